Context: an optimization exercise on an open-source flow, tuned for small area, a short achievable clock period and few clock cycles per item. The choices shown serve that exercise and are no tape-out recipe.
Function was checked by simulation only, so behaviour that the tests miss may differ from the original.
Order is by start time. A run may have started before the one above it ended, and the first run may already hold edits.
Some runs may be left out. An edit can pass the tests and still lose a function that they never use.
Power figures rest on the tool's default switching activity, not on a simulated workload.

## design/flow/constraint.sdc

```tcl
create_clock -name core_clock -period 14.0 [get_ports {clk}]
set_input_delay 2.8000 -clock core_clock [delete_from_list [all_inputs] [get_ports {clk}]]
set_output_delay 2.8000 -clock core_clock [all_outputs]
set_load 0.01 [all_outputs]
```

## design/flow/design.v

```verilog
module bitwidth16 (
    input  wire [15:0] v,
    output reg  [4:0]  bits
);
    integer i;
    always @* begin
        bits = 5'd0;
        for (i = 0; i < 16; i = i + 1)
            if (v[i])
                bits = i + 1;
    end
endmodule
module lpf_unit (
    input  wire        clk,
    input  wire        rst,
    input  wire        do_init,      
    input  wire        do_setc,      
    input  wire        do_clear,     
    input  wire        do_step,      
    input  wire [15:0] data,         
    output reg         cfg,
    output wire [15:0] y             
);
    reg [15:0] alpha;
    reg [15:0] oma;
    reg [15:0] last;
    wire [15:0] new_alpha = data + 16'd1;
    wire [15:0] new_oma   = 16'd127 - new_alpha;
    wire [31:0] p1  = alpha * data;
    wire [31:0] p2  = oma * last;
    wire [31:0] acc = p1 + p2;
    assign y = acc[22:7];
    always @(posedge clk) begin
        if (!rst && (do_init || do_setc)) begin
            alpha <= new_alpha;
            oma   <= new_oma;
        end
    end
    always @(posedge clk) begin
        if (rst) begin
            cfg  <= 1'b0;
            last <= 16'd0;
        end else begin
            if (do_init || do_setc)
                cfg <= 1'b1;
            if (do_init || do_clear)
                last <= 16'd0;
            else if (do_step)
                last <= y;
        end
    end
endmodule
module nlpf_unit (
    input  wire        clk,
    input  wire        rst,
    input  wire        do_init,
    input  wire        do_setc,
    input  wire        do_clear,
    input  wire        do_step,
    input  wire [15:0] data,
    output reg         cfg,
    output wire [15:0] y
);
    reg [5:0]  alpha;
    reg [3:0]  ash;
    reg [15:0] last;
    wire [4:0]  raw_bits;
    bitwidth16 u_bw_raw (.v(data), .bits(raw_bits));
    wire [3:0]  new_ash   = (raw_bits > 5'd6) ? raw_bits - 5'd6 : 4'd0;
    wire [15:0] raw_shift = data >> new_ash;
    wire [5:0]  new_alpha = raw_shift[5:0];
    wire [4:0] x_bits;
    wire [4:0] l_bits;
    bitwidth16 u_bw_x (.v(data), .bits(x_bits));
    bitwidth16 u_bw_l (.v(last), .bits(l_bits));
    wire [2:0]  si = (x_bits > 5'd10) ? x_bits - 5'd10 : 3'd0;
    wire [2:0]  sl = (l_bits > 5'd10) ? l_bits - 5'd10 : 3'd0;
    wire [15:0] xs_full = data >> si;
    wire [15:0] ls_full = last >> sl;
    wire [9:0]  xs = xs_full[9:0];
    wire [9:0]  ls = ls_full[9:0];
    wire [6:0]  oma = 7'd64 - {1'b0, alpha};
    wire [15:0] p1  = alpha * xs;
    wire [16:0] p2  = oma * ls;
    wire [31:0] acc = ({16'd0, p1} << ash) + ({15'd0, p2} << ash);
    wire [2:0]  rsh = 3'd6 - si;
    wire [31:0] r   = acc >> rsh;
    assign y = (r[31:16] != 16'd0) ? 16'hFFFF : r[15:0];
    always @(posedge clk) begin
        if (!rst && (do_init || do_setc)) begin
            alpha <= new_alpha;
            ash   <= new_ash;
        end
    end
    always @(posedge clk) begin
        if (rst) begin
            cfg  <= 1'b0;
            last <= 16'd0;
        end else begin
            if (do_init || do_setc)
                cfg <= 1'b1;
            if (do_init || do_clear)
                last <= 16'd0;
            else if (do_step)
                last <= y;
        end
    end
endmodule
module filtcore (
    input  wire        clk,
    input  wire        rst,
    input  wire        cmd_valid,
    output wire        cmd_ready,
    input  wire [31:0] cmd_word,
    output wire        rsp_valid,
    input  wire        rsp_ready,
    output wire [31:0] rsp_word,
    output wire [1:0]  err_sticky
);
    localparam [1:0] UNIT_LPF  = 2'b00;
    localparam [1:0] UNIT_HPF  = 2'b01;
    localparam [1:0] UNIT_NLPF = 2'b10;
    localparam [1:0] OP_INIT    = 2'b00;
    localparam [1:0] OP_PROCESS = 2'b01;
    localparam [1:0] OP_SETC    = 2'b10;
    localparam [1:0] OP_RESET   = 2'b11;
    localparam [1:0] ST_OK      = 2'b00;
    localparam [1:0] ST_ILLEGAL = 2'b01;
    localparam [1:0] ST_UNCFG   = 2'b10;
    reg        rsp_valid_q;
    reg [1:0]  rsp_status_q;
    reg [15:0] rsp_result_q;
    reg [1:0]  err_q;
    assign cmd_ready = !rst && (!rsp_valid_q || rsp_ready);
    wire accept = cmd_valid && cmd_ready;
    wire [1:0]  unit = cmd_word[19:18];
    wire [1:0]  op   = cmd_word[17:16];
    wire [15:0] data = cmd_word[15:0];
    wire illegal = (cmd_word[31:20] != 12'd0) || (unit == 2'b11) ||
                   (op == OP_RESET && data != 16'd0);
    wire legal = accept && !illegal;
    wire sel_lpf  = legal && unit == UNIT_LPF;
    wire sel_hpf  = legal && unit == UNIT_HPF;
    wire sel_nlpf = legal && unit == UNIT_NLPF;
    wire is_init  = op == OP_INIT;
    wire is_proc  = op == OP_PROCESS;
    wire is_setc  = op == OP_SETC;
    wire is_reset = op == OP_RESET;
    wire        lpf_cfg, hpf_cfg, nlpf_cfg;
    wire [15:0] lpf_y, hpf_low, nlpf_y;
    lpf_unit u_lpf (
        .clk(clk), .rst(rst),
        .do_init (sel_lpf && is_init),
        .do_setc (sel_lpf && is_setc),
        .do_clear(sel_lpf && is_reset),
        .do_step (sel_lpf && is_proc && lpf_cfg),
        .data(data), .cfg(lpf_cfg), .y(lpf_y)
    );
    lpf_unit u_hpf_lp (
        .clk(clk), .rst(rst),
        .do_init (sel_hpf && is_init),
        .do_setc (sel_hpf && is_setc),
        .do_clear(sel_hpf && is_reset),
        .do_step (sel_hpf && is_proc && hpf_cfg),
        .data(data), .cfg(hpf_cfg), .y(hpf_low)
    );
    wire [15:0] hpf_y = (data >= hpf_low) ? data - hpf_low : 16'd0;
    nlpf_unit u_nlpf (
        .clk(clk), .rst(rst),
        .do_init (sel_nlpf && is_init),
        .do_setc (sel_nlpf && is_setc),
        .do_clear(sel_nlpf && is_reset),
        .do_step (sel_nlpf && is_proc && nlpf_cfg),
        .data(data), .cfg(nlpf_cfg), .y(nlpf_y)
    );
    reg        unit_cfg;
    reg [15:0] unit_y;
    always @* begin
        case (unit)
            UNIT_LPF:  begin unit_cfg = lpf_cfg;  unit_y = lpf_y;  end
            UNIT_HPF:  begin unit_cfg = hpf_cfg;  unit_y = hpf_y;  end
            default:   begin unit_cfg = nlpf_cfg; unit_y = nlpf_y; end
        endcase
    end
    reg [1:0]  next_status;
    reg [15:0] next_result;
    always @* begin
        next_status = ST_OK;
        next_result = 16'd0;
        if (illegal)
            next_status = ST_ILLEGAL;
        else if (is_proc && !unit_cfg)
            next_status = ST_UNCFG;
        else if (is_proc)
            next_result = unit_y;
    end
    always @(posedge clk) begin
        if (rst) begin
            rsp_valid_q  <= 1'b0;
            rsp_status_q <= 2'b00;
            rsp_result_q <= 16'd0;
            err_q        <= 2'b00;
        end else begin
            if (accept) begin
                rsp_valid_q  <= 1'b1;
                rsp_status_q <= next_status;
                rsp_result_q <= next_result;
                if (next_status == ST_ILLEGAL) err_q[0] <= 1'b1;
                if (next_status == ST_UNCFG)   err_q[1] <= 1'b1;
            end else if (rsp_ready) begin
                rsp_valid_q  <= 1'b0;
            end
        end
    end
    assign rsp_valid  = rsp_valid_q && !rst;
    assign rsp_word   = {14'd0, rsp_status_q, rsp_result_q};
    assign err_sticky = err_q;
endmodule
```

## design/flow/config.mk

```make
export PLATFORM = sky130hd
export DESIGN_NAME = filtcore
export DESIGN_NICKNAME = filtcore
export VERILOG_FILES = /design/flow/design.v
export SDC_FILE = /design/flow/constraint.sdc
export NUM_CORES = 4
export LEC_CHECK = 0
export CAP_MARGIN = 20
export CORE_MARGIN = 2
export CORE_UTILIZATION = 40
export SETUP_SLACK_MARGIN = 0.8
export SLEW_MARGIN = 20
```

## design/flow/run.sh

```bash
#!/bin/bash
# synth_recipe.tcl (not shown) runs the flow's synth.tcl, then flattens the netlist and writes it again
# the make line also repeats each setting of config.mk as NAME=value (left out here)
make -C /OpenROAD-flow-scripts/flow DESIGN_CONFIG=/design/flow/config.mk WORK_HOME=/design/flow/orfs CLKGATE_MAP_FILE= SYNTH_SCRIPT=/design/flow/synth_recipe.tcl finish
```

==> metrics.log, run 1 <==
INFO  metric first_global_vias = approximately 35000
INFO  metric global_route.usage.total = about 23%
INFO  metric drcViolationCount = 0
INFO  metric ir_drop = roughly 0.31 mV
INFO  metric numPlacedInstances = 6344
INFO  metric total_clock_buffers_created_by_cts = 17
INFO  metric synth_async_sr_flop_share = 0%
INFO  metric synth_top_area_share = 36.3%
INFO  metric cts.htree.levels = 4
INFO  metric rsz0062_at_grt = no
INFO  metric slowest_stage = or4_1
INFO  metric floorplan.initialDensity = between 40 and 50%
INFO  metric post_layout_nonfiller_instances = roughly 6400
INFO  metric timing_hold_violations_final = 0
INFO  metric max_cap_violations = 0
INFO  metric power.leakage = 0.0216 uW
INFO  metric yosys-top-cells-count = inv_1, fa_1, nand2_1, and2_1, ha_1
INFO  metric design.die.area = 111000 sq um
INFO  metric overflow = 0
INFO  metric period_needed = between 10 and 15 ns
INFO  metric postLayoutSetupSlackWorst = approximately 1.3 ns
INFO  metric finalSetupViolations = 0
INFO  metric setup_clock_skew_after_layout = 0.0125 ns
INFO  metric total_power = roughly 7000 uW
INFO  metric avgSynthCellArea = 8.56 sq um
INFO  metric worst_setup_hold_path_clk_slew = 0.07 ns
INFO  metric io_buf_count = 57
INFO  metric grt_start_max_net_pins = 46
INFO  metric p_int = slightly below 3000 uW
INFO  metric total_wirelength = around 130 mm
INFO  metric core_area = roughly 110000 sq um
INFO  metric switchingPower = between 3000 and 4000 uW
INFO  metric post-synth-top-area-cell = fa_1
INFO  metric cts_tree = built
INFO  metric routed-via-count = roughly 34000
INFO  metric synth-edff-count = 72
INFO  metric finish.net_count = 6148
INFO  metric drv_slew = 0
INFO  metric p_per_area = around 150 nW/um^2
INFO  metric run_status = timing/DRC/antenna clean
INFO  metric clockBufferDepth = 2
INFO  metric crit_fanout = 45
INFO  metric setup.worst_path.start_class = input port
INFO  metric floorplan.io_pins = 72
INFO  metric timing.critical_path.to_type = flop
INFO  metric synthMostInstantiatedCell = inv_1
INFO  metric first_pass_grt_wire_length = 200 mm
INFO  metric arrival = ~13 ns
INFO  metric first_pass_iters = 5
INFO  metric area_delta_synth_final = 6.08%
INFO  metric maxClockFrequency = 78.9 MHz
INFO  metric post_synth_main_area_contributors = fa_1, ha_1, inv_1
INFO  metric ys_types = between 90 and 100
INFO  metric yosysWarningCount = 4
INFO  metric drive_gt1_share = ~4.8%
INFO  metric synthesis.instances = around 5100
INFO  metric die_height = roughly 330 microns
INFO  metric power_switching_share = 57.5%
INFO  metric horizontal_die_dimension = 333 microns
INFO  metric routed_vias_inst = about 5.3
INFO  metric gp_congestion = 0.890
INFO  metric pre_cts_ws = -0.0709 ns
INFO  metric ys_seq_elements = around 140
INFO  metric ys_seq_area_share = approximately 8.3%
INFO  metric min_path_type = reg -> reg
INFO  metric power.sequential.fraction = about 6.4%
INFO  metric worst_ep_required_time = 14.31 ns
INFO  metric cpPeakStageDelay = 0.55 ns
INFO  metric layout.core_utilization = between 40% and 50%
INFO  metric wl_per_cell = a little under 20 microns
INFO  metric final_min_period_over_clock_period = 90.5%
INFO  metric p_comb_share = slightly below 90%
INFO  metric antenna_left = 0
INFO  metric tightestPinTransition = about 1.1 ns
INFO  metric ys_dominant_reg_cell = edfxtp_1
INFO  metric critPathKind = in -> reg
INFO  metric p_clk_share = roughly 6.5%
INFO  metric first_iter_violations = 2198
INFO  metric headroom_to_the_max_slew_limit = about a quarter
INFO  metric row_count = 120
INFO  metric clkSinkCount = approximately 140
INFO  metric clk_latency = around 0.45 ns
INFO  metric hpwl_after_detailed_placement = 101 mm
INFO  metric syn-cell-area = between 40000 and 50000 sq um
INFO  metric antenna_found_initial = 2
INFO  metric cts.root.buffer_cell = clkbuf_16
[cells in the final DEF (no fill, tap or decap), types with 43 or more instances in the layout]
master,synthesis,routed
edfxtp_1,72,72
nor2_1,234,232
xnor2_1,139,139
xor2_1,57,56
fa_1,784,784
dfxtp_1,72,72
a21oi_1,159,158
nor3_1,43,43
and2_1,363,363
nand2b_1,44,44
mux2i_1,102,102
buf_4,19,89
ha_1,357,355
inv_1,971,971
nand2_1,752,752
o21ai_0,108,104
[final timing paths]
| kind | endpoint | from | depth (start not counted) | slack [ns] |
|---|---|---|---|---|
| max | rsp_result_q[7]$_SDFFE_PP0P_ | cmd_word[2] | 40 | 1.33 |
| min | rsp_result_q[14]$_SDFFE_PP0P_ | rsp_result_q[14]$_SDFFE_PP0P_ | 2 | 0.47 |
| max reg2reg | rsp_result_q[7]$_SDFFE_PP0P_ | u_nlpf.last[2]$_SDFFE_PP0P_ | 39 | 2.10 |
| min reg2reg | rsp_result_q[14]$_SDFFE_PP0P_ | rsp_result_q[14]$_SDFFE_PP0P_ | 2 | 0.47 |
[sequential cells by signal, indices dropped and copies added, names as in the netlist]
name	flops
rsp_result_q	16
u_nlpf.alpha	6
u_hpf_lp.alpha	15
rsp_valid_q	1
u_hpf_lp.oma	16
u_lpf.oma	16
u_lpf.alpha	15
u_nlpf.ash	4
u_nlpf.cfg	1
u_lpf.cfg	1
u_nlpf.last	16
u_hpf_lp.last	16
err_q	2
rsp_status_q	2
u_lpf.last	16
u_hpf_lp.cfg	1
[worst max-delay path: cells and delay by family]
kind	cells	cell delay (ns)
compound gates	20	4.70
mux	2	0.62
fa+ha+maj	5	2.13
buf+inv	5	1.01
simple gates	8	1.66
[routing by layer]
metal	track usage, %	up-vias	wire, microns
met5	0	-	13
met4	6.33	2	3470
met1	31.6	17300	56000
li1	-	15500	-
met2	38.0	917	58800
met3	2.66	157	6730
[power groups by stage]
stage | Combinational (uW) | Clock, uW | Sequential [uW]
finish | 6030 | 448 | 445
global route | 6580 | 470 | 445
CTS | 5990 | 454 | 445
detailed placement | 5920 | 0 | 454
global placement | 5880 | 0 | 454
floorplan | 4090 | 0 | 454
[what timing repair did]
item                                    in CTS  in global routing
gates cloned                                 1                  1
resized for setup                            5                 26
endpoints found under the setup margin      32                 32
pin swaps                                    3                  5
setup buffers                                2                  7
hold buffers                                 0                  0
[logic make-up (layout without fill, tap and decap cells)]
logic type / Yosys count / count (layout) / share of synthesized area (%)
buf+inv: 1244 / 1158 / 11.1
xor+xnor: 197 / 197 / 4.01
flops: 144 / 144 / 8.33
mux: 138 / 138 / 3.59
other cells: 1 / 16 / 0.00867
simple gates: 1626 / 1628 / 17.8
compound gates: 564 / 564 / 8.64
fa+ha+maj: 1141 / 1141 / 46.6
[layout make-up]
cell class	count	area, sq um
clock buffers	18	439
repair buffers	150	1250
flip-flops and latches	144	3600
diodes	2	5.00
inverters	976	3670
fillers	10800	61300
well taps	1403	1760
multi-input cells	3682	35000
clock inverters	14	125
[per-stage QoR]
stage	instance area [sq um]	setup TNS (ns)	hold WS, ns
after floorplan	43300	0	0.435
after detailed placement	45100	-0.756	0.453
final	45900	0	0.466
after global routing	45900	0	0.499
after CTS	45700	0	0.469
after global placement	45100	-0.350	0.446
Testbench counts, summed over its fixed seeds: cycles 16,008, items 16,000.
==> run 2: changes to the inputs <==
==> design/flow/design.v (replaced) <==
module bitwidth16 (
    input  wire [15:0] v,
    output reg  [4:0]  bits
);
    integer i;
    always @* begin
        bits = 5'd0;
        for (i = 0; i < 16; i = i + 1)
            if (v[i])
                bits = i + 1;
    end
endmodule
module filtcore (
    input  wire        clk,
    input  wire        rst,
    input  wire        cmd_valid,
    output wire        cmd_ready,
    input  wire [31:0] cmd_word,
    output wire        rsp_valid,
    input  wire        rsp_ready,
    output wire [31:0] rsp_word,
    output wire [1:0]  err_sticky
);
    reg        va;               
    reg [1:0]  ua;               
    reg [1:0]  oa;               
    reg        ia;               
    reg [15:0] xa;               
    reg [2:0]  sia;              
    reg        rv;               
    reg [1:0]  rs;
    reg [15:0] rr;
    reg [1:0]  err_q;
    reg [15:0] al_l, al_h;       
    reg [8:0]  oh_l, oh_h;       
    reg        big_l, big_h;     
    reg        cfg_l, cfg_h;
    reg [15:0] last_l, last_h;
    reg [5:0]  al_n;
    reg [3:0]  ash_n;
    reg        cfg_n;
    reg [9:0]  ls_n;             
    reg [1:0]  ph;               
    reg [15:0] acc;              
    wire done;
    wire out_free = !rv || rsp_ready;
    wire fire     = va && done && out_free;
    assign cmd_ready = !rst && (!va || fire);
    wire accept   = cmd_valid && cmd_ready;
    wire [1:0]  cu = cmd_word[19:18];
    wire [1:0]  co = cmd_word[17:16];
    wire [15:0] cd = cmd_word[15:0];
    wire cill = (cmd_word[31:20] != 12'd0) || (cu == 2'd3) ||
                (co == 2'd3 && cd != 16'd0);
    wire [4:0] cx_bits;
    bitwidth16 u_bw_x (.v(cd), .bits(cx_bits));
    wire [2:0]  csi = (cx_bits > 5'd10) ? cx_bits - 5'd10 : 3'd0;
    wire [15:0] cxs = cd >> csi;
    wire cnorm = (cu == 2'd2) && (co == 2'd1);
    always @(posedge clk) begin
        if (rst)
            va <= 1'b0;
        else if (accept)
            va <= 1'b1;
        else if (fire)
            va <= 1'b0;
    end
    always @(posedge clk) begin
        if (accept) begin
            ua  <= cu;
            oa  <= co;
            ia  <= cill;
            xa  <= cnorm ? {6'd0, cxs[9:0]} : cd;
            sia <= csi;
        end
    end
    wire basic   = !ua[1];
    wire is_init = oa == 2'd0;
    wire is_proc = oa == 2'd1;
    wire is_setc = oa == 2'd2;
    wire is_rst  = oa == 2'd3;
    wire [15:0] al_s  = ua[0] ? al_h  : al_l;
    wire [8:0]  oh_s  = ua[0] ? oh_h  : oh_l;
    wire        big_s = ua[0] ? big_h : big_l;
    wire        cfg_s = ua[1] ? cfg_n : (ua[0] ? cfg_h : cfg_l);
    wire [15:0] last_s = ua[0] ? last_h : last_l;
    wire step = !ia && is_proc && cfg_s;
    wire slow = step && basic && big_s;
    assign done = !slow || ph == 2'd2;
    reg [6:0] op_a, op_b;
    always @* begin
        if (!basic) begin
            op_a = {1'b0, al_n};
            op_b = 7'd64 - {1'b0, al_n};
        end else if (slow && ph == 2'd0) begin
            op_a = {5'd0, al_s[15:14]};
            op_b = {5'd0, oh_s[8:7]};
        end else if (slow && ph == 2'd1) begin
            op_a = al_s[13:7];
            op_b = oh_s[6:0];
        end else begin
            op_a = al_s[6:0];
            op_b = ~al_s[6:0];
        end
    end
    wire [15:0] op_l = basic ? last_s : {6'd0, ls_n};
    wire [22:0] t = op_a * xa + op_b * op_l + {acc, 7'd0};
    wire [15:0] yb = t[22:7];
    wire [15:0] hb = (xa >= yb) ? xa - yb : 16'd0;
    wire [15:0] s  = t[15:0];
    wire [4:0]  e  = {1'b0, ash_n} + {2'd0, sia};
    wire [31:0] sh = {16'd0, s} << e;
    wire [15:0] yn = (sh[31:22] != 10'd0) ? 16'hFFFF : sh[21:6];
    wire [4:0]  yn_bits;
    bitwidth16 u_bw_y (.v(yn), .bits(yn_bits));
    wire [2:0]  yn_sl = (yn_bits > 5'd10) ? yn_bits - 5'd10 : 3'd0;
    wire [15:0] yn_ls = yn >> yn_sl;
    wire [4:0]  raw_bits;
    bitwidth16 u_bw_raw (.v(xa), .bits(raw_bits));
    wire [3:0]  new_ash = (raw_bits > 5'd6) ? raw_bits - 5'd6 : 4'd0;
    wire [15:0] raw_sh  = xa >> new_ash;
    wire [15:0] new_al = xa + 16'd1;
    reg [1:0]  nst;
    reg [15:0] nres;
    always @* begin
        nst  = 2'd0;
        nres = 16'd0;
        if (ia)
            nst = 2'd1;
        else if (is_proc && !cfg_s)
            nst = 2'd2;
        else if (is_proc)
            nres = !basic ? yn : (ua[0] ? hb : yb);
    end
    wire wr_l = fire && !ia && ua == 2'd0;
    wire wr_h = fire && !ia && ua == 2'd1;
    wire wr_n = fire && !ia && ua == 2'd2;
    always @(posedge clk) begin
        if (!rst && (wr_l || wr_h) && (is_init || is_setc)) begin
            if (wr_l) begin
                al_l  <= new_al;
                oh_l  <= 9'd0 - new_al[15:7];
                big_l <= new_al[15:7] != 9'd0;
            end else begin
                al_h  <= new_al;
                oh_h  <= 9'd0 - new_al[15:7];
                big_h <= new_al[15:7] != 9'd0;
            end
        end
        if (!rst && wr_n && (is_init || is_setc)) begin
            al_n  <= raw_sh[5:0];
            ash_n <= new_ash;
        end
    end
    always @(posedge clk) begin
        if (rst) begin
            cfg_l  <= 1'b0;
            cfg_h  <= 1'b0;
            cfg_n  <= 1'b0;
            last_l <= 16'd0;
            last_h <= 16'd0;
            ls_n   <= 10'd0;
        end else begin
            if (wr_l) begin
                if (is_init || is_setc) cfg_l <= 1'b1;
                if (is_init || is_rst) last_l <= 16'd0;
                else if (step) last_l <= yb;
            end
            if (wr_h) begin
                if (is_init || is_setc) cfg_h <= 1'b1;
                if (is_init || is_rst) last_h <= 16'd0;
                else if (step) last_h <= yb;
            end
            if (wr_n) begin
                if (is_init || is_setc) cfg_n <= 1'b1;
                if (is_init || is_rst) ls_n <= 10'd0;
                else if (step) ls_n <= yn_ls[9:0];
            end
        end
    end
    always @(posedge clk) begin
        if (rst) begin
            ph  <= 2'd0;
            acc <= 16'd0;
        end else if (va && slow && !done) begin
            ph  <= ph + 2'd1;
            acc <= t[15:0];
        end else if (fire) begin
            ph  <= 2'd0;
            acc <= 16'd0;
        end
    end
    always @(posedge clk) begin
        if (rst) begin
            rv    <= 1'b0;
            rs    <= 2'd0;
            rr    <= 16'd0;
            err_q <= 2'd0;
        end else if (fire) begin
            rv <= 1'b1;
            rs <= nst;
            rr <= nres;
            if (nst == 2'd1) err_q[0] <= 1'b1;
            if (nst == 2'd2) err_q[1] <= 1'b1;
        end else if (rsp_ready) begin
            rv <= 1'b0;
        end
    end
    assign rsp_valid  = rv && !rst;
    assign rsp_word   = {14'd0, rs, rr};
    assign err_sticky = err_q;
endmodule
==> run 2 against run 1 <==
Effect of this change: still clean; non-clock buffer count decreased by 44; utilization up 1.6 points; clock power rose by 9.8%; sequential cell count rose by 25; critical path depth decreased by 1; worst setup slack better by 0.13 ns.
==> metrics.log, run 2 <==
INFO  metric run_status = timing/DRC/antenna clean (unchanged)
INFO  metric floorplan.io_pins = 72 (unchanged)
INFO  metric horizontal_die_dimension = 225 microns (was 333 microns)
INFO  metric drcViolationCount = 0 (unchanged)
INFO  metric syn-cell-area = 19500 sq um (was 43200 sq um)
INFO  metric first_pass_iters = 5 (unchanged)
INFO  metric area_delta_synth_final = 9.27% (was 6.08%)
INFO  metric arrival = 12.86 ns (was 12.97 ns)
INFO  metric clkSinkCount = 169 (was 144)
INFO  metric synth.mux.area_fraction = 5.02% (was 3.59%)
INFO  metric row_count = 80 (was 120)
INFO  metric cts_tree = built (unchanged)
INFO  metric min_path_type = reg -> reg (unchanged)
INFO  metric ys_types = 102 (was 97)
INFO  metric timing_hold_violations_final = 0 (unchanged)
INFO  metric routed_vias_inst = 5.80 (was 5.29)
INFO  metric critical_path_buf_inv_count = 5 (unchanged)
INFO  metric yosys-top-cells-count = inv_1, nand2_1, fa_1, nor2_1, a21oi_1 (was inv_1, fa_1, nand2_1, and2_1, ha_1)
INFO  metric final_min_period_over_clock_period = 89.5% (was 90.5%)
INFO  metric whs = 0.457 ns (was 0.466 ns)
INFO  metric worst_ep_required_time = 14.33 ns (was 14.31 ns)
INFO  metric synthSimpleGateAreaFrac = 18.2% (was 17.8%)
INFO  metric tightestPinTransition = 1.07 ns (was 1.12 ns)
INFO  metric post_synth_main_area_contributors = fa_1, edfxtp_1, dfxtp_1 (was fa_1, ha_1, inv_1)
INFO  metric gp_congestion = 0.932 (was 0.890)
INFO  metric synth-compound-area-share = 17.6% (was 8.64%)
INFO  metric fillers = 4722 (was 10800)
INFO  metric mostFrequentLayoutCells = inv_1, nand2_1, fa_1 (was inv_1, fa_1, nand2_1)
INFO  metric routed-via-count = 16900 (was 33800)
INFO  metric ys_seq_area_share = 21.7% (was 8.33%)
INFO  metric ir_drop = 0.103 mV (was 0.308 mV)
INFO  metric synth_async_sr_flop_share = 0% (unchanged)
INFO  metric worst_setup_hold_path_clk_slew = 0.07 ns (about the same)
INFO  metric headroom_to_the_max_slew_limit = 28.4% (was 24.8%)
INFO  metric period_needed = 12.53 ns (was 12.67 ns)
INFO  metric die_height = 225 microns (was 333 microns)
INFO  metric io_buf_count = 57 (unchanged)
INFO  metric timing.critical_path.max_delay_family = compound AO/OA/AOI/OAI gates (unchanged)
INFO  metric p_per_area = 134 nW/um^2 (was 151 nW/um^2)
INFO  metric first_pass_grt_wire_length = 94.6 mm (was 200 mm)
INFO  metric synth_top_area_share = 20.0% (was 36.3%)
INFO  metric synth_xor_area_share = 2.55% (was 4.01%)
INFO  metric drive_gt1_share = 7.20% (was 4.84%)
INFO  metric fin_setup_tns = 0 ns (unchanged)
INFO  metric finalSetupViolations = 0 (unchanged)
INFO  metric critPathKind = reg -> reg (was in -> reg)
INFO  metric power.leakage = 0.00893 uW (was 0.0216 uW)
INFO  metric yosysWarningCount = 2 (was 4)
INFO  metric total_clock_buffers_created_by_cts = 17 (unchanged)
INFO  metric clockBufferDepth = 2 (unchanged)
INFO  metric post_synth_fa_ha_maj_area_fraction = 26.3% (was 46.6%)
INFO  metric core_area = 47800 sq um (was 107000 sq um)
INFO  metric cpPeakStageDelay = 0.73 ns (was 0.55 ns)
INFO  metric largest_family_of_logic_cells_by_synthesized_area = adder cells (unchanged)
INFO  metric postCtsSetupRepairBufs = 0 (was 2)
INFO  metric post-synth-top-area-cell = fa_1 (unchanged)
INFO  metric synthesis.instances = 2293 (was 5055)
INFO  metric clk_latency = 0.45 ns (about the same)
INFO  metric total_wirelength = 59.9 mm (was 125 mm)
INFO  metric slowest_stage = a2111oi_0 (was or4_1)
INFO  metric maxClockFrequency = 79.8 MHz (was 78.9 MHz)
INFO  metric grt_start_max_net_pins = 86 (was 46)
INFO  metric cts.htree.levels = 4 (unchanged)
INFO  metric global_route.usage.total = 24.2% (was 22.9%)
INFO  metric avgSynthCellArea = 8.48 sq um (was 8.56 sq um)
INFO  metric synth-edff-count = 84 (was 72)
INFO  metric overflow = 0 (unchanged)
INFO  metric setup_clock_skew_after_layout = 0.00892 ns (was 0.0125 ns)
INFO  metric design.die.area = 50400 sq um (was 111000 sq um)
INFO  metric hpwl_after_detailed_placement = 47.0 mm (was 101 mm)
INFO  metric ys_seq_elements = 169 (was 144)
INFO  metric crit_fanout = 21 (was 45)
INFO  metric drv_slew = 0 (unchanged)
INFO  metric rsz0062_at_grt = no (unchanged)
INFO  metric antenna_found_initial = 0 (was 2)
INFO  metric max_cap_violations = 0 (unchanged)
INFO  metric most_frequent_standard_cell_in_the_layout_excluding_fill_and_tap_cells = inv_1 (unchanged)
INFO  metric first_global_vias = 16900 (was 35300)
INFO  metric synthMostInstantiatedCell = inv_1 (unchanged)
INFO  metric finish.net_count = 2622 (was 6148)
INFO  metric timing.critical_path.mode_cell = fa_1
INFO  metric total_power = 2840 uW (was 6930 uW)
INFO  metric wl_per_cell = 20.5 microns (was 19.6 microns)
INFO  metric ys_dominant_reg_cell = dfxtp_1 (was edfxtp_1)
INFO  metric timing.critical_path.to_type = flop (unchanged)
INFO  metric first_iter_violations = 1323 (was 2198)
INFO  metric setup.worst_path.start_class = flop (was input port)
INFO  metric floorplan.initialDensity = 40.7% (was 40.3%)
INFO  metric antenna_left = 0 (unchanged)
INFO  metric cts.root.buffer_cell = clkbuf_16 (unchanged)
[run 2: changes by cell type in the layout (fill, tap and decap cells not counted), moves of 41 or more]
cell     delta
inv_1     -695
fa_1      -590
nand2_1   -490
and2_1    -305
ha_1      -256
xnor2_1   -102
nand3_1    +42
nor2_1     -41
xor2_1     -41
[run 2: per-stage QoR]
stage / instance area (sq um) / utilization, % / instances / setup slack [ns]
6_report: 21300 / 44.4 / 2922 / 1.47
3_3_place_gp: 20600 / 43.1 / 2888 / 1.38
3_5_place_dp: 20600 / 43.1 / 2888 / 1.17
4_1_cts: 21200 / 44.4 / 2920 / 1.10
5_1_grt: 21300 / 44.4 / 2921 / 0.819
2_1_floorplan: 19500 / - / 2306 / 3.55
[run 2: worst register-to-register path, delay by kind of cell, from the launching register on]
family | cells | cell delay [ns]
AO/OA/AOI/OAI | 14 | 4.28
AND/OR/NAND/NOR | 11 | 3.52
adder cells (fa/ha/maj) | 8 | 3.51
buffers and inverters | 5 | 0.53
flip-flops | 1 | 0.44
multiplexers | 1 | 0.16
[run 2: path summary, 6_finish.rpt]
check	from	depth (start not counted)	end	slack (ns)
worst min register to register	rr[3]$_SDFFE_PP0P_	2	rr[3]$_SDFFE_PP0P_	0.46
worst max register to register	ua[0]$_DFFE_PP_	39	ls_n[7]$_SDFFE_PP0P_	1.47
worst min-delay path	rr[3]$_SDFFE_PP0P_	2	rr[3]$_SDFFE_PP0P_	0.46
worst max-delay path	ua[0]$_DFFE_PP_	39	ls_n[7]$_SDFFE_PP0P_	1.47
[run 2: layout make-up]
class / count / area [sq um] / share of cell area, %
repair buffers: 106 / 933 / 4.39
clock buffers: 17 / 425 / 2.00
multi-input cells: 1720 / 13700 / 64.3
flip-flops and latches: 169 / 4220 / 19.9
diodes: 1 / 2.50 / 0.0118
inverters: 279 / 1050 / 4.93
clock inverters: 15 / 176 / 0.830
well taps: 615 / 769 / 3.62
[run 2: cells by family (layout without fill, tap and decap cells)]
group | count (synthesis) | in the layout
simple gates | 762 | 762
compound gates | 507 | 507
buf+inv | 417 | 417
fa+ha+maj | 293 | 293
flops | 169 | 169
mux | 89 | 89
xor+xnor | 55 | 55
other cells | 1 | 15
[run 2: power by group]
part           internal, uW  switching [uW]
clock                   271             221
combinational           640            1180
sequential              526            4.25
[run 2: timing repair]
action | in CTS | in global routing
hold buffers | 0 | 0
endpoints found under the hold margin | 0 | 0
setup endpoints to repair | 0 | 14
resized for setup | 0 | 5
[run 2: metal layers]
metal / vias to the layer above / GRT usage (%) / share of wire (%)
met4: 0 / 8.48 / 3.1
li1: 7826 / - / -
met2: 624 / 40.5 / 48
met1: 8383 / 32.2 / 42
met3: 107 / 3.36 / 6.3
met5: - / 0 / 0
Testbench counts for the RTL of run 2, summed over its fixed seeds: cycles 16,016, items 16,000.
==> run 3: changes to the inputs <==
--- a/design/flow/config.mk
+++ b/design/flow/config.mk
@@ -9,4 +9,4 @@
 export CORE_MARGIN = 2
-export CORE_UTILIZATION = 40
-export SETUP_SLACK_MARGIN = 0.8
+export CORE_UTILIZATION = 50
+export SETUP_SLACK_MARGIN = 5
 export SLEW_MARGIN = 20
==> run 3 against run 2 <==
Effect of this change: still clean; worst setup slack better by 2.1 ns; sequential power hardly changed; count of clock-buffer cells in the layout is 3 higher; sequential cell count stayed put; synthesized cell count stayed put; utilization is 18 points higher; fmax is 20% higher; cell area is 13% higher; worst hold slack worse by 0.0028 ns; largest cell class unchanged; highest routed layer unchanged.
==> metrics.log, run 3 <==
INFO  metric run_status = timing/DRC/antenna clean (unchanged)
INFO  metric yosysWarningCount = 2 (unchanged)
INFO  metric syn-cell-area = 19500 sq um (unchanged)
INFO  metric ys_types = 102 (unchanged)
INFO  metric critPathKind = reg -> reg (unchanged)
INFO  metric area_delta_synth_final = 23.9% (was 9.27%)
INFO  metric first_global_vias = 18000 (was 16900)
INFO  metric p_per_area = 164 nW/um^2 (was 134 nW/um^2)
INFO  metric post-synth-top-area-cell = fa_1 (unchanged)
INFO  metric headroom_to_the_max_slew_limit = 35.4% (was 28.4%)
INFO  metric first_pass_grt_wire_length = 99.3 mm (was 94.6 mm)
INFO  metric global_route.usage.total = 31.4% (was 24.2%)
INFO  metric period_needed = 10.45 ns (was 12.53 ns)
INFO  metric cts.htree.levels = 4 (unchanged)
INFO  metric fillers = 3398 (was 4722)
INFO  metric antenna_left = 0 (unchanged)
INFO  metric final_min_period_over_clock_period = 74.7% (was 89.5%)
INFO  metric number_of_hold_buffers_added_after_cts = 0 (unchanged)
INFO  metric cts.root.buffer_cell = clkbuf_16 (unchanged)
INFO  metric post_synth_main_area_contributors = fa_1, edfxtp_1, dfxtp_1 (unchanged)
INFO  metric core_area = 38600 sq um (was 47800 sq um)
INFO  metric routed_vias_inst = 6.01 (was 5.80)
INFO  metric io_buf_count = 57 (unchanged)
INFO  metric busiest_layer_in_global_routing = met2 (unchanged)
INFO  metric clk_latency = 0.45 ns (about the same)
INFO  metric finish.net_count = 2778 (was 2622)
INFO  metric die_height = 201 microns (was 225 microns)
INFO  metric synth_async_sr_flop_share = 0% (unchanged)
INFO  metric first_iter_violations = 1510 (was 1323)
INFO  metric post_route_standard_cell_area_excluding_fillers = 24100 sq um (was 21300 sq um)
INFO  metric floorplan.initialDensity = 50.5% (was 40.7%)
INFO  metric total_wirelength = 64.2 mm (was 59.9 mm)
INFO  metric drv_slew = 0 (unchanged)
INFO  metric rsz0062_at_grt = yes (was no)
INFO  metric startpoint = ua[0]$_DFFE_PP_ (unchanged)
INFO  metric power.leakage = 0.0101 uW (was 0.00893 uW)
INFO  metric use_met3 = 3.92% (was 3.36%)
INFO  metric ys_dominant_reg_cell = dfxtp_1 (unchanged)
INFO  metric drive_gt1_share = 21.0% (was 7.20%)
INFO  metric wl_per_cell = 21.5 microns (was 20.5 microns)
INFO  metric cpPeakStageDelay = 0.58 ns (was 0.73 ns)
INFO  metric cts_tree = built (unchanged)
INFO  metric numPlacedInstances = 2790 (was 2888)
INFO  metric setup_clock_skew_after_layout = 0.0121 ns (was 0.00892 ns)
INFO  metric crit_fanout = 8 (was 21)
INFO  metric fin_setup_tns = 0 ns (unchanged)
INFO  metric worst_ep_required_time = 14.32 ns (was 14.33 ns)
INFO  metric gp_congestion = 0.915 (was 0.932)
INFO  metric timing.critical_path.to_type = flop (unchanged)
INFO  metric finalSetupViolations = 0 (unchanged)
INFO  metric worst_r2r_startpoint = ua[0]$_DFFE_PP_ (unchanged)
INFO  metric use_met1 = 40.4% (was 32.2%)
INFO  metric overflow = 0 (unchanged)
INFO  metric arrival = 10.78 ns (was 12.86 ns)
INFO  metric worst_setup_hold_path_clk_slew = 0.08 ns (was 0.07 ns)
INFO  metric timing.critical_path.max_delay_family = adder cells (was compound AO/OA/AOI/OAI gates)
INFO  metric synth-edff-count = 84 (unchanged)
INFO  metric design.die.area = 40500 sq um (was 50400 sq um)
INFO  metric maxClockFrequency = 95.7 MHz (was 79.8 MHz)
INFO  metric clockBufferDepth = 2 (unchanged)
INFO  metric grtUsageMet2 = 54.9% (was 40.5%)
INFO  metric min_path_type = reg -> reg (unchanged)
INFO  metric synthMostInstantiatedCell = inv_1 (unchanged)
INFO  metric synth_top_area_share = 20.0% (unchanged)
INFO  metric setup.worst_path.start_class = flop (unchanged)
INFO  metric timing_hold_violations_final = 0 (unchanged)
INFO  metric avgSynthCellArea = 8.48 sq um (unchanged)
INFO  metric row_count = 72 (was 80)
INFO  metric slowest_stage = fa_2 (was a2111oi_0)
INFO  metric ys_seq_elements = 169 (unchanged)
INFO  metric yosys-top-cells-count = inv_1, nand2_1, fa_1, nor2_1, a21oi_1 (unchanged)
INFO  metric hpwl_after_detailed_placement = 46.3 mm (was 47.0 mm)
INFO  metric grt_start_max_net_pins = 70 (was 86)
INFO  metric first_pass_iters = 7 (was 5)
INFO  metric clkSinkCount = 169 (unchanged)
INFO  metric most_frequent_standard_cell_in_the_layout_excluding_fill_and_tap_cells = inv_1 (unchanged)
INFO  metric ys_seq_area_share = 21.7% (unchanged)
INFO  metric tightestPinTransition = 0.969 ns (was 1.07 ns)
INFO  metric hold_start = rr[0]$_SDFFE_PP0P_ (was rr[3]$_SDFFE_PP0P_)
INFO  metric horizontal_die_dimension = 201 microns (was 225 microns)
INFO  metric mostFrequentLayoutCells = inv_1, nand2_1, fa_1 (unchanged)
INFO  metric max_cap_violations = 0 (unchanged)
INFO  metric total_clock_buffers_created_by_cts = 17 (unchanged)
INFO  metric drcViolationCount = 0 (unchanged)
INFO  metric routed-via-count = 17900 (was 16900)
INFO  metric floorplan.io_pins = 72 (unchanged)
INFO  metric synthesis.instances = 2293 (unchanged)
INFO  metric critical_path_buf_inv_count = 7 (was 5)
INFO  metric detailed_place.area = 20700 sq um (was 20600 sq um)
INFO  metric antenna_found_initial = 0 (unchanged)
INFO  metric ir_drop = 0.117 mV (was 0.103 mV)
INFO  metric post_layout_nonfiller_instances = 2980 (was 2922)
INFO  metric num_antenna_cells = 0 (was 1)
## run 3: cell types whose count changed in the layout (fill, tap and decap cells not counted), moves of 11 or more
cell | before | now
buf_4 | 49 | 157
o21ai_0 | 84 | 47
buf_6 | 0 | 31
a21oi_1 | 169 | 147
a21oi_2 | 3 | 19
o21ai_2 | 1 | 17
ha_1 | 99 | 84
o21ai_1 | 4 | 19
inv_1 | 276 | 262
nor2_1 | 191 | 178
ha_4 | 0 | 11
## run 3: routing by layer
layer | share of wire [%] | up-vias
met1 | 41 | 8871
met5 | 0 | -
met2 | 50 | 753
li1 | - | 8135
met3 | 6.2 | 142
met4 | 3.6 | 0
## run 3: where the power goes
group	total, uW	leakage [uW]	internal [uW]	switching (uW)
combinational	2920	0.00833	1280	1630
clock	494	0.000304	279	215
sequential	531	0.00144	527	4.60
## run 3: timing repair
| action | CTS | global route |
|---|---|---|
| resized for setup | 191 | 133 |
| endpoints found under the setup margin | 36 | 32 |
| gates cloned | 5 | 2 |
| pin swaps | 106 | 100 |
| setup buffers | 116 | 35 |
## run 3: cells by family (layout without fill, tap and decap cells)
kind of cell | Yosys count | after routing | synth area share (%)
simple gates | 762 | 765 | 18.2
flops | 169 | 169 | 21.7
fa+ha+maj | 293 | 293 | 26.3
mux | 89 | 89 | 5.02
xor+xnor | 55 | 55 | 2.55
compound gates | 507 | 507 | 17.6
other cells | 1 | 14 | 0.0193
buf+inv | 417 | 570 | 8.52
## run 3: metrics by stage
step                      worst slack, ns  util [%]  hold slack [ns]  power, uW
after detailed placement             1.83      53.8            0.443       2380
final                                3.55      62.5            0.454       3940
after floorplan                      4.25         -            0.425       1950
after global placement               2.12      53.8            0.432       2370
after CTS                            3.77      60.1            0.456       3470
after global routing                 3.19      62.5            0.472       4140
## run 3: final cells by class
| type | instances | area (sq um) | share of cell area [%] |
|---|---|---|---|
| repair buffers | 259 | 2410 | 10.0 |
| clock buffers | 20 | 457 | 1.89 |
| clock inverters | 12 | 159 | 0.659 |
| well taps | 518 | 648 | 2.69 |
| inverters | 279 | 1060 | 4.40 |
| multi-input cells | 1723 | 15100 | 62.8 |
| flip-flops and latches | 169 | 4220 | 17.5 |
## run 3: final timing paths
path	cells past startpoint	to	slack, ns
setup / recovery	42	ls_n[7]$_SDFFE_PP0P_	3.55
hold / removal	2	rr[0]$_SDFFE_PP0P_	0.45
setup reg to reg	42	ls_n[7]$_SDFFE_PP0P_	3.55
hold reg to reg	2	rr[0]$_SDFFE_PP0P_	0.45
## run 3: worst register-to-register path, delay by kind of cell (launching register included)
family	cells	cell delay, ns
compound gates	16	3.15
buf+inv	7	0.65
mux	1	0.28
flops	1	0.43
simple gates	10	2.37
fa+ha+maj	8	3.45
==> run 4: changes to the inputs <==
==> design/flow/design.v (replaced) <==
module bitwidth16 (
    input  wire [15:0] v,
    output reg  [4:0]  bits
);
    integer i;
    always @* begin
        bits = 5'd0;
        for (i = 0; i < 16; i = i + 1)
            if (v[i])
                bits = i + 1;
    end
endmodule
module filtcore (
    input  wire        clk,
    input  wire        rst,
    input  wire        cmd_valid,
    output wire        cmd_ready,
    input  wire [31:0] cmd_word,
    output wire        rsp_valid,
    input  wire        rsp_ready,
    output wire [31:0] rsp_word,
    output wire [1:0]  err_sticky
);
    reg [15:0] al_l, al_h;       
    reg        cfg_l, cfg_h;
    reg [15:0] last_l, last_h;
    reg [5:0]  al_n;
    reg [3:0]  ash_n;
    reg        cfg_n;
    reg [9:0]  ls_n;             
    reg [1:0]  err_q;
    reg        va;               
    reg [1:0]  ua, oa;
    reg        ia;
    reg [15:0] xa;
    reg [1:0]  kp;               
    reg        ve;               
    reg [1:0]  ue;
    reg        e_fin;            
    reg        e_step;           
    reg        e_clr;            
    reg [1:0]  est;              
    reg [22:0] ep;               
    reg [6:0]  eb;               
    reg [15:0] ex;               
    reg [15:0] acc;              
    reg        rv;               
    reg [1:0]  rs;
    reg [15:0] rr;
    wire en = !rv || rsp_ready;
    wire [1:0]  cu = cmd_word[19:18];
    wire [1:0]  co = cmd_word[17:16];
    wire [15:0] cd = cmd_word[15:0];
    wire cill = (cmd_word[31:20] != 12'd0) || (cu == 2'd3) ||
                (co == 2'd3 && cd != 16'd0);
    wire p_go;
    wire a_rel;
    assign cmd_ready = !rst && (!va || a_rel);
    wire accept = cmd_valid && cmd_ready;
    always @(posedge clk) begin
        if (rst)
            va <= 1'b0;
        else if (accept)
            va <= 1'b1;
        else if (a_rel)
            va <= 1'b0;
    end
    always @(posedge clk) begin
        if (accept) begin
            ua <= cu;
            oa <= co;
            ia <= cill;
            xa <= cd;
        end
    end
    wire basic   = !ua[1];
    wire is_init = oa == 2'd0;
    wire is_proc = oa == 2'd1;
    wire is_setc = oa == 2'd2;
    wire is_rst  = oa == 2'd3;
    wire [15:0] al_s  = ua[0] ? al_h : al_l;
    wire        cfg_s = ua[1] ? cfg_n : (ua[0] ? cfg_h : cfg_l);
    wire [8:0]  oh_s  = 9'd0 - al_s[15:7];       
    wire        big_s = al_s[15:7] != 9'd0;
    wire step = !ia && is_proc && cfg_s;
    wire slow = step && basic && big_s;
    assign p_go  = va && en;
    assign a_rel = p_go && (!slow || kp == 2'd2);
    wire [4:0]  x_bits;
    bitwidth16 u_bw_x (.v(xa), .bits(x_bits));
    wire [2:0]  si  = (x_bits > 5'd10) ? x_bits - 5'd10 : 3'd0;
    wire [15:0] xsf = xa >> si;
    reg [6:0]  pa, pb;
    reg [15:0] px;
    always @* begin
        if (!basic) begin
            pa = {1'b0, al_n};
            pb = 7'd64 - {1'b0, al_n};
            px = {6'd0, xsf[9:0]};
        end else begin
            px = xa;
            if (slow && kp == 2'd0) begin
                pa = {5'd0, al_s[15:14]};
                pb = {5'd0, oh_s[8:7]};
            end else if (slow && kp == 2'd1) begin
                pa = al_s[13:7];
                pb = oh_s[6:0];
            end else begin
                pa = al_s[6:0];
                pb = ~al_s[6:0];
            end
        end
    end
    wire [22:0] prod = pa * px;
    wire [4:0]  nsh  = {1'b0, ash_n} + {2'd0, si};
    reg [1:0] pst;
    always @* begin
        if (ia)                    pst = 2'd1;
        else if (is_proc && !cfg_s) pst = 2'd2;
        else                       pst = 2'd0;
    end
    wire [15:0] new_al = xa + 16'd1;
    wire [4:0]  raw_bits;
    bitwidth16 u_bw_raw (.v(xa), .bits(raw_bits));
    wire [3:0]  new_ash = (raw_bits > 5'd6) ? raw_bits - 5'd6 : 4'd0;
    wire [15:0] raw_sh  = xa >> new_ash;
    wire cw = p_go && !ia && (is_init || is_setc);
    always @(posedge clk) begin
        if (!rst && cw && ua == 2'd0) al_l <= new_al;
        if (!rst && cw && ua == 2'd1) al_h <= new_al;
        if (!rst && cw && ua == 2'd2) begin
            al_n  <= raw_sh[5:0];
            ash_n <= new_ash;
        end
    end
    always @(posedge clk) begin
        if (rst) begin
            cfg_l <= 1'b0;
            cfg_h <= 1'b0;
            cfg_n <= 1'b0;
            kp    <= 2'd0;
            err_q <= 2'd0;
        end else begin
            if (cw && ua == 2'd0) cfg_l <= 1'b1;
            if (cw && ua == 2'd1) cfg_h <= 1'b1;
            if (cw && ua == 2'd2) cfg_n <= 1'b1;
            if (p_go && slow)
                kp <= (kp == 2'd2) ? 2'd0 : kp + 2'd1;
            if (p_go && pst == 2'd1) err_q[0] <= 1'b1;
            if (p_go && pst == 2'd2) err_q[1] <= 1'b1;
        end
    end
    always @(posedge clk) begin
        if (rst)
            ve <= 1'b0;
        else if (en)
            ve <= p_go;
    end
    always @(posedge clk) begin
        if (p_go) begin
            ue     <= ua;
            e_fin  <= !slow || kp == 2'd2;
            e_step <= step;
            e_clr  <= !ia && (is_init || is_rst);
            est    <= pst;
            ep     <= prod;
            eb     <= pb;
            ex     <= basic ? xa : {11'd0, nsh};
        end
    end
    wire e_go = ve && en;
    wire [15:0] el = ue[1] ? {6'd0, ls_n} : (ue[0] ? last_h : last_l);
    wire [22:0] t  = eb * el + ep + {acc, 7'd0};
    wire [15:0] yb = t[22:7];
    wire [15:0] hb = (ex >= yb) ? ex - yb : 16'd0;
    wire [15:0] s   = t[15:0];
    wire [4:0]  e   = ex[4:0];
    wire [31:0] sh  = {16'd0, s} << e;
    wire        sat = sh[31:22] != 10'd0;
    wire [15:0] yn  = sat ? 16'hFFFF : sh[21:6];
    wire [4:0]  sb;
    bitwidth16 u_bw_s (.v(s), .bits(sb));
    wire [5:0]  ub  = {1'b0, sb} + {1'b0, e};        
    wire [15:0] top_r = s >> (sb - 5'd10);
    wire [15:0] top_l = s << (5'd10 - sb);
    wire [9:0]  top = (sb >= 5'd10) ? top_r[9:0] : top_l[9:0];
    wire [9:0]  ls_next = sat ? 10'h3FF : (ub > 6'd16) ? top : sh[15:6];
    always @(posedge clk) begin
        if (rst) begin
            last_l <= 16'd0;
            last_h <= 16'd0;
            ls_n   <= 10'd0;
            acc    <= 16'd0;
        end else if (e_go) begin
            if (!e_fin)
                acc <= t[15:0];
            else begin
                acc <= 16'd0;
                if (ue == 2'd0) begin
                    if (e_clr) last_l <= 16'd0;
                    else if (e_step) last_l <= yb;
                end
                if (ue == 2'd1) begin
                    if (e_clr) last_h <= 16'd0;
                    else if (e_step) last_h <= yb;
                end
                if (ue == 2'd2) begin
                    if (e_clr) ls_n <= 10'd0;
                    else if (e_step) ls_n <= ls_next;
                end
            end
        end
    end
    always @(posedge clk) begin
        if (rst)
            rv <= 1'b0;
        else if (en)
            rv <= e_go && e_fin;
    end
    always @(posedge clk) begin
        if (e_go && e_fin) begin
            rs <= est;
            rr <= !e_step ? 16'd0 : ue[1] ? yn : (ue[0] ? hb : yb);
        end
    end
    assign rsp_valid  = rv && !rst;
    assign rsp_word   = {14'd0, rs, rr};
    assign err_sticky = err_q;
endmodule
==> run 4 against run 3 <==
Effect of this change: combinational power shrank 27%; clock skew grew 0.0083 ns; utilization shrank 7.6 points; cell count grew 0.23%; non-clock buffer count shrank 158.
==> metrics.log, run 4 <==
INFO  metric timing.critical_path.to_type = flop (unchanged)
INFO  metric drcViolationCount = 0 (unchanged)
INFO  metric grt_start_max_net_pins = 77 (was 70)
INFO  metric rsz0062_at_grt = yes (unchanged)
INFO  metric rr_worst_depth = 30 (was 42)
INFO  metric startpoint = ue[0]$_DFFE_PP_ (was ua[0]$_DFFE_PP_)
INFO  metric first_global_vias = 17800 (was 18000)
INFO  metric max_flop_register = ep
INFO  metric headroom_to_the_max_slew_limit = 29.6% (was 35.4%)
INFO  metric critPathKind = reg -> reg (unchanged)
INFO  metric slowest_stage = fa_1 (was fa_2)
INFO  metric run_status = timing/DRC/antenna clean (unchanged)
INFO  metric setup.worst_path.start_class = flop (unchanged)
INFO  metric multi_input_area = 14800 sq um (was 15100 sq um)
INFO  metric num_antenna_cells = 0 (unchanged)
INFO  metric cpPeakStageDelay = 0.51 ns (was 0.58 ns)
INFO  metric period_needed = 8.67 ns (was 10.45 ns)
INFO  metric largest_family_of_logic_cells_by_synthesized_area = adder cells (unchanged)
INFO  metric ys_seq_elements = 202 (was 169)
INFO  metric synth-compound-area-share = 15.7% (was 17.6%)
INFO  metric layout.core_utilization = 55.0% (was 62.5%)
INFO  metric finish.net_count = 2726 (was 2778)
INFO  metric setup_clock_skew_after_layout = 0.0204 ns (was 0.0121 ns)
INFO  metric largest_reg_flops = 23
INFO  metric max_cap_violations = 0 (unchanged)
INFO  metric worst_setup_hold_path_clk_slew = 0.06 ns (was 0.08 ns)
INFO  metric area_delta_synth_final = 9.17% (was 23.9%)
INFO  metric io_buf_count = 57 (unchanged)
INFO  metric avgSynthCellArea = 9.04 sq um (was 8.48 sq um)
INFO  metric p_per_area = 149 nW/um^2 (was 164 nW/um^2)
INFO  metric synth_xor_area_share = 3.02% (was 2.55%)
INFO  metric first_iter_violations = 1470 (was 1510)
INFO  metric total_clock_buffers_created_by_cts = 24 (was 17)
INFO  metric ir_drop = 0.0848 mV (was 0.117 mV)
INFO  metric pre_cts_ws = 4.17 ns (was 1.83 ns)
INFO  metric ys_dominant_reg_cell = edfxtp_1 (was dfxtp_1)
INFO  metric maxClockFrequency = 115 MHz (was 95.7 MHz)
INFO  metric floorplan.initialDensity = 50.3% (was 50.5%)
INFO  metric cts_tree = built (unchanged)
INFO  metric yosys-top-cells-count = inv_1, nor2_1, fa_1, nand2_1, edfxtp_1 (was inv_1, nand2_1, fa_1, nor2_1, a21oi_1)
INFO  metric clockBufferDepth = 3 (was 2)
INFO  metric arrival = 9.08 ns (was 10.78 ns)
INFO  metric first_pass_iters = 6 (was 7)
INFO  metric horizontal_die_dimension = 212 microns (was 201 microns)
INFO  metric crit_fanout = 23 (was 8)
INFO  metric die_height = 212 microns (was 201 microns)
INFO  metric fillers = 3978 (was 3398)
INFO  metric wl_per_cell = 22.4 microns (was 21.5 microns)
INFO  metric cts.root.buffer_cell = clkbuf_16 (unchanged)
INFO  metric tightestPinTransition = 1.03 ns (was 0.969 ns)
INFO  metric first_pass_grt_wire_length = 105 mm (was 99.3 mm)
INFO  metric finalSetupViolations = 0 (unchanged)
INFO  metric global_route.usage.total = 30.5% (was 31.4%)
INFO  metric mostFrequentLayoutCells = inv_1, nor2_1, fa_1 (was inv_1, nand2_1, fa_1)
INFO  metric area.sequential = 5390 sq um (was 4220 sq um)
INFO  metric drv_slew = 0 (unchanged)
INFO  metric routed_vias_inst = 6.00 (was 6.01)
INFO  metric design.die.area = 44900 sq um (was 40500 sq um)
INFO  metric hold_start = est[1]$_DFFE_PP_ (was rr[0]$_SDFFE_PP0P_)
INFO  metric overflow = 0 (unchanged)
INFO  metric fin_setup_tns = 0 ns (unchanged)
INFO  metric worst_ep_required_time = 14.41 ns (was 14.32 ns)
INFO  metric post_synth_main_area_contributors = edfxtp_1, fa_1, ha_1 (was fa_1, edfxtp_1, dfxtp_1)
INFO  metric total_wirelength = 67.0 mm (was 64.2 mm)
INFO  metric ys_types = 98 (was 102)
INFO  metric synth_top_area_share = 18.6% (was 20.0%)
INFO  metric timing_hold_violations_final = 0 (unchanged)
INFO  metric core_area = 42900 sq um (was 38600 sq um)
INFO  metric synthSimpleGateAreaFrac = 17.4% (was 18.2%)
INFO  metric antenna_found_initial = 0 (unchanged)
INFO  metric final_min_period_over_clock_period = 61.9% (was 74.7%)
INFO  metric post_synth_fa_ha_maj_area_fraction = 23.9% (was 26.3%)
INFO  metric drive_gt1_share = 8.12% (was 21.0%)
INFO  metric ys_seq_area_share = 24.9% (was 21.7%)
INFO  metric regToRegSetupSlack = 5.33 ns (was 3.55 ns)
INFO  metric synth.mux.area_fraction = 7.67% (was 5.02%)
INFO  metric cts.htree.levels = 1 (was 4)
INFO  metric synthMostInstantiatedCell = inv_1 (unchanged)
INFO  metric hpwl_after_detailed_placement = 52.3 mm (was 46.3 mm)
INFO  metric power.leakage = 0.00997 uW (was 0.0101 uW)
INFO  metric worst_r2r_startpoint = ue[0]$_DFFE_PP_ (was ua[0]$_DFFE_PP_)
INFO  metric syn-cell-area = 21600 sq um (was 19500 sq um)
INFO  metric gp_congestion = 0.992 (was 0.915)
INFO  metric min_path_type = reg -> reg (unchanged)
INFO  metric synth-edff-count = 134 (was 84)
INFO  metric most_frequent_standard_cell_in_the_layout_excluding_fill_and_tap_cells = inv_1 (unchanged)
INFO  metric postLayoutSetupSlackWorst = 5.33 ns (was 3.55 ns)
INFO  metric floorplan.io_pins = 72 (unchanged)
INFO  metric routed-via-count = 17900 (about the same)
INFO  metric clk_latency = 0.54 ns (was 0.45 ns)
INFO  metric holdPathStages = 0 (was 2)
INFO  metric synthesis.instances = 2388 (was 2293)
INFO  metric clkSinkCount = 202 (was 169)
INFO  metric synth_async_sr_flop_share = 0% (unchanged)
INFO  metric row_count = 76 (was 72)
INFO  metric post-synth-top-area-cell = edfxtp_1 (was fa_1)
INFO  metric yosysWarningCount = 2 (unchanged)
INFO  metric antenna_left = 0 (unchanged)
INFO  metric timing.critical_path.mode_cell = fa_1
-- run 4: changes by cell type after synthesis, sizes merged, moves of 31 or more --
cell and change:
a21oi -48, ha +31, nand2b +31, mux2i +33
nor3 +41, edfxtp +50, nand2 -96, nand3 -36
-- run 4: cells by family (layout without fill, tap and decap cells) --
kind of cell | Yosys count | count (layout)
other cells | 1 | 14
buf+inv | 400 | 401
flops | 202 | 202
fa+ha+maj | 306 | 306
mux | 138 | 138
compound gates | 503 | 503
simple gates | 765 | 765
xor+xnor | 73 | 73
-- run 4: cell type report --
cell class                      count  area share (%)
Clock inverter                     13           0.780
Sequential cell                   202            22.8
Timing Repair Buffer              101            3.82
Tap cell                          585            3.11
Clock buffer                       31            2.70
Inverter                          256            4.12
Multi-Input combinational cell   1799            62.6
-- run 4: per-layer routing --
metal / track usage [%] / up-vias / wire [microns]
li1: - / 8266 / -
met1: 38.4 / 8762 / 26800
met2: 51.8 / 706 / 32200
met3: 2.97 / 188 / 3780
met4: 16.9 / 0 / 4230
met5: 0 / - / 0
-- run 4: path summary, 6_finish.rpt --
| kind | endpoint |
|---|---|
| max | ls_n[9]$_SDFFE_PP0P_ |
| min | rs[1]$_DFFE_PP_ |
| max reg2reg | ls_n[9]$_SDFFE_PP0P_ |
| min reg2reg | rs[1]$_DFFE_PP_ |
-- run 4: critical path: cells and delay by family, from the launching register on --
kind | cells | cell delay, ns
AO/OA/AOI/OAI | 9 | 1.93
adder cells (fa/ha/maj) | 7 | 3.04
buffers and inverters | 5 | 0.99
flip-flops | 1 | 0.33
multiplexers | 1 | 0.30
AND/OR/NAND/NOR | 8 | 1.92
-- run 4: report_power, final --
| part | switching, uW | internal [uW] |
|---|---|---|
| Clock | 253 | 397 |
| Combinational | 1330 | 793 |
| Sequential | 41.8 | 694 |
-- run 4: what timing repair did --
action | 4_1_cts | 5_1_grt
endpoints found under the setup margin | 11 | 29
gates resized for setup | 14 | 24
setup buffers | 3 | 5
hold endpoints to repair | 0 | 0
pin swaps | 2 | 0
hold buffers | 0 | 0
-- run 4: metrics by stage --
step	hold slack, ns	area, sq um	total power [uW]	instances
finish	0.418	23600	3510	2987
global route	0.444	23600	3730	2987
floorplan	0.400	21600	2190	2401
CTS	0.421	23400	3450	2981
global placement	0.405	22600	2780	2934
detailed placement	0.407	22600	2770	2934
Testbench counts for the RTL of run 4, summed over its fixed seeds: cycles 16,024, items 16,000.
==> run 5: changes to the inputs <==
==> design/flow/flow/run.sh (new file) <==
#!/bin/bash
set -euo pipefail
bash standard.sh SETUP_SLACK_MARGIN=7.8 finish > standard.log 2>&1
==> design/flow/standard.sh (new file) <==
#!/bin/bash
# synth_recipe.tcl (not shown) runs the flow's synth.tcl, then flattens the netlist and writes it again
# the make line also repeats each setting of config.mk as NAME=value (left out here)
make -C /OpenROAD-flow-scripts/flow DESIGN_CONFIG=/design/flow/config.mk WORK_HOME=/design/flow/orfs CLKGATE_MAP_FILE= SYNTH_SCRIPT=/design/flow/synth_recipe.tcl "${@:-finish}"
--- a/design/flow/config.mk
+++ b/design/flow/config.mk
@@ -10,3 +10,2 @@
 export CORE_UTILIZATION = 50
-export SETUP_SLACK_MARGIN = 5
 export SLEW_MARGIN = 20
removed: design/flow/run.sh
==> run 5 against run 4 <==
Effect of this change: die area unchanged; non-clock buffer count increased by 198; clock power decreased by 4.6%; clock skew decreased by 0.0017 ns; sequential cell count unchanged; fmax increased by 13%; sequential share of layout area decreased by 3.0 points; global-route usage increased by 2.1 points; count of clock-buffer cells in the layout unchanged; cell area increased by 15%; first-iteration DRC count increased by 6.1%; synthesized cell count unchanged.
==> metrics.log, run 5 <==
INFO  metric fin_setup_tns = 0 ns (unchanged)
INFO  metric cpPeakStageDelay = 0.55 ns (was 0.51 ns)
INFO  metric clockBufferDepth = 3 (unchanged)
INFO  metric rsz0062_at_grt = yes (unchanged)
INFO  metric avgSynthCellArea = 9.04 sq um (unchanged)
INFO  metric number_of_hold_buffers_added_after_cts = 0 (unchanged)
INFO  metric headroom_to_the_max_slew_limit = 24.3% (was 29.6%)
INFO  metric cts.htree.levels = 1 (unchanged)
INFO  metric holdPathStages = 0 (unchanged)
INFO  metric slowest_stage = fa_1 (unchanged)
INFO  metric most_frequent_standard_cell_in_the_layout_excluding_fill_and_tap_cells = inv_1 (unchanged)
INFO  metric tightestPinTransition = 1.13 ns (was 1.03 ns)
INFO  metric period_needed = 7.65 ns (was 8.67 ns)
INFO  metric ys_types = 98 (unchanged)
INFO  metric cts.root.buffer_cell = clkbuf_16 (unchanged)
INFO  metric floorplan.io_pins = 72 (unchanged)
INFO  metric timing_hold_violations_final = 0 (unchanged)
INFO  metric regToRegSetupSlack = 6.35 ns (was 5.33 ns)
INFO  metric synth_async_sr_flop_share = 0% (unchanged)
INFO  metric p_per_area = 149 nW/um^2 (about the same)
INFO  metric timing.critical_path.mode_cell = buf_6 (was fa_1)
INFO  metric ys_seq_area_share = 24.9% (unchanged)
INFO  metric maxClockFrequency = 131 MHz (was 115 MHz)
INFO  metric critical_path_buf_inv_count = 7 (was 5)
INFO  metric hold_end = rs[1]$_DFFE_PP_ (unchanged)
INFO  metric yosysWarningCount = 2 (unchanged)
INFO  metric syn-cell-area = 21600 sq um (unchanged)
INFO  metric min_path_type = reg -> reg (unchanged)
INFO  metric finalSetupViolations = 0 (unchanged)
INFO  metric detailed_place.area = 22900 sq um (was 22600 sq um)
INFO  metric wl_per_cell = 22.8 microns (was 22.4 microns)
INFO  metric finish.net_count = 2927 (was 2726)
INFO  metric drive_gt1_share = 24.0% (was 8.12%)
INFO  metric first_pass_iters = 5 (was 6)
INFO  metric drv_slew = 0 (unchanged)
INFO  metric antenna_found_initial = 0 (unchanged)
INFO  metric ir_drop = 0.100 mV (was 0.0848 mV)
INFO  metric run_status = timing/DRC/antenna clean (unchanged)
INFO  metric critPathKind = reg -> reg (unchanged)
INFO  metric rr_worst_depth = 30 (unchanged)
INFO  metric max_cap_violations = 0 (unchanged)
INFO  metric grt_start_max_net_pins = 77 (unchanged)
INFO  metric ys_seq_elements = 202 (unchanged)
INFO  metric core_area = 42900 sq um (unchanged)
INFO  metric first_iter_violations = 1559 (was 1470)
INFO  metric antenna_left = 0 (unchanged)
INFO  metric drcViolationCount = 0 (unchanged)
INFO  metric crit_fanout = 7 (was 23)
INFO  metric gp_congestion = 0.991 (was 0.992)
INFO  metric post_synth_main_area_contributors = edfxtp_1, fa_1, ha_1 (unchanged)
INFO  metric total_wirelength = 72.6 mm (was 67.0 mm)
INFO  metric setup.worst_path.start_class = flop (unchanged)
INFO  metric die_height = 212 microns (unchanged)
INFO  metric cts_tree = built (unchanged)
INFO  metric synth_top_area_share = 18.6% (unchanged)
INFO  metric worst_r2r_startpoint = ue[0]$_DFFE_PP_ (unchanged)
INFO  metric clkSinkCount = 202 (unchanged)
INFO  metric largest_reg_flops = 23 (unchanged)
INFO  metric horizontal_die_dimension = 212 microns (unchanged)
INFO  metric timing.critical_path.max_delay_family = adder cells (unchanged)
INFO  metric total_clock_buffers_created_by_cts = 24 (unchanged)
INFO  metric row_count = 76 (unchanged)
INFO  metric timing.rr.end = rr[12]$_SDFFCE_PN0P_ (was ls_n[9]$_SDFFE_PP0P_)
INFO  metric layout.core_utilization = 63.1% (was 55.0%)
INFO  metric first_global_vias = 19300 (was 17800)
INFO  metric whs = 0.428 ns (was 0.418 ns)
INFO  metric design.die.area = 44900 sq um (unchanged)
INFO  metric ys_dominant_reg_cell = edfxtp_1 (unchanged)
INFO  metric floorplan.initialDensity = 50.3% (unchanged)
INFO  metric hpwl_after_detailed_placement = 51.9 mm (was 52.3 mm)
INFO  metric num_antenna_cells = 0 (unchanged)
INFO  metric final_min_period_over_clock_period = 54.7% (was 61.9%)
INFO  metric worst_setup_hold_path_clk_slew = 0.06 ns (about the same)
INFO  metric area_delta_synth_final = 25.4% (was 9.17%)
INFO  metric yosys-top-cells-count = inv_1, nor2_1, fa_1, nand2_1, edfxtp_1 (unchanged)
INFO  metric power.leakage = 0.0112 uW (was 0.00997 uW)
INFO  metric first_pass_grt_wire_length = 112 mm (was 105 mm)
INFO  metric post-synth-top-area-cell = edfxtp_1 (unchanged)
INFO  metric clk_latency = 0.54 ns (about the same)
INFO  metric io_buf_count = 57 (unchanged)
INFO  metric synthesis.instances = 2388 (unchanged)
INFO  metric global_route.usage.total = 32.6% (was 30.5%)
INFO  metric routed-via-count = 19200 (was 17900)
INFO  metric arrival = 7.89 ns (was 9.08 ns)
INFO  metric synth-edff-count = 134 (unchanged)
INFO  metric max_flop_register = ep (unchanged)
INFO  metric routed_vias_inst = 6.03 (was 6.00)
INFO  metric post_route_standard_cell_area_excluding_fillers = 27100 sq um (was 23600 sq um)
INFO  metric setup_clock_skew_after_layout = 0.0188 ns (was 0.0204 ns)
INFO  metric hold_start = est[1]$_DFFE_PP_ (unchanged)
INFO  metric synthMostInstantiatedCell = inv_1 (unchanged)
INFO  metric mostFrequentLayoutCells = inv_1, nor2_1, buf_4 (was inv_1, nor2_1, fa_1)
INFO  metric overflow = 0 (unchanged)
INFO  metric timing.critical_path.to_type = flop (unchanged)
INFO  metric worst_ep_required_time = 14.24 ns (was 14.41 ns)
[run 5: changes by cell type in the layout (fill, tap and decap cells not counted), moves of 17 or more]
cell | before | now
buf_4 | 43 | 196
buf_6 | 1 | 30
ha_1 | 129 | 101
a21oi_1 | 124 | 97
ha_4 | 0 | 21
mux2i_1 | 101 | 80
o21ai_0 | 75 | 55
a21oi_2 | 2 | 20
nor2_1 | 217 | 200
[run 5: logic make-up after synthesis]
family	count (synthesis)	synth area share (%)
XOR/XNOR	73	3.02
other	1	0.0174
flip-flops	202	24.9
buffers and inverters	400	7.45
multiplexers	138	7.67
adder cells (fa/ha/maj)	306	23.9
AND/OR/NAND/NOR	765	17.4
AO/OA/AOI/OAI	503	15.7
[run 5: worst max-delay path by stage]
stage / startpoint / endpoint / slack, ns / cells after the start
after floorplan: ue[0]$_DFFE_PP_ / ls_n[4]$_SDFFE_PP0P_ / 6.72 / 31
after global placement: ue[0]$_DFFE_PP_ / ls_n[6]$_SDFFE_PP0P_ / 5.05 / 27
after detailed placement: ue[0]$_DFFE_PP_ / ls_n[6]$_SDFFE_PP0P_ / 4.94 / 27
after CTS: ue[0]$_DFFE_PP_ / ls_n[4]$_SDFFE_PP0P_ / 6.48 / 32
after global routing: ue[0]$_DFFE_PP_ / ls_n[4]$_SDFFE_PP0P_ / 6.12 / 33
final: ue[0]$_DFFE_PP_ / rr[12]$_SDFFCE_PN0P_ / 6.35 / 30
[run 5: area by class of cell]
cell class	instances	area, sq um
well taps	585	732
repair buffers	299	2720
fillers	3615	15800
clock buffers	31	637
clock inverters	13	145
inverters	256	1030
multi-input cells	1802	16400
flip-flops and latches	202	5390
[run 5: power breakdown]
part | leakage, uW | total, uW | internal, uW | switching, uW
Combinational | 0.00908 | 2690 | 1150 | 1540
Sequential | 0.00179 | 733 | 694 | 39.0
Clock | 0.000371 | 620 | 362 | 258
Total | 0.0112 | 4040 | 2200 | 1840
[run 5: metrics by stage]
step,setup WS (ns),total power (uW),instances
4_1_cts,6.48,3840,3142
2_1_floorplan,6.72,2260,2401
6_report,6.35,4040,3188
3_5_place_dp,4.94,2800,2926
3_3_place_gp,5.05,2800,2926
5_1_grt,6.12,4250,3188
[run 5: metal layers]
| layer | GRT usage, % | wire, microns |
|---|---|---|
| met1 | 39.6 | 27900 |
| met2 | 56.8 | 35600 |
| met3 | 3.95 | 4200 |
| met4 | 17.2 | 4890 |
| met5 | 0 | 0 |
[run 5: timing repair]
item                                    CTS  global route
setup buffers                           162            46
pin swaps                               124            92
hold endpoints to repair                  0             0
gates cloned                             10             0
endpoints found under the setup margin   61            50
resized for setup                       291            71
[run 5: worst register-to-register path: cells and delay by family, from the launching register on]
kind	cells	cell delay [ns]
compound gates	10	2.32
fa+ha+maj	6	2.53
buf+inv	7	0.91
flops	1	0.42
mux	1	0.20
simple gates	6	0.96
==> run 6: changes to the inputs <==
--- a/design/flow/design.v
+++ b/design/flow/design.v
@@ -34,6 +34,8 @@
     reg        ia;
-    reg [15:0] xa;
-    reg [1:0]  kp;               
+    reg [15:0] xa;               
+    reg [2:0]  sia;              
+    reg        k_hi, k_mid, k_lo;    
     reg        ve;               
-    reg [1:0]  ue;
+    reg        e_l, e_h, e_n;    
+    reg        e_cin;            
     reg        e_fin;            
@@ -45,3 +47,2 @@
     reg [15:0] ex;               
-    reg [15:0] acc;              
     reg        rv;               
@@ -67,8 +68,32 @@
     end
+    wire        cw;
+    wire [15:0] new_al;
+    wire        fw      = cw && ua == {1'b0, cu[0]};
+    wire        big_new = new_al[15:7] != 9'd0;
+    wire        big_c   = fw ? big_new : (cu[0] ? al_h[15:7] != 9'd0 : al_l[15:7] != 9'd0);
+    wire        cfg_c   = fw || (cu[0] ? cfg_h : cfg_l);
+    wire        slow_c  = !cill && !cu[1] && co == 2'd1 && cfg_c && big_c;
+    wire [4:0]  cx_bits;
+    bitwidth16 u_bw_x (.v(cd), .bits(cx_bits));
+    wire [2:0]  csi   = (cx_bits > 5'd10) ? cx_bits - 5'd10 : 3'd0;
+    wire [15:0] cxs   = cd >> csi;
+    wire        cnorm = cu == 2'd2 && co == 2'd1;
     always @(posedge clk) begin
         if (accept) begin
-            ua <= cu;
-            oa <= co;
-            ia <= cill;
-            xa <= cd;
+            ua  <= cu;
+            oa  <= co;
+            ia  <= cill;
+            xa  <= cnorm ? {6'd0, cxs[9:0]} : cd;
+            sia <= csi;
+        end
+    end
+    always @(posedge clk) begin
+        if (accept) begin
+            k_hi  <= slow_c;
+            k_mid <= 1'b0;
+            k_lo  <= 1'b0;
+        end else if (p_go) begin
+            k_hi  <= 1'b0;
+            k_mid <= k_hi;
+            k_lo  <= k_mid;
         end
@@ -83,11 +108,6 @@
     wire [8:0]  oh_s  = 9'd0 - al_s[15:7];       
-    wire        big_s = al_s[15:7] != 9'd0;
     wire step = !ia && is_proc && cfg_s;
-    wire slow = step && basic && big_s;
+    wire fin  = !k_hi && !k_mid;
     assign p_go  = va && en;
-    assign a_rel = p_go && (!slow || kp == 2'd2);
-    wire [4:0]  x_bits;
-    bitwidth16 u_bw_x (.v(xa), .bits(x_bits));
-    wire [2:0]  si  = (x_bits > 5'd10) ? x_bits - 5'd10 : 3'd0;
-    wire [15:0] xsf = xa >> si;
+    assign a_rel = p_go && fin;
     reg [6:0]  pa, pb;
@@ -98,9 +118,9 @@
             pb = 7'd64 - {1'b0, al_n};
-            px = {6'd0, xsf[9:0]};
+            px = xa;
         end else begin
             px = xa;
-            if (slow && kp == 2'd0) begin
+            if (k_hi) begin
                 pa = {5'd0, al_s[15:14]};
                 pb = {5'd0, oh_s[8:7]};
-            end else if (slow && kp == 2'd1) begin
+            end else if (k_mid) begin
                 pa = al_s[13:7];
@@ -113,4 +133,5 @@
     end
-    wire [22:0] prod = pa * px;
-    wire [4:0]  nsh  = {1'b0, ash_n} + {2'd0, si};
+    wire [22:0] prod;
+    mac7x16 u_mac_p (.b(pa), .l(px), .p(23'd0), .c(23'd0), .t(prod));
+    wire [4:0]  nsh  = {1'b0, ash_n} + {2'd0, sia};
     reg [1:0] pst;
@@ -121,3 +142,3 @@
     end
-    wire [15:0] new_al = xa + 16'd1;
+    assign new_al = xa + 16'd1;
     wire [4:0]  raw_bits;
@@ -126,3 +147,3 @@
     wire [15:0] raw_sh  = xa >> new_ash;
-    wire cw = p_go && !ia && (is_init || is_setc);
+    assign cw = p_go && !ia && (is_init || is_setc);
     always @(posedge clk) begin
@@ -140,3 +161,2 @@
             cfg_n <= 1'b0;
-            kp    <= 2'd0;
             err_q <= 2'd0;
@@ -146,4 +166,2 @@
             if (cw && ua == 2'd2) cfg_n <= 1'b1;
-            if (p_go && slow)
-                kp <= (kp == 2'd2) ? 2'd0 : kp + 2'd1;
             if (p_go && pst == 2'd1) err_q[0] <= 1'b1;
@@ -160,4 +178,7 @@
         if (p_go) begin
-            ue     <= ua;
-            e_fin  <= !slow || kp == 2'd2;
+            e_l    <= ua == 2'd0;
+            e_h    <= ua == 2'd1;
+            e_n    <= ua[1];
+            e_cin  <= k_mid || k_lo;
+            e_fin  <= fin;
             e_step <= step;
@@ -171,6 +192,10 @@
     wire e_go = ve && en;
-    wire [15:0] el = ue[1] ? {6'd0, ls_n} : (ue[0] ? last_h : last_l);
-    wire [22:0] t  = eb * el + ep + {acc, 7'd0};
+    wire [15:0] el = ({16{e_l}} & last_l) | ({16{e_h}} & last_h) |
+                     ({16{e_n}} & {6'd0, ls_n});
+    wire [15:0] ec = {16{e_cin}} & rr;
+    wire [22:0] t;
+    mac7x16 u_mac_e (.b(eb), .l(el), .p(ep), .c({ec, 7'd0}), .t(t));
     wire [15:0] yb = t[22:7];
-    wire [15:0] hb = (ex >= yb) ? ex - yb : 16'd0;
+    wire [16:0] hd = {1'b0, ex} - {1'b0, yb};
+    wire [15:0] hb = hd[16] ? 16'd0 : hd[15:0];
     wire [15:0] s   = t[15:0];
@@ -192,9 +217,5 @@
             ls_n   <= 10'd0;
-            acc    <= 16'd0;
         end else if (e_go) begin
-            if (!e_fin)
-                acc <= t[15:0];
-            else begin
-                acc <= 16'd0;
-                if (ue == 2'd0) begin
+            if (e_fin) begin
+                if (e_l) begin
                     if (e_clr) last_l <= 16'd0;
@@ -202,3 +223,3 @@
                 end
-                if (ue == 2'd1) begin
+                if (e_h) begin
                     if (e_clr) last_h <= 16'd0;
@@ -206,3 +227,3 @@
                 end
-                if (ue == 2'd2) begin
+                if (e_n) begin
                     if (e_clr) ls_n <= 10'd0;
@@ -220,5 +241,8 @@
     always @(posedge clk) begin
-        if (e_go && e_fin) begin
+        if (e_go) begin
             rs <= est;
-            rr <= !e_step ? 16'd0 : ue[1] ? yn : (ue[0] ? hb : yb);
+            if (!e_fin)
+                rr <= t[15:0];
+            else
+                rr <= !e_step ? 16'd0 : e_n ? yn : (e_h ? hb : yb);
         end
@@ -229 +253,31 @@
 endmodule
+module mac7x16 (
+    input  wire [6:0]  b,
+    input  wire [15:0] l,
+    input  wire [22:0] p,
+    input  wire [22:0] c,
+    output wire [22:0] t
+);
+    wire [22:0] r0 = b[0] ? {7'd0, l}       : 23'd0;
+    wire [22:0] r1 = b[1] ? {6'd0, l, 1'd0} : 23'd0;
+    wire [22:0] r2 = b[2] ? {5'd0, l, 2'd0} : 23'd0;
+    wire [22:0] r3 = b[3] ? {4'd0, l, 3'd0} : 23'd0;
+    wire [22:0] r4 = b[4] ? {3'd0, l, 4'd0} : 23'd0;
+    wire [22:0] r5 = b[5] ? {2'd0, l, 5'd0} : 23'd0;
+    wire [22:0] r6 = b[6] ? {1'd0, l, 6'd0} : 23'd0;
+    wire [22:0] s1a = r0 ^ r1 ^ r2;
+    wire [22:0] c1a = {(r0 & r1 | r0 & r2 | r1 & r2), 1'b0};
+    wire [22:0] s1b = r3 ^ r4 ^ r5;
+    wire [22:0] c1b = {(r3 & r4 | r3 & r5 | r4 & r5), 1'b0};
+    wire [22:0] s1c = r6 ^ p ^ c;
+    wire [22:0] c1c = {(r6 & p | r6 & c | p & c), 1'b0};
+    wire [22:0] s2a = s1a ^ c1a ^ s1b;
+    wire [22:0] c2a = {(s1a & c1a | s1a & s1b | c1a & s1b), 1'b0};
+    wire [22:0] s2b = c1b ^ s1c ^ c1c;
+    wire [22:0] c2b = {(c1b & s1c | c1b & c1c | s1c & c1c), 1'b0};
+    wire [22:0] s3 = s2a ^ c2a ^ s2b;
+    wire [22:0] c3 = {(s2a & c2a | s2a & s2b | c2a & s2b), 1'b0};
+    wire [22:0] s4 = s3 ^ c3 ^ c2b;
+    wire [22:0] c4 = {(s3 & c3 | s3 & c2b | c3 & c2b), 1'b0};
+    assign t = s4 + c4;
+endmodule
==> design/flow/run.sh (new file) <==
#!/bin/bash
# synth_recipe.tcl (not shown) runs the flow's synth.tcl, then flattens the netlist and writes it again
# the make line also repeats each setting of config.mk as NAME=value (left out here)
make -C /OpenROAD-flow-scripts/flow DESIGN_CONFIG=/design/flow/config.mk WORK_HOME=/design/flow/orfs CLKGATE_MAP_FILE= SYNTH_SCRIPT=/design/flow/synth_recipe.tcl finish
--- a/design/flow/config.mk
+++ b/design/flow/config.mk
@@ -10,2 +10,3 @@
 export CORE_UTILIZATION = 50
+export SETUP_SLACK_MARGIN = 5
 export SLEW_MARGIN = 20
removed: design/flow/flow/run.sh
removed: design/flow/standard.sh
==> run 6 against run 5 <==
Effect of this change: synthesized cell count is 1.3% higher; count of clock-buffer cells in the layout shrank 12; synthesized area grew 0.67%; first-iteration DRC count is 18% higher; largest power group unchanged; fmax down 12%; cell count shrank 5.6%; sequential share of layout area is 2.4 points higher; still clean on timing, DRC and antenna.
==> metrics.log, run 6 <==
INFO  metric cts_tree = built (unchanged)
INFO  metric drv_slew = 0 (unchanged)
INFO  metric die_height = 213 microns (was 212 microns)
INFO  metric arrival = 8.83 ns (was 7.89 ns)
INFO  metric post-synth-top-area-cell = edfxtp_1 (unchanged)
INFO  metric synth-edff-count = 140 (was 134)
INFO  metric yosys-top-cells-count = inv_1, nor2_1, fa_1, and2_1, a21oi_1 (was inv_1, nor2_1, fa_1, nand2_1, edfxtp_1)
INFO  metric antenna_left = 0 (unchanged)
INFO  metric tightestPinTransition = 1.17 ns (was 1.13 ns)
INFO  metric horizontal_die_dimension = 213 microns (was 212 microns)
INFO  metric synth_top_area_share = 19.3% (was 18.6%)
INFO  metric fillers = 4021 (was 3615)
INFO  metric pre_cts_ws = 4.09 ns (was 4.94 ns)
INFO  metric ys_seq_elements = 192 (was 202)
INFO  metric final_min_period_over_clock_period = 61.8% (was 54.7%)
INFO  metric setup_clock_skew_after_layout = 0.0123 ns (was 0.0188 ns)
INFO  metric antenna_found_initial = 0 (unchanged)
INFO  metric syn-cell-area = 21700 sq um (was 21600 sq um)
INFO  metric clkSinkCount = 192 (was 202)
INFO  metric critPathKind = reg -> reg (unchanged)
INFO  metric timing.critical_path.mode_cell = fa_1 (was buf_6)
INFO  metric design.die.area = 45200 sq um (was 44900 sq um)
INFO  metric hpwl_after_detailed_placement = 54.8 mm (was 51.9 mm)
INFO  metric fin_setup_tns = 0 ns (unchanged)
INFO  metric area_delta_synth_final = 8.42% (was 25.4%)
INFO  metric avgSynthCellArea = 8.99 sq um (was 9.04 sq um)
INFO  metric max_cap_violations = 0 (unchanged)
INFO  metric floorplan.io_pins = 72 (unchanged)
INFO  metric post_route_standard_cell_area_excluding_fillers = 23600 sq um (was 27100 sq um)
INFO  metric worst_setup_hold_path_clk_slew = 0.08 ns (was 0.06 ns)
INFO  metric cts.root.buffer_cell = clkbuf_16 (unchanged)
INFO  metric core_area = 43000 sq um (was 42900 sq um)
INFO  metric first_iter_violations = 1845 (was 1559)
INFO  metric finish.net_count = 2745 (was 2927)
INFO  metric overflow = 0 (unchanged)
INFO  metric io_buf_count = 57 (unchanged)
INFO  metric drcViolationCount = 0 (unchanged)
INFO  metric post_synth_main_area_contributors = edfxtp_1, fa_1, ha_1 (unchanged)
INFO  metric p_per_area = 217 nW/um^2 (was 149 nW/um^2)
INFO  metric layout.core_utilization = 54.8% (was 63.1%)
INFO  metric maxClockFrequency = 116 MHz (was 131 MHz)
INFO  metric ys_types = 111 (was 98)
INFO  metric yosysWarningCount = 2 (unchanged)
INFO  metric synthMostInstantiatedCell = inv_1 (unchanged)
INFO  metric timing.rr.end = rr[8]$_DFFE_PP_ (was rr[12]$_SDFFCE_PN0P_)
INFO  metric rr_worst_depth = 29 (was 30)
INFO  metric hold_end = rs[1]$_DFFE_PP_ (unchanged)
INFO  metric timing.critical_path.to_type = flop (unchanged)
INFO  metric timing_hold_violations_final = 0 (unchanged)
INFO  metric number_of_hold_buffers_added_after_cts = 0 (unchanged)
INFO  metric row_count = 76 (unchanged)
INFO  metric slowest_stage = fa_1 (unchanged)
INFO  metric worst_r2r_startpoint = e_n$_DFFE_PP_ (was ue[0]$_DFFE_PP_)
INFO  metric post_layout_nonfiller_instances = 3009 (was 3188)
INFO  metric routed-via-count = 18300 (was 19200)
INFO  metric detailed_place.area = 22800 sq um (was 22900 sq um)
INFO  metric first_pass_grt_wire_length = 107 mm (was 112 mm)
INFO  metric numPlacedInstances = 2966 (was 2926)
INFO  metric floorplan.initialDensity = 50.6% (was 50.3%)
INFO  metric first_global_vias = 17800 (was 19300)
INFO  metric first_pass_iters = 6 (was 5)
INFO  metric cpPeakStageDelay = 0.51 ns (was 0.55 ns)
INFO  metric holdPathStages = 0 (unchanged)
INFO  metric grt_start_max_net_pins = 49 (was 77)
INFO  metric run_status = timing/DRC/antenna clean (unchanged)
INFO  metric clk_latency = 0.45 ns (was 0.54 ns)
INFO  metric mostFrequentLayoutCells = inv_1, nor2_1, fa_1 (was inv_1, nor2_1, buf_4)
INFO  metric rsz0062_at_grt = no (was yes)
INFO  metric most_frequent_standard_cell_in_the_layout_excluding_fill_and_tap_cells = inv_1 (unchanged)
INFO  metric wl_per_cell = 23.1 microns (was 22.8 microns)
INFO  metric power.leakage = 0.00976 uW (was 0.0112 uW)
INFO  metric total_clock_buffers_created_by_cts = 17 (was 24)
INFO  metric min_path_type = reg -> reg (unchanged)
INFO  metric postLayoutSetupSlackWorst = 5.35 ns (was 6.35 ns)
INFO  metric synth_async_sr_flop_share = 0% (unchanged)
INFO  metric gp_congestion = 0.955 (was 0.991)
INFO  metric crit_fanout = 30 (was 7)
INFO  metric total_wirelength = 69.5 mm (was 72.6 mm)
INFO  metric setup.worst_path.start_class = flop (unchanged)
INFO  metric ys_seq_area_share = 24.1% (was 24.9%)
INFO  metric hold_start = est[1]$_DFFE_PP_ (unchanged)
INFO  metric period_needed = 8.65 ns (was 7.65 ns)
INFO  metric clockBufferDepth = 2 (was 3)
INFO  metric worst_ep_required_time = 14.18 ns (was 14.24 ns)
INFO  metric regToRegSetupSlack = 5.35 ns (was 6.35 ns)
INFO  metric routed_vias_inst = 6.07 (was 6.03)
INFO  metric drive_gt1_share = 7.05% (was 24.0%)
INFO  metric largest_reg_flops = 23 (unchanged)
INFO  metric cts.htree.levels = 4 (was 1)
INFO  metric finalSetupViolations = 0 (unchanged)
INFO  metric max_flop_register = ep (unchanged)
INFO  metric ir_drop = 0.244 mV (was 0.100 mV)
INFO  metric synthesis.instances = 2419 (was 2388)
INFO  metric global_route.usage.total = 31.2% (was 32.6%)
INFO  metric num_antenna_cells = 0 (unchanged)
INFO  metric headroom_to_the_max_slew_limit = 21.4% (was 24.3%)
INFO  metric ys_dominant_reg_cell = edfxtp_1 (unchanged)
run 6: metal layers:
metal / track usage [%] / vias to the layer above / share of wire [%]
met5: 0 / - / 0
met4: 9.28 / 0 / 3.0
met3: 4.02 / 108 / 6.2
met2: 51.7 / 678 / 47
met1: 42.8 / 9122 / 43
li1: - / 8370 / -
run 6: timing repair:
action / in CTS / in global routing
setup buffers: 8 / 3
pin swaps: 3 / 1
hold endpoints to repair: 0 / 0
resized for setup: 2 / 20
setup endpoints to repair: 25 / 22
run 6: metrics by stage:
stage                     power (uW)  hold WS [ns]
after global routing            5420         0.454
after global placement          4480         0.403
after detailed placement        4440         0.405
after floorplan                 3330         0.400
final                           5110         0.428
after CTS                       4980         0.426
run 6: how the worst max path moves through the flow:
stage	from	to	slack, ns	cells past startpoint
final	e_n$_DFFE_PP_	rr[8]$_DFFE_PP_	5.35	29
after global routing	e_l$_DFFE_PP_	ls_n[8]$_SDFFE_PP0P_	5.01	33
after CTS	e_n$_DFFE_PP_	ls_n[8]$_SDFFE_PP0P_	5.05	32
after detailed placement	e_l$_DFFE_PP_	ls_n[8]$_SDFFE_PP0P_	4.09	28
after global placement	e_l$_DFFE_PP_	ls_n[8]$_SDFFE_PP0P_	4.29	30
after floorplan	e_h$_DFFE_PP_	ls_n[8]$_SDFFE_PP0P_	6.14	35
run 6: final cells by class:
class | instances | area, sq um | area share, %
multi-input cells | 1830 | 15000 | 63.7
flip-flops and latches | 192 | 5250 | 22.3
inverters | 261 | 991 | 4.20
repair buffers | 109 | 977 | 4.15
well taps | 585 | 732 | 3.11
clock buffers | 19 | 433 | 1.84
clock inverters | 13 | 180 | 0.765
run 6: cells by family (layout without fill, tap and decap cells):
| group | count (synthesis) | after routing | synth area share (%) |
|---|---|---|---|
| other cells | 1 | 14 | 0.0173 |
| mux | 106 | 106 | 5.51 |
| xor+xnor | 75 | 75 | 3.06 |
| compound gates | 543 | 543 | 17.4 |
| simple gates | 793 | 793 | 18.7 |
| flops | 192 | 192 | 24.1 |
| buf+inv | 410 | 402 | 7.69 |
| fa+ha+maj | 299 | 299 | 23.4 |
run 6: worst max-delay path, delay by kind of cell (launching register included):
family	cells	cell delay, ns
AO/OA/AOI/OAI	14	3.54
adder cells (fa/ha/maj)	6	2.67
AND/OR/NAND/NOR	4	1.01
buffers and inverters	4	0.45
flip-flops	1	0.36
XOR/XNOR	1	0.33
run 6: report_power, final:
| group | switching (uW) | leakage (uW) | internal (uW) |
|---|---|---|---|
| logic | 2480 | 0.00775 | 1360 |
| registers | 64.7 | 0.00172 | 681 |
| clock network | 234 | 0.000290 | 286 |
Testbench counts for the RTL of run 6, summed over its fixed seeds: cycles 16,024, items 16,000.
==> run 7: changes to the inputs <==
--- a/design/flow/design.v
+++ b/design/flow/design.v
@@ -133,4 +133,3 @@
     end
-    wire [22:0] prod;
-    mac7x16 u_mac_p (.b(pa), .l(px), .p(23'd0), .c(23'd0), .t(prod));
+    wire [22:0] prod = pa * px;
     wire [4:0]  nsh  = {1'b0, ash_n} + {2'd0, sia};
@@ -195,7 +194,5 @@
     wire [15:0] ec = {16{e_cin}} & rr;
-    wire [22:0] t;
-    mac7x16 u_mac_e (.b(eb), .l(el), .p(ep), .c({ec, 7'd0}), .t(t));
+    wire [22:0] t  = eb * el + ep + {ec, 7'd0};
     wire [15:0] yb = t[22:7];
-    wire [16:0] hd = {1'b0, ex} - {1'b0, yb};
-    wire [15:0] hb = hd[16] ? 16'd0 : hd[15:0];
+    wire [15:0] hb = (ex >= yb) ? ex - yb : 16'd0;
     wire [15:0] s   = t[15:0];
@@ -253,31 +250 @@
 endmodule
-module mac7x16 (
-    input  wire [6:0]  b,
-    input  wire [15:0] l,
-    input  wire [22:0] p,
-    input  wire [22:0] c,
-    output wire [22:0] t
-);
-    wire [22:0] r0 = b[0] ? {7'd0, l}       : 23'd0;
-    wire [22:0] r1 = b[1] ? {6'd0, l, 1'd0} : 23'd0;
-    wire [22:0] r2 = b[2] ? {5'd0, l, 2'd0} : 23'd0;
-    wire [22:0] r3 = b[3] ? {4'd0, l, 3'd0} : 23'd0;
-    wire [22:0] r4 = b[4] ? {3'd0, l, 4'd0} : 23'd0;
-    wire [22:0] r5 = b[5] ? {2'd0, l, 5'd0} : 23'd0;
-    wire [22:0] r6 = b[6] ? {1'd0, l, 6'd0} : 23'd0;
-    wire [22:0] s1a = r0 ^ r1 ^ r2;
-    wire [22:0] c1a = {(r0 & r1 | r0 & r2 | r1 & r2), 1'b0};
-    wire [22:0] s1b = r3 ^ r4 ^ r5;
-    wire [22:0] c1b = {(r3 & r4 | r3 & r5 | r4 & r5), 1'b0};
-    wire [22:0] s1c = r6 ^ p ^ c;
-    wire [22:0] c1c = {(r6 & p | r6 & c | p & c), 1'b0};
-    wire [22:0] s2a = s1a ^ c1a ^ s1b;
-    wire [22:0] c2a = {(s1a & c1a | s1a & s1b | c1a & s1b), 1'b0};
-    wire [22:0] s2b = c1b ^ s1c ^ c1c;
-    wire [22:0] c2b = {(c1b & s1c | c1b & c1c | s1c & c1c), 1'b0};
-    wire [22:0] s3 = s2a ^ c2a ^ s2b;
-    wire [22:0] c3 = {(s2a & c2a | s2a & s2b | c2a & s2b), 1'b0};
-    wire [22:0] s4 = s3 ^ c3 ^ c2b;
-    wire [22:0] c4 = {(s3 & c3 | s3 & c2b | c3 & c2b), 1'b0};
-    assign t = s4 + c4;
-endmodule
==> run 7 against run 6 <==
Effect of this change: still clean; power up 6.4%; sequential share of layout area down 0.40 points; wire length rose by 5.5%; combinational power is 8.3% higher; count of clock-buffer cells in the layout did not move; via count increased by 3.7%; cell count grew 2.2%; synthesized cell count grew 1.9%; clock power rose by 2%; critical path depth up 1; synthesized area increased by 0.44%; highest routed layer unchanged.
==> metrics.log, run 7 <==
INFO  metric run_status = timing/DRC/antenna clean (unchanged)
INFO  metric finalSetupViolations = 0 (unchanged)
INFO  metric tightestPinTransition = 1.17 ns (about the same)
INFO  metric global_route.usage.total = 32.8% (was 31.2%)
INFO  metric ys_seq_elements = 192 (unchanged)
INFO  metric io_buf_count = 57 (unchanged)
INFO  metric overflow = 0 (unchanged)
INFO  metric fillers = 4030 (was 4021)
INFO  metric ys_seq_area_share = 24.0% (was 24.1%)
INFO  metric antenna_left = 0 (unchanged)
INFO  metric rsz0062_at_grt = no (unchanged)
INFO  metric ys_types = 93 (was 111)
INFO  metric gp_congestion = 0.992 (was 0.955)
INFO  metric regToRegSetupSlack = 5.23 ns (was 5.35 ns)
INFO  metric die_height = 213 microns (about the same)
INFO  metric synth_async_sr_flop_share = 0% (unchanged)
INFO  metric cpPeakStageDelay = 0.55 ns (was 0.51 ns)
INFO  metric drcViolationCount = 0 (unchanged)
INFO  metric cts_tree = built (unchanged)
INFO  metric arrival = 8.98 ns (was 8.83 ns)
INFO  metric synth-edff-count = 140 (unchanged)
INFO  metric layout.core_utilization = 55.7% (was 54.8%)
INFO  metric finish.net_count = 2811 (was 2745)
INFO  metric antenna_found_initial = 0 (unchanged)
INFO  metric yosys-top-cells-count = inv_1, nand2_1, fa_1, nor2_1, edfxtp_1 (was inv_1, nor2_1, fa_1, and2_1, a21oi_1)
INFO  metric max_cap_violations = 0 (unchanged)
INFO  metric whs = 0.433 ns (was 0.428 ns)
INFO  metric core_area = 43100 sq um (was 43000 sq um)
INFO  metric syn-cell-area = 21800 sq um (was 21700 sq um)
INFO  metric clkSinkCount = 192 (unchanged)
INFO  metric routed_vias_inst = 6.16 (was 6.07)
INFO  metric row_count = 76 (unchanged)
INFO  metric drv_slew = 0 (unchanged)
INFO  metric ys_dominant_reg_cell = edfxtp_1 (unchanged)
INFO  metric headroom_to_the_max_slew_limit = 21.1% (was 21.4%)
INFO  metric most_frequent_standard_cell_in_the_layout_excluding_fill_and_tap_cells = inv_1 (unchanged)
INFO  metric total_wirelength = 73.4 mm (was 69.5 mm)
INFO  metric first_pass_grt_wire_length = 112 mm (was 107 mm)
INFO  metric synthesis.instances = 2465 (was 2419)
INFO  metric max_flop_register = ep (unchanged)
INFO  metric post-synth-top-area-cell = edfxtp_1 (unchanged)
INFO  metric grt_start_max_net_pins = 47 (was 49)
INFO  metric final_min_period_over_clock_period = 62.7% (was 61.8%)
INFO  metric hpwl_after_detailed_placement = 56.6 mm (was 54.8 mm)
INFO  metric slowest_stage = fa_1 (unchanged)
INFO  metric fin_setup_tns = 0 ns (unchanged)
INFO  metric period_needed = 8.77 ns (was 8.65 ns)
INFO  metric p_per_area = 226 nW/um^2 (was 217 nW/um^2)
INFO  metric first_global_vias = 19000 (was 17800)
INFO  metric total_power = 5430 uW (was 5110 uW)
INFO  metric timing.critical_path.to_type = flop (unchanged)
INFO  metric timing_hold_violations_final = 0 (unchanged)
INFO  metric horizontal_die_dimension = 213 microns (about the same)
INFO  metric synth_top_area_share = 19.3% (about the same)
INFO  metric area_delta_synth_final = 9.94% (was 8.42%)
INFO  metric first_iter_violations = 1654 (was 1845)
INFO  metric critical_path_buf_inv_count = 8 (was 4)
INFO  metric avgSynthCellArea = 8.86 sq um (was 8.99 sq um)
INFO  metric ir_drop = 0.252 mV (was 0.244 mV)
INFO  metric maxClockFrequency = 114 MHz (was 116 MHz)
INFO  metric post_synth_main_area_contributors = edfxtp_1, fa_1, ha_1 (unchanged)
INFO  metric first_pass_iters = 7 (was 6)
INFO  metric crit_fanout = 28 (was 30)
INFO  metric clk_latency = 0.47 ns (was 0.45 ns)
INFO  metric cts.htree.levels = 4 (unchanged)
INFO  metric drive_gt1_share = 8.71% (was 7.05%)
INFO  metric min_path_type = reg -> reg (unchanged)
INFO  metric worst_ep_required_time = 14.20 ns (was 14.18 ns)
INFO  metric critPathKind = reg -> reg (unchanged)
INFO  metric floorplan.io_pins = 72 (unchanged)
INFO  metric floorplan.initialDensity = 50.7% (was 50.6%)
INFO  metric worst_setup_hold_path_clk_slew = 0.08 ns (about the same)
INFO  metric wl_per_cell = 23.8 microns (was 23.1 microns)
INFO  metric synthMostInstantiatedCell = inv_1 (unchanged)
INFO  metric largest_reg_flops = 23 (unchanged)
INFO  metric design.die.area = 45400 sq um (was 45200 sq um)
INFO  metric cts.root.buffer_cell = clkbuf_16 (unchanged)
INFO  metric timing.critical_path.max_delay_family = compound AO/OA/AOI/OAI gates (unchanged)
INFO  metric mostFrequentLayoutCells = inv_1, nand2_1, fa_1 (was inv_1, nor2_1, fa_1)
INFO  metric routed-via-count = 19000 (was 18300)
INFO  metric total_clock_buffers_created_by_cts = 17 (unchanged)
INFO  metric clockBufferDepth = 2 (unchanged)
INFO  metric power.leakage = 0.00996 uW (was 0.00976 uW)
INFO  metric setup_clock_skew_after_layout = 0.0203 ns (was 0.0123 ns)
INFO  metric yosysWarningCount = 2 (unchanged)
INFO  metric setup.worst_path.start_class = flop (unchanged)
-- run 7: cell count changes in the layout (fill, tap and decap cells not counted), moves of 33 or more --
cell,previous run,this run
a21oi_1,159,126
and2_1,165,70
buf_4,50,87
nand2_1,154,229
nor2_1,184,149
nor2b_1,69,119
-- run 7: timing repair --
item / CTS / global route
endpoints found under the setup margin: 26 / 26
gates resized for setup: 12 / 25
hold buffers: 0 / 0
pin swaps: 9 / 6
setup buffers: 21 / 16
gates cloned: 0 / 2
-- run 7: metrics by stage --
stage | area (sq um) | std cells | setup slack [ns]
2_1_floorplan | 21900 | 2478 | 5.52
3_3_place_gp | 22900 | 3004 | 4.33
3_5_place_dp | 22900 | 3004 | 3.99
4_1_cts | 23700 | 3057 | 5.02
5_1_grt | 24000 | 3075 | 4.97
6_report | 24000 | 3076 | 5.23
-- run 7: routing by layer --
layer	vias up	share of wire (%)	global-route usage, %
met2	735	49	56.6
met1	9337	39	38.9
met4	0	6.5	20.1
li1	8679	-	-
met3	202	5.4	4.22
met5	-	0	0
-- run 7: cells by family after synthesis --
kind of cell               after synthesis  synth area share, %
adders and majority gates              302                 23.3
xor gates and xnor gates                81                 3.25
buffers and inverters                  415                 7.49
other                                    1               0.0172
AOI/OAI and AO/OA                      565                 18.2
DFF                                    192                 24.0
and+or+nand+nor                        819                 19.0
muxes                                   90                 4.77
-- run 7: report_power, final --
part	total (uW)	switching, uW	internal, uW
clock	530	245	286
sequential	738	53.9	684
combinational	4160	2650	1510
-- run 7: final cells by class --
cell class | count | area, sq um | area share (%)
Antenna cell | 1 | 2.50 | 0.0104
Clock buffer | 19 | 464 | 1.93
Clock inverter | 13 | 169 | 0.704
Inverter | 247 | 936 | 3.90
Multi-Input combinational cell | 1873 | 15200 | 63.3
Sequential cell | 192 | 5250 | 21.9
Tap cell | 585 | 732 | 3.05
Timing Repair Buffer | 146 | 1260 | 5.27
-- run 7: path summary, 6_finish.rpt --
| path | start | to | cells past startpoint |
|---|---|---|---|
| worst max-delay path | e_h$_DFFE_PP_ | rr[9]$_DFFE_PP_ | 30 |
| worst min-delay path | est[1]$_DFFE_PP_ | rs[1]$_DFFE_PP_ | 0 |
| worst max register to register | e_h$_DFFE_PP_ | rr[9]$_DFFE_PP_ | 30 |
| worst min register to register | est[1]$_DFFE_PP_ | rs[1]$_DFFE_PP_ | 0 |
Testbench counts for the RTL of run 7, summed over its fixed seeds: cycles 16,024, items 16,000.
==> run 8: changes to the inputs <==
--- a/design/flow/design.v
+++ b/design/flow/design.v
@@ -49,3 +49,5 @@
     reg [1:0]  rs;
-    reg [15:0] rr;
+    reg [15:0] rr;               
+    reg [15:0] rx;               
+    reg        r_h, r_n;         
     wire en = !rv || rsp_ready;
@@ -133,3 +135,4 @@
     end
-    wire [22:0] prod = pa * px;
+    wire [22:0] prod;
+    mac7x16 u_mac_p (.b(pa), .l(px), .p(23'd0), .c(23'd0), .t(prod));
     wire [4:0]  nsh  = {1'b0, ash_n} + {2'd0, sia};
@@ -194,5 +197,5 @@
     wire [15:0] ec = {16{e_cin}} & rr;
-    wire [22:0] t  = eb * el + ep + {ec, 7'd0};
+    wire [22:0] t;
+    mac7x16 u_mac_e (.b(eb), .l(el), .p(ep), .c({ec, 7'd0}), .t(t));
     wire [15:0] yb = t[22:7];
-    wire [15:0] hb = (ex >= yb) ? ex - yb : 16'd0;
     wire [15:0] s   = t[15:0];
@@ -201,3 +204,2 @@
     wire        sat = sh[31:22] != 10'd0;
-    wire [15:0] yn  = sat ? 16'hFFFF : sh[21:6];
     wire [4:0]  sb;
@@ -239,12 +241,52 @@
         if (e_go) begin
-            rs <= est;
-            if (!e_fin)
+            rs  <= est;
+            rx  <= ex;
+            r_h <= e_fin && e_step && e_h;
+            r_n <= e_fin && e_step && e_n;
+            if (e_fin && !e_step)
+                rr <= 16'd0;
+            else if (e_fin && !e_n)
+                rr <= yb;
+            else
                 rr <= t[15:0];
-            else
-                rr <= !e_step ? 16'd0 : e_n ? yn : (e_h ? hb : yb);
-        end
-    end
+        end
+    end
+    wire [16:0] hd  = {1'b0, rx} - {1'b0, rr};
+    wire [15:0] hb  = hd[16] ? 16'd0 : hd[15:0];
+    wire [31:0] rsh = {16'd0, rr} << rx[4:0];
+    wire [15:0] yn  = (rsh[31:22] != 10'd0) ? 16'hFFFF : rsh[21:6];
+    wire [15:0] res = r_h ? hb : r_n ? yn : rr;
     assign rsp_valid  = rv && !rst;
-    assign rsp_word   = {14'd0, rs, rr};
+    assign rsp_word   = {14'd0, rs, res};
     assign err_sticky = err_q;
 endmodule
+module mac7x16 (
+    input  wire [6:0]  b,
+    input  wire [15:0] l,
+    input  wire [22:0] p,
+    input  wire [22:0] c,
+    output wire [22:0] t
+);
+    wire [22:0] r0 = b[0] ? {7'd0, l}       : 23'd0;
+    wire [22:0] r1 = b[1] ? {6'd0, l, 1'd0} : 23'd0;
+    wire [22:0] r2 = b[2] ? {5'd0, l, 2'd0} : 23'd0;
+    wire [22:0] r3 = b[3] ? {4'd0, l, 3'd0} : 23'd0;
+    wire [22:0] r4 = b[4] ? {3'd0, l, 4'd0} : 23'd0;
+    wire [22:0] r5 = b[5] ? {2'd0, l, 5'd0} : 23'd0;
+    wire [22:0] r6 = b[6] ? {1'd0, l, 6'd0} : 23'd0;
+    wire [22:0] s1a = r0 ^ r1 ^ r2;
+    wire [22:0] c1a = {(r0 & r1 | r0 & r2 | r1 & r2), 1'b0};
+    wire [22:0] s1b = r3 ^ r4 ^ r5;
+    wire [22:0] c1b = {(r3 & r4 | r3 & r5 | r4 & r5), 1'b0};
+    wire [22:0] s1c = r6 ^ p ^ c;
+    wire [22:0] c1c = {(r6 & p | r6 & c | p & c), 1'b0};
+    wire [22:0] s2a = s1a ^ c1a ^ s1b;
+    wire [22:0] c2a = {(s1a & c1a | s1a & s1b | c1a & s1b), 1'b0};
+    wire [22:0] s2b = c1b ^ s1c ^ c1c;
+    wire [22:0] c2b = {(c1b & s1c | c1b & c1c | s1c & c1c), 1'b0};
+    wire [22:0] s3 = s2a ^ c2a ^ s2b;
+    wire [22:0] c3 = {(s2a & c2a | s2a & s2b | c2a & s2b), 1'b0};
+    wire [22:0] s4 = s3 ^ c3 ^ c2b;
+    wire [22:0] c4 = {(s3 & c3 | s3 & c2b | c3 & c2b), 1'b0};
+    assign t = s4 + c4;
+endmodule
==> design/flow/flow/run.sh (new file) <==
#!/bin/bash
set -euo pipefail
bash standard.sh SETUP_SLACK_MARGIN=7.5 finish > standard.log 2>&1
==> design/flow/standard.sh (new file) <==
#!/bin/bash
# synth_recipe.tcl (not shown) runs the flow's synth.tcl, then flattens the netlist and writes it again
# the make line also repeats each setting of config.mk as NAME=value (left out here)
make -C /OpenROAD-flow-scripts/flow DESIGN_CONFIG=/design/flow/config.mk WORK_HOME=/design/flow/orfs CLKGATE_MAP_FILE= SYNTH_SCRIPT=/design/flow/synth_recipe.tcl "${@:-finish}"
--- a/design/flow/config.mk
+++ b/design/flow/config.mk
@@ -10,3 +10,2 @@
 export CORE_UTILIZATION = 50
-export SETUP_SLACK_MARGIN = 5
 export SLEW_MARGIN = 20
removed: design/flow/run.sh
==> run 8 against run 7 <==
Effect of this change: still clean; cell area is 14% higher; power is 8.3% higher; worst hold slack worse by 0.016 ns; utilization is 5.8 points higher; clock power is 16% higher.
==> metrics.log, run 8 <==
INFO  metric period_needed = 7.59 ns (was 8.77 ns)
INFO  metric routed-via-count = 19400 (was 19000)
INFO  metric post_route_standard_cell_area_excluding_fillers = 27300 sq um (was 24000 sq um)
INFO  metric synth-edff-count = 158 (was 140)
INFO  metric busiest_layer_in_global_routing = met2 (unchanged)
INFO  metric worst_ep_required_time = 14.41 ns (was 14.20 ns)
INFO  metric max_flop_register = ep (unchanged)
INFO  metric grtUsageMet2 = 48.2% (was 56.6%)
INFO  metric ys_dominant_reg_cell = edfxtp_1 (unchanged)
INFO  metric timing.rr.end = ls_n[7]$_SDFFE_PP0P_ (was rr[9]$_DFFE_PP_)
INFO  metric detailed_place.area = 23800 sq um (was 22900 sq um)
INFO  metric avgSynthCellArea = 9.02 sq um (was 8.86 sq um)
INFO  metric row_count = 77 (was 76)
INFO  metric overflow = 0 (unchanged)
INFO  metric io_buf_count = 57 (unchanged)
INFO  metric regToRegSetupSlack = 6.41 ns (was 5.23 ns)
INFO  metric ys_types = 95 (was 93)
INFO  metric cts_tree = built (unchanged)
INFO  metric global_route.usage.total = 29.7% (was 32.8%)
INFO  metric cpPeakStageDelay = 0.50 ns (was 0.55 ns)
INFO  metric mostFrequentLayoutCells = inv_1, nor2_1, nand2_1 (was inv_1, nand2_1, fa_1)
INFO  metric antenna_left = 0 (unchanged)
INFO  metric routed_vias_inst = 5.93 (was 6.16)
INFO  metric ys_seq_area_share = 25.6% (was 24.0%)
INFO  metric core_area = 44400 sq um (was 43100 sq um)
INFO  metric finalSetupViolations = 0 (unchanged)
INFO  metric max_cap_violations = 0 (unchanged)
INFO  metric design.die.area = 47000 sq um (was 45400 sq um)
INFO  metric post_synth_main_area_contributors = edfxtp_1, fa_1, ha_1 (unchanged)
INFO  metric ir_drop = 0.239 mV (was 0.252 mV)
INFO  metric run_status = timing/DRC/antenna clean (unchanged)
INFO  metric hold_end = rx[6]$_DFFE_PP_ (was rs[1]$_DFFE_PP_)
INFO  metric yosysWarningCount = 2 (unchanged)
INFO  metric timing.critical_path.to_type = flop (unchanged)
INFO  metric yosys-top-cells-count = inv_1, nand2_1, nor2_1, fa_1, and2_1 (was inv_1, nand2_1, fa_1, nor2_1, edfxtp_1)
INFO  metric worst_r2r_startpoint = e_l$_DFFE_PP_ (was e_h$_DFFE_PP_)
INFO  metric hold_start = ex[6]$_SDFFCE_PP0P_ (was est[1]$_DFFE_PP_)
INFO  metric headroom_to_the_max_slew_limit = 31.8% (was 21.1%)
INFO  metric synth_async_sr_flop_share = 0% (unchanged)
INFO  metric first_iter_violations = 1610 (was 1654)
INFO  metric total_clock_buffers_created_by_cts = 24 (was 17)
INFO  metric multi_input_area = 16700 sq um (was 15200 sq um)
INFO  metric number_of_hold_buffers_added_after_cts = 0 (unchanged)
INFO  metric whs = 0.417 ns (was 0.433 ns)
INFO  metric ys_seq_elements = 210 (was 192)
INFO  metric clockBufferDepth = 3 (was 2)
INFO  metric fillers = 3848 (was 4030)
INFO  metric horizontal_die_dimension = 217 microns (was 213 microns)
INFO  metric cts.root.buffer_cell = clkbuf_16 (unchanged)
INFO  metric slowest_stage = fa_1 (unchanged)
INFO  metric rsz0062_at_grt = yes (was no)
INFO  metric power.leakage = 0.0113 uW (was 0.00996 uW)
INFO  metric setup_clock_skew_after_layout = 0.0251 ns (was 0.0203 ns)
INFO  metric drcViolationCount = 0 (unchanged)
INFO  metric synth_top_area_share = 21.0% (was 19.3%)
INFO  metric first_pass_iters = 7 (unchanged)
INFO  metric first_global_vias = 19000 (about the same)
INFO  metric timing.critical_path.mode_cell = fa_1
INFO  metric setup.worst_path.start_class = flop (unchanged)
INFO  metric floorplan.initialDensity = 50.9% (was 50.7%)
INFO  metric timing_hold_violations_final = 0 (unchanged)
INFO  metric maxClockFrequency = 132 MHz (was 114 MHz)
INFO  metric finish.net_count = 2996 (was 2811)
INFO  metric min_path_type = reg -> reg (unchanged)
INFO  metric cts.htree.levels = 1 (was 4)
INFO  metric clk_latency = 0.54 ns (was 0.47 ns)
INFO  metric arrival = 8.00 ns (was 8.98 ns)
INFO  metric synthMostInstantiatedCell = inv_1 (unchanged)
INFO  metric most_frequent_standard_cell_in_the_layout_excluding_fill_and_tap_cells = inv_1 (unchanged)
INFO  metric syn-cell-area = 22600 sq um (was 21800 sq um)
INFO  metric hpwl_after_detailed_placement = 51.7 mm (was 56.6 mm)
INFO  metric first_pass_grt_wire_length = 108 mm (was 112 mm)
INFO  metric use_met3 = 5.31% (was 4.22%)
INFO  metric wl_per_cell = 22.0 microns (was 23.8 microns)
INFO  metric holdPathStages = 0 (unchanged)
INFO  metric drv_slew = 0 (unchanged)
INFO  metric synthesis.instances = 2509 (was 2465)
INFO  metric pre_cts_ws = 4.81 ns (was 3.99 ns)
INFO  metric p_per_area = 215 nW/um^2 (was 226 nW/um^2)
INFO  metric crit_fanout = 7 (was 28)
INFO  metric final_min_period_over_clock_period = 54.2% (was 62.7%)
INFO  metric postLayoutSetupSlackWorst = 6.41 ns (was 5.23 ns)
INFO  metric drive_gt1_share = 19.9% (was 8.71%)
INFO  metric clkSinkCount = 210 (was 192)
INFO  metric floorplan.io_pins = 72 (unchanged)
INFO  metric rr_worst_depth = 34 (was 30)
INFO  metric critPathKind = reg -> reg (unchanged)
INFO  metric tightestPinTransition = 1.01 ns (was 1.17 ns)
INFO  metric total_wirelength = 72.0 mm (was 73.4 mm)
INFO  metric area.sequential = 5790 sq um (was 5250 sq um)
INFO  metric gp_congestion = 0.936 (was 0.992)
INFO  metric grt_start_max_net_pins = 47 (unchanged)
INFO  metric area_delta_synth_final = 20.9% (was 9.94%)
INFO  metric post-synth-top-area-cell = edfxtp_1 (unchanged)
INFO  metric fin_setup_tns = 0 ns (unchanged)
INFO  metric worst_setup_hold_path_clk_slew = 0.06 ns (was 0.08 ns)
INFO  metric largest_reg_flops = 23 (unchanged)
INFO  metric antenna_found_initial = 2 (was 0)
INFO  metric use_met1 = 40.9% (was 38.9%)
INFO  metric die_height = 217 microns (was 213 microns)
[run 8: area by class of cell]
class                   count  area share (%)
repair buffers            257            8.22
inverters                 281            3.91
flip-flops and latches    210            21.2
clock buffers              33            2.39
well taps                 592            2.71
diodes                      2          0.0183
clock inverters            11           0.444
multi-input cells        1885            61.1
[run 8: layer usage]
layer	up-vias	part of all wire, %
met5	-	0
met4	0	2.7
met3	126	7.3
met2	734	47
met1	9594	43
li1	8944	-
[run 8: power breakdown]
group          internal [uW]  switching, uW  total (uW)
combinational           1870           2570        4430
clock                    365            250         615
sequential               747           87.1         834
total                   2980           2910        5880
[run 8: kinds of logic after synthesis]
kind of cell	Yosys count	share of synthesized area, %
compound gates	533	15.6
xor+xnor	77	2.98
fa+ha+maj	301	22.7
buf+inv	428	7.38
flops	210	25.6
mux	134	7.43
other cells	1	0.0166
simple gates	825	18.4
[run 8: timing repair]
item,4_1_cts,5_1_grt
setup endpoints to repair,58,38
gates resized for setup,253,135
pin swaps,60,76
setup buffers,103,63
gates cloned,2,1
[run 8: how the worst max path moves through the flow]
stage,startpoint,endpoint,slack [ns],cells past startpoint
2_1_floorplan,e_l$_DFFE_PP_,ls_n[8]$_SDFFE_PP0P_,6.24,31
3_3_place_gp,e_l$_DFFE_PP_,ls_n[8]$_SDFFE_PP0P_,5.09,28
3_5_place_dp,e_l$_DFFE_PP_,ls_n[1]$_SDFFE_PP0P_,4.81,26
4_1_cts,e_l$_DFFE_PP_,ls_n[8]$_SDFFE_PP0P_,6.54,30
5_1_grt,e_l$_DFFE_PP_,ls_n[7]$_SDFFE_PP0P_,6.19,34
6_report,e_l$_DFFE_PP_,ls_n[7]$_SDFFE_PP0P_,6.41,34
[run 8: critical path: cells and delay by family (launching register included)]
family,cells,cell delay [ns]
AND/OR/NAND/NOR,6,0.69
AO/OA/AOI/OAI,11,2.65
adder cells (fa/ha/maj),7,2.60
flip-flops,1,0.40
buffers and inverters,10,1.12
[run 8: stage by stage]
step | instances | util (%) | total power (uW)
finish | 3271 | 61.5 | 5880
global placement | 3056 | 53.6 | 4310
global route | 3270 | 61.5 | 6210
detailed placement | 3056 | 53.6 | 4320
floorplan | 2522 | - | 3370
CTS | 3205 | 58.9 | 5450
Testbench counts for the RTL of run 8, summed over its fixed seeds: cycles 16,024, items 16,000.
==> run 9: changes to the inputs <==
--- a/design/flow/design.v
+++ b/design/flow/design.v
@@ -51,3 +51,3 @@
     reg [15:0] rx;               
-    reg        r_h, r_n;         
+    reg        r_h;              
     wire en = !rv || rsp_ready;
@@ -204,2 +204,3 @@
     wire        sat = sh[31:22] != 10'd0;
+    wire [15:0] yn  = sat ? 16'hFFFF : sh[21:6];
     wire [4:0]  sb;
@@ -244,6 +245,7 @@
             r_h <= e_fin && e_step && e_h;
-            r_n <= e_fin && e_step && e_n;
             if (e_fin && !e_step)
                 rr <= 16'd0;
-            else if (e_fin && !e_n)
+            else if (e_fin && e_n)
+                rr <= yn;
+            else if (e_fin)
                 rr <= yb;
@@ -255,5 +257,3 @@
     wire [15:0] hb  = hd[16] ? 16'd0 : hd[15:0];
-    wire [31:0] rsh = {16'd0, rr} << rx[4:0];
-    wire [15:0] yn  = (rsh[31:22] != 10'd0) ? 16'hFFFF : rsh[21:6];
-    wire [15:0] res = r_h ? hb : r_n ? yn : rr;
+    wire [15:0] res = r_h ? hb : rr;
     assign rsp_valid  = rv && !rst;
==> run 9 against run 8 <==
Effect of this change: cell area down 2.2%; critical endpoint is now ls_n[1]$_SDFFE_PP0P_; fmax grew 2.8%; still clean on timing, DRC and antenna; critical path type unchanged; count of clock-buffer cells in the layout down 2; power down 0.51%; non-clock buffer count grew 23.
==> metrics.log, run 9 <==
INFO  metric post-synth-top-area-cell = edfxtp_1 (unchanged)
INFO  metric post_synth_main_area_contributors = edfxtp_1, fa_1, ha_1 (unchanged)
INFO  metric core_area = 42800 sq um (was 44400 sq um)
INFO  metric p_per_area = 219 nW/um^2 (was 215 nW/um^2)
INFO  metric ys_seq_elements = 209 (was 210)
INFO  metric global_route.usage.total = 30.9% (was 29.7%)
INFO  metric timing.critical_path.mode_cell = fa_1 (unchanged)
INFO  metric clk_latency = 0.54 ns (about the same)
INFO  metric post_layout_nonfiller_instances = 3094 (was 3271)
INFO  metric cts_tree = built (unchanged)
INFO  metric run_status = timing/DRC/antenna clean (unchanged)
INFO  metric setup.worst_path.start_class = flop (unchanged)
INFO  metric finalSetupViolations = 0 (unchanged)
INFO  metric total_clock_buffers_created_by_cts = 25 (was 24)
INFO  metric io_buf_count = 57 (unchanged)
INFO  metric ir_drop = 0.197 mV (was 0.239 mV)
INFO  metric antenna_left = 0 (unchanged)
INFO  metric total_power = 5850 uW (was 5880 uW)
INFO  metric grt_start_max_net_pins = 47 (unchanged)
INFO  metric synth-edff-count = 157 (was 158)
INFO  metric drcViolationCount = 0 (unchanged)
INFO  metric cts.htree.levels = 1 (unchanged)
INFO  metric slowest_stage = fa_1 (unchanged)
INFO  metric setup_clock_skew_after_layout = 0.0194 ns (was 0.0251 ns)
INFO  metric finish.net_count = 2866 (was 2996)
INFO  metric wl_per_cell = 23.0 microns (was 22.0 microns)
INFO  metric worst_ep_required_time = 14.46 ns (was 14.41 ns)
INFO  metric area_delta_synth_final = 24.0% (was 20.9%)
INFO  metric floorplan.initialDensity = 50.4% (was 50.9%)
INFO  metric ys_dominant_reg_cell = edfxtp_1 (unchanged)
INFO  metric gp_congestion = 0.966 (was 0.936)
INFO  metric layout.core_utilization = 62.5% (was 61.5%)
INFO  metric postLayoutSetupSlackWorst = 6.62 ns (was 6.41 ns)
INFO  metric routed-via-count = 18800 (was 19400)
INFO  metric first_pass_grt_wire_length = 106 mm (was 108 mm)
INFO  metric first_global_vias = 18400 (was 19000)
INFO  metric power.leakage = 0.0111 uW (was 0.0113 uW)
INFO  metric drive_gt1_share = 21.9% (was 19.9%)
INFO  metric crit_fanout = 16 (was 7)
INFO  metric maxClockFrequency = 136 MHz (was 132 MHz)
INFO  metric avgSynthCellArea = 9.19 sq um (was 9.02 sq um)
INFO  metric final_min_period_over_clock_period = 52.7% (was 54.2%)
INFO  metric design.die.area = 44800 sq um (was 47000 sq um)
INFO  metric synthesis.instances = 2345 (was 2509)
INFO  metric critPathKind = reg -> reg (unchanged)
INFO  metric most_frequent_standard_cell_in_the_layout_excluding_fill_and_tap_cells = inv_1 (unchanged)
INFO  metric mostFrequentLayoutCells = inv_1, buf_4, fa_1 (was inv_1, nor2_1, nand2_1)
INFO  metric pre_cts_ws = 4.69 ns (was 4.81 ns)
INFO  metric total_wirelength = 71.2 mm (was 72.0 mm)
INFO  metric overflow = 0 (unchanged)
INFO  metric first_iter_violations = 1896 (was 1610)
INFO  metric cpPeakStageDelay = 0.54 ns (was 0.50 ns)
INFO  metric routed_vias_inst = 6.08 (was 5.93)
INFO  metric yosysWarningCount = 2 (unchanged)
INFO  metric synthMostInstantiatedCell = inv_1 (unchanged)
INFO  metric clkSinkCount = 209 (was 210)
INFO  metric number_of_hold_buffers_added_after_cts = 0 (unchanged)
INFO  metric synth_top_area_share = 21.9% (was 21.0%)
INFO  metric rsz0062_at_grt = yes (unchanged)
INFO  metric first_pass_iters = 6 (was 7)
INFO  metric timing_hold_violations_final = 0 (unchanged)
INFO  metric hpwl_after_detailed_placement = 50.6 mm (was 51.7 mm)
INFO  metric antenna_found_initial = 1 (was 2)
INFO  metric tightestPinTransition = 1.42 ns (was 1.01 ns)
INFO  metric syn-cell-area = 21600 sq um (was 22600 sq um)
INFO  metric synth_async_sr_flop_share = 0% (unchanged)
INFO  metric period_needed = 7.38 ns (was 7.59 ns)
INFO  metric min_path_type = reg -> reg (unchanged)
INFO  metric timing.critical_path.to_type = flop (unchanged)
INFO  metric clockBufferDepth = 3 (unchanged)
INFO  metric floorplan.io_pins = 72 (unchanged)
INFO  metric arrival = 7.84 ns (was 8.00 ns)
INFO  metric headroom_to_the_max_slew_limit = 5.63% (was 31.8%)
INFO  metric cts.root.buffer_cell = clkbuf_16 (unchanged)
INFO  metric yosys-top-cells-count = inv_1, fa_1, and2_1, nand2_1, edfxtp_1 (was inv_1, nand2_1, nor2_1, fa_1, and2_1)
INFO  metric ys_types = 85 (was 95)
INFO  metric num_antenna_cells = 0 (was 2)
INFO  metric ys_seq_area_share = 26.7% (was 25.6%)
INFO  metric numPlacedInstances = 2865 (was 3056)
INFO  metric horizontal_die_dimension = 212 microns (was 217 microns)
INFO  metric row_count = 76 (was 77)
INFO  metric regToRegSetupSlack = 6.62 ns (was 6.41 ns)
INFO  metric max_flop_register = ep (unchanged)
INFO  metric largest_reg_flops = 23 (unchanged)
INFO  metric max_cap_violations = 0 (unchanged)
INFO  metric drv_slew = 0 (unchanged)
INFO  metric worst_setup_hold_path_clk_slew = 0.06 ns (about the same)
INFO  metric fin_setup_tns = 0 ns (unchanged)
INFO  metric die_height = 212 microns (was 217 microns)
run 9: area by class of cell:
type	instances	area (sq um)
clock buffer	31	668
clock inverter	15	170
fill	3569	16100
inverter	275	1040
multi-input combinational	1738	15900
sequential	209	5760
tap	546	683
timing repair buffer	280	2470
run 9: power by group:
part / leakage, uW / switching, uW / internal [uW]
Combinational: 0.00878 / 2570 / 1800
Sequential: 0.00188 / 76.5 / 741
Clock: 0.000414 / 261 / 397
Total: 0.0111 / 2910 / 2940
run 9: stage by stage:
| stage | instance area (sq um) | hold WS (ns) |
|---|---|---|
| 2_1_floorplan | 21800 | 0.400 |
| 3_3_place_gp | 22700 | 0.404 |
| 3_5_place_dp | 22700 | 0.405 |
| 4_1_cts | 25800 | 0.420 |
| 5_1_grt | 26700 | 0.428 |
| 6_report | 26700 | 0.419 |
run 9: metal layers:
layer / routed length (microns) / global-route usage, %
met3: 4880 / 3.65
met5: 0 / 0
met4: 3590 / 14.0
met1: 28100 / 39.5
met2: 34600 / 52.8
run 9: kinds of logic after synthesis:
| group | count (synthesis) | share of synthesized area, % |
|---|---|---|
| buffers and inverters | 413 | 7.56 |
| adder cells (fa/ha/maj) | 303 | 23.9 |
| flip-flops | 209 | 26.7 |
| AND/OR/NAND/NOR | 736 | 17.3 |
| AO/OA/AOI/OAI | 506 | 15.9 |
| multiplexers | 96 | 5.39 |
| XOR/XNOR | 81 | 3.29 |
| other | 1 | 0.0174 |
run 9: worst paths after layout:
| check | from | endpoint | depth (start not counted) |
|---|---|---|---|
| setup reg to reg | e_n$_DFFE_PP_ | ls_n[1]$_SDFFE_PP0P_ | 28 |
| hold reg to reg | ex[6]$_SDFFCE_PP0P_ | rx[6]$_DFFE_PP_ | 0 |
| setup / recovery | e_n$_DFFE_PP_ | ls_n[1]$_SDFFE_PP0P_ | 28 |
| hold / removal | ex[6]$_SDFFCE_PP0P_ | rx[6]$_DFFE_PP_ | 0 |
run 9: timing repair:
action                     CTS  global route
setup buffers              135            43
gates cloned                 4             1
pin swaps                   90            75
gates resized for setup    313           114
setup endpoints to repair   63            47
run 9: worst max-delay path: cells and delay by family (launching register included):
family / cells / cell delay (ns)
AOI/OAI and AO/OA: 10 / 2.49
adders and majority gates: 6 / 2.47
and+or+nand+nor: 4 / 0.69
buffers and inverters: 5 / 0.68
xor gates and xnor gates: 3 / 0.51
DFF: 1 / 0.44
Testbench counts for the RTL of run 9, summed over its fixed seeds: cycles 16,024, items 16,000.
==> run 10: changes to the inputs <==
==> design/flow/flow/run.sh (replaced) <==
#!/bin/bash
set -euo pipefail
bash standard.sh SETUP_SLACK_MARGIN=6 finish > standard.log 2>&1
--- a/design/flow/config.mk
+++ b/design/flow/config.mk
@@ -9,3 +9,4 @@
 export CORE_MARGIN = 2
-export CORE_UTILIZATION = 50
+export CORE_UTILIZATION = 60
+export PLACE_DENSITY = 0.7
 export SLEW_MARGIN = 20
==> run 10 against run 9 <==
Effect of this change: still clean; synthesized area is the same; sequential power is essentially flat; synthesized cell count is the same; global-route usage grew 3.1 points; fmax shrank 5.7%; power shrank 14%; critical path depth grew 1; worst hold slack gained 0.00082 ns; highest routed layer unchanged.
==> metrics.log, run 10 <==
INFO  metric drive_gt1_share = 10.1% (was 21.9%)
INFO  metric synth-edff-count = 157 (unchanged)
INFO  metric antenna_left = 0 (unchanged)
INFO  metric largest_reg_flops = 23 (unchanged)
INFO  metric synth_top_area_share = 21.9% (unchanged)
INFO  metric cts_tree = built (unchanged)
INFO  metric first_iter_violations = 1786 (was 1896)
INFO  metric final_min_period_over_clock_period = 55.9% (was 52.7%)
INFO  metric routed-via-count = 18200 (was 18800)
INFO  metric row_count = 69 (was 76)
INFO  metric first_pass_iters = 7 (was 6)
INFO  metric setup.worst_path.start_class = flop (unchanged)
INFO  metric total_clock_buffers_created_by_cts = 24 (was 25)
INFO  metric clockBufferDepth = 3 (unchanged)
INFO  metric tightestPinTransition = 1.14 ns (was 1.42 ns)
INFO  metric area_delta_synth_final = 11.7% (was 24.0%)
INFO  metric global_route.usage.total = 34.1% (was 30.9%)
INFO  metric cts.htree.levels = 1 (unchanged)
INFO  metric arrival = 8.21 ns (was 7.84 ns)
INFO  metric fin_setup_tns = 0 ns (unchanged)
INFO  metric clk_latency = 0.53 ns (was 0.54 ns)
INFO  metric p_per_area = 209 nW/um^2 (was 219 nW/um^2)
INFO  metric gp_congestion = 1.00 (was 0.966)
INFO  metric period_needed = 7.82 ns (was 7.38 ns)
INFO  metric run_status = timing/DRC/antenna clean (unchanged)
INFO  metric overflow = 0 (unchanged)
INFO  metric headroom_to_the_max_slew_limit = 23.6% (was 5.63%)
INFO  metric synthMostInstantiatedCell = inv_1 (unchanged)
INFO  metric finish.net_count = 2736 (was 2866)
INFO  metric ys_dominant_reg_cell = edfxtp_1 (unchanged)
INFO  metric number_of_hold_buffers_added_after_cts = 0 (unchanged)
INFO  metric horizontal_die_dimension = 194 microns (was 212 microns)
INFO  metric ys_types = 85 (unchanged)
INFO  metric timing.critical_path.to_type = flop (unchanged)
INFO  metric grt_start_max_net_pins = 46 (was 47)
INFO  metric ys_seq_area_share = 26.7% (unchanged)
INFO  metric post_synth_main_area_contributors = edfxtp_1, fa_1, ha_1 (unchanged)
INFO  metric floorplan.io_pins = 72 (unchanged)
INFO  metric floorplan.initialDensity = 60.8% (was 50.4%)
INFO  metric yosysWarningCount = 2 (unchanged)
INFO  metric worst_ep_required_time = 14.39 ns (was 14.46 ns)
INFO  metric antenna_found_initial = 0 (was 1)
INFO  metric ys_seq_elements = 209 (unchanged)
INFO  metric maxClockFrequency = 128 MHz (was 136 MHz)
INFO  metric routed_vias_inst = 6.34 (was 6.08)
INFO  metric clkSinkCount = 209 (unchanged)
INFO  metric first_pass_grt_wire_length = 101 mm (was 106 mm)
INFO  metric avgSynthCellArea = 9.19 sq um (unchanged)
INFO  metric max_cap_violations = 0 (unchanged)
INFO  metric design.die.area = 37500 sq um (was 44800 sq um)
INFO  metric fillers = 2817 (was 3569)
INFO  metric ir_drop = 0.178 mV (was 0.197 mV)
INFO  metric mostFrequentLayoutCells = inv_1, fa_1, and2_1 (was inv_1, buf_4, fa_1)
INFO  metric num_antenna_cells = 0 (unchanged)
INFO  metric post-synth-top-area-cell = edfxtp_1 (unchanged)
INFO  metric wl_per_cell = 22.3 microns (was 23.0 microns)
INFO  metric area.sequential = 5760 sq um (unchanged)
INFO  metric timing_hold_violations_final = 0 (unchanged)
INFO  metric rsz0062_at_grt = yes (unchanged)
INFO  metric multi_input_area = 14600 sq um (was 15900 sq um)
INFO  metric pre_cts_ws = 4.55 ns (was 4.69 ns)
INFO  metric most_frequent_standard_cell_in_the_layout_excluding_fill_and_tap_cells = inv_1 (unchanged)
INFO  metric finalSetupViolations = 0 (unchanged)
INFO  metric die_height = 194 microns (was 212 microns)
INFO  metric io_buf_count = 57 (unchanged)
INFO  metric drv_slew = 0 (unchanged)
INFO  metric yosys-top-cells-count = inv_1, fa_1, and2_1, nand2_1, edfxtp_1 (unchanged)
INFO  metric power.leakage = 0.0101 uW (was 0.0111 uW)
INFO  metric postLayoutSetupSlackWorst = 6.18 ns (was 6.62 ns)
INFO  metric setup_clock_skew_after_layout = 0.0208 ns (was 0.0194 ns)
INFO  metric slowest_stage = xnor2_1 (was fa_1)
INFO  metric synthesis.instances = 2345 (unchanged)
INFO  metric timing.critical_path.mode_cell = buf_4 (was fa_1)
INFO  metric synth_async_sr_flop_share = 0% (unchanged)
INFO  metric syn-cell-area = 21600 sq um (unchanged)
INFO  metric hpwl_after_detailed_placement = 48.8 mm (was 50.6 mm)
INFO  metric max_flop_register = ep (unchanged)
INFO  metric cpPeakStageDelay = 0.72 ns (was 0.54 ns)
INFO  metric cts.root.buffer_cell = clkbuf_16 (unchanged)
INFO  metric crit_fanout = 14 (was 16)
INFO  metric first_global_vias = 17900 (was 18400)
INFO  metric core_area = 35500 sq um (was 42800 sq um)
INFO  metric total_wirelength = 64.3 mm (was 71.2 mm)
INFO  metric worst_setup_hold_path_clk_slew = 0.06 ns (about the same)
INFO  metric drcViolationCount = 0 (unchanged)
INFO  metric critPathKind = reg -> reg (unchanged)
INFO  metric min_path_type = reg -> reg (unchanged)
==> run 10: changes by cell type in the layout (fill, tap and decap cells not counted), moves of 11 or more <==
cell and change:
a21oi_1 +15, a21oi_2 -13, buf_4 -90, buf_6 -37, clkdlybuf4s50_1 +20, ha_4 -12, o21ai_0 +17, o21ai_2 -13
o22ai_1 +27, o22ai_2 -16, o22ai_4 -11
==> run 10: per-stage QoR <==
stage / hold slack, ns / cells / instance area (sq um) / total power (uW) / util [%]
finish: 0.419 / 2878 / 24100 / 5030 / 67.9
global route: 0.430 / 2878 / 24100 / 5300 / 67.9
CTS: 0.420 / 2837 / 23600 / 4600 / 66.4
detailed placement: 0.406 / 2773 / 22400 / 3770 / 63.3
global placement: 0.407 / 2773 / 22400 / 3790 / 63.3
floorplan: 0.400 / 2358 / 21600 / 2950 / -
==> run 10: critical path: cells and delay by family, from the launching register on <==
family          cells  cell delay [ns]
compound gates      8             1.89
xor+xnor            2             0.86
fa+ha+maj           6             2.40
buf+inv             9             1.26
flops               1             0.41
mux                 1             0.41
simple gates        3             0.44
==> run 10: where the power goes <==
part	switching (uW)	internal [uW]
registers	80.2	741
logic	2120	1450
clock network	259	380
total	2460	2570
==> run 10: area by class of cell <==
cell class / count / area share [%]
timing repair buffer: 153 / 5.51
clock inverter: 12 / 0.649
sequential: 209 / 23.9
tap: 461 / 2.39
inverter: 275 / 4.33
multi-input combinational: 1736 / 60.6
clock buffer: 32 / 2.66
==> run 10: repair_timing <==
action                                  in CTS  in global routing
endpoints found under the setup margin      26                 29
pin swaps                                    6                 24
gates cloned                                 0                  1
resized for setup                           34                 51
setup buffers                               20                 40
==> run 10: per-layer routing <==
layer / share of wire, % / vias to the layer above / GRT usage, %
met1: 41 / 8957 / 46.3
met3: 8.3 / 180 / 5.16
met5: 0 / - / 0
met2: 46 / 885 / 55.0
li1: - / 8214 / -
met4: 4.6 / 0 / 13.8
==> run 10: worst paths after layout <==
path | startpoint | endpoint | slack (ns) | cells past startpoint
setup reg to reg | e_l$_DFFE_PP_ | ls_n[8]$_SDFFE_PP0P_ | 6.18 | 29
hold reg to reg | ex[11]$_SDFFCE_PP0P_ | rx[11]$_DFFE_PP_ | 0.42 | 0
hold / removal | ex[11]$_SDFFCE_PP0P_ | rx[11]$_DFFE_PP_ | 0.42 | 0
setup / recovery | e_l$_DFFE_PP_ | ls_n[8]$_SDFFE_PP0P_ | 6.18 | 29
==> run 10: cell families (layout without fill, tap and decap cells) <==
group	after synthesis	after routing	synth area share, %
simple gates	736	736	17.3
compound gates	506	506	15.9
buf+inv	413	472	7.56
fa+ha+maj	303	303	23.9
flops	209	209	26.7
mux	96	96	5.39
xor+xnor	81	81	3.29
other cells	1	14	0.0174
==> run 11: changes to the inputs <==
--- a/design/flow/design.v
+++ b/design/flow/design.v
@@ -27,2 +27,3 @@
     reg [5:0]  al_n;
+    reg [6:0]  om_n;             
     reg [3:0]  ash_n;
@@ -119,3 +120,3 @@
             pa = {1'b0, al_n};
-            pb = 7'd64 - {1'b0, al_n};
+            pb = 7'd0;                   
             px = xa;
@@ -155,2 +156,3 @@
             al_n  <= raw_sh[5:0];
+            om_n  <= 7'd64 - {1'b0, raw_sh[5:0]};
             ash_n <= new_ash;
@@ -194,4 +196,3 @@
     wire e_go = ve && en;
-    wire [15:0] el = ({16{e_l}} & last_l) | ({16{e_h}} & last_h) |
-                     ({16{e_n}} & {6'd0, ls_n});
+    wire [15:0] el = e_h ? last_h : last_l;
     wire [15:0] ec = {16{e_cin}} & rr;
@@ -200,3 +201,4 @@
     wire [15:0] yb = t[22:7];
-    wire [15:0] s   = t[15:0];
+    wire [15:0] s;
+    mac7x10 u_mac_n (.b(om_n), .l(ls_n), .p(ep[15:0]), .t(s));
     wire [4:0]  e   = ex[4:0];
@@ -291,2 +293,29 @@
     assign t = s4 + c4;
+endmodule
+module mac7x10 (
+    input  wire [6:0]  b,
+    input  wire [9:0]  l,
+    input  wire [15:0] p,
+    output wire [15:0] t
+);
+    wire [15:0] r0 = b[0] ? {6'd0, l}       : 16'd0;
+    wire [15:0] r1 = b[1] ? {5'd0, l, 1'd0} : 16'd0;
+    wire [15:0] r2 = b[2] ? {4'd0, l, 2'd0} : 16'd0;
+    wire [15:0] r3 = b[3] ? {3'd0, l, 3'd0} : 16'd0;
+    wire [15:0] r4 = b[4] ? {2'd0, l, 4'd0} : 16'd0;
+    wire [15:0] r5 = b[5] ? {1'd0, l, 5'd0} : 16'd0;
+    wire [15:0] r6 = b[6] ? {l, 6'd0}       : 16'd0;
+    wire [15:0] s1a = r0 ^ r1 ^ r2;
+    wire [15:0] c1a = {(r0 & r1 | r0 & r2 | r1 & r2), 1'b0};
+    wire [15:0] s1b = r3 ^ r4 ^ r5;
+    wire [15:0] c1b = {(r3 & r4 | r3 & r5 | r4 & r5), 1'b0};
+    wire [15:0] s2a = s1a ^ c1a ^ s1b;
+    wire [15:0] c2a = {(s1a & c1a | s1a & s1b | c1a & s1b), 1'b0};
+    wire [15:0] s2b = c1b ^ r6 ^ p;
+    wire [15:0] c2b = {(c1b & r6 | c1b & p | r6 & p), 1'b0};
+    wire [15:0] s3 = s2a ^ c2a ^ s2b;
+    wire [15:0] c3 = {(s2a & c2a | s2a & s2b | c2a & s2b), 1'b0};
+    wire [15:0] s4 = s3 ^ c3 ^ c2b;
+    wire [15:0] c4 = {(s3 & c3 | s3 & c2b | c3 & c2b), 1'b0};
+    assign t = s4 + c4;
 endmodule
==> design/flow/flow/run.sh (replaced) <==
#!/bin/bash
set -euo pipefail
bash standard.sh SETUP_SLACK_MARGIN=7.5 finish > standard.log 2>&1
--- a/design/flow/config.mk
+++ b/design/flow/config.mk
@@ -9,4 +9,3 @@
 export CORE_MARGIN = 2
-export CORE_UTILIZATION = 60
-export PLACE_DENSITY = 0.7
+export CORE_UTILIZATION = 50
 export SLEW_MARGIN = 20
==> run 11 against run 10 <==
Effect of this change: via count grew 12%; cell count grew 22%; register-to-register slack gained 0.94 ns; count of clock-buffer cells in the layout is the same; fmax grew 14%; worst setup slack gained 0.94 ns; sequential power grew 2%; wire length grew 19%; cell area grew 22%; synthesized cell count grew 14%; critical path depth shrank 4; critical path type unchanged; largest power group unchanged.
==> metrics.log, run 11 <==
INFO  metric cts.htree.levels = 1 (unchanged)
INFO  metric synthMostInstantiatedCell = inv_1 (unchanged)
INFO  metric row_count = 81 (was 69)
INFO  metric cpPeakStageDelay = 0.57 ns (was 0.72 ns)
INFO  metric worst_ep_required_time = 14.28 ns (was 14.39 ns)
INFO  metric first_iter_violations = 1617 (was 1786)
INFO  metric met1_length = 32.0 mm (was 26.1 mm)
INFO  metric p_comb_share = 69.6% (was 71.0%)
INFO  metric critical_path_buf_inv_count = 8 (was 9)
INFO  metric most_frequent_standard_cell_in_the_layout_excluding_fill_and_tap_cells = inv_1 (unchanged)
INFO  metric clockBufferDepth = 3 (unchanged)
INFO  metric total_wirelength = 76.7 mm (was 64.3 mm)
INFO  metric design.die.area = 51100 sq um (was 37500 sq um)
INFO  metric core_area = 48800 sq um (was 35500 sq um)
INFO  metric run_status = timing/DRC/antenna clean (unchanged)
INFO  metric number_of_hold_buffers_added_after_cts = 0 (unchanged)
INFO  metric ys_dominant_reg_cell = edfxtp_1 (unchanged)
INFO  metric drcViolationCount = 0 (unchanged)
INFO  metric max_flop_register = ep (unchanged)
INFO  metric floorplan.initialDensity = 50.5% (was 60.8%)
INFO  metric cts.root.buffer_cell = clkbuf_16 (unchanged)
INFO  metric timing_hold_violations_final = 0 (unchanged)
INFO  metric p_int = 2560 uW (was 2570 uW)
INFO  metric crit_fanout = 5 (was 14)
INFO  metric finalSetupViolations = 0 (unchanged)
INFO  metric routed_vias_inst = 5.83 (was 6.34)
INFO  metric synth_async_sr_flop_share = 0% (unchanged)
INFO  metric timing.critical_path.mode_cell = fa_1 (was buf_4)
INFO  metric post_synth_main_area_contributors = edfxtp_1, fa_1, ha_1 (unchanged)
INFO  metric max_cap_violations = 0 (unchanged)
INFO  metric clk_latency = 0.56 ns (was 0.53 ns)
INFO  metric avgSynthCellArea = 9.23 sq um (was 9.19 sq um)
INFO  metric first_global_vias = 20600 (was 17900)
INFO  metric maxClockFrequency = 145 MHz (was 128 MHz)
INFO  metric min_path_type = reg -> reg (unchanged)
INFO  metric floorplan.io_pins = 72 (unchanged)
INFO  metric total_power = 4880 uW (was 5030 uW)
INFO  metric setup.worst_path.start_class = flop (unchanged)
INFO  metric first_pass_iters = 5 (was 7)
INFO  metric wl_per_cell = 21.9 microns (was 22.3 microns)
INFO  metric cts_tree = built (unchanged)
INFO  metric arrival = 7.17 ns (was 8.21 ns)
INFO  metric mostFrequentLayoutCells = inv_1, fa_1, nand2_1 (was inv_1, fa_1, and2_1)
INFO  metric topRoutingLayerUsed = met4 (unchanged)
INFO  metric ys_types = 102 (was 85)
INFO  metric first_pass_grt_wire_length = 118 mm (was 101 mm)
INFO  metric routed-via-count = 20400 (was 18200)
INFO  metric area_delta_synth_final = 19.4% (was 11.7%)
INFO  metric yosys-top-cells-count = inv_1, fa_1, nand2_1, and2_1, edfxtp_1 (was inv_1, fa_1, and2_1, nand2_1, edfxtp_1)
INFO  metric ys_seq_elements = 215 (was 209)
INFO  metric gp_congestion = 0.928 (was 1.00)
INFO  metric switchingPower = 2310 uW (was 2460 uW)
INFO  metric overflow = 0 (unchanged)
INFO  metric finish.net_count = 3236 (was 2736)
INFO  metric synthesis.instances = 2674 (was 2345)
INFO  metric wl_met2 = 36.8 mm (was 29.9 mm)
INFO  metric final_min_period_over_clock_period = 49.2% (was 55.9%)
INFO  metric ir_drop = 0.171 mV (was 0.178 mV)
INFO  metric die_height = 226 microns (was 194 microns)
INFO  metric synth_top_area_share = 19.8% (was 21.9%)
INFO  metric p_per_area = 166 nW/um^2 (was 209 nW/um^2)
INFO  metric grt_start_max_net_pins = 52 (was 46)
INFO  metric post-synth-top-area-cell = edfxtp_1 (unchanged)
INFO  metric wl_met3 = 5.04 mm (was 5.34 mm)
INFO  metric p_clk_share = 13.2% (was 12.7%)
INFO  metric ys_seq_area_share = 24.1% (was 26.7%)
INFO  metric timing.critical_path.to_type = flop (unchanged)
INFO  metric total_clock_buffers_created_by_cts = 25 (was 24)
INFO  metric syn-cell-area = 24700 sq um (was 21600 sq um)
INFO  metric largest_reg_flops = 23 (unchanged)
INFO  metric yosysWarningCount = 2 (unchanged)
INFO  metric power.sequential.fraction = 17.2% (was 16.3%)
INFO  metric setup_clock_skew_after_layout = 0.0154 ns (was 0.0208 ns)
INFO  metric critPathKind = reg -> reg (unchanged)
INFO  metric power_switching_share = 47.5% (was 49.0%)
INFO  metric global_route.usage.total = 30.2% (was 34.1%)
INFO  metric slowest_stage = fa_1 (was xnor2_1)
INFO  metric tightestPinTransition = 1.15 ns (was 1.14 ns)
INFO  metric worst_setup_hold_path_clk_slew = 0.06 ns (about the same)
INFO  metric horizontal_die_dimension = 226 microns (was 194 microns)
INFO  metric drive_gt1_share = 18.3% (was 10.1%)
INFO  metric timing.critical_path.max_delay_family = adder cells (unchanged)
INFO  metric fin_setup_tns = 0 ns (unchanged)
INFO  metric headroom_to_the_max_slew_limit = 23.1% (was 23.6%)
INFO  metric io_buf_count = 57 (unchanged)
INFO  metric period_needed = 6.89 ns (was 7.82 ns)
INFO  metric clkSinkCount = 215 (was 209)
INFO  metric antenna_found_initial = 1 (was 0)
INFO  metric rsz0062_at_grt = yes (unchanged)
INFO  metric hpwl_after_detailed_placement = 57.5 mm (was 48.8 mm)
INFO  metric power.leakage = 0.0123 uW (was 0.0101 uW)
INFO  metric antenna_left = 0 (unchanged)
INFO  metric drv_slew = 0 (unchanged)
INFO  metric synth-edff-count = 163 (was 157)
-- run 11: cell count changes in the layout (fill, tap and decap cells not counted), sizes merged, moves of 21 or more --
cell / delta
fa: +54
nand2: +64
ha: +29
inv: +62
a21oi: +25
nor3: -21
and2: +58
buf: +104
-- run 11: final cells by class --
cell class / count / area (sq um)
inverters: 337 / 1280
repair buffers: 243 / 2170
multi-input cells: 1994 / 18400
clock inverters: 14 / 93.8
flip-flops and latches: 215 / 5950
well taps: 664 / 831
diodes: 1 / 2.50
clock buffers: 32 / 704
fillers: 4254 / 19400
-- run 11: power groups by stage --
stage | Clock [uW] | Combinational, uW | Sequential [uW]
after floorplan | 0 | 1890 | 797
after global placement | 0 | 2570 | 850
after detailed placement | 0 | 2570 | 851
after CTS | 656 | 3070 | 839
after global routing | 682 | 3620 | 844
final | 643 | 3390 | 839
-- run 11: worst reg2reg max path, delay by kind of cell (launching register included) --
family | cells | cell delay [ns]
adder cells (fa/ha/maj) | 5 | 2.22
AO/OA/AOI/OAI | 7 | 1.38
buffers and inverters | 8 | 0.97
XOR/XNOR | 1 | 0.24
AND/OR/NAND/NOR | 4 | 1.36
flip-flops | 1 | 0.45
-- run 11: layer usage --
metal / vias to the layer above / global-route usage, %
met4: 0 / 10.0
met3: 163 / 5.41
li1: 9363 / -
met2: 665 / 50.5
met1: 10200 / 39.5
met5: - / 0
-- run 11: timing repair --
item | 4_1_cts | 5_1_grt
resized for setup | 299 | 84
setup endpoints to repair | 58 | 52
pin swaps | 68 | 54
gates cloned | 3 | 2
setup buffers | 107 | 38
-- run 11: stage by stage --
stage	setup WS (ns)	util, %	cells	area, sq um	hold slack, ns
final	7.11	60.3	3500	29500	0.418
after global routing	6.96	60.3	3499	29400	0.423
after CTS	7.37	58.6	3459	28600	0.420
after detailed placement	6.11	53.1	3303	25900	0.405
after global placement	6.19	53.1	3303	25900	0.401
after floorplan	7.45	-	2687	24900	0.400
-- run 11: cell families after synthesis --
| kind of cell | synth area share (%) |
|---|---|
| AND/OR/NAND/NOR | 18.0 |
| buffers and inverters | 7.61 |
| adder cells (fa/ha/maj) | 26.7 |
| flip-flops | 24.1 |
| XOR/XNOR | 3.69 |
| multiplexers | 6.05 |
| other | 0.0152 |
| AO/OA/AOI/OAI | 13.9 |
-- run 11: final timing paths --
path,start,endpoint,slack [ns],cells after the start
worst max-delay path,om_n[2]$_DFFE_PP_,rr[11]$_SDFFCE_PP0P_,7.11,25
worst min-delay path,ex[9]$_SDFFCE_PP0P_,rx[9]$_DFFE_PP_,0.42,0
worst max register to register,om_n[2]$_DFFE_PP_,rr[11]$_SDFFCE_PP0P_,7.11,25
worst min register to register,ex[9]$_SDFFCE_PP0P_,rx[9]$_DFFE_PP_,0.42,0
Testbench counts for the RTL of run 11, summed over its fixed seeds: cycles 16,024, items 16,000.
==> run 12: changes to the inputs <==
--- a/design/flow/design.v
+++ b/design/flow/design.v
@@ -27,3 +27,2 @@
     reg [5:0]  al_n;
-    reg [6:0]  om_n;             
     reg [3:0]  ash_n;
@@ -120,3 +119,3 @@
             pa = {1'b0, al_n};
-            pb = 7'd0;                   
+            pb = 7'd64 - {1'b0, al_n};
             px = xa;
@@ -156,3 +155,2 @@
             al_n  <= raw_sh[5:0];
-            om_n  <= 7'd64 - {1'b0, raw_sh[5:0]};
             ash_n <= new_ash;
@@ -196,3 +194,4 @@
     wire e_go = ve && en;
-    wire [15:0] el = e_h ? last_h : last_l;
+    wire [15:0] el = ({16{e_l}} & last_l) | ({16{e_h}} & last_h) |
+                     ({16{e_n}} & {6'd0, ls_n});
     wire [15:0] ec = {16{e_cin}} & rr;
@@ -201,4 +200,3 @@
     wire [15:0] yb = t[22:7];
-    wire [15:0] s;
-    mac7x10 u_mac_n (.b(om_n), .l(ls_n), .p(ep[15:0]), .t(s));
+    wire [15:0] s   = t[15:0];
     wire [4:0]  e   = ex[4:0];
@@ -293,29 +291,2 @@
     assign t = s4 + c4;
-endmodule
-module mac7x10 (
-    input  wire [6:0]  b,
-    input  wire [9:0]  l,
-    input  wire [15:0] p,
-    output wire [15:0] t
-);
-    wire [15:0] r0 = b[0] ? {6'd0, l}       : 16'd0;
-    wire [15:0] r1 = b[1] ? {5'd0, l, 1'd0} : 16'd0;
-    wire [15:0] r2 = b[2] ? {4'd0, l, 2'd0} : 16'd0;
-    wire [15:0] r3 = b[3] ? {3'd0, l, 3'd0} : 16'd0;
-    wire [15:0] r4 = b[4] ? {2'd0, l, 4'd0} : 16'd0;
-    wire [15:0] r5 = b[5] ? {1'd0, l, 5'd0} : 16'd0;
-    wire [15:0] r6 = b[6] ? {l, 6'd0}       : 16'd0;
-    wire [15:0] s1a = r0 ^ r1 ^ r2;
-    wire [15:0] c1a = {(r0 & r1 | r0 & r2 | r1 & r2), 1'b0};
-    wire [15:0] s1b = r3 ^ r4 ^ r5;
-    wire [15:0] c1b = {(r3 & r4 | r3 & r5 | r4 & r5), 1'b0};
-    wire [15:0] s2a = s1a ^ c1a ^ s1b;
-    wire [15:0] c2a = {(s1a & c1a | s1a & s1b | c1a & s1b), 1'b0};
-    wire [15:0] s2b = c1b ^ r6 ^ p;
-    wire [15:0] c2b = {(c1b & r6 | c1b & p | r6 & p), 1'b0};
-    wire [15:0] s3 = s2a ^ c2a ^ s2b;
-    wire [15:0] c3 = {(s2a & c2a | s2a & s2b | c2a & s2b), 1'b0};
-    wire [15:0] s4 = s3 ^ c3 ^ c2b;
-    wire [15:0] c4 = {(s3 & c3 | s3 & c2b | c3 & c2b), 1'b0};
-    assign t = s4 + c4;
 endmodule
==> design/flow/flow/run.sh (replaced) <==
#!/bin/bash
set -euo pipefail
bash standard.sh ADDER_MAP_FILE= SETUP_SLACK_MARGIN=7 finish > standard.log 2>&1
--- a/design/flow/config.mk
+++ b/design/flow/config.mk
@@ -9,3 +9,4 @@
 export CORE_MARGIN = 2
-export CORE_UTILIZATION = 50
+export CORE_UTILIZATION = 60
+export PLACE_DENSITY = 0.7
 export SLEW_MARGIN = 20
==> run 12 against run 11 <==
Effect of this change: cell area decreased by 13%; via count increased by 5.8%; sequential share of layout area increased by 2.2 points; fmax decreased by 23%; power decreased by 20%; register-to-register slack got worse by 0.05 ns; clock skew increased by 0.0083 ns; critical endpoint is now rsp_word[4]; still clean.
==> metrics.log, run 12 <==
INFO  metric first_iter_violations = 1909 (was 1617)
INFO  metric mostFrequentLayoutCells = nand2_1, xnor2_1, nor2_1 (was inv_1, fa_1, nand2_1)
INFO  metric setup_clock_skew_after_layout = 0.0237 ns (was 0.0154 ns)
INFO  metric ir_drop = 0.144 mV (was 0.171 mV)
INFO  metric power.leakage = 0.00930 uW (was 0.0123 uW)
INFO  metric multi_input_area = 16500 sq um (was 18400 sq um)
INFO  metric routed_vias_inst = 6.33 (was 5.83)
INFO  metric power_switching_share = 47.6% (was 47.5%)
INFO  metric floorplan.initialDensity = 60.5% (was 50.5%)
INFO  metric synth_top_area_share = 20.8% (was 19.8%)
INFO  metric yosysWarningCount = 2 (unchanged)
INFO  metric p_per_area = 152 nW/um^2 (was 166 nW/um^2)
INFO  metric clk_latency = 0.54 ns (was 0.56 ns)
INFO  metric final_min_period_over_clock_period = 63.8% (was 49.2%)
INFO  metric cts_tree = built (unchanged)
INFO  metric io_buf_count = 57 (unchanged)
INFO  metric maxClockFrequency = 112 MHz (was 145 MHz)
INFO  metric cts.root.buffer_cell = clkbuf_16 (unchanged)
INFO  metric postLayoutSetupSlackWorst = 5.06 ns (was 7.11 ns)
INFO  metric clockBufferDepth = 3 (unchanged)
INFO  metric worst_ep_required_time = 11.20 ns (was 14.28 ns)
INFO  metric rsz0062_at_grt = yes (unchanged)
INFO  metric grt_start_max_net_pins = 50 (was 52)
INFO  metric synth_async_sr_flop_share = 0% (unchanged)
INFO  metric avgSynthCellArea = 8.03 sq um (was 9.23 sq um)
INFO  metric rr_worst_depth = 28 (was 25)
INFO  metric power.sequential.fraction = 20.4% (was 17.2%)
INFO  metric post_synth_main_area_contributors = edfxtp_1, xnor2_1, nand2_1 (was edfxtp_1, fa_1, ha_1)
INFO  metric arrival = 6.14 ns (was 7.17 ns)
INFO  metric core_area = 37400 sq um (was 48800 sq um)
INFO  metric timing.critical_path.to_type = output pin (was flop)
INFO  metric topRoutingLayerUsed = met4 (unchanged)
INFO  metric ys_dominant_reg_cell = edfxtp_1 (unchanged)
INFO  metric headroom_to_the_max_slew_limit = 33.1% (was 23.1%)
INFO  metric overflow = 0 (unchanged)
INFO  metric most_frequent_standard_cell_in_the_layout_excluding_fill_and_tap_cells = nand2_1 (was inv_1)
INFO  metric wl_per_cell = 21.0 microns (was 21.9 microns)
INFO  metric wl_met2 = 33.8 mm (was 36.8 mm)
INFO  metric finish.net_count = 2914 (was 3236)
INFO  metric first_pass_iters = 7 (was 5)
INFO  metric first_pass_grt_wire_length = 108 mm (was 118 mm)
INFO  metric global_route.usage.total = 34.9% (was 30.2%)
INFO  metric drv_slew = 0 (unchanged)
INFO  metric p_int = 2040 uW (was 2560 uW)
INFO  metric die_height = 198 microns (was 226 microns)
INFO  metric synthMostInstantiatedCell = nand2_1 (was inv_1)
INFO  metric gp_congestion = 0.968 (was 0.928)
INFO  metric area_delta_synth_final = 13.4% (was 19.4%)
INFO  metric ys_seq_elements = 209 (was 215)
INFO  metric wl_met3 = 5.23 mm (was 5.04 mm)
INFO  metric largest_reg_flops = 23 (unchanged)
INFO  metric synth-edff-count = 157 (was 163)
INFO  metric setup.worst_path.start_class = flop (unchanged)
INFO  metric number_of_hold_buffers_added_after_cts = 0 (unchanged)
INFO  metric horizontal_die_dimension = 198 microns (was 226 microns)
INFO  metric max_cap_violations = 0 (unchanged)
INFO  metric run_status = timing/DRC/antenna clean (unchanged)
INFO  metric num_antenna_cells = 0 (was 1)
INFO  metric drive_gt1_share = 13.1% (was 18.3%)
INFO  metric design.die.area = 39300 sq um (was 51100 sq um)
INFO  metric ys_types = 110 (was 102)
INFO  metric p_comb_share = 64.9% (was 69.6%)
INFO  metric worst_setup_hold_path_clk_slew = 0.06 ns (about the same)
INFO  metric p_clk_share = 14.7% (was 13.2%)
INFO  metric first_global_vias = 19900 (was 20600)
INFO  metric fin_setup_tns = 0 ns (unchanged)
INFO  metric switchingPower = 1850 uW (was 2310 uW)
INFO  metric critPathKind = reg -> out (was reg -> reg)
INFO  metric drcViolationCount = 0 (unchanged)
INFO  metric clkSinkCount = 209 (was 215)
INFO  metric routed-via-count = 21600 (was 20400)
INFO  metric ys_seq_area_share = 25.4% (was 24.1%)
INFO  metric antenna_found_initial = 1 (unchanged)
INFO  metric tightestPinTransition = 1.00 ns (was 1.15 ns)
INFO  metric met1_length = 27.9 mm (was 32.0 mm)
INFO  metric row_count = 71 (was 81)
INFO  metric floorplan.io_pins = 72 (unchanged)
INFO  metric area.sequential = 5760 sq um (was 5950 sq um)
INFO  metric crit_fanout = 6 (was 5)
INFO  metric hpwl_after_detailed_placement = 51.8 mm (was 57.5 mm)
INFO  metric holdPathStages = 0 (unchanged)
INFO  metric antenna_left = 0 (unchanged)
INFO  metric yosys-top-cells-count = nand2_1, xnor2_1, nor2_1, a21oi_1, edfxtp_1 (was inv_1, fa_1, nand2_1, and2_1, edfxtp_1)
INFO  metric total_wirelength = 71.4 mm (was 76.7 mm)
INFO  metric timing_hold_violations_final = 0 (unchanged)
INFO  metric fillers = 3045 (was 4254)
INFO  metric synthesis.instances = 2816 (was 2674)
INFO  metric pre_cts_ws = 4.96 ns (was 6.11 ns)
INFO  metric max_flop_register = ep (unchanged)
INFO  metric min_path_type = reg -> reg (unchanged)
INFO  metric syn-cell-area = 22600 sq um (was 24700 sq um)
INFO  metric cts.htree.levels = 1 (unchanged)
INFO  metric period_needed = 8.94 ns (was 6.89 ns)
INFO  metric total_clock_buffers_created_by_cts = 23 (was 25)
INFO  metric post-synth-top-area-cell = edfxtp_1 (unchanged)
INFO  metric finalSetupViolations = 0 (unchanged)
## run 12: cell type report
type / count / area share [%]
multi-input combinational: 2357 / 64.4
sequential: 209 / 22.4
timing repair buffer: 192 / 6.57
tap: 511 / 2.49
clock buffer: 28 / 2.32
inverter: 95 / 1.41
clock inverter: 14 / 0.414
## run 12: final timing paths
| path | start | endpoint | slack [ns] |
|---|---|---|---|
| worst max-delay path | rx[0]$_DFFE_PP_ | rsp_word[4] | 5.06 |
| worst min-delay path | ex[15]$_SDFFCE_PP0P_ | rx[15]$_DFFE_PP_ | 0.42 |
| worst max register to register | e_l$_DFFE_PP_ | rr[11]$_SDFFCE_PP0P_ | 7.06 |
| worst min register to register | ex[15]$_SDFFCE_PP0P_ | rx[15]$_DFFE_PP_ | 0.42 |
## run 12: logic make-up after synthesis
logic type	synth area share (%)
compound gates	18.9
mux	4.24
other cells	0.0166
flops	25.4
xor+xnor	20.1
fa+ha+maj	5.68
buf+inv	4.79
simple gates	20.9
## run 12: power groups by stage
stage	clock [uW]	sequential, uW	combinational (uW)
4_1_cts	578	790	2300
3_5_place_dp	0	804	2240
6_report	574	793	2530
3_3_place_gp	0	803	2220
2_1_floorplan	0	765	1700
5_1_grt	602	795	2670
## run 12: stage by stage
stage                     total power [uW]  cell area, sq um  util [%]  hold slack (ns)  std cells
after floorplan                       2460             22800         -            0.400       2829
after global placement                3030             23700      63.4            0.401       3285
after detailed placement              3040             23700      63.4            0.405       3285
after CTS                             3670             24800      66.3            0.419       3355
after global routing                  4070             25700      68.6            0.424       3406
final                                 3890             25700      68.6            0.419       3406
## run 12: layer usage
metal	GRT usage (%)	vias up
li1	-	10100
met3	4.58	227
met2	60.4	970
met5	0	-
met1	43.0	10300
met4	16.9	0
## run 12: critical path, stage by stage (launching register included)
cell      delay [ns]
edfxtp_1        0.38
nand2b_4        0.15
maj3_2          0.31
maj3_2          0.33
maj3_2          0.32
maj3_2          0.33
maj3_2          0.33
maj3_2          0.31
maj3_2          0.31
maj3_2          0.31
maj3_2          0.31
maj3_2          0.31
maj3_2          0.32
maj3_2          0.32
maj3_2          0.36
nor2_4          0.12
o21ai_2         0.07
nor2_2          0.10
o21a_4          0.16
buf_6           0.12
buf_12          0.13
nor2_4          0.04
buf_6           0.13
## run 12: what timing repair did
item	4_1_cts	5_1_grt
endpoints found under the setup margin	54	48
resized for setup	104	98
pin swaps	28	56
setup buffers	28	48
cloned	0	3
Testbench counts for the RTL of run 12, summed over its fixed seeds: cycles 16,024, items 16,000.
==> run 13: changes to the inputs <==
==> design/flow/flow/run.sh (replaced) <==
#!/bin/bash
set -euo pipefail
bash standard.sh SETUP_SLACK_MARGIN=6.5 finish > standard.log 2>&1
--- a/design/flow/config.mk
+++ b/design/flow/config.mk
@@ -9,4 +9,4 @@
 export CORE_MARGIN = 2
-export CORE_UTILIZATION = 60
-export PLACE_DENSITY = 0.7
+export CORE_UTILIZATION = 65
+export PLACE_DENSITY = 0.75
 export SLEW_MARGIN = 20
==> run 13 against run 12 <==
Effect of this change: die area down 12%; sequential cell count stayed put; cell area down 0.41%; register-to-register slack got worse by 1.1 ns; non-clock buffer count up 31; largest cell class unchanged; largest power group unchanged; highest routed layer unchanged.
==> metrics.log, run 13 <==
INFO  metric p_per_area = 221 nW/um^2 (was 152 nW/um^2)
INFO  metric timing.critical_path.mode_cell = buf_4 (was maj3_2)
INFO  metric finish.net_count = 2807 (was 2914)
INFO  metric avgSynthCellArea = 9.19 sq um (was 8.03 sq um)
INFO  metric yosys-top-cells-count = inv_1, fa_1, and2_1, nand2_1, edfxtp_1 (was nand2_1, xnor2_1, nor2_1, a21oi_1, edfxtp_1)
INFO  metric cts_tree = built (unchanged)
INFO  metric mostFrequentLayoutCells = inv_1, fa_1, and2_1 (was nand2_1, xnor2_1, nor2_1)
INFO  metric yosysWarningCount = 2 (unchanged)
INFO  metric final_min_period_over_clock_period = 57.6% (was 63.8%)
INFO  metric synthesis.instances = 2345 (was 2816)
INFO  metric total_wirelength = 69.3 mm (was 71.4 mm)
INFO  metric synth_async_sr_flop_share = 0% (unchanged)
INFO  metric post_synth_main_area_contributors = edfxtp_1, fa_1, ha_1 (was edfxtp_1, xnor2_1, nand2_1)
INFO  metric ys_seq_elements = 209 (unchanged)
INFO  metric ys_seq_area_share = 26.7% (was 25.4%)
INFO  metric tightestPinTransition = 1.12 ns (was 1.00 ns)
INFO  metric worst_r2r_startpoint = e_n$_DFFE_PP_ (was e_l$_DFFE_PP_)
INFO  metric maxClockFrequency = 124 MHz (was 112 MHz)
INFO  metric row_count = 66 (was 71)
INFO  metric rr_worst_depth = 31 (was 28)
INFO  metric cpPeakStageDelay = 0.77 ns (was 0.38 ns)
INFO  metric max_cap_violations = 0 (unchanged)
INFO  metric setup_clock_skew_after_layout = 0.00740 ns (was 0.0237 ns)
INFO  metric syn-cell-area = 21600 sq um (was 22600 sq um)
INFO  metric ys_dominant_reg_cell = edfxtp_1 (unchanged)
INFO  metric first_pass_iters = 6 (was 7)
INFO  metric headroom_to_the_max_slew_limit = 25.6% (was 33.1%)
INFO  metric clkSinkCount = 209 (unchanged)
INFO  metric postLayoutSetupSlackWorst = 5.93 ns (was 5.06 ns)
INFO  metric post_route_standard_cell_area_excluding_fillers = 25600 sq um (was 25700 sq um)
INFO  metric first_pass_grt_wire_length = 103 mm (was 108 mm)
INFO  metric ir_drop = 0.289 mV (was 0.144 mV)
INFO  metric die_height = 186 microns (was 198 microns)
INFO  metric post-synth-top-area-cell = edfxtp_1 (unchanged)
INFO  metric design.die.area = 34600 sq um (was 39300 sq um)
INFO  metric power.leakage = 0.0107 uW (was 0.00930 uW)
INFO  metric pre_cts_ws = 4.64 ns (was 4.96 ns)
INFO  metric gp_congestion = 1.04 (was 0.968)
INFO  metric timing.critical_path.to_type = flop (was output pin)
INFO  metric synth_top_area_share = 21.9% (was 20.8%)
INFO  metric hpwl_after_detailed_placement = 47.6 mm (was 51.8 mm)
INFO  metric most_frequent_standard_cell_in_the_layout_excluding_fill_and_tap_cells = inv_1 (was nand2_1)
INFO  metric global_route.usage.total = 39.2% (was 34.9%)
INFO  metric crit_fanout = 30 (was 6)
INFO  metric fin_setup_tns = 0 ns (unchanged)
INFO  metric number_of_hold_buffers_added_after_cts = 0 (unchanged)
INFO  metric largest_reg_flops = 23 (unchanged)
INFO  metric critPathKind = reg -> reg (was reg -> out)
INFO  metric detailed_place.area = 22500 sq um (was 23700 sq um)
INFO  metric worstSetupEndpoint = ls_n[3]$_SDFFE_PP0P_ (was rsp_word[4])
INFO  metric io_buf_count = 57 (unchanged)
INFO  metric arrival = 8.44 ns (was 6.14 ns)
INFO  metric grt_start_max_net_pins = 46 (was 50)
INFO  metric routed_vias_inst = 6.56 (was 6.33)
INFO  metric regToRegSetupSlack = 5.93 ns (was 7.06 ns)
INFO  metric first_iter_violations = 2279 (was 1909)
INFO  metric drv_slew = 0 (unchanged)
INFO  metric startpoint = e_n$_DFFE_PP_ (was rx[0]$_DFFE_PP_)
INFO  metric period_needed = 8.07 ns (was 8.94 ns)
INFO  metric antenna_left = 0 (unchanged)
INFO  metric total_clock_buffers_created_by_cts = 24 (was 23)
INFO  metric synth-edff-count = 157 (unchanged)
INFO  metric floorplan.initialDensity = 66.1% (was 60.5%)
INFO  metric antenna_found_initial = 0 (was 1)
INFO  metric run_status = timing/DRC/antenna clean (unchanged)
INFO  metric synthMostInstantiatedCell = inv_1 (was nand2_1)
INFO  metric clockBufferDepth = 3 (unchanged)
INFO  metric num_antenna_cells = 0 (unchanged)
INFO  metric overflow = 0 (unchanged)
INFO  metric drive_gt1_share = 16.8% (was 13.1%)
INFO  metric rsz0062_at_grt = yes (unchanged)
INFO  metric setup.worst_path.start_class = flop (unchanged)
INFO  metric cts.htree.levels = 1 (unchanged)
INFO  metric timing_hold_violations_final = 0 (unchanged)
INFO  metric clk_latency = 0.53 ns (was 0.54 ns)
INFO  metric floorplan.io_pins = 72 (unchanged)
INFO  metric layout.core_utilization = 78.3% (was 68.6%)
INFO  metric worst_setup_hold_path_clk_slew = 0.06 ns (about the same)
INFO  metric drcViolationCount = 0 (unchanged)
INFO  metric total_power = 5640 uW (was 3890 uW)
INFO  metric cts.root.buffer_cell = clkbuf_16 (unchanged)
INFO  metric core_area = 32600 sq um (was 37400 sq um)
INFO  metric min_path_type = reg -> reg (unchanged)
INFO  metric max_flop_register = ep (unchanged)
INFO  metric routed-via-count = 19200 (was 21600)
INFO  metric worst_ep_required_time = 14.37 ns (was 11.20 ns)
INFO  metric wl_per_cell = 23.6 microns (was 21.0 microns)
INFO  metric area_delta_synth_final = 18.5% (was 13.4%)
INFO  metric horizontal_die_dimension = 186 microns (was 198 microns)
INFO  metric timing.rr.end = ls_n[3]$_SDFFE_PP0P_ (was rr[11]$_SDFFCE_PP0P_)
INFO  metric finalSetupViolations = 0 (unchanged)
INFO  metric ys_types = 85 (was 110)
INFO  metric first_global_vias = 18700 (was 19900)
INFO  metric slowest_stage = a311oi_2 (was edfxtp_1)
-- run 13: cell count changes in the layout (fill, tap and decap cells not counted), moves of 61 or more --
cell and delta:
maj3_1 -103, nor2_1 -104, and2_1 +129, xnor2_1 -220, fa_1 +175, xor2_1 -87
nand2_1 -241, inv_1 +176, ha_1 +106, a21oi_1 -61, o21ai_0 -68
-- run 13: per-stage QoR --
step | std cells | hold WS [ns]
2_1_floorplan | 2358 | 0.400
3_3_place_gp | 2754 | 0.401
3_5_place_dp | 2756 | 0.405
4_1_cts | 2866 | 0.414
5_1_grt | 2930 | 0.426
6_report | 2930 | 0.414
-- run 13: worst max-delay path: cells and delay by family (launching register included) --
kind            cells  cell delay [ns]
compound gates      8             2.38
simple gates        5             1.24
flops               1             0.36
xor+xnor            1             0.15
fa+ha+maj           6             2.27
buf+inv            11             1.46
-- run 13: cells by family (layout without fill, tap and decap cells) --
group	after synthesis	in the layout	share of synthesized area [%]
mux	96	96	5.39
xor+xnor	81	81	3.29
simple gates	736	736	17.3
buf+inv	413	542	7.56
compound gates	506	507	15.9
other cells	1	14	0.0174
fa+ha+maj	303	303	23.9
flops	209	209	26.7
-- run 13: area by class of cell --
| cell class | count | area, sq um |
|---|---|---|
| Multi-Input combinational cell | 1737 | 15400 |
| Fill cell | 2066 | 7060 |
| Sequential cell | 209 | 5760 |
| Timing Repair Buffer | 223 | 2010 |
| Inverter | 275 | 1050 |
| Clock buffer | 31 | 678 |
| Tap cell | 442 | 553 |
| Clock inverter | 13 | 131 |
-- run 13: worst min-delay path by stage --
stage	end	cells after the start	startpoint	slack (ns)
after floorplan	rs[0]$_DFFE_PP_	0	est[0]$_DFFE_PP_	0.40
after global placement	rx[14]$_DFFE_PP_	0	ex[14]$_SDFFCE_PP0P_	0.40
after detailed placement	rx[14]$_DFFE_PP_	0	ex[14]$_SDFFCE_PP0P_	0.40
after CTS	rx[14]$_DFFE_PP_	0	ex[14]$_SDFFCE_PP0P_	0.41
after global routing	rx[8]$_DFFE_PP_	0	ex[8]$_SDFFCE_PP0P_	0.43
final	rx[14]$_DFFE_PP_	0	ex[14]$_SDFFCE_PP0P_	0.41
-- run 13: what timing repair did --
action | CTS | global route
endpoints found under the setup margin | 46 | 46
setup buffers | 65 | 63
cloned | 1 | 1
gates resized for setup | 99 | 148
pin swaps | 38 | 71
hold endpoints to repair | 0 | 0
-- run 13: metal layers --
metal | vias to the layer above | global-route usage [%] | part of all wire (%)
li1 | 8359 | - | -
met1 | 9316 | 48.9 | 36
met2 | 1192 | 63.9 | 46
met3 | 361 | 8.63 | 10
met4 | 0 | 20.9 | 7.1
met5 | - | 0 | 0
-- run 13: report_power, final --
group	switching, uW	total, uW	internal, uW
Clock	264	644	380
Sequential	48.5	789	740
Combinational	2480	4210	1730
==> run 14: changes to the inputs <==
--- a/design/flow/design.v
+++ b/design/flow/design.v
@@ -50,4 +50,2 @@
     reg [15:0] rr;               
-    reg [15:0] rx;               
-    reg        r_h;              
     wire en = !rv || rsp_ready;
@@ -136,3 +134,6 @@
     wire [22:0] prod;
-    mac7x16 u_mac_p (.b(pa), .l(px), .p(23'd0), .c(23'd0), .t(prod));
+    wire [22:0] pca, pcb;
+    wire [23:0] prod24;
+    mac7x16 u_mac_p (.b(pa), .l(px), .p(23'd0), .c(23'd0), .sa(pca), .sb(pcb), .t(prod24));
+    assign prod = prod24[22:0];
     wire [4:0]  nsh  = {1'b0, ash_n} + {2'd0, sia};
@@ -198,3 +199,15 @@
     wire [22:0] t;
-    mac7x16 u_mac_e (.b(eb), .l(el), .p(ep), .c({ec, 7'd0}), .t(t));
+    wire [22:0] ta, tb;          
+    wire [23:0] t24;
+    mac7x16 u_mac_e (.b(eb), .l(el), .p(ep), .c({ec, 7'd0}), .sa(ta), .sb(tb), .t(t24));
+    assign t = t24[22:0];
+    wire        c7  = ({1'b0, ta[6:0]} + {1'b0, tb[6:0]}) >> 7;
+    wire [17:0] hx  = {2'b00, ex};
+    wire [17:0] hna = {2'b11, ~ta[22:7]};
+    wire [17:0] hnb = {2'b11, ~tb[22:7]};
+    wire [17:0] hs  = hx ^ hna ^ hnb;
+    wire [17:0] hc  = {(hx & hna | hx & hnb | hna & hnb), 1'b1};
+    wire [17:0] hd  = hs + hc + {17'd0, !c7};           
+    wire        hneg = t24[23] ? (hd[17] && !hd[16]) : hd[17];
+    wire [15:0] hb  = hneg ? 16'd0 : hd[15:0];
     wire [15:0] yb = t[22:7];
@@ -243,4 +256,2 @@
             rs  <= est;
-            rx  <= ex;
-            r_h <= e_fin && e_step && e_h;
             if (e_fin && !e_step)
@@ -249,2 +260,4 @@
                 rr <= yn;
+            else if (e_fin && e_h)
+                rr <= hb;
             else if (e_fin)
@@ -255,7 +268,4 @@
     end
-    wire [16:0] hd  = {1'b0, rx} - {1'b0, rr};
-    wire [15:0] hb  = hd[16] ? 16'd0 : hd[15:0];
-    wire [15:0] res = r_h ? hb : rr;
     assign rsp_valid  = rv && !rst;
-    assign rsp_word   = {14'd0, rs, res};
+    assign rsp_word   = {14'd0, rs, rr};
     assign err_sticky = err_q;
@@ -267,3 +277,5 @@
     input  wire [22:0] c,
-    output wire [22:0] t
+    output wire [22:0] sa,
+    output wire [22:0] sb,
+    output wire [23:0] t
 );
@@ -290,3 +302,5 @@
     wire [22:0] c4 = {(s3 & c3 | s3 & c2b | c3 & c2b), 1'b0};
-    assign t = s4 + c4;
+    assign sa = s4;
+    assign sb = c4;
+    assign t  = {1'b0, s4} + {1'b0, c4};
 endmodule
==> design/flow/flow/run.sh (replaced) <==
#!/bin/bash
set -euo pipefail
bash standard.sh SETUP_SLACK_MARGIN=6 finish > standard.log 2>&1
--- a/design/flow/config.mk
+++ b/design/flow/config.mk
@@ -9,4 +9,4 @@
 export CORE_MARGIN = 2
-export CORE_UTILIZATION = 65
-export PLACE_DENSITY = 0.75
+export CORE_UTILIZATION = 60
+export PLACE_DENSITY = 0.7
 export SLEW_MARGIN = 20
==> run 14 against run 13 <==
Effect of this change: still clean on timing, DRC and antenna; utilization decreased by 11 points; via count increased by 1.1%; non-clock buffer count decreased by 78; count of clock-buffer cells in the layout decreased by 13; critical endpoint is now rr[15]$_SDFFCE_PP0P_; largest cell class unchanged; largest power group unchanged.
==> metrics.log, run 14 <==
INFO  metric use_met3 = 6.08% (was 8.63%)
INFO  metric first_pass_grt_wire_length = 109 mm (was 103 mm)
INFO  metric row_count = 70 (was 66)
INFO  metric cts_tree = built (unchanged)
INFO  metric cts.htree.levels = 4 (was 1)
INFO  metric wl_per_cell = 23.2 microns (was 23.6 microns)
INFO  metric post_layout_nonfiller_instances = 3019 (was 2930)
INFO  metric synthesis.instances = 2506 (was 2345)
INFO  metric routed-via-count = 19400 (was 19200)
INFO  metric synth_top_area_share = 18.8% (was 21.9%)
INFO  metric clkSinkCount = 192 (was 209)
INFO  metric clk_latency = 0.45 ns (was 0.53 ns)
INFO  metric max_cap_violations = 0 (unchanged)
INFO  metric synthMostInstantiatedCell = inv_1 (unchanged)
INFO  metric number_of_hold_buffers_added_after_cts = 0 (unchanged)
INFO  metric first_iter_violations = 1776 (was 2279)
INFO  metric synth_async_sr_flop_share = 0% (unchanged)
INFO  metric use_met1 = 43.3% (was 48.9%)
INFO  metric total_clock_buffers_created_by_cts = 17 (was 24)
INFO  metric first_pass_iters = 6 (unchanged)
INFO  metric yosysWarningCount = 2 (unchanged)
INFO  metric antenna_left = 0 (unchanged)
INFO  metric core_area = 36700 sq um (was 32600 sq um)
INFO  metric timing_hold_violations_final = 0 (unchanged)
INFO  metric power.leakage = 0.0102 uW (was 0.0107 uW)
INFO  metric cts.root.buffer_cell = clkbuf_16 (unchanged)
INFO  metric avgSynthCellArea = 8.95 sq um (was 9.19 sq um)
INFO  metric routed_vias_inst = 6.44 (was 6.56)
INFO  metric arrival = 7.99 ns (was 8.44 ns)
INFO  metric syn-cell-area = 22400 sq um (was 21600 sq um)
INFO  metric crit_fanout = 14 (was 30)
INFO  metric mostFrequentLayoutCells = inv_1, fa_1, nand2_1 (was inv_1, fa_1, and2_1)
INFO  metric num_antenna_cells = 0 (unchanged)
INFO  metric finalSetupViolations = 0 (unchanged)
INFO  metric worst_ep_required_time = 14.14 ns (was 14.37 ns)
INFO  metric clockBufferDepth = 2 (was 3)
INFO  metric horizontal_die_dimension = 197 microns (was 186 microns)
INFO  metric yosys-top-cells-count = inv_1, fa_1, nand2_1, nor2_1, and2_1 (was inv_1, fa_1, and2_1, nand2_1, edfxtp_1)
INFO  metric gp_congestion = 1.04 (about the same)
INFO  metric timing.critical_path.to_type = flop (unchanged)
INFO  metric most_frequent_standard_cell_in_the_layout_excluding_fill_and_tap_cells = inv_1 (unchanged)
INFO  metric ys_seq_elements = 192 (was 209)
INFO  metric total_wirelength = 70.0 mm (was 69.3 mm)
INFO  metric io_buf_count = 57 (unchanged)
INFO  metric floorplan.initialDensity = 61.1% (was 66.1%)
INFO  metric rsz0062_at_grt = yes (unchanged)
INFO  metric post-synth-top-area-cell = edfxtp_1 (unchanged)
INFO  metric synth-edff-count = 140 (was 157)
INFO  metric fin_setup_tns = 0 ns (unchanged)
INFO  metric overflow = 0 (unchanged)
INFO  metric worst_setup_hold_path_clk_slew = 0.08 ns (was 0.06 ns)
INFO  metric ir_drop = 0.166 mV (was 0.289 mV)
INFO  metric largest_reg_flops = 23 (unchanged)
INFO  metric whs = 0.441 ns (was 0.414 ns)
INFO  metric maxClockFrequency = 127 MHz (was 124 MHz)
INFO  metric drv_slew = 0 (unchanged)
INFO  metric post_synth_main_area_contributors = edfxtp_1, fa_1, ha_1 (unchanged)
INFO  metric min_path_type = reg -> reg (unchanged)
INFO  metric floorplan.io_pins = 72 (unchanged)
INFO  metric setup.worst_path.start_class = flop (unchanged)
INFO  metric busiest_layer_in_global_routing = met2 (unchanged)
INFO  metric ys_dominant_reg_cell = edfxtp_1 (unchanged)
INFO  metric numPlacedInstances = 2928 (was 2756)
INFO  metric die_height = 197 microns (was 186 microns)
INFO  metric total_power = 5420 uW (was 5640 uW)
INFO  metric finish.net_count = 2892 (was 2807)
INFO  metric ys_seq_area_share = 23.4% (was 26.7%)
INFO  metric hpwl_after_detailed_placement = 53.9 mm (was 47.6 mm)
INFO  metric tightestPinTransition = 1.23 ns (was 1.12 ns)
INFO  metric period_needed = 7.85 ns (was 8.07 ns)
INFO  metric headroom_to_the_max_slew_limit = 17.7% (was 25.6%)
INFO  metric global_route.usage.total = 36.5% (was 39.2%)
INFO  metric ys_types = 109 (was 85)
INFO  metric final_min_period_over_clock_period = 56.0% (was 57.6%)
INFO  metric max_flop_register = ep (unchanged)
INFO  metric grt_start_max_net_pins = 61 (was 46)
INFO  metric grtUsageMet2 = 62.8% (was 63.9%)
INFO  metric critPathKind = reg -> reg (unchanged)
INFO  metric first_global_vias = 19400 (was 18700)
INFO  metric p_per_area = 219 nW/um^2 (was 221 nW/um^2)
INFO  metric drive_gt1_share = 10.7% (was 16.8%)
INFO  metric area_delta_synth_final = 10.4% (was 18.5%)
INFO  metric antenna_found_initial = 0 (unchanged)
INFO  metric run_status = timing/DRC/antenna clean (unchanged)
INFO  metric drcViolationCount = 0 (unchanged)
INFO  metric setup_clock_skew_after_layout = 0.0120 ns (was 0.00740 ns)
INFO  metric design.die.area = 38900 sq um (was 34600 sq um)
-- run 14: area by class of cell --
cell class	instances	area [sq um]
Timing Repair Buffer	145	1260
Sequential cell	192	5250
Clock inverter	14	160
Multi-Input combinational cell	1892	16000
Inverter	290	1100
Clock buffer	18	429
Tap cell	468	586
Fill cell	2967	12000
-- run 14: per-stage QoR --
step           utilization [%]  cell area, sq um  setup slack (ns)
2_1_floorplan                -             22500              6.00
3_3_place_gp              63.3             23200              4.30
3_5_place_dp              63.3             23200              4.04
4_1_cts                   66.2             24300              6.00
5_1_grt                   67.4             24700              5.92
6_report                  67.4             24700              6.15
-- run 14: final timing paths --
path / start / end / slack (ns) / cells past startpoint
setup reg to reg: e_l$_DFFE_PP_ / rr[15]$_SDFFCE_PP0P_ / 6.15 / 22
setup / recovery: e_l$_DFFE_PP_ / rr[15]$_SDFFCE_PP0P_ / 6.15 / 22
hold / removal: est[1]$_DFFE_PP_ / rs[1]$_DFFE_PP_ / 0.44 / 0
hold reg to reg: est[1]$_DFFE_PP_ / rs[1]$_DFFE_PP_ / 0.44 / 0
-- run 14: power breakdown --
part           leakage, uW  internal, uW  switching [uW]
logic              0.00821          1630            2560
clock network     0.000291           256             241
registers          0.00172           679            54.2
total               0.0102          2570            2860
-- run 14: logic make-up (layout without fill, tap and decap cells) --
group           Yosys count  after routing  share of synthesized area, %
other cells               1             14                        0.0167
compound gates          567            569                          17.8
flops                   192            192                          23.4
simple gates            820            820                          18.8
buf+inv                 437            467                          7.84
fa+ha+maj               318            318                          24.3
xor+xnor                 71             71                          2.81
mux                     100            100                          5.01
-- run 14: metal layers --
layer | vias up | part of all wire, %
met5 | - | 0
li1 | 8766 | -
met1 | 9466 | 37
met4 | 0 | 6.7
met3 | 284 | 7.3
met2 | 923 | 49
-- run 14: critical path, cell delays in order (launching register included) --
cell and delay [ns]:
edfxtp_1 0.42, buf_4 0.18, a222oi_1 0.39, buf_4 0.21, nor2b_1 0.05, fa_1 0.45
fa_1 0.52, inv_1 0.05, fa_1 0.53, inv_1 0.05, fa_2 0.56, ha_4 0.23
a211o_1 0.35, a211o_4 0.36, buf_4 0.15, a221oi_4 0.70, a221oi_1 0.32, o221a_2 0.37
a222oi_1 0.49, o2111a_1 0.34, a211oi_4 0.10, nor2_4 0.43, a311oi_2 0.27
-- run 14: timing repair --
item / CTS / global route
resized for setup: 55 / 50
pin swaps: 17 / 21
cloned: 1 / 1
hold endpoints to repair: 0 / 0
endpoints found under the setup margin: 26 / 26
setup buffers: 29 / 28
Testbench counts for the RTL of run 14, summed over its fixed seeds: cycles 16,024, items 16,000.
==> run 15: changes to the inputs <==
--- a/design/flow/design.v
+++ b/design/flow/design.v
@@ -40,2 +40,3 @@
     reg        e_cin;            
+    reg [15:0] lc;               
     reg        e_fin;            
@@ -195,4 +196,3 @@
     wire e_go = ve && en;
-    wire [15:0] el = ({16{e_l}} & last_l) | ({16{e_h}} & last_h) |
-                     ({16{e_n}} & {6'd0, ls_n});
+    wire [15:0] el = lc;
     wire [15:0] ec = {16{e_cin}} & rr;
@@ -225,2 +225,10 @@
     wire [9:0]  ls_next = sat ? 10'h3FF : (ub > 6'd16) ? top : sh[15:6];
+    wire        e_same = (e_l && ua == 2'd0) || (e_h && ua == 2'd1) || (e_n && ua == 2'd2);
+    wire        e_wr   = ve && e_fin && (e_clr || e_step);
+    wire [15:0] e_new  = e_clr ? 16'd0 : e_n ? {6'd0, ls_next} : yb;
+    wire [15:0] a_last = ua[1] ? {6'd0, ls_n} : (ua[0] ? last_h : last_l);
+    always @(posedge clk) begin
+        if (p_go)
+            lc <= (e_same && e_wr) ? e_new : a_last;
+    end
     always @(posedge clk) begin
==> run 15 against run 14 <==
Effect of this change: still clean; worst hold slack worse by 0.015 ns; first-iteration DRC count increased by 23%; clock skew grew 0.0064 ns; cell area rose by 3.0%; synthesized area is 3.0% higher; synthesized cell count is 3.0% higher; critical path type unchanged; critical endpoint is now lc[8]$_DFFE_PP_; highest routed layer unchanged.
==> metrics.log, run 15 <==
INFO  metric run_status = timing/DRC/antenna clean (unchanged)
INFO  metric post_route_standard_cell_area_excluding_fillers = 25500 sq um (was 24700 sq um)
INFO  metric cts_tree = built (unchanged)
INFO  metric holdPathStages = 0 (unchanged)
INFO  metric total_clock_buffers_created_by_cts = 23 (was 17)
INFO  metric yosysWarningCount = 2 (unchanged)
INFO  metric rr_worst_depth = 28 (was 22)
INFO  metric use_met1 = 51.1% (was 43.3%)
INFO  metric timing_hold_violations_final = 0 (unchanged)
INFO  metric synth_top_area_share = 20.3% (was 18.8%)
INFO  metric drv_slew = 0 (unchanged)
INFO  metric finish.net_count = 2955 (was 2892)
INFO  metric antenna_left = 0 (unchanged)
INFO  metric largest_reg_flops = 23 (unchanged)
INFO  metric most_frequent_standard_cell_in_the_layout_excluding_fill_and_tap_cells = inv_1 (unchanged)
INFO  metric timing.critical_path.to_type = flop (unchanged)
INFO  metric rsz0062_at_grt = yes (unchanged)
INFO  metric max_flop_register = ep (unchanged)
INFO  metric yosys-top-cells-count = inv_1, nand2_1, fa_1, a21oi_1, and2_1 (was inv_1, fa_1, nand2_1, nor2_1, and2_1)
INFO  metric fin_setup_tns = 0 ns (unchanged)
INFO  metric cts.htree.levels = 1 (was 4)
INFO  metric first_pass_iters = 6 (unchanged)
INFO  metric worst_ep_required_time = 14.25 ns (was 14.14 ns)
INFO  metric timing.critical_path.max_delay_family = adder cells (was compound AO/OA/AOI/OAI gates)
INFO  metric synth-edff-count = 156 (was 140)
INFO  metric clkSinkCount = 208 (was 192)
INFO  metric max_cap_violations = 0 (unchanged)
INFO  metric worst_r2r_startpoint = lc[1]$_DFFE_PP_ (was e_l$_DFFE_PP_)
INFO  metric horizontal_die_dimension = 200 microns (was 197 microns)
INFO  metric mostFrequentLayoutCells = inv_1, nand2_1, fa_1 (was inv_1, fa_1, nand2_1)
INFO  metric critical_path_buf_inv_count = 6 (was 5)
INFO  metric fillers = 3084 (was 2967)
INFO  metric busiest_layer_in_global_routing = met2 (unchanged)
INFO  metric syn-cell-area = 23100 sq um (was 22400 sq um)
INFO  metric num_antenna_cells = 0 (unchanged)
INFO  metric ys_dominant_reg_cell = edfxtp_1 (unchanged)
INFO  metric row_count = 71 (was 70)
INFO  metric post_synth_main_area_contributors = edfxtp_1, fa_1, ha_1 (unchanged)
INFO  metric floorplan.io_pins = 72 (unchanged)
INFO  metric setup_clock_skew_after_layout = 0.0184 ns (was 0.0120 ns)
INFO  metric timing.critical_path.mode_cell = fa_1
INFO  metric cpPeakStageDelay = 0.53 ns (was 0.70 ns)
INFO  metric avgSynthCellArea = 8.95 sq um (about the same)
INFO  metric setup.worst_path.start_class = flop (unchanged)
INFO  metric routed-via-count = 19900 (was 19400)
INFO  metric finalSetupViolations = 0 (unchanged)
INFO  metric clk_latency = 0.55 ns (was 0.45 ns)
INFO  metric total_wirelength = 72.3 mm (was 70.0 mm)
INFO  metric routed_vias_inst = 6.35 (was 6.44)
INFO  metric crit_fanout = 18 (was 14)
INFO  metric drcViolationCount = 0 (unchanged)
INFO  metric startpoint = lc[1]$_DFFE_PP_ (was e_l$_DFFE_PP_)
INFO  metric first_iter_violations = 2185 (was 1776)
INFO  metric area.sequential = 5730 sq um (was 5250 sq um)
INFO  metric headroom_to_the_max_slew_limit = 30.1% (was 17.7%)
INFO  metric gp_congestion = 0.948 (was 1.04)
INFO  metric drive_gt1_share = 8.94% (was 10.7%)
INFO  metric maxClockFrequency = 127 MHz (about the same)
INFO  metric die_height = 200 microns (was 197 microns)
INFO  metric design.die.area = 40100 sq um (was 38900 sq um)
INFO  metric slowest_stage = fa_1 (was a221oi_4)
INFO  metric tightestPinTransition = 1.04 ns (was 1.23 ns)
INFO  metric final_min_period_over_clock_period = 56.0% (about the same)
INFO  metric worst_setup_hold_path_clk_slew = 0.07 ns (was 0.08 ns)
INFO  metric area_delta_synth_final = 10.4% (about the same)
INFO  metric hold_start = est[0]$_DFFE_PP_ (was est[1]$_DFFE_PP_)
INFO  metric overflow = 0 (unchanged)
INFO  metric cts.root.buffer_cell = clkbuf_16 (unchanged)
INFO  metric layout.core_utilization = 67.5% (was 67.4%)
INFO  metric wl_per_cell = 23.1 microns (was 23.2 microns)
INFO  metric hold_end = rs[0]$_DFFE_PP_ (was rs[1]$_DFFE_PP_)
INFO  metric synthesis.instances = 2580 (was 2506)
INFO  metric arrival = 8.10 ns (was 7.99 ns)
INFO  metric regToRegSetupSlack = 6.16 ns (was 6.15 ns)
INFO  metric period_needed = 7.84 ns (was 7.85 ns)
INFO  metric post-synth-top-area-cell = edfxtp_1 (unchanged)
INFO  metric min_path_type = reg -> reg (unchanged)
INFO  metric detailed_place.area = 24000 sq um (was 23200 sq um)
INFO  metric timing.rr.end = lc[8]$_DFFE_PP_ (was rr[15]$_SDFFCE_PP0P_)
INFO  metric synth_async_sr_flop_share = 0% (unchanged)
INFO  metric grtUsageMet2 = 54.7% (was 62.8%)
INFO  metric ys_seq_elements = 208 (was 192)
INFO  metric ys_types = 101 (was 109)
INFO  metric floorplan.initialDensity = 61.1% (about the same)
INFO  metric synthMostInstantiatedCell = inv_1 (unchanged)
INFO  metric clockBufferDepth = 3 (was 2)
INFO  metric first_global_vias = 19500 (was 19400)
INFO  metric hpwl_after_detailed_placement = 55.3 mm (was 53.9 mm)
INFO  metric ys_seq_area_share = 24.8% (was 23.4%)
INFO  metric core_area = 37800 sq um (was 36700 sq um)
INFO  metric first_pass_grt_wire_length = 112 mm (was 109 mm)
INFO  metric multi_input_area = 16100 sq um (was 16000 sq um)
INFO  metric critPathKind = reg -> reg (unchanged)
INFO  metric use_met3 = 8.09% (was 6.08%)
INFO  metric global_route.usage.total = 36.0% (was 36.5%)
INFO  metric io_buf_count = 57 (unchanged)
INFO  metric antenna_found_initial = 0 (unchanged)
INFO  metric grt_start_max_net_pins = 70 (was 61)
run 15: cell count changes after synthesis, sizes merged, moves of 8 or more:
cell | previous run | this run
a211o | 17 | 7
a21oi | 152 | 197
a22oi | 25 | 4
a31oi | 25 | 13
and2 | 151 | 189
clkbuf | 109 | 117
edfxtp | 140 | 156
mux2i | 78 | 110
nand3 | 52 | 41
nor2 | 161 | 172
nor2b | 66 | 38
o22ai | 5 | 13
run 15: logic make-up (layout without fill, tap and decap cells):
| family | after synthesis | in the layout | synth area share [%] |
|---|---|---|---|
| AND/OR/NAND/NOR | 818 | 818 | 17.9 |
| AO/OA/AOI/OAI | 569 | 570 | 16.4 |
| buffers and inverters | 456 | 480 | 7.90 |
| adder cells (fa/ha/maj) | 319 | 319 | 23.7 |
| flip-flops | 208 | 208 | 24.8 |
| multiplexers | 132 | 132 | 6.33 |
| XOR/XNOR | 77 | 77 | 3.02 |
| other | 1 | 14 | 0.0162 |
run 15: layout make-up:
class	count	area share, %
Clock buffer	31	2.38
Clock inverter	11	0.427
Inverter	296	4.44
Multi-Input combinational cell	1930	63.0
Sequential cell	208	22.5
Tap cell	511	2.51
Timing Repair Buffer	142	4.81
run 15: worst max-delay path by stage:
stage | slack (ns) | endpoint | cells after the start
2_1_floorplan | 6.55 | lc[2]$_DFFE_PP_ | 31
3_3_place_gp | 4.65 | lc[0]$_DFFE_PP_ | 28
3_5_place_dp | 4.62 | ls_n[6]$_SDFFE_PP0P_ | 28
4_1_cts | 6.00 | lc[8]$_DFFE_PP_ | 31
5_1_grt | 5.93 | lc[3]$_DFFE_PP_ | 31
6_report | 6.16 | lc[8]$_DFFE_PP_ | 28
run 15: stage by stage:
step                      setup WS (ns)  hold WS, ns  instances
after floorplan                    6.55        0.400       2593
after detailed placement           4.62        0.411       3043
final                              6.16        0.426       3129
after global routing               5.93        0.440       3129
after CTS                          6.00        0.425       3115
after global placement             4.65        0.406       3043
run 15: what timing repair did:
action                                  in CTS  in global routing
setup buffers                               30                 13
hold buffers                                 0                  0
pin swaps                                    6                 14
gates cloned                                 0                  1
resized for setup                           36                 50
endpoints found under the setup margin      20                 24
run 15: routing by layer:
layer / vias up / share of wire, %
li1: 8947 / -
met1: 9801 / 41
met3: 155 / 11
met5: - / 0
met4: 0 / 3.7
met2: 980 / 44
Testbench counts for the RTL of run 15, summed over its fixed seeds: cycles 16,024, items 16,000.
Power of run 15 is left out: the tool's default activity adds up to more than one toggle a clock period on the data nets, which glitch-free logic cannot reach.
==> run 16: changes to the inputs <==
--- a/design/flow/design.v
+++ b/design/flow/design.v
@@ -40,3 +40,2 @@
     reg        e_cin;            
-    reg [15:0] lc;               
     reg        e_fin;            
@@ -196,3 +195,4 @@
     wire e_go = ve && en;
-    wire [15:0] el = lc;
+    wire [15:0] el = ({16{e_l}} & last_l) | ({16{e_h}} & last_h) |
+                     ({16{e_n}} & {6'd0, ls_n});
     wire [15:0] ec = {16{e_cin}} & rr;
@@ -225,10 +225,2 @@
     wire [9:0]  ls_next = sat ? 10'h3FF : (ub > 6'd16) ? top : sh[15:6];
-    wire        e_same = (e_l && ua == 2'd0) || (e_h && ua == 2'd1) || (e_n && ua == 2'd2);
-    wire        e_wr   = ve && e_fin && (e_clr || e_step);
-    wire [15:0] e_new  = e_clr ? 16'd0 : e_n ? {6'd0, ls_next} : yb;
-    wire [15:0] a_last = ua[1] ? {6'd0, ls_n} : (ua[0] ? last_h : last_l);
-    always @(posedge clk) begin
-        if (p_go)
-            lc <= (e_same && e_wr) ? e_new : a_last;
-    end
     always @(posedge clk) begin
--- a/design/flow/config.mk
+++ b/design/flow/config.mk
@@ -7,3 +7,3 @@
 export LEC_CHECK = 0
-export CAP_MARGIN = 20
+export CAP_MARGIN = 5
 export CORE_MARGIN = 2
@@ -11,2 +11,2 @@
 export PLACE_DENSITY = 0.7
-export SLEW_MARGIN = 20
+export SLEW_MARGIN = 5
==> run 16 against run 15 <==
Effect of this change: still clean; utilization decreased by 0.097 points; critical path depth decreased by 6; die area decreased by 2.8%; cell count decreased by 3.5%; worst hold slack improved by 0.013 ns; sequential share of layout area decreased by 1.3 points; synthesized cell count decreased by 2.9%; register-to-register slack got worse by 0.02 ns; sequential cell count decreased by 16; count of clock-buffer cells in the layout decreased by 13.
==> metrics.log, run 16 <==
INFO  metric run_status = timing/DRC/antenna clean (unchanged)
INFO  metric tightestPinTransition = 1.22 ns (was 1.04 ns)
INFO  metric first_iter_violations = 1808 (was 2185)
INFO  metric routed_vias_inst = 6.46 (was 6.35)
INFO  metric die_height = 197 microns (was 200 microns)
INFO  metric regToRegSetupSlack = 6.14 ns (was 6.16 ns)
INFO  metric routed-via-count = 19500 (was 19900)
INFO  metric wl_per_cell = 23.2 microns (was 23.1 microns)
INFO  metric ys_seq_elements = 192 (was 208)
INFO  metric slowest_stage = a221oi_4 (was fa_1)
INFO  metric antenna_left = 0 (unchanged)
INFO  metric yosysWarningCount = 2 (unchanged)
INFO  metric gp_congestion = 1.04 (was 0.948)
INFO  metric max_cap_violations = 0 (unchanged)
INFO  metric hpwl_after_detailed_placement = 53.9 mm (was 55.3 mm)
INFO  metric finish.net_count = 2892 (was 2955)
INFO  metric total_wirelength = 70.0 mm (was 72.3 mm)
INFO  metric synthesis.instances = 2506 (was 2580)
INFO  metric floorplan.initialDensity = 61.1% (about the same)
INFO  metric p_per_area = about 220 nW/um^2
INFO  metric io_buf_count = 57 (unchanged)
INFO  metric min_path_type = reg -> reg (unchanged)
INFO  metric worst_setup_hold_path_clk_slew = 0.08 ns (was 0.07 ns)
INFO  metric whs = 0.439 ns (was 0.426 ns)
INFO  metric largest_reg_flops = 23 (unchanged)
INFO  metric cpPeakStageDelay = 0.69 ns (was 0.53 ns)
INFO  metric ys_dominant_reg_cell = edfxtp_1 (unchanged)
INFO  metric drive_gt1_share = 10.7% (was 8.94%)
INFO  metric setup.worst_path.start_class = flop (unchanged)
INFO  metric setup_clock_skew_after_layout = 0.0124 ns (was 0.0184 ns)
INFO  metric avgSynthCellArea = 8.95 sq um (about the same)
INFO  metric startpoint = e_l$_DFFE_PP_ (was lc[1]$_DFFE_PP_)
INFO  metric headroom_to_the_max_slew_limit = 17.6% (was 30.1%)
INFO  metric synth_top_area_share = 18.8% (was 20.3%)
INFO  metric worstPathCellList = buf_4 -> a222oi_1 -> buf_4 -> nor2b_1 -> fa_1 -> fa_1 -> inv_1 -> fa_1 -> inv_1 -> fa_2 -> ha_4 -> a211o_1 -> a211o_4 -> buf_4 -> a221oi_4 -> a221oi_1 -> o221a_2 -> a222oi_1 -> o2111a_1 -> a211oi_4 -> nor2_4 -> a311oi_2
INFO  metric finalSetupViolations = 0 (unchanged)
INFO  metric yosys-top-cells-count = inv_1, fa_1, nand2_1, nor2_1, and2_1 (was inv_1, nand2_1, fa_1, a21oi_1, and2_1)
INFO  metric core_area = 36700 sq um (was 37800 sq um)
INFO  metric synth-edff-count = 140 (was 156)
INFO  metric arrival = 8.01 ns (was 8.10 ns)
INFO  metric ir_drop = between 0.15 and 0.2 mV
INFO  metric first_pass_grt_wire_length = 109 mm (was 112 mm)
INFO  metric mostFrequentLayoutCells = inv_1, fa_1, nand2_1 (was inv_1, nand2_1, fa_1)
INFO  metric final_min_period_over_clock_period = 56.2% (was 56.0%)
INFO  metric max_flop_register = ep (unchanged)
INFO  metric period_needed = 7.86 ns (was 7.84 ns)
INFO  metric grt_start_max_net_pins = 61 (was 70)
INFO  metric timing.critical_path.to_type = flop (unchanged)
INFO  metric worst_ep_required_time = 14.14 ns (was 14.25 ns)
INFO  metric first_pass_iters = 5 (was 6)
INFO  metric clkSinkCount = 192 (was 208)
INFO  metric worst_r2r_startpoint = e_l$_DFFE_PP_ (was lc[1]$_DFFE_PP_)
INFO  metric crit_fanout = 14 (was 18)
INFO  metric most_frequent_standard_cell_in_the_layout_excluding_fill_and_tap_cells = inv_1 (unchanged)
INFO  metric ys_types = 109 (was 101)
INFO  metric cts.htree.levels = 4 (was 1)
INFO  metric fillers = 2970 (was 3084)
INFO  metric cts_tree = built (unchanged)
INFO  metric power.leakage = roughly 0.01 uW
INFO  metric horizontal_die_dimension = 197 microns (was 200 microns)
INFO  metric cts.root.buffer_cell = clkbuf_16 (unchanged)
INFO  metric synth_async_sr_flop_share = 0% (unchanged)
INFO  metric area_delta_synth_final = 10.3% (was 10.4%)
INFO  metric num_antenna_cells = 0 (unchanged)
INFO  metric antenna_found_initial = 0 (unchanged)
INFO  metric clk_latency = 0.45 ns (was 0.55 ns)
INFO  metric post_synth_main_area_contributors = edfxtp_1, fa_1, ha_1 (unchanged)
INFO  metric timing_hold_violations_final = 0 (unchanged)
INFO  metric maxClockFrequency = 127 MHz (about the same)
INFO  metric overflow = 0 (unchanged)
INFO  metric drv_slew = 0 (unchanged)
INFO  metric design.die.area = 38900 sq um (was 40100 sq um)
INFO  metric synthMostInstantiatedCell = inv_1 (unchanged)
INFO  metric global_route.usage.total = 36.5% (was 36.0%)
INFO  metric hold_start = est[1]$_DFFE_PP_ (was est[0]$_DFFE_PP_)
INFO  metric first_global_vias = 19400 (was 19500)
INFO  metric floorplan.io_pins = 72 (unchanged)
INFO  metric critPathKind = reg -> reg (unchanged)
INFO  metric syn-cell-area = 22400 sq um (was 23100 sq um)
INFO  metric rsz0062_at_grt = yes (unchanged)
INFO  metric row_count = 70 (was 71)
INFO  metric ys_seq_area_share = 23.4% (was 24.8%)
INFO  metric post-synth-top-area-cell = edfxtp_1 (unchanged)
INFO  metric total_clock_buffers_created_by_cts = 17 (was 23)
INFO  metric clockBufferDepth = 2 (was 3)
INFO  metric drcViolationCount = 0 (unchanged)
INFO  metric fin_setup_tns = 0 ns (unchanged)
==> run 16: logic make-up after synthesis <==
kind of cell / after synthesis / share of synthesized area (%)
adder cells (fa/ha/maj): 318 / 24.3
XOR/XNOR: 71 / 2.81
AO/OA/AOI/OAI: 567 / 17.8
buffers and inverters: 437 / 7.84
flip-flops: 192 / 23.4
multiplexers: 100 / 5.01
AND/OR/NAND/NOR: 820 / 18.8
other: 1 / 0.0167
==> run 16: report_power, final <==
group,switching [uW],internal [uW]
Combinational,2560,1630
Clock,241,256
Sequential,54.5,679
Total,2860,2570
==> run 16: final timing paths <==
check | end | cells past startpoint
setup / recovery | rr[15]$_SDFFCE_PP0P_ | 22
hold / removal | rs[1]$_DFFE_PP_ | 0
setup reg to reg | rr[15]$_SDFFCE_PP0P_ | 22
hold reg to reg | rs[1]$_DFFE_PP_ | 0
==> run 16: area by class of cell <==
| cell class | instances | area, sq um | share of cell area, % |
|---|---|---|---|
| multi-input cells | 1892 | 16000 | 64.5 |
| flip-flops and latches | 192 | 5250 | 21.2 |
| clock buffers | 18 | 429 | 1.73 |
| clock inverters | 14 | 160 | 0.647 |
| inverters | 290 | 1100 | 4.43 |
| well taps | 468 | 586 | 2.37 |
| repair buffers | 145 | 1260 | 5.08 |
==> run 16: per-layer routing <==
layer  global-route usage [%]  vias up  wire [microns]
li1                         -     8771               -
met1                     43.3     9515           26000
met2                     62.8      927           34100
met3                     6.08      293            5130
met4                     21.2        0            4760
met5                        0        -               0
==> run 16: critical path: cells and delay by family, from the launching register on <==
kind,cells,cell delay (ns)
AO/OA/AOI/OAI,10,3.69
adder cells (fa/ha/maj),5,2.31
buffers and inverters,5,0.65
AND/OR/NAND/NOR,2,0.48
flip-flops,1,0.42
==> run 16: what timing repair did <==
action                     CTS  global route
pin swaps                   17            21
gates cloned                 1             1
resized for setup           55            50
hold buffers                 0             0
setup buffers               29            28
setup endpoints to repair   26            26
==> run 16: stage by stage <==
| step | util (%) | instance area [sq um] | power [uW] | setup slack (ns) | instances |
|---|---|---|---|---|---|
| 2_1_floorplan | - | 22500 | 3490 | 6.00 | 2519 |
| 3_3_place_gp | 63.3 | 23200 | 4410 | 4.30 | 2928 |
| 5_1_grt | 67.4 | 24700 | 5770 | 5.92 | 3019 |
| 3_5_place_dp | 63.3 | 23200 | 4420 | 4.04 | 2928 |
| 4_1_cts | 66.2 | 24300 | 5130 | 6.00 | 2990 |
| 6_report | 67.4 | 24700 | 5430 | 6.14 | 3019 |
Testbench counts for the RTL of run 16, summed over its fixed seeds: cycles 16,024, items 16,000.
==> run 17: changes to the inputs <==
--- a/design/flow/design.v
+++ b/design/flow/design.v
@@ -216,11 +216,24 @@
     wire [31:0] sh  = {16'd0, s} << e;
-    wire        sat = sh[31:22] != 10'd0;
+    reg  [15:0] m_sat, m_big;
+    integer i;
+    always @* begin
+        for (i = 0; i < 16; i = i + 1) begin
+            m_sat[i] = i + e >= 22;
+            m_big[i] = i + e >= 16;
+        end
+    end
+    wire        sat = (s & m_sat) != 16'd0;
+    wire        big = (s & m_big) != 16'd0;
     wire [15:0] yn  = sat ? 16'hFFFF : sh[21:6];
-    wire [4:0]  sb;
-    bitwidth16 u_bw_s (.v(s), .bits(sb));
-    wire [5:0]  ub  = {1'b0, sb} + {1'b0, e};        
-    wire [15:0] top_r = s >> (sb - 5'd10);
-    wire [15:0] top_l = s << (5'd10 - sb);
-    wire [9:0]  top = (sb >= 5'd10) ? top_r[9:0] : top_l[9:0];
-    wire [9:0]  ls_next = sat ? 10'h3FF : (ub > 6'd16) ? top : sh[15:6];
+    reg  [3:0]  s_msb;           
+    integer k;
+    always @* begin
+        s_msb = 4'd0;
+        for (k = 0; k < 16; k = k + 1)
+            if (s[k])
+                s_msb = k;
+    end
+    wire [15:0] nrm = s << (~s_msb);
+    wire [9:0]  top = nrm[15:6];
+    wire [9:0]  ls_next = sat ? 10'h3FF : big ? top : sh[15:6];
     always @(posedge clk) begin
==> design/flow/flow/run.sh (replaced) <==
#!/bin/bash
set -euo pipefail
bash standard.sh ADDER_MAP_FILE= SETUP_SLACK_MARGIN=7.5 finish > standard.log 2>&1
--- a/design/flow/config.mk
+++ b/design/flow/config.mk
@@ -7,3 +7,3 @@
 export LEC_CHECK = 0
-export CAP_MARGIN = 5
+export CAP_MARGIN = 20
 export CORE_MARGIN = 2
@@ -11,2 +11,2 @@
 export PLACE_DENSITY = 0.7
-export SLEW_MARGIN = 5
+export SLEW_MARGIN = 20
==> run 17 against run 16 <==
Effect of this change: register-to-register slack gained 1.3 ns; non-clock buffer count up 39; combinational power is 32% lower; synthesized area up 2.6%; worst setup slack improved by 1.3 ns; first-iteration DRC count rose by 12%; power down 25%; sequential share of layout area fell by 1.0 points; global-route usage is 0.75 points lower; worst hold slack got worse by 0.015 ns.
==> metrics.log, run 17 <==
INFO  metric cts.root.buffer_cell = clkbuf_16 (unchanged)
INFO  metric total_wirelength = 73.5 mm (was 70.0 mm)
INFO  metric routed-via-count = 22200 (was 19500)
INFO  metric wl_per_cell = 21.4 microns (was 23.2 microns)
INFO  metric pre_cts_ws = 6.76 ns (was 4.04 ns)
INFO  metric worstPathCellList = buf_12 -> a222oi_1 -> buf_4 -> nor2_1 -> xnor3_2 -> xnor3_1 -> xnor3_2 -> o31ai_1 -> o31a_1 -> nand2b_1 -> a21oi_1 -> and2_1 -> o31ai_4 -> a211oi_2 -> o31ai_4 -> a31oi_4 -> a2111oi_4 -> o31ai_2 -> a311o_1 -> o31ai_1 -> nand3_1 -> a21oi_2 -> o221a_1 (was buf_4 -> a222oi_1 -> buf_4 -> nor2b_1 -> fa_1 -> fa_1 -> inv_1 -> fa_1 -> inv_1 -> fa_2 -> ha_4 -> a211o_1 -> a211o_4 -> buf_4 -> a221oi_4 -> a221oi_1 -> o221a_2 -> a222oi_1 -> o2111a_1 -> a211oi_4 -> nor2_4 -> a311oi_2)
INFO  metric horizontal_die_dimension = 200 microns (was 197 microns)
INFO  metric yosysWarningCount = 2 (unchanged)
INFO  metric clockBufferDepth = 2 (unchanged)
INFO  metric postLayoutSetupSlackWorst = 7.45 ns (was 6.14 ns)
INFO  metric core_area = 37800 sq um (was 36700 sq um)
INFO  metric crit_fanout = 20 (was 14)
INFO  metric p_per_area = 157 nW/um^2 (was 219 nW/um^2)
INFO  metric routed_vias_inst = 6.46 (about the same)
INFO  metric cpPeakStageDelay = 0.46 ns (was 0.69 ns)
INFO  metric drv_slew = 0 (unchanged)
INFO  metric switchingPower = 2000 uW (was 2860 uW)
INFO  metric timing_hold_violations_final = 0 (unchanged)
INFO  metric rsz0062_at_grt = yes (unchanged)
INFO  metric synth_top_area_share = 18.3% (was 18.8%)
INFO  metric tightestPinTransition = 1.04 ns (was 1.22 ns)
INFO  metric yosys-top-cells-count = nor2_1, nand2_1, xnor2_1, a21oi_1, o21ai_0 (was inv_1, fa_1, nand2_1, nor2_1, and2_1)
INFO  metric timing.rr.end = rr[14]$_SDFFCE_PP0P_ (was rr[15]$_SDFFCE_PP0P_)
INFO  metric ys_dominant_reg_cell = edfxtp_1 (unchanged)
INFO  metric cts.htree.levels = 4 (unchanged)
INFO  metric holdPathStages = 0 (unchanged)
INFO  metric max_cap_violations = 0 (unchanged)
INFO  metric timing.critical_path.to_type = flop (unchanged)
INFO  metric clk_latency = 0.45 ns (about the same)
INFO  metric power_switching_share = 48.9% (was 52.7%)
INFO  metric first_iter_violations = 2029 (was 1808)
INFO  metric antenna_left = 0 (unchanged)
INFO  metric period_needed = 6.55 ns (was 7.86 ns)
INFO  metric grt_start_max_net_pins = 62 (was 61)
INFO  metric regToRegSetupSlack = 7.45 ns (was 6.14 ns)
INFO  metric hpwl_after_detailed_placement = 53.3 mm (was 53.9 mm)
INFO  metric hold_start = est[1]$_DFFE_PP_ (unchanged)
INFO  metric ys_seq_elements = 192 (unchanged)
INFO  metric die_height = 200 microns (was 197 microns)
INFO  metric ys_types = 98 (was 109)
INFO  metric hold_end = rs[1]$_DFFE_PP_ (unchanged)
INFO  metric drcViolationCount = 0 (unchanged)
INFO  metric gp_congestion = 0.977 (was 1.04)
INFO  metric power.leakage = 0.00960 uW (was 0.0102 uW)
INFO  metric critPathKind = reg -> reg (unchanged)
INFO  metric setup_clock_skew_after_layout = 0.0182 ns (was 0.0124 ns)
INFO  metric first_pass_grt_wire_length = 111 mm (was 109 mm)
INFO  metric synth_async_sr_flop_share = 0% (unchanged)
INFO  metric arrival = 6.84 ns (was 8.01 ns)
INFO  metric largest_reg_flops = 23 (unchanged)
INFO  metric row_count = 71 (was 70)
INFO  metric worst_r2r_startpoint = e_h$_DFFE_PP_ (was e_l$_DFFE_PP_)
INFO  metric post_route_standard_cell_area_excluding_fillers = 26000 sq um (was 24700 sq um)
INFO  metric max_flop_register = ep (unchanged)
INFO  metric run_status = timing/DRC/antenna clean (unchanged)
INFO  metric maxClockFrequency = 153 MHz (was 127 MHz)
INFO  metric floorplan.io_pins = 72 (unchanged)
INFO  metric min_path_type = reg -> reg (unchanged)
INFO  metric ys_seq_area_share = 22.8% (was 23.4%)
INFO  metric io_buf_count = 57 (unchanged)
INFO  metric area_delta_synth_final = 12.9% (was 10.3%)
INFO  metric cts_tree = built (unchanged)
INFO  metric drive_gt1_share = 12.7% (was 10.7%)
INFO  metric power.sequential.fraction = 18.1% (was 13.5%)
INFO  metric slowest_stage = xnor3_1 (was a221oi_4)
INFO  metric p_comb_share = 69.8% (was 77.3%)
INFO  metric mostFrequentLayoutCells = nor2_1, nand2_1, xnor2_1 (was inv_1, fa_1, nand2_1)
INFO  metric most_frequent_standard_cell_in_the_layout_excluding_fill_and_tap_cells = nor2_1 (was inv_1)
INFO  metric first_pass_iters = 8 (was 5)
INFO  metric final_min_period_over_clock_period = 46.8% (was 56.2%)
INFO  metric finalSetupViolations = 0 (unchanged)
INFO  metric floorplan.initialDensity = 60.9% (was 61.1%)
INFO  metric clkSinkCount = 192 (unchanged)
INFO  metric num_antenna_cells = 0 (unchanged)
INFO  metric post-synth-top-area-cell = edfxtp_1 (unchanged)
INFO  metric ir_drop = 0.105 mV (was 0.167 mV)
INFO  metric finish.net_count = 2949 (was 2892)
INFO  metric detailed_place.area = 24000 sq um (was 23200 sq um)
INFO  metric synthesis.instances = 2879 (was 2506)
INFO  metric total_clock_buffers_created_by_cts = 17 (unchanged)
INFO  metric synth-edff-count = 140 (unchanged)
INFO  metric post_synth_main_area_contributors = edfxtp_1, xnor2_1, nor2_1 (was edfxtp_1, fa_1, ha_1)
INFO  metric p_int = 2090 uW (was 2570 uW)
INFO  metric rr_worst_depth = 23 (was 22)
INFO  metric setup.worst_path.start_class = flop (unchanged)
INFO  metric worst_ep_required_time = 14.30 ns (was 14.14 ns)
INFO  metric global_route.usage.total = 35.8% (was 36.5%)
INFO  metric first_global_vias = 20300 (was 19400)
INFO  metric worst_setup_hold_path_clk_slew = 0.08 ns (about the same)
INFO  metric avgSynthCellArea = 7.99 sq um (was 8.95 sq um)
INFO  metric p_clk_share = 12.1% (was 9.2%)
INFO  metric fin_setup_tns = 0 ns (unchanged)
INFO  metric headroom_to_the_max_slew_limit = 30.7% (was 17.6%)
INFO  metric antenna_found_initial = 0 (unchanged)
INFO  metric design.die.area = 39900 sq um (was 38900 sq um)
INFO  metric overflow = 0 (unchanged)
INFO  metric syn-cell-area = 23000 sq um (was 22400 sq um)
INFO  metric synthMostInstantiatedCell = nor2_1 (was inv_1)
INFO  metric fillers = 3135 (was 2970)
[run 17: layout make-up]
| class | count | area, sq um | area share (%) |
|---|---|---|---|
| multi-input cells | 2441 | 17500 | 67.5 |
| repair buffers | 184 | 1650 | 6.34 |
| well taps | 511 | 639 | 2.46 |
| flip-flops and latches | 192 | 5250 | 20.2 |
| clock inverters | 15 | 181 | 0.699 |
| clock buffers | 17 | 425 | 1.64 |
| inverters | 76 | 294 | 1.13 |
| repair inverters | 1 | 7.51 | 0.0289 |
[run 17: cell families after synthesis]
logic type	count (synthesis)	synth area share [%]
AOI/OAI and AO/OA	763	21.8
xor gates and xnor gates	421	20.4
adders and majority gates	122	5.34
buffers and inverters	259	4.57
DFF	192	22.8
muxes	89	4.19
other	1	0.0163
and+or+nand+nor	1032	20.8
[run 17: critical path, delay by kind of cell (launching register included)]
kind | cells | cell delay [ns]
AO/OA/AOI/OAI | 14 | 3.46
XOR/XNOR | 3 | 1.33
buffers and inverters | 2 | 0.47
flip-flops | 1 | 0.45
AND/OR/NAND/NOR | 4 | 0.68
[run 17: how the worst max path moves through the flow]
stage / slack (ns) / startpoint / endpoint / cells after the start
2_1_floorplan: 7.79 / rst / rsp_valid / 3
3_3_place_gp: 6.51 / e_l$_DFFE_PP_ / ls_n[0]$_SDFFE_PP0P_ / 20
3_5_place_dp: 6.76 / eb[0]$_DFFE_PP_ / rr[0]$_SDFFCE_PP0P_ / 21
4_1_cts: 7.51 / e_l$_DFFE_PP_ / rr[14]$_SDFFCE_PP0P_ / 24
5_1_grt: 7.29 / e_h$_DFFE_PP_ / rr[14]$_SDFFCE_PP0P_ / 24
6_report: 7.45 / e_h$_DFFE_PP_ / rr[14]$_SDFFCE_PP0P_ / 23
[run 17: metrics by stage]
step           hold WS, ns  std cells  power (uW)  util [%]
6_report             0.424       3437        4080      68.8
4_1_cts              0.425       3395        3830      66.6
5_1_grt              0.429       3437        4300      68.8
3_5_place_dp         0.409       3338        3200      63.6
3_3_place_gp         0.405       3336        3170      63.5
2_1_floorplan        0.400       2892        2590         -
[run 17: power by group through the flow]
stage	Combinational, uW	Sequential (uW)	Clock, uW
global placement	2430	747	0
floorplan	1880	715	0
global route	3040	742	520
detailed placement	2450	749	0
CTS	2600	736	499
finish	2850	740	494
[run 17: metal layers]
layer / vias up / share of wire (%) / track usage [%]
li1: 10400 / - / -
met1: 10600 / 39 / 44.8
met2: 1014 / 47 / 59.3
met3: 237 / 7.9 / 4.59
met4: 0 / 6.0 / 21.2
met5: - / 0 / 0
[run 17: timing repair]
action                                  4_1_cts  5_1_grt
endpoints found under the setup margin       39       37
pin swaps                                    17       47
endpoints found under the hold margin         0        0
setup buffers                                23       40
gates resized for setup                      71      105
hold buffers                                  0        0
gates cloned                                  2        2
Testbench counts for the RTL of run 17, summed over its fixed seeds: cycles 16,024, items 16,000.
==> run 18: changes to the inputs <==
==> design/flow/flow/run.sh (replaced) <==
#!/bin/bash
set -euo pipefail
bash standard.sh SETUP_SLACK_MARGIN=7 finish > standard.log 2>&1
--- a/design/flow/config.mk
+++ b/design/flow/config.mk
@@ -7,2 +7,3 @@
 export LEC_CHECK = 0
+export ABC_AREA = 1
 export CAP_MARGIN = 20
==> run 18 against run 17 <==
Effect of this change: still clean; register-to-register slack worse by 0.20 ns; worst hold slack better by 0.0066 ns; global-route usage down 1.4 points; non-clock buffer count down 99; sequential share of layout area up 2.5 points; clock power about the same; combinational power about the same; sequential power about the same; critical path depth down 17; cell count down 2.4%; wire length down 13%.
==> metrics.log, run 18 <==
INFO  metric mostFrequentLayoutCells = nand2_1, inv_1, nor2_1 (was nor2_1, nand2_1, xnor2_1)
INFO  metric ys_dominant_reg_cell = edfxtp_1 (unchanged)
INFO  metric headroom_to_the_max_slew_limit = 27.5% (was 30.7%)
INFO  metric crit_fanout = 3 (was 20)
INFO  metric run_status = timing/DRC/antenna clean (unchanged)
INFO  metric max_cap_violations = 0 (unchanged)
INFO  metric max_flop_register = ep (unchanged)
INFO  metric final_min_period_over_clock_period = 49.1% (was 46.8%)
INFO  metric first_pass_grt_wire_length = 102 mm (was 111 mm)
INFO  metric finish.net_count = 3244 (was 2949)
INFO  metric setup_clock_skew_after_layout = 0.0185 ns (was 0.0182 ns)
INFO  metric floorplan.io_pins = 72 (unchanged)
INFO  metric num_antenna_cells = 0 (unchanged)
INFO  metric row_count = 69 (was 71)
INFO  metric synth_async_sr_flop_share = 0% (unchanged)
INFO  metric worstPathCellList = clkdlybuf4s50_1 -> nor2_4 -> inv_1 -> a21oi_1 -> nor2_1 -> dlygate4sd2_1 (was buf_12 -> a222oi_1 -> buf_4 -> nor2_1 -> xnor3_2 -> xnor3_1 -> xnor3_2 -> o31ai_1 -> o31a_1 -> nand2b_1 -> a21oi_1 -> and2_1 -> o31ai_4 -> a211oi_2 -> o31ai_4 -> a31oi_4 -> a2111oi_4 -> o31ai_2 -> a311o_1 -> o31ai_1 -> nand3_1 -> a21oi_2 -> o221a_1)
INFO  metric post_synth_fa_ha_maj_area_fraction = 25.7% (was 5.34%)
INFO  metric horizontal_die_dimension = 194 microns (was 200 microns)
INFO  metric slowest_stage = clkdlybuf4s50_1 (was xnor3_1)
INFO  metric post-synth-top-area-cell = edfxtp_1 (unchanged)
INFO  metric p_per_area = 175 nW/um^2 (was 157 nW/um^2)
INFO  metric tightestPinTransition = 1.08 ns (was 1.04 ns)
INFO  metric cpPeakStageDelay = 0.44 ns (was 0.46 ns)
INFO  metric rsz0062_at_grt = no (was yes)
INFO  metric syn-cell-area = 21600 sq um (was 23000 sq um)
INFO  metric drcViolationCount = 0 (unchanged)
INFO  metric synthMostInstantiatedCell = nand2_1 (was nor2_1)
INFO  metric wl_per_cell = 19.1 microns (was 21.4 microns)
INFO  metric ys_types = 67 (was 98)
INFO  metric first_iter_violations = 1709 (was 2029)
INFO  metric clkSinkCount = 192 (unchanged)
INFO  metric critPathKind = in -> out (was reg -> reg)
INFO  metric power.leakage = 0.0109 uW (was 0.00960 uW)
INFO  metric min_path_type = reg -> reg (unchanged)
INFO  metric die_height = 194 microns (was 200 microns)
INFO  metric arrival = 4.07 ns (was 6.84 ns)
INFO  metric timing_hold_violations_final = 0 (unchanged)
INFO  metric antenna_left = 0 (unchanged)
INFO  metric avgSynthCellArea = 7.50 sq um (was 7.99 sq um)
INFO  metric antenna_found_initial = 0 (unchanged)
INFO  metric drv_slew = 0 (unchanged)
INFO  metric largest_family_of_logic_cells_by_synthesized_area = adder cells (was compound AO/OA/AOI/OAI gates)
INFO  metric ys_seq_area_share = 24.3% (was 22.8%)
INFO  metric cts_tree = built (unchanged)
INFO  metric number_of_hold_buffers_added_after_cts = 0 (unchanged)
INFO  metric largest_reg_flops = 23 (unchanged)
INFO  metric detailed_place.area = 22400 sq um (was 24000 sq um)
INFO  metric grt_start_max_net_pins = 60 (was 62)
INFO  metric finalSetupViolations = 0 (unchanged)
INFO  metric clockBufferDepth = 2 (unchanged)
INFO  metric yosysWarningCount = 2 (unchanged)
INFO  metric post_layout_nonfiller_instances = 3355 (was 3437)
INFO  metric fin_setup_tns = 0 ns (unchanged)
INFO  metric period_needed = 6.87 ns (was 6.55 ns)
INFO  metric yosys-top-cells-count = nand2_1, inv_1, nor2_1, fa_1, o21ai_0 (was nor2_1, nand2_1, xnor2_1, a21oi_1, o21ai_0)
INFO  metric synth-edff-count = 140 (unchanged)
INFO  metric overflow = 0 (unchanged)
INFO  metric first_pass_iters = 6 (was 8)
INFO  metric synthesis.instances = 2876 (was 2879)
INFO  metric routed_vias_inst = 5.78 (was 6.46)
INFO  metric total_clock_buffers_created_by_cts = 17 (unchanged)
INFO  metric timing.critical_path.max_delay_family = buffers and inverters (was compound AO/OA/AOI/OAI gates)
INFO  metric ir_drop = 0.231 mV (was 0.105 mV)
INFO  metric synth_top_area_share = 19.5% (was 18.3%)
INFO  metric setup.worst_path.start_class = input port (was flop)
INFO  metric synth.mux.area_fraction = 0.232% (was 4.19%)
INFO  metric floorplan.initialDensity = 60.8% (was 60.9%)
INFO  metric critical_path_buf_inv_count = 3 (was 2)
INFO  metric first_global_vias = 19600 (was 20300)
INFO  metric io_buf_count = 57 (unchanged)
INFO  metric synthSimpleGateAreaFrac = 22.9% (was 20.8%)
INFO  metric gp_congestion = 0.975 (was 0.977)
INFO  metric design.die.area = 37500 sq um (was 39900 sq um)
INFO  metric hpwl_after_detailed_placement = 50.9 mm (was 53.3 mm)
INFO  metric post_synth_main_area_contributors = edfxtp_1, fa_1, nand2_1 (was edfxtp_1, xnor2_1, nor2_1)
INFO  metric drive_gt1_share = 5.94% (was 12.7%)
INFO  metric global_route.usage.total = 34.3% (was 35.8%)
INFO  metric cts.root.buffer_cell = clkbuf_16 (unchanged)
INFO  metric cts.htree.levels = 4 (unchanged)
INFO  metric routed-via-count = 19400 (was 22200)
INFO  metric clk_latency = 0.46 ns (was 0.45 ns)
INFO  metric ys_seq_elements = 192 (unchanged)
INFO  metric post_route_standard_cell_area_excluding_fillers = 23100 sq um (was 26000 sq um)
INFO  metric numPlacedInstances = 3314 (was 3338)
INFO  metric worst_setup_hold_path_clk_slew = 0.08 ns (about the same)
INFO  metric timing.critical_path.to_type = output pin (was flop)
INFO  metric synth-compound-area-share = 12.9% (was 21.8%)
INFO  metric area_delta_synth_final = 7.13% (was 12.9%)
INFO  metric core_area = 35500 sq um (was 37800 sq um)
INFO  metric most_frequent_standard_cell_in_the_layout_excluding_fill_and_tap_cells = nand2_1 (was nor2_1)
INFO  metric maxClockFrequency = 146 MHz (was 153 MHz)
INFO  metric synth_xor_area_share = 2.63% (was 20.4%)
INFO  metric worst_ep_required_time = 11.20 ns (was 14.30 ns)
INFO  metric total_wirelength = 64.0 mm (was 73.5 mm)
## run 18: cell types whose count changed after synthesis, moves of 96 or more
cell,previous run,this run
inv_1,71,473
nand2_1,301,622
xnor2_1,235,7
fa_1,0,195
ha_1,0,132
maj3_1,116,0
nand3_1,55,151
## run 18: path summary, 6_finish.rpt
kind,end,slack (ns),cells after the start,from
max,cmd_ready,7.13,6,rsp_ready
max reg2reg,rr[14]$_SDFFCE_PP0P_,7.25,25,e_l$_DFFE_PP_
min,rs[1]$_DFFE_PP_,0.43,0,est[1]$_DFFE_PP_
min reg2reg,rs[1]$_DFFE_PP_,0.43,0,est[1]$_DFFE_PP_
## run 18: what timing repair did
item,CTS,global route
setup buffers,2,6
hold endpoints to repair,0,0
gates resized for setup,4,14
pin swaps,0,2
setup endpoints to repair,8,33
gates cloned,0,1
## run 18: power breakdown
part / switching, uW / internal [uW]
Combinational: 1890 / 929
Sequential: 51.8 / 685
Clock: 251 / 240
## run 18: final cells by class
type	instances	area, sq um
clock buffer	17	425
clock inverter	15	168
fill	3150	12400
inverter	503	1890
multi-input combinational	2082	14000
sequential	192	5250
tap	461	577
timing repair buffer	85	772
## run 18: through the flow
stage / util, % / power, uW / worst slack, ns / hold slack, ns
after floorplan: - / 2780 / 7.67 / 0.400
after detailed placement: 63.1 / 3470 / 6.69 / 0.421
after global routing: 65.2 / 4390 / 7.00 / 0.438
final: 65.2 / 4050 / 7.13 / 0.431
after global placement: 63.1 / 3420 / 6.74 / 0.404
after CTS: 64.9 / 3970 / 7.00 / 0.437
## run 18: per-layer routing
layer / vias to the layer above / wire length (microns) / global-route usage [%]
li1: 9173 / - / -
met1: 9246 / 25100 / 41.2
met2: 776 / 31400 / 59.9
met3: 202 / 3900 / 4.87
met4: 0 / 3580 / 18.4
met5: - / 0 / 0
## run 18: cell families after synthesis
| family | count (synthesis) |
|---|---|
| xor gates and xnor gates | 64 |
| AOI/OAI and AO/OA | 494 |
| and+or+nand+nor | 1177 |
| muxes | 5 |
| buffers and inverters | 616 |
| adders and majority gates | 327 |
| DFF | 192 |
| other | 1 |
==> run 19: changes to the inputs <==
==> design/flow/flow/run.sh (replaced) <==
#!/bin/bash
set -euo pipefail
bash standard.sh SETUP_SLACK_MARGIN=7.6 finish > standard.log 2>&1
==> run 19 against run 18 <==
Effect of this change: power up 9.0%; sequential cell count unchanged; first-iteration DRC count down 5.0%; register-to-register slack better by 0.45 ns; global-route usage up 0.34 points; count of clock-buffer cells in the layout unchanged; critical path type unchanged.
==> metrics.log, run 19 <==
INFO  metric horizontal_die_dimension = 194 microns (unchanged)
INFO  metric avgSynthCellArea = 7.50 sq um (unchanged)
INFO  metric ys_dominant_reg_cell = edfxtp_1 (unchanged)
INFO  metric synthMostInstantiatedCell = nand2_1 (unchanged)
INFO  metric drive_gt1_share = 11.3% (was 5.94%)
INFO  metric area_delta_synth_final = 12.4% (was 7.13%)
INFO  metric die_height = 194 microns (unchanged)
INFO  metric ys_seq_elements = 192 (unchanged)
INFO  metric antenna_found_initial = 0 (unchanged)
INFO  metric power_switching_share = 53.3% (was 54.2%)
INFO  metric most_frequent_standard_cell_in_the_layout_excluding_fill_and_tap_cells = nand2_1 (unchanged)
INFO  metric headroom_to_the_max_slew_limit = 28.4% (was 27.5%)
INFO  metric clockBufferDepth = 2 (unchanged)
INFO  metric first_pass_grt_wire_length = 103 mm (was 102 mm)
INFO  metric post-synth-top-area-cell = edfxtp_1 (unchanged)
INFO  metric fin_setup_tns = 0 ns (unchanged)
INFO  metric crit_fanout = 3 (unchanged)
INFO  metric design.die.area = 37500 sq um (unchanged)
INFO  metric core_area = 35500 sq um (unchanged)
INFO  metric total_clock_buffers_created_by_cts = 17 (unchanged)
INFO  metric clkSinkCount = 192 (unchanged)
INFO  metric synthesis.instances = 2876 (unchanged)
INFO  metric post_synth_main_area_contributors = edfxtp_1, fa_1, nand2_1 (unchanged)
INFO  metric power.sequential.fraction = 16.7% (was 18.2%)
INFO  metric grt_start_max_net_pins = 60 (unchanged)
INFO  metric cts_tree = built (unchanged)
INFO  metric finish.net_count = 3298 (was 3244)
INFO  metric period_needed = 6.34 ns (was 6.87 ns)
INFO  metric p_per_area = 182 nW/um^2 (was 175 nW/um^2)
INFO  metric switchingPower = 2350 uW (was 2190 uW)
INFO  metric postLayoutSetupSlackWorst = 7.66 ns (was 7.13 ns)
INFO  metric tightestPinTransition = 1.07 ns (was 1.08 ns)
INFO  metric mostFrequentLayoutCells = nand2_1, inv_1, nor2_1 (unchanged)
INFO  metric critPathKind = in -> out (unchanged)
INFO  metric cts.root.buffer_cell = clkbuf_16 (unchanged)
INFO  metric setup_clock_skew_after_layout = 0.0208 ns (was 0.0185 ns)
INFO  metric final_min_period_over_clock_period = 45.3% (was 49.1%)
INFO  metric yosys-top-cells-count = nand2_1, inv_1, nor2_1, fa_1, o21ai_0 (unchanged)
INFO  metric floorplan.io_pins = 72 (unchanged)
INFO  metric yosysWarningCount = 2 (unchanged)
INFO  metric synthSimpleGateAreaFrac = 22.9% (unchanged)
INFO  metric first_iter_violations = 1623 (was 1709)
INFO  metric synth_async_sr_flop_share = 0% (unchanged)
INFO  metric timing.critical_path.to_type = output pin (unchanged)
INFO  metric worst_ep_required_time = 11.20 ns (about the same)
INFO  metric antenna_left = 0 (unchanged)
INFO  metric hpwl_after_detailed_placement = 50.9 mm (unchanged)
INFO  metric p_int = 2060 uW (was 1850 uW)
INFO  metric worst_setup_hold_path_clk_slew = 0.08 ns (about the same)
INFO  metric cts.htree.levels = 4 (unchanged)
INFO  metric p_clk_share = 11.1% (was 12.1%)
INFO  metric synth-edff-count = 140 (unchanged)
INFO  metric pre_cts_ws = 6.69 ns (unchanged)
INFO  metric largest_family_of_logic_cells_by_synthesized_area = adder cells (unchanged)
INFO  metric total_wirelength = 66.2 mm (was 64.0 mm)
INFO  metric min_path_type = reg -> reg (unchanged)
INFO  metric p_comb_share = 72.2% (was 69.7%)
INFO  metric drv_slew = 0 (unchanged)
INFO  metric maxClockFrequency = 158 MHz (was 146 MHz)
INFO  metric synth.mux.area_fraction = 0.232% (unchanged)
INFO  metric row_count = 69 (unchanged)
INFO  metric first_global_vias = 19700 (was 19600)
INFO  metric rsz0062_at_grt = no (unchanged)
INFO  metric gp_congestion = 0.975 (unchanged)
INFO  metric arrival = 3.54 ns (was 4.07 ns)
INFO  metric largest_reg_flops = 23 (unchanged)
INFO  metric power.leakage = 0.0113 uW (was 0.0109 uW)
INFO  metric floorplan.initialDensity = 60.8% (unchanged)
INFO  metric overflow = 0 (unchanged)
INFO  metric drcViolationCount = 0 (unchanged)
INFO  metric global_route.usage.total = 34.7% (was 34.3%)
INFO  metric max_flop_register = ep (unchanged)
INFO  metric routed-via-count = 19900 (was 19400)
INFO  metric first_pass_iters = 5 (was 6)
INFO  metric synth_top_area_share = 19.5% (unchanged)
INFO  metric wl_per_cell = 19.4 microns (was 19.1 microns)
INFO  metric number_of_hold_buffers_added_after_cts = 0 (unchanged)
INFO  metric layout.core_utilization = 68.4% (was 65.2%)
INFO  metric num_antenna_cells = 0 (unchanged)
INFO  metric synth-compound-area-share = 12.9% (unchanged)
INFO  metric clk_latency = 0.46 ns (about the same)
INFO  metric max_cap_violations = 0 (unchanged)
INFO  metric run_status = timing/DRC/antenna clean (unchanged)
INFO  metric post_synth_fa_ha_maj_area_fraction = 25.7% (unchanged)
INFO  metric timing_hold_violations_final = 0 (unchanged)
INFO  metric synth_xor_area_share = 2.63% (unchanged)
INFO  metric setup.worst_path.start_class = input port (unchanged)
INFO  metric finalSetupViolations = 0 (unchanged)
INFO  metric ys_seq_area_share = 24.3% (unchanged)
INFO  metric io_buf_count = 57 (unchanged)
INFO  metric syn-cell-area = 21600 sq um (unchanged)
INFO  metric ir_drop = 0.252 mV (was 0.231 mV)
INFO  metric ys_types = 67 (unchanged)
INFO  metric routed_vias_inst = 5.84 (was 5.78)
-- run 19: power by group through the flow --
stage | logic (uW) | clock network, uW | registers [uW]
finish | 3190 | 492 | 736
global placement | 2670 | 0 | 750
detailed placement | 2720 | 0 | 750
floorplan | 2060 | 0 | 720
global route | 3490 | 515 | 739
CTS | 2800 | 494 | 736
-- run 19: cell families (layout without fill, tap and decap cells) --
family / after synthesis / in the layout
XOR/XNOR: 64 / 64
multiplexers: 5 / 5
AO/OA/AOI/OAI: 494 / 495
AND/OR/NAND/NOR: 1177 / 1177
adder cells (fa/ha/maj): 327 / 327
other: 1 / 14
flip-flops: 192 / 192
buffers and inverters: 616 / 674
-- run 19: cell type report --
class,instances,area [sq um]
Tap cell,461,577
Clock inverter,15,168
Inverter,503,1900
Sequential cell,192,5250
Clock buffer,17,425
Timing Repair Buffer,139,1270
Multi-Input combinational cell,2082,14700
Fill cell,2993,11200
-- run 19: metal layers --
metal  wire length, microns  share of wire, %  vias up  GRT usage [%]
met4                   3810               5.8        0           19.0
met5                      0                 0        -              0
met2                  32600                49      836           60.4
li1                       -                 -     9296              -
met1                  25600                39     9544           41.4
met3                   4180               6.3      228           5.06
-- run 19: path summary, 6_finish.rpt --
kind                     from  cells after the start  slack [ns]                    to
max                 rsp_ready                      6        7.66             cmd_ready
max reg2reg     e_n$_DFFE_PP_                     26        7.70  ls_n[9]$_SDFFE_PP0P_
min reg2reg  est[1]$_DFFE_PP_                      0        0.43       rs[1]$_DFFE_PP_
min          est[1]$_DFFE_PP_                      0        0.43       rs[1]$_DFFE_PP_
-- run 19: critical path, cell delays in order --
cell and delay [ns]:
clkdlybuf4s15_1 0.20, nor2_4 0.11, inv_2 0.06, a21oi_2 0.16
nor2_1 0.08, buf_2 0.15
-- run 19: metrics by stage --
stage / instance area, sq um / std cells / total power (uW) / hold WS (ns)
floorplan: 21600 / 2889 / 2780 / 0.400
global placement: 22400 / 3314 / 3420 / 0.404
detailed placement: 22400 / 3314 / 3470 / 0.421
CTS: 23300 / 3359 / 4030 / 0.437
global route: 24300 / 3409 / 4740 / 0.440
finish: 24300 / 3409 / 4410 / 0.435
-- run 19: repair_timing --
action,CTS,global route
endpoints found under the hold margin,0,0
gates resized for setup,52,143
setup endpoints to repair,40,32
setup buffers,12,49
gates cloned,1,1
pin swaps,8,67
==> run 20: changes to the inputs <==
--- a/design/flow/design.v
+++ b/design/flow/design.v
@@ -37,2 +37,3 @@
     reg        k_hi, k_mid, k_lo;    
+    reg [6:0]  pa;               
     reg        ve;               
@@ -47,5 +48,10 @@
     reg [15:0] ex;               
+    reg        qv;               
+    reg [1:0]  qs;
+    reg [15:0] qy;               
+    reg [15:0] qx;               
+    reg        qh;               
     reg        rv;               
     reg [1:0]  rs;
-    reg [15:0] rr;               
+    reg [15:0] rr;
     wire en = !rv || rsp_ready;
@@ -58,3 +64,4 @@
     wire a_rel;
-    assign cmd_ready = !rst && (!va || a_rel);
+    reg rdy_x, rdy_y;
+    assign cmd_ready = !rst && (rdy_x || (rdy_y && rsp_ready));
     wire accept = cmd_valid && cmd_ready;
@@ -75,2 +82,7 @@
     wire        slow_c  = !cill && !cu[1] && co == 2'd1 && cfg_c && big_c;
+    wire [15:0] al_c    = fw ? new_al : (cu[0] ? al_h : al_l);
+    wire        fwn     = cw && ua == 2'd2;
+    wire [5:0]  new_aln;
+    wire [6:0]  pa_c    = cu[1] ? {1'b0, fwn ? new_aln : al_n} :
+                          slow_c ? {5'd0, al_c[15:14]} : al_c[6:0];
     wire [4:0]  cx_bits;
@@ -94,2 +106,3 @@
             k_lo  <= 1'b0;
+            pa    <= pa_c;
         end else if (p_go) begin
@@ -98,2 +111,6 @@
             k_lo  <= k_mid;
+            if (k_hi)
+                pa <= al_s[13:7];
+            else if (k_mid)
+                pa <= al_s[6:0];
         end
@@ -112,22 +129,13 @@
     assign a_rel = p_go && fin;
-    reg [6:0]  pa, pb;
-    reg [15:0] px;
+    reg [6:0]  pb;
+    wire [15:0] px = xa;
     always @* begin
-        if (!basic) begin
-            pa = {1'b0, al_n};
+        if (!basic)
             pb = 7'd64 - {1'b0, al_n};
-            px = xa;
-        end else begin
-            px = xa;
-            if (k_hi) begin
-                pa = {5'd0, al_s[15:14]};
-                pb = {5'd0, oh_s[8:7]};
-            end else if (k_mid) begin
-                pa = al_s[13:7];
-                pb = oh_s[6:0];
-            end else begin
-                pa = al_s[6:0];
-                pb = ~al_s[6:0];
-            end
-        end
+        else if (k_hi)
+            pb = {5'd0, oh_s[8:7]};
+        else if (k_mid)
+            pb = oh_s[6:0];
+        else
+            pb = ~al_s[6:0];
     end
@@ -150,3 +158,4 @@
     wire [15:0] raw_sh  = xa >> new_ash;
-    assign cw = p_go && !ia && (is_init || is_setc);
+    assign new_aln = raw_sh[5:0];
+    assign cw = va && !ia && (is_init || is_setc);
     always @(posedge clk) begin
@@ -169,4 +178,4 @@
             if (cw && ua == 2'd2) cfg_n <= 1'b1;
-            if (p_go && pst == 2'd1) err_q[0] <= 1'b1;
-            if (p_go && pst == 2'd2) err_q[1] <= 1'b1;
+            if (va && pst == 2'd1) err_q[0] <= 1'b1;
+            if (va && pst == 2'd2) err_q[1] <= 1'b1;
         end
@@ -197,3 +206,3 @@
                      ({16{e_n}} & {6'd0, ls_n});
-    wire [15:0] ec = {16{e_cin}} & rr;
+    wire [15:0] ec = {16{e_cin}} & qy;
     wire [22:0] t;
@@ -203,11 +212,2 @@
     assign t = t24[22:0];
-    wire        c7  = ({1'b0, ta[6:0]} + {1'b0, tb[6:0]}) >> 7;
-    wire [17:0] hx  = {2'b00, ex};
-    wire [17:0] hna = {2'b11, ~ta[22:7]};
-    wire [17:0] hnb = {2'b11, ~tb[22:7]};
-    wire [17:0] hs  = hx ^ hna ^ hnb;
-    wire [17:0] hc  = {(hx & hna | hx & hnb | hna & hnb), 1'b1};
-    wire [17:0] hd  = hs + hc + {17'd0, !c7};           
-    wire        hneg = t24[23] ? (hd[17] && !hd[16]) : hd[17];
-    wire [15:0] hb  = hneg ? 16'd0 : hd[15:0];
     wire [15:0] yb = t[22:7];
@@ -261,6 +261,18 @@
     always @(posedge clk) begin
-        if (rst)
+        if (rst) begin
+            qv <= 1'b0;
             rv <= 1'b0;
-        else if (en)
-            rv <= e_go && e_fin;
+        end else if (en) begin
+            qv <= e_go && e_fin;
+            rv <= qv;
+        end
+    end
+    wire va_n    = !rst && (accept || (va && !a_rel));
+    wire k_hi_n  = accept ? slow_c : (p_go ? 1'b0 : k_hi);
+    wire k_mid_n = accept ? 1'b0 : (p_go ? k_hi : k_mid);
+    wire rv_n    = !rst && (en ? qv : rv);
+    wire fin_n   = !k_hi_n && !k_mid_n;
+    always @(posedge clk) begin
+        rdy_x <= !va_n || (fin_n && !rv_n);
+        rdy_y <= fin_n;
     end
@@ -268,13 +280,20 @@
         if (e_go) begin
-            rs  <= est;
+            qs <= est;
+            qx <= ex;
+            qh <= e_fin && e_step && e_h;
             if (e_fin && !e_step)
-                rr <= 16'd0;
+                qy <= 16'd0;
             else if (e_fin && e_n)
-                rr <= yn;
-            else if (e_fin && e_h)
-                rr <= hb;
+                qy <= yn;
             else if (e_fin)
-                rr <= yb;
+                qy <= yb;
             else
-                rr <= t[15:0];
+                qy <= t[15:0];
+        end
+    end
+    wire [16:0] hd = {1'b0, qx} - {1'b0, qy};
+    always @(posedge clk) begin
+        if (en && qv) begin
+            rs <= qs;
+            rr <= !qh ? qy : hd[16] ? 16'd0 : hd[15:0];
         end
==> run 20 against run 19 <==
Effect of this change: still clean on timing, DRC and antenna; wire length increased by 1.4%; worst setup slack better by 0.13 ns; fmax up 2.0%; non-clock buffer count down 42; die area is 8.1% higher; largest power group unchanged.
==> metrics.log, run 20 <==
INFO  metric finish.net_count = 3457 (was 3298)
INFO  metric num_antenna_cells = 0 (unchanged)
INFO  metric antenna_found_initial = 0 (unchanged)
INFO  metric clkSinkCount = 237 (was 192)
INFO  metric yosys-top-cells-count = nand2_1, inv_1, nor2_1, o21ai_0, edfxtp_1 (was nand2_1, inv_1, nor2_1, fa_1, o21ai_0)
INFO  metric setup.worst_path.start_class = input port (unchanged)
INFO  metric worst_setup_hold_path_clk_slew = 0.07 ns (was 0.08 ns)
INFO  metric numPlacedInstances = 3578 (was 3314)
INFO  metric most_frequent_standard_cell_in_the_layout_excluding_fill_and_tap_cells = nand2_1 (unchanged)
INFO  metric wl_per_cell = 18.4 microns (was 19.4 microns)
INFO  metric first_pass_iters = 6 (was 5)
INFO  metric whs = 0.411 ns (was 0.435 ns)
INFO  metric timing.critical_path.max_delay_family = buffers and inverters (unchanged)
INFO  metric finalSetupViolations = 0 (unchanged)
INFO  metric cts_tree = built (unchanged)
INFO  metric crit_fanout = 20 (was 3)
INFO  metric yosysWarningCount = 2 (unchanged)
INFO  metric ys_dominant_reg_cell = edfxtp_1 (unchanged)
INFO  metric timing_hold_violations_final = 0 (unchanged)
INFO  metric critical_path_buf_inv_count = 2 (was 3)
INFO  metric layout.core_utilization = 66.0% (was 68.4%)
INFO  metric drive_gt1_share = 6.58% (was 11.3%)
INFO  metric clk_latency = 0.56 ns (was 0.46 ns)
INFO  metric final_min_period_over_clock_period = 44.4% (was 45.3%)
INFO  metric rsz0062_at_grt = yes (was no)
INFO  metric overflow = 0 (unchanged)
INFO  metric routed_vias_inst = 5.66 (was 5.84)
INFO  metric antenna_left = 0 (unchanged)
INFO  metric core_area = 38600 sq um (was 35500 sq um)
INFO  metric ir_drop = 0.124 mV (was 0.252 mV)
INFO  metric post-synth-top-area-cell = edfxtp_1 (unchanged)
INFO  metric headroom_to_the_max_slew_limit = 33.3% (was 28.4%)
INFO  metric critPathKind = in -> out (unchanged)
INFO  metric routed-via-count = 20600 (was 19900)
INFO  metric total_clock_buffers_created_by_cts = 27 (was 17)
INFO  metric mostFrequentLayoutCells = nand2_1, inv_1, nor2_1 (unchanged)
INFO  metric avgSynthCellArea = 7.54 sq um (was 7.50 sq um)
INFO  metric largest_reg_flops = 23 (unchanged)
INFO  metric p_per_area = 182 nW/um^2 (about the same)
INFO  metric synth-edff-count = 181 (was 140)
INFO  metric tightestPinTransition = 0.996 ns (was 1.07 ns)
INFO  metric global_route.usage.total = 33.5% (was 34.7%)
INFO  metric first_pass_grt_wire_length = 108 mm (was 103 mm)
INFO  metric worstPathCellList = buf_4 -> nor2_1 -> dlygate4sd2_1 (was clkdlybuf4s15_1 -> nor2_4 -> inv_2 -> a21oi_2 -> nor2_1 -> buf_2)
INFO  metric horizontal_die_dimension = 201 microns (was 194 microns)
INFO  metric design.die.area = 40500 sq um (was 37500 sq um)
INFO  metric die_height = 201 microns (was 194 microns)
INFO  metric floorplan.initialDensity = 60.6% (was 60.8%)
INFO  metric hpwl_after_detailed_placement = 52.6 mm (was 50.9 mm)
INFO  metric cpPeakStageDelay = 0.28 ns (was 0.20 ns)
INFO  metric gp_congestion = 0.969 (was 0.975)
INFO  metric ys_seq_elements = 237 (was 192)
INFO  metric total_power = 4620 uW (was 4410 uW)
INFO  metric post_layout_nonfiller_instances = 3649 (was 3409)
INFO  metric ys_types = 65 (was 67)
INFO  metric timing.critical_path.to_type = output pin (unchanged)
INFO  metric post_synth_main_area_contributors = edfxtp_1, fa_1, nand2_1 (unchanged)
INFO  metric fin_setup_tns = 0 ns (unchanged)
INFO  metric syn-cell-area = 23400 sq um (was 21600 sq um)
INFO  metric arrival = 3.42 ns (was 3.54 ns)
INFO  metric first_global_vias = 20600 (was 19700)
INFO  metric floorplan.io_pins = 72 (unchanged)
INFO  metric total_wirelength = 67.2 mm (was 66.2 mm)
INFO  metric slowest_stage = dlygate4sd2_1 (was clkdlybuf4s15_1)
INFO  metric ys_seq_area_share = 28.1% (was 24.3%)
INFO  metric synthMostInstantiatedCell = nand2_1 (unchanged)
INFO  metric drcViolationCount = 0 (unchanged)
INFO  metric setup_clock_skew_after_layout = 0.0174 ns (was 0.0208 ns)
INFO  metric number_of_hold_buffers_added_after_cts = 0 (unchanged)
INFO  metric maxClockFrequency = 161 MHz (was 158 MHz)
INFO  metric worst_ep_required_time = 11.20 ns (about the same)
INFO  metric synth_async_sr_flop_share = 0% (unchanged)
INFO  metric min_path_type = reg -> reg (unchanged)
INFO  metric power.leakage = 0.0125 uW (was 0.0113 uW)
INFO  metric max_flop_register = ep (unchanged)
INFO  metric run_status = timing/DRC/antenna clean (unchanged)
INFO  metric synthesis.instances = 3097 (was 2876)
INFO  metric clockBufferDepth = 3 (was 2)
INFO  metric cts.htree.levels = 1 (was 4)
INFO  metric cts.root.buffer_cell = clkbuf_16 (unchanged)
INFO  metric period_needed = 6.22 ns (was 6.34 ns)
INFO  metric grt_start_max_net_pins = 60 (unchanged)
INFO  metric drv_slew = 0 (unchanged)
INFO  metric synth_top_area_share = 23.3% (was 19.5%)
INFO  metric area_delta_synth_final = 8.90% (was 12.4%)
INFO  metric first_iter_violations = 1664 (was 1623)
INFO  metric max_cap_violations = 0 (unchanged)
INFO  metric io_buf_count = 57 (unchanged)
INFO  metric row_count = 72 (was 69)
run 20: cell count changes in the layout (fill, tap and decap cells not counted), moves of 12 or more:
cell and delta:
o22ai_1 +21, nand3_1 +23, buf_4 -26, edfxtp_1 +41
a21oi_1 +14, o21ai_1 -13, ha_1 +16, nand2_2 -25
buf_6 -12, inv_1 +127, nor2_1 -80, nand2_1 +169
inv_2 -23
run 20: final cells by class:
cell class	instances	area, sq um
multi-input combinational	2137	14200
clock buffer	28	679
timing repair buffer	97	877
fill	3442	13100
inverter	610	2320
clock inverter	22	194
tap	518	648
sequential	237	6560
run 20: cell families after synthesis:
group           Yosys count  share of synthesized area, %
xor+xnor                 68                          2.71
flops                   237                          28.1
mux                       8                         0.343
compound gates          484                          11.5
buf+inv                 736                          12.4
simple gates           1252                          22.5
fa+ha+maj               311                          22.4
other cells               1                        0.0161
run 20: power by group:
part           total (uW)  switching (uW)  internal, uW
registers             974            87.7           886
logic                2960            1960           993
clock network         694             299           395
run 20: routing by layer:
metal / GRT usage, % / wire length [microns]
met3: 4.00 / 4860
met5: 0 / 0
met4: 17.6 / 3720
met2: 58.5 / 32700
met1: 40.7 / 25900
run 20: path summary, 6_finish.rpt:
| kind | start | to | slack (ns) | cells after the start |
|---|---|---|---|---|
| worst min-delay path | ex[9]$_SDFFCE_PP0P_ | qx[9]$_DFFE_PP_ | 0.41 | 0 |
| worst max register to register | e_h$_DFFE_PP_ | qy[12]$_SDFFCE_PP0P_ | 7.86 | 29 |
| worst max-delay path | rst | rsp_valid | 7.78 | 3 |
| worst min register to register | ex[9]$_SDFFCE_PP0P_ | qx[9]$_DFFE_PP_ | 0.41 | 0 |
run 20: repair_timing:
action,4_1_cts,5_1_grt
pin swaps,0,4
setup endpoints to repair,24,27
setup buffers,8,13
gates resized for setup,14,51
hold endpoints to repair,0,0
run 20: metrics by stage:
stage | instance area, sq um | setup WS (ns)
global route | 25400 | 7.55
detailed placement | 24200 | 6.55
CTS | 25100 | 7.48
floorplan | 23400 | 7.61
global placement | 24200 | 6.57
finish | 25400 | 7.78
Testbench counts for the RTL of run 20, summed over its fixed seeds: cycles 16,032, items 16,000.
==> run 21: changes to the inputs <==
==> design/flow/design.v: back to that of run 17 <==
--- a/design/flow/config.mk
+++ b/design/flow/config.mk
@@ -13 +13,2 @@
 export SLEW_MARGIN = 20
+export TNS_END_PERCENT = 5
==> run 21 against run 20 <==
Effect of this change: still clean; sequential share of layout area fell by 3.9 points; clock skew barely moved; combinational power rose by 4%; clock power fell by 29%; non-clock buffer count rose by 35; sequential power fell by 24%; register-to-register slack got worse by 0.22 ns; critical path type is now reg -> reg.
==> metrics.log, run 21 <==
INFO  metric run_status = timing/DRC/antenna clean (unchanged)
INFO  metric clockBufferDepth = 2 (was 3)
INFO  metric first_pass_grt_wire_length = 103 mm (was 108 mm)
INFO  metric total_wirelength = 65.5 mm (was 67.2 mm)
INFO  metric post_route_standard_cell_area_excluding_fillers = 24000 sq um (was 25400 sq um)
INFO  metric wl_met3 = 4.18 mm (was 4.86 mm)
INFO  metric max_flop_register = ep (unchanged)
INFO  metric horizontal_die_dimension = 194 microns (was 201 microns)
INFO  metric p_per_area = 180 nW/um^2 (was 182 nW/um^2)
INFO  metric antenna_found_initial = 0 (unchanged)
INFO  metric min_path_type = reg -> reg (unchanged)
INFO  metric floorplan.io_pins = 72 (unchanged)
INFO  metric drv_slew = 0 (unchanged)
INFO  metric syn-cell-area = 21600 sq um (was 23400 sq um)
INFO  metric critPathKind = reg -> reg (was in -> out)
INFO  metric topRoutingLayerUsed = met4 (unchanged)
INFO  metric setup.worst_path.start_class = flop (was input port)
INFO  metric clk_latency = 0.46 ns (was 0.56 ns)
INFO  metric clkSinkCount = 192 (was 237)
INFO  metric design.die.area = 37500 sq um (was 40500 sq um)
INFO  metric routed-via-count = 19800 (was 20600)
INFO  metric whs = 0.431 ns (was 0.411 ns)
INFO  metric first_pass_iters = 6 (unchanged)
INFO  metric yosys-top-cells-count = nand2_1, inv_1, nor2_1, fa_1, o21ai_0 (was nand2_1, inv_1, nor2_1, o21ai_0, edfxtp_1)
INFO  metric post-synth-top-area-cell = edfxtp_1 (unchanged)
INFO  metric drcViolationCount = 0 (unchanged)
INFO  metric mostFrequentLayoutCells = nand2_1, inv_1, nor2_1 (unchanged)
INFO  metric power.leakage = 0.0113 uW (was 0.0125 uW)
INFO  metric timing_hold_violations_final = 0 (unchanged)
INFO  metric num_antenna_cells = 0 (unchanged)
INFO  metric critical_path_depth = 25 (was 3)
INFO  metric ys_seq_elements = 192 (was 237)
INFO  metric post_synth_main_area_contributors = edfxtp_1, fa_1, nand2_1 (unchanged)
INFO  metric first_iter_violations = 1664 (unchanged)
INFO  metric ys_types = 67 (was 65)
INFO  metric setup_clock_skew_after_layout = 0.0178 ns (was 0.0174 ns)
INFO  metric ys_dominant_reg_cell = edfxtp_1 (unchanged)
INFO  metric cts_tree = built (unchanged)
INFO  metric routed_vias_inst = 5.82 (was 5.66)
INFO  metric wl_met2 = 32.1 mm (was 32.7 mm)
INFO  metric core_area = 35500 sq um (was 38600 sq um)
INFO  metric synthesis.instances = 2876 (was 3097)
INFO  metric multi_input_area = 14400 sq um (was 14200 sq um)
INFO  metric critical_path_buf_inv_count = 7 (was 2)
INFO  metric area_delta_synth_final = 11.0% (was 8.90%)
INFO  metric synth-edff-count = 140 (was 181)
INFO  metric wl_per_cell = 19.3 microns (was 18.4 microns)
INFO  metric met1_length = 25.4 mm (was 25.9 mm)
INFO  metric grt_start_max_net_pins = 60 (unchanged)
INFO  metric synthMostInstantiatedCell = nand2_1 (unchanged)
INFO  metric timing.critical_path.max_delay_family = adder cells (was buffers and inverters)
INFO  metric gp_congestion = 0.975 (was 0.969)
INFO  metric hpwl_after_detailed_placement = 50.9 mm (was 52.6 mm)
INFO  metric drive_gt1_share = 9.66% (was 6.58%)
INFO  metric ir_drop = 0.235 mV (was 0.124 mV)
INFO  metric worst_setup_hold_path_clk_slew = 0.08 ns (was 0.07 ns)
INFO  metric final_min_period_over_clock_period = 45.4% (was 44.4%)
INFO  metric fillers = 3047 (was 3442)
INFO  metric rsz0062_at_grt = yes (unchanged)
INFO  metric crit_fanout = 7 (was 20)
INFO  metric slowest_stage = edfxtp_1 (was dlygate4sd2_1)
INFO  metric floorplan.initialDensity = 60.8% (was 60.6%)
INFO  metric tightestPinTransition = 1.08 ns (was 0.996 ns)
INFO  metric most_frequent_standard_cell_in_the_layout_excluding_fill_and_tap_cells = nand2_1 (unchanged)
INFO  metric total_power = 4320 uW (was 4620 uW)
INFO  metric fin_setup_tns = 0 ns (unchanged)
INFO  metric worst_ep_required_time = 14.35 ns (was 11.20 ns)
INFO  metric ys_seq_area_share = 24.3% (was 28.1%)
INFO  metric overflow = 0 (unchanged)
INFO  metric avgSynthCellArea = 7.50 sq um (was 7.54 sq um)
INFO  metric yosysWarningCount = 2 (unchanged)
INFO  metric finalSetupViolations = 0 (unchanged)
INFO  metric global_route.usage.total = 34.4% (was 33.5%)
INFO  metric max_cap_violations = 0 (unchanged)
INFO  metric synth_async_sr_flop_share = 0% (unchanged)
INFO  metric holdPathStages = 0 (unchanged)
INFO  metric cts.htree.levels = 4 (was 1)
INFO  metric die_height = 194 microns (was 201 microns)
INFO  metric total_clock_buffers_created_by_cts = 17 (was 27)
INFO  metric timing.critical_path.to_type = flop (was output pin)
INFO  metric layout.core_utilization = 67.5% (was 66.0%)
INFO  metric io_buf_count = 57 (unchanged)
INFO  metric period_needed = 6.36 ns (was 6.22 ns)
INFO  metric headroom_to_the_max_slew_limit = 28.0% (was 33.3%)
INFO  metric largest_reg_flops = 23 (unchanged)
INFO  metric synth_top_area_share = 19.5% (was 23.3%)
INFO  metric antenna_left = 0 (unchanged)
INFO  metric finish.net_count = 3291 (was 3457)
INFO  metric first_global_vias = 19600 (was 20600)
INFO  metric detailed_place.area = 22400 sq um (was 24200 sq um)
INFO  metric area.sequential = 5250 sq um (was 6560 sq um)
INFO  metric rr_worst_depth = 25 (was 29)
INFO  metric row_count = 69 (was 72)
INFO  metric maxClockFrequency = 157 MHz (was 161 MHz)
INFO  metric cts.root.buffer_cell = clkbuf_16 (unchanged)
INFO  metric arrival = 6.71 ns (was 3.42 ns)
INFO  metric number_of_hold_buffers_added_after_cts = 0 (unchanged)
INFO  metric cpPeakStageDelay = 0.54 ns (was 0.28 ns)
-- run 21: path summary, 6_finish.rpt --
kind / startpoint / endpoint / slack (ns)
min reg2reg: est[1]$_DFFE_PP_ / rs[1]$_DFFE_PP_ / 0.43
min: est[1]$_DFFE_PP_ / rs[1]$_DFFE_PP_ / 0.43
max reg2reg: e_n$_DFFE_PP_ / ls_n[9]$_SDFFE_PP0P_ / 7.64
max: e_n$_DFFE_PP_ / ls_n[9]$_SDFFE_PP0P_ / 7.64
-- run 21: report_power, final --
group / switching, uW / total (uW) / internal (uW)
registers: 51.2 / 737 / 685
logic: 2010 / 3090 / 1080
clock network: 252 / 492 / 240
total: 2310 / 4320 / 2010
-- run 21: routing by layer --
| layer | track usage [%] | vias to the layer above |
|---|---|---|
| met4 | 18.2 | 0 |
| met5 | 0 | - |
| met3 | 4.80 | 222 |
| met2 | 60.1 | 863 |
| met1 | 41.2 | 9421 |
| li1 | - | 9279 |
-- run 21: timing repair --
item                       4_1_cts  5_1_grt
setup buffers                    5       50
gates cloned                     0        1
setup endpoints to repair       40       34
hold endpoints to repair         0        0
gates resized for setup         16      119
pin swaps                        3       49
-- run 21: kinds of logic (layout without fill, tap and decap cells) --
logic type      after synthesis  count (layout)  synth area share (%)
simple gates               1177            1177                  22.9
buf+inv                     616             667                  11.3
compound gates              494             495                  12.9
fa+ha+maj                   327             327                  25.7
flops                       192             192                  24.3
xor+xnor                     64              64                  2.63
mux                           5               5                 0.232
other cells                   1              14                0.0174
-- run 21: cell type report --
cell class | instances | area share, %
clock buffer | 17 | 1.78
clock inverter | 15 | 0.700
timing repair buffer | 132 | 4.95
tap | 461 | 2.41
inverter | 503 | 7.95
multi-input combinational | 2082 | 60.3
sequential | 192 | 21.9
-- run 21: stage by stage --
step,cells,worst slack (ns)
2_1_floorplan,2889,7.67
3_3_place_gp,3314,6.74
3_5_place_dp,3314,6.69
4_1_cts,3351,7.31
5_1_grt,3402,7.39
6_report,3402,7.64
Testbench counts for the RTL of run 21, summed over its fixed seeds: cycles 16,024, items 16,000.
==> run 22: changes to the inputs <==
--- a/design/flow/design.v
+++ b/design/flow/design.v
@@ -37,2 +37,3 @@
     reg        k_hi, k_mid, k_lo;    
+    reg [6:0]  pa;               
     reg        ve;               
@@ -47,5 +48,10 @@
     reg [15:0] ex;               
+    reg        qv;               
+    reg [1:0]  qs;
+    reg [15:0] qy;               
+    reg [15:0] qx;               
+    reg        qh;               
     reg        rv;               
     reg [1:0]  rs;
-    reg [15:0] rr;               
+    reg [15:0] rr;
     wire en = !rv || rsp_ready;
@@ -58,3 +64,4 @@
     wire a_rel;
-    assign cmd_ready = !rst && (!va || a_rel);
+    reg rdy_x, rdy_y;
+    assign cmd_ready = !rst && (rdy_x || (rdy_y && rsp_ready));
     wire accept = cmd_valid && cmd_ready;
@@ -75,6 +82,14 @@
     wire        slow_c  = !cill && !cu[1] && co == 2'd1 && cfg_c && big_c;
+    wire [15:0] al_c    = fw ? new_al : (cu[0] ? al_h : al_l);
+    wire        fwn     = cw && ua == 2'd2;
+    wire [5:0]  new_aln;
+    wire [6:0]  pa_c    = cu[1] ? {1'b0, fwn ? new_aln : al_n} :
+                          slow_c ? {5'd0, al_c[15:14]} : al_c[6:0];
     wire [4:0]  cx_bits;
     bitwidth16 u_bw_x (.v(cd), .bits(cx_bits));
-    wire [2:0]  csi   = (cx_bits > 5'd10) ? cx_bits - 5'd10 : 3'd0;
-    wire [15:0] cxs   = cd >> csi;
+    wire        ncoef = cu == 2'd2 && !co[0];
+    wire [4:0]  ck    = ncoef ? 5'd6 : 5'd10;
+    wire [3:0]  csa   = (cx_bits > ck) ? cx_bits - ck : 4'd0;
+    wire [15:0] cxs   = cd >> csa;
+    wire [2:0]  csi   = csa[2:0];
     wire        cnorm = cu == 2'd2 && co == 2'd1;
@@ -85,3 +100,3 @@
             ia  <= cill;
-            xa  <= cnorm ? {6'd0, cxs[9:0]} : cd;
+            xa  <= cnorm ? {6'd0, cxs[9:0]} : ncoef ? {6'd0, csa, cxs[5:0]} : cd;
             sia <= csi;
@@ -94,2 +109,3 @@
             k_lo  <= 1'b0;
+            pa    <= pa_c;
         end else if (p_go) begin
@@ -98,2 +114,6 @@
             k_lo  <= k_mid;
+            if (k_hi)
+                pa <= al_s[13:7];
+            else if (k_mid)
+                pa <= al_s[6:0];
         end
@@ -112,22 +132,13 @@
     assign a_rel = p_go && fin;
-    reg [6:0]  pa, pb;
-    reg [15:0] px;
+    reg [6:0]  pb;
+    wire [15:0] px = xa;
     always @* begin
-        if (!basic) begin
-            pa = {1'b0, al_n};
+        if (!basic)
             pb = 7'd64 - {1'b0, al_n};
-            px = xa;
-        end else begin
-            px = xa;
-            if (k_hi) begin
-                pa = {5'd0, al_s[15:14]};
-                pb = {5'd0, oh_s[8:7]};
-            end else if (k_mid) begin
-                pa = al_s[13:7];
-                pb = oh_s[6:0];
-            end else begin
-                pa = al_s[6:0];
-                pb = ~al_s[6:0];
-            end
-        end
+        else if (k_hi)
+            pb = {5'd0, oh_s[8:7]};
+        else if (k_mid)
+            pb = oh_s[6:0];
+        else
+            pb = ~al_s[6:0];
     end
@@ -146,7 +157,4 @@
     assign new_al = xa + 16'd1;
-    wire [4:0]  raw_bits;
-    bitwidth16 u_bw_raw (.v(xa), .bits(raw_bits));
-    wire [3:0]  new_ash = (raw_bits > 5'd6) ? raw_bits - 5'd6 : 4'd0;
-    wire [15:0] raw_sh  = xa >> new_ash;
-    assign cw = p_go && !ia && (is_init || is_setc);
+    assign new_aln = xa[5:0];
+    assign cw = va && !ia && (is_init || is_setc);
     always @(posedge clk) begin
@@ -155,4 +163,4 @@
         if (!rst && cw && ua == 2'd2) begin
-            al_n  <= raw_sh[5:0];
-            ash_n <= new_ash;
+            al_n  <= xa[5:0];
+            ash_n <= xa[9:6];
         end
@@ -169,4 +177,4 @@
             if (cw && ua == 2'd2) cfg_n <= 1'b1;
-            if (p_go && pst == 2'd1) err_q[0] <= 1'b1;
-            if (p_go && pst == 2'd2) err_q[1] <= 1'b1;
+            if (va && pst == 2'd1) err_q[0] <= 1'b1;
+            if (va && pst == 2'd2) err_q[1] <= 1'b1;
         end
@@ -197,3 +205,3 @@
                      ({16{e_n}} & {6'd0, ls_n});
-    wire [15:0] ec = {16{e_cin}} & rr;
+    wire [15:0] ec = {16{e_cin}} & qy;
     wire [22:0] t;
@@ -203,11 +211,2 @@
     assign t = t24[22:0];
-    wire        c7  = ({1'b0, ta[6:0]} + {1'b0, tb[6:0]}) >> 7;
-    wire [17:0] hx  = {2'b00, ex};
-    wire [17:0] hna = {2'b11, ~ta[22:7]};
-    wire [17:0] hnb = {2'b11, ~tb[22:7]};
-    wire [17:0] hs  = hx ^ hna ^ hnb;
-    wire [17:0] hc  = {(hx & hna | hx & hnb | hna & hnb), 1'b1};
-    wire [17:0] hd  = hs + hc + {17'd0, !c7};           
-    wire        hneg = t24[23] ? (hd[17] && !hd[16]) : hd[17];
-    wire [15:0] hb  = hneg ? 16'd0 : hd[15:0];
     wire [15:0] yb = t[22:7];
@@ -261,6 +260,18 @@
     always @(posedge clk) begin
-        if (rst)
+        if (rst) begin
+            qv <= 1'b0;
             rv <= 1'b0;
-        else if (en)
-            rv <= e_go && e_fin;
+        end else if (en) begin
+            qv <= e_go && e_fin;
+            rv <= qv;
+        end
+    end
+    wire va_n    = !rst && (accept || (va && !a_rel));
+    wire k_hi_n  = accept ? slow_c : (p_go ? 1'b0 : k_hi);
+    wire k_mid_n = accept ? 1'b0 : (p_go ? k_hi : k_mid);
+    wire rv_n    = !rst && (en ? qv : rv);
+    wire fin_n   = !k_hi_n && !k_mid_n;
+    always @(posedge clk) begin
+        rdy_x <= !va_n || (fin_n && !rv_n);
+        rdy_y <= fin_n;
     end
@@ -268,13 +279,20 @@
         if (e_go) begin
-            rs  <= est;
+            qs <= est;
+            qx <= ex;
+            qh <= e_fin && e_step && e_h;
             if (e_fin && !e_step)
-                rr <= 16'd0;
+                qy <= 16'd0;
             else if (e_fin && e_n)
-                rr <= yn;
-            else if (e_fin && e_h)
-                rr <= hb;
+                qy <= yn;
             else if (e_fin)
-                rr <= yb;
+                qy <= yb;
             else
-                rr <= t[15:0];
+                qy <= t[15:0];
+        end
+    end
+    wire [16:0] hd = {1'b0, qx} - {1'b0, qy};
+    always @(posedge clk) begin
+        if (en && qv) begin
+            rs <= qs;
+            rr <= !qh ? qy : hd[16] ? 16'd0 : hd[15:0];
         end
--- a/design/flow/config.mk
+++ b/design/flow/config.mk
@@ -13,2 +13 @@
 export SLEW_MARGIN = 20
-export TNS_END_PERCENT = 5
==> run 22 against run 21 <==
Effect of this change: non-clock buffer count is 48 lower; largest power group unchanged; register-to-register slack improved by 0.25 ns; wire length grew 2.5%; first-iteration DRC count up 9.2%; critical endpoint is now cmd_ready; fmax barely moved; sequential cell count grew 45; power is 10% higher; clock skew down 0.0081 ns; clock power increased by 58%; sequential share of layout area increased by 4.2 points.
==> metrics.log, run 22 <==
INFO  metric total_clock_buffers_created_by_cts = 27 (was 17)
INFO  metric avgSynthCellArea = 7.74 sq um (was 7.50 sq um)
INFO  metric horizontal_die_dimension = 200 microns (was 194 microns)
INFO  metric largest_reg_flops = 23 (unchanged)
INFO  metric ys_seq_area_share = 28.3% (was 24.3%)
INFO  metric die_height = 200 microns (was 194 microns)
INFO  metric synthesis.instances = 2989 (was 2876)
INFO  metric final_min_period_over_clock_period = 45.5% (was 45.4%)
INFO  metric headroom_to_the_max_slew_limit = 22.3% (was 28.0%)
INFO  metric finish.net_count = 3340 (was 3291)
INFO  metric detailed_place.area = 23800 sq um (was 22400 sq um)
INFO  metric timing.rr.end = qy[10]$_SDFFCE_PP0P_ (was ls_n[9]$_SDFFE_PP0P_)
INFO  metric routed_vias_inst = 5.70 (was 5.82)
INFO  metric worst_r2r_startpoint = e_h$_DFFE_PP_ (was e_n$_DFFE_PP_)
INFO  metric max_flop_register = ep (unchanged)
INFO  metric first_pass_iters = 8 (was 6)
INFO  metric hpwl_after_detailed_placement = 52.2 mm (was 50.9 mm)
INFO  metric row_count = 71 (was 69)
INFO  metric holdPathStages = 0 (unchanged)
INFO  metric design.die.area = 40100 sq um (was 37500 sq um)
INFO  metric synthMostInstantiatedCell = nand2_1 (unchanged)
INFO  metric num_antenna_cells = 0 (unchanged)
INFO  metric total_wirelength = 67.1 mm (was 65.5 mm)
INFO  metric max_cap_violations = 0 (unchanged)
INFO  metric first_pass_grt_wire_length = 106 mm (was 103 mm)
INFO  metric antenna_left = 0 (unchanged)
INFO  metric setup.worst_path.start_class = input port (was flop)
INFO  metric cts.htree.levels = 1 (was 4)
INFO  metric ir_drop = 0.175 mV (was 0.235 mV)
INFO  metric timing.critical_path.to_type = output pin (was flop)
INFO  metric post_synth_main_area_contributors = edfxtp_1, fa_1, nand2_1 (unchanged)
INFO  metric timing_hold_violations_final = 0 (unchanged)
INFO  metric number_of_hold_buffers_added_after_cts = 0 (unchanged)
INFO  metric fillers = 3237 (was 3047)
INFO  metric regToRegSetupSlack = 7.89 ns (was 7.64 ns)
INFO  metric run_status = timing/DRC/antenna clean (unchanged)
INFO  metric ys_types = 66 (was 67)
INFO  metric setup_clock_skew_after_layout = 0.00968 ns (was 0.0178 ns)
INFO  metric hold_start = ex[14]$_SDFFCE_PP0P_ (was est[1]$_DFFE_PP_)
INFO  metric area.sequential = 6560 sq um (was 5250 sq um)
INFO  metric synth_top_area_share = 23.5% (was 19.5%)
INFO  metric cpPeakStageDelay = 0.31 ns (was 0.54 ns)
INFO  metric drcViolationCount = 0 (unchanged)
INFO  metric worstPathCellList = dlygate4sd2_1 -> buf_12 -> a21oi_2 -> buf_2
INFO  metric mostFrequentLayoutCells = nand2_1, inv_1, nor2_1 (unchanged)
INFO  metric drive_gt1_share = 6.07% (was 9.66%)
INFO  metric worst_setup_hold_path_clk_slew = 0.06 ns (was 0.08 ns)
INFO  metric slowest_stage = dlygate4sd2_1 (was edfxtp_1)
INFO  metric drv_slew = 0 (unchanged)
INFO  metric floorplan.initialDensity = 61.1% (was 60.8%)
INFO  metric routed-via-count = 20100 (was 19800)
INFO  metric wl_per_cell = 19.0 microns (was 19.3 microns)
INFO  metric rr_worst_depth = 29 (was 25)
INFO  metric post_route_standard_cell_area_excluding_fillers = 25100 sq um (was 24000 sq um)
INFO  metric post-synth-top-area-cell = edfxtp_1 (unchanged)
INFO  metric area_delta_synth_final = 8.43% (was 11.0%)
INFO  metric cts_tree = built (unchanged)
INFO  metric critical_path_buf_inv_count = 3 (was 7)
INFO  metric most_frequent_standard_cell_in_the_layout_excluding_fill_and_tap_cells = nand2_1 (unchanged)
INFO  metric floorplan.io_pins = 72 (unchanged)
INFO  metric fin_setup_tns = 0 ns (unchanged)
INFO  metric timing.critical_path.max_delay_family = buffers and inverters (was adder cells)
INFO  metric synth_async_sr_flop_share = 0% (unchanged)
INFO  metric ys_seq_elements = 237 (was 192)
INFO  metric overflow = 0 (unchanged)
INFO  metric global_route.usage.total = 33.5% (was 34.4%)
INFO  metric multi_input_area = 13700 sq um (was 14400 sq um)
INFO  metric first_global_vias = 19900 (was 19600)
INFO  metric cts.root.buffer_cell = clkbuf_16 (unchanged)
INFO  metric core_area = 37800 sq um (was 35500 sq um)
INFO  metric clk_latency = 0.56 ns (was 0.46 ns)
INFO  metric synth-edff-count = 181 (was 140)
INFO  metric period_needed = 6.36 ns (about the same)
INFO  metric tightestPinTransition = 1.16 ns (was 1.08 ns)
INFO  metric worst_ep_required_time = 11.20 ns (was 14.35 ns)
INFO  metric power.leakage = 0.0124 uW (was 0.0113 uW)
INFO  metric finalSetupViolations = 0 (unchanged)
INFO  metric clkSinkCount = 237 (was 192)
INFO  metric io_buf_count = 57 (unchanged)
INFO  metric p_per_area = 190 nW/um^2 (was 180 nW/um^2)
INFO  metric crit_fanout = 10 (was 7)
INFO  metric yosys-top-cells-count = nand2_1, inv_1, nor2_1, edfxtp_1, fa_1 (was nand2_1, inv_1, nor2_1, fa_1, o21ai_0)
INFO  metric ys_dominant_reg_cell = edfxtp_1 (unchanged)
INFO  metric min_path_type = reg -> reg (unchanged)
INFO  metric syn-cell-area = 23100 sq um (was 21600 sq um)
INFO  metric clockBufferDepth = 3 (was 2)
INFO  metric critPathKind = in -> out (was reg -> reg)
INFO  metric maxClockFrequency = 157 MHz (about the same)
INFO  metric first_iter_violations = 1817 (was 1664)
INFO  metric hold_end = qx[14]$_DFFE_PP_ (was rs[1]$_DFFE_PP_)
INFO  metric antenna_found_initial = 0 (unchanged)
INFO  metric arrival = 3.56 ns (was 6.71 ns)
INFO  metric yosysWarningCount = 2 (unchanged)
INFO  metric grt_start_max_net_pins = 56 (was 60)
INFO  metric rsz0062_at_grt = no (was yes)
INFO  metric layout.core_utilization = 66.3% (was 67.5%)
INFO  metric gp_congestion = 0.934 (was 0.975)
run 22: cells by family after synthesis:
group                      count (synthesis)  share of synthesized area (%)
AOI/OAI and AO/OA                        492                           12.1
xor gates and xnor gates                  59                           2.27
adders and majority gates                312                           22.8
buffers and inverters                    752                           13.3
DFF                                      237                           28.3
muxes                                      6                          0.260
other                                      1                         0.0162
and+or+nand+nor                         1130                           20.9
run 22: worst max path at each step:
stage,from,to,slack [ns],cells after the start
3_3_place_gp,cmd_word[19],xa[1]$_DFFE_PP_,6.92,19
3_5_place_dp,cmd_word[19],xa[1]$_DFFE_PP_,6.90,19
6_report,rst,cmd_ready,7.64,4
2_1_floorplan,rst,rsp_valid,7.84,3
4_1_cts,rsp_ready,cmd_ready,7.56,4
5_1_grt,e_h$_DFFE_PP_,ls_n[4]$_SDFFE_PP0P_,7.56,31
run 22: cell type report:
type                       instances  share of cell area [%]
multi-input combinational       2013                    54.5
sequential                       237                    26.1
inverter                         629                    9.49
timing repair buffer              84                    3.44
clock buffer                      29                    2.76
tap                              511                    2.55
clock inverter                    21                    1.12
run 22: worst reg2reg max path: cells and delay by family, from the launching register on:
kind / cells / cell delay (ns)
buffers and inverters: 6 / 0.61
AOI/OAI and AO/OA: 7 / 1.05
DFF: 1 / 0.48
and+or+nand+nor: 11 / 1.24
adders and majority gates: 5 / 2.41
run 22: what timing repair did:
action / 4_1_cts / 5_1_grt
setup endpoints to repair: 22 / 36
setup buffers: 7 / 3
pin swaps: 1 / 4
gates resized for setup: 13 / 26
gates cloned: 1 / 0
run 22: per-layer routing:
layer	GRT usage [%]	vias up	routed length [microns]
met2	57.8	890	32200
li1	-	9439	-
met5	0	-	0
met1	41.0	9515	25900
met4	18.3	0	4220
met3	4.21	237	4830
run 22: power by group:
part / switching (uW) / total, uW / internal [uW]
Clock: 306 / 777 / 471
Combinational: 2010 / 3010 / 1000
Sequential: 90.2 / 980 / 890
Total: 2410 / 4770 / 2360
run 22: metrics by stage:
stage | setup WS (ns) | instances | hold slack (ns) | total power, uW
CTS | 7.56 | 3521 | 0.421 | 4670
finish | 7.64 | 3524 | 0.419 | 4770
floorplan | 7.84 | 3002 | 0.400 | 3090
global route | 7.56 | 3524 | 0.423 | 5120
detailed placement | 6.90 | 3463 | 0.407 | 3860
global placement | 6.92 | 3463 | 0.401 | 3810
Testbench counts for the RTL of run 22, summed over its fixed seeds: cycles 16,032, items 16,000.
==> run 23: changes to the inputs <==
--- a/design/flow/design.v
+++ b/design/flow/design.v
@@ -37,3 +37,2 @@
     reg        k_hi, k_mid, k_lo;    
-    reg [6:0]  pa;               
     reg        ve;               
@@ -48,10 +47,5 @@
     reg [15:0] ex;               
-    reg        qv;               
-    reg [1:0]  qs;
-    reg [15:0] qy;               
-    reg [15:0] qx;               
-    reg        qh;               
     reg        rv;               
     reg [1:0]  rs;
-    reg [15:0] rr;
+    reg [15:0] rr;               
     wire en = !rv || rsp_ready;
@@ -82,7 +76,2 @@
     wire        slow_c  = !cill && !cu[1] && co == 2'd1 && cfg_c && big_c;
-    wire [15:0] al_c    = fw ? new_al : (cu[0] ? al_h : al_l);
-    wire        fwn     = cw && ua == 2'd2;
-    wire [5:0]  new_aln;
-    wire [6:0]  pa_c    = cu[1] ? {1'b0, fwn ? new_aln : al_n} :
-                          slow_c ? {5'd0, al_c[15:14]} : al_c[6:0];
     wire [4:0]  cx_bits;
@@ -109,3 +98,2 @@
             k_lo  <= 1'b0;
-            pa    <= pa_c;
         end else if (p_go) begin
@@ -114,6 +102,2 @@
             k_lo  <= k_mid;
-            if (k_hi)
-                pa <= al_s[13:7];
-            else if (k_mid)
-                pa <= al_s[6:0];
         end
@@ -132,13 +116,22 @@
     assign a_rel = p_go && fin;
-    reg [6:0]  pb;
-    wire [15:0] px = xa;
+    reg [6:0]  pa, pb;
+    reg [15:0] px;
     always @* begin
-        if (!basic)
+        if (!basic) begin
+            pa = {1'b0, al_n};
             pb = 7'd64 - {1'b0, al_n};
-        else if (k_hi)
-            pb = {5'd0, oh_s[8:7]};
-        else if (k_mid)
-            pb = oh_s[6:0];
-        else
-            pb = ~al_s[6:0];
+            px = xa;
+        end else begin
+            px = xa;
+            if (k_hi) begin
+                pa = {5'd0, al_s[15:14]};
+                pb = {5'd0, oh_s[8:7]};
+            end else if (k_mid) begin
+                pa = al_s[13:7];
+                pb = oh_s[6:0];
+            end else begin
+                pa = al_s[6:0];
+                pb = ~al_s[6:0];
+            end
+        end
     end
@@ -157,3 +150,2 @@
     assign new_al = xa + 16'd1;
-    assign new_aln = xa[5:0];
     assign cw = va && !ia && (is_init || is_setc);
@@ -205,3 +197,3 @@
                      ({16{e_n}} & {6'd0, ls_n});
-    wire [15:0] ec = {16{e_cin}} & qy;
+    wire [15:0] ec = {16{e_cin}} & rr;
     wire [22:0] t;
@@ -211,2 +203,11 @@
     assign t = t24[22:0];
+    wire        c7  = ({1'b0, ta[6:0]} + {1'b0, tb[6:0]}) >> 7;
+    wire [17:0] hx  = {2'b00, ex};
+    wire [17:0] hna = {2'b11, ~ta[22:7]};
+    wire [17:0] hnb = {2'b11, ~tb[22:7]};
+    wire [17:0] hs  = hx ^ hna ^ hnb;
+    wire [17:0] hc  = {(hx & hna | hx & hnb | hna & hnb), 1'b1};
+    wire [17:0] hd  = hs + hc + {17'd0, !c7};           
+    wire        hneg = t24[23] ? (hd[17] && !hd[16]) : hd[17];
+    wire [15:0] hb  = hneg ? 16'd0 : hd[15:0];
     wire [15:0] yb = t[22:7];
@@ -260,9 +261,6 @@
     always @(posedge clk) begin
-        if (rst) begin
-            qv <= 1'b0;
+        if (rst)
             rv <= 1'b0;
-        end else if (en) begin
-            qv <= e_go && e_fin;
-            rv <= qv;
-        end
+        else if (en)
+            rv <= e_go && e_fin;
     end
@@ -271,3 +269,3 @@
     wire k_mid_n = accept ? 1'b0 : (p_go ? k_hi : k_mid);
-    wire rv_n    = !rst && (en ? qv : rv);
+    wire rv_n    = !rst && (en ? (e_go && e_fin) : rv);
     wire fin_n   = !k_hi_n && !k_mid_n;
@@ -279,20 +277,13 @@
         if (e_go) begin
-            qs <= est;
-            qx <= ex;
-            qh <= e_fin && e_step && e_h;
+            rs  <= est;
             if (e_fin && !e_step)
-                qy <= 16'd0;
+                rr <= 16'd0;
             else if (e_fin && e_n)
-                qy <= yn;
+                rr <= yn;
+            else if (e_fin && e_h)
+                rr <= hb;
             else if (e_fin)
-                qy <= yb;
+                rr <= yb;
             else
-                qy <= t[15:0];
-        end
-    end
-    wire [16:0] hd = {1'b0, qx} - {1'b0, qy};
-    always @(posedge clk) begin
-        if (en && qv) begin
-            rs <= qs;
-            rr <= !qh ? qy : hd[16] ? 16'd0 : hd[15:0];
+                rr <= t[15:0];
         end
==> run 23 against run 22 <==
Effect of this change: combinational power fell by 5%; register-to-register slack got worse by 0.20 ns; sequential share of layout area shrank 4.3 points; clock power decreased by 35%; highest routed layer is now met5; non-clock buffer count is 71 higher.
==> metrics.log, run 23 <==
INFO  metric critPathKind = reg -> reg (was in -> out)
INFO  metric avgSynthCellArea = 7.59 sq um (was 7.74 sq um)
INFO  metric clk_latency = 0.45 ns (was 0.56 ns)
INFO  metric crit_fanout = 8 (was 10)
INFO  metric power.leakage = 0.0113 uW (was 0.0124 uW)
INFO  metric slowest_stage = fa_1 (was dlygate4sd2_1)
INFO  metric period_needed = 6.31 ns (was 6.36 ns)
INFO  metric drive_gt1_share = 11.0% (was 6.07%)
INFO  metric timing_hold_violations_final = 0 (unchanged)
INFO  metric synth_async_sr_flop_share = 0% (unchanged)
INFO  metric cts_tree = built (unchanged)
INFO  metric regToRegSetupSlack = 7.69 ns (was 7.89 ns)
INFO  metric core_area = 35300 sq um (was 37800 sq um)
INFO  metric p_clk_share = 12.3% (was 16.3%)
INFO  metric p_int = 1970 uW (was 2360 uW)
INFO  metric largest_family_of_logic_cells_by_synthesized_area = adder cells (unchanged)
INFO  metric hpwl_after_detailed_placement = 50.8 mm (was 52.2 mm)
INFO  metric clockBufferDepth = 2 (was 3)
INFO  metric grtUsageMet2 = 61.9% (was 57.8%)
INFO  metric synthesis.instances = 2808 (was 2989)
INFO  metric use_met3 = 5.06% (was 4.21%)
INFO  metric most_frequent_standard_cell_in_the_layout_excluding_fill_and_tap_cells = nand2_1 (unchanged)
INFO  metric routed-via-count = 19600 (was 20100)
INFO  metric finish.net_count = 3259 (was 3340)
INFO  metric floorplan.initialDensity = 60.4% (was 61.1%)
INFO  metric synth.mux.area_fraction = 0.235% (was 0.260%)
INFO  metric global_route.usage.total = 35.8% (was 33.5%)
INFO  metric power_switching_share = 51.7% (was 50.5%)
INFO  metric switchingPower = 2110 uW (was 2410 uW)
INFO  metric busiest_layer_in_global_routing = met2 (unchanged)
INFO  metric first_pass_grt_wire_length = 102 mm (was 106 mm)
INFO  metric drcViolationCount = 0 (unchanged)
INFO  metric cts.root.buffer_cell = clkbuf_16 (unchanged)
INFO  metric use_met1 = 43.2% (was 41.0%)
INFO  metric ys_seq_area_share = 24.7% (was 28.3%)
INFO  metric maxClockFrequency = 159 MHz (was 157 MHz)
INFO  metric synth-compound-area-share = 12.1% (about the same)
INFO  metric io_buf_count = 57 (unchanged)
INFO  metric setup.worst_path.start_class = flop (was input port)
INFO  metric ys_dominant_reg_cell = edfxtp_1 (unchanged)
INFO  metric timing.critical_path.mode_cell = nand2_1
INFO  metric num_antenna_cells = 0 (unchanged)
INFO  metric p_comb_share = 70.2% (was 63.2%)
INFO  metric gp_congestion = 1.00 (was 0.934)
INFO  metric setup_clock_skew_after_layout = 0.0232 ns (was 0.00968 ns)
INFO  metric antenna_left = 0 (unchanged)
INFO  metric drv_slew = 0 (unchanged)
INFO  metric synth_xor_area_share = 2.71% (was 2.27%)
INFO  metric cts.htree.levels = 4 (was 1)
INFO  metric synthSimpleGateAreaFrac = 22.6% (was 20.9%)
INFO  metric timing.critical_path.to_type = flop (was output pin)
INFO  metric antenna_found_initial = 1 (was 0)
INFO  metric multi_input_area = 14400 sq um (was 13700 sq um)
INFO  metric fillers = 2917 (was 3237)
INFO  metric total_wirelength = 67.8 mm (was 67.1 mm)
INFO  metric tightestPinTransition = 1.01 ns (was 1.16 ns)
INFO  metric post_synth_main_area_contributors = edfxtp_1, fa_1, nand2_1 (unchanged)
INFO  metric p_per_area = 169 nW/um^2 (was 190 nW/um^2)
INFO  metric first_iter_violations = 1851 (was 1817)
INFO  metric max_cap_violations = 0 (unchanged)
INFO  metric power.sequential.fraction = 17.5% (was 20.5%)
INFO  metric routed_vias_inst = 5.82 (was 5.70)
INFO  metric design.die.area = 37100 sq um (was 40100 sq um)
INFO  metric fin_setup_tns = 0 ns (unchanged)
INFO  metric run_status = timing/DRC/antenna clean (unchanged)
INFO  metric number_of_hold_buffers_added_after_cts = 0 (unchanged)
INFO  metric first_global_vias = 19000 (was 19900)
INFO  metric overflow = 0 (unchanged)
INFO  metric synth_top_area_share = 19.6% (was 23.5%)
INFO  metric worst_setup_hold_path_clk_slew = 0.09 ns (was 0.06 ns)
INFO  metric critical_path_buf_inv_count = 5 (was 3)
INFO  metric floorplan.io_pins = 72 (unchanged)
INFO  metric first_pass_iters = 6 (was 8)
INFO  metric row_count = 69 (was 71)
INFO  metric detailed_place.area = 22200 sq um (was 23800 sq um)
INFO  metric total_clock_buffers_created_by_cts = 17 (was 27)
INFO  metric ys_types = 67 (was 66)
INFO  metric rsz0062_at_grt = yes (was no)
INFO  metric largest_reg_flops = 23 (unchanged)
INFO  metric ir_drop = 0.242 mV (was 0.175 mV)
INFO  metric arrival = 6.51 ns (was 3.56 ns)
INFO  metric area.sequential = 5280 sq um (was 6560 sq um)
INFO  metric yosysWarningCount = 2 (unchanged)
INFO  metric post-synth-top-area-cell = edfxtp_1 (unchanged)
INFO  metric ys_seq_elements = 194 (was 237)
INFO  metric area_delta_synth_final = 13.4% (was 8.43%)
INFO  metric synth-edff-count = 139 (was 181)
INFO  metric timing.critical_path.max_delay_family = adder cells (was buffers and inverters)
INFO  metric horizontal_die_dimension = 193 microns (was 200 microns)
INFO  metric min_path_type = reg -> reg (unchanged)
INFO  metric worst_ep_required_time = 14.21 ns (was 11.20 ns)
INFO  metric mostFrequentLayoutCells = nand2_1, inv_1, nor2_1 (unchanged)
INFO  metric wl_per_cell = 20.1 microns (was 19.0 microns)
INFO  metric cpPeakStageDelay = 0.60 ns (was 0.31 ns)
INFO  metric headroom_to_the_max_slew_limit = 32.6% (was 22.3%)
INFO  metric post_synth_fa_ha_maj_area_fraction = 26.1% (was 22.8%)
INFO  metric max_flop_register = ep (unchanged)
INFO  metric yosys-top-cells-count = nand2_1, inv_1, nor2_1, fa_1, o21ai_0 (was nand2_1, inv_1, nor2_1, edfxtp_1, fa_1)
INFO  metric die_height = 193 microns (was 200 microns)
INFO  metric final_min_period_over_clock_period = 45.0% (was 45.5%)
INFO  metric synthMostInstantiatedCell = nand2_1 (unchanged)
INFO  metric syn-cell-area = 21300 sq um (was 23100 sq um)
INFO  metric post_route_standard_cell_area_excluding_fillers = 24200 sq um (was 25100 sq um)
INFO  metric finalSetupViolations = 0 (unchanged)
INFO  metric grt_start_max_net_pins = 54 (was 56)
INFO  metric clkSinkCount = 194 (was 237)
==> run 23: cell type report <==
cell class | count | area share (%)
Tap cell | 461 | 2.38
Timing Repair inverter | 2 | 0.0414
Clock buffer | 17 | 1.76
Multi-Input combinational cell | 2010 | 59.4
Timing Repair Buffer | 155 | 5.71
Inverter | 516 | 8.15
Sequential cell | 194 | 21.8
Clock inverter | 15 | 0.745
==> run 23: worst paths after layout <==
check / cells after the start / end / from
max: 27 / rr[2]$_SDFFCE_PP0P_ / e_h$_DFFE_PP_
min: 0 / rs[0]$_DFFE_PP_ / est[0]$_DFFE_PP_
max reg2reg: 27 / rr[2]$_SDFFCE_PP0P_ / e_h$_DFFE_PP_
min reg2reg: 0 / rs[0]$_DFFE_PP_ / est[0]$_DFFE_PP_
==> run 23: power groups by stage <==
| stage | sequential [uW] | combinational [uW] | clock [uW] |
|---|---|---|---|
| after global routing | 716 | 3140 | 529 |
| after global placement | 727 | 2330 | 0 |
| after detailed placement | 727 | 2370 | 0 |
| after floorplan | 707 | 1820 | 0 |
| after CTS | 713 | 2470 | 507 |
| final | 713 | 2860 | 503 |
==> run 23: worst reg2reg max path, stage by stage, from the launching register on <==
cell,delay (ns)
edfxtp_1,0.50
clkbuf_4,0.24
nand2_1,0.15
nand3_4,0.13
nand2_1,0.08
inv_1,0.07
fa_1,0.55
inv_1,0.06
fa_1,0.46
fa_1,0.52
fa_1,0.60
ha_4,0.35
nand2_1,0.12
nor2_1,0.16
nand3_1,0.14
nand3_1,0.11
nand2_1,0.09
nand2_4,0.16
clkinvlp_4,0.26
nand2_1,0.15
o32ai_1,0.08
nor2_1,0.14
nand2_2,0.16
nor2_4,0.24
buf_4,0.15
nand2_1,0.14
o21ai_1,0.19
a31oi_1,0.06
==> run 23: cells by family (layout without fill, tap and decap cells) <==
logic type | count (synthesis) | in the layout
buffers and inverters | 619 | 705
multiplexers | 5 | 5
AND/OR/NAND/NOR | 1137 | 1139
XOR/XNOR | 66 | 66
flip-flops | 194 | 194
other | 1 | 14
adder cells (fa/ha/maj) | 327 | 327
AO/OA/AOI/OAI | 459 | 459
==> run 23: per-layer routing <==
| layer | share of wire [%] | wire, microns |
|---|---|---|
| met5 | 0.018 | 12 |
| met2 | 48 | 32800 |
| met3 | 7.3 | 4960 |
| met1 | 38 | 26000 |
| met4 | 6.0 | 4040 |
==> run 23: per-stage QoR <==
step	total power [uW]	instances	utilization, %	hold slack (ns)	setup WS [ns]
after floorplan	2530	2821	-	0.400	7.67
after global placement	3060	3254	62.8	0.414	6.72
after detailed placement	3100	3254	62.8	0.408	6.65
after CTS	3690	3304	65.3	0.427	7.56
after global routing	4380	3370	68.5	0.436	7.35
final	4080	3370	68.5	0.433	7.69
==> run 23: repair_timing <==
action	in CTS	in global routing
setup buffers	17	58
endpoints found under the setup margin	38	35
pin swaps	7	45
gates cloned	1	8
gates resized for setup	49	141
Testbench counts for the RTL of run 23, summed over its fixed seeds: cycles 16,024, items 16,000.
==> run 24: changes to the inputs <==
==> design/flow/flow/run.sh (replaced) <==
#!/bin/bash
set -euo pipefail
bash standard.sh SYNTH_ARGS=-noabc SETUP_SLACK_MARGIN=7.6 finish > standard.log 2>&1
==> run 24 against run 23 <==
Effect of this change: via count fell by 4.2%; synthesized area decreased by 1.4%; worst hold slack lost 0.0076 ns; wire length decreased by 7.0%; power is 7.9% lower; cell area decreased by 4.5%; utilization down 1.7 points; non-clock buffer count decreased by 42; first-iteration DRC count shrank 5.4%; highest routed layer is now met4.
==> metrics.log, run 24 <==
INFO  metric run_status = timing/DRC/antenna clean (unchanged)
INFO  metric max_cap_violations = 0 (unchanged)
INFO  metric synth-edff-count = 139 (unchanged)
INFO  metric first_pass_iters = 6 (unchanged)
INFO  metric post_synth_main_area_contributors = edfxtp_1, fa_1, nand2_1 (unchanged)
INFO  metric avgSynthCellArea = 7.85 sq um (was 7.59 sq um)
INFO  metric headroom_to_the_max_slew_limit = 32.1% (was 32.6%)
INFO  metric regToRegSetupSlack = 7.76 ns (was 7.69 ns)
INFO  metric ys_dominant_reg_cell = edfxtp_1 (unchanged)
INFO  metric mostFrequentLayoutCells = nand2_1, inv_1, nor2_1 (unchanged)
INFO  metric hpwl_after_detailed_placement = 49.0 mm (was 50.8 mm)
INFO  metric wl_met3 = 4.57 mm (was 4.96 mm)
INFO  metric horizontal_die_dimension = 191 microns (was 193 microns)
INFO  metric power.sequential.fraction = 18.7% (was 17.5%)
INFO  metric total_clock_buffers_created_by_cts = 17 (unchanged)
INFO  metric synthMostInstantiatedCell = nand2_1 (unchanged)
INFO  metric cpPeakStageDelay = 0.59 ns (was 0.60 ns)
INFO  metric post_route_standard_cell_area_excluding_fillers = 23100 sq um (was 24200 sq um)
INFO  metric core_area = 34500 sq um (was 35300 sq um)
INFO  metric row_count = 68 (was 69)
INFO  metric finalSetupViolations = 0 (unchanged)
INFO  metric worst_setup_hold_path_clk_slew = 0.09 ns (about the same)
INFO  metric yosys-top-cells-count = nand2_1, inv_1, nor2_1, fa_1, o21ai_0 (unchanged)
INFO  metric antenna_found_initial = 0 (was 1)
INFO  metric antenna_left = 0 (unchanged)
INFO  metric ys_seq_area_share = 25.1% (was 24.7%)
INFO  metric post-synth-top-area-cell = edfxtp_1 (unchanged)
INFO  metric arrival = 6.40 ns (was 6.51 ns)
INFO  metric area_delta_synth_final = 9.86% (was 13.4%)
INFO  metric total_power = 3760 uW (was 4080 uW)
INFO  metric clockBufferDepth = 2 (unchanged)
INFO  metric cts.root.buffer_cell = clkbuf_16 (unchanged)
INFO  metric routed-via-count = 18800 (was 19600)
INFO  metric io_buf_count = 57 (unchanged)
INFO  metric routed_vias_inst = 5.89 (was 5.82)
INFO  metric slowest_stage = fa_1 (unchanged)
INFO  metric p_comb_share = 67.7% (was 70.2%)
INFO  metric final_min_period_over_clock_period = 44.6% (was 45.0%)
INFO  metric cts_tree = built (unchanged)
INFO  metric drv_slew = 0 (unchanged)
INFO  metric post_synth_fa_ha_maj_area_fraction = 27.6% (was 26.1%)
INFO  metric p_clk_share = 13.6% (was 12.3%)
INFO  metric clkSinkCount = 194 (unchanged)
INFO  metric finish.net_count = 3106 (was 3259)
INFO  metric power.leakage = 0.0114 uW (was 0.0113 uW)
INFO  metric critPathKind = reg -> reg (unchanged)
INFO  metric clk_latency = 0.45 ns (about the same)
INFO  metric yosysWarningCount = 2 (unchanged)
INFO  metric switchingPower = 1960 uW (was 2110 uW)
INFO  metric first_global_vias = 18000 (was 19000)
INFO  metric period_needed = 6.24 ns (was 6.31 ns)
INFO  metric p_per_area = 163 nW/um^2 (was 169 nW/um^2)
INFO  metric synthSimpleGateAreaFrac = 22.9% (was 22.6%)
INFO  metric drcViolationCount = 0 (unchanged)
INFO  metric min_path_type = reg -> reg (unchanged)
INFO  metric timing.critical_path.max_delay_family = adder cells (unchanged)
INFO  metric cts.htree.levels = 4 (unchanged)
INFO  metric ir_drop = 0.159 mV (was 0.242 mV)
INFO  metric number_of_hold_buffers_added_after_cts = 0 (unchanged)
INFO  metric maxClockFrequency = 160 MHz (was 159 MHz)
INFO  metric postLayoutSetupSlackWorst = 7.76 ns (was 7.69 ns)
INFO  metric layout.core_utilization = 66.8% (was 68.5%)
INFO  metric ys_types = 67 (unchanged)
INFO  metric p_int = 1800 uW (was 1970 uW)
INFO  metric grt_start_max_net_pins = 58 (was 54)
INFO  metric timing_hold_violations_final = 0 (unchanged)
INFO  metric crit_fanout = 7 (was 8)
INFO  metric floorplan.io_pins = 72 (unchanged)
INFO  metric setup_clock_skew_after_layout = 0.0178 ns (was 0.0232 ns)
INFO  metric tightestPinTransition = 1.02 ns (was 1.01 ns)
INFO  metric largest_reg_flops = 23 (unchanged)
INFO  metric synth.mux.area_fraction = 0.190% (was 0.235%)
INFO  metric largest_family_of_logic_cells_by_synthesized_area = adder cells (unchanged)
INFO  metric fin_setup_tns = 0 ns (unchanged)
INFO  metric topRoutingLayerUsed = met4 (was met5)
INFO  metric pre_cts_ws = 6.72 ns (was 6.65 ns)
INFO  metric timing.critical_path.to_type = flop (unchanged)
INFO  metric drive_gt1_share = 8.04% (was 11.0%)
INFO  metric overflow = 0 (unchanged)
INFO  metric global_route.usage.total = 34.8% (was 35.8%)
INFO  metric total_wirelength = 63.0 mm (was 67.8 mm)
INFO  metric gp_congestion = 1.01 (was 1.00)
INFO  metric synth_xor_area_share = 2.84% (was 2.71%)
INFO  metric worst_ep_required_time = 14.16 ns (was 14.21 ns)
INFO  metric floorplan.initialDensity = 60.8% (was 60.4%)
INFO  metric wl_met2 = 29.7 mm (was 32.8 mm)
INFO  metric die_height = 191 microns (was 193 microns)
INFO  metric critical_path_buf_inv_count = 4 (was 5)
INFO  metric first_iter_violations = 1751 (was 1851)
INFO  metric design.die.area = 36500 sq um (was 37100 sq um)
INFO  metric ys_seq_elements = 194 (unchanged)
INFO  metric first_pass_grt_wire_length = 97.5 mm (was 102 mm)
INFO  metric synth_top_area_share = 19.9% (was 19.6%)
INFO  metric power_switching_share = 52.2% (was 51.7%)
INFO  metric rsz0062_at_grt = yes (unchanged)
INFO  metric met1_length = 25.1 mm (was 26.0 mm)
INFO  metric syn-cell-area = 21000 sq um (was 21300 sq um)
INFO  metric num_antenna_cells = 0 (unchanged)
INFO  metric detailed_place.area = 21900 sq um (was 22200 sq um)
INFO  metric wl_per_cell = 19.7 microns (was 20.1 microns)
INFO  metric max_flop_register = ep (unchanged)
INFO  metric most_frequent_standard_cell_in_the_layout_excluding_fill_and_tap_cells = nand2_1 (unchanged)
INFO  metric synth_async_sr_flop_share = 0% (unchanged)
INFO  metric synthesis.instances = 2679 (was 2808)
INFO  metric setup.worst_path.start_class = flop (unchanged)
INFO  metric synth-compound-area-share = 12.1% (about the same)
[run 24: cell types whose count changed after synthesis, sizes merged, moves of 5 or more]
cell    previous run  this run
a22o               1         6
inv              504       370
xnor2              9        15
o22ai             18        12
ha               131       149
xor2              57        51
nand2            604       585
o31ai              4         9
nor2             297       312
a21oi            168       149
nand3            167       172
o211ai            31        20
nand4             12        17
a211oi             0         6
[run 24: area by class of cell]
| class | instances | area (sq um) |
|---|---|---|
| timing repair buffer | 113 | 1010 |
| tap | 455 | 569 |
| sequential | 194 | 5280 |
| clock inverter | 15 | 183 |
| inverter | 380 | 1450 |
| clock buffer | 17 | 425 |
| multi-input combinational | 2018 | 14200 |
| fill | 2938 | 11500 |
[run 24: logic make-up after synthesis]
kind of cell | after synthesis
AOI/OAI and AO/OA | 445
xor gates and xnor gates | 66
adders and majority gates | 346
buffers and inverters | 482
DFF | 194
muxes | 4
other | 1
and+or+nand+nor | 1141
[run 24: per-stage QoR]
stage	hold slack, ns	std cells
2_1_floorplan	0.400	2692
3_3_place_gp	0.405	3120
3_5_place_dp	0.408	3120
4_1_cts	0.427	3171
5_1_grt	0.430	3192
6_report	0.426	3192
[run 24: power groups by stage]
| stage | logic (uW) | clock network (uW) | registers, uW |
|---|---|---|---|
| floorplan | 1730 | 0 | 701 |
| global placement | 2240 | 0 | 717 |
| detailed placement | 2270 | 0 | 717 |
| CTS | 2330 | 513 | 702 |
| global route | 2770 | 535 | 706 |
| finish | 2540 | 511 | 703 |
[run 24: final timing paths]
kind	cells after the start	endpoint	from
worst max-delay path	25	rr[5]$_SDFFCE_PP0P_	e_n$_DFFE_PP_
worst min-delay path	0	rs[0]$_DFFE_PP_	est[0]$_DFFE_PP_
worst max register to register	25	rr[5]$_SDFFCE_PP0P_	e_n$_DFFE_PP_
worst min register to register	0	rs[0]$_DFFE_PP_	est[0]$_DFFE_PP_
[run 24: timing repair]
| item | in CTS | in global routing |
|---|---|---|
| setup buffers | 19 | 19 |
| resized for setup | 34 | 72 |
| cloned | 0 | 2 |
| endpoints found under the setup margin | 33 | 37 |
| endpoints found under the hold margin | 0 | 0 |
| pin swaps | 2 | 14 |
[run 24: layer usage]
metal	vias to the layer above	global-route usage, %
met1	8982	43.4
met4	0	19.7
met2	856	57.1
met3	182	6.30
met5	-	0
li1	8776	-
==> run 25: changes to the inputs <==
--- a/design/flow/design.v
+++ b/design/flow/design.v
@@ -203,11 +203,4 @@
     assign t = t24[22:0];
-    wire        c7  = ({1'b0, ta[6:0]} + {1'b0, tb[6:0]}) >> 7;
-    wire [17:0] hx  = {2'b00, ex};
-    wire [17:0] hna = {2'b11, ~ta[22:7]};
-    wire [17:0] hnb = {2'b11, ~tb[22:7]};
-    wire [17:0] hs  = hx ^ hna ^ hnb;
-    wire [17:0] hc  = {(hx & hna | hx & hnb | hna & hnb), 1'b1};
-    wire [17:0] hd  = hs + hc + {17'd0, !c7};           
-    wire        hneg = t24[23] ? (hd[17] && !hd[16]) : hd[17];
-    wire [15:0] hb  = hneg ? 16'd0 : hd[15:0];
+    wire [16:0] hd  = {1'b0, ex} - {1'b0, t[22:7]};
+    wire [15:0] hb  = hd[16] ? 16'd0 : hd[15:0];
     wire [15:0] yb = t[22:7];
==> run 25 against run 24 <==
Effect of this change: fmax fell by 4.3%; sequential cell count unchanged; synthesized area is 5.1% lower; clock skew grew 0.0034 ns; register-to-register slack lost 0.28 ns; die area fell by 5.0%; synthesized cell count shrank 5.1%; non-clock buffer count grew 23; count of clock-buffer cells in the layout unchanged; sequential share of layout area grew 0.32 points; largest power group unchanged.
==> metrics.log, run 25 <==
INFO  metric overflow = 0 (unchanged)
INFO  metric slowest_stage = fa_1 (unchanged)
INFO  metric pre_cts_ws = 6.57 ns (was 6.72 ns)
INFO  metric drv_slew = 0 (unchanged)
INFO  metric post_route_standard_cell_area_excluding_fillers = 22800 sq um (was 23100 sq um)
INFO  metric hpwl_after_detailed_placement = 46.9 mm (was 49.0 mm)
INFO  metric final_min_period_over_clock_period = 46.6% (was 44.6%)
INFO  metric whs = 0.427 ns (was 0.426 ns)
INFO  metric synth-compound-area-share = 11.5% (was 12.1%)
INFO  metric global_route.usage.total = 35.2% (was 34.8%)
INFO  metric wl_per_cell = 20.3 microns (was 19.7 microns)
INFO  metric worst_r2r_startpoint = e_l$_DFFE_PP_ (was e_n$_DFFE_PP_)
INFO  metric mostFrequentLayoutCells = nand2_1, nor2_1, inv_1 (was nand2_1, inv_1, nor2_1)
INFO  metric antenna_found_initial = 0 (unchanged)
INFO  metric detailed_place.area = 20800 sq um (was 21900 sq um)
INFO  metric worst_setup_hold_path_clk_slew = 0.08 ns (was 0.09 ns)
INFO  metric ys_types = 61 (was 67)
INFO  metric fin_setup_tns = 0 ns (unchanged)
INFO  metric timing.critical_path.to_type = flop (unchanged)
INFO  metric synth_xor_area_share = 3.22% (was 2.84%)
INFO  metric max_flop_register = ep (unchanged)
INFO  metric postLayoutSetupSlackWorst = 7.48 ns (was 7.76 ns)
INFO  metric largest_family_of_logic_cells_by_synthesized_area = adder cells (unchanged)
INFO  metric rsz0062_at_grt = yes (unchanged)
INFO  metric ys_dominant_reg_cell = edfxtp_1 (unchanged)
INFO  metric syn-cell-area = 20000 sq um (was 21000 sq um)
INFO  metric drive_gt1_share = 11.5% (was 8.04%)
INFO  metric multi_input_area = 14000 sq um (was 14200 sq um)
INFO  metric routed_vias_inst = 5.98 (was 5.89)
INFO  metric post_synth_main_area_contributors = edfxtp_1, fa_1, nand2_1 (unchanged)
INFO  metric die_height = 186 microns (was 191 microns)
INFO  metric synthMostInstantiatedCell = nand2_1 (unchanged)
INFO  metric ys_seq_area_share = 26.4% (was 25.1%)
INFO  metric setup.worst_path.start_class = flop (unchanged)
INFO  metric area.sequential = 5280 sq um (unchanged)
INFO  metric fillers = 2606 (was 2938)
INFO  metric horizontal_die_dimension = 186 microns (was 191 microns)
INFO  metric first_iter_violations = 1785 (was 1751)
INFO  metric total_wirelength = 62.2 mm (was 63.0 mm)
INFO  metric maxClockFrequency = 153 MHz (was 160 MHz)
INFO  metric first_pass_grt_wire_length = 96.3 mm (was 97.5 mm)
INFO  metric headroom_to_the_max_slew_limit = 28.6% (was 32.1%)
INFO  metric synth.mux.area_fraction = 0.0502% (was 0.190%)
INFO  metric run_status = timing/DRC/antenna clean (unchanged)
INFO  metric cts.root.buffer_cell = clkbuf_16 (unchanged)
INFO  metric ys_seq_elements = 194 (unchanged)
INFO  metric post_layout_nonfiller_instances = 3069 (was 3192)
INFO  metric first_pass_iters = 6 (unchanged)
INFO  metric power.leakage = 0.0110 uW (was 0.0114 uW)
INFO  metric timing.critical_path.max_delay_family = adder cells (unchanged)
INFO  metric antenna_left = 0 (unchanged)
INFO  metric yosysWarningCount = 2 (unchanged)
INFO  metric grt_start_max_net_pins = 61 (was 58)
INFO  metric period_needed = 6.52 ns (was 6.24 ns)
INFO  metric floorplan.initialDensity = 61.2% (was 60.8%)
INFO  metric arrival = 6.79 ns (was 6.40 ns)
INFO  metric core_area = 32600 sq um (was 34500 sq um)
INFO  metric io_buf_count = 57 (unchanged)
INFO  metric synth_async_sr_flop_share = 0% (unchanged)
INFO  metric avgSynthCellArea = 7.85 sq um (about the same)
INFO  metric synthSimpleGateAreaFrac = 24.3% (was 22.9%)
INFO  metric area_delta_synth_final = 14.1% (was 9.86%)
INFO  metric synth_top_area_share = 20.9% (was 19.9%)
INFO  metric yosys-top-cells-count = nand2_1, nor2_1, inv_1, fa_1, nand3_1 (was nand2_1, inv_1, nor2_1, fa_1, o21ai_0)
INFO  metric regToRegSetupSlack = 7.48 ns (was 7.76 ns)
INFO  metric synth-edff-count = 139 (unchanged)
INFO  metric hold_start = est[1]$_DFFE_PP_ (was est[0]$_DFFE_PP_)
INFO  metric post-synth-top-area-cell = edfxtp_1 (unchanged)
INFO  metric setup_clock_skew_after_layout = 0.0212 ns (was 0.0178 ns)
INFO  metric largest_reg_flops = 23 (unchanged)
INFO  metric min_path_type = reg -> reg (unchanged)
INFO  metric worst_ep_required_time = 14.27 ns (was 14.16 ns)
INFO  metric most_frequent_standard_cell_in_the_layout_excluding_fill_and_tap_cells = nand2_1 (unchanged)
INFO  metric finish.net_count = 2965 (was 3106)
INFO  metric row_count = 66 (was 68)
INFO  metric numPlacedInstances = 2974 (was 3120)
INFO  metric timing_hold_violations_final = 0 (unchanged)
INFO  metric crit_fanout = 5 (was 7)
INFO  metric critPathKind = reg -> reg (unchanged)
INFO  metric first_global_vias = 17900 (was 18000)
INFO  metric tightestPinTransition = 1.07 ns (was 1.02 ns)
INFO  metric synthesis.instances = 2542 (was 2679)
INFO  metric post_synth_fa_ha_maj_area_fraction = 26.5% (was 27.6%)
INFO  metric routed-via-count = 18400 (was 18800)
INFO  metric cts.htree.levels = 4 (unchanged)
INFO  metric critical_path_buf_inv_count = 7 (was 4)
INFO  metric floorplan.io_pins = 72 (unchanged)
INFO  metric finalSetupViolations = 0 (unchanged)
INFO  metric cpPeakStageDelay = 0.58 ns (was 0.59 ns)
INFO  metric num_antenna_cells = 0 (unchanged)
INFO  metric p_per_area = 156 nW/um^2 (was 163 nW/um^2)
INFO  metric drcViolationCount = 0 (unchanged)
INFO  metric clockBufferDepth = 2 (unchanged)
INFO  metric max_cap_violations = 0 (unchanged)
INFO  metric cts_tree = built (unchanged)
INFO  metric gp_congestion = 0.983 (was 1.01)
INFO  metric clk_latency = 0.46 ns (was 0.45 ns)
INFO  metric ir_drop = 0.111 mV (was 0.159 mV)
INFO  metric clkSinkCount = 194 (unchanged)
INFO  metric design.die.area = 34700 sq um (was 36500 sq um)
INFO  metric total_clock_buffers_created_by_cts = 17 (unchanged)
INFO  metric startpoint = e_l$_DFFE_PP_ (was e_n$_DFFE_PP_)
run 25: cell count changes after synthesis, sizes merged, moves of 7 or more:
cell	delta
inv	-82
o21ai	-18
nand3	-7
o31ai	-7
nand2	+39
ha	-16
o221ai	+7
fa	-16
xnor2	+7
run 25: kinds of logic after synthesis:
group,count (synthesis)
buffers and inverters,396
DFF,194
muxes,1
other,1
AOI/OAI and AO/OA,402
and+or+nand+nor,1165
adders and majority gates,314
xor gates and xnor gates,69
run 25: cell type report:
cell class                 count  share of cell area, %
clock inverter                14                  0.819
tap                          442                   2.43
clock buffer                  17                   1.87
inverter                     301                   5.07
sequential                   194                   23.2
timing repair buffer         136                   5.28
multi-input combinational   1965                   61.4
run 25: worst register-to-register path, delay by kind of cell (launching register included):
kind                       cells  cell delay (ns)
DFF                            1             0.40
buffers and inverters          7             0.79
and+or+nand+nor               13             1.40
xor gates and xnor gates       1             0.20
adders and majority gates      6             2.68
AOI/OAI and AO/OA              6             0.89
run 25: worst paths after layout:
| kind | endpoint | cells past startpoint |
|---|---|---|
| max reg2reg | rr[5]$_SDFFCE_PP0P_ | 33 |
| max | rr[5]$_SDFFCE_PP0P_ | 33 |
| min reg2reg | rs[1]$_DFFE_PP_ | 0 |
| min | rs[1]$_DFFE_PP_ | 0 |
run 25: what timing repair did:
| action | CTS | global route |
|---|---|---|
| pin swaps | 25 | 49 |
| gates resized for setup | 88 | 117 |
| setup buffers | 29 | 35 |
| setup endpoints to repair | 42 | 41 |
| hold buffers | 0 | 0 |
run 25: report_power, final:
part	internal, uW	switching, uW	total (uW)
sequential	668	30.4	698
combinational	849	1470	2320
clock	272	247	519
run 25: metrics by stage:
step	util, %	power (uW)
floorplan	-	2150
global placement	63.7	2590
detailed placement	63.8	2600
CTS	67.4	3210
global route	69.8	3780
finish	69.8	3540
run 25: routing by layer:
metal,global-route usage (%),part of all wire [%],up-vias
li1,-,-,8438
met4,20.9,6.5,0
met3,4.14,6.5,236
met5,0,0,-
met2,60.2,49,913
met1,43.0,38,8767
Testbench counts for the RTL of run 25, summed over its fixed seeds: cycles 16,024, items 16,000.
==> run 26: changes to the inputs <==
==> design/flow/flow/run.sh (replaced) <==
#!/bin/bash
set -euo pipefail
bash standard.sh SYNTH_ARGS=-noabc SETUP_SLACK_MARGIN=7.9 finish > standard.log 2>&1
==> run 26 against run 25 <==
Effect of this change: count of clock-buffer cells in the layout increased by 1; clock power down 3%; sequential cell count unchanged; die area did not move; critical path type unchanged; clock skew down 0.0043 ns; register-to-register slack worse by 0.13 ns.
==> metrics.log, run 26 <==
INFO  metric timing.critical_path.to_type = flop (unchanged)
INFO  metric first_global_vias = 18200 (was 17900)
INFO  metric design.die.area = 34700 sq um (unchanged)
INFO  metric first_pass_grt_wire_length = 97.8 mm (was 96.3 mm)
INFO  metric floorplan.initialDensity = 61.2% (unchanged)
INFO  metric avgSynthCellArea = 7.85 sq um (unchanged)
INFO  metric drv_slew = 0 (unchanged)
INFO  metric finish.net_count = 3012 (was 2965)
INFO  metric total_clock_buffers_created_by_cts = 17 (unchanged)
INFO  metric io_buf_count = 57 (unchanged)
INFO  metric detailed_place.area = 20900 sq um (was 20800 sq um)
INFO  metric horizontal_die_dimension = 186 microns (unchanged)
INFO  metric largest_reg_flops = 23 (unchanged)
INFO  metric max_flop_register = ep (unchanged)
INFO  metric floorplan.io_pins = 72 (unchanged)
INFO  metric routed-via-count = 18800 (was 18400)
INFO  metric post_route_standard_cell_area_excluding_fillers = 23300 sq um (was 22800 sq um)
INFO  metric cpPeakStageDelay = 0.52 ns (was 0.58 ns)
INFO  metric ys_seq_elements = 194 (unchanged)
INFO  metric tightestPinTransition = 1.04 ns (was 1.07 ns)
INFO  metric worst_ep_required_time = 14.15 ns (was 14.27 ns)
INFO  metric power.leakage = 0.0113 uW (was 0.0110 uW)
INFO  metric drive_gt1_share = 13.9% (was 11.5%)
INFO  metric post-synth-top-area-cell = edfxtp_1 (unchanged)
INFO  metric yosys-top-cells-count = nand2_1, nor2_1, inv_1, fa_1, nand3_1 (unchanged)
INFO  metric yosysWarningCount = 2 (unchanged)
INFO  metric arrival = 6.79 ns (about the same)
INFO  metric die_height = 186 microns (unchanged)
INFO  metric first_iter_violations = 2326 (was 1785)
INFO  metric critPathKind = reg -> reg (unchanged)
INFO  metric maxClockFrequency = 150 MHz (was 153 MHz)
INFO  metric hpwl_after_detailed_placement = 47.3 mm (was 46.9 mm)
INFO  metric drcViolationCount = 0 (unchanged)
INFO  metric core_area = 32600 sq um (unchanged)
INFO  metric wl_per_cell = 20.7 microns (was 20.3 microns)
INFO  metric worst_r2r_startpoint = e_l$_DFFE_PP_ (unchanged)
INFO  metric area_delta_synth_final = 16.9% (was 14.1%)
INFO  metric setup_clock_skew_after_layout = 0.0169 ns (was 0.0212 ns)
INFO  metric fin_setup_tns = 0 ns (unchanged)
INFO  metric timing.critical_path.mode_cell = nand2_1
INFO  metric pre_cts_ws = 6.66 ns (was 6.57 ns)
INFO  metric post_layout_nonfiller_instances = 3117 (was 3069)
INFO  metric synth-edff-count = 139 (unchanged)
INFO  metric total_wirelength = 64.5 mm (was 62.2 mm)
INFO  metric timing_hold_violations_final = 0 (unchanged)
INFO  metric max_cap_violations = 0 (unchanged)
INFO  metric overflow = 0 (unchanged)
INFO  metric postLayoutSetupSlackWorst = 7.35 ns (was 7.48 ns)
INFO  metric hold_start = est[0]$_DFFE_PP_ (was est[1]$_DFFE_PP_)
INFO  metric global_route.usage.total = 35.7% (was 35.2%)
INFO  metric synth_top_area_share = 20.9% (unchanged)
INFO  metric run_status = timing/DRC/antenna clean (unchanged)
INFO  metric final_min_period_over_clock_period = 47.5% (was 46.6%)
INFO  metric routed_vias_inst = 6.04 (was 5.98)
INFO  metric most_frequent_standard_cell_in_the_layout_excluding_fill_and_tap_cells = nand2_1 (unchanged)
INFO  metric cts_tree = built (unchanged)
INFO  metric worst_setup_hold_path_clk_slew = 0.08 ns (about the same)
INFO  metric finalSetupViolations = 0 (unchanged)
INFO  metric slowest_stage = edfxtp_1 (was fa_1)
INFO  metric clkSinkCount = 194 (unchanged)
INFO  metric startpoint = e_l$_DFFE_PP_ (unchanged)
INFO  metric synth_async_sr_flop_share = 0% (unchanged)
INFO  metric antenna_left = 0 (unchanged)
INFO  metric cts.root.buffer_cell = clkbuf_16 (unchanged)
INFO  metric grt_start_max_net_pins = 54 (was 61)
INFO  metric rsz0062_at_grt = yes (unchanged)
INFO  metric post_synth_main_area_contributors = edfxtp_1, fa_1, nand2_1 (unchanged)
INFO  metric layout.core_utilization = 71.5% (was 69.8%)
INFO  metric number_of_hold_buffers_added_after_cts = 0 (unchanged)
INFO  metric synthesis.instances = 2542 (unchanged)
INFO  metric clk_latency = 0.45 ns (was 0.46 ns)
INFO  metric ys_types = 61 (unchanged)
INFO  metric antenna_found_initial = 0 (unchanged)
INFO  metric synthMostInstantiatedCell = nand2_1 (unchanged)
INFO  metric headroom_to_the_max_slew_limit = 30.3% (was 28.6%)
INFO  metric first_pass_iters = 6 (unchanged)
INFO  metric p_per_area = 158 nW/um^2 (was 156 nW/um^2)
INFO  metric setup.worst_path.start_class = flop (unchanged)
INFO  metric gp_congestion = 0.996 (was 0.983)
INFO  metric min_path_type = reg -> reg (unchanged)
INFO  metric ir_drop = 0.147 mV (was 0.111 mV)
INFO  metric mostFrequentLayoutCells = nand2_1, nor2_1, inv_1 (unchanged)
INFO  metric ys_seq_area_share = 26.4% (unchanged)
INFO  metric crit_fanout = 6 (was 5)
INFO  metric period_needed = 6.65 ns (was 6.52 ns)
INFO  metric clockBufferDepth = 2 (unchanged)
INFO  metric row_count = 66 (unchanged)
INFO  metric ys_dominant_reg_cell = edfxtp_1 (unchanged)
INFO  metric cts.htree.levels = 4 (unchanged)
INFO  metric numPlacedInstances = 2974 (unchanged)
INFO  metric num_antenna_cells = 0 (unchanged)
INFO  metric syn-cell-area = 20000 sq um (unchanged)
[run 26: worst max-delay path: cells and delay by family, from the launching register on]
kind,cells,cell delay [ns]
compound gates,5,0.64
simple gates,16,1.47
xor+xnor,1,0.15
flops,1,0.52
buf+inv,7,0.77
fa+ha+maj,7,2.79
[run 26: worst paths after layout]
check / endpoint / slack (ns) / depth (start not counted)
max: rr[14]$_SDFFCE_PP0P_ / 7.35 / 36
min: rs[0]$_DFFE_PP_ / 0.43 / 0
max reg2reg: rr[14]$_SDFFCE_PP0P_ / 7.35 / 36
min reg2reg: rs[0]$_DFFE_PP_ / 0.43 / 0
[run 26: layout make-up]
| class | count | area (sq um) |
|---|---|---|
| sequential | 194 | 5280 |
| inverter | 301 | 1170 |
| multi-input combinational | 1967 | 14100 |
| tap | 442 | 553 |
| timing repair inverter | 1 | 5.00 |
| timing repair buffer | 180 | 1640 |
| fill | 2563 | 9290 |
| clock buffer | 18 | 439 |
| clock inverter | 14 | 166 |
[run 26: report_power, final]
group | total [uW] | switching, uW | internal [uW]
sequential | 698 | 30.2 | 668
combinational | 2480 | 1550 | 937
clock | 505 | 245 | 261
total | 3690 | 1820 | 1870
[run 26: metal layers]
metal / vias to the layer above / track usage [%] / wire, microns / part of all wire [%]
met1: 8942 / 43.6 / 24000 / 37
met5: - / 0 / 0 / 0
met2: 1088 / 63.0 / 31900 / 49
met4: 0 / 16.6 / 3570 / 5.5
met3: 250 / 4.81 / 5150 / 8.0
li1: 8541 / - / - / -
[run 26: cells by family (layout without fill, tap and decap cells)]
family | Yosys count | after routing | synth area share [%]
xor gates and xnor gates | 69 | 69 | 3.22
AOI/OAI and AO/OA | 402 | 402 | 11.5
DFF | 194 | 194 | 26.4
other | 1 | 14 | 0.0188
and+or+nand+nor | 1165 | 1167 | 24.3
muxes | 1 | 1 | 0.0502
adders and majority gates | 314 | 314 | 26.5
buffers and inverters | 396 | 514 | 7.99
[run 26: what timing repair did]
| action | CTS | global route |
|---|---|---|
| gates cloned | 0 | 5 |
| setup buffers | 51 | 55 |
| endpoints found under the hold margin | 0 | 0 |
| gates resized for setup | 117 | 123 |
| pin swaps | 31 | 71 |
| endpoints found under the setup margin | 48 | 42 |
[run 26: metrics by stage]
step / power [uW] / hold slack [ns]
after floorplan: 2160 / 0.400
after global placement: 2640 / 0.402
after detailed placement: 2660 / 0.419
after CTS: 3340 / 0.434
after global routing: 3900 / 0.448
final: 3690 / 0.426
==> run 27: changes to the inputs <==
--- a/design/flow/design.v
+++ b/design/flow/design.v
@@ -203,4 +203,11 @@
     assign t = t24[22:0];
-    wire [16:0] hd  = {1'b0, ex} - {1'b0, t[22:7]};
-    wire [15:0] hb  = hd[16] ? 16'd0 : hd[15:0];
+    wire        c7  = ({1'b0, ta[6:0]} + {1'b0, tb[6:0]}) >> 7;
+    wire [17:0] hx  = {2'b00, ex};
+    wire [17:0] hna = {2'b11, ~ta[22:7]};
+    wire [17:0] hnb = {2'b11, ~tb[22:7]};
+    wire [17:0] hs  = hx ^ hna ^ hnb;
+    wire [17:0] hc  = {(hx & hna | hx & hnb | hna & hnb), 1'b1};
+    wire [17:0] hd  = hs + hc + {17'd0, !c7};           
+    wire        hneg = t24[23] ? (hd[17] && !hd[16]) : hd[17];
+    wire [15:0] hb  = hneg ? 16'd0 : hd[15:0];
     wire [15:0] yb = t[22:7];
==> design/flow/flow/run.sh (replaced) <==
#!/bin/bash
set -euo pipefail
bash standard.sh SYNTH_ARGS=-noabc SETUP_SLACK_MARGIN=7.6 finish > standard.log 2>&1
--- a/design/flow/config.mk
+++ b/design/flow/config.mk
@@ -10,4 +10,4 @@
 export CORE_MARGIN = 2
-export CORE_UTILIZATION = 60
-export PLACE_DENSITY = 0.7
+export CORE_UTILIZATION = 70
+export PLACE_DENSITY = 0.8
 export SLEW_MARGIN = 20
==> run 27 against run 26 <==
Effect of this change: first-iteration DRC count rose by 6.8%; non-clock buffer count is 41 lower; synthesized area grew 5.3%; wire length is 8.6% higher; sequential cell count unchanged; register-to-register slack gained 0.22 ns; critical path type unchanged; largest power group unchanged; highest routed layer unchanged.
==> metrics.log, run 27 <==
INFO  metric post_route_standard_cell_area_excluding_fillers = 23300 sq um (about the same)
INFO  metric critPathKind = reg -> reg (unchanged)
INFO  metric yosysWarningCount = 2 (unchanged)
INFO  metric floorplan.io_pins = 72 (unchanged)
INFO  metric first_pass_iters = 6 (unchanged)
INFO  metric synth_async_sr_flop_share = 0% (unchanged)
INFO  metric grt_start_max_net_pins = 59 (was 54)
INFO  metric ys_seq_elements = 194 (unchanged)
INFO  metric synthesis.instances = 2679 (was 2542)
INFO  metric critical_path_depth = 24 (was 36)
INFO  metric wl_per_cell = 22.2 microns (was 20.7 microns)
INFO  metric first_pass_grt_wire_length = 104 mm (was 97.8 mm)
INFO  metric area_delta_synth_final = 11.0% (was 16.9%)
INFO  metric tightestPinTransition = 1.09 ns (was 1.04 ns)
INFO  metric drv_slew = 0 (unchanged)
INFO  metric synth-edff-count = 139 (unchanged)
INFO  metric finish.net_count = 3130 (was 3012)
INFO  metric p_per_area = 167 nW/um^2 (was 158 nW/um^2)
INFO  metric setup_clock_skew_after_layout = 0.0173 ns (was 0.0169 ns)
INFO  metric fin_setup_tns = 0 ns (unchanged)
INFO  metric post_synth_main_area_contributors = edfxtp_1, fa_1, nand2_1 (unchanged)
INFO  metric critical_path_buf_inv_count = 4 (was 7)
INFO  metric floorplan.initialDensity = 70.9% (was 61.2%)
INFO  metric num_antenna_cells = 0 (unchanged)
INFO  metric period_needed = 6.42 ns (was 6.65 ns)
INFO  metric ir_drop = 0.108 mV (was 0.147 mV)
INFO  metric slowest_stage = fa_1 (was edfxtp_1)
INFO  metric final_min_period_over_clock_period = 45.9% (was 47.5%)
INFO  metric worst_ep_required_time = 14.21 ns (was 14.15 ns)
INFO  metric mostFrequentLayoutCells = nand2_1, inv_1, nor2_1 (was nand2_1, nor2_1, inv_1)
INFO  metric overflow = 0 (unchanged)
INFO  metric routed-via-count = 20500 (was 18800)
INFO  metric max_cap_violations = 0 (unchanged)
INFO  metric gp_congestion = 1.03 (was 0.996)
INFO  metric drive_gt1_share = 9.24% (was 13.9%)
INFO  metric worstSetupEndpoint = rr[6]$_SDFFCE_PP0P_ (was rr[14]$_SDFFCE_PP0P_)
INFO  metric hpwl_after_detailed_placement = 50.6 mm (was 47.3 mm)
INFO  metric power.leakage = 0.0115 uW (was 0.0113 uW)
INFO  metric regToRegSetupSlack = 7.58 ns (was 7.35 ns)
INFO  metric design.die.area = 31400 sq um (was 34700 sq um)
INFO  metric timing.critical_path.to_type = flop (unchanged)
INFO  metric synth_top_area_share = 19.9% (was 20.9%)
INFO  metric run_status = timing/DRC/antenna clean (unchanged)
INFO  metric fillers = 1938 (was 2563)
INFO  metric ys_seq_area_share = 25.1% (was 26.4%)
INFO  metric first_global_vias = 19800 (was 18200)
INFO  metric ys_types = 67 (was 61)
INFO  metric finalSetupViolations = 0 (unchanged)
INFO  metric post-synth-top-area-cell = edfxtp_1 (unchanged)
INFO  metric rr_worst_depth = 24 (was 36)
INFO  metric clockBufferDepth = 2 (unchanged)
INFO  metric setup.worst_path.start_class = flop (unchanged)
INFO  metric headroom_to_the_max_slew_limit = 27.2% (was 30.3%)
INFO  metric avgSynthCellArea = 7.85 sq um (about the same)
INFO  metric multi_input_area = 14300 sq um (was 14100 sq um)
INFO  metric cts_tree = built (unchanged)
INFO  metric most_frequent_standard_cell_in_the_layout_excluding_fill_and_tap_cells = nand2_1 (unchanged)
INFO  metric die_height = 177 microns (was 186 microns)
INFO  metric drcViolationCount = 0 (unchanged)
INFO  metric max_flop_register = ep (unchanged)
INFO  metric rsz0062_at_grt = no (was yes)
INFO  metric routed_vias_inst = 6.50 (was 6.04)
INFO  metric antenna_found_initial = 0 (unchanged)
INFO  metric yosys-top-cells-count = nand2_1, inv_1, nor2_1, fa_1, o21ai_0 (was nand2_1, nor2_1, inv_1, fa_1, nand3_1)
INFO  metric min_path_type = reg -> reg (unchanged)
INFO  metric worst_r2r_startpoint = e_l$_DFFE_PP_ (unchanged)
INFO  metric ys_dominant_reg_cell = edfxtp_1 (unchanged)
INFO  metric worstPathCellList = buf_4 -> buf_4 -> a22o_1 -> inv_4 -> nor2_1 -> fa_1 -> fa_1 -> fa_1 -> fa_2 -> fa_1 -> inv_1 -> ha_1 -> a21oi_2 -> nor2_1 -> a211oi_2 -> o211ai_1 -> nand3_1 -> nand2_1 -> a2bb2oi_2 -> nand2_2 -> nand2_4 -> o22ai_1 -> a211oi_2 -> nor2_1
INFO  metric io_buf_count = 57 (unchanged)
INFO  metric arrival = 6.63 ns (was 6.79 ns)
INFO  metric worst_setup_hold_path_clk_slew = 0.09 ns (was 0.08 ns)
INFO  metric first_iter_violations = 2485 (was 2326)
INFO  metric timing_hold_violations_final = 0 (unchanged)
INFO  metric cts.htree.levels = 4 (unchanged)
INFO  metric numPlacedInstances = 3057 (was 2974)
INFO  metric maxClockFrequency = 156 MHz (was 150 MHz)
INFO  metric whs = 0.425 ns (was 0.426 ns)
INFO  metric timing.rr.end = rr[6]$_SDFFCE_PP0P_ (was rr[14]$_SDFFCE_PP0P_)
INFO  metric syn-cell-area = 21000 sq um (was 20000 sq um)
INFO  metric global_route.usage.total = 43.3% (was 35.7%)
INFO  metric crit_fanout = 10 (was 6)
INFO  metric row_count = 63 (was 66)
INFO  metric timing.critical_path.max_delay_family = adder cells (unchanged)
INFO  metric clk_latency = 0.47 ns (was 0.45 ns)
INFO  metric synthMostInstantiatedCell = nand2_1 (unchanged)
INFO  metric cts.root.buffer_cell = clkbuf_16 (unchanged)
INFO  metric total_wirelength = 70.1 mm (was 64.5 mm)
INFO  metric horizontal_die_dimension = 177 microns (was 186 microns)
INFO  metric clkSinkCount = 194 (unchanged)
INFO  metric total_clock_buffers_created_by_cts = 17 (unchanged)
INFO  metric largest_reg_flops = 23 (unchanged)
INFO  metric timing.critical_path.mode_cell = fa_1 (was nand2_1)
INFO  metric antenna_left = 0 (unchanged)
INFO  metric detailed_place.area = 21800 sq um (was 20900 sq um)
INFO  metric core_area = 29600 sq um (was 32600 sq um)
INFO  metric post_layout_nonfiller_instances = 3151 (was 3117)
INFO  metric area.sequential = 5280 sq um (about the same)
INFO  metric startpoint = e_l$_DFFE_PP_ (unchanged)
INFO  metric cpPeakStageDelay = 0.56 ns (was 0.52 ns)
==> run 27: repair_timing <==
| item | 4_1_cts | 5_1_grt |
|---|---|---|
| setup buffers | 36 | 25 |
| endpoints found under the setup margin | 33 | 36 |
| hold buffers | 0 | 0 |
| hold endpoints to repair | 0 | 0 |
| pin swaps | 4 | 17 |
| gates resized for setup | 45 | 85 |
| gates cloned | 0 | 1 |
==> run 27: per-layer routing <==
layer / global-route usage (%) / part of all wire [%]
met3: 7.22 / 10
met1: 51.4 / 34
met2: 72.3 / 47
met4: 29.4 / 8.4
met5: 0 / 0
==> run 27: metrics by stage <==
| stage | total power [uW] | setup slack [ns] | utilization, % |
|---|---|---|---|
| after CTS | 3560 | 7.61 | 77.0 |
| after detailed placement | 3000 | 6.66 | 73.5 |
| final | 3890 | 7.58 | 78.7 |
| after global placement | 2930 | 6.73 | 73.5 |
| after global routing | 4110 | 7.40 | 78.7 |
| after floorplan | 2430 | 7.69 | - |
==> run 27: report_power, final <==
part | switching (uW) | internal [uW] | total (uW)
Sequential | 35.1 | 672 | 707
Combinational | 1740 | 931 | 2670
Clock | 262 | 254 | 517
==> run 27: layout make-up <==
| type | instances | area share [%] |
|---|---|---|
| inverters | 380 | 6.21 |
| well taps | 390 | 2.09 |
| flip-flops and latches | 194 | 22.6 |
| clock buffers | 18 | 1.93 |
| repair buffers | 139 | 5.24 |
| multi-input cells | 2016 | 61.2 |
| clock inverters | 14 | 0.767 |
==> run 27: worst min-delay path by stage <==
stage,startpoint,cells after the start,end
floorplan,est[0]$_DFFE_PP_,0,rs[0]$_DFFE_PP_
global placement,est[0]$_DFFE_PP_,0,rs[0]$_DFFE_PP_
detailed placement,est[0]$_DFFE_PP_,0,rs[0]$_DFFE_PP_
CTS,est[0]$_DFFE_PP_,0,rs[0]$_DFFE_PP_
global route,est[1]$_DFFE_PP_,0,rs[1]$_DFFE_PP_
finish,est[0]$_DFFE_PP_,0,rs[0]$_DFFE_PP_
==> run 27: cell families (layout without fill, tap and decap cells) <==
family / after synthesis / after routing / synth area share (%)
AOI/OAI and AO/OA: 445 / 445 / 12.1
adders and majority gates: 346 / 346 / 27.6
DFF: 194 / 194 / 25.1
and+or+nand+nor: 1141 / 1141 / 22.9
xor gates and xnor gates: 66 / 66 / 2.84
other: 1 / 14 / 0.0178
buffers and inverters: 482 / 551 / 9.16
muxes: 4 / 4 / 0.191
Testbench counts for the RTL of run 27, summed over its fixed seeds: cycles 16,024, items 16,000.
==> run 28: changes to the inputs <==
==> design/flow/flow/run.sh (replaced) <==
#!/bin/bash
set -euo pipefail
bash standard.sh SYNTH_ARGS=-noabc SETUP_SLACK_MARGIN=7.9 finish > standard.log 2>&1
--- a/design/flow/config.mk
+++ b/design/flow/config.mk
@@ -10,4 +10,4 @@
 export CORE_MARGIN = 2
-export CORE_UTILIZATION = 70
-export PLACE_DENSITY = 0.8
+export CORE_UTILIZATION = 60
+export PLACE_DENSITY = 0.7
 export SLEW_MARGIN = 20
==> run 28 against run 27 <==
Effect of this change: largest power group unchanged; wire length fell by 5.6%; non-clock buffer count rose by 39; still clean on timing, DRC and antenna; combinational power rose by 11%.
==> metrics.log, run 28 <==
INFO  metric overflow = 0 (unchanged)
INFO  metric post_layout_nonfiller_instances = 3259 (was 3151)
INFO  metric antenna_found_initial = 0 (unchanged)
INFO  metric horizontal_die_dimension = 191 microns (was 177 microns)
INFO  metric worst_ep_required_time = 14.31 ns (was 14.21 ns)
INFO  metric clk_latency = 0.46 ns (was 0.47 ns)
INFO  metric power.sequential.fraction = 16.9% (was 18.2%)
INFO  metric post_synth_main_area_contributors = edfxtp_1, fa_1, nand2_1 (unchanged)
INFO  metric first_global_vias = 18500 (was 19800)
INFO  metric worst_setup_hold_path_clk_slew = 0.08 ns (was 0.09 ns)
INFO  metric largest_reg_flops = 23 (unchanged)
INFO  metric arrival = 6.44 ns (was 6.63 ns)
INFO  metric headroom_to_the_max_slew_limit = 24.1% (was 27.2%)
INFO  metric synth_top_area_share = 19.9% (unchanged)
INFO  metric hpwl_after_detailed_placement = 49.4 mm (was 50.6 mm)
INFO  metric antenna_left = 0 (unchanged)
INFO  metric routed_vias_inst = 5.98 (was 6.50)
INFO  metric cts.htree.levels = 4 (unchanged)
INFO  metric synthMostInstantiatedCell = nand2_1 (unchanged)
INFO  metric number_of_hold_buffers_added_after_cts = 0 (unchanged)
INFO  metric yosys-top-cells-count = nand2_1, inv_1, nor2_1, fa_1, o21ai_0 (unchanged)
INFO  metric fillers = 2670 (was 1938)
INFO  metric setup_clock_skew_after_layout = 0.0118 ns (was 0.0173 ns)
INFO  metric routed-via-count = 19500 (was 20500)
INFO  metric maxClockFrequency = 163 MHz (was 156 MHz)
INFO  metric area_delta_synth_final = 16.3% (was 11.0%)
INFO  metric clockBufferDepth = 2 (unchanged)
INFO  metric use_met1 = 45.0% (was 51.4%)
INFO  metric rsz0062_at_grt = yes (was no)
INFO  metric largest_family_of_logic_cells_by_synthesized_area = adder cells (unchanged)
INFO  metric total_clock_buffers_created_by_cts = 17 (unchanged)
INFO  metric first_iter_violations = 2123 (was 2485)
INFO  metric core_area = 34500 sq um (was 29600 sq um)
INFO  metric power_switching_share = 51.0% (was 52.3%)
INFO  metric run_status = timing/DRC/antenna clean (unchanged)
INFO  metric cts_tree = built (unchanged)
INFO  metric timing_hold_violations_final = 0 (unchanged)
INFO  metric io_buf_count = 57 (unchanged)
INFO  metric p_comb_share = 70.9% (was 68.6%)
INFO  metric ys_seq_elements = 194 (unchanged)
INFO  metric fin_setup_tns = 0 ns (unchanged)
INFO  metric drive_gt1_share = 14.6% (was 9.24%)
INFO  metric wl_per_cell = 20.3 microns (was 22.2 microns)
INFO  metric finalSetupViolations = 0 (unchanged)
INFO  metric switchingPower = 2130 uW (was 2040 uW)
INFO  metric die_height = 191 microns (was 177 microns)
INFO  metric setup.worst_path.start_class = flop (unchanged)
INFO  metric first_pass_iters = 8 (was 6)
INFO  metric grtUsageMet2 = 59.8% (was 72.3%)
INFO  metric ir_drop = 0.142 mV (was 0.108 mV)
INFO  metric max_cap_violations = 0 (unchanged)
INFO  metric total_wirelength = 66.2 mm (was 70.1 mm)
INFO  metric use_met3 = 3.51% (was 7.22%)
INFO  metric p_int = 2050 uW (was 1860 uW)
INFO  metric ys_types = 67 (unchanged)
INFO  metric tightestPinTransition = 1.13 ns (was 1.09 ns)
INFO  metric critPathKind = reg -> reg (unchanged)
INFO  metric post-synth-top-area-cell = edfxtp_1 (unchanged)
INFO  metric p_clk_share = 12.2% (was 13.3%)
INFO  metric drv_slew = 0 (unchanged)
INFO  metric final_min_period_over_clock_period = 43.8% (was 45.9%)
INFO  metric floorplan.io_pins = 72 (unchanged)
INFO  metric design.die.area = 36500 sq um (was 31400 sq um)
INFO  metric synthSimpleGateAreaFrac = 22.9% (unchanged)
INFO  metric avgSynthCellArea = 7.85 sq um (unchanged)
INFO  metric synthesis.instances = 2679 (unchanged)
INFO  metric floorplan.initialDensity = 60.8% (was 70.9%)
INFO  metric first_pass_grt_wire_length = 99.3 mm (was 104 mm)
INFO  metric synth_xor_area_share = 2.84% (unchanged)
INFO  metric synth.mux.area_fraction = 0.190% (unchanged)
INFO  metric p_per_area = 171 nW/um^2 (was 167 nW/um^2)
INFO  metric post_synth_fa_ha_maj_area_fraction = 27.6% (unchanged)
INFO  metric global_route.usage.total = 35.3% (was 43.3%)
INFO  metric power.leakage = 0.0119 uW (was 0.0115 uW)
INFO  metric ys_seq_area_share = 25.1% (unchanged)
INFO  metric ys_dominant_reg_cell = edfxtp_1 (unchanged)
INFO  metric num_antenna_cells = 0 (unchanged)
INFO  metric period_needed = 6.13 ns (was 6.42 ns)
INFO  metric drcViolationCount = 0 (unchanged)
INFO  metric grt_start_max_net_pins = 59 (unchanged)
INFO  metric yosysWarningCount = 2 (unchanged)
INFO  metric row_count = 68 (was 63)
INFO  metric timing.critical_path.to_type = flop (unchanged)
INFO  metric most_frequent_standard_cell_in_the_layout_excluding_fill_and_tap_cells = nand2_1 (unchanged)
INFO  metric synth_async_sr_flop_share = 0% (unchanged)
INFO  metric clkSinkCount = 194 (unchanged)
INFO  metric min_path_type = reg -> reg (unchanged)
INFO  metric gp_congestion = 1.05 (was 1.03)
INFO  metric finish.net_count = 3173 (was 3130)
INFO  metric crit_fanout = 7 (was 10)
INFO  metric busiest_layer_in_global_routing = met2 (unchanged)
INFO  metric numPlacedInstances = 3123 (was 3057)
INFO  metric synth-compound-area-share = 12.1% (unchanged)
INFO  metric synth-edff-count = 139 (unchanged)
INFO  metric cts.root.buffer_cell = clkbuf_16 (unchanged)
INFO  metric max_flop_register = ep (unchanged)
INFO  metric layout.core_utilization = 70.7% (was 78.7%)
INFO  metric syn-cell-area = 21000 sq um (unchanged)
INFO  metric mostFrequentLayoutCells = nand2_1, inv_1, nor2_1 (unchanged)
run 28: cell counts after synthesis:
No cell type changed its count.
run 28: path summary, 6_finish.rpt:
kind	depth (start not counted)	to	slack, ns	startpoint
max reg2reg	25	rr[10]$_SDFFCE_PP0P_	7.87	e_l$_DFFE_PP_
max	25	rr[10]$_SDFFCE_PP0P_	7.87	e_l$_DFFE_PP_
min reg2reg	0	rs[1]$_DFFE_PP_	0.42	est[1]$_DFFE_PP_
min	0	rs[1]$_DFFE_PP_	0.42	est[1]$_DFFE_PP_
run 28: worst max-delay path, stage by stage (launching register included):
cell       delay (ns)
edfxtp_1         0.44
buf_6            0.19
buf_8            0.15
a22o_1           0.26
inv_2            0.15
nor2_1           0.08
fa_1             0.47
fa_1             0.58
fa_1             0.44
fa_1             0.50
fa_1             0.51
inv_1            0.05
ha_1             0.36
inv_1            0.10
nor3_2           0.22
inv_1            0.08
o211ai_1         0.25
nand3_1          0.17
nand2_2          0.12
a2bb2oi_2        0.06
nand2_2          0.11
nand2_4          0.08
buf_4            0.16
o22ai_1          0.22
a211oi_2         0.07
nor2_1           0.13
run 28: stage by stage:
stage                     hold WS [ns]  worst slack [ns]  power (uW)  area, sq um
after floorplan                  0.400              7.92        2430        21100
after global placement           0.402              6.73        2970        21900
after detailed placement         0.405              6.72        3000        21900
after CTS                        0.424              7.90        3660        23100
after global routing             0.431              7.58        4440        24400
final                            0.424              7.87        4180        24400
run 28: layer usage:
| metal | wire length, microns | vias to the layer above | part of all wire, % |
|---|---|---|---|
| li1 | - | 8921 | - |
| met1 | 25900 | 9382 | 39 |
| met2 | 31900 | 958 | 48 |
| met3 | 4520 | 219 | 6.8 |
| met4 | 3920 | 0 | 5.9 |
| met5 | 0 | - | 0 |
run 28: layout make-up:
| type | count | area, sq um | area share [%] |
|---|---|---|---|
| clock buffer | 17 | 425 | 1.74 |
| clock inverter | 15 | 173 | 0.707 |
| inverter | 380 | 1470 | 6.02 |
| multi-input combinational | 2019 | 14900 | 61.0 |
| sequential | 194 | 5280 | 21.6 |
| tap | 455 | 569 | 2.33 |
| timing repair buffer | 178 | 1600 | 6.56 |
| timing repair inverter | 1 | 5.00 | 0.0205 |
run 28: kinds of logic after synthesis:
| group | Yosys count |
|---|---|
| simple gates | 1141 |
| xor+xnor | 66 |
| other cells | 1 |
| mux | 4 |
| fa+ha+maj | 346 |
| flops | 194 |
| buf+inv | 482 |
| compound gates | 445 |
run 28: power by group through the flow:
| stage | combinational [uW] | clock, uW | sequential (uW) |
|---|---|---|---|
| after detailed placement | 2280 | 0 | 718 |
| after floorplan | 1730 | 0 | 701 |
| final | 2960 | 509 | 705 |
| after CTS | 2450 | 505 | 703 |
| after global placement | 2250 | 0 | 718 |
| after global routing | 3210 | 529 | 708 |
run 28: repair_timing:
item,CTS,global route
pin swaps,16,75
gates resized for setup,93,219
setup buffers,40,57
setup endpoints to repair,37,40
gates cloned,1,6
==> run 29: changes to the inputs <==
==> design/flow/flow/run.sh (replaced) <==
#!/bin/bash
set -euo pipefail
bash standard.sh SYNTH_ARGS=-noabc 'BUFFER_PORTS_ARGS=-buffer_cell sky130_fd_sc_hd__buf_1' \
    SETUP_SLACK_MARGIN=7.6 finish > standard.log 2>&1
==> run 29 against run 28 <==
Effect of this change: synthesized cell count unchanged; worst hold slack better by 0.0043 ns; critical path type unchanged; still clean; largest cell class unchanged; critical endpoint unchanged; count of clock-buffer cells in the layout grew 3; fmax is 2.0% lower.
==> metrics.log, run 29 <==
INFO  metric tightestPinTransition = 1.10 ns (was 1.13 ns)
INFO  metric ir_drop = 0.234 mV (was 0.142 mV)
INFO  metric overflow = 0 (unchanged)
INFO  metric timing.critical_path.mode_cell = nand2_1 (was fa_1)
INFO  metric fin_setup_tns = 0 ns (unchanged)
INFO  metric drv_slew = 0 (unchanged)
INFO  metric hpwl_after_detailed_placement = 51.8 mm (was 49.4 mm)
INFO  metric cts_tree = built (unchanged)
INFO  metric yosysWarningCount = 2 (unchanged)
INFO  metric yosys-top-cells-count = nand2_1, inv_1, nor2_1, fa_1, o21ai_0 (unchanged)
INFO  metric finalSetupViolations = 0 (unchanged)
INFO  metric ys_seq_elements = 194 (unchanged)
INFO  metric clk_latency = 0.46 ns (about the same)
INFO  metric ys_types = 67 (unchanged)
INFO  metric detailed_place.area = 21500 sq um (was 21900 sq um)
INFO  metric run_status = timing/DRC/antenna clean (unchanged)
INFO  metric p_int = 1870 uW (was 2050 uW)
INFO  metric switchingPower = 1960 uW (was 2130 uW)
INFO  metric routed-via-count = 19200 (was 19500)
INFO  metric synth-edff-count = 139 (unchanged)
INFO  metric cts.htree.levels = 4 (unchanged)
INFO  metric setup_clock_skew_after_layout = 0.0138 ns (was 0.0118 ns)
INFO  metric critical_path_buf_inv_count = 3 (was 7)
INFO  metric timing.critical_path.max_delay_family = adder cells (unchanged)
INFO  metric setup.worst_path.start_class = flop (unchanged)
INFO  metric drive_gt1_share = 8.63% (was 14.6%)
INFO  metric routed_vias_inst = 5.97 (was 5.98)
INFO  metric ys_dominant_reg_cell = edfxtp_1 (unchanged)
INFO  metric grtUsageMet2 = 60.8% (was 59.8%)
INFO  metric design.die.area = 36500 sq um (unchanged)
INFO  metric number_of_hold_buffers_added_after_cts = 0 (unchanged)
INFO  metric die_height = 191 microns (unchanged)
INFO  metric cts.root.buffer_cell = clkbuf_16 (unchanged)
INFO  metric core_area = 34500 sq um (unchanged)
INFO  metric p_comb_share = 67.2% (was 70.9%)
INFO  metric timing_hold_violations_final = 0 (unchanged)
INFO  metric clkSinkCount = 194 (unchanged)
INFO  metric synthMostInstantiatedCell = nand2_1 (unchanged)
INFO  metric synthesis.instances = 2679 (unchanged)
INFO  metric arrival = 6.46 ns (was 6.44 ns)
INFO  metric horizontal_die_dimension = 191 microns (unchanged)
INFO  metric most_frequent_standard_cell_in_the_layout_excluding_fill_and_tap_cells = nand2_1 (unchanged)
INFO  metric fillers = 2962 (was 2670)
INFO  metric maxClockFrequency = 160 MHz (was 163 MHz)
INFO  metric floorplan.initialDensity = 60.8% (unchanged)
INFO  metric drcViolationCount = 0 (unchanged)
INFO  metric clockBufferDepth = 2 (unchanged)
INFO  metric row_count = 68 (unchanged)
INFO  metric critPathKind = reg -> reg (unchanged)
INFO  metric power.sequential.fraction = 18.4% (was 16.9%)
INFO  metric power.leakage = 0.0114 uW (was 0.0119 uW)
INFO  metric headroom_to_the_max_slew_limit = 26.6% (was 24.1%)
INFO  metric p_per_area = 167 nW/um^2 (was 171 nW/um^2)
INFO  metric crit_fanout = 7 (unchanged)
INFO  metric global_route.usage.total = 36.5% (was 35.3%)
INFO  metric total_clock_buffers_created_by_cts = 17 (unchanged)
INFO  metric final_min_period_over_clock_period = 44.7% (was 43.8%)
INFO  metric finish.net_count = 3127 (was 3173)
INFO  metric worst_ep_required_time = 14.20 ns (was 14.31 ns)
INFO  metric use_met1 = 45.9% (was 45.0%)
INFO  metric num_antenna_cells = 0 (unchanged)
INFO  metric first_iter_violations = 1935 (was 2123)
INFO  metric first_pass_grt_wire_length = 102 mm (was 99.3 mm)
INFO  metric post-synth-top-area-cell = edfxtp_1 (unchanged)
INFO  metric total_wirelength = 65.6 mm (was 66.2 mm)
INFO  metric busiest_layer_in_global_routing = met2 (unchanged)
INFO  metric use_met3 = 5.10% (was 3.51%)
INFO  metric synth_top_area_share = 19.9% (unchanged)
INFO  metric min_path_type = reg -> reg (unchanged)
INFO  metric area_delta_synth_final = 9.36% (was 16.3%)
INFO  metric slowest_stage = fa_1 (unchanged)
INFO  metric max_flop_register = ep (unchanged)
INFO  metric mostFrequentLayoutCells = nand2_1, inv_1, nor2_1 (unchanged)
INFO  metric p_clk_share = 14.4% (was 12.2%)
INFO  metric io_buf_count = 57 (unchanged)
INFO  metric max_cap_violations = 0 (unchanged)
INFO  metric power_switching_share = 51.1% (was 51.0%)
INFO  metric first_pass_iters = 6 (was 8)
INFO  metric gp_congestion = 1.02 (was 1.05)
INFO  metric largest_reg_flops = 23 (unchanged)
INFO  metric post_route_standard_cell_area_excluding_fillers = 23000 sq um (was 24400 sq um)
INFO  metric total_power = 3830 uW (was 4180 uW)
INFO  metric cpPeakStageDelay = 0.59 ns (was 0.58 ns)
INFO  metric synth_async_sr_flop_share = 0% (unchanged)
INFO  metric wl_per_cell = 20.4 microns (was 20.3 microns)
INFO  metric antenna_found_initial = 0 (unchanged)
INFO  metric avgSynthCellArea = 7.85 sq um (unchanged)
INFO  metric worst_setup_hold_path_clk_slew = 0.08 ns (about the same)
INFO  metric antenna_left = 0 (unchanged)
INFO  metric floorplan.io_pins = 72 (unchanged)
INFO  metric timing.critical_path.to_type = flop (unchanged)
INFO  metric post_synth_main_area_contributors = edfxtp_1, fa_1, nand2_1 (unchanged)
INFO  metric rsz0062_at_grt = yes (unchanged)
INFO  metric ys_seq_area_share = 25.1% (unchanged)
INFO  metric period_needed = 6.25 ns (was 6.13 ns)
INFO  metric grt_start_max_net_pins = 58 (was 59)
INFO  metric first_global_vias = 18500 (about the same)
INFO  metric syn-cell-area = 21000 sq um (unchanged)
run 29: worst paths after layout:
path | to | cells past startpoint | from | slack (ns)
worst max-delay path | rr[10]$_SDFFCE_PP0P_ | 26 | e_n$_DFFE_PP_ | 7.75
worst min-delay path | rs[0]$_DFFE_PP_ | 0 | est[0]$_DFFE_PP_ | 0.43
worst max register to register | rr[10]$_SDFFCE_PP0P_ | 26 | e_n$_DFFE_PP_ | 7.75
worst min register to register | rs[0]$_DFFE_PP_ | 0 | est[0]$_DFFE_PP_ | 0.43
run 29: what timing repair did:
action | 4_1_cts | 5_1_grt
setup buffers | 31 | 28
pin swaps | 3 | 10
gates resized for setup | 25 | 74
endpoints found under the setup margin | 33 | 29
run 29: layout make-up:
cell class / count / area (sq um) / area share [%]
multi-input combinational: 2016 / 14200 / 61.7
inverter: 380 / 1450 / 6.30
clock buffer: 20 / 500 / 2.18
timing repair buffer: 136 / 827 / 3.60
clock inverter: 12 / 176 / 0.768
sequential: 194 / 5280 / 22.9
tap: 455 / 569 / 2.48
run 29: metrics by stage:
| step | worst slack (ns) | hold slack (ns) | instances | utilization [%] |
|---|---|---|---|---|
| final | 7.75 | 0.428 | 3213 | 66.5 |
| after global routing | 7.55 | 0.452 | 3213 | 66.5 |
| after CTS | 7.54 | 0.429 | 3184 | 65.2 |
| after detailed placement | 6.66 | 0.411 | 3121 | 62.3 |
| after global placement | 6.72 | 0.405 | 3121 | 62.3 |
| after floorplan | 7.69 | 0.400 | 2692 | - |
run 29: layer usage:
| metal | wire, microns | vias up |
|---|---|---|
| met4 | 3930 | 0 |
| met3 | 4840 | 219 |
| met1 | 25500 | 9220 |
| met5 | 0 | - |
| met2 | 31400 | 939 |
| li1 | - | 8812 |
run 29: cell families after synthesis:
logic type / Yosys count / share of synthesized area, %
simple gates: 1141 / 22.9
other cells: 1 / 0.0178
fa+ha+maj: 346 / 27.6
xor+xnor: 66 / 2.84
flops: 194 / 25.1
compound gates: 445 / 12.1
buf+inv: 482 / 9.16
mux: 4 / 0.191
run 29: power groups by stage:
stage | sequential [uW] | clock, uW | combinational, uW
after floorplan | 701 | 0 | 1730
after global placement | 721 | 0 | 2260
after detailed placement | 721 | 0 | 2290
after CTS | 706 | 555 | 2340
after global routing | 709 | 575 | 2790
final | 707 | 552 | 2570
==> run 30: changes to the inputs <==
==> design/flow/flow/run.sh (replaced) <==
#!/bin/bash
set -euo pipefail
bash standard.sh SYNTH_ARGS=-noabc 'BUFFER_PORTS_ARGS=-buffer_cell sky130_fd_sc_hd__buf_1' \
    SETUP_SLACK_MARGIN=7.45 finish > standard.log 2>&1
==> run 30 against run 29 <==
Effect of this change: count of clock-buffer cells in the layout is the same; sequential cell count unchanged; sequential power about the same; clock power hardly changed; critical path type is now in -> out; synthesized area is the same; still clean; largest cell class unchanged; highest routed layer unchanged; largest power group unchanged; utilization shrank 0.95 points.
==> metrics.log, run 30 <==
INFO  metric post_route_standard_cell_area_excluding_fillers = 22700 sq um (was 23000 sq um)
INFO  metric ir_drop = 0.221 mV (was 0.234 mV)
INFO  metric ys_types = 67 (unchanged)
INFO  metric tightestPinTransition = 1.08 ns (was 1.10 ns)
INFO  metric switchingPower = 1910 uW (was 1960 uW)
INFO  metric first_pass_grt_wire_length = 101 mm (was 102 mm)
INFO  metric final_min_period_over_clock_period = 46.0% (was 44.7%)
INFO  metric critical_path_buf_inv_count = 2 (was 3)
INFO  metric area.sequential = 5280 sq um (unchanged)
INFO  metric largest_reg_flops = 23 (unchanged)
INFO  metric drv_slew = 0 (unchanged)
INFO  metric headroom_to_the_max_slew_limit = 28.0% (was 26.6%)
INFO  metric setup.worst_path.start_class = input port (was flop)
INFO  metric cts.root.buffer_cell = clkbuf_16 (unchanged)
INFO  metric fin_setup_tns = 0 ns (unchanged)
INFO  metric ys_seq_area_share = 25.1% (unchanged)
INFO  metric p_comb_share = 66.1% (was 67.2%)
INFO  metric wl_per_cell = 20.4 microns (about the same)
INFO  metric first_iter_violations = 1947 (was 1935)
INFO  metric post-synth-top-area-cell = edfxtp_1 (unchanged)
INFO  metric detailed_place.area = 21500 sq um (unchanged)
INFO  metric drive_gt1_share = 7.06% (was 8.63%)
INFO  metric setup_clock_skew_after_layout = 0.0133 ns (was 0.0138 ns)
INFO  metric maxClockFrequency = 155 MHz (was 160 MHz)
INFO  metric critPathKind = in -> out (was reg -> reg)
INFO  metric rsz0062_at_grt = yes (unchanged)
INFO  metric avgSynthCellArea = 7.85 sq um (unchanged)
INFO  metric clk_latency = 0.46 ns (about the same)
INFO  metric ys_dominant_reg_cell = edfxtp_1 (unchanged)
INFO  metric total_wirelength = 65.2 mm (was 65.6 mm)
INFO  metric core_area = 34500 sq um (unchanged)
INFO  metric design.die.area = 36500 sq um (unchanged)
INFO  metric cpPeakStageDelay = 0.38 ns (was 0.59 ns)
INFO  metric routed-via-count = 19000 (was 19200)
INFO  metric finish.net_count = 3103 (was 3127)
INFO  metric mostFrequentLayoutCells = nand2_1, inv_1, nor2_1 (unchanged)
INFO  metric slowest_stage = clkdlybuf4s15_2 (was fa_1)
INFO  metric grt_start_max_net_pins = 58 (unchanged)
INFO  metric synth_top_area_share = 19.9% (unchanged)
INFO  metric p_clk_share = 14.9% (was 14.4%)
INFO  metric whs = 0.428 ns (about the same)
INFO  metric min_path_type = reg -> reg (unchanged)
INFO  metric worstPathCellList = clkdlybuf4s15_2 -> a21oi_1 -> buf_1
INFO  metric num_antenna_cells = 0 (unchanged)
INFO  metric gp_congestion = 1.02 (unchanged)
INFO  metric multi_input_area = 14100 sq um (was 14200 sq um)
INFO  metric fillers = 3014 (was 2962)
INFO  metric run_status = timing/DRC/antenna clean (unchanged)
INFO  metric clkSinkCount = 194 (unchanged)
INFO  metric p_per_area = 164 nW/um^2 (was 167 nW/um^2)
INFO  metric synthMostInstantiatedCell = nand2_1 (unchanged)
INFO  metric max_cap_violations = 0 (unchanged)
INFO  metric synth-edff-count = 139 (unchanged)
INFO  metric ys_seq_elements = 194 (unchanged)
INFO  metric power.leakage = 0.0113 uW (was 0.0114 uW)
INFO  metric global_route.usage.total = 36.3% (was 36.5%)
INFO  metric overflow = 0 (unchanged)
INFO  metric yosysWarningCount = 2 (unchanged)
INFO  metric syn-cell-area = 21000 sq um (unchanged)
INFO  metric antenna_found_initial = 0 (unchanged)
INFO  metric cts_tree = built (unchanged)
INFO  metric routed_vias_inst = 5.96 (was 5.97)
INFO  metric antenna_left = 0 (unchanged)
INFO  metric synth_async_sr_flop_share = 0% (unchanged)
INFO  metric row_count = 68 (unchanged)
INFO  metric max_flop_register = ep (unchanged)
INFO  metric io_buf_count = 57 (unchanged)
INFO  metric worst_setup_hold_path_clk_slew = 0.07 ns (was 0.08 ns)
INFO  metric yosys-top-cells-count = nand2_1, inv_1, nor2_1, fa_1, o21ai_0 (unchanged)
INFO  metric finalSetupViolations = 0 (unchanged)
INFO  metric worst_ep_required_time = 11.20 ns (was 14.20 ns)
INFO  metric timing.critical_path.to_type = output pin (was flop)
INFO  metric cts.htree.levels = 4 (unchanged)
INFO  metric p_int = 1790 uW (was 1870 uW)
INFO  metric area_delta_synth_final = 7.80% (was 9.36%)
INFO  metric most_frequent_standard_cell_in_the_layout_excluding_fill_and_tap_cells = nand2_1 (unchanged)
INFO  metric floorplan.initialDensity = 60.8% (unchanged)
INFO  metric power_switching_share = 51.6% (was 51.1%)
INFO  metric die_height = 191 microns (unchanged)
INFO  metric synthesis.instances = 2679 (unchanged)
INFO  metric post_synth_main_area_contributors = edfxtp_1, fa_1, nand2_1 (unchanged)
INFO  metric horizontal_die_dimension = 191 microns (unchanged)
INFO  metric clockBufferDepth = 2 (unchanged)
INFO  metric timing_hold_violations_final = 0 (unchanged)
INFO  metric first_global_vias = 18400 (was 18500)
INFO  metric floorplan.io_pins = 72 (unchanged)
INFO  metric first_pass_iters = 6 (unchanged)
INFO  metric hpwl_after_detailed_placement = 51.8 mm (unchanged)
INFO  metric power.sequential.fraction = 19.1% (was 18.4%)
INFO  metric timing.critical_path.max_delay_family = buffers and inverters (was adder cells)
INFO  metric crit_fanout = 19 (was 7)
INFO  metric total_clock_buffers_created_by_cts = 17 (unchanged)
INFO  metric arrival = 3.64 ns (was 6.46 ns)
INFO  metric drcViolationCount = 0 (unchanged)
INFO  metric period_needed = 6.44 ns (was 6.25 ns)
[run 30: path summary, 6_finish.rpt]
kind / startpoint / end / slack [ns] / cells after the start
setup / recovery: rst / cmd_ready / 7.56 / 3
hold / removal: est[0]$_DFFE_PP_ / rs[0]$_DFFE_PP_ / 0.43 / 0
setup reg to reg: e_h$_DFFE_PP_ / ls_n[2]$_SDFFE_PP0P_ / 7.64 / 27
hold reg to reg: est[0]$_DFFE_PP_ / rs[0]$_DFFE_PP_ / 0.43 / 0
[run 30: stage by stage]
stage          utilization (%)  power (uW)  instances  setup slack, ns
4_1_cts                   65.1        3600       3181             7.43
2_1_floorplan                -        2430       2692             7.69
3_5_place_dp              62.3        3010       3121             6.66
5_1_grt                   65.6        3960       3189             7.39
3_3_place_gp              62.3        2980       3121             6.72
6_report                  65.6        3710       3189             7.56
[run 30: cells by family (layout without fill, tap and decap cells)]
family,count (synthesis),count (layout),synth area share [%]
fa+ha+maj,346,346,27.6
buf+inv,482,524,9.16
compound gates,445,445,12.1
xor+xnor,66,66,2.84
simple gates,1141,1141,22.9
flops,194,194,25.1
other cells,1,14,0.0178
mux,4,4,0.191
[run 30: worst reg2reg max path: cells and delay by family, from the launching register on]
kind            cells  cell delay [ns]
simple gates       11             1.85
fa+ha+maj           5             2.44
compound gates      7             1.05
flops               1             0.39
buf+inv             4             0.49
[run 30: area by class of cell]
type	instances	area share [%]
timing repair buffer	112	2.83
clock buffer	20	2.21
inverter	380	6.36
multi-input combinational	2016	62.0
clock inverter	12	0.779
sequential	194	23.3
tap	455	2.51
[run 30: power groups by stage]
stage | Combinational (uW) | Clock (uW) | Sequential, uW
CTS | 2340 | 555 | 706
floorplan | 1730 | 0 | 701
finish | 2450 | 551 | 707
global placement | 2260 | 0 | 721
global route | 2670 | 575 | 709
detailed placement | 2290 | 0 | 721
[run 30: routing by layer]
metal	vias to the layer above	part of all wire [%]	track usage [%]
met3	202	7.2	5.01
li1	8765	-	-
met4	0	5.9	19.9
met1	9140	39	45.9
met2	891	48	60.5
met5	-	0	0
[run 30: timing repair]
action,CTS,global route
setup buffers,28,7
pin swaps,3,3
resized for setup,19,38
setup endpoints to repair,32,27
hold buffers,0,0
==> run 31: changes to the inputs <==
==> design/flow/flow/run.sh (replaced) <==
#!/bin/bash
set -euo pipefail
bash standard.sh SYNTH_ARGS=-noabc 'BUFFER_PORTS_ARGS=-buffer_cell sky130_fd_sc_hd__buf_1' \
    SETUP_SLACK_MARGIN=7.6 finish > standard.log 2>&1
--- a/design/flow/config.mk
+++ b/design/flow/config.mk
@@ -11,2 +11,3 @@
 export CORE_UTILIZATION = 60
+export CTS_BUF_LIST = sky130_fd_sc_hd__clkbuf_8
 export PLACE_DENSITY = 0.7
==> run 31 against run 30 <==
Effect of this change: critical path depth rose by 26; worst hold slack better by 0.0037 ns; count of clock-buffer cells in the layout down 3; non-clock buffer count grew 15; via count increased by 0.49%; worst setup slack gained 0.22 ns; largest cell class unchanged; highest routed layer unchanged.
==> metrics.log, run 31 <==
INFO  metric tightestPinTransition = 1.11 ns (was 1.08 ns)
INFO  metric maxClockFrequency = 161 MHz (was 155 MHz)
INFO  metric total_power = 3740 uW (was 3710 uW)
INFO  metric ys_types = 67 (unchanged)
INFO  metric clockBufferDepth = 2 (unchanged)
INFO  metric ir_drop = 0.232 mV (was 0.221 mV)
INFO  metric gp_congestion = 1.02 (unchanged)
INFO  metric fin_setup_tns = 0 ns (unchanged)
INFO  metric synth-edff-count = 139 (unchanged)
INFO  metric rsz0062_at_grt = yes (unchanged)
INFO  metric setup_clock_skew_after_layout = 0.0250 ns (was 0.0133 ns)
INFO  metric post_synth_fa_ha_maj_area_fraction = 27.6% (unchanged)
INFO  metric period_needed = 6.21 ns (was 6.44 ns)
INFO  metric ys_dominant_reg_cell = edfxtp_1 (unchanged)
INFO  metric wl_per_cell = 20.5 microns (was 20.4 microns)
INFO  metric area.sequential = 5280 sq um (unchanged)
INFO  metric number_of_hold_buffers_added_after_cts = 0 (unchanged)
INFO  metric use_met1 = 45.7% (was 45.9%)
INFO  metric slowest_stage = fa_1 (was clkdlybuf4s15_2)
INFO  metric power.sequential.fraction = 18.9% (was 19.1%)
INFO  metric post_layout_nonfiller_instances = 3204 (was 3189)
INFO  metric headroom_to_the_max_slew_limit = 26.2% (was 28.0%)
INFO  metric critical_path_buf_inv_count = 3 (was 2)
INFO  metric mostFrequentLayoutCells = nand2_1, inv_1, nor2_1 (unchanged)
INFO  metric power_switching_share = 52.1% (was 51.6%)
INFO  metric run_status = timing/DRC/antenna clean (unchanged)
INFO  metric post_synth_main_area_contributors = edfxtp_1, fa_1, nand2_1 (unchanged)
INFO  metric yosysWarningCount = 2 (unchanged)
INFO  metric cts.htree.levels = 4 (unchanged)
INFO  metric timing.critical_path.max_delay_family = adder cells (was buffers and inverters)
INFO  metric power.leakage = 0.0113 uW (about the same)
INFO  metric total_clock_buffers_created_by_cts = 17 (unchanged)
INFO  metric p_clk_share = 12.1% (was 14.9%)
INFO  metric grtUsageMet2 = 60.5% (about the same)
INFO  metric syn-cell-area = 21000 sq um (unchanged)
INFO  metric io_buf_count = 57 (unchanged)
INFO  metric core_area = 34500 sq um (unchanged)
INFO  metric largest_reg_flops = 23 (unchanged)
INFO  metric numPlacedInstances = 3121 (unchanged)
INFO  metric timing.critical_path.to_type = flop (was output pin)
INFO  metric num_antenna_cells = 0 (unchanged)
INFO  metric synth_async_sr_flop_share = 0% (unchanged)
INFO  metric antenna_left = 0 (unchanged)
INFO  metric first_global_vias = 18500 (was 18400)
INFO  metric drcViolationCount = 0 (unchanged)
INFO  metric worst_ep_required_time = 14.26 ns (was 11.20 ns)
INFO  metric hpwl_after_detailed_placement = 51.8 mm (unchanged)
INFO  metric ys_seq_area_share = 25.1% (unchanged)
INFO  metric use_met3 = 5.84% (was 5.01%)
INFO  metric design.die.area = 36500 sq um (unchanged)
INFO  metric routed_vias_inst = 5.96 (about the same)
INFO  metric row_count = 68 (unchanged)
INFO  metric timing_hold_violations_final = 0 (unchanged)
INFO  metric p_comb_share = 69.0% (was 66.1%)
INFO  metric min_path_type = reg -> reg (unchanged)
INFO  metric cts_tree = built (unchanged)
INFO  metric detailed_place.area = 21500 sq um (unchanged)
INFO  metric clkSinkCount = 194 (unchanged)
INFO  metric floorplan.initialDensity = 60.8% (unchanged)
INFO  metric first_pass_grt_wire_length = 101 mm (about the same)
INFO  metric most_frequent_standard_cell_in_the_layout_excluding_fill_and_tap_cells = nand2_1 (unchanged)
INFO  metric multi_input_area = 14300 sq um (was 14100 sq um)
INFO  metric grt_start_max_net_pins = 58 (unchanged)
INFO  metric max_flop_register = ep (unchanged)
INFO  metric first_pass_iters = 6 (unchanged)
INFO  metric total_wirelength = 65.7 mm (was 65.2 mm)
INFO  metric synthSimpleGateAreaFrac = 22.9% (unchanged)
INFO  metric global_route.usage.total = 36.5% (was 36.3%)
INFO  metric critPathKind = reg -> reg (was in -> out)
INFO  metric synth-compound-area-share = 12.1% (unchanged)
INFO  metric drive_gt1_share = 8.80% (was 7.06%)
INFO  metric arrival = 6.47 ns (was 3.64 ns)
INFO  metric die_height = 191 microns (unchanged)
INFO  metric finalSetupViolations = 0 (unchanged)
INFO  metric cts.root.buffer_cell = clkbuf_8 (was clkbuf_16)
INFO  metric switchingPower = 1950 uW (was 1910 uW)
INFO  metric setup.worst_path.start_class = flop (was input port)
INFO  metric max_cap_violations = 0 (unchanged)
INFO  metric yosys-top-cells-count = nand2_1, inv_1, nor2_1, fa_1, o21ai_0 (unchanged)
INFO  metric overflow = 0 (unchanged)
INFO  metric cpPeakStageDelay = 0.59 ns (was 0.38 ns)
INFO  metric post_route_standard_cell_area_excluding_fillers = 22800 sq um (was 22700 sq um)
INFO  metric ys_seq_elements = 194 (unchanged)
INFO  metric floorplan.io_pins = 72 (unchanged)
INFO  metric fillers = 2995 (was 3014)
INFO  metric synth.mux.area_fraction = 0.190% (unchanged)
INFO  metric p_int = 1790 uW (about the same)
INFO  metric final_min_period_over_clock_period = 44.4% (was 46.0%)
INFO  metric finish.net_count = 3118 (was 3103)
INFO  metric synth_top_area_share = 19.9% (unchanged)
INFO  metric synth_xor_area_share = 2.84% (unchanged)
INFO  metric drv_slew = 0 (unchanged)
INFO  metric busiest_layer_in_global_routing = met2 (unchanged)
INFO  metric first_iter_violations = 2097 (was 1947)
INFO  metric antenna_found_initial = 1 (was 0)
INFO  metric p_per_area = 164 nW/um^2 (about the same)
INFO  metric post-synth-top-area-cell = edfxtp_1 (unchanged)
INFO  metric horizontal_die_dimension = 191 microns (unchanged)
INFO  metric regToRegSetupSlack = 7.79 ns (was 7.64 ns)
INFO  metric area_delta_synth_final = 8.51% (was 7.80%)
INFO  metric largest_family_of_logic_cells_by_synthesized_area = adder cells (unchanged)
INFO  metric routed-via-count = 19100 (was 19000)
INFO  metric crit_fanout = 7 (was 19)
INFO  metric synthMostInstantiatedCell = nand2_1 (unchanged)
INFO  metric worst_setup_hold_path_clk_slew = 0.11 ns (was 0.07 ns)
INFO  metric avgSynthCellArea = 7.85 sq um (unchanged)
INFO  metric clk_latency = 0.52 ns (was 0.46 ns)
INFO  metric synthesis.instances = 2679 (unchanged)
run 31: cell count changes in the layout (fill, tap and decap cells not counted), sizes merged:
cell           before  now
buf               111  126
bufinv              2    5
clkbuf             20   18
clkdlybuf4s15       1    0
run 31: worst reg2reg max path: cells and delay by family, from the launching register on:
kind	cells	cell delay (ns)
DFF	1	0.41
AOI/OAI and AO/OA	6	1.01
adders and majority gates	7	2.92
and+or+nand+nor	13	1.34
buffers and inverters	3	0.30
run 31: final cells by class:
class / count / area share (%)
Clock buffer: 17 / 1.03
Clock inverter: 15 / 1.17
Inverter: 380 / 6.34
Multi-Input combinational cell: 2016 / 62.5
Sequential cell: 194 / 23.1
Tap cell: 455 / 2.50
Timing Repair Buffer: 127 / 3.34
run 31: worst paths after layout:
kind / startpoint / end / cells past startpoint
worst max register to register: e_l$_DFFE_PP_ / rr[10]$_SDFFCE_PP0P_ / 29
worst max-delay path: e_l$_DFFE_PP_ / rr[10]$_SDFFCE_PP0P_ / 29
worst min register to register: est[0]$_DFFE_PP_ / rs[0]$_DFFE_PP_ / 0
worst min-delay path: est[0]$_DFFE_PP_ / rs[0]$_DFFE_PP_ / 0
run 31: cells by family after synthesis:
group | after synthesis
buf+inv | 482
xor+xnor | 66
mux | 4
other cells | 1
simple gates | 1141
fa+ha+maj | 346
compound gates | 445
flops | 194
run 31: timing repair:
| item | in CTS | in global routing |
|---|---|---|
| setup buffers | 27 | 23 |
| endpoints found under the hold margin | 0 | 0 |
| pin swaps | 3 | 14 |
| resized for setup | 28 | 85 |
| endpoints found under the setup margin | 33 | 30 |
run 31: routing by layer:
| metal | wire, microns | part of all wire (%) |
|---|---|---|
| met1 | 25300 | 39 |
| met2 | 31300 | 48 |
| met3 | 5100 | 7.8 |
| met4 | 4020 | 6.1 |
| met5 | 0 | 0 |
run 31: power by group through the flow:
stage          clock (uW)  combinational (uW)  sequential (uW)
2_1_floorplan           0                1730              701
3_3_place_gp            0                2260              721
3_5_place_dp            0                2290              721
4_1_cts               458                2350              706
5_1_grt               476                2800              709
6_report              453                2580              707
run 31: stage by stage:
stage / hold WS, ns / worst slack (ns) / util [%]
floorplan: 0.400 / 7.69 / -
global placement: 0.405 / 6.72 / 62.3
detailed placement: 0.411 / 6.66 / 62.3
CTS: 0.437 / 7.49 / 64.6
global route: 0.445 / 7.55 / 66.0
finish: 0.432 / 7.79 / 66.0
==> run 32: changes to the inputs <==
--- a/design/flow/config.mk
+++ b/design/flow/config.mk
@@ -11,3 +11,3 @@
 export CORE_UTILIZATION = 60
-export CTS_BUF_LIST = sky130_fd_sc_hd__clkbuf_8
+export GPL_TIMING_DRIVEN = 0
 export PLACE_DENSITY = 0.7
==> run 32 against run 31 <==
Effect of this change: non-clock buffer count grew 63; cell area rose by 2.2%; sequential share of layout area down 0.50 points; combinational power hardly changed; synthesized cell count unchanged; first-iteration DRC count decreased by 19%; critical path depth is 25 lower; largest cell class unchanged; wire length shrank 0.13%; via count is 1.5% higher; fmax decreased by 1.4%; clock power is 16% higher.
==> metrics.log, run 32 <==
INFO  metric post-synth-top-area-cell = edfxtp_1 (unchanged)
INFO  metric setup_clock_skew_after_layout = 0.0136 ns (was 0.0250 ns)
INFO  metric synth_top_area_share = 19.9% (unchanged)
INFO  metric cpPeakStageDelay = 0.28 ns (was 0.59 ns)
INFO  metric crit_fanout = 10 (was 7)
INFO  metric p_int = 1860 uW (was 1790 uW)
INFO  metric period_needed = 6.30 ns (was 6.21 ns)
INFO  metric clockBufferDepth = 2 (unchanged)
INFO  metric setup.worst_path.start_class = input port (was flop)
INFO  metric critPathKind = in -> out (was reg -> reg)
INFO  metric row_count = 68 (unchanged)
INFO  metric gp_congestion = 0.984 (was 1.02)
INFO  metric synth-edff-count = 139 (unchanged)
INFO  metric finish.net_count = 3182 (was 3118)
INFO  metric postLayoutSetupSlackWorst = 7.70 ns (was 7.79 ns)
INFO  metric clk_latency = 0.47 ns (was 0.52 ns)
INFO  metric synthesis.instances = 2679 (unchanged)
INFO  metric timing_hold_violations_final = 0 (unchanged)
INFO  metric yosysWarningCount = 2 (unchanged)
INFO  metric hpwl_after_detailed_placement = 52.1 mm (was 51.8 mm)
INFO  metric max_cap_violations = 0 (unchanged)
INFO  metric finalSetupViolations = 0 (unchanged)
INFO  metric ys_seq_elements = 194 (unchanged)
INFO  metric hold_end = rs[0]$_DFFE_PP_ (unchanged)
INFO  metric run_status = timing/DRC/antenna clean (unchanged)
INFO  metric final_min_period_over_clock_period = 45.0% (was 44.4%)
INFO  metric slowest_stage = buf_2 (was fa_1)
INFO  metric global_route.usage.total = 36.3% (was 36.5%)
INFO  metric critical_path_buf_inv_count = 3 (unchanged)
INFO  metric cts.root.buffer_cell = clkbuf_16 (was clkbuf_8)
INFO  metric timing.critical_path.max_delay_family = buffers and inverters (was adder cells)
INFO  metric max_flop_register = ep (unchanged)
INFO  metric regToRegSetupSlack = 7.76 ns (was 7.79 ns)
INFO  metric worst_ep_required_time = 11.20 ns (was 14.26 ns)
INFO  metric total_wirelength = 65.6 mm (was 65.7 mm)
INFO  metric ir_drop = 0.179 mV (was 0.232 mV)
INFO  metric total_power = 3830 uW (was 3740 uW)
INFO  metric yosys-top-cells-count = nand2_1, inv_1, nor2_1, fa_1, o21ai_0 (unchanged)
INFO  metric switchingPower = 1970 uW (was 1950 uW)
INFO  metric total_clock_buffers_created_by_cts = 17 (unchanged)
INFO  metric core_area = 34500 sq um (unchanged)
INFO  metric headroom_to_the_max_slew_limit = 27.0% (was 26.2%)
INFO  metric most_frequent_standard_cell_in_the_layout_excluding_fill_and_tap_cells = nand2_1 (unchanged)
INFO  metric min_path_type = reg -> reg (unchanged)
INFO  metric clkSinkCount = 194 (unchanged)
INFO  metric routed_vias_inst = 5.93 (was 5.96)
INFO  metric area_delta_synth_final = 10.9% (was 8.51%)
INFO  metric hold_start = est[0]$_DFFE_PP_ (unchanged)
INFO  metric holdPathStages = 0 (unchanged)
INFO  metric antenna_found_initial = 0 (was 1)
INFO  metric syn-cell-area = 21000 sq um (unchanged)
INFO  metric timing.rr.end = ls_n[2]$_SDFFE_PP0P_ (was rr[10]$_SDFFCE_PP0P_)
INFO  metric overflow = 0 (unchanged)
INFO  metric rr_worst_depth = 33 (was 29)
INFO  metric fin_setup_tns = 0 ns (unchanged)
INFO  metric ys_types = 67 (unchanged)
INFO  metric floorplan.initialDensity = 60.8% (unchanged)
INFO  metric tightestPinTransition = 1.10 ns (was 1.11 ns)
INFO  metric drcViolationCount = 0 (unchanged)
INFO  metric worst_r2r_startpoint = e_h$_DFFE_PP_ (was e_l$_DFFE_PP_)
INFO  metric first_global_vias = 18900 (was 18500)
INFO  metric io_buf_count = 56 (was 57)
INFO  metric first_iter_violations = 1705 (was 2097)
INFO  metric num_antenna_cells = 0 (unchanged)
INFO  metric die_height = 191 microns (unchanged)
INFO  metric power.sequential.fraction = 18.3% (was 18.9%)
INFO  metric p_comb_share = 68.0% (was 69.0%)
INFO  metric cts_tree = built (unchanged)
INFO  metric number_of_hold_buffers_added_after_cts = 0 (unchanged)
INFO  metric detailed_place.area = 21900 sq um (was 21500 sq um)
INFO  metric antenna_left = 0 (unchanged)
INFO  metric ys_dominant_reg_cell = edfxtp_1 (unchanged)
INFO  metric synthMostInstantiatedCell = nand2_1 (unchanged)
INFO  metric routed-via-count = 19400 (was 19100)
INFO  metric p_clk_share = 13.7% (was 12.1%)
INFO  metric timing.critical_path.to_type = output pin (was flop)
INFO  metric p_per_area = 164 nW/um^2 (about the same)
INFO  metric synth_async_sr_flop_share = 0% (unchanged)
INFO  metric pre_cts_ws = 6.62 ns (was 6.66 ns)
INFO  metric worstPathCellList = clkbuf_2 -> buf_2 -> nor2_1 -> buf_1
INFO  metric power_switching_share = 51.5% (was 52.1%)
INFO  metric post_synth_main_area_contributors = edfxtp_1, fa_1, nand2_1 (unchanged)
INFO  metric first_pass_iters = 7 (was 6)
INFO  metric power.leakage = 0.0115 uW (was 0.0113 uW)
INFO  metric post_route_standard_cell_area_excluding_fillers = 23300 sq um (was 22800 sq um)
INFO  metric avgSynthCellArea = 7.85 sq um (unchanged)
INFO  metric ys_seq_area_share = 25.1% (unchanged)
INFO  metric wl_per_cell = 20.1 microns (was 20.5 microns)
INFO  metric rsz0062_at_grt = yes (unchanged)
INFO  metric floorplan.io_pins = 72 (unchanged)
INFO  metric horizontal_die_dimension = 191 microns (unchanged)
INFO  metric grt_start_max_net_pins = 32 (was 58)
INFO  metric arrival = 3.50 ns (was 6.47 ns)
INFO  metric cts.htree.levels = 4 (unchanged)
INFO  metric first_pass_grt_wire_length = 101 mm (about the same)
INFO  metric maxClockFrequency = 159 MHz (was 161 MHz)
INFO  metric mostFrequentLayoutCells = nand2_1, inv_1, nor2_1 (unchanged)
INFO  metric largest_reg_flops = 23 (unchanged)
INFO  metric drv_slew = 0 (unchanged)
INFO  metric worst_setup_hold_path_clk_slew = 0.08 ns (was 0.11 ns)
INFO  metric design.die.area = 36500 sq um (unchanged)
INFO  metric drive_gt1_share = 9.92% (was 8.80%)
-- run 32: power by group through the flow --
stage / clock, uW / combinational (uW) / sequential (uW)
final: 524 / 2600 / 700
after global placement: 0 / 2280 / 713
after floorplan: 0 / 1730 / 701
after detailed placement: 0 / 2320 / 712
after global routing: 548 / 2850 / 703
after CTS: 527 / 2400 / 699
-- run 32: cell families after synthesis --
logic type,Yosys count,synth area share (%)
AOI/OAI and AO/OA,445,12.1
xor gates and xnor gates,66,2.84
adders and majority gates,346,27.6
buffers and inverters,482,9.16
DFF,194,25.1
muxes,4,0.191
other,1,0.0178
and+or+nand+nor,1141,22.9
-- run 32: worst max-delay path by stage --
stage,start,to,slack [ns],cells past startpoint
after floorplan,rst,rsp_valid,7.69,3
after global placement,ua[0]$_DFFE_PP_,ep[21]$_DFFE_PP_,6.60,25
after detailed placement,e_h$_DFFE_PP_,rr[8]$_SDFFCE_PP0P_,6.62,29
after CTS,ua[0]$_DFFE_PP_,ep[21]$_DFFE_PP_,7.60,27
after global routing,e_h$_DFFE_PP_,ls_n[3]$_SDFFE_PP0P_,7.47,29
final,rst,rsp_valid,7.70,4
-- run 32: cell type report --
cell class / instances / area, sq um
sequential: 194 / 5280
multi-input combinational: 2017 / 14300
fill: 2948 / 11200
timing repair buffer: 88 / 492
inverter: 380 / 1440
clock buffer: 17 / 425
tap: 455 / 569
clock inverter: 15 / 186
buffer: 102 / 596
-- run 32: stage by stage --
| step | utilization [%] | instances | hold WS, ns |
|---|---|---|---|
| global route | 67.5 | 3268 | 0.427 |
| detailed placement | 63.5 | 3206 | 0.407 |
| global placement | 63.2 | 3203 | 0.406 |
| finish | 67.5 | 3268 | 0.426 |
| CTS | 66.1 | 3248 | 0.425 |
| floorplan | - | 2692 | 0.400 |
-- run 32: layer usage --
layer | share of wire, % | vias up | track usage [%]
met5 | 0 | - | 0
met4 | 6.5 | 0 | 22.0
met3 | 7.0 | 235 | 4.90
met2 | 47 | 934 | 60.6
met1 | 39 | 9281 | 45.0
li1 | - | 8920 | -
-- run 32: repair_timing --
item,4_1_cts,5_1_grt
setup endpoints to repair,39,32
setup buffers,10,19
gates resized for setup,76,111
pin swaps,6,34
gates cloned,0,1
==> run 33: changes to the inputs <==
--- a/design/flow/config.mk
+++ b/design/flow/config.mk
@@ -11,3 +11,3 @@
 export CORE_UTILIZATION = 60
-export GPL_TIMING_DRIVEN = 0
+export CTS_BUF_LIST = sky130_fd_sc_hd__clkbuf_8 sky130_fd_sc_hd__clkbuf_16
 export PLACE_DENSITY = 0.7
==> run 33 against run 32 <==
Effect of this change: die area unchanged; fmax increased by 0.71%; utilization fell by 0.93 points; worst hold slack improved by 0.0023 ns; cell count down 1.7%; via count shrank 0.93%; cell area shrank 1.4%; clock skew about the same; wire length hardly changed; power grew 0.18%; combinational power about the same; synthesized cell count did not move; critical path type is now reg -> reg; largest power group unchanged; highest routed layer unchanged.
==> metrics.log, run 33 <==
INFO  metric run_status = timing/DRC/antenna clean (unchanged)
INFO  metric number_of_hold_buffers_added_after_cts = 0 (unchanged)
INFO  metric busiest_layer_in_global_routing = met2 (unchanged)
INFO  metric arrival = 6.46 ns (was 3.50 ns)
INFO  metric rsz0062_at_grt = yes (unchanged)
INFO  metric fin_setup_tns = 0 ns (unchanged)
INFO  metric routed_vias_inst = 5.97 (was 5.93)
INFO  metric fillers = 2962 (was 2948)
INFO  metric ys_seq_elements = 194 (unchanged)
INFO  metric design.die.area = 36500 sq um (unchanged)
INFO  metric floorplan.initialDensity = 60.8% (unchanged)
INFO  metric num_antenna_cells = 0 (unchanged)
INFO  metric crit_fanout = 7 (was 10)
INFO  metric total_wirelength = 65.6 mm (about the same)
INFO  metric use_met3 = 5.10% (was 4.90%)
INFO  metric syn-cell-area = 21000 sq um (unchanged)
INFO  metric row_count = 68 (unchanged)
INFO  metric timing.critical_path.to_type = flop (was output pin)
INFO  metric drcViolationCount = 0 (unchanged)
INFO  metric ys_types = 67 (unchanged)
INFO  metric synth-edff-count = 139 (unchanged)
INFO  metric whs = 0.428 ns (was 0.426 ns)
INFO  metric cts.htree.levels = 4 (unchanged)
INFO  metric post-synth-top-area-cell = edfxtp_1 (unchanged)
INFO  metric post_synth_main_area_contributors = edfxtp_1, fa_1, nand2_1 (unchanged)
INFO  metric clkSinkCount = 194 (unchanged)
INFO  metric layout.core_utilization = 66.5% (was 67.5%)
INFO  metric critPathKind = reg -> reg (was in -> out)
INFO  metric mostFrequentLayoutCells = nand2_1, inv_1, nor2_1 (unchanged)
INFO  metric post_layout_nonfiller_instances = 3213 (was 3268)
INFO  metric max_flop_register = ep (unchanged)
INFO  metric setup.worst_path.start_class = flop (was input port)
INFO  metric floorplan.io_pins = 72 (unchanged)
INFO  metric min_path_type = reg -> reg (unchanged)
INFO  metric power.leakage = 0.0114 uW (was 0.0115 uW)
INFO  metric die_height = 191 microns (unchanged)
INFO  metric drv_slew = 0 (unchanged)
INFO  metric drive_gt1_share = 8.63% (was 9.92%)
INFO  metric most_frequent_standard_cell_in_the_layout_excluding_fill_and_tap_cells = nand2_1 (unchanged)
INFO  metric timing_hold_violations_final = 0 (unchanged)
INFO  metric ys_seq_area_share = 25.1% (unchanged)
INFO  metric global_route.usage.total = 36.5% (was 36.3%)
INFO  metric cts.root.buffer_cell = clkbuf_16 (unchanged)
INFO  metric clk_latency = 0.46 ns (was 0.47 ns)
INFO  metric detailed_place.area = 21500 sq um (was 21900 sq um)
INFO  metric antenna_left = 0 (unchanged)
INFO  metric clockBufferDepth = 2 (unchanged)
INFO  metric worst_setup_hold_path_clk_slew = 0.08 ns (about the same)
INFO  metric grtUsageMet2 = 60.8% (was 60.6%)
INFO  metric synth_async_sr_flop_share = 0% (unchanged)
INFO  metric setup_clock_skew_after_layout = 0.0138 ns (was 0.0136 ns)
INFO  metric use_met1 = 45.9% (was 45.0%)
INFO  metric tightestPinTransition = 1.10 ns (about the same)
INFO  metric horizontal_die_dimension = 191 microns (unchanged)
INFO  metric yosysWarningCount = 2 (unchanged)
INFO  metric finalSetupViolations = 0 (unchanged)
INFO  metric first_iter_violations = 1935 (was 1705)
INFO  metric routed-via-count = 19200 (was 19400)
INFO  metric largest_reg_flops = 23 (unchanged)
INFO  metric period_needed = 6.25 ns (was 6.30 ns)
INFO  metric first_pass_iters = 6 (was 7)
INFO  metric ys_dominant_reg_cell = edfxtp_1 (unchanged)
INFO  metric area_delta_synth_final = 9.36% (was 10.9%)
INFO  metric maxClockFrequency = 160 MHz (was 159 MHz)
INFO  metric hpwl_after_detailed_placement = 51.8 mm (was 52.1 mm)
INFO  metric final_min_period_over_clock_period = 44.7% (was 45.0%)
INFO  metric worst_ep_required_time = 14.20 ns (was 11.20 ns)
INFO  metric avgSynthCellArea = 7.85 sq um (unchanged)
INFO  metric grt_start_max_net_pins = 58 (was 32)
INFO  metric synth_top_area_share = 19.9% (unchanged)
INFO  metric first_pass_grt_wire_length = 102 mm (was 101 mm)
INFO  metric finish.net_count = 3127 (was 3182)
INFO  metric max_cap_violations = 0 (unchanged)
INFO  metric synthesis.instances = 2679 (unchanged)
INFO  metric io_buf_count = 57 (was 56)
INFO  metric headroom_to_the_max_slew_limit = 26.6% (was 27.0%)
INFO  metric ir_drop = 0.234 mV (was 0.179 mV)
INFO  metric wl_per_cell = 20.4 microns (was 20.1 microns)
INFO  metric total_clock_buffers_created_by_cts = 17 (unchanged)
INFO  metric yosys-top-cells-count = nand2_1, inv_1, nor2_1, fa_1, o21ai_0 (unchanged)
INFO  metric gp_congestion = 1.02 (was 0.984)
INFO  metric first_global_vias = 18500 (was 18900)
INFO  metric post_route_standard_cell_area_excluding_fillers = 23000 sq um (was 23300 sq um)
INFO  metric antenna_found_initial = 0 (unchanged)
INFO  metric core_area = 34500 sq um (unchanged)
INFO  metric synthMostInstantiatedCell = nand2_1 (unchanged)
INFO  metric numPlacedInstances = 3121 (was 3206)
INFO  metric cts_tree = built (unchanged)
INFO  metric p_per_area = 167 nW/um^2 (was 164 nW/um^2)
INFO  metric overflow = 0 (unchanged)
==> run 33: cell counts after synthesis <==
Identical to the previous run, type by type.
==> run 33: layout make-up <==
type                       instances  area [sq um]  area share, %
clock buffer                      20           500           2.18
clock inverter                    12           176          0.768
inverter                         380          1450           6.30
multi-input combinational       2016         14200           61.7
sequential                       194          5280           22.9
tap                              455           569           2.48
timing repair buffer             136           827           3.60
==> run 33: worst max-delay path: stages, from the launching register on <==
cell and delay [ns]:
edfxtp_1 0.38, buf_4 0.17, nand2_1 0.14, nand3_4 0.12
nand2_1 0.08, inv_1 0.06, fa_1 0.50, fa_1 0.59
fa_1 0.44, fa_1 0.50, ha_4 0.32, nand2_1 0.11
nor2_1 0.12, nand2_1 0.09, nand3_2 0.13, ha_1 0.19
inv_2 0.07, fa_2 0.36, nand3_1 0.09, nand2_1 0.11
a21oi_2 0.23, o21ai_2 0.12, a31oi_1 0.23, xor2_1 0.32
o22ai_1 0.20, a211oi_2 0.27, nor2_1 0.06
==> run 33: repair_timing <==
action / in CTS / in global routing
pin swaps: 3 / 10
hold endpoints to repair: 0 / 0
resized for setup: 25 / 74
setup buffers: 31 / 28
endpoints found under the setup margin: 33 / 29
==> run 33: cell families (layout without fill, tap and decap cells) <==
logic type / count (synthesis) / after routing / synth area share (%)
xor gates and xnor gates: 66 / 66 / 2.84
muxes: 4 / 4 / 0.191
other: 1 / 14 / 0.0178
adders and majority gates: 346 / 346 / 27.6
buffers and inverters: 482 / 548 / 9.16
and+or+nand+nor: 1141 / 1141 / 22.9
DFF: 194 / 194 / 25.1
AOI/OAI and AO/OA: 445 / 445 / 12.1
==> run 33: where the power goes <==
part / leakage [uW] / total, uW / internal (uW) / switching, uW
Sequential: 0.00173 / 707 / 672 / 35.2
Clock: 0.000325 / 552 / 305 / 248
Combinational: 0.00933 / 2570 / 898 / 1680
Total: 0.0114 / 3830 / 1870 / 1960
==> run 33: path summary, 6_finish.rpt <==
kind	from	to	cells past startpoint	slack, ns
setup reg to reg	e_n$_DFFE_PP_	rr[10]$_SDFFCE_PP0P_	26	7.75
hold / removal	est[0]$_DFFE_PP_	rs[0]$_DFFE_PP_	0	0.43
setup / recovery	e_n$_DFFE_PP_	rr[10]$_SDFFCE_PP0P_	26	7.75
hold reg to reg	est[0]$_DFFE_PP_	rs[0]$_DFFE_PP_	0	0.43
==> run 33: metrics by stage <==
| stage | setup WS [ns] | power (uW) |
|---|---|---|
| final | 7.75 | 3830 |
| after global placement | 6.72 | 2980 |
| after CTS | 7.54 | 3600 |
| after detailed placement | 6.66 | 3010 |
| after floorplan | 7.69 | 2430 |
| after global routing | 7.55 | 4080 |
==> run 33: routing by layer <==
layer / vias up / wire, microns / part of all wire (%)
met3: 219 / 4840 / 7.4
met2: 939 / 31400 / 48
met5: - / 0 / 0
li1: 8812 / - / -
met1: 9220 / 25500 / 39
met4: 0 / 3930 / 6.0
==> run 34: changes to the inputs <==
--- a/design/flow/config.mk
+++ b/design/flow/config.mk
@@ -11,4 +11,4 @@
 export CORE_UTILIZATION = 60
-export CTS_BUF_LIST = sky130_fd_sc_hd__clkbuf_8 sky130_fd_sc_hd__clkbuf_16
 export PLACE_DENSITY = 0.7
 export SLEW_MARGIN = 20
+export TNS_END_PERCENT = 5
==> run 34 against run 33 <==
Effect of this change: still clean; worst hold slack barely moved; worst setup slack got worse by 0.13 ns; first-iteration DRC count shrank 2.0%; wire length increased by 0.20%.
==> metrics.log, run 34 <==
INFO  metric num_antenna_cells = 0 (unchanged)
INFO  metric holdPathStages = 0 (unchanged)
INFO  metric wl_per_cell = 20.5 microns (was 20.4 microns)
INFO  metric regToRegSetupSlack = 7.68 ns (was 7.75 ns)
INFO  metric cpPeakStageDelay = 0.39 ns (was 0.59 ns)
INFO  metric tightestPinTransition = 1.08 ns (was 1.10 ns)
INFO  metric gp_congestion = 1.02 (unchanged)
INFO  metric power.leakage = 0.0113 uW (was 0.0114 uW)
INFO  metric period_needed = 6.39 ns (was 6.25 ns)
INFO  metric synthMostInstantiatedCell = nand2_1 (unchanged)
INFO  metric worst_setup_hold_path_clk_slew = 0.07 ns (was 0.08 ns)
INFO  metric drive_gt1_share = 8.04% (was 8.63%)
INFO  metric timing.rr.end = rr[0]$_SDFFCE_PP0P_ (was rr[10]$_SDFFCE_PP0P_)
INFO  metric ys_types = 67 (unchanged)
INFO  metric cts.root.buffer_cell = clkbuf_16 (unchanged)
INFO  metric clkSinkCount = 194 (unchanged)
INFO  metric most_frequent_standard_cell_in_the_layout_excluding_fill_and_tap_cells = nand2_1 (unchanged)
INFO  metric horizontal_die_dimension = 191 microns (unchanged)
INFO  metric synth-edff-count = 139 (unchanged)
INFO  metric drcViolationCount = 0 (unchanged)
INFO  metric ys_dominant_reg_cell = edfxtp_1 (unchanged)
INFO  metric min_path_type = reg -> reg (unchanged)
INFO  metric final_min_period_over_clock_period = 45.6% (was 44.7%)
INFO  metric layout.core_utilization = 66.2% (was 66.5%)
INFO  metric fin_setup_tns = 0 ns (unchanged)
INFO  metric clockBufferDepth = 2 (unchanged)
INFO  metric ir_drop = 0.232 mV (was 0.234 mV)
INFO  metric synthesis.instances = 2679 (unchanged)
INFO  metric rsz0062_at_grt = yes (unchanged)
INFO  metric hold_end = rs[0]$_DFFE_PP_ (unchanged)
INFO  metric clk_latency = 0.46 ns (about the same)
INFO  metric run_status = timing/DRC/antenna clean (unchanged)
INFO  metric timing_hold_violations_final = 0 (unchanged)
INFO  metric ys_seq_elements = 194 (unchanged)
INFO  metric ys_seq_area_share = 25.1% (unchanged)
INFO  metric routed-via-count = 19100 (was 19200)
INFO  metric hpwl_after_detailed_placement = 51.8 mm (unchanged)
INFO  metric setup.worst_path.start_class = input port (was flop)
INFO  metric max_flop_register = ep (unchanged)
INFO  metric first_iter_violations = 1897 (was 1935)
INFO  metric max_cap_violations = 0 (unchanged)
INFO  metric finalSetupViolations = 0 (unchanged)
INFO  metric finish.net_count = 3118 (was 3127)
INFO  metric arrival = 3.59 ns (was 6.46 ns)
INFO  metric slowest_stage = clkdlybuf4s15_2 (was fa_1)
INFO  metric rr_worst_depth = 26 (unchanged)
INFO  metric antenna_found_initial = 0 (unchanged)
INFO  metric critPathKind = in -> out (was reg -> reg)
INFO  metric synth_async_sr_flop_share = 0% (unchanged)
INFO  metric worstPathCellList = clkdlybuf4s15_2 -> a21oi_2 -> buf_1
INFO  metric core_area = 34500 sq um (unchanged)
INFO  metric antenna_left = 0 (unchanged)
INFO  metric p_per_area = 166 nW/um^2 (was 167 nW/um^2)
INFO  metric post-synth-top-area-cell = edfxtp_1 (unchanged)
INFO  metric fillers = 2979 (was 2962)
INFO  metric global_route.usage.total = 36.5% (about the same)
INFO  metric drv_slew = 0 (unchanged)
INFO  metric first_pass_iters = 6 (unchanged)
INFO  metric yosys-top-cells-count = nand2_1, inv_1, nor2_1, fa_1, o21ai_0 (unchanged)
INFO  metric hold_start = est[0]$_DFFE_PP_ (unchanged)
INFO  metric first_pass_grt_wire_length = 102 mm (about the same)
INFO  metric crit_fanout = 19 (was 7)
INFO  metric first_global_vias = 18500 (about the same)
INFO  metric setup_clock_skew_after_layout = 0.0138 ns (about the same)
INFO  metric worst_r2r_startpoint = e_h$_DFFE_PP_ (was e_n$_DFFE_PP_)
INFO  metric design.die.area = 36500 sq um (unchanged)
INFO  metric die_height = 191 microns (unchanged)
INFO  metric routed_vias_inst = 5.98 (was 5.97)
INFO  metric timing.critical_path.to_type = output pin (was flop)
INFO  metric mostFrequentLayoutCells = nand2_1, inv_1, nor2_1 (unchanged)
INFO  metric avgSynthCellArea = 7.85 sq um (unchanged)
INFO  metric yosysWarningCount = 2 (unchanged)
INFO  metric io_buf_count = 57 (unchanged)
INFO  metric largest_reg_flops = 23 (unchanged)
INFO  metric post_synth_main_area_contributors = edfxtp_1, fa_1, nand2_1 (unchanged)
INFO  metric total_clock_buffers_created_by_cts = 17 (unchanged)
INFO  metric total_wirelength = 65.8 mm (was 65.6 mm)
INFO  metric cts.htree.levels = 4 (unchanged)
INFO  metric area_delta_synth_final = 8.88% (was 9.36%)
INFO  metric worst_ep_required_time = 11.20 ns (was 14.20 ns)
INFO  metric syn-cell-area = 21000 sq um (unchanged)
INFO  metric overflow = 0 (unchanged)
INFO  metric grt_start_max_net_pins = 58 (unchanged)
INFO  metric maxClockFrequency = 157 MHz (was 160 MHz)
INFO  metric cts_tree = built (unchanged)
INFO  metric synth_top_area_share = 19.9% (unchanged)
INFO  metric floorplan.initialDensity = 60.8% (unchanged)
INFO  metric floorplan.io_pins = 72 (unchanged)
INFO  metric startpoint = rst (was e_n$_DFFE_PP_)
INFO  metric row_count = 68 (unchanged)
INFO  metric headroom_to_the_max_slew_limit = 28.1% (was 26.6%)
-- run 34: cell counts after synthesis --
Identical to the previous run, type by type.
-- run 34: final cells by class --
type,instances,area [sq um],area share (%)
clock buffers,20,500,2.19
clock inverters,12,176,0.771
inverters,380,1450,6.33
multi-input cells,2016,14100,61.8
flip-flops and latches,194,5280,23.1
well taps,455,569,2.49
repair buffers,127,766,3.35
-- run 34: worst max path at each step --
stage	endpoint	cells past startpoint	slack, ns
6_report	cmd_ready	3	7.61
5_1_grt	rr[10]$_SDFFCE_PP0P_	30	7.50
4_1_cts	rr[10]$_SDFFCE_PP0P_	29	7.52
3_5_place_dp	ep[21]$_DFFE_PP_	27	6.66
3_3_place_gp	ep[21]$_DFFE_PP_	27	6.72
2_1_floorplan	rsp_valid	3	7.69
-- run 34: repair_timing --
item | in CTS | in global routing
endpoints found under the setup margin | 33 | 29
pin swaps | 3 | 7
gates resized for setup | 21 | 66
hold endpoints to repair | 0 | 0
setup buffers | 31 | 19
hold buffers | 0 | 0
-- run 34: per-stage QoR --
step	std cells	worst slack [ns]	hold WS (ns)	power [uW]	instance area, sq um
6_report	3204	7.61	0.428	3790	22900
4_1_cts	3184	7.52	0.429	3600	22500
3_3_place_gp	3121	6.72	0.405	2980	21500
3_5_place_dp	3121	6.66	0.411	3010	21500
2_1_floorplan	2692	7.69	0.400	2430	21100
5_1_grt	3204	7.50	0.452	4030	22900
-- run 34: layer usage --
metal  vias to the layer above  GRT usage, %  part of all wire [%]
met5                         -             0                     0
met4                         0          20.1                   6.1
met3                       222          5.20                   7.3
met2                       949          60.7                    48
met1                      9197          46.0                    39
li1                       8776             -                     -
-- run 34: cells by family (layout without fill, tap and decap cells) --
group / Yosys count / after routing / share of synthesized area [%]
AND/OR/NAND/NOR: 1141 / 1141 / 22.9
buffers and inverters: 482 / 539 / 9.16
AO/OA/AOI/OAI: 445 / 445 / 12.1
adder cells (fa/ha/maj): 346 / 346 / 27.6
flip-flops: 194 / 194 / 25.1
XOR/XNOR: 66 / 66 / 2.84
multiplexers: 4 / 4 / 0.191
other: 1 / 14 / 0.0178
-- run 34: worst max-delay path: cells and delay by family --
family          cells  cell delay, ns
buf+inv             2            0.56
compound gates      1            0.23
-- run 34: power breakdown --
group / switching [uW] / total (uW) / internal [uW]
logic: 1670 / 2530 / 866
clock network: 248 / 552 / 305
registers: 35.0 / 707 / 672
total: 1950 / 3790 / 1840

-- afterwards: timing with drivers on the ports --
How much do the figures lean on ideal ports? The routed layouts below were timed once more, with nothing changed but the port constraints.
Step 1: set_driving_cell puts a clkbuf_16 on clk and a buf_2 on each other input, an assumption about the parent block.
Step 2, shift: input delay + t, output delay - t, t = (earliest + latest rising clock arrival at the registers) / 2. This alone moves slack from input paths to output paths.
Three values: ideal ports, drivers, drivers and shift; two values: the first two.
run | shift t [ns] | setup slack, ns | pins driven straight from the clock port
run 1 | 0.506 | 1.333 / 1.314 / 0.809 | 1
run 2 | 0.496 | 1.468 / 1.468 / 1.468 | 1
run 3 | 0.494 | 3.545 / 3.545 / 3.545 | 1
run 4 | 0.575 | 5.329 / 5.329 / 5.329 | 1
run 5 | 0.585 | 6.348 / 6.348 / 6.348 | 1
run 6 | 0.494 | 5.349 / 5.349 / 5.349 | 1
run 7 | 0.520 | 5.228 / 5.228 / 5.228 | 1
run 8 | 0.577 | 6.412 / 6.412 / 6.412 | 1
run 9 | 0.579 | 6.622 / 6.622 / 6.622 | 1
run 10 | 0.577 | 6.178 / 6.178 / 6.178 | 1
run 11 | 0.612 | 7.115 / 7.115 / 7.115 | 1
run 12 | 0.585 | 5.063 / 5.011 / 5.596 | 1
run 13 | 0.587 | 5.934 / 5.934 / 5.934 | 1
run 14 | 0.501 | 6.155 / 6.155 / 6.155 | 1
run 15 | 0.607 | 6.156 / 6.156 / 6.156 | 1
run 16 | 0.499 | 6.136 / 6.136 / 6.136 | 1
run 17 | 0.489 | 7.455 / 7.455 / 7.455 | 1
run 18 | 0.505 | 7.133 / 7.111 / 7.111 | 1
run 19 | 0.504 | 7.659 / 7.637 / 7.637 | 1
run 20 | 0.608 | 7.785 / 7.762 / 7.494 | 1
run 21 | 0.504 | 7.637 / 7.637 / 7.637 | 1
run 22 | 0.613 | 7.635 / 7.611 / 7.437 | 1
run 23 | 0.496 | 7.694 / 7.694 / 7.465 | 1
run 24 | 0.496 | 7.763 / 7.763 / 7.547 | 1
run 25 | 0.498 | 7.480 / 7.480 / 7.480 | 1
run 26 | 0.488 | 7.355 / 7.355 / 7.355 | 1
run 27 | 0.516 | 7.578 / 7.578 / 7.456 | 1
run 28 | 0.512 | 7.874 / 7.874 / 7.682 | 1
run 29 | 0.507 | 7.746 / 7.746 / 7.697 | 1
run 30 | 0.506 | 7.562 / 7.539 / 7.539 | 1
run 31 | 0.555 | 7.787 / 7.783 / 7.715 | 1
run 32 | 0.521 | 7.701 / 7.658 / 7.658 | 1
run 33 | 0.507 | 7.746 / 7.746 / 7.697 | 1
run 34 | 0.504 | 7.611 / 7.587 / 7.587 | 1
After both steps every run listed still meets setup and hold. The setup slack of run 1, which loses most, moves by -0.019 ns with the drivers and by -0.524 ns with both steps.
